This design comes from an exercise in tuning for small area, a short achievable clock period and few clock cycles per item on the open sky130 flow, not from production work.
RTL that was checked went through simulation tests only; none was proved equivalent to the original.
Runs are listed by start time; runs that overlapped did not see each other's results, and the first one shown may already differ from the original design.
Some runs may be left out. An edit can pass the tests and still lose a function that they never use.
The RTL of runs 5, 6, 9, 11, 16 to 20, 22 to 24, 26, 27, 35, 39 and 40 was laid out without a check of its function.
Power is estimated from default activity; no workload was simulated.

## run.sh

```bash
#!/bin/bash
# synth_recipe.tcl (not shown) runs the flow's synth.tcl, then flattens the netlist and writes it again
# the make line also repeats each setting of config.mk as NAME=value (left out here)
make -C /OpenROAD-flow-scripts/flow DESIGN_CONFIG=/design/flow/config.mk WORK_HOME=/design/flow/orfs CLKGATE_MAP_FILE= SYNTH_SCRIPT=/design/flow/synth_recipe.tcl finish
```

## config.mk

```make
export PLATFORM = sky130hd
export DESIGN_NAME = teavault_cipher
export DESIGN_NICKNAME = teavault_cipher
export VERILOG_FILES = /design/flow/design.v
export SDC_FILE = /design/flow/constraint.sdc
export NUM_CORES = 4
export LEC_CHECK = 0
export CAP_MARGIN = 20
export CORE_MARGIN = 2
export CORE_UTILIZATION = 40
export SLEW_MARGIN = 20
```

## constraint.sdc

```tcl
create_clock -name core_clock -period 12.0 [get_ports {clk}]
set_input_delay 2.4000 -clock core_clock [delete_from_list [all_inputs] [get_ports {clk}]]
set_output_delay 2.4000 -clock core_clock [all_outputs]
set_load 0.01 [all_outputs]
```

## design.v

```verilog
module teavault_cipher (
    input  wire         clk,
    input  wire         rst,           
    input  wire         in_valid,
    output wire         in_ready,
    input  wire         in_decrypt,    
    input  wire [127:0] in_key,
    input  wire [63:0]  in_block,
    output wire         out_valid,
    input  wire         out_ready,
    output wire [63:0]  out_block
);
    localparam [31:0] DELTA   = 32'h9E3779B9;
    localparam [31:0] INITSUM = 32'h8DDE6E40;    
    localparam [1:0] S_IDLE = 2'd0,
                     S_RUN  = 2'd1,
                     S_DONE = 2'd2;
    reg [1:0]  state;
    reg [6:0]  rnd;
    reg        decrypt;
    reg [31:0] k0, k1, k2, k3;
    reg [31:0] w0, w1;
    reg [31:0] sum;
    wire [31:0] enc_sum = sum + DELTA;
    wire [31:0] enc_f0  = ((w1 << 4) + k0) ^ (w1 + enc_sum) ^ ((w1 >> 5) + k1);
    wire [31:0] enc_v0  = w0 + enc_f0;
    wire [31:0] enc_f1  = ((enc_v0 << 4) + k2) ^ (enc_v0 + enc_sum) ^ ((enc_v0 >> 5) + k3);
    wire [31:0] enc_v1  = w1 + enc_f1;
    wire [31:0] dec_f1  = ((w0 << 4) + k2) ^ (w0 + sum) ^ ((w0 >> 5) + k3);
    wire [31:0] dec_v1  = w1 - dec_f1;
    wire [31:0] dec_f0  = ((dec_v1 << 4) + k0) ^ (dec_v1 + sum) ^ ((dec_v1 >> 5) + k1);
    wire [31:0] dec_v0  = w0 - dec_f0;
    wire [31:0] dec_sum = sum - DELTA;
    assign in_ready  = (state == S_IDLE);
    assign out_valid = (state == S_DONE);
    assign out_block = {w0, w1};
    always @(posedge clk) begin
        if (rst) begin
            state <= S_IDLE;
        end else begin
            case (state)
                S_IDLE: begin
                    if (in_valid) begin
                        decrypt <= in_decrypt;
                        k0      <= in_key[127:96];
                        k1      <= in_key[95:64];
                        k2      <= in_key[63:32];
                        k3      <= in_key[31:0];
                        w0      <= in_block[63:32];
                        w1      <= in_block[31:0];
                        sum     <= in_decrypt ? INITSUM : 32'd0;
                        rnd     <= 7'd0;
                        state   <= S_RUN;
                    end
                end
                S_RUN: begin
                    if (decrypt) begin
                        w0  <= dec_v0;
                        w1  <= dec_v1;
                        sum <= dec_sum;
                    end else begin
                        w0  <= enc_v0;
                        w1  <= enc_v1;
                        sum <= enc_sum;
                    end
                    rnd <= rnd + 7'd1;
                    if (rnd == 7'd63)
                        state <= S_DONE;
                end
                S_DONE: begin
                    if (out_ready)
                        state <= S_IDLE;
                end
                default: state <= S_IDLE;
            endcase
        end
    end
endmodule
```

==> summary.txt, run 1 <==
Port-buffer cells ~260; FMAX approximately 88 MHz; number of flops mapped to enable cells by yosys 232; Net count, final 4,787; top-area cell type share of the netlist area about a fifth; Initial DRT Pass Iterations 6; worst slew pin tran approximately 1.1 ns; worst stage delay on the critical path about 0.59 ns; Synth Cell Area roughly 0.033 mm²; Layout fillers 8,177; Mapped Nets ~4,500; site row count between 100 and 150; clk buf depth 3; CTS Buf Count 31; critical path class reg -> reg; Clock Sinks 234; Critical Path Fanout Max 8; maxcap violations 0; DR vias roughly 31,000; CP required 12.38 ns; die height between 200 and 300 µm; # DRC 0; final period utilization 95.1%; Area Overhead vs Synth 15.4%; nature of the critical path endpoint flip-flop; status complete, no violations; share of cells above drive strength 1 roughly 3.4%; RSZ-0062 raised after global routing no; #FFs+latches synth roughly 230; CTS clk-pin slew, worst paths roughly 0.06 ns; initial core utilization about two fifths; routed wire length approximately 130,000 µm; gr ovfl total 0; Via density slightly below 6; Iter 0 DRT Violations between 2,000 and 3,000; register area share after synthesis a little over a fifth; Clock Skews roughly 0.024 ns; Clock Latency Late Sink 0.63 ns; prevailing post-synth register cell edfxtp_1; cts hold-fix bufs 0; Final WS setup a little under 0.6 ns; number of global-route vias before repair 29,616; DIE AREA ~0.086 mm²; pre-CTS setup slack 0.834 ns; # setup viols final 0; root buffer selected by CTS clkbuf_16; endpoint arrival time on the critical path between 10 and 15 ns; Slowest-stage cell, CP xor2_1; Die X 293 µm; IO Count between 200 and 300; CP Launch Type flip-flop; Syn Inst Count 3,827; commonest cells in the synthesized netlist xnor2_1 (621), ha_1 (484), a21oi_1 (381); Post-CTS Setup Bufs 0; GRT Total Usage between 20 and 30%; Synth area leaders edfxtp_1 (21%), ha_1 (18%), xnor2_1 (16%), a21oi_1 (5.7%), a21o_1 (5.5%); pin count of the biggest net entering global routing between 100 and 150; top-count cell post-synth xnor2_1; first-pass GRT wire length approximately 190,000 µm; final hold vios 0; setup total negative slack 0 ns; fin crit period around 11 ns; DP HPWL about 100,000 µm; CTS tree built; H-tree depth 1; area leader, netlist edfxtp_1; HP Class reg -> reg; initial antenna violation count 2; fin. max-slew vios 0; core area 0.0833 mm²; Async SR Flop Fraction 0%; antenna fix cells 0; R2R Setup Slk ~0.59 ns; ANT nets after route 0; count of cell types in the netlist 93; Ys Warns 1; Synth Area per Inst a little under 9 µm²; WL/cell 24.4 µm; RePlAce Congestion between 0.9 and 1; Relative slew margins 29.1%; CTS resizes 0
## sequential cells by signal (all words and copies together), names as in the netlist
| register | flops |
|---|---|
| state | 2 |
| k1 | 32 |
| k2 | 32 |
| w1 | 32 |
| rnd | 7 |
| w0 | 32 |
| sum | 32 |
| k0 | 32 |
| k3 | 32 |
| decrypt | 1 |
## routing by layer
layer,wire length [µm],vias up,track usage [%]
met5,13,-,0
met4,2340,2,5.20
met3,11200,129,4.05
met2,54100,1239,44.0
met1,59200,14757,42.8
li1,-,14674,-
## worst paths after layout
| path | to | cells past startpoint | from |
|---|---|---|---|
| setup reg to reg | w1[31] | 39 | sum[1] |
| hold reg to reg | rnd[0] | 1 | rnd[0] |
| setup / recovery | w1[31] | 39 | sum[1] |
| hold / removal | rnd[0] | 1 | rnd[0] |
## metrics by stage
step | instances | util (%) | area (µm²) | hold slack (ns)
floorplan | 3827 | - | 33500 | 0.513
CTS | 5195 | 46.4 | 38600 | 0.609
finish | 5195 | 46.4 | 38600 | 0.604
global placement | 5137 | 45.0 | 37500 | 0.590
detailed placement | 5137 | 45.0 | 37500 | 0.600
global route | 5195 | 46.4 | 38600 | 0.634
## worst max-delay path, delay by kind of cell (launching register included)
kind,cells,cell delay (ns)
AO/OA/AOI/OAI,17,4.21
XOR/XNOR,7,2.52
adder cells (fa/ha/maj),5,1.83
AND/OR/NAND/NOR,8,1.74
flip-flops,1,0.52
multiplexers,1,0.22
buffers and inverters,1,0.08
## cell usage in the layout (no fill, tap or decap), types with 17 or more instances in the layout
cell	Yosys	layout
buf_4	1	30
or3_1	22	22
o31ai_1	19	19
and2_1	25	25
nand2b_1	62	61
clkbuf_16	0	31
edfxtp_1	232	232
o21ai_1	46	46
mux2i_1	24	24
xnor2_1	621	621
o21a_1	47	47
a31oi_1	38	38
nor2_1	252	252
nor3_1	73	72
xor2_1	130	130
or2_2	17	17
nor2b_1	54	53
a211oi_1	31	31
o21ai_0	200	200
nand2_1	209	209
and3_1	40	40
nand4_1	19	19
a21oi_1	381	381
o21bai_1	52	52
inv_1	109	108
a21o_1	247	247
ha_1	484	484
nand3_1	76	76
clkdlybuf4s50_1	0	262
## cell type report
type                       count  area (µm²)  area share [%]
timing repair buffer         293        2870            7.43
inverter                     110         413            1.07
clock inverter                19         274           0.710
clock buffer                  39         856            2.22
sequential                   234        7010            18.1
multi-input combinational   3420       25900            66.9
tap                         1080        1350            3.50
## cell families (layout without fill, tap and decap cells)
group	Yosys count	after routing	share of synthesized area (%)
compound gates	1246	1246	24.3
fa+ha+maj	500	500	19.0
simple gates	890	890	12.8
xor+xnor	759	759	20.2
flops	234	234	20.9
mux	25	25	0.762
buf+inv	173	461	1.97
Testbench counts, summed over its fixed seeds: cycles 84,480, items 1,280.
Power of run 1 is not shown: default switching activity piles up to over one toggle a cycle in this logic, so the estimate is an artifact.
==> inputs of run 2 (changes only) <==
==> design.v (replaced) <==
module teavault_cipher (
    input  wire         clk,
    input  wire         rst,           
    input  wire         in_valid,
    output wire         in_ready,
    input  wire         in_decrypt,    
    input  wire [127:0] in_key,
    input  wire [63:0]  in_block,
    output wire         out_valid,
    input  wire         out_ready,
    output wire [63:0]  out_block
);
    localparam [31:0] DELTA   = 32'h9E3779B9;
    localparam [31:0] INITSUM = 32'h8DDE6E40;    
    reg        busy;       
    reg        full;       
    reg        last;       
    reg [6:0]  cnt;        
    reg        dec;
    reg [31:0] a, b;       
    reg [31:0] sum;        
    reg [63:0] kp;         
    wire [31:0] ka = kp[63:32];
    wire [31:0] kb = kp[31:0];
    wire [31:0] f  = ((b << 4) + ka) ^ (b + sum) ^ ((b >> 5) + kb);
    wire [31:0] nb = dec ? a - f : a + f;
    wire ld = !busy && (!full || out_ready);     
    wire [31:0] in_v0 = in_block[63:32];
    wire [31:0] in_v1 = in_block[31:0];
    wire [63:0] k01   = in_key[127:64];
    wire [63:0] k23   = in_key[63:0];
    assign in_ready  = last;
    assign out_valid = full;
    assign out_block = dec ? {b, a} : {a, b};
    always @(posedge clk) begin
        if (ld)
            kp <= in_decrypt ? k23 : k01;
        else
            kp <= (cnt[0] ^ dec) ? k01 : k23;
        if (ld) begin
            a   <= in_decrypt ? in_v1 : in_v0;
            b   <= in_decrypt ? in_v0 : in_v1;
            sum <= in_decrypt ? INITSUM : DELTA;
            dec <= in_decrypt;
            cnt <= 7'd0;
        end else if (busy) begin
            a   <= b;
            b   <= nb;
            if (cnt[0])
                sum <= dec ? sum - DELTA : sum + DELTA;
            cnt <= cnt + 7'd1;
        end
        if (rst) begin
            busy <= 1'b0;
            full <= 1'b0;
            last <= 1'b0;
        end else begin
            if (ld) begin
                busy <= in_valid;
                full <= 1'b0;
                last <= 1'b0;
            end else if (busy) begin
                last <= (cnt == 7'd126);
                if (last) begin
                    busy <= 1'b0;
                    full <= 1'b1;
                end
            end
        end
    end
endmodule
==> run 2 against run 1 <==
Largest cell class unchanged. Die area is 51% lower. Global-route usage fell by 5.2 points. Clock skew down 0.011 ns. Sequential cell count decreased by 63. Core utilization up 3.7 points. Cell area shrank 49%. Hold slack got worse by 0.11 ns. Via count decreased by 54%.
==> summary.txt, run 2 <==
Biggest register kp; Ys Warns 1 (unchanged); CTS Buf Count 17 (-45%); first-pass GRT wire length 76,000 µm (-59%); wire length on met3 3010 µm (-73%); critical path class reg -> reg; Via density 5.60 (-5.5%); fin crit period 6.54 ns (-4.88 ns); worst slew pin tran 0.913 ns (-0.142 ns); DIE AREA 0.0420 mm² (-51%); max FFs per register 64; CP delay by family, top compound AO/OA/AOI/OAI gates; Critical Path Start b[5]; worst r2r src b[5]; M1 WL 24,400 µm (-59%); utilization after layout 50.1% (+3.7 points); Critical Path Sink b[31]; Clock Latency Late Sink 0.45 ns (-0.18 ns); final hold vios 0 (unchanged); top-area cell type share of the netlist area 18.1% (-2.8 points); most frequent cells in the layout clkdlybuf4s50_1 (261), xnor2_1 (150), ha_1 (149), a21oi_1 (133), nand2_1 (132); Port-buffer cells 262 (unchanged); RSZ-0062 raised after global routing no; ANT nets after route 0 (unchanged); top-count cell post-synth xnor2_1; DR vias 14,181 (-54%); nature of the critical path endpoint flip-flop; top sig layer met4; FMAX 153 MHz (+75%); Async SR Flop Fraction 0% (unchanged); # setup viols final 0 (unchanged); die height 205 µm (-30%); Critical Path Fanout Max 7 (-1); area leader, netlist edfxtp_1; CTS tree built; CTS resizes 0 (unchanged); routed wire length 49,600 µm (-61%); CP required 12.22 ns (-0.16 ns); Reg-to-Reg End b[31]; GRT Total Usage 23.5% (-5.2 points); Mapped Nets 2,110 (-53%); R2R Setup Slk 5.46 ns (+4.88 ns); commonest non-fill, non-tap cell in the layout clkdlybuf4s50_1; antenna fix cells 0 (unchanged); most used cell, CP o211ai_1; CTS clk-pin slew, worst paths 0.07 ns (about the same); Syn Inst Count 1,759 (-54%); worst stage delay on the critical path 0.58 ns (about the same); HP Class reg -> reg; share of cells above drive strength 1 10.2% (+6.8 points); maxcap violations 0 (unchanged); status complete, no violations; count of cell types in the netlist 82 (-12%); initial core utilization 40.6% (+0.41 points); cts hold-fix bufs 0 (unchanged); Area Overhead vs Synth 23.3%; commonest cells in the synthesized netlist xnor2_1 (150), ha_1 (149), a21oi_1 (133), nand2_1 (133), mux2_2 (127); Met2 Routed Length 21,500 µm (-60%); crit path buf inv count 0 (-1); CP Launch Type flip-flop; # DRC 0 (unchanged); site row count 73 (-31%); Synth Cell Area 0.0161 mm² (-52%); critical path, cell by cell ha_1, fa_1, a21oi_2, o211ai_1, a311o_1, o21a_1, xnor2_1, xnor2_1, nor4_1, nor2_1, xor2_1, ha_1, a21o_1, a21o_1, nor2b_1, a211oi_1, a41oi_1, o31ai_1, o211ai_1, nand4_1, o211ai_1, nor2_1, o21ai_0, and3b_1; Iter 0 DRT Violations 1,176 (-60%); root buffer selected by CTS clkbuf_16; DP HPWL 38,500 µm (-63%); Clock Skews 0.0125 ns (-0.0112 ns); prevailing post-synth register cell edfxtp_1; H-tree depth 4 (+3); IO Count 263 (unchanged); core area 0.0397 mm² (-52%); Die X 205 µm (-30%); number of global-route vias before repair 13,810 (-53%); Synth area leaders edfxtp_1 (18%), ha_1 (12%), dfxtp_1 (9.2%), mux2_2 (8.9%), xnor2_1 (8.1%); register area share after synthesis 27.2% (+6.3 points); pin count of the biggest net entering global routing 81 (-38%); clk buf depth 2 (-1); fin. max-slew vios 0 (unchanged); critical path depth 24 (-38%); Clock Sinks 171 (-27%); #FFs+latches synth 171 (-27%); endpoint arrival time on the critical path 6.75 ns (-5.04 ns); final period utilization 54.5% (-41 points); setup total negative slack 0 ns (unchanged); initial antenna violation count 0 (-2); WL/cell 19.6 µm (-20%); Relative slew margins 39.1% (+10 points); Post-CTS Setup Bufs 0 (unchanged); gr ovfl total 0 (unchanged); Initial DRT Pass Iterations 7 (+1); Worst Reg-to-Reg Cells 24 (-38%); Synth Area per Inst 9.17 µm² (+4.8%); Slowest-stage cell, CP o31ai_1; RePlAce Congestion 0.918 (-5.8%); Net count, final 2,344 (-51%); number of flops mapped to enable cells by yosys 97 (-58%)
-- run 2: cell types whose count changed after synthesis, moves of 47 or more --
cell and change:
a21o_1 -175, a21oi_1 -248, dfxtp_1 +72, edfxtp_1 -135, ha_1 -335, inv_1 -64
mux2_2 +127, nand2_1 -76, nand3_1 -47, nor2_1 -148, nor3_1 -49, o21ai_0 -84
xnor2_1 -471, xor2_1 -65
-- run 2: layout make-up --
cell class                      count  area, µm²
Sequential cell                   171       4390
Multi-Input combinational cell   1486      11400
Fill cell                        3687      19800
Inverter                           46        173
Clock buffer                       24        536
Clock inverter                      8       77.6
Tap cell                          525        657
Timing Repair Buffer              271       2690
-- run 2: per-layer routing --
| metal | GRT usage (%) | up-vias |
|---|---|---|
| li1 | - | 6979 |
| met1 | 34.5 | 6674 |
| met2 | 36.1 | 476 |
| met3 | 3.39 | 52 |
| met4 | 5.38 | 0 |
| met5 | 0 | - |
-- run 2: logic make-up after synthesis --
| family | count (synthesis) | share of synthesized area (%) |
|---|---|---|
| AO/OA/AOI/OAI | 504 | 20.4 |
| AND/OR/NAND/NOR | 421 | 12.8 |
| XOR/XNOR | 221 | 12.5 |
| multiplexers | 186 | 12.5 |
| flip-flops | 171 | 27.2 |
| adder cells (fa/ha/maj) | 154 | 12.2 |
| buffers and inverters | 102 | 2.43 |
-- run 2: worst min path at each step --
stage	from	endpoint	slack (ns)	depth (start not counted)
finish	cnt[6]	cnt[6]	0.49	2
global route	cnt[5]	cnt[5]	0.53	2
CTS	cnt[6]	cnt[6]	0.49	2
detailed placement	cnt[6]	cnt[6]	0.48	2
global placement	cnt[5]	cnt[5]	0.48	2
floorplan	cnt[5]	cnt[5]	0.46	2
-- run 2: worst reg2reg max path, cell delays in order (launching register included) --
cell	delay, ns
edfxtp_1	0.55
ha_1	0.31
fa_1	0.43
a21oi_2	0.18
o211ai_1	0.15
a311o_1	0.41
o21a_1	0.22
xnor2_1	0.21
xnor2_1	0.20
nor4_1	0.44
nor2_1	0.09
xor2_1	0.17
ha_1	0.46
a21o_1	0.15
a21o_1	0.15
nor2b_1	0.05
a211oi_1	0.52
a41oi_1	0.23
o31ai_1	0.58
o211ai_1	0.22
nand4_1	0.12
o211ai_1	0.11
nor2_1	0.09
o21ai_0	0.08
and3b_1	0.16
-- run 2: metrics by stage --
stage          hold slack [ns]  instances  setup slack [ns]  cell area [µm²]
6_report                 0.493       2531              5.46            19900
5_1_grt                  0.532       2531              4.97            19900
4_1_cts                  0.492       2531              5.53            19900
3_5_place_dp             0.482       2499              5.56            19300
3_3_place_gp             0.477       2499              5.71            19300
2_1_floorplan            0.458       1759              6.51            16100
Testbench counts for the RTL of run 2, summed over its fixed seeds: cycles 165,128, items 1,280.
Power of run 2 is left out for the same reason.
==> inputs of run 3 (changes only) <==
--- a/config.mk
+++ b/config.mk
@@ -9,3 +9,4 @@
 export CORE_MARGIN = 2
 export CORE_UTILIZATION = 40
+export SETUP_SLACK_MARGIN = 5
 export SLEW_MARGIN = 20
==> run 3 against run 2 <==
Still clean on timing, DRC and antenna. Largest cell class unchanged. Non-clock buffer count unchanged. Critical endpoint unchanged. Die area unchanged. Cell count is the same. Core utilization about the same. Clock-buffer cell count did not move. Worst setup slack improved by 0.14 ns. Wire length is essentially flat. Via count is 0.18% lower. Critical path type unchanged.
==> summary.txt, run 3 <==
status complete, no violations; number of global-route vias before repair 13,810 (unchanged); #FFs+latches synth 171 (unchanged); Biggest register kp; register area share after synthesis 27.2% (unchanged); worst r2r src b[5]; antenna fix cells 0 (unchanged); Critical Path Sink b[31]; CP Launch Type flip-flop; fin crit period 6.40 ns (-0.135 ns); pin count of the biggest net entering global routing 81 (unchanged); ANT nets after route 0 (unchanged); site row count 73 (unchanged); Clock Latency Late Sink 0.46 ns (about the same); HP Class reg -> reg; top-count cell post-synth xnor2_1; number of flops mapped to enable cells by yosys 97 (unchanged); share of cells above drive strength 1 10.3% (+0.050 points); GRT Total Usage 23.5% (unchanged); Critical Path Start b[5]; setup total negative slack 0 ns (unchanged); CTS tree built; H-tree depth 4 (unchanged); cts hold-fix bufs 0 (unchanged); Mapped Nets 2,110 (unchanged); Post-Layout Cell Count 2,531 (unchanged); RSZ-0062 raised after global routing no; # DRC 0 (unchanged); Synth area leaders edfxtp_1 (18%), ha_1 (12%), dfxtp_1 (9.2%), mux2_2 (8.9%), xnor2_1 (8.1%); final hold vios 0 (unchanged); first-pass GRT wire length 76,000 µm (unchanged); Die X 205 µm (unchanged); die height 205 µm (unchanged); Port-buffer cells 262 (unchanged); Relative slew margins 39.3% (+0.11 points); final period utilization 53.4% (-1.1 points); top-area cell type share of the netlist area 18.1% (unchanged); fin. max-slew vios 0 (unchanged); Synth Cell Area 0.0161 mm² (unchanged); commonest non-fill, non-tap cell in the layout clkdlybuf4s50_1; endpoint arrival time on the critical path 6.62 ns (-0.13 ns); CTS resizes 0 (unchanged); DR vias 14,155 (-0.18%); initial core utilization 40.6% (unchanged); root buffer selected by CTS clkbuf_16; WL/cell 19.6 µm (about the same); initial antenna violation count 0 (unchanged); max FFs per register 64 (unchanged); maxcap violations 0 (unchanged); Post-CTS Setup Bufs 0 (unchanged); Synth Area per Inst 9.17 µm² (unchanged); gr ovfl total 0 (unchanged); IO Count 263 (unchanged); # setup viols final 0 (unchanged); RePlAce Congestion 0.918 (unchanged); most frequent cells in the layout clkdlybuf4s50_1 (261), xnor2_1 (150), ha_1 (149), a21oi_1 (133), nand2_1 (132); CTS Buf Count 17 (unchanged); CP required 12.22 ns (about the same); Iter 0 DRT Violations 1,171 (-0.43%); nature of the critical path endpoint flip-flop; DP HPWL 38,500 µm (unchanged); area leader, netlist edfxtp_1; routed wire length 49,600 µm (about the same); Initial DRT Pass Iterations 5 (-2); Ys Warns 1 (unchanged); Async SR Flop Fraction 0% (unchanged); commonest cells in the synthesized netlist xnor2_1 (150), ha_1 (149), a21oi_1 (133), nand2_1 (133), mux2_2 (127); worst slew pin tran 0.911 ns (-0.00158 ns); Net count, final 2,344 (unchanged); R2R Setup Slk 5.60 ns (+0.14 ns); Placed Cells 2,499 (unchanged); Worst Reg-to-Reg Cells 24 (unchanged); critical path class reg -> reg; Clock Sinks 171 (unchanged); count of cell types in the netlist 82 (unchanged); FMAX 156 MHz (+2.1%); Syn Inst Count 1,759 (unchanged); CTS clk-pin slew, worst paths 0.07 ns (about the same); Reg-to-Reg End b[31]; clk buf depth 2 (unchanged); Critical Path Fanout Max 7 (unchanged); prevailing post-synth register cell edfxtp_1; Clock Skews 0.0132 ns (+0.000771 ns); Via density 5.59 (-0.18%); core area 0.0397 mm² (unchanged); DIE AREA 0.0420 mm² (unchanged); Area Overhead vs Synth 23.3% (about the same)
## run 3: cell counts after synthesis
No cell type changed its count.
## run 3: metal layers
| metal | wire [µm] | track usage (%) |
|---|---|---|
| met3 | 2870 | 3.39 |
| met2 | 21500 | 36.1 |
| met5 | 0 | 0 |
| met4 | 729 | 5.38 |
| met1 | 24500 | 34.5 |
## run 3: cells by family after synthesis
| family | count (synthesis) | synth area share (%) |
|---|---|---|
| xor+xnor | 221 | 12.5 |
| compound gates | 504 | 20.4 |
| flops | 171 | 27.2 |
| mux | 186 | 12.5 |
| simple gates | 421 | 12.8 |
| fa+ha+maj | 154 | 12.2 |
| buf+inv | 102 | 2.43 |
## run 3: how the worst min path moves through the flow
stage / start / to / depth (start not counted)
floorplan: cnt[5] / cnt[5] / 2
detailed placement: cnt[6] / cnt[6] / 2
global placement: cnt[5] / cnt[5] / 2
finish: cnt[6] / cnt[6] / 2
global route: cnt[5] / cnt[5] / 2
CTS: cnt[6] / cnt[6] / 2
## run 3: area by class of cell
type	instances	area (µm²)
Clock buffer	24	536
Clock inverter	8	77.6
Fill cell	3686	19800
Inverter	46	173
Multi-Input combinational cell	1486	11400
Sequential cell	171	4390
Tap cell	525	657
Timing Repair Buffer	271	2690
## run 3: worst max-delay path, cell delays in order, from the launching register on
cell	delay, ns
edfxtp_1	0.55
ha_1	0.31
fa_1	0.43
a21oi_2	0.18
o211ai_1	0.15
a311o_1	0.41
o21a_1	0.22
xnor2_1	0.21
xnor2_1	0.20
nor4_1	0.43
nor2_1	0.09
xor2_1	0.17
ha_1	0.46
a21o_1	0.15
a21o_1	0.15
nor2b_1	0.05
a211oi_1	0.52
a41oi_1	0.25
o31ai_2	0.46
o211ai_1	0.19
nand4_1	0.11
o211ai_1	0.11
nor2_1	0.09
o21ai_0	0.08
and3b_1	0.16
## run 3: per-stage QoR
| step | utilization (%) | instance area, µm² | setup slack (ns) | hold WS, ns |
|---|---|---|---|---|
| after floorplan | - | 16100 | 6.51 | 0.458 |
| after global placement | 48.5 | 19300 | 5.71 | 0.477 |
| after CTS | 50.1 | 19900 | 5.53 | 0.492 |
| after detailed placement | 48.5 | 19300 | 5.56 | 0.482 |
| final | 50.1 | 19900 | 5.60 | 0.493 |
| after global routing | 50.1 | 19900 | 5.11 | 0.532 |
Power of run 3 is left out for the same reason.
==> inputs of run 4 (changes only) <==
--- a/config.mk
+++ b/config.mk
@@ -6,4 +6,5 @@
 export NUM_CORES = 4
 export LEC_CHECK = 0
+export ABC_CLOCK_PERIOD_IN_PS = 4000
 export CAP_MARGIN = 20
 export CORE_MARGIN = 2
==> run 4 against run 3 <==
Non-clock buffer count unchanged. Synthesized cell count unchanged. Core utilization unchanged. Still clean. Clock-buffer cell count unchanged. First-iteration DRC count unchanged.
==> summary.txt, run 4 <==
Via density 5.59 (unchanged); Post-CTS Setup Bufs 0 (unchanged); core area 0.0397 mm² (unchanged); first-pass GRT wire length 76,000 µm (unchanged); Multi-input gate area 0.0114 mm² (unchanged); routed wire length 49,600 µm (unchanged); Biggest register kp; Hold Crit Depth 2 (unchanged); Clock Latency Late Sink 0.46 ns (about the same); Async SR Flop Fraction 0% (unchanged); FMAX 156 MHz (unchanged); Reg-to-Reg End b[31]; max FFs per register 64 (unchanged); CTS Buf Count 17 (unchanged); RePlAce Congestion 0.918 (unchanged); Die X 205 µm (unchanged); prevailing post-synth register cell edfxtp_1; Placed Cells 2,499 (unchanged); Mapped Nets 2,110 (unchanged); Syn Inst Count 1,759 (unchanged); Synth area leaders edfxtp_1 (18%), ha_1 (12%), dfxtp_1 (9.2%), mux2_2 (8.9%), xnor2_1 (8.1%); cts hold-fix bufs 0 (unchanged); initial core utilization 40.6% (unchanged); Hold Path End cnt[6]; #FFs+latches synth 171 (unchanged); register area share after synthesis 27.2% (unchanged); critical path class reg -> reg; top-count cell post-synth xnor2_1; Layout fillers 3,686 (unchanged); CP delay by family, top compound AO/OA/AOI/OAI gates; pin count of the biggest net entering global routing 81 (unchanged); R2R Setup Slk 5.60 ns (about the same); area leader, netlist edfxtp_1; IO Count 263 (unchanged); Worst Hold Launch cnt[6]; worst r2r src b[5]; # setup viols final 0 (unchanged); clk buf depth 2 (unchanged); register area 0.00439 mm² (unchanged); H-tree depth 4 (unchanged); Post-Layout Cell Count 2,531 (unchanged); commonest non-fill, non-tap cell in the layout clkdlybuf4s50_1; maxcap violations 0 (unchanged); Initial DRT Pass Iterations 5 (unchanged); Net count, final 2,344 (unchanged); status complete, no violations; share of cells above drive strength 1 10.3% (unchanged); number of flops mapped to enable cells by yosys 97 (unchanged); DR vias 14,155 (unchanged); final hold vios 0 (unchanged); HP Class reg -> reg; crit path buf inv count 0 (unchanged); setup total negative slack 0 ns (unchanged); number of global-route vias before repair 13,810 (unchanged); final period utilization 53.4% (unchanged); CP Launch Type flip-flop; Area Overhead vs Synth 23.3% (unchanged); most used cell, CP o211ai_1; DP HPWL 38,500 µm (unchanged); CTS clk-pin slew, worst paths 0.07 ns (about the same); initial antenna violation count 0 (unchanged); Critical Path Fanout Max 7 (unchanged); CP required 12.22 ns (about the same); worst stage delay on the critical path 0.55 ns (about the same); Ys Warns 1 (unchanged); nature of the critical path endpoint flip-flop; Slowest-stage cell, CP edfxtp_1; worst slew pin tran 0.911 ns (unchanged); gr ovfl total 0 (unchanged); fin crit period 6.40 ns (unchanged); Relative slew margins 39.3% (unchanged); site row count 73 (unchanged); RSZ-0062 raised after global routing no; CTS tree built; Worst Reg-to-Reg Cells 24 (unchanged); critical path, cell by cell ha_1, fa_1, a21oi_2, o211ai_1, a311o_1, o21a_1, xnor2_1, xnor2_1, nor4_1, nor2_1, xor2_1, ha_1, a21o_1, a21o_1, nor2b_1, a211oi_1, a41oi_1, o31ai_2, o211ai_1, nand4_1, o211ai_1, nor2_1, o21ai_0, and3b_1; Synth Area per Inst 9.17 µm² (unchanged); antenna fix cells 0 (unchanged); GRT Total Usage 23.5% (unchanged); top-area cell type share of the netlist area 18.1% (unchanged); ANT nets after route 0 (unchanged); Clock Skews 0.0132 ns (unchanged); most frequent cells in the layout clkdlybuf4s50_1 (261), xnor2_1 (150), ha_1 (149), a21oi_1 (133), nand2_1 (132); DIE AREA 0.0420 mm² (unchanged); fin. max-slew vios 0 (unchanged); root buffer selected by CTS clkbuf_16; count of cell types in the netlist 82 (unchanged); Iter 0 DRT Violations 1,171 (unchanged); endpoint arrival time on the critical path 6.62 ns (about the same); # DRC 0 (unchanged); Clock Sinks 171 (unchanged); WL/cell 19.6 µm (unchanged); Port-buffer cells 262 (unchanged); die height 205 µm (unchanged); commonest cells in the synthesized netlist xnor2_1 (150), ha_1 (149), a21oi_1 (133), nand2_1 (133), mux2_2 (127); Synth Cell Area 0.0161 mm² (unchanged)
-- run 4: cell counts after synthesis --
No cell type changed its count.
-- run 4: cell families (layout without fill, tap and decap cells) --
family,Yosys count,in the layout,share of synthesized area (%)
AOI/OAI and AO/OA,504,504,20.4
xor gates and xnor gates,221,221,12.5
adders and majority gates,154,154,12.2
buffers and inverters,102,349,2.43
DFF,171,171,27.2
muxes,186,186,12.5
and+or+nand+nor,421,421,12.8
-- run 4: worst reg2reg max path: stages (launching register included) --
cell	delay (ns)
edfxtp_1	0.55
ha_1	0.31
fa_1	0.43
a21oi_2	0.18
o211ai_1	0.15
a311o_1	0.41
o21a_1	0.22
xnor2_1	0.21
xnor2_1	0.20
nor4_1	0.44
nor2_1	0.09
xor2_1	0.17
ha_1	0.46
a21o_1	0.15
a21o_1	0.15
nor2b_1	0.05
a211oi_1	0.52
a41oi_1	0.25
o31ai_2	0.46
o211ai_1	0.20
nand4_1	0.11
o211ai_1	0.11
nor2_1	0.09
o21ai_0	0.08
and3b_1	0.16
-- run 4: metrics by stage --
step	setup slack [ns]	utilization (%)	hold slack (ns)	instance area, µm²
6_report	5.60	50.1	0.493	19900
5_1_grt	5.11	50.1	0.532	19900
4_1_cts	5.53	50.1	0.492	19900
3_5_place_dp	5.56	48.5	0.482	19300
3_3_place_gp	5.71	48.5	0.477	19300
2_1_floorplan	6.51	-	0.458	16100
-- run 4: what timing repair did --
action / CTS / global route
endpoints found under the setup margin: 0 / 2
endpoints found under the hold margin: 0 / 0
resized for setup: 0 / 1
-- run 4: how the worst max path moves through the flow --
stage | from | to | slack (ns) | depth (start not counted)
2_1_floorplan | b[5] | b[31] | 6.51 | 25
3_3_place_gp | b[5] | b[31] | 5.71 | 24
3_5_place_dp | b[5] | b[29] | 5.56 | 23
4_1_cts | b[5] | b[29] | 5.53 | 23
5_1_grt | b[1] | b[31] | 5.11 | 26
6_report | b[5] | b[31] | 5.60 | 24
-- run 4: cell type report --
| class | count | share of cell area, % |
|---|---|---|
| flip-flops and latches | 171 | 22.1 |
| inverters | 46 | 0.868 |
| clock inverters | 8 | 0.390 |
| multi-input cells | 1486 | 57.1 |
| well taps | 525 | 3.30 |
| repair buffers | 271 | 13.5 |
| clock buffers | 24 | 2.69 |
-- run 4: routing by layer --
layer	share of wire (%)	wire (µm)	GRT usage, %
met4	1.5	729	5.38
met5	0	0	0
met1	49	24500	34.5
met2	43	21500	36.1
met3	5.8	2870	3.39
Power of run 4 is left out for the same reason.
==> inputs of run 5 (changes only) <==
==> design.v (replaced) <==
module teavault_cipher (
    input  wire         clk,
    input  wire         rst,           
    input  wire         in_valid,
    output wire         in_ready,
    input  wire         in_decrypt,    
    input  wire [127:0] in_key,
    input  wire [63:0]  in_block,
    output wire         out_valid,
    input  wire         out_ready,
    output wire [63:0]  out_block
);
    localparam [31:0] DELTA   = 32'h9E3779B9;
    localparam [31:0] INITSUM = 32'h8DDE6E40;    
    reg        busy;       
    reg        full;       
    reg        last;       
    reg        pre;        
    reg        post;       
    reg [6:0]  cnt;        
    reg        dec;
    reg [31:0] a, b;       
    reg [31:0] sum;        
    reg [63:0] kp;         
    wire        z   = pre | post;
    wire        sub = dec & ~z;
    wire [31:0] ka  = kp[63:32];
    wire [31:0] kb  = kp[31:0];
    wire [31:0] f   = ((b << 4) + ka) ^ (b + sum) ^ ((b >> 5) + kb);
    wire [31:0] fx  = (f & {32{~z}}) ^ {32{sub}};
    wire [32:0] nbc = {a, 1'b1} + {fx, sub};      
    wire [31:0] nb  = nbc[32:1];
    wire [31:0] dd  = {DELTA[31:1] ^ {31{dec}}, 1'b1};    
    wire ld = !busy && (!full || out_ready);     
    assign in_ready  = last;
    assign out_valid = full;
    assign out_block = {a, b};
    always @(posedge clk) begin
        if (ld ? in_decrypt : (pre | (cnt[0] ^ ~dec)))
            kp <= in_key[63:0];
        else
            kp <= in_key[127:64];
        if (ld) begin
            a    <= in_block[63:32];
            b    <= in_block[31:0];
            sum  <= in_decrypt ? INITSUM : DELTA;
            dec  <= in_decrypt;
            cnt  <= 7'd0;
            pre  <= in_decrypt;
            post <= 1'b0;
        end else if (busy) begin
            a    <= b;
            b    <= nb;
            if (cnt[0])
                sum <= sum + dd;
            if (!pre)
                cnt <= cnt + 7'd1;
            pre  <= 1'b0;
            post <= dec & ~pre & ~post & (cnt == 7'd127);
        end
        if (rst) begin
            busy <= 1'b0;
            full <= 1'b0;
            last <= 1'b0;
        end else begin
            if (ld) begin
                busy <= in_valid;
                full <= 1'b0;
                last <= 1'b0;
            end else if (busy) begin
                last <= ~pre & ~post & (cnt == (dec ? 7'd127 : 7'd126));
                if (last) begin
                    busy <= 1'b0;
                    full <= 1'b1;
                end
            end
        end
    end
endmodule
--- a/config.mk
+++ b/config.mk
@@ -6,8 +6,7 @@
 export NUM_CORES = 4
 export LEC_CHECK = 0
-export ABC_CLOCK_PERIOD_IN_PS = 4000
+export ABC_AREA = 1
 export CAP_MARGIN = 20
 export CORE_MARGIN = 2
 export CORE_UTILIZATION = 40
-export SETUP_SLACK_MARGIN = 5
 export SLEW_MARGIN = 20
==> run 5 against run 4 <==
Cell area down 2.4%. Still clean on timing, DRC and antenna. Sequential share of layout area up 0.81 points. Register-to-register slack better by 1.3 ns. Core utilization up 0.28 points. Via count up 9.3%. Synthesized area down 3.3%. Die area down 3.3%. Critical path depth down 1. Synthesized cell count up 19%.
==> summary.txt, run 5 <==
status complete, no violations; final hold vios 0 (unchanged); prevailing post-synth register cell edfxtp_1; CTS clk-pin slew, worst paths 0.08 ns (about the same); # setup viols final 0 (unchanged); antenna fix cells 0 (unchanged); CP Launch Type flip-flop; CTS Buf Count 17 (unchanged); setup total negative slack 0 ns (unchanged); Syn Inst Count 2,099 (+19%); max FFs per register 64 (unchanged); DR vias 15,475 (+9.3%); number of global-route vias before repair 15,382 (+11%); critical path class reg -> reg; Via density 5.36 (-4.2%); site row count 72 (-1.4%); initial antenna violation count 0 (unchanged); final period utilization 42.3% (-11 points); H-tree depth 4 (unchanged); Area Overhead vs Synth 24.5%; DIE AREA 0.0406 mm² (-3.3%); Iter 0 DRT Violations 1,087 (-7.2%); Initial DRT Pass Iterations 6 (+1); pre-CTS setup slack 6.81 ns (+1.25 ns); share of cells above drive strength 1 6.20% (-4.1 points); nature of the critical path endpoint flip-flop; commonest non-fill, non-tap cell in the layout nand2_1; CTS tree built; clk buf depth 2 (unchanged); cts hold-fix bufs 0 (unchanged); routed wire length 57,900 µm (+17%); Final WS setup 6.93 ns (+1.33 ns); fin crit period 5.07 ns (-1.33 ns); endpoint arrival time on the critical path 5.27 ns (-1.35 ns); HP Class reg -> reg; Async SR Flop Fraction 0% (unchanged); top-area cell type share of the netlist area 18.9% (+0.82 points); maxcap violations 0 (unchanged); top-count cell post-synth nand2_1; register area share after synthesis 28.5% (+1.3 points); Net count, final 2,710 (+16%); area leader, netlist edfxtp_1; Clock Skews 0.0101 ns (-0.00316 ns); FMAX 197 MHz (+26%); Worst Hold Launch cnt[6]; Biggest register kp; RePlAce Congestion 0.929 (+1.2%); ANT nets after route 0 (unchanged); CP required 12.20 ns (-0.02 ns); Ys Warns 1 (unchanged); Critical Path Start b[7]; number of flops mapped to enable cells by yosys 98 (+1.0%); Mapped Nets 2,452 (+16%); die height 201 µm (-1.7%); #FFs+latches synth 173 (+1.2%); worst r2r src b[7]; worst slew pin tran 1.05 ns (+0.142 ns); GRT Total Usage 28.5% (+5.0 points); first-pass GRT wire length 88,000 µm (+16%); most frequent cells in the layout nand2_1 (543), clkdlybuf4s50_1 (262), nor2_1 (190), a21oi_1 (186), inv_1 (178); DP HPWL 47,000 µm (+22%); pin count of the biggest net entering global routing 103 (+27%); count of cell types in the netlist 57 (-30%); core area 0.0386 mm² (-3.0%); fin. max-slew vios 0 (unchanged); Critical Path Fanout Max 5 (-2); IO Count 263 (unchanged); Port-buffer cells 262 (unchanged); initial core utilization 40.4% (-0.16 points); Synth area leaders edfxtp_1 (19%), nand2_1 (13%), ha_1 (12%), dfxtp_1 (9.6%), a21oi_1 (6.0%); root buffer selected by CTS clkbuf_16; Die X 201 µm (-1.7%); Clock Sinks 173 (+1.2%); Synth Area per Inst 7.43 µm² (-19%); commonest cells in the synthesized netlist nand2_1 (544), nor2_1 (190), a21oi_1 (186); # DRC 0 (unchanged); RSZ-0062 raised after global routing no; WL/cell 20.1 µm (+2.3%); CTS resizes 0 (unchanged); Relative slew margins 29.8% (-9.5 points); Synth Cell Area 0.0156 mm² (-3.3%); Post-CTS Setup Bufs 0 (unchanged); gr ovfl total 0 (unchanged); Clock Latency Late Sink 0.47 ns (about the same)
-- run 5: layout make-up --
class | instances | area (µm²)
clock inverter | 13 | 175
timing repair buffer | 270 | 2680
clock buffer | 19 | 433
fill | 3891 | 19100
inverter | 183 | 687
tap | 518 | 648
sequential | 173 | 4440
multi-input combinational | 1712 | 10300
-- run 5: per-stage QoR --
stage	util (%)	instance area, µm²	hold WS, ns	std cells
floorplan	-	15600	0.442	2099
global placement	48.8	18800	0.452	2856
detailed placement	48.8	18800	0.462	2856
CTS	50.3	19400	0.474	2888
global route	50.3	19400	0.503	2888
finish	50.3	19400	0.472	2888
-- run 5: cell families after synthesis --
logic type | after synthesis | synth area share [%]
AOI/OAI and AO/OA | 412 | 15.2
xor gates and xnor gates | 182 | 10.2
muxes | 64 | 4.62
adders and majority gates | 156 | 12.7
and+or+nand+nor | 898 | 23.6
buffers and inverters | 214 | 5.22
DFF | 173 | 28.5
-- run 5: layer usage --
| layer | up-vias | wire length [µm] | track usage [%] |
|---|---|---|---|
| li1 | 7624 | - | - |
| met1 | 7263 | 26800 | 38.8 |
| met2 | 524 | 25700 | 45.5 |
| met3 | 64 | 4200 | 5.73 |
| met4 | 0 | 1300 | 8.30 |
| met5 | - | 0 | 0 |
-- run 5: final timing paths --
kind                               end  slack (ns)  cells past startpoint
worst max-delay path             b[28]        6.93                     23
worst min-delay path            cnt[6]        0.47                      2
worst max register to register   b[28]        6.93                     23
worst min register to register  cnt[6]        0.47                      2
-- run 5: critical path: stages, from the launching register on --
cell       delay, ns
edfxtp_1        0.60
ha_1            0.42
or2_1           0.24
nand2_1         0.12
o21ai_1         0.10
nand2_1         0.08
nand3_1         0.10
nand2_1         0.09
nand2_1         0.13
xnor2_1         0.17
inv_1           0.10
o21ai_0         0.54
o21ai_0         0.17
ha_1            0.38
nand2_1         0.09
nand2_1         0.07
a21oi_1         0.23
inv_1           0.10
a21oi_1         0.17
nor3_1          0.06
a2111oi_0       0.53
nand2_1         0.11
nand2_1         0.09
a31oi_1         0.07
Power of run 5 is not shown: the default activity estimate is doubtful for this run.
==> inputs of run 6 (changes only) <==
==> flow/run.sh (new file) <==
#!/bin/bash
set -e
cp standard.sh standard.sh.txt
echo "export SETUP_SLACK_MARGIN = 8" >> "$FLOW_CONFIG"
bash standard.sh > standard.log 2>&1
==> standard.sh (new file) <==
#!/bin/bash
# synth_recipe.tcl (not shown) runs the flow's synth.tcl, then flattens the netlist and writes it again
# the make line also repeats each setting of config.mk as NAME=value (left out here)
make -C /OpenROAD-flow-scripts/flow DESIGN_CONFIG=/design/flow/config.mk WORK_HOME=/design/flow/orfs CLKGATE_MAP_FILE= SYNTH_SCRIPT=/design/flow/synth_recipe.tcl "${@:-finish}"
--- a/config.mk
+++ b/config.mk
@@ -11,2 +11,3 @@
 export CORE_UTILIZATION = 40
 export SLEW_MARGIN = 20
+export SETUP_SLACK_MARGIN = 8
removed: run.sh
==> run 6 against run 5 <==
Still clean. Die area did not move. Via count rose by 6.7%. Maximum frequency up 15%. Hold slack better by 0.0078 ns. First-iteration DRC count grew 24%. Synthesized cell count stayed put. Sequential share of layout area down 3.1 points. Critical path depth shrank 2. Non-clock buffer count rose by 153. Clock skew rose by 0.0046 ns.
==> summary.txt, run 6 <==
status complete, no violations; final hold vios 0 (unchanged); CTS clk-pin slew, worst paths 0.08 ns (about the same); simple-gate portion of the synthesized area 23.6% (unchanged); CTS tree built; endpoint arrival time on the critical path 4.63 ns (-0.64 ns); fin. max-slew vios 0 (unchanged); top-count cell post-synth nand2_1; Clock Sinks 173 (unchanged); CTS Buf Count 17 (unchanged); Mapped Nets 2,452 (unchanged); largest family of logic cells by synthesized area simple AND/OR/NAND/NOR gates; Port-buffer cells 262 (unchanged); xor-xnor portion of the synthesized cell area 10.2% (unchanged); Async SR Flop Fraction 0% (unchanged); DP HPWL 47,200 µm (+0.35%); RSZ-0062 raised after global routing yes; FMAX 226 MHz (+15%); area leader, netlist edfxtp_1; core area 0.0386 mm² (unchanged); count of cell types in the netlist 57 (unchanged); GRT Total Usage 30.1% (+1.6 points); first-pass GRT wire length 92,400 µm (+4.9%); Critical Path Fanout Max 5 (unchanged); Net count, final 2,865 (+5.7%); Post-Layout Cell Count 3,044 (+5.4%); most frequent cells in the layout nand2_1 (490), clkdlybuf4s50_1 (236), nor2_1 (161), inv_1 (160), buf_4 (142); register area share after synthesis 28.5% (unchanged); commonest cells in the synthesized netlist nand2_1 (544), nor2_1 (190), a21oi_1 (186); setup total negative slack 0 ns (unchanged); pre-CTS setup slack 6.73 ns (-0.0838 ns); Area Overhead vs Synth 44.1%; clk buf depth 2 (unchanged); H-tree depth 4 (unchanged); maxcap violations 0 (unchanged); commonest non-fill, non-tap cell in the layout nand2_1; final period utilization 36.8% (-5.5 points); cts hold-fix bufs 0 (unchanged); site row count 72 (unchanged); gr ovfl total 0 (unchanged); routed wire length 62,700 µm (+8.2%); Layout fillers 3,551 (-8.7%); initial antenna violation count 2 (+2); root buffer selected by CTS clkbuf_16; top-area cell type share of the netlist area 18.9% (unchanged); # DRC 0 (unchanged); Initial DRT Pass Iterations 6 (unchanged); worst slew pin tran 0.948 ns (-0.105 ns); DR vias 16,507 (+6.7%); compound-gate portion of the synthesized area 15.2% (unchanged); HP Class reg -> reg; Iter 0 DRT Violations 1,346 (+24%); nature of the critical path endpoint flip-flop; Die X 201 µm (unchanged); Biggest register kp; Synth area leaders edfxtp_1 (19%), nand2_1 (13%), ha_1 (12%), dfxtp_1 (9.6%), a21oi_1 (6.0%); Placed Cells 2,857 (+0.035%); Ys Warns 1 (unchanged); RePlAce Congestion 0.909 (-2.2%); number of flops mapped to enable cells by yosys 98 (unchanged); Final WS setup 7.58 ns (+0.655 ns); adder-cell share of the synthesized area 12.7% (unchanged); WL/cell 20.6 µm (+2.7%); Via density 5.42 (+1.2%); critical path class reg -> reg; DIE AREA 0.0406 mm² (unchanged); Relative slew margins 36.8% (+7.0 points); number of global-route vias before repair 16,326 (+6.1%); fin crit period 4.42 ns (-0.655 ns); # setup viols final 0 (unchanged); die height 201 µm (unchanged); #FFs+latches synth 173 (unchanged); CP required 12.21 ns (about the same); CP Launch Type flip-flop; Clock Skews 0.0146 ns (+0.00455 ns); share of cells above drive strength 1 22.4% (+16 points); post-synthesis mux area share 4.62% (unchanged); Synth Area per Inst 7.43 µm² (unchanged); max FFs per register 64 (unchanged); ANT nets after route 0 (unchanged); IO Count 263 (unchanged); Clock Latency Late Sink 0.48 ns (about the same); pin count of the biggest net entering global routing 103 (unchanged); Syn Inst Count 2,099 (unchanged); initial core utilization 40.4% (unchanged); prevailing post-synth register cell edfxtp_1; Synth Cell Area 0.0156 mm² (unchanged)
run 6: changes by cell type in the layout (fill, tap and decap cells not counted), sizes merged, moves of 2 or more:
cell / change
dlymetal6s2s: +9
clkdlybuf4s50: -26
inv: -6
clkinv: +3
buf: +152
dlygate4sd2: +17
clkinvlp: +2
run 6: cell families after synthesis:
family	count (synthesis)
compound gates	412
buf+inv	214
flops	173
mux	64
simple gates	898
xor+xnor	182
fa+ha+maj	156
run 6: timing repair:
item / 4_1_cts / 5_1_grt
resized for setup: 246 / 179
cloned: 3 / 1
pin swaps: 81 / 109
setup buffers: 102 / 48
setup endpoints to repair: 210 / 85
hold endpoints to repair: 0 / 0
run 6: per-layer routing:
layer | share of wire [%] | vias up | GRT usage, %
met3 | 7.4 | 103 | 6.48
met4 | 2.6 | 8 | 8.74
met5 | 0.085 | - | 0
met1 | 44 | 7861 | 40.5
met2 | 45 | 618 | 48.4
li1 | - | 7917 | -
run 6: cell type report:
class | count | area, µm² | share of cell area [%]
Clock inverter | 13 | 165 | 0.735
Multi-Input combinational cell | 1714 | 12100 | 53.8
Antenna cell | 1 | 2.50 | 0.0111
Inverter | 183 | 693 | 3.08
Clock buffer | 19 | 433 | 1.93
Timing Repair Buffer | 423 | 3990 | 17.7
Sequential cell | 173 | 4440 | 19.8
Tap cell | 518 | 648 | 2.88
run 6: path summary, 6_finish.rpt:
check / to / startpoint / cells after the start / slack, ns
worst max-delay path: b[25] / b[0] / 21 / 7.58
worst min-delay path: cnt[6] / cnt[6] / 2 / 0.48
worst max register to register: b[25] / b[0] / 21 / 7.58
worst min register to register: cnt[6] / cnt[6] / 2 / 0.48
run 6: metrics by stage:
step	util, %	cell area [µm²]	hold slack (ns)
final	58.3	22500	0.480
after global routing	58.3	22500	0.512
after CTS	55.0	21200	0.481
after detailed placement	48.8	18800	0.466
after global placement	48.8	18800	0.455
after floorplan	-	15600	0.442
run 6: worst max-delay path: stages (launching register included):
cell	delay, ns
edfxtp_1	0.51
buf_6	0.17
ha_4	0.15
fa_2	0.40
inv_2	0.07
o21a_1	0.20
o21ai_2	0.08
a21o_1	0.20
buf_6	0.14
xnor2_4	0.13
xnor2_2	0.15
buf_4	0.14
a21oi_2	0.30
ha_4	0.29
a21oi_4	0.19
o21ai_0	0.13
a21o_1	0.26
nand2_2	0.13
nand2_4	0.06
a21oi_4	0.12
xor2_1	0.22
o21ai_1	0.08
Power of run 6 is left out: the tool's default activity adds up to more than one toggle a clock period on the data nets, which glitch-free logic cannot reach.
==> inputs of run 7 (changes only) <==
--- a/design.v
+++ b/design.v
@@ -23,12 +23,31 @@
     reg [31:0] sum;        
     reg [63:0] kp;         
+    function [31:0] add32(input [31:0] x, input [31:0] y, input ci);
+        reg [31:0] g, p, gg, pp, gn, pn;
+        integer i, l;
+        begin
+            g = x & y;
+            p = x ^ y;
+            gg = g; pp = p;
+            gg[0] = g[0] | (p[0] & ci);
+            for (l = 0; l < 5; l = l + 1) begin
+                gn = gg; pn = pp;
+                for (i = 0; i < 32; i = i + 1)
+                    if (i[l]) begin
+                        gn[i] = gg[i] | (pp[i] & gg[((i >> l) << l) - 1]);
+                        pn[i] = pp[i] & pp[((i >> l) << l) - 1];
+                    end
+                gg = gn; pp = pn;
+            end
+            add32 = p ^ {gg[30:0], ci};
+        end
+    endfunction
     wire        z   = pre | post;
     wire        sub = dec & ~z;
     wire [31:0] ka  = kp[63:32];
     wire [31:0] kb  = kp[31:0];
-    wire [31:0] f   = ((b << 4) + ka) ^ (b + sum) ^ ((b >> 5) + kb);
+    wire [31:0] f   = add32(b << 4, ka, 1'b0) ^ add32(b, sum, 1'b0) ^ add32(b >> 5, kb, 1'b0);
     wire [31:0] fx  = (f & {32{~z}}) ^ {32{sub}};
-    wire [32:0] nbc = {a, 1'b1} + {fx, sub};      
-    wire [31:0] nb  = nbc[32:1];
+    wire [31:0] nb  = add32(a, fx, sub);           
     wire [31:0] dd  = {DELTA[31:1] ^ {31{dec}}, 1'b1};    
     wire ld = !busy && (!full || out_ready);     
==> flow/run.sh (replaced) <==
#!/bin/bash
set -e
cat >> "$FLOW_CONFIG" <<'EOC'
export BUFFER_PORTS_ARGS = -buffer_cell sky130_fd_sc_hd__buf_1
EOC
bash standard.sh > standard.log 2>&1
--- a/config.mk
+++ b/config.mk
@@ -11,3 +11,3 @@
 export CORE_UTILIZATION = 40
 export SLEW_MARGIN = 20
-export SETUP_SLACK_MARGIN = 8
+export BUFFER_PORTS_ARGS = -buffer_cell sky130_fd_sc_hd__buf_1
==> run 7 against run 6 <==
Core utilization down 12 points. Maximum frequency is 19% lower. Sequential share of layout area increased by 7.4 points. Synthesized cell count decreased by 16%. Still clean on timing, DRC and antenna. Sequential cell count did not move. Largest cell class unchanged. Critical endpoint is now kp[59]. Register-to-register slack got worse by 0.87 ns.
==> summary.txt, run 7 <==
status complete, no violations; Synth Cell Area 0.0142 mm² (-8.6%); DP HPWL 30,900 µm (-35%); clk buf depth 2 (unchanged); CP required 12.34 ns (+0.13 ns); routed wire length 40,600 µm (-35%); number of flops mapped to enable cells by yosys 98 (unchanged); core area 0.0353 mm² (-8.4%); area leader, netlist edfxtp_1; Net count, final 2,377 (-17%); commonest cells in the synthesized netlist nand2_1 (447), inv_1 (190), ha_1 (142); IO Count 263 (unchanged); nature of the critical path endpoint flip-flop; CTS resizes 0 (-100%); Ys Warns 1 (unchanged); Clock Sinks 173 (unchanged); gr ovfl total 0 (unchanged); RSZ-0062 raised after global routing no; commonest non-fill, non-tap cell in the layout nand2_1; root buffer selected by CTS clkbuf_16; fin crit period 5.43 ns (+1.01 ns); R2R Setup Slk 6.71 ns (-0.87 ns); Critical Path Start out_ready; RePlAce Congestion 0.860 (-5.3%); max FFs per register 64 (unchanged); Syn Inst Count 1,761 (-16%); setup total negative slack 0 ns (unchanged); first-pass GRT wire length 62,000 µm (-33%); initial core utilization 40.3% (-0.097 points); Hold Worst Slack 0.474 ns (-0.00588 ns); Via density 5.04 (-7.0%); final hold vios 0 (unchanged); maxcap violations 0 (unchanged); Area Overhead vs Synth 14.9%; top-area cell type share of the netlist area 20.7% (+1.8 points); Layout fillers 3,466 (-2.4%); GRT Total Usage 21.8% (-8.3 points); Initial DRT Pass Iterations 7 (+1); Relative slew margins 32.5% (-4.3 points); Biggest register kp; Reg-to-Reg End b[31]; DR vias 12,561 (-24%); CTS tree built; Worst Hold Launch cnt[6]; worst slew pin tran 1.01 ns (+0.0649 ns); fin. max-slew vios 0 (unchanged); most frequent cells in the layout nand2_1 (445), buf_1 (262), inv_1 (188), ha_1 (142), a21oi_1 (117); critical path class in -> reg; die height 193 µm (-4.3%); number of global-route vias before repair 11,794 (-28%); Port-buffer cells 262 (unchanged); CP Launch Type input port; ANT nets after route 0 (unchanged); Hold Path End cnt[6]; # setup viols final 0 (unchanged); HP Class reg -> reg; initial antenna violation count 0 (-2); endpoint arrival time on the critical path 5.76 ns (+1.13 ns); Async SR Flop Fraction 0% (unchanged); prevailing post-synth register cell edfxtp_1; FMAX 184 MHz (-19%); antenna fix cells 0 (-1); CTS Buf Count 17 (unchanged); Clock Latency Late Sink 0.46 ns (-0.02 ns); count of cell types in the netlist 61 (+7.0%); share of cells above drive strength 1 8.76% (-14 points); # DRC 0 (unchanged); #FFs+latches synth 173 (unchanged); cts hold-fix bufs 0 (unchanged); pin count of the biggest net entering global routing 66 (-36%); Critical Path Fanout Max 64 (+59); Synth Area per Inst 8.09 µm² (+8.9%); Synth area leaders edfxtp_1 (21%), ha_1 (12%), nand2_1 (12%), dfxtp_1 (11%), mux2_2 (5.1%); WL/cell 16.3 µm (-21%); Worst Reg-to-Reg Cells 24 (+14%); Mapped Nets 2,120 (-14%); Post-CTS Setup Bufs 0 (-100%); site row count 69 (-4.2%); Clock Skews 0.0163 ns (+0.00170 ns); CTS clk-pin slew, worst paths 0.07 ns (about the same); DIE AREA 0.0371 mm² (-8.5%); final period utilization 45.2% (+8.4 points); top-count cell post-synth nand2_1; H-tree depth 4 (unchanged); worst r2r src b[5]; Iter 0 DRT Violations 699 (-48%); register area share after synthesis 31.2% (+2.7 points); Hold Crit Depth 2 (unchanged); Die X 193 µm (-4.3%)
-- run 7: cell count changes after synthesis, moves of 9 or more --
cell,delta
nor2_1,-99
nand2_1,-97
a21oi_1,-69
o21ai_0,-40
xnor2_1,-38
fa_1,+16
ha_1,-10
inv_1,+10
nand3b_1,+9
-- run 7: final cells by class --
type	instances	area, µm²	area share [%]
multi-input cells	1364	8960	54.8
flip-flops and latches	173	4440	27.2
repair buffers	270	1040	6.38
inverters	192	722	4.41
well taps	461	577	3.52
clock buffers	18	439	2.68
clock inverters	14	179	1.09
-- run 7: worst max path at each step --
stage,to,slack (ns),cells past startpoint
global route,kp[58],6.24,10
CTS,kp[14],6.49,10
global placement,kp[49],6.06,10
floorplan,sum[0],7.35,5
finish,kp[59],6.57,10
detailed placement,kp[14],6.00,10
-- run 7: critical path, cell delays in order --
cell and delay (ns):
buf_1 0.07, inv_1 0.04, nand2_1 0.07, nand2_2 0.06, buf_4 0.63, clkinv_2 0.88
nor2_1 0.28, nand2_1 0.12, nand2_4 0.58, mux2_2 0.42
-- run 7: through the flow --
stage          util, %  area, µm²  setup slack (ns)  std cells
6_report          46.3      16400              6.57       2492
5_1_grt           46.3      16400              6.24       2492
4_1_cts           46.3      16400              6.49       2492
3_5_place_dp      44.6      15700              6.00       2460
3_3_place_gp      44.6      15700              6.06       2460
2_1_floorplan        -      14200              7.35       1761
-- run 7: logic make-up (layout without fill, tap and decap cells) --
family | count (synthesis) | in the layout | synth area share, %
adders and majority gates | 162 | 162 | 15.3
muxes | 64 | 64 | 5.06
AOI/OAI and AO/OA | 278 | 278 | 11.9
DFF | 173 | 173 | 31.2
and+or+nand+nor | 720 | 720 | 21.7
buffers and inverters | 224 | 494 | 6.02
xor gates and xnor gates | 140 | 140 | 8.77
-- run 7: routing by layer --
layer / GRT usage [%] / part of all wire, %
met1: 30.0 / 48
met2: 36.1 / 46
met3: 2.91 / 4.2
met4: 5.14 / 1.5
met5: 0 / 0
Testbench counts for the RTL of run 7, summed over its fixed seeds: cycles 166,398, items 1,280.
Power of run 7 is not shown: the default activity estimate is doubtful for this run.
==> inputs of run 8 (changes only) <==
==> flow/run.sh (replaced) <==
#!/bin/bash
set -e
cat >> "$FLOW_CONFIG" <<'EOC'
export SETUP_SLACK_MARGIN = 8
export TNS_END_PERCENT = 0
EOC
bash standard.sh > standard.log 2>&1
--- a/config.mk
+++ b/config.mk
@@ -11,3 +11,4 @@
 export CORE_UTILIZATION = 40
 export SLEW_MARGIN = 20
-export BUFFER_PORTS_ARGS = -buffer_cell sky130_fd_sc_hd__buf_1
+export SETUP_SLACK_MARGIN = 8
+export TNS_END_PERCENT = 0
==> run 8 against run 7 <==
Critical path depth grew 16. Via count up 3.3%. Sequential cell count unchanged. Cell count up 2.3%. Still clean on timing, DRC and antenna. Register-to-register slack improved by 0.63 ns. Sequential share of layout area down 3.5 points. Global-route usage rose by 1.9 points. Clock skew is essentially flat. Die area unchanged. Largest cell class unchanged.
==> summary.txt, run 8 <==
status complete, no violations; Critical Path Start b[5]; Clock Latency Late Sink 0.46 ns (about the same); critical path class reg -> reg; Met2 Routed Length 20,100 µm (+8.2%); prevailing post-synth register cell edfxtp_1; CP required 12.22 ns (-0.12 ns); CTS Buf Count 17 (unchanged); die height 193 µm (unchanged); number of flops mapped to enable cells by yosys 98 (unchanged); share of cells above drive strength 1 14.2% (+5.4 points); # setup viols final 0 (unchanged); commonest cells in the synthesized netlist nand2_1 (447), inv_1 (190), ha_1 (142); HP Class reg -> reg; maxcap violations 0 (unchanged); largest family of logic cells by synthesized area simple AND/OR/NAND/NOR gates; top sig layer met4; #FFs+latches synth 173 (unchanged); DIE AREA 0.0371 mm² (unchanged); compound-gate portion of the synthesized area 11.9% (unchanged); final period utilization 38.8% (-6.4 points); nature of the critical path endpoint flip-flop; site row count 69 (unchanged); # DRC 0 (unchanged); Ys Warns 1 (unchanged); routed wire length 43,900 µm (+8.2%); pin count of the biggest net entering global routing 64 (-3.0%); final hold vios 0 (unchanged); Area Overhead vs Synth 31.9%; Synth area leaders edfxtp_1 (21%), ha_1 (12%), nand2_1 (12%), dfxtp_1 (11%), mux2_2 (5.1%); endpoint arrival time on the critical path 4.87 ns (-0.89 ns); Initial DRT Pass Iterations 6 (-1); fin. max-slew vios 0 (unchanged); RSZ-0062 raised after global routing yes; Iter 0 DRT Violations 809 (+16%); initial core utilization 40.3% (unchanged); setup total negative slack 0 ns (unchanged); RePlAce Congestion 0.860 (about the same); clk buf depth 2 (unchanged); root buffer selected by CTS clkbuf_16; xor-xnor portion of the synthesized cell area 8.77% (unchanged); wire length on met3 2680 µm (+56%); Clock Skews 0.0161 ns (-0.000261 ns); FMAX 215 MHz (+17%); gr ovfl total 0 (unchanged); adder-cell share of the synthesized area 15.3% (unchanged); area leader, netlist edfxtp_1; Clock Sinks 173 (unchanged); CTS clk-pin slew, worst paths 0.07 ns (about the same); worst slew pin tran 0.974 ns (-0.0391 ns); simple-gate portion of the synthesized area 21.7% (unchanged); cts hold-fix bufs 0 (unchanged); core area 0.0353 mm² (unchanged); Async SR Flop Fraction 0% (unchanged); GRT Total Usage 23.7% (+1.9 points); count of cell types in the netlist 61 (unchanged); Relative slew margins 35.1% (+2.6 points); max FFs per register 64 (unchanged); Via density 5.09 (+0.95%); Syn Inst Count 1,761 (unchanged); DP HPWL 32,200 µm (+4.5%); commonest non-fill, non-tap cell in the layout nand2_1; Port-buffer cells 262 (unchanged); DR vias 12,975 (+3.3%); top-count cell post-synth nand2_1; Die X 193 µm (unchanged); Net count, final 2,434 (+2.4%); post-synthesis mux area share 5.06% (unchanged); CP Launch Type flip-flop; Placed Cells 2,459 (-0.041%); IO Count 263 (unchanged); Biggest register kp; number of global-route vias before repair 12,543 (+6.4%); Synth Cell Area 0.0142 mm² (unchanged); initial antenna violation count 1 (+1); ANT nets after route 0 (unchanged); top-area cell type share of the netlist area 20.7% (unchanged); fin crit period 4.66 ns (-0.771 ns); M1 WL 20,300 µm (+3.6%); register area share after synthesis 31.2% (unchanged); most frequent cells in the layout nand2_1 (431), clkdlybuf4s50_1 (262), inv_1 (186), ha_1 (131), a21oi_1 (108); Synth Area per Inst 8.09 µm² (unchanged); CTS tree built; H-tree depth 4 (unchanged); worst r2r src b[5]; Mapped Nets 2,120 (unchanged); Worst Hold Launch cnt[6]; first-pass GRT wire length 66,900 µm (+7.8%); WL/cell 17.2 µm (+5.8%); Hold Worst Slack 0.474 ns (-0.000601 ns); Post-Layout Cell Count 2,550 (+2.3%); Critical Path Fanout Max 4 (-94%)
[run 8: through the flow]
step           setup WS (ns)  cell area [µm²]  utilization, %
3_3_place_gp            5.82            17400            49.2
5_1_grt                 7.02            18800            53.2
6_report                7.34            18800            53.2
2_1_floorplan           7.76            14200               -
3_5_place_dp            5.72            17400            49.2
4_1_cts                 7.42            18400            52.0
[run 8: logic make-up after synthesis]
family	Yosys count
compound gates	278
xor+xnor	140
fa+ha+maj	162
buf+inv	224
flops	173
mux	64
simple gates	720
[run 8: timing repair]
item	CTS	global route
setup endpoints to repair	244	211
gates cloned	1	0
setup buffers	29	28
resized for setup	51	34
pin swaps	27	33
[run 8: worst paths after layout]
kind,cells after the start,slack [ns],endpoint
worst min register to register,2,0.47,cnt[6]
worst min-delay path,2,0.47,cnt[6]
worst max-delay path,26,7.34,b[27]
worst max register to register,26,7.34,b[27]
[run 8: worst max-delay path, cell delays in order (launching register included)]
cell and delay [ns]:
edfxtp_1 0.47, buf_4 0.21, ha_4 0.25, nand2_1 0.06, nand2_1 0.08, a21oi_2 0.19
nand2_4 0.10, nand2_4 0.10, nand2_8 0.07, fa_2 0.40, xor2_2 0.18, xnor2_1 0.24
o21ai_1 0.12, a21oi_1 0.14, ha_1 0.26, a21o_1 0.18, a31oi_1 0.17, o21ai_1 0.12
a31oi_1 0.17, o21ai_1 0.12, a21oi_4 0.25, inv_2 0.11, nand2_2 0.09, nand2_2 0.06
nor2_2 0.09, nand3b_1 0.11, nand2_1 0.05
[run 8: per-layer routing]
layer,global-route usage [%],vias up
li1,-,6524
met3,3.67,31
met1,31.9,6040
met4,6.52,0
met5,0,-
met2,39.2,380
[run 8: layout make-up]
type                       count  area, µm²
clock inverter                10       77.6
antenna                        1       2.50
clock buffer                  22        485
fill                        3278      16500
inverter                     192        734
sequential                   173       4440
multi-input combinational   1365       9330
tap                          461        577
timing repair buffer         326       3130
Power of run 8 is not shown: the default activity estimate is doubtful for this run.
==> inputs of run 9 (changes only) <==
==> design.v (replaced) <==
module teavault_cipher (
    input  wire         clk,
    input  wire         rst,           
    input  wire         in_valid,
    output wire         in_ready,
    input  wire         in_decrypt,    
    input  wire [127:0] in_key,
    input  wire [63:0]  in_block,
    output wire         out_valid,
    input  wire         out_ready,
    output wire [63:0]  out_block
);
    localparam [31:0] DELTA   = 32'h9E3779B9;
    localparam [31:0] SUMENC  = 32'h9E3779B9;    
    localparam [31:0] SUMDEC  = 32'h2C15E7F9;    
    function [37:0] add38(input [37:0] x, input [37:0] y, input ci);
        reg [37:0] g, p, gg, pp, gn, pn;
        integer i, l;
        begin
            g = x & y;
            p = x ^ y;
            gg = g; pp = p;
            gg[0] = g[0] | (p[0] & ci);
            for (l = 0; l < 6; l = l + 1) begin
                gn = gg; pn = pp;
                for (i = 0; i < 38; i = i + 1)
                    if (i[l]) begin
                        gn[i] = gg[i] | (pp[i] & gg[((i >> l) << l) - 1]);
                        pn[i] = pp[i] & pp[((i >> l) << l) - 1];
                    end
                gg = gn; pp = pn;
            end
            add38 = p ^ {gg[36:0], ci};
        end
    endfunction
    function [31:0] maj(input [31:0] x, input [31:0] y, input [31:0] w);
        maj = (x & y) | (x & w) | (y & w);
    endfunction
    reg        busy;       
    reg        full;       
    reg        last;       
    reg [7:0]  c;          
    reg        dec;
    reg [31:0] a, b;       
    reg [31:0] t1, t2, t3;   
    reg        ov;
    reg [31:0] sn;         
    reg [63:0] kp;         
    reg         nz;        
    reg         sub;       
    wire [31:0] ka  = kp[63:32];
    wire [31:0] kb  = kp[31:0];
    wire [31:0] f   = t1 ^ t2 ^ {t3[31:27] - {4'd0, ov}, t3[26:0]};
    wire [31:0] fx  = (f & {32{nz}}) ^ {32{sub}};    
    wire [37:0] nbc = add38({6'd0, a}, {6'd0, fx}, sub);
    wire [31:0] nb  = nbc[31:0];
    wire [27:0] s1  = a[27:0] ^ fx[27:0] ^ ka[31:4];
    wire [27:0] m1  = maj({4'd0, a[27:0]}, {4'd0, fx[27:0]}, {4'd0, ka[31:4]});
    wire [37:0] t1c = add38({6'd0, s1, ka[3:0]}, {6'd0, m1[26:0], sub, 4'd0}, 1'b0);
    wire [31:0] s2  = a ^ fx ^ sn;
    wire [31:0] m2  = maj(a, fx, sn);
    wire [37:0] t2c = add38({6'd0, s2}, {6'd0, m2[30:0], sub}, 1'b0);
    wire [36:0] a3  = {5'd0, a};
    wire [36:0] f3  = {5'd0, fx};
    wire [36:0] k3  = {kb, 5'd0};
    wire [36:0] s3  = a3 ^ f3 ^ k3;
    wire [36:0] m3  = (a3 & f3) | (a3 & k3) | (f3 & k3);
    wire [37:0] t3c = add38({1'b0, s3}, {m3, sub}, 1'b0);
    wire [31:0] dd  = {DELTA[31:1] ^ {31{dec}}, 1'b1};    
    assign in_ready  = last;
    assign out_valid = full;
    assign out_block = {a, b};
    always @(posedge clk) begin
        t1 <= t1c[31:0];
        t2 <= t2c[31:0];
        t3 <= t3c[36:5];
        ov <= nbc[32];
        if (busy) begin
            if (!c[0])
                sn <= sn + dd;
            kp  <= (c[0] ^ dec) ? in_key[63:0] : in_key[127:64];
            c   <= c + 8'd1;
            nz  <= (c != 8'd254) && (c != 8'd127);
            sub <= dec && (c != 8'd254) && (c != 8'd127);
        end else begin
            sn  <= in_decrypt ? SUMDEC : SUMENC;
            kp  <= in_key[127:64];
            c   <= in_decrypt ? 8'd254 : 8'd255;
            dec <= in_decrypt;
            nz  <= 1'b0;
            sub <= 1'b0;
        end
        if (busy) begin
            a <= b;
            b <= nb;
        end else if (!full) begin
            a <= in_block[31:0];
            b <= in_block[63:32];
        end
        if (rst) begin
            busy <= 1'b0;
            full <= 1'b0;
            last <= 1'b0;
        end else if (busy) begin
            last <= ~last & (c == (dec ? 8'd127 : 8'd126));
            if (last) begin
                busy <= 1'b0;
                full <= 1'b1;
            end
        end else if (full) begin
            if (out_ready)
                full <= 1'b0;
        end else begin
            busy <= in_valid;
        end
    end
endmodule
==> flow/run.sh (replaced) <==
#!/bin/bash
set -e
cat >> "$FLOW_CONFIG" <<'EOC'
export BUFFER_PORTS_ARGS = -buffer_cell sky130_fd_sc_hd__buf_1
export SETUP_SLACK_MARGIN = 9
export TNS_END_PERCENT = 0
EOC
bash standard.sh > standard.log 2>&1
--- a/config.mk
+++ b/config.mk
@@ -11,4 +11,5 @@
 export CORE_UTILIZATION = 40
 export SLEW_MARGIN = 20
-export SETUP_SLACK_MARGIN = 8
+export BUFFER_PORTS_ARGS = -buffer_cell sky130_fd_sc_hd__buf_1
+export SETUP_SLACK_MARGIN = 9
 export TNS_END_PERCENT = 0
==> run 9 against run 8 <==
Clock skew is 0.0048 ns higher. Cell area is 32% higher. Hold slack worse by 0.15 ns. Sequential share of layout area up 2.3 points. Register-to-register slack improved by 1.1 ns. Non-clock buffer count shrank 6. Maximum frequency is 29% higher. Cell count up 45%. First-iteration DRC count increased by 27%. Core utilization fell by 4.8 points. Synthesized area increased by 44%.
==> summary.txt, run 9 <==
status complete, no violations; Ys Warns 1 (unchanged); Mapped Nets 3,120 (+47%); Logic pwr share ~59%; Synth Area per Inst 7.72 µm² (-4.6%); endpoint arrival time on the critical path 1.22 ns (-3.65 ns); DIE AREA 0.0532 mm² (+43%); RePlAce Congestion 0.891 (+3.7%); routed wire length 56,600 µm (+29%); first-pass GRT wire length 88,500 µm (+32%); register area 0.00641 mm² (+44%); sw power about 2.9 mW; area leader, netlist dfxtp_1; cts hold-fix bufs 0 (unchanged); final period utilization 30.1% (-8.7 points); site row count 83 (+20%); Syn Inst Count 2,663 (+51%); RSZ-0062 raised after global routing yes; dpl cell area 0.0226 mm² (+30%); crit path buf inv count 1 (-1); Relative slew margins 32.3% (-2.8 points); worst slew pin tran 1.02 ns (+0.0422 ns); Iter 0 DRT Violations 1,027 (+27%); top-area cell type share of the netlist area 16.9% (-3.7 points); pin count of the biggest net entering global routing 65 (+1.6%); # setup viols final 0 (unchanged); DR vias 17,503 (+35%); Port-buffer cells 262 (unchanged); Slowest-stage cell, CP edfxtp_1; Tot Pwr between 6 and 7 mW; fin. max-slew vios 0 (unchanged); Die X 231 µm (+20%); top-count cell post-synth nand2_1; setup total negative slack 0 ns (unchanged); WL/cell 15.3 µm (-11%); Peak supply drop 0.104 mV; #FFs+latches synth 271 (+57%); most frequent cells in the layout nand2_1 (678), inv_1 (555), buf_1 (262), dfxtp_1 (165), nand3_1 (160); critical path, cell by cell buf_1; Power per Cell Area about 260 mW/mm²; utilization after layout 48.4% (-4.8 points); commonest cells in the synthesized netlist nand2_1 (694), inv_1 (562), dfxtp_1 (174); gr ovfl total 0 (unchanged); H-tree depth 2 (-2); number of global-route vias before repair 16,926 (+35%); worst stage delay on the critical path 0.45 ns (-0.02 ns); Flop pwr share 22.3%; ANT nets after route 0 (unchanged); Clock Latency Late Sink 0.55 ns (+0.09 ns); Layout fillers 5,019 (+53%); initial core utilization 40.2% (-0.11 points); count of cell types in the netlist 48 (-21%); Clk pwr share 18.7%; final hold vios 0 (unchanged); GRT Total Usage 21.0% (-2.7 points); Net count, final 3,441 (+41%); P_int between 3 and 4 mW; register area share after synthesis 31.1% (-0.084 points); CP delay by family, top flip-flops; Area Overhead vs Synth 20.3%; commonest non-fill, non-tap cell in the layout nand2_1; root buffer selected by CTS clkbuf_16; maxcap violations 0 (unchanged); Multi-input gate area 0.0125 mm² (+34%); Critical Path Fanout Max 4 (unchanged); DP HPWL 43,000 µm (+33%); switching share of power between 40% and 50%; Async SR Flop Fraction 0% (unchanged); CP required 9.60 ns (-2.62 ns); Via density 4.74 (-6.8%); die height 231 µm (+20%); Clock Sinks 271 (+57%); fin crit period 3.62 ns (-1.04 ns); CP Launch Type flip-flop; number of flops mapped to enable cells by yosys 97 (-1.0%); share of cells above drive strength 1 11.3% (-2.9 points); initial antenna violation count 0 (-1); CTS clk-pin slew, worst paths 0.06 ns (about the same); prevailing post-synth register cell dfxtp_1; Clock Skews 0.0209 ns (+0.00483 ns); CTS tree built; Synth Cell Area 0.0206 mm² (+44%); core area 0.0511 mm² (+45%); Synth area leaders dfxtp_1 (17%), edfxtp_1 (14%), nand2_1 (13%), inv_1 (10%), fa_1 (10%); Initial DRT Pass Iterations 6 (unchanged); # DRC 0 (unchanged); final instance area 0.0247 mm² (+32%); CTS Buf Count 34 (+17); HP Class reg -> reg; critical path class reg -> out; Biggest register kp; nature of the critical path endpoint primary output; max FFs per register 64 (unchanged); P_leak around 13 nW; clk buf depth 3 (+1); FMAX 277 MHz (+29%); IO Count 263 (unchanged); antenna fix cells 0 (-1)
[run 9: cell count changes after synthesis, sizes merged, moves of 21 or more]
cell | before | now
fa | 20 | 105
dfxtp | 75 | 174
o21ai | 87 | 51
nand3 | 85 | 174
inv | 191 | 567
nand2 | 457 | 714
nor2 | 97 | 134
or2 | 21 | 42
[run 9: area by class of cell]
type / instances / area share [%]
Tap cell: 680 / 3.44
Sequential cell: 271 / 25.9
Clock buffer: 44 / 4.10
Timing Repair Buffer: 320 / 6.17
Timing Repair inverter: 1 / 0.0303
Multi-Input combinational cell: 1789 / 50.5
Clock inverter: 18 / 1.18
Inverter: 567 / 8.63
[run 9: cells by family (layout without fill, tap and decap cells)]
kind of cell,Yosys count,count (layout),synth area share (%)
compound gates,234,234,6.40
xor+xnor,124,124,5.28
fa+ha+maj,260,260,19.7
buf+inv,604,950,11.3
flops,271,271,31.1
mux,64,64,3.51
simple gates,1106,1107,22.8
[run 9: per-layer routing]
| metal | track usage [%] | vias up | share of wire, % |
|---|---|---|---|
| li1 | - | 8875 | - |
| met1 | 29.7 | 8191 | 48 |
| met2 | 34.3 | 365 | 46 |
| met3 | 2.57 | 72 | 4.5 |
| met4 | 4.78 | 0 | 2.0 |
| met5 | 0 | - | 0 |
[run 9: metrics by stage]
stage                     setup WS, ns  cells  hold WS [ns]
after floorplan                   8.79   2663         0.310
after global placement            7.90   3570         0.319
after detailed placement          7.86   3570         0.318
after CTS                         8.28   3640         0.325
after global routing              8.31   3690         0.338
final                             8.38   3690         0.321
[run 9: worst paths after layout]
path	end	slack, ns	depth (start not counted)	startpoint
hold reg to reg	t1[0]	0.32	0	kp[32]
hold / removal	t1[0]	0.32	0	kp[32]
setup reg to reg	t1[30]	8.48	16	t1[13]
setup / recovery	out_block[52]	8.38	1	a[20]
[run 9: what timing repair did]
action | in CTS | in global routing
pin swaps | 0 | 21
cloned | 1 | 1
setup buffers | 7 | 48
endpoints found under the setup margin | 341 | 248
gates resized for setup | 6 | 55
[run 9: power groups by stage]
stage               logic, mW  registers (mW)  clock network, mW
finish                   3.77            1.43               1.19
global route             4.28            1.45               1.26
CTS                      3.53            1.43               1.22
global placement         3.39            1.46                  0
detailed placement       3.46            1.46                  0
floorplan                2.67            1.40                  0
==> inputs of run 10 (changes only) <==
==> design.v: back to that of run 7 <==
==> flow/run.sh (replaced) <==
#!/bin/bash
set -e
cat >> "$FLOW_CONFIG" <<'EOC'
export BUFFER_PORTS_ARGS = -buffer_cell sky130_fd_sc_hd__buf_1
export SETUP_SLACK_MARGIN = 8
export TNS_END_PERCENT = 0
EOC
bash standard.sh > standard.log 2>&1
--- a/config.mk
+++ b/config.mk
@@ -12,4 +12,4 @@
 export SLEW_MARGIN = 20
 export BUFFER_PORTS_ARGS = -buffer_cell sky130_fd_sc_hd__buf_1
-export SETUP_SLACK_MARGIN = 9
+export SETUP_SLACK_MARGIN = 8
 export TNS_END_PERCENT = 0
==> run 10 against run 9 <==
Sequential cell count is 98 lower. Die area is 30% lower. Via count is 26% lower. Cell area is 31% lower. Register-to-register slack worse by 1.1 ns. First-iteration DRC count is 26% lower. Largest cell class unchanged.
==> summary.txt, run 10 <==
endpoint arrival time on the critical path 4.82 ns (+3.60 ns); WL/cell 16.4 µm (+7.2%); CTS Buf Count 17 (-50%); DIE AREA 0.0371 mm² (-30%); RePlAce Congestion 0.861 (-3.4%); Critical Path Fanout Max 5 (+1); Net count, final 2,430 (-29%); Iter 0 DRT Violations 763 (-26%); root buffer selected by CTS clkbuf_16; register area share after synthesis 31.2% (+0.084 points); Clock Latency Late Sink 0.47 ns (-0.08 ns); Worst Reg-to-Reg Cells 27 (+11); Async SR Flop Fraction 0% (unchanged); top-count cell post-synth nand2_1; Initial DRT Pass Iterations 5 (-1); DR vias 12,911 (-26%); initial antenna violation count 0 (unchanged); IO Count 263 (unchanged); final hold vios 0 (unchanged); gr ovfl total 0 (unchanged); final period utilization 38.5% (+8.3 points); Area Overhead vs Synth 20.4% (about the same); max FFs per register 64 (unchanged); Via density 5.07 (+7.0%); Mapped Nets 2,120 (-32%); Synth area leaders edfxtp_1 (21%), ha_1 (12%), nand2_1 (12%), dfxtp_1 (11%), mux2_2 (5.1%); setup total negative slack 0 ns (unchanged); nature of the critical path endpoint flip-flop; critical path class reg -> reg; first-pass GRT wire length 64,700 µm (-27%); # setup viols final 0 (unchanged); count of cell types in the netlist 61 (+27%); share of cells above drive strength 1 13.9% (+2.6 points); Relative slew margins 45.2% (+13 points); CTS tree built; Syn Inst Count 1,761 (-34%); CP Launch Type flip-flop; Biggest register kp; Worst Hold Launch cnt[6]; maxcap violations 0 (unchanged); # DRC 0 (unchanged); area leader, netlist edfxtp_1; #FFs+latches synth 173 (-36%); R2R Setup Slk 7.38 ns (-1.10 ns); Synth Area per Inst 8.09 µm² (+4.8%); ANT nets after route 0 (unchanged); most frequent cells in the layout nand2_1 (434), buf_1 (262), inv_1 (186), ha_1 (130), a21oi_1 (105); number of flops mapped to enable cells by yosys 98 (+1.0%); fin. max-slew vios 0 (unchanged); clk buf depth 2 (-1); worst r2r src b[0]; Hold Path End cnt[6]; worst slew pin tran 0.821 ns (-0.195 ns); Synth Cell Area 0.0142 mm² (-31%); routed wire length 41,800 µm (-26%); CP required 12.21 ns (+2.61 ns); antenna fix cells 0 (unchanged); fin crit period 4.62 ns (+0.999 ns); Die X 193 µm (-16%); Reg-to-Reg End b[27]; initial core utilization 40.3% (+0.11 points); FMAX 217 MHz (-22%); cts hold-fix bufs 0 (unchanged); commonest cells in the synthesized netlist nand2_1 (447), inv_1 (190), ha_1 (142); site row count 69 (-17%); die height 193 µm (-16%); Layout fillers 3,446 (-31%); H-tree depth 4 (+2); number of global-route vias before repair 12,522 (-26%); RSZ-0062 raised after global routing yes; core area 0.0353 mm² (-31%); Clock Skews 0.0186 ns (-0.00233 ns); prevailing post-synth register cell edfxtp_1; HP Class reg -> reg; Clock Sinks 173 (-36%); CTS clk-pin slew, worst paths 0.07 ns (about the same); Hold Worst Slack 0.473 ns (+0.152 ns); DP HPWL 30,900 µm (-28%); Hold Crit Depth 2 (+2); commonest non-fill, non-tap cell in the layout nand2_1; Port-buffer cells 262 (unchanged); Ys Warns 1 (unchanged); pin count of the biggest net entering global routing 65 (unchanged); status complete, no violations; GRT Total Usage 22.7% (+1.7 points); top-area cell type share of the netlist area 20.7% (+3.7 points)
==> run 10: kinds of logic (layout without fill, tap and decap cells) <==
family	after synthesis	after routing	share of synthesized area, %
AOI/OAI and AO/OA	278	278	11.9
xor gates and xnor gates	140	140	8.77
adders and majority gates	162	162	15.3
buffers and inverters	224	547	6.02
DFF	173	173	31.2
muxes	64	64	5.06
and+or+nand+nor	720	720	21.7
==> run 10: worst max-delay path, cell delays in order (launching register included) <==
cell	delay, ns
edfxtp_1	0.46
buf_6	0.15
ha_2	0.17
fa_2	0.38
nand2_2	0.07
nand2_2	0.06
nand3_2	0.10
nand2_4	0.08
nand2_4	0.10
nand2_8	0.08
fa_2	0.35
xor2_1	0.17
xnor2_1	0.21
o21ai_1	0.11
a21oi_1	0.14
ha_1	0.26
a21o_1	0.18
a31oi_1	0.16
o21ai_1	0.13
a31oi_1	0.15
o21ai_1	0.12
a21oi_4	0.24
inv_2	0.10
nand2_2	0.08
nand2_1	0.07
nor2_1	0.08
nand3b_1	0.10
nand2_1	0.05
==> run 10: worst max path at each step <==
stage	from	slack (ns)	endpoint	depth (start not counted)
final	b[0]	7.38	b[27]	27
after global routing	b[0]	7.11	b[31]	33
after CTS	b[5]	7.47	b[27]	27
after detailed placement	out_ready	6.04	kp[14]	10
after global placement	out_ready	6.09	kp[19]	10
after floorplan	out_ready	7.76	a[0]	4
==> run 10: per-layer routing <==
layer,vias up,GRT usage (%),wire length [µm]
li1,6504,-,-
met1,6001,30.5,19500
met2,342,37.6,19300
met3,64,3.16,2160
met4,0,6.96,915
met5,-,0,0
==> run 10: final cells by class <==
type                       count  area (µm²)  share of cell area (%)
sequential                   173        4440                    25.9
inverter                     192         733                    4.28
multi-input combinational   1364        9310                    54.3
clock buffer                  18         429                    2.50
tap                          461         577                    3.36
clock inverter                14         190                    1.11
timing repair buffer         323        1460                    8.52
==> run 10: repair_timing <==
item                       CTS  global route
pin swaps                   32            34
setup endpoints to repair  150           119
setup buffers               37            16
gates resized for setup     57            24
==> run 10: through the flow <==
step                area [µm²]  setup WS [ns]  utilization, %  std cells
detailed placement       15700           6.04            44.6       2460
CTS                      16900           7.47            47.9       2529
global placement         15700           6.09            44.6       2460
global route             17100           7.11            48.6       2545
finish                   17100           7.38            48.6       2545
floorplan                14200           7.76               -       1761
Testbench counts for the RTL of run 10, summed over its fixed seeds: cycles 166,398, items 1,280.
Power of run 10 is not shown: the default activity estimate is doubtful for this run.
==> inputs of run 11 (changes only) <==
==> design.v: back to that of run 9 <==
==> flow/run.sh (replaced) <==
#!/bin/bash
# The standard ORFS layout (standard.sh), with these changes to how the
# layout is made (the SDC and clock period stay the standard flow's):
#  - ports are buffered with buf_1 cells instead of delay buffers;
#  - synthesis does not map adders to the library's fa/ha cells (same
#    synthesis script and registers, the adders are left to ABC);
#  - timing repair aims for more setup slack, on the worst path only.
set -e
cat >> "$FLOW_CONFIG" <<'EOC'
export BUFFER_PORTS_ARGS = -buffer_cell sky130_fd_sc_hd__buf_1
export ADDER_MAP_FILE = 
export SETUP_SLACK_MARGIN = 9.5
export TNS_END_PERCENT = 0
EOC
bash standard.sh > standard.log 2>&1
--- a/config.mk
+++ b/config.mk
@@ -12,4 +12,5 @@
 export SLEW_MARGIN = 20
 export BUFFER_PORTS_ARGS = -buffer_cell sky130_fd_sc_hd__buf_1
-export SETUP_SLACK_MARGIN = 8
+export ADDER_MAP_FILE = 
+export SETUP_SLACK_MARGIN = 9.5
 export TNS_END_PERCENT = 0
==> run 11 against run 10 <==
Maximum frequency increased by 27%. Core utilization is 2.4 points lower. Die area increased by 43%. Register-to-register slack better by 1.2 ns. Critical path depth fell by 26. Sequential cell count rose by 98. Synthesized cell count increased by 79%. First-iteration DRC count increased by 59%. Hold slack got worse by 0.15 ns. Sequential share of layout area rose by 1.6 points. Wire length rose by 41%. Worst setup slack improved by 0.99 ns. Critical endpoint is now out_block[58]. Largest cell class unchanged.
==> summary.txt, run 11 <==
worst slew pin tran 1.01 ns (+0.190 ns); area leader, netlist nand2_1; CTS clk-pin slew, worst paths 0.06 ns (about the same); die height 230 µm (+19%); Port-buffer cells 262 (unchanged); commonest cells in the synthesized netlist nand2_1 (1,149), inv_1 (417), nand3_1 (268); cts hold-fix bufs 0 (unchanged); first-pass GRT wire length 92,600 µm (+43%); antenna fix cells 0 (unchanged); Ys Warns 1 (unchanged); Net count, final 3,613 (+49%); routed wire length 58,900 µm (+41%); Iter 0 DRT Violations 1,215 (+59%); IO Count 263 (unchanged); root buffer selected by CTS clkbuf_16; clk buf depth 3 (+1); CP required 9.60 ns (-2.61 ns); HP Class reg -> reg; Power per Cell Area 229 mW/mm²; Slowest-stage cell, CP edfxtp_1; top-area cell type share of the netlist area 21.1% (+0.41 points); initial core utilization 40.6% (+0.29 points); Critical Path Fanout Max 2 (-3); status complete, no violations; ANT nets after route 0 (unchanged); most frequent cells in the layout nand2_1 (1,146), inv_1 (417), nand3_1 (267), buf_1 (261), nor2_1 (210); WL/cell 14.3 µm (-13%); DP HPWL 44,400 µm (+43%); max FFs per register 64 (unchanged); CTS tree built; Final WS setup 8.38 ns (+0.991 ns); # DRC 0 (unchanged); nature of the critical path endpoint primary output; Synth Area per Inst 6.48 µm² (-20%); fin. max-slew vios 0 (unchanged); initial antenna violation count 0 (unchanged); site row count 82 (+19%); Synth area leaders nand2_1 (21%), dfxtp_1 (17%), edfxtp_1 (14%), inv_1 (7.6%), nand3_1 (6.6%); Die X 230 µm (+19%); final hold vios 0 (unchanged); Clock Sinks 271 (+57%); commonest non-fill, non-tap cell in the layout nand2_1; count of cell types in the netlist 65 (+6.6%); Post-Layout Cell Count 4,116 (+62%); Placed Cells 4,045 (+64%); pre-CTS setup slack 8.23 ns (+2.19 ns); number of flops mapped to enable cells by yosys 97 (-1.0%); DIE AREA 0.0530 mm² (+43%); P_leak 12.2 nW; Mapped Nets 3,355 (+58%); Biggest register kp; CP Launch Type flip-flop; critical path, cell by cell buf_6; core area 0.0504 mm² (+43%); CTS Buf Count 36 (+19); Area Overhead vs Synth 13.7%; maxcap violations 0 (unchanged); Async SR Flop Fraction 0% (unchanged); Peak supply drop roughly 0.095 mV; # setup viols final 0 (unchanged); setup total negative slack 0 ns (unchanged); share of cells above drive strength 1 9.26% (-4.6 points); FMAX 276 MHz (+27%); Initial DRT Pass Iterations 6 (+1); Syn Inst Count 3,158 (+79%); final period utilization 30.2% (-8.3 points); crit path buf inv count 1 (-1); Via density 4.80 (-5.3%); GRT Total Usage 21.8% (-0.91 points); prevailing post-synth register cell dfxtp_1; top-count cell post-synth nand2_1; worst stage delay on the critical path 0.49 ns (+0.03 ns); H-tree depth 2 (-2); gr ovfl total 0 (unchanged); fin crit period 3.62 ns (-0.991 ns); CP delay by family, top flip-flops; pin count of the biggest net entering global routing 78 (+20%); endpoint arrival time on the critical path 1.22 ns (-3.60 ns); critical path class reg -> out; Relative slew margins 32.6% (-13 points); register area share after synthesis 31.2% (+0.051 points); RePlAce Congestion 0.895 (+3.9%); #FFs+latches synth 271 (+57%); Synth Cell Area 0.0205 mm² (+44%); DR vias 19,775 (+53%); utilization after layout 46.2% (-2.4 points); Clock Skews 0.0165 ns (-0.00203 ns); RSZ-0062 raised after global routing yes; Clock Latency Late Sink 0.56 ns (+0.09 ns); number of global-route vias before repair 18,003 (+44%)
## run 11: changes by cell type after synthesis, sizes merged, moves of 20 or more
cell / before / now
inv: 191 / 451
nand3: 85 / 285
dfxtp: 75 / 174
nand3b: 12 / 38
ha: 142 / 0
a21oi: 130 / 154
nand2: 457 / 1218
nor2: 97 / 225
nand4: 16 / 39
fa: 20 / 0
## run 11: routing by layer
| layer | vias to the layer above | routed length, µm | global-route usage (%) |
|---|---|---|---|
| li1 | 10517 | - | - |
| met1 | 8790 | 28800 | 29.7 |
| met2 | 397 | 25900 | 35.4 |
| met3 | 71 | 2770 | 3.29 |
| met4 | 0 | 1480 | 6.75 |
| met5 | - | 0 | 0 |
## run 11: area by class of cell
class | instances | area, µm²
fillers | 5306 | 27100
multi-input cells | 2380 | 12000
flip-flops and latches | 271 | 6400
inverters | 453 | 1710
repair buffers | 274 | 1120
clock buffers | 47 | 1020
well taps | 672 | 841
clock inverters | 19 | 134
## run 11: cells by family after synthesis
| family | synth area share [%] |
|---|---|
| compound gates | 8.31 |
| xor+xnor | 6.71 |
| buf+inv | 10.1 |
| flops | 31.2 |
| mux | 3.63 |
| simple gates | 40.0 |
## run 11: path summary, 6_finish.rpt
| path | from | end | slack (ns) | cells after the start |
|---|---|---|---|---|
| hold / removal | kp[35] | t1[3] | 0.32 | 0 |
| hold reg to reg | kp[35] | t1[3] | 0.32 | 0 |
| setup / recovery | a[26] | out_block[58] | 8.38 | 1 |
| setup reg to reg | dec | sn[25] | 8.61 | 20 |
## run 11: timing repair
action / in CTS / in global routing
endpoints found under the hold margin: 0 / 0
pin swaps: 0 / 0
endpoints found under the setup margin: 296 / 268
gates resized for setup: 3 / 12
setup buffers: 1 / 3
## run 11: power by group
group,internal (mW),total [mW],switching [mW]
registers,1.24,1.45,0.212
logic,0.954,2.82,1.87
clock network,0.624,1.06,0.436
## run 11: metrics by stage
step | hold WS, ns | power (mW) | cell area (µm²)
2_1_floorplan | 0.310 | 3.58 | 20500
3_3_place_gp | 0.312 | 4.23 | 22000
3_5_place_dp | 0.314 | 4.25 | 22000
4_1_cts | 0.328 | 5.35 | 23200
5_1_grt | 0.332 | 5.82 | 23300
6_report | 0.325 | 5.33 | 23300
==> inputs of run 12 (changes only) <==
==> design.v: back to that of run 7 <==
--- a/flow/run.sh
+++ b/flow/run.sh
@@ -10,5 +10,5 @@
 export BUFFER_PORTS_ARGS = -buffer_cell sky130_fd_sc_hd__buf_1
 export ADDER_MAP_FILE = 
-export SETUP_SLACK_MARGIN = 9.5
+export SETUP_SLACK_MARGIN = 9
 export TNS_END_PERCENT = 0
 EOC
--- a/config.mk
+++ b/config.mk
@@ -13,4 +13,4 @@
 export BUFFER_PORTS_ARGS = -buffer_cell sky130_fd_sc_hd__buf_1
 export ADDER_MAP_FILE = 
-export SETUP_SLACK_MARGIN = 9.5
+export SETUP_SLACK_MARGIN = 9
 export TNS_END_PERCENT = 0
==> run 12 against run 11 <==
Sequential cell count is 98 lower. Synthesized cell count shrank 19%. Total power is 6.5% lower. Largest power group unchanged. Die area shrank 22%. Critical endpoint is now out_block[14]. Clock power down 44%. Critical path type unchanged. Highest routed layer unchanged. Wire length decreased by 10%.
==> summary.txt, run 12 <==
post-synthesis mux area share 4.56% (+0.93 points); commonest cells in the synthesized netlist nand2_1 (888), inv_1 (331), nand3_1 (254); die height 203 µm (-12%); adder-cell share of the synthesized area 0% (unchanged); Async SR Flop Fraction 0% (unchanged); initial core utilization 40.7% (+0.11 points); RePlAce Congestion 0.947 (+5.8%); CTS clk-pin slew, worst paths 0.07 ns (about the same); Iter 0 DRT Violations 1,197 (-1.5%); fin. max-slew vios 0 (unchanged); Ys Warns 1 (unchanged); Initial DRT Pass Iterations 5 (-1); core area 0.0388 mm² (-23%); CTS Buf Count 17 (-53%); number of global-route vias before repair 15,575 (-13%); Syn Inst Count 2,567 (-19%); endpoint arrival time on the critical path 1.39 ns (+0.17 ns); xor-xnor portion of the synthesized cell area 4.37% (-2.3 points); area leader, netlist nand2_1; Synth area leaders nand2_1 (21%), edfxtp_1 (19%), dfxtp_1 (9.5%), nand3_1 (8.0%), inv_1 (7.9%); Peak supply drop 0.107 mV (+13%); # setup viols final 0 (unchanged); Synth Area per Inst 6.16 µm² (-4.9%); met2 GRT Util 40.9% (+5.5 points); Synth Cell Area 0.0158 mm² (-23%); Clock Latency Late Sink 0.48 ns (-0.08 ns); Worst Reg-to-Reg Cells 26 (+30%); register area share after synthesis 28.1% (-3.2 points); Via density 5.08 (+5.6%); simple-gate portion of the synthesized area 43.6% (+3.6 points); Relative slew margins 32.1% (-0.46 points); DIE AREA 0.0412 mm² (-22%); HP Class reg -> reg; H-tree depth 4 (+2); WL/cell 15.3 µm (+6.9%); P_leak 9.98 nW (-18%); routed wire length 52,800 µm (-10%); FMAX 264 MHz (-4.4%); R2R Setup Slk 8.37 ns (-0.24 ns); ANT nets after route 0 (unchanged); # DRC 0 (unchanged); Clock Sinks 173 (-36%); Power per Cell Area 253 mW/mm² (+11%); most frequent cells in the layout nand2_1 (824), inv_1 (323), buf_1 (256), nand3_1 (231), nor2_1 (211); pre-CTS setup slack 6.99 ns (-1.24 ns); top-area cell type share of the netlist area 21.1% (about the same); CP Launch Type flip-flop; number of flops mapped to enable cells by yosys 98 (+1.0%); CTS tree built; top-count cell post-synth nand2_1; Biggest register kp; initial antenna violation count 0 (unchanged); Placed Cells 3,303 (-18%); status complete, no violations; final period utilization 31.6% (+1.4 points); Worst Hold Launch cnt[1]; Clock Skews 0.0171 ns (+0.000568 ns); Port-buffer cells 262 (unchanged); first-pass GRT wire length 80,000 µm (-14%); Die X 203 µm (-12%); site row count 72 (-12%); final hold vios 0 (unchanged); RSZ-0062 raised after global routing yes; share of cells above drive strength 1 17.5% (+8.2 points); #FFs+latches synth 173 (-36%); maxcap violations 0 (unchanged); met1 usage 33.4% (+3.8 points); most crowded layer after global routing met2; gr ovfl total 0 (unchanged); critical path class reg -> out; count of cell types in the netlist 53 (-18%); largest family of logic cells by synthesized area simple AND/OR/NAND/NOR gates; fin crit period 3.79 ns (+0.166 ns); Hold Crit Depth 2 (+2); Reg-to-Reg End b[29]; DP HPWL 38,400 µm (-13%); Hold Path End cnt[1]; root buffer selected by CTS clkbuf_16; max FFs per register 64 (unchanged); Net count, final 3,114 (-14%); Post-Layout Cell Count 3,448 (-16%); worst r2r src b[19]; Mapped Nets 2,764 (-18%); prevailing post-synth register cell edfxtp_1; compound-gate portion of the synthesized area 8.93% (+0.62 points); setup total negative slack 0 ns (unchanged); Critical Path Fanout Max 4 (+2); worst slew pin tran 1.02 ns (+0.00689 ns); Final WS setup 8.21 ns (-0.166 ns); Area Overhead vs Synth 24.4%; nature of the critical path endpoint primary output; CP required 9.60 ns (about the same); met3 usage 2.89% (-0.40 points); IO Count 263 (unchanged); DR vias 17,501 (-11%); GRT Total Usage 24.7% (+2.9 points); commonest non-fill, non-tap cell in the layout nand2_1; antenna fix cells 0 (unchanged); clk buf depth 2 (-1); pin count of the biggest net entering global routing 110 (+41%)
run 12: cell count changes after synthesis, sizes merged, moves of 26 or more:
cell | before | now
xor2 | 92 | 37
dfxtp | 174 | 75
inv | 451 | 361
nand2 | 1218 | 931
o21ai | 88 | 114
a21oi | 154 | 85
nor2 | 225 | 277
run 12: layout make-up:
class,count,area [µm²]
repair buffers,384,2110
multi-input cells,1977,10500
clock buffers,18,429
fillers,3910,19100
flip-flops and latches,173,4440
inverters,364,1390
well taps,518,648
clock inverters,14,168
run 12: repair_timing:
action | in CTS | in global routing
gates resized for setup | 60 | 188
endpoints found under the setup margin | 335 | 334
hold buffers | 0 | 0
endpoints found under the hold margin | 0 | 0
gates cloned | 0 | 1
pin swaps | 9 | 57
setup buffers | 56 | 56
run 12: critical path, cell delays in order (launching register included):
cell      delay, ns
edfxtp_1       0.50
buf_6          0.19
buf_12         0.12
buf_6          0.11
run 12: metrics by stage:
step,power [mW],hold WS [ns],util (%),area (µm²)
3_3_place_gp,3.65,0.460,44.5,17300
3_5_place_dp,3.73,0.465,44.5,17300
2_1_floorplan,3.08,0.445,-,15900
5_1_grt,5.43,0.496,50.7,19700
6_report,4.98,0.471,50.7,19700
4_1_cts,4.53,0.475,47.9,18600
run 12: worst max path at each step:
stage,from,end,slack (ns)
global placement,out_ready,sum[24],7.10
floorplan,out_ready,a[0],8.06
global route,b[13],b[25],8.13
finish,b[14],out_block[14],8.21
CTS,b[14],out_block[14],8.32
detailed placement,out_ready,sum[6],6.99
run 12: cell families after synthesis:
kind of cell              after synthesis
and+or+nand+nor                      1584
buffers and inverters                 418
AOI/OAI and AO/OA                     250
DFF                                   173
xor gates and xnor gates               78
muxes                                  64
run 12: report_power, final:
group,internal [mW],switching (mW),leakage [nW]
logic,1.29,2.21,8.05
clock network,0.328,0.267,0.278
registers,0.756,0.130,1.65
run 12: routing by layer:
layer	wire, µm	up-vias
met4	1400	0
li1	-	8915
met2	24200	525
met3	3260	80
met1	23900	7981
met5	0	-
Testbench counts for the RTL of run 12, summed over its fixed seeds: cycles 166,398, items 1,280.
==> inputs of run 13 (changes only) <==
--- a/flow/run.sh
+++ b/flow/run.sh
@@ -10,5 +10,5 @@
 export BUFFER_PORTS_ARGS = -buffer_cell sky130_fd_sc_hd__buf_1
 export ADDER_MAP_FILE = 
-export SETUP_SLACK_MARGIN = 9
+export SETUP_SLACK_MARGIN = 8.5
 export TNS_END_PERCENT = 0
 EOC
--- a/config.mk
+++ b/config.mk
@@ -13,4 +13,4 @@
 export BUFFER_PORTS_ARGS = -buffer_cell sky130_fd_sc_hd__buf_1
 export ADDER_MAP_FILE = 
-export SETUP_SLACK_MARGIN = 9
+export SETUP_SLACK_MARGIN = 8.5
 export TNS_END_PERCENT = 0
==> run 13 against run 12 <==
Total power decreased by 2.7%. Die area unchanged. Combinational power decreased by 4%. Wire length decreased by 1.7%. Clock-buffer cell count unchanged. First-iteration DRC count decreased by 5.1%. Sequential cell count unchanged. Global-route usage decreased by 0.45 points. Clock skew about the same. Via count decreased by 0.61%. Synthesized cell count unchanged. Maximum frequency increased by 0.68%. Largest cell class unchanged. Largest power group unchanged.
==> summary.txt, run 13 <==
status complete, no violations; Peak supply drop 0.108 mV (+1.3%); Port-buffer cells 262 (unchanged); routed wire length 51,900 µm (-1.7%); site row count 72 (unchanged); DR vias 17,394 (-0.61%); share of cells above drive strength 1 15.9% (-1.6 points); Clock Skews 0.0175 ns (+0.000426 ns); dpl cell area 0.0173 mm² (unchanged); setup total negative slack 0 ns (unchanged); R2R Setup Slk 8.33 ns (-0.04 ns); sw power 2.55 mW (-2.2%); Synth area leaders nand2_1 (21%), edfxtp_1 (19%), dfxtp_1 (9.5%), nand3_1 (8.0%), inv_1 (7.9%); WL/cell 15.1 µm (-1.2%); top-count cell post-synth nand2_1; DIE AREA 0.0412 mm² (unchanged); Clk pwr share 12.2% (+0.3 points); Iter 0 DRT Violations 1,136 (-5.1%); Via density 5.07 (about the same); Net count, final 3,096 (-0.58%); max FFs per register 64 (unchanged); Flop pwr share 18.4% (+0.6 points); Ys Warns 1 (unchanged); maxcap violations 0 (unchanged); CTS tree built; #FFs+latches synth 173 (unchanged); register area share after synthesis 28.1% (unchanged); root buffer selected by CTS clkbuf_16; Relative slew margins 32.4% (+0.32 points); RePlAce Congestion 0.947 (unchanged); Critical Path Fanout Max 7 (+3); count of cell types in the netlist 53 (unchanged); Area Overhead vs Synth 22.7%; core area 0.0388 mm² (unchanged); CP required 9.60 ns (about the same); top-area cell type share of the netlist area 21.1% (unchanged); die height 203 µm (unchanged); final hold vios 0 (unchanged); Critical Path Start b[17]; final instance area 0.0194 mm² (-1.4%); Clock Latency Late Sink 0.47 ns (about the same); initial antenna violation count 0 (unchanged); Power per Cell Area 250 mW/mm² (-1.3%); initial core utilization 40.7% (unchanged); CTS Buf Count 17 (unchanged); commonest cells in the synthesized netlist nand2_1 (888), inv_1 (331), nand3_1 (254); Initial DRT Pass Iterations 7 (+2); H-tree depth 4 (unchanged); Layout fillers 3,962 (+1.3%); Multi-input gate area 0.0104 mm² (-0.79%); FMAX 266 MHz (+0.68%); critical path class reg -> out; RSZ-0062 raised after global routing yes; antenna fix cells 0 (unchanged); endpoint arrival time on the critical path 1.37 ns (-0.02 ns); fin. max-slew vios 0 (unchanged); most frequent cells in the layout nand2_1 (830), inv_1 (325), buf_1 (261), nand3_1 (233), nor2_1 (220); worst slew pin tran 1.01 ns (-0.00485 ns); Syn Inst Count 2,567 (unchanged); commonest non-fill, non-tap cell in the layout nand2_1; # setup viols final 0 (unchanged); Post-Layout Cell Count 3,430 (-0.52%); Mapped Nets 2,764 (unchanged); Synth Cell Area 0.0158 mm² (unchanged); # DRC 0 (unchanged); Worst Hold Launch cnt[1]; Tot Pwr 4.85 mW (-2.7%); gr ovfl total 0 (unchanged); fin crit period 3.77 ns (-0.0254 ns); Synth Area per Inst 6.16 µm² (unchanged); Logic pwr share 69.4% (-0.9 points); Biggest register kp; IO Count 263 (unchanged); CTS clk-pin slew, worst paths 0.08 ns (about the same); switching share of power 52.6% (+0.28 points); ANT nets after route 0 (unchanged); DP HPWL 38,400 µm (unchanged); prevailing post-synth register cell edfxtp_1; clk buf depth 2 (unchanged); register area 0.00444 mm² (unchanged); HP Class reg -> reg; Placed Cells 3,303 (unchanged); Die X 203 µm (unchanged); Async SR Flop Fraction 0% (unchanged); number of global-route vias before repair 15,354 (-1.4%); first-pass GRT wire length 78,600 µm (-1.8%); number of flops mapped to enable cells by yosys 98 (unchanged); area leader, netlist nand2_1; GRT Total Usage 24.2% (-0.45 points); nature of the critical path endpoint primary output; cts hold-fix bufs 0 (unchanged); P_int 2.30 mW (-3.3%); final period utilization 31.4% (-0.21 points); CP Launch Type flip-flop; Clock Sinks 173 (unchanged); pin count of the biggest net entering global routing 110 (unchanged); P_leak 9.85 nW (-1.3%); worst r2r src b[10]
==> run 13: cell types whose count changed in the layout (fill, tap and decap cells not counted), sizes merged <==
cell / before / now
buf: 384 / 365
nand2: 932 / 933
==> run 13: cells by family after synthesis <==
logic type | count (synthesis) | synth area share, %
buffers and inverters | 418 | 10.5
flip-flops | 173 | 28.1
multiplexers | 64 | 4.56
AO/OA/AOI/OAI | 250 | 8.93
AND/OR/NAND/NOR | 1584 | 43.6
XOR/XNOR | 78 | 4.37
==> run 13: metrics by stage <==
stage	hold WS [ns]	setup slack (ns)	utilization [%]
after floorplan	0.445	8.06	-
after global placement	0.460	7.10	44.5
after detailed placement	0.465	6.99	44.5
after CTS	0.475	8.17	46.7
after global routing	0.496	8.06	50.0
final	0.471	8.23	50.0
==> run 13: repair_timing <==
action	CTS	global route
gates cloned	0	2
setup buffers	23	70
pin swaps	2	43
endpoints found under the setup margin	311	300
resized for setup	23	180
==> run 13: final timing paths <==
kind,cells after the start,endpoint
worst min register to register,2,cnt[1]
worst max register to register,28,b[29]
worst min-delay path,2,cnt[1]
worst max-delay path,2,out_block[17]
==> run 13: metal layers <==
layer / vias up / global-route usage, % / part of all wire (%)
li1: 8888 / - / -
met1: 7908 / 33.2 / 45
met2: 534 / 40.1 / 46
met3: 64 / 2.66 / 6.3
met4: 0 / 7.38 / 2.4
met5: - / 0 / 0
==> run 13: power groups by stage <==
| stage | Clock (mW) | Sequential (mW) | Combinational [mW] |
|---|---|---|---|
| detailed placement | 0 | 0.974 | 2.75 |
| finish | 0.593 | 0.890 | 3.36 |
| floorplan | 0 | 0.890 | 2.19 |
| global placement | 0 | 0.975 | 2.68 |
| global route | 0.622 | 0.902 | 3.77 |
| CTS | 0.604 | 0.924 | 2.87 |
==> run 13: worst max-delay path: stages (launching register included) <==
cell and delay (ns):
edfxtp_1 0.55, buf_4 0.18, buf_1 0.16
==> run 13: cell type report <==
type | count | area share (%)
inverter | 364 | 7.18
clock inverter | 14 | 0.864
timing repair buffer | 365 | 9.84
clock buffer | 18 | 2.21
sequential | 173 | 22.9
multi-input combinational | 1978 | 53.7
tap | 518 | 3.34
==> inputs of run 14 (changes only) <==
--- a/flow/run.sh
+++ b/flow/run.sh
@@ -10,5 +10,5 @@
 export BUFFER_PORTS_ARGS = -buffer_cell sky130_fd_sc_hd__buf_1
 export ADDER_MAP_FILE = 
-export SETUP_SLACK_MARGIN = 8.5
+export SETUP_SLACK_MARGIN = 8
 export TNS_END_PERCENT = 0
 EOC
--- a/config.mk
+++ b/config.mk
@@ -13,4 +13,4 @@
 export BUFFER_PORTS_ARGS = -buffer_cell sky130_fd_sc_hd__buf_1
 export ADDER_MAP_FILE = 
-export SETUP_SLACK_MARGIN = 8.5
+export SETUP_SLACK_MARGIN = 8
 export TNS_END_PERCENT = 0
==> run 14 against run 13 <==
Cell count is 1.6% lower. Cell area is 5.8% lower. Wire length is 2.9% lower. Critical endpoint is now b[30]. Largest cell class unchanged. Largest power group unchanged.
==> summary.txt, run 14 <==
Iter 0 DRT Violations 1,123 (-1.1%); final hold vios 0 (unchanged); share of cells above drive strength 1 10.0% (-5.8 points); antenna fix cells 0 (unchanged); # setup viols final 0 (unchanged); final instance area 0.0183 mm² (-5.8%); H-tree depth 4 (unchanged); DIE AREA 0.0412 mm² (unchanged); CTS Buf Count 17 (unchanged); Net count, final 3,042 (-1.7%); FMAX 258 MHz (-2.8%); Power per Cell Area 243 mW/mm² (-2.7%); register area share after synthesis 28.1% (unchanged); Biggest register kp; Peak supply drop 0.0952 mV (-12%); RSZ-0062 raised after global routing yes; Synth Area per Inst 6.16 µm² (unchanged); Hold Crit Depth 2 (unchanged); CP required 12.22 ns (+2.62 ns); most frequent cells in the layout nand2_1 (885), inv_1 (328), buf_1 (262), nand3_1 (252), nor2_1 (248); site row count 72 (unchanged); # DRC 0 (unchanged); Mapped Nets 2,764 (unchanged); first-pass GRT wire length 78,900 µm (+0.40%); most used cell, CP nand2_1; routed wire length 50,400 µm (-2.9%); area leader, netlist nand2_1; dpl cell area 0.0173 mm² (-0.12%); Synth area leaders nand2_1 (21%), edfxtp_1 (19%), dfxtp_1 (9.5%), nand3_1 (8.0%), inv_1 (7.9%); number of global-route vias before repair 15,612 (+1.7%); critical path class reg -> reg; ANT nets after route 0 (unchanged); HP Class reg -> reg; Ys Warns 1 (unchanged); top-count cell post-synth nand2_1; pin count of the biggest net entering global routing 110 (unchanged); DP HPWL 38,200 µm (-0.53%); Via density 5.09 (+0.38%); clk buf depth 2 (unchanged); RePlAce Congestion 0.935 (-1.3%); cts hold-fix bufs 0 (unchanged); P_leak 9.41 nW (-4.5%); root buffer selected by CTS clkbuf_16; Multi-input gate area 0.00981 mm² (-5.8%); worst stage delay on the critical path 0.50 ns (-0.05 ns); Synth Cell Area 0.0158 mm² (unchanged); Async SR Flop Fraction 0% (unchanged); CP Launch Type flip-flop; worst slew pin tran 1.06 ns (+0.0422 ns); Relative slew margins 29.6% (-2.8 points); Initial DRT Pass Iterations 5 (-2); prevailing post-synth register cell edfxtp_1; DR vias 17,185 (-1.2%); Area Overhead vs Synth 15.6%; WL/cell 14.9 µm (-1.3%); Syn Inst Count 2,567 (unchanged); CTS tree built; gr ovfl total 0 (unchanged); count of cell types in the netlist 53 (unchanged); Port-buffer cells 262 (unchanged); initial antenna violation count 0 (unchanged); core area 0.0388 mm² (unchanged); initial core utilization 40.7% (unchanged); max FFs per register 64 (unchanged); Die X 203 µm (unchanged); #FFs+latches synth 173 (unchanged); commonest cells in the synthesized netlist nand2_1 (888), inv_1 (331), nand3_1 (254); IO Count 263 (unchanged); Critical Path Fanout Max 8 (+1); Clock Skews 0.0179 ns (+0.000340 ns); die height 203 µm (unchanged); Clock Latency Late Sink 0.47 ns (about the same); GRT Total Usage 24.2% (about the same); Clock Sinks 173 (unchanged); endpoint arrival time on the critical path 4.09 ns (+2.72 ns); number of flops mapped to enable cells by yosys 98 (unchanged); CTS clk-pin slew, worst paths 0.07 ns (about the same); fin. max-slew vios 0 (unchanged); final period utilization 32.3% (+0.92 points); commonest non-fill, non-tap cell in the layout nand2_1; Worst Reg-to-Reg Cells 25 (-11%); top-area cell type share of the netlist area 21.1% (unchanged); fin crit period 3.88 ns (+0.110 ns); register area 0.00444 mm² (unchanged); Slowest-stage cell, CP edfxtp_1; Layout fillers 4,076 (+2.9%); maxcap violations 0 (unchanged); nature of the critical path endpoint flip-flop; status complete, no violations; setup total negative slack 0 ns (unchanged)
-- run 14: cell counts after synthesis --
No cell type changed its count.
-- run 14: area by class of cell --
class | instances | share of cell area, %
clock buffers | 17 | 2.33
clock inverters | 15 | 0.808
inverters | 364 | 7.53
multi-input cells | 1976 | 53.7
flip-flops and latches | 173 | 24.3
well taps | 518 | 3.55
repair buffers | 313 | 7.83
-- run 14: through the flow --
stage / setup WS (ns) / hold WS [ns] / total power [mW] / utilization, % / instances
2_1_floorplan: 7.94 / 0.445 / 3.08 / - / 2567
3_3_place_gp: 7.24 / 0.459 / 3.65 / 44.5 / 3304
3_5_place_dp: 7.15 / 0.467 / 3.73 / 44.5 / 3304
4_1_cts: 7.85 / 0.477 / 4.31 / 46.0 / 3336
5_1_grt: 7.84 / 0.506 / 4.89 / 47.1 / 3376
6_report: 8.12 / 0.474 / 4.44 / 47.1 / 3376
-- run 14: path summary, 6_finish.rpt --
check,to,slack [ns],startpoint
hold / removal,cnt[1],0.47,cnt[1]
hold reg to reg,cnt[1],0.47,cnt[1]
setup / recovery,b[30],8.12,b[3]
setup reg to reg,b[30],8.12,b[3]
-- run 14: report_power, final --
part / leakage, nW / switching (mW) / total [mW] / internal, mW
Combinational: 7.50 / 1.94 / 2.96 / 1.02
Sequential: 1.65 / 0.162 / 0.918 / 0.756
Clock: 0.260 / 0.260 / 0.565 / 0.305
Total: 9.41 / 2.37 / 4.44 / 2.08
-- run 14: critical path: cells and delay by family, from the launching register on --
family	cells	cell delay, ns
simple gates	23	2.78
buf+inv	1	0.17
flops	1	0.50
compound gates	1	0.17
-- run 14: layer usage --
layer	global-route usage (%)	part of all wire (%)	vias up
li1	-	-	8787
met1	33.0	47	7809
met2	39.6	45	522
met3	3.48	5.4	67
met4	7.72	2.4	0
met5	0	0	-
-- run 14: what timing repair did --
action | CTS | global route
pin swaps | 0 | 6
cloned | 0 | 0
setup buffers | 0 | 40
resized for setup | 2 | 36
setup endpoints to repair | 145 | 102
-- run 14: cell families after synthesis --
logic type                count (synthesis)  synth area share, %
AOI/OAI and AO/OA                       250                 8.93
xor gates and xnor gates                 78                 4.37
buffers and inverters                   418                 10.5
muxes                                    64                 4.56
and+or+nand+nor                        1584                 43.6
DFF                                     173                 28.1
==> inputs of run 15 (changes only) <==
--- a/config.mk
+++ b/config.mk
@@ -9,5 +9,5 @@
 export CAP_MARGIN = 20
 export CORE_MARGIN = 2
-export CORE_UTILIZATION = 40
+export CORE_UTILIZATION = 65
 export SLEW_MARGIN = 20
 export BUFFER_PORTS_ARGS = -buffer_cell sky130_fd_sc_hd__buf_1
==> run 15 against run 14 <==
Sequential power down 2%. Sequential cell count unchanged. Worst setup slack worse by 0.051 ns. Core utilization up 28 points. Clock-buffer cell count unchanged. First-iteration DRC count up 73%. Largest cell class unchanged. Largest power group unchanged.
==> summary.txt, run 15 <==
status complete, no violations; gr ovfl total 0 (unchanged); register area 0.00444 mm² (unchanged); setup total negative slack 0 ns (unchanged); Peak supply drop 0.110 mV (+15%); met3 usage 5.35% (+1.9 points); switching share of power 53.7% (+0.47 points); Logic pwr share 67.1% (+0.5 points); P_int 2.06 mW (-0.67%); routed wire length 47,800 µm (-5.2%); share of cells above drive strength 1 11.1% (+1.0 points); # setup viols final 0 (unchanged); top-area cell type share of the netlist area 21.1% (unchanged); die height 160 µm (-21%); Iter 0 DRT Violations 1,943 (+73%); commonest non-fill, non-tap cell in the layout nand2_1; max FFs per register 64 (unchanged); utilization after layout 75.4% (+28 points); met2 GRT Util 58.7% (+19 points); Critical Path Fanout Max 63 (+55); P_leak 9.50 nW (+0.93%); FMAX 255 MHz (-1.3%); Biggest register kp; CP Launch Type input port; CTS tree built; Power per Cell Area 245 mW/mm² (+0.94%); H-tree depth 4 (unchanged); Ys Warns 1 (unchanged); Syn Inst Count 2,567 (unchanged); Clock Sinks 173 (unchanged); CP required 12.34 ns (+0.12 ns); cts hold-fix bufs 0 (unchanged); endpoint arrival time on the critical path 4.27 ns (+0.18 ns); DP HPWL 34,900 µm (-8.7%); met1 usage 48.8% (+16 points); register area share after synthesis 28.1% (unchanged); Synth Cell Area 0.0158 mm² (unchanged); HP Class reg -> reg; antenna fix cells 0 (unchanged); DIE AREA 0.0256 mm² (-38%); count of cell types in the netlist 53 (unchanged); number of flops mapped to enable cells by yosys 98 (unchanged); final period utilization 32.7% (+0.42 points); maxcap violations 0 (unchanged); CTS clk-pin slew, worst paths 0.07 ns (about the same); Synth Area per Inst 6.16 µm² (unchanged); nature of the critical path endpoint flip-flop; final instance area 0.0182 mm² (-0.60%); ANT nets after route 0 (unchanged); Mapped Nets 2,764 (unchanged); #FFs+latches synth 173 (unchanged); most frequent cells in the layout nand2_1 (880), inv_1 (329), buf_1 (262), nand3_1 (249), nor2_1 (240); final hold vios 0 (unchanged); site row count 57 (-21%); first-pass GRT wire length 74,800 µm (-5.2%); sw power 2.40 mW (+1.2%); # DRC 0 (unchanged); root buffer selected by CTS clkbuf_16; fin crit period 3.93 ns (+0.0508 ns); R2R Setup Slk 8.18 ns (+0.06 ns); Synth area leaders nand2_1 (21%), edfxtp_1 (19%), dfxtp_1 (9.5%), nand3_1 (8.0%), inv_1 (7.9%); CTS Buf Count 17 (unchanged); initial core utilization 65.6% (+25 points); fin. max-slew vios 0 (unchanged); most used cell, CP inv_1; Die X 160 µm (-21%); core area 0.0241 mm² (-38%); Clk pwr share 12.6% (about the same); DR vias 17,668 (+2.8%); Slowest-stage cell, CP mux2_2; top-count cell post-synth nand2_1; Placed Cells 3,108 (-5.9%); most crowded layer after global routing met2; WL/cell 15.0 µm (+0.21%); Net count, final 3,052 (+0.33%); Area Overhead vs Synth 14.9%; IO Count 263 (unchanged); initial antenna violation count 0 (unchanged); worst stage delay on the critical path 0.38 ns (-0.12 ns); prevailing post-synth register cell edfxtp_1; Via density 5.54 (+8.7%); clk buf depth 2 (unchanged); Tot Pwr 4.46 mW (+0.34%); dpl cell area 0.0170 mm² (-1.5%); Initial DRT Pass Iterations 6 (+1); RePlAce Congestion 0.939 (+0.51%); GRT Total Usage 35.8% (+12 points); worst slew pin tran 0.828 ns (-0.227 ns); area leader, netlist nand2_1; Multi-input gate area 0.00988 mm² (+0.70%); Clock Latency Late Sink 0.46 ns (about the same); number of global-route vias before repair 15,877 (+1.7%); Post-Layout Cell Count 3,192 (-5.5%); Port-buffer cells 262 (unchanged); Flop pwr share 20.3% (-0.4 points); pin count of the biggest net entering global routing 110 (unchanged); Async SR Flop Fraction 0% (unchanged); critical path class in -> reg; RSZ-0062 raised after global routing yes; Clock Skews 0.0188 ns (+0.000886 ns); commonest cells in the synthesized netlist nand2_1 (888), inv_1 (331), nand3_1 (254); critical path, cell by cell buf_1, inv_1, nand2_1, nand2_2, buf_12, nor2_1, inv_1, o31ai_4, buf_6, mux2_2; Layout fillers 2,016 (-51%); Relative slew margins 44.8% (+15 points)
run 15: cell counts after synthesis:
Identical to the previous run, type by type.
run 15: power by group through the flow:
| stage | Clock (mW) | Sequential, mW | Combinational, mW |
|---|---|---|---|
| final | 0.562 | 0.903 | 2.99 |
| after global routing | 0.585 | 0.912 | 3.38 |
| after CTS | 0.565 | 0.945 | 2.74 |
| after detailed placement | 0 | 0.956 | 2.71 |
| after global placement | 0 | 0.956 | 2.62 |
| after floorplan | 0 | 0.890 | 2.19 |
run 15: metrics by stage:
| step | worst slack, ns | hold slack [ns] |
|---|---|---|
| global placement | 7.20 | 0.459 |
| CTS | 7.96 | 0.479 |
| detailed placement | 7.10 | 0.472 |
| floorplan | 7.94 | 0.445 |
| global route | 7.92 | 0.509 |
| finish | 8.07 | 0.478 |
run 15: cell families after synthesis:
kind of cell / count (synthesis) / synth area share [%]
mux: 64 / 4.56
buf+inv: 418 / 10.5
xor+xnor: 78 / 4.37
simple gates: 1584 / 43.6
flops: 173 / 28.1
compound gates: 250 / 8.93
run 15: metal layers:
metal	share of wire (%)	wire length, µm
met1	42	20300
met2	45	21700
met3	9.6	4600
met4	2.5	1170
met5	0	0
run 15: cell type report:
| class | instances | share of cell area, % |
|---|---|---|
| timing repair buffer | 322 | 8.23 |
| tap | 324 | 2.23 |
| timing repair inverter | 1 | 0.0275 |
| clock buffer | 17 | 2.34 |
| clock inverter | 15 | 0.799 |
| sequential | 173 | 24.5 |
| multi-input combinational | 1976 | 54.4 |
| inverter | 364 | 7.56 |
run 15: critical path: cells and delay by family:
family	cells	cell delay, ns
AOI/OAI and AO/OA	1	0.19
buffers and inverters	5	0.87
and+or+nand+nor	3	0.37
muxes	1	0.38
run 15: path summary, 6_finish.rpt:
kind         startpoint     end  cells past startpoint
max           out_ready  kp[33]                     10
min              cnt[6]  cnt[6]                      2
min reg2reg      cnt[6]  cnt[6]                      2
max reg2reg         dec   b[20]                     21
run 15: what timing repair did:
| item | 4_1_cts | 5_1_grt |
|---|---|---|
| endpoints found under the hold margin | 0 | 0 |
| setup buffers | 1 | 49 |
| resized for setup | 7 | 43 |
| setup endpoints to repair | 83 | 96 |
| gates cloned | 0 | 2 |
| pin swaps | 1 | 11 |
==> inputs of run 16 (changes only) <==
==> design.v (replaced) <==
module teavault_cipher (
    input  wire         clk,
    input  wire         rst,           
    input  wire         in_valid,
    output wire         in_ready,
    input  wire         in_decrypt,    
    input  wire [127:0] in_key,
    input  wire [63:0]  in_block,
    output wire         out_valid,
    input  wire         out_ready,
    output wire [63:0]  out_block
);
    localparam [31:0] DELTA   = 32'h9E3779B9;
    localparam [31:0] INITSUM = 32'h8DDE6E40;    
    function [31:0] add32(input [31:0] x, input [31:0] y, input ci);
        reg [31:0] g, p, gg, pp, gn, pn;
        integer i, l;
        begin
            g = x & y;
            p = x ^ y;
            gg = g; pp = p;
            gg[0] = g[0] | (p[0] & ci);
            for (l = 0; l < 5; l = l + 1) begin
                gn = gg; pn = pp;
                for (i = 0; i < 32; i = i + 1)
                    if (i[l]) begin
                        gn[i] = gg[i] | (pp[i] & gg[((i >> l) << l) - 1]);
                        pn[i] = pp[i] & pp[((i >> l) << l) - 1];
                    end
                gg = gn; pp = pn;
            end
            add32 = p ^ {gg[30:0], ci};
        end
    endfunction
    reg        busy;       
    reg        full;       
    reg        ph;         
    reg        last;       
    reg        nz;         
    reg        sub;        
    reg [7:0]  cnt;        
    reg        dec;
    reg [31:0] a, b;       
    reg [31:0] sum;        
    reg [63:0] kp;         
    wire [31:0] ka  = kp[63:32];
    wire [31:0] kb  = kp[31:0];
    wire [31:0] f   = add32(b << 4, ka, 1'b0) ^ add32(b, sum, 1'b0) ^ add32(b >> 5, kb, 1'b0);
    wire [31:0] fx  = (f & {32{nz}}) ^ {32{sub}};    
    wire [31:0] nb  = add32(a, fx, sub);             
    wire [31:0] dd  = {DELTA[31:1] ^ {31{dec}}, 1'b1};    
    assign in_ready  = last;
    assign out_valid = full;
    assign out_block = {a, b};
    always @(posedge clk) begin
        if (dec ^ (busy & ~cnt[0]))
            kp <= in_key[63:0];
        else
            kp <= in_key[127:64];
        if (busy) begin
            a   <= b;
            if (cnt[0])
                sum <= sum + dd;
            cnt <= cnt + 8'd1;
            nz  <= (cnt != 8'd127);
            sub <= dec & (cnt != 8'd127);
        end else begin
            if (!full)
                a <= (ph ^ in_decrypt) ? in_block[63:32] : in_block[31:0];
            sum <= dec ? INITSUM : DELTA;
            cnt <= 8'd0;
            dec <= in_decrypt;
            nz  <= ph;
            sub <= ph & dec;
        end
        if (!full)
            b <= nb;
        if (rst) begin
            busy <= 1'b0;
            full <= 1'b0;
            ph   <= 1'b0;
            last <= 1'b0;
        end else if (busy) begin
            last <= ~last & (cnt == (dec ? 8'd127 : 8'd126));
            if (last) begin
                busy <= 1'b0;
                full <= 1'b1;
            end
        end else if (full) begin
            if (out_ready)
                full <= 1'b0;
        end else if (ph) begin
            ph   <= 1'b0;
            busy <= 1'b1;
        end else begin
            ph   <= in_valid;
        end
    end
endmodule
--- a/config.mk
+++ b/config.mk
@@ -9,5 +9,5 @@
 export CAP_MARGIN = 20
 export CORE_MARGIN = 2
-export CORE_UTILIZATION = 65
+export CORE_UTILIZATION = 40
 export SLEW_MARGIN = 20
 export BUFFER_PORTS_ARGS = -buffer_cell sky130_fd_sc_hd__buf_1
==> run 16 against run 15 <==
Sequential power rose by 17%. Critical path depth shrank 7. Global-route usage down 12 points. Core utilization fell by 29 points. Synthesized area up 1.9%. Register-to-register slack gained 0.12 ns. Via count shrank 4.2%. Clock-buffer cell count grew 1. Critical endpoint is now out_block[7].
==> summary.txt, run 16 <==
ANT nets after route 0 (unchanged); setup total negative slack 0 ns (unchanged); Die X 205 µm (+28%); number of flops mapped to enable cells by yosys 97 (-1.0%); critical path class reg -> out; top-count cell post-synth nand2_1; #FFs+latches synth 175 (+1.2%); pre-CTS setup slack 7.91 ns (+0.807 ns); DR vias 16,926 (-4.2%); core area 0.0397 mm² (+65%); CP Launch Type flip-flop; commonest cells in the synthesized netlist nand2_1 (834), inv_1 (363), nor2_1 (293); final period utilization 31.5% (-1.2 points); CTS Buf Count 17 (unchanged); number of global-route vias before repair 15,511 (-2.3%); maxcap violations 0 (unchanged); Synth area leaders nand2_1 (19%), edfxtp_1 (18%), dfxtp_1 (9.7%), inv_1 (8.5%), nand3_1 (7.1%); Ys Warns 1 (unchanged); top sig layer met4; Mapped Nets 2,766 (+0.072%); Peak supply drop 0.0983 mV (-11%); fin crit period 3.78 ns (-0.144 ns); # DRC 0 (unchanged); GRT Total Usage 23.4% (-12 points); Final WS setup 8.22 ns (+0.144 ns); CTS clk-pin slew, worst paths 0.08 ns (about the same); DP HPWL 37,300 µm (+6.9%); share of cells above drive strength 1 8.92% (-2.1 points); Syn Inst Count 2,569 (+0.078%); Biggest register kp; first-pass GRT wire length 77,400 µm (+3.4%); max FFs per register 64 (unchanged); Clock Sinks 175 (+1.2%); sw power 2.78 mW (+16%); die height 205 µm (+28%); initial core utilization 40.6% (-25 points); RSZ-0062 raised after global routing yes; IO Count 263 (unchanged); WL/cell 14.6 µm (-2.1%); Port-buffer cells 262 (unchanged); clk buf depth 2 (unchanged); DIE AREA 0.0419 mm² (+64%); Power per Cell Area 278 mW/mm² (+13%); gr ovfl total 0 (unchanged); Async SR Flop Fraction 0% (unchanged); Post-Layout Cell Count 3,374 (+5.7%); site row count 73 (+28%); Placed Cells 3,312 (+6.6%); routed wire length 49,400 µm (+3.4%); pin count of the biggest net entering global routing 93 (-15%); initial antenna violation count 0 (unchanged); Initial DRT Pass Iterations 6 (unchanged); Met2 Routed Length 22,600 µm (+4.1%); status complete, no violations; FMAX 264 MHz (+3.8%); HP Class reg -> reg; Clk pwr share 10.8% (-1.8 points); Via density 5.02 (-9.4%); Iter 0 DRT Violations 965 (-50%); P_int 2.36 mW (+15%); CP required 9.60 ns (-2.74 ns); commonest non-fill, non-tap cell in the layout nand2_1; Relative slew margins 29.7% (-15 points); wire length on met3 2740 µm (-41%); R2R Setup Slk 8.30 ns (+0.12 ns); prevailing post-synth register cell edfxtp_1; endpoint arrival time on the critical path 1.38 ns (-2.89 ns); worst slew pin tran 1.05 ns (+0.222 ns); P_leak 9.40 nW (-1.0%); register area share after synthesis 27.7% (-0.35 points); Clock Latency Late Sink 0.48 ns (+0.02 ns); top-area cell type share of the netlist area 19.4% (-1.7 points); antenna fix cells 0 (unchanged); M1 WL 23,100 µm (+14%); CTS tree built; RePlAce Congestion 0.873 (-7.0%); Flop pwr share 20.6% (+0.3 points); H-tree depth 4 (unchanged); Synth Cell Area 0.0161 mm² (+1.9%); root buffer selected by CTS clkbuf_16; count of cell types in the netlist 61 (+15%); Clock Skews 0.0216 ns (+0.00286 ns); Critical Path Fanout Max 5 (-92%); area leader, netlist nand2_1; most frequent cells in the layout nand2_1 (831), inv_1 (361), nor2_1 (290), buf_1 (262), nand3_1 (227); Tot Pwr 5.14 mW (+15%); Area Overhead vs Synth 14.6%; # setup viols final 0 (unchanged); switching share of power 54.0% (+0.30 points); final hold vios 0 (unchanged); Net count, final 3,033 (-0.62%); Logic pwr share 68.6% (+1.5 points); nature of the critical path endpoint primary output; Hold Worst Slack 0.461 ns (-0.0177 ns); fin. max-slew vios 0 (unchanged); Synth Area per Inst 6.28 µm² (+1.9%)
run 16: cell count changes in the layout (fill, tap and decap cells not counted), sizes merged, moves of 8 or more:
cell | previous run | this run
a31oi | 11 | 37
buf | 321 | 301
inv | 370 | 378
nand2 | 931 | 867
nand3 | 267 | 238
nor2 | 277 | 317
o21ai | 114 | 87
or2 | 8 | 17
xnor2 | 41 | 52
xor2 | 37 | 49
run 16: final timing paths:
path	depth (start not counted)	end	startpoint
setup reg to reg	24	b[25]	b[8]
setup / recovery	3	out_block[7]	b[7]
hold reg to reg	1	cnt[7]	cnt[7]
hold / removal	1	cnt[7]	cnt[7]
run 16: cells by family after synthesis:
group / count (synthesis) / share of synthesized area, %
AOI/OAI and AO/OA: 250 / 9.04
xor gates and xnor gates: 109 / 6.67
buffers and inverters: 430 / 10.6
DFF: 175 / 27.7
muxes: 64 / 4.47
and+or+nand+nor: 1541 / 41.5
run 16: power groups by stage:
stage	logic, mW	registers, mW	clock network [mW]
after global routing	4.03	1.08	0.588
after CTS	3.32	1.11	0.570
final	3.53	1.06	0.555
after global placement	3.23	1.12	0
after detailed placement	3.30	1.13	0
after floorplan	2.64	1.03	0
run 16: area by class of cell:
type	count	area, µm²
Clock buffer	18	450
Clock inverter	14	104
Fill cell	4113	21300
Inverter	375	1410
Multi-Input combinational cell	1965	10100
Sequential cell	175	4480
Tap cell	525	657
Timing Repair Buffer	301	1300
Timing Repair inverter	1	5.00
run 16: metrics by stage:
stage / util [%] / area (µm²)
2_1_floorplan: - / 16100
3_3_place_gp: 44.2 / 17600
3_5_place_dp: 44.2 / 17600
4_1_cts: 45.6 / 18100
5_1_grt: 46.5 / 18500
6_report: 46.5 / 18500
run 16: critical path, cell delays in order (launching register included):
cell and delay [ns]:
edfxtp_1 0.45, buf_4 0.19, buf_4 0.14, buf_1 0.12
run 16: metal layers:
layer  GRT usage [%]  vias to the layer above
li1                -                     8771
met1            31.6                     7702
met2            38.2                      395
met3            3.88                       58
met4            7.17                        0
met5               0                        -
run 16: timing repair:
action,in CTS,in global routing
pin swaps,0,3
setup buffers,0,28
hold buffers,0,0
gates cloned,1,1
resized for setup,1,25
endpoints found under the setup margin,6,28
==> inputs of run 17 (changes only) <==
==> design.v (replaced) <==
module teavault_cipher (
    input  wire         clk,
    input  wire         rst,           
    input  wire         in_valid,
    output wire         in_ready,
    input  wire         in_decrypt,    
    input  wire [127:0] in_key,
    input  wire [63:0]  in_block,
    output wire         out_valid,
    input  wire         out_ready,
    output wire [63:0]  out_block
);
    localparam [31:0] DELTA   = 32'h9E3779B9;
    localparam [31:0] INITSUM = 32'h8DDE6E40;    
    reg        busy;       
    reg        full;       
    reg        last;       
    reg        pre;        
    reg        post;       
    reg [6:0]  cnt;        
    reg        dec;
    reg [31:0] a, b;       
    reg [31:0] sum;        
    reg [63:0] kp;         
    function [31:0] add32(input [31:0] x, input [31:0] y, input ci);
        reg [31:0] g, p, gg, pp, gn, pn;
        integer i, l;
        begin
            g = x & y;
            p = x ^ y;
            gg = g; pp = p;
            gg[0] = g[0] | (p[0] & ci);
            for (l = 0; l < 5; l = l + 1) begin
                gn = gg; pn = pp;
                for (i = 0; i < 32; i = i + 1)
                    if (i[l]) begin
                        gn[i] = gg[i] | (pp[i] & gg[((i >> l) << l) - 1]);
                        pn[i] = pp[i] & pp[((i >> l) << l) - 1];
                    end
                gg = gn; pp = pn;
            end
            add32 = p ^ {gg[30:0], ci};
        end
    endfunction
    function [31:0] add32bk(input [31:0] x, input [31:0] y, input ci);
        reg [31:0] g, p, gg, pp;
        integer i, l;
        begin
            g = x & y;
            p = x ^ y;
            gg = g; pp = p;
            gg[0] = g[0] | (p[0] & ci);
            for (l = 0; l < 5; l = l + 1)
                for (i = 0; i < 32; i = i + 1)
                    if (((i + 1) % (2 << l)) == 0) begin
                        gg[i] = gg[i] | (pp[i] & gg[i - (1 << l)]);
                        pp[i] = pp[i] & pp[i - (1 << l)];
                    end
            for (l = 3; l >= 0; l = l - 1)
                for (i = 0; i < 32; i = i + 1)
                    if (((i + 1) % (2 << l)) == (1 << l) && i >= (2 << l)) begin
                        gg[i] = gg[i] | (pp[i] & gg[i - (1 << l)]);
                        pp[i] = pp[i] & pp[i - (1 << l)];
                    end
            add32bk = p ^ {gg[30:0], ci};
        end
    endfunction
    function [31:0] add32r(input [31:0] x, input [31:0] y);
        reg c;
        integer i;
        begin
            c = 1'b0;
            for (i = 0; i < 32; i = i + 1) begin
                add32r[i] = x[i] ^ y[i] ^ c;
                c = (x[i] & y[i]) | (x[i] & c) | (y[i] & c);
            end
        end
    endfunction
    wire        z   = pre | post;
    wire        sub = dec & ~z;
    wire [31:0] ka  = kp[63:32];
    wire [31:0] kb  = kp[31:0];
    wire [31:0] f   = add32(b << 4, ka, 1'b0) ^ add32(b, sum, 1'b0) ^ add32(b >> 5, kb, 1'b0);
    wire [31:0] fx  = (f & {32{~z}}) ^ {32{sub}};
    wire [31:0] nb  = add32(a, fx, sub);           
    wire [31:0] dd  = {DELTA[31:1] ^ {31{dec}}, 1'b1};    
    wire ld = !busy && (!full || out_ready);     
    assign in_ready  = last;
    assign out_valid = full;
    assign out_block = {a, b};
    always @(posedge clk) begin
        if (ld ? in_decrypt : (pre | (cnt[0] ^ ~dec)))
            kp <= in_key[63:0];
        else
            kp <= in_key[127:64];
        if (ld) begin
            a    <= in_block[63:32];
            b    <= in_block[31:0];
            sum  <= in_decrypt ? INITSUM : DELTA;
            dec  <= in_decrypt;
            cnt  <= 7'd0;
            pre  <= in_decrypt;
            post <= 1'b0;
        end else if (busy) begin
            a    <= b;
            b    <= nb;
            if (cnt[0])
                sum <= add32r(sum, dd);
            if (!pre)
                cnt <= cnt + 7'd1;
            pre  <= 1'b0;
            post <= dec & ~pre & ~post & (cnt == 7'd127);
        end
        if (rst) begin
            busy <= 1'b0;
            full <= 1'b0;
            last <= 1'b0;
        end else begin
            if (ld) begin
                busy <= in_valid;
                full <= 1'b0;
                last <= 1'b0;
            end else if (busy) begin
                last <= ~pre & ~post & (cnt == (dec ? 7'd127 : 7'd126));
                if (last) begin
                    busy <= 1'b0;
                    full <= 1'b1;
                end
            end
        end
    end
endmodule
==> run 17 against run 16 <==
Hold slack better by 0.010 ns. Maximum frequency down 25%. Synthesized area down 16%. Sequential cell count down 2. Sequential share of layout area up 2.8 points. First-iteration DRC count down 24%. Worst setup slack worse by 1.2 ns. Synthesized cell count down 28%. Non-clock buffer count up 45. Cell count down 22%.
==> summary.txt, run 17 <==
M1 WL 17,500 µm (-24%); register area share after synthesis 32.7% (+4.9 points); clk buf depth 2 (unchanged); Slowest-stage cell, CP edfxtp_1; Mapped Nets 2,048 (-26%); number of global-route vias before repair 12,065 (-22%); count of cell types in the netlist 61 (unchanged); Met2 Routed Length 18,700 µm (-17%); GRT Total Usage 21.6% (-1.8 points); xor-xnor portion of the synthesized cell area 13.6% (+6.9 points); top-area cell type share of the netlist area 21.6% (+2.2 points); Clock Skews 0.0148 ns (-0.00679 ns); RePlAce Congestion 0.889 (+1.8%); Synth Area per Inst 7.34 µm² (+17%); Critical Path Fanout Max 5 (unchanged); Synth area leaders edfxtp_1 (22%), nand2_1 (14%), dfxtp_1 (11%), xor2_1 (8.8%), inv_1 (5.6%); cts hold-fix bufs 0 (unchanged); root buffer selected by CTS clkbuf_16; initial core utilization 40.5% (-0.045 points); endpoint arrival time on the critical path 5.18 ns (+3.80 ns); routed wire length 39,200 µm (-21%); antenna fix cells 0 (unchanged); Via density 4.86 (-3.2%); Async SR Flop Fraction 0% (unchanged); most frequent cells in the layout nand2_1 (464), buf_1 (262), inv_1 (199), nor2_1 (187), xor2_1 (134); prevailing post-synth register cell edfxtp_1; setup total negative slack 0 ns (unchanged); Die X 188 µm (-8.0%); area leader, netlist edfxtp_1; maxcap violations 0 (unchanged); Final WS setup 6.98 ns (-1.24 ns); pin count of the biggest net entering global routing 91 (-2.2%); commonest cells in the synthesized netlist nand2_1 (497), inv_1 (203), nor2_1 (195); top sig layer met4; # setup viols final 0 (unchanged); nature of the critical path endpoint flip-flop; site row count 67 (-8.2%); Initial DRT Pass Iterations 6 (unchanged); adder-cell share of the synthesized area 0.166% (+0.17 points); Clock Latency Late Sink 0.45 ns (-0.03 ns); CP delay by family, top simple AND/OR/NAND/NOR gates; gr ovfl total 0 (unchanged); CTS Buf Count 17 (unchanged); Net count, final 2,366 (-22%); initial antenna violation count 0 (unchanged); commonest non-fill, non-tap cell in the layout nand2_1; worst stage delay on the critical path 0.52 ns (+0.07 ns); # DRC 0 (unchanged); core area 0.0335 mm² (-16%); critical path class reg -> reg; most used cell, CP nand2_2; CP Launch Type flip-flop; number of flops mapped to enable cells by yosys 98 (+1.0%); wire length on met3 2140 µm (-22%); compound-gate portion of the synthesized area 8.57% (-0.47 points); fin. max-slew vios 0 (unchanged); status complete, no violations; worst slew pin tran 1.12 ns (+0.0654 ns); top-count cell post-synth nand2_1; utilization after layout 49.1% (+2.6 points); share of cells above drive strength 1 20.1% (+11 points); DP HPWL 28,100 µm (-25%); DIE AREA 0.0355 mm² (-15%); CP required 12.16 ns (+2.56 ns); #FFs+latches synth 173 (-1.1%); Relative slew margins 25.6% (-4.1 points); Port-buffer cells 262 (unchanged); RSZ-0062 raised after global routing yes; Ys Warns 1 (unchanged); IO Count 263 (unchanged); Iter 0 DRT Violations 737 (-24%); largest family of logic cells by synthesized area simple AND/OR/NAND/NOR gates; FMAX 199 MHz (-25%); WL/cell 14.9 µm (+1.7%); max FFs per register 64 (unchanged); crit path buf inv count 4 (+1); Area Overhead vs Synth 21.1%; DR vias 12,776 (-25%); final hold vios 0 (unchanged); CTS clk-pin slew, worst paths 0.08 ns (about the same); post-synthesis mux area share 5.30% (+0.83 points); pre-CTS setup slack 6.53 ns (-1.38 ns); Biggest register kp; fin crit period 5.02 ns (+1.24 ns); Syn Inst Count 1,851 (-28%); H-tree depth 4 (unchanged); CTS tree built; simple-gate portion of the synthesized area 30.9% (-11 points); ANT nets after route 0 (unchanged); die height 188 µm (-8.0%); HP Class reg -> reg; Synth Cell Area 0.0136 mm² (-16%); final period utilization 41.8% (+10 points); Clock Sinks 173 (-1.1%); first-pass GRT wire length 60,400 µm (-22%)
-- run 17: cell count changes in the layout (fill, tap and decap cells not counted), moves of 30 or more --
| cell | before | now |
|---|---|---|
| nand2_1 | 831 | 464 |
| a31oi_1 | 37 | 5 |
| nand3_1 | 227 | 78 |
| nand2_2 | 26 | 111 |
| o21ai_0 | 77 | 36 |
| inv_1 | 361 | 199 |
| buf_4 | 37 | 78 |
| nor2_1 | 290 | 187 |
| xor2_1 | 49 | 134 |
| nand4_1 | 47 | 17 |
-- run 17: kinds of logic (layout without fill, tap and decap cells) --
| group | after synthesis | in the layout |
|---|---|---|
| AO/OA/AOI/OAI | 181 | 181 |
| multiplexers | 64 | 64 |
| buffers and inverters | 270 | 601 |
| flip-flops | 173 | 173 |
| XOR/XNOR | 210 | 210 |
| AND/OR/NAND/NOR | 951 | 951 |
| adder cells (fa/ha/maj) | 2 | 2 |
-- run 17: cell type report --
| class | instances | area [µm²] |
|---|---|---|
| Sequential cell | 173 | 4440 |
| Timing Repair Buffer | 346 | 1700 |
| Multi-Input combinational cell | 1408 | 8310 |
| Fill cell | 3283 | 17100 |
| Tap cell | 448 | 561 |
| Inverter | 223 | 848 |
| Clock buffer | 21 | 503 |
| Clock inverter | 11 | 93.8 |
-- run 17: metal layers --
layer | track usage (%) | vias up
met5 | 0 | -
met4 | 6.91 | 0
met3 | 3.22 | 48
met2 | 37.7 | 367
met1 | 27.4 | 5862
li1 | - | 6499
-- run 17: final timing paths --
path / startpoint / end / slack [ns] / cells after the start
min: cnt[6] / cnt[6] / 0.47 / 2
min reg2reg: cnt[6] / cnt[6] / 0.47 / 2
max: b[1] / b[23] / 6.98 / 38
max reg2reg: b[1] / b[23] / 6.98 / 38
-- run 17: tightest hold or removal path, stage by stage (launching register included) --
cell and delay [ns]:
dfxtp_1 0.31, inv_1 0.06, a21oi_1 0.05
-- run 17: what timing repair did --
item,4_1_cts,5_1_grt
pin swaps,53,55
setup buffers,58,17
cloned,2,0
setup endpoints to repair,125,129
resized for setup,51,41
-- run 17: stage by stage --
stage	hold WS (ns)	std cells	instance area, µm²
2_1_floorplan	0.439	1851	13600
3_3_place_gp	0.454	2521	14900
3_5_place_dp	0.462	2521	14900
4_1_cts	0.475	2613	16200
5_1_grt	0.507	2630	16500
6_report	0.471	2630	16500
Power of run 17 is not shown: the default activity estimate is doubtful for this run.
==> inputs of run 18 (changes only) <==
--- a/design.v
+++ b/design.v
@@ -81,7 +81,7 @@
     wire [31:0] ka  = kp[63:32];
     wire [31:0] kb  = kp[31:0];
-    wire [31:0] f   = add32(b << 4, ka, 1'b0) ^ add32(b, sum, 1'b0) ^ add32(b >> 5, kb, 1'b0);
+    wire [31:0] f   = add32bk(b << 4, ka, 1'b0) ^ add32bk(b, sum, 1'b0) ^ add32bk(b >> 5, kb, 1'b0);
     wire [31:0] fx  = (f & {32{~z}}) ^ {32{sub}};
-    wire [31:0] nb  = add32(a, fx, sub);           
+    wire [31:0] nb  = add32bk(a, fx, sub);           
     wire [31:0] dd  = {DELTA[31:1] ^ {31{dec}}, 1'b1};    
     wire ld = !busy && (!full || out_ready);     
==> run 18 against run 17 <==
First-iteration DRC count down 12%. Die area down 1.1%. Cell area down 0.39%. Sequential share of layout area up 0.11 points. Sequential cell count unchanged. Worst setup slack worse by 0.0030 ns. Via count down 0.70%. Clock skew about the same. Cell count down 0.61%. Clock-buffer cell count up 1. Critical path depth up 2. Largest cell class unchanged.
==> summary.txt, run 18 <==
Layout fillers 3,295 (+0.37%); ANT nets after route 0 (unchanged); first-pass GRT wire length 61,500 µm (+1.7%); # DRC 0 (unchanged); Clock Latency Late Sink 0.45 ns (about the same); maxcap violations 0 (unchanged); prevailing post-synth register cell edfxtp_1; Iter 0 DRT Violations 646 (-12%); Initial DRT Pass Iterations 5 (-1); RePlAce Congestion 0.854 (-3.9%); Via density 4.85 (about the same); # setup viols final 0 (unchanged); site row count 67 (unchanged); HP Class reg -> reg; Biggest register kp; critical path class reg -> reg; setup total negative slack 0 ns (unchanged); DR vias 12,686 (-0.70%); die height 187 µm (-0.54%); WL/cell 15.0 µm (+0.98%); routed wire length 39,300 µm (+0.37%); max FFs per register 64 (unchanged); CTS clk-pin slew, worst paths 0.07 ns (about the same); pin count of the biggest net entering global routing 84 (-7.7%); GRT Total Usage 22.2% (+0.59 points); CP delay by family, top simple AND/OR/NAND/NOR gates; most used cell, CP nand2_2; final hold vios 0 (unchanged); core area 0.0333 mm² (-0.75%); gr ovfl total 0 (unchanged); clk buf depth 2 (unchanged); CP required 12.19 ns (+0.03 ns); fin crit period 5.02 ns (+0.00298 ns); Port-buffer cells 262 (unchanged); area leader, netlist edfxtp_1; Mapped Nets 2,025 (-1.1%); Syn Inst Count 1,828 (-1.2%); IO Count 263 (unchanged); DIE AREA 0.0351 mm² (-1.1%); commonest non-fill, non-tap cell in the layout nand2_1; CTS Buf Count 17 (unchanged); root buffer selected by CTS clkbuf_16; antenna fix cells 0 (unchanged); commonest cells in the synthesized netlist nand2_1 (506), nor2_1 (190), inv_1 (183); endpoint arrival time on the critical path 5.21 ns (+0.03 ns); H-tree depth 4 (unchanged); Synth Cell Area 0.0134 mm² (-1.1%); nature of the critical path endpoint flip-flop; top-count cell post-synth nand2_1; status complete, no violations; top-area cell type share of the netlist area 21.9% (+0.24 points); Relative slew margins 32.6% (+7.0 points); worst stage delay on the critical path 0.45 ns (-0.07 ns); initial core utilization 40.4% (-0.14 points); share of cells above drive strength 1 20.3% (+0.19 points); Slowest-stage cell, CP edfxtp_1; Clock Sinks 173 (unchanged); final period utilization 41.8% (about the same); FMAX 199 MHz (about the same); Async SR Flop Fraction 0% (unchanged); #FFs+latches synth 173 (unchanged); CTS tree built; worst slew pin tran 1.01 ns (-0.104 ns); Area Overhead vs Synth 22.0%; DP HPWL 28,700 µm (+2.0%); most frequent cells in the layout nand2_1 (483), buf_1 (262), nor2_1 (182), inv_1 (178), xor2_1 (115); register area share after synthesis 33.1% (+0.36 points); Die X 187 µm (-0.54%); initial antenna violation count 0 (unchanged); Synth area leaders edfxtp_1 (22%), nand2_1 (14%), dfxtp_1 (11%), xor2_1 (7.9%), mux2_2 (5.4%); Synth Area per Inst 7.35 µm² (+0.15%); Net count, final 2,352 (-0.59%); crit path buf inv count 1 (-3); number of flops mapped to enable cells by yosys 98 (unchanged); number of global-route vias before repair 12,116 (+0.42%); Clock Skews 0.0151 ns (+0.000292 ns); count of cell types in the netlist 61 (unchanged); Ys Warns 1 (unchanged); fin. max-slew vios 0 (unchanged); RSZ-0062 raised after global routing yes; Critical Path Fanout Max 4 (-1); CP Launch Type flip-flop
## run 18: final timing paths
path | start | slack (ns) | cells past startpoint | to
setup / recovery | b[6] | 6.98 | 40 | b[31]
hold / removal | cnt[6] | 0.48 | 2 | cnt[6]
setup reg to reg | b[6] | 6.98 | 40 | b[31]
hold reg to reg | cnt[6] | 0.48 | 2 | cnt[6]
## run 18: cell type report
class / instances / area [µm²] / area share, %
flip-flops and latches: 173 / 4440 / 27.1
well taps: 448 / 561 / 3.42
repair buffers: 355 / 1760 / 10.7
inverters: 191 / 726 / 4.43
clock buffers: 22 / 454 / 2.77
clock inverters: 8 / 71.3 / 0.435
multi-input cells: 1417 / 8380 / 51.1
## run 18: cell families (layout without fill, tap and decap cells)
| group | count (synthesis) | in the layout | share of synthesized area (%) |
|---|---|---|---|
| flip-flops | 173 | 173 | 33.1 |
| AO/OA/AOI/OAI | 157 | 157 | 8.05 |
| buffers and inverters | 238 | 576 | 7.29 |
| adder cells (fa/ha/maj) | 3 | 3 | 0.223 |
| AND/OR/NAND/NOR | 1003 | 1003 | 33.4 |
| XOR/XNOR | 190 | 190 | 12.6 |
| multiplexers | 64 | 64 | 5.36 |
## run 18: what timing repair did
item / 4_1_cts / 5_1_grt
setup endpoints to repair: 183 / 184
cloned: 1 / 1
setup buffers: 42 / 40
pin swaps: 36 / 75
gates resized for setup: 32 / 67
hold buffers: 0 / 0
## run 18: metal layers
metal / wire length, µm / global-route usage [%] / share of wire [%] / up-vias
met4: 1010 / 7.14 / 2.6 / 0
met5: 0 / 0 / 0 / -
met2: 18500 / 38.0 / 47 / 380
met3: 2200 / 3.68 / 5.6 / 61
li1: - / - / - / 6493
met1: 17600 / 28.5 / 45 / 5752
## run 18: worst register-to-register path: cells and delay by family (launching register included)
kind	cells	cell delay, ns
flip-flops	1	0.45
AO/OA/AOI/OAI	9	1.48
XOR/XNOR	1	0.08
AND/OR/NAND/NOR	29	2.58
buffers and inverters	1	0.17
## run 18: stage by stage
stage          hold WS, ns  area, µm²  std cells  utilization, %  setup slack [ns]
2_1_floorplan        0.446      13400       1828               -              7.60
3_3_place_gp         0.462      14800       2500            44.5              6.29
3_5_place_dp         0.474      14800       2500            44.5              6.22
4_1_cts              0.486      15800       2573            47.6              6.96
5_1_grt              0.536      16400       2614            49.3              6.65
6_report             0.483      16400       2614            49.3              6.98
Power of run 18 is not shown: the default activity estimate is doubtful for this run.
==> inputs of run 19 (changes only) <==
==> design.v: back to that of run 16 <==
--- a/flow/run.sh
+++ b/flow/run.sh
@@ -10,5 +10,5 @@
 export BUFFER_PORTS_ARGS = -buffer_cell sky130_fd_sc_hd__buf_1
 export ADDER_MAP_FILE = 
-export SETUP_SLACK_MARGIN = 8
+export SETUP_SLACK_MARGIN = 8.5
 export TNS_END_PERCENT = 0
 EOC
--- a/config.mk
+++ b/config.mk
@@ -13,4 +13,4 @@
 export BUFFER_PORTS_ARGS = -buffer_cell sky130_fd_sc_hd__buf_1
 export ADDER_MAP_FILE = 
-export SETUP_SLACK_MARGIN = 8
+export SETUP_SLACK_MARGIN = 8.5
 export TNS_END_PERCENT = 0
==> run 19 against run 18 <==
Wire length up 34%. Cell area up 22%. Global-route usage up 1.2 points. Worst setup slack better by 1.3 ns. Hold slack worse by 0.023 ns. Clock-buffer cell count down 4. First-iteration DRC count up 82%. Synthesized area up 20%. Synthesized cell count up 41%. Via count up 38%. Critical path depth down 37. Maximum frequency up 35%. Critical endpoint is now out_block[1]. Largest cell class unchanged.
==> summary.txt, run 19 <==
Critical Path Fanout Max 5 (+1); count of cell types in the netlist 61 (unchanged); Hold Crit Depth 1 (-1); HP Class reg -> reg; worst slew pin tran 1.05 ns (+0.0366 ns); Slowest-stage cell, CP edfxtp_1; # DRC 0 (unchanged); nature of the critical path endpoint primary output; Hold Path End cnt[7]; CTS Buf Count 17 (unchanged); Synth Area per Inst 6.28 µm² (-15%); Relative slew margins 29.9% (-2.7 points); compound-gate portion of the synthesized area 9.04% (+0.99 points); Synth area leaders nand2_1 (19%), edfxtp_1 (18%), dfxtp_1 (9.7%), inv_1 (8.5%), nand3_1 (7.1%); Hold Worst Slack 0.461 ns (-0.0226 ns); number of flops mapped to enable cells by yosys 97 (-1.0%); top-area cell type share of the netlist area 19.4% (-2.5 points); setup total negative slack 0 ns (unchanged); commonest non-fill, non-tap cell in the layout nand2_1; Synth Cell Area 0.0161 mm² (+20%); max FFs per register 64 (unchanged); root buffer selected by CTS clkbuf_16; CTS clk-pin slew, worst paths 0.07 ns (about the same); #FFs+latches synth 175 (+1.2%); share of cells above drive strength 1 16.8% (-3.5 points); Clock Skews 0.0215 ns (+0.00633 ns); Ys Warns 1 (unchanged); Multi-input gate area 0.0109 mm² (+30%); Worst Reg-to-Reg Cells 26 (-35%); critical path class reg -> out; gr ovfl total 0 (unchanged); final period utilization 31.1% (-11 points); Power per Cell Area a little under 300 mW/mm²; RePlAce Congestion 0.873 (+2.3%); # setup viols final 0 (unchanged); CP required 9.60 ns (-2.59 ns); P_leak around 10 nW; ANT nets after route 0 (unchanged); core area 0.0397 mm² (+19%); WL/cell 15.2 µm (+1.1%); maxcap violations 0 (unchanged); endpoint arrival time on the critical path 1.33 ns (-3.88 ns); initial antenna violation count 0 (unchanged); GRT Total Usage 23.5% (+1.2 points); most used cell, CP buf_4; routed wire length 52,500 µm (+34%); Async SR Flop Fraction 0% (unchanged); clk buf depth 2 (unchanged); Die X 205 µm (+9.3%); DP HPWL 37,300 µm (+30%); first-pass GRT wire length 77,900 µm (+27%); initial core utilization 40.6% (+0.19 points); critical path, cell by cell buf_4, buf_4, buf_1; worst stage delay on the critical path 0.43 ns (-0.02 ns); top-count cell post-synth nand2_1; register area share after synthesis 27.7% (-5.3 points); DIE AREA 0.0419 mm² (+19%); worst r2r src b[11]; Worst Hold Launch cnt[7]; H-tree depth 4 (unchanged); Net count, final 3,112 (+32%); Iter 0 DRT Violations 1,178 (+82%); area leader, netlist nand2_1; register area 0.00448 mm² (+0.70%); CP Launch Type flip-flop; Port-buffer cells 262 (unchanged); post-synthesis mux area share 4.47% (-0.89 points); Via density 5.07 (+4.6%); die height 205 µm (+9.3%); pin count of the biggest net entering global routing 93 (+11%); fin crit period 3.73 ns (-1.29 ns); fin. max-slew vios 0 (unchanged); xor-xnor portion of the synthesized cell area 6.67% (-6.0 points); commonest cells in the synthesized netlist nand2_1 (834), inv_1 (363), nor2_1 (293); adder-cell share of the synthesized area 0% (-0.22 points); FMAX 268 MHz (+35%); site row count 73 (+9.0%); Clock Sinks 175 (+1.2%); DR vias 17,521 (+38%); RSZ-0062 raised after global routing yes; Layout fillers 4,017 (+22%); prevailing post-synth register cell edfxtp_1; Syn Inst Count 2,569 (+41%); Area Overhead vs Synth 23.9%; IO Count 263 (unchanged); status complete, no violations; Placed Cells 3,312 (+32%); Biggest register kp; Peak supply drop 0.111 mV; cts hold-fix bufs 0 (unchanged); most frequent cells in the layout nand2_1 (751), inv_1 (359), buf_1 (262), nor2_1 (257), nand3_1 (203); pre-CTS setup slack 7.91 ns (+1.69 ns); CTS tree built; antenna fix cells 0 (unchanged); Clock Latency Late Sink 0.48 ns (+0.03 ns); Mapped Nets 2,766 (+37%); Post-Layout Cell Count 3,453 (+32%); Final WS setup 8.27 ns (+1.29 ns); final hold vios 0 (unchanged); largest family of logic cells by synthesized area simple AND/OR/NAND/NOR gates; R2R Setup Slk 8.34 ns (+1.36 ns); number of global-route vias before repair 15,602 (+29%); Initial DRT Pass Iterations 5 (unchanged); simple-gate portion of the synthesized area 41.5% (+8.1 points); Reg-to-Reg End b[25]
[run 19: final cells by class]
cell class,instances,area share (%)
multi-input cells,1969,54.6
flip-flops and latches,175,22.4
repair buffers,376,9.86
inverters,375,7.07
well taps,525,3.29
clock buffers,18,2.25
clock inverters,14,0.520
repair inverters,1,0.0251
[run 19: worst max path at each step]
stage	from	endpoint	slack, ns	cells after the start
after global placement	in_decrypt	a[12]	7.99	7
after CTS	b[14]	out_block[14]	8.26	1
after global routing	b[9]	b[31]	8.12	28
after detailed placement	in_decrypt	a[14]	7.91	7
final	b[1]	out_block[1]	8.27	3
after floorplan	in_decrypt	a[28]	8.52	6
[run 19: report_power, final]
group / switching [mW] / total [mW] / internal, mW
logic: 2.65 / 4.20 / 1.55
registers: 0.173 / 1.02 / 0.847
clock network: 0.276 / 0.556 / 0.280
[run 19: routing by layer]
layer  share of wire, %  vias to the layer above  GRT usage [%]
li1                   -                     8929              -
met1                 46                     8052           31.8
met2                 47                      467           38.6
met3                5.7                       73           3.61
met4                2.1                        0           6.39
met5                  0                        -              0
[run 19: timing repair]
| item | in CTS | in global routing |
|---|---|---|
| setup endpoints to repair | 103 | 115 |
| pin swaps | 0 | 75 |
| setup buffers | 13 | 89 |
| endpoints found under the hold margin | 0 | 0 |
| resized for setup | 7 | 248 |
| cloned | 1 | 6 |
[run 19: cell families (layout without fill, tap and decap cells)]
kind of cell	after synthesis	after routing
and+or+nand+nor	1541	1546
buffers and inverters	430	784
AOI/OAI and AO/OA	250	250
DFF	175	175
xor gates and xnor gates	109	109
muxes	64	64
[run 19: stage by stage]
stage | total power [mW] | instance area (µm²) | util (%)
floorplan | 3.67 | 16100 | -
CTS | 5.05 | 18300 | 45.9
finish | 5.78 | 20000 | 50.3
detailed placement | 4.43 | 17600 | 44.2
global placement | 4.35 | 17600 | 44.2
global route | 6.31 | 20000 | 50.3
[run 19: worst max-delay path: cells and delay by family (launching register included)]
family,cells,cell delay (ns)
flip-flops,1,0.43
buffers and inverters,3,0.43
==> inputs of run 20 (changes only) <==
--- a/flow/run.sh
+++ b/flow/run.sh
@@ -10,5 +10,5 @@
 export BUFFER_PORTS_ARGS = -buffer_cell sky130_fd_sc_hd__buf_1
 export ADDER_MAP_FILE = 
-export SETUP_SLACK_MARGIN = 8.5
+export SETUP_SLACK_MARGIN = 8
 export TNS_END_PERCENT = 0
 EOC
--- a/config.mk
+++ b/config.mk
@@ -10,7 +10,9 @@
 export CORE_MARGIN = 2
 export CORE_UTILIZATION = 40
+export CTS_CLUSTER_DIAMETER = 100
+export CTS_CLUSTER_SIZE = 30
 export SLEW_MARGIN = 20
 export BUFFER_PORTS_ARGS = -buffer_cell sky130_fd_sc_hd__buf_1
 export ADDER_MAP_FILE = 
-export SETUP_SLACK_MARGIN = 8.5
+export SETUP_SLACK_MARGIN = 8
 export TNS_END_PERCENT = 0
==> run 20 against run 19 <==
Clock-buffer cell count unchanged. Via count decreased by 3.4%. Sequential cell count unchanged. Critical path type unchanged. Largest cell class unchanged. Sequential share of layout area increased by 1.8 points.
==> summary.txt, run 20 <==
status complete, no violations; commonest non-fill, non-tap cell in the layout nand2_1; RSZ-0062 raised after global routing yes; Initial DRT Pass Iterations 6 (+1); simple-gate portion of the synthesized area 41.5% (unchanged); Critical Path Fanout Max 5 (unchanged); setup total negative slack 0 ns (unchanged); DR vias 16,926 (-3.4%); Biggest register kp; DIE AREA 0.0419 mm² (unchanged); HP Class reg -> reg; pin count of the biggest net entering global routing 93 (unchanged); ANT nets after route 0 (unchanged); gr ovfl total 0 (unchanged); final hold vios 0 (unchanged); prevailing post-synth register cell edfxtp_1; top-count cell post-synth nand2_1; initial core utilization 40.6% (unchanged); initial antenna violation count 0 (unchanged); root buffer selected by CTS clkbuf_16; max FFs per register 64 (unchanged); CTS Buf Count 17 (unchanged); # setup viols final 0 (unchanged); Synth area leaders nand2_1 (19%), edfxtp_1 (18%), dfxtp_1 (9.7%), inv_1 (8.5%), nand3_1 (7.1%); RePlAce Congestion 0.873 (unchanged); Tot Pwr 5.14 mW (-11%); post-synthesis mux area share 4.47% (unchanged); final period utilization 31.5% (+0.43 points); Area Overhead vs Synth 14.6%; Synth Cell Area 0.0161 mm² (unchanged); Ys Warns 1 (unchanged); Mapped Nets 2,766 (unchanged); Hold Worst Slack 0.461 ns (+0.0000540 ns); Clock Sinks 175 (unchanged); register area share after synthesis 27.7% (unchanged); CP required 9.60 ns (about the same); CTS tree built; endpoint arrival time on the critical path 1.38 ns (+0.05 ns); Peak supply drop 0.0983 mV (-12%); share of cells above drive strength 1 8.92% (-7.9 points); CTS clk-pin slew, worst paths 0.08 ns (about the same); Clock Latency Late Sink 0.48 ns (about the same); critical path class reg -> out; adder-cell share of the synthesized area 0% (unchanged); Relative slew margins 29.7% (-0.15 points); clk buf depth 2 (unchanged); Net count, final 3,033 (-2.5%); most frequent cells in the layout nand2_1 (831), inv_1 (361), nor2_1 (290), buf_1 (262), nand3_1 (227); WL/cell 14.6 µm (-3.8%); commonest cells in the synthesized netlist nand2_1 (834), inv_1 (363), nor2_1 (293); Via density 5.02 (-1.1%); # DRC 0 (unchanged); Synth Area per Inst 6.28 µm² (unchanged); area leader, netlist nand2_1; die height 205 µm (unchanged); FMAX 264 MHz (-1.4%); P_leak 9.40 nW (-6.4%); Iter 0 DRT Violations 965 (-18%); Clock Skews 0.0216 ns (+0.000167 ns); Async SR Flop Fraction 0% (unchanged); count of cell types in the netlist 61 (unchanged); first-pass GRT wire length 77,400 µm (-0.63%); worst slew pin tran 1.05 ns (+0.00229 ns); Power per Cell Area 278 mW/mm² (-3.7%); GRT Total Usage 23.4% (-0.037 points); antenna fix cells 0 (unchanged); IO Count 263 (unchanged); core area 0.0397 mm² (unchanged); H-tree depth 4 (unchanged); site row count 73 (unchanged); largest family of logic cells by synthesized area simple AND/OR/NAND/NOR gates; Syn Inst Count 2,569 (unchanged); CP Launch Type flip-flop; routed wire length 49,400 µm (-6.0%); #FFs+latches synth 175 (unchanged); fin crit period 3.78 ns (+0.0517 ns); Die X 205 µm (unchanged); Port-buffer cells 262 (unchanged); top-area cell type share of the netlist area 19.4% (unchanged); number of flops mapped to enable cells by yosys 97 (unchanged); xor-xnor portion of the synthesized cell area 6.67% (unchanged); maxcap violations 0 (unchanged); compound-gate portion of the synthesized area 9.04% (unchanged); number of global-route vias before repair 15,511 (-0.58%); DP HPWL 37,300 µm (unchanged); fin. max-slew vios 0 (unchanged); nature of the critical path endpoint primary output
==> run 20: cell counts after synthesis <==
Identical to the previous run, type by type.
==> run 20: final cells by class <==
type	count	area, µm²
Timing Repair Buffer	301	1300
Clock buffer	18	450
Timing Repair inverter	1	5.00
Tap cell	525	657
Fill cell	4113	21300
Sequential cell	175	4480
Inverter	375	1410
Clock inverter	14	104
Multi-Input combinational cell	1965	10100
==> run 20: repair_timing <==
| action | in CTS | in global routing |
|---|---|---|
| setup buffers | 0 | 28 |
| hold buffers | 0 | 0 |
| pin swaps | 0 | 3 |
| gates resized for setup | 1 | 25 |
| endpoints found under the setup margin | 6 | 28 |
| gates cloned | 1 | 1 |
==> run 20: worst max-delay path: stages (launching register included) <==
cell and delay [ns]:
edfxtp_1 0.45, buf_4 0.19, buf_4 0.14, buf_1 0.12
==> run 20: cells by family (layout without fill, tap and decap cells) <==
logic type,count (synthesis),count (layout)
mux,64,64
buf+inv,430,709
simple gates,1541,1542
compound gates,250,250
xor+xnor,109,109
flops,175,175
==> run 20: per-stage QoR <==
stage                     setup slack [ns]  cells  instance area (µm²)  util, %
after floorplan                       8.52   2569                16100        -
after global placement                7.99   3312                17600     44.2
after detailed placement              7.91   3312                17600     44.2
after CTS                             8.02   3345                18100     45.6
after global routing                  7.95   3374                18500     46.5
final                                 8.22   3374                18500     46.5
==> run 20: power breakdown <==
group / total, mW / switching [mW] / leakage [nW] / internal [mW]
clock: 0.555 / 0.274 / 0.281 / 0.280
combinational: 3.53 / 2.29 / 7.46 / 1.24
sequential: 1.06 / 0.211 / 1.67 / 0.847
total: 5.14 / 2.78 / 9.40 / 2.36
==> run 20: path summary, 6_finish.rpt <==
| kind | startpoint | endpoint | slack, ns | cells after the start |
|---|---|---|---|---|
| max | b[7] | out_block[7] | 8.22 | 3 |
| min | cnt[7] | cnt[7] | 0.46 | 1 |
| max reg2reg | b[8] | b[25] | 8.30 | 24 |
| min reg2reg | cnt[7] | cnt[7] | 0.46 | 1 |
==> run 20: metal layers <==
metal  global-route usage [%]  up-vias  wire, µm
met5                        0        -         0
met4                     7.17        0      1000
met3                     3.88       58      2740
met2                     38.2      395     22600
met1                     31.6     7702     23100
li1                         -     8771         -
==> inputs of run 21 (changes only) <==
--- a/design.v
+++ b/design.v
@@ -33,4 +33,60 @@
         end
     endfunction
+    function [31:0] add32bk(input [31:0] x, input [31:0] y, input ci);
+        reg [31:0] g, p, gg, pp;
+        integer i, l;
+        begin
+            g = x & y;
+            p = x ^ y;
+            gg = g; pp = p;
+            gg[0] = g[0] | (p[0] & ci);
+            for (l = 0; l < 5; l = l + 1)
+                for (i = 0; i < 32; i = i + 1)
+                    if (((i + 1) % (2 << l)) == 0) begin
+                        gg[i] = gg[i] | (pp[i] & gg[i - (1 << l)]);
+                        pp[i] = pp[i] & pp[i - (1 << l)];
+                    end
+            for (l = 3; l >= 0; l = l - 1)
+                for (i = 0; i < 32; i = i + 1)
+                    if (((i + 1) % (2 << l)) == (1 << l) && i >= (2 << l)) begin
+                        gg[i] = gg[i] | (pp[i] & gg[i - (1 << l)]);
+                        pp[i] = pp[i] & pp[i - (1 << l)];
+                    end
+            add32bk = p ^ {gg[30:0], ci};
+        end
+    endfunction
+    function [31:0] add32sp4(input [31:0] x, input [31:0] y, input ci);
+        reg [31:0] g, p;
+        reg [31:0] c;   
+        reg [31:0] BG, BP, GG, PP, GN, PN;   
+        integer i, j, l, nb;
+        begin
+            g = x & y; p = x ^ y;
+            nb = 32 / 4;
+            for (i = 0; i < 32 / 4; i = i + 1) begin
+                BG[i] = 1'b0; BP[i] = 1'b1;
+                for (j = 0; j < 4; j = j + 1) begin
+                    BG[i] = g[i*4+j] | (p[i*4+j] & BG[i]);
+                    BP[i] = BP[i] & p[i*4+j];
+                end
+            end
+            GG = BG; PP = BP;
+            for (l = 0; l < 5; l = l + 1) begin
+                GN = GG; PN = PP;
+                for (i = 0; i < 32 / 4; i = i + 1)
+                    if (i[l]) begin
+                        GN[i] = GG[i] | (PP[i] & GG[((i >> l) << l) - 1]);
+                        PN[i] = PP[i] & PP[((i >> l) << l) - 1];
+                    end
+                GG = GN; PP = PN;
+            end
+            for (i = 0; i < 32 / 4; i = i + 1) begin
+                c[i*4] = (i == 0) ? ci : (GG[i-1] | (PP[i-1] & ci));
+                for (j = 1; j < 4; j = j + 1)
+                    c[i*4+j] = g[i*4+j-1] | (p[i*4+j-1] & c[i*4+j-1]);
+            end
+            add32sp4 = p ^ c;
+        end
+    endfunction
     reg        busy;       
     reg        full;       
@@ -61,5 +117,5 @@
             a   <= b;
             if (cnt[0])
-                sum <= sum + dd;
+                sum <= add32bk(sum, dd, 1'b0);
             cnt <= cnt + 8'd1;
             nz  <= (cnt != 8'd127);
--- a/config.mk
+++ b/config.mk
@@ -10,6 +10,4 @@
 export CORE_MARGIN = 2
 export CORE_UTILIZATION = 40
-export CTS_CLUSTER_DIAMETER = 100
-export CTS_CLUSTER_SIZE = 30
 export SLEW_MARGIN = 20
 export BUFFER_PORTS_ARGS = -buffer_cell sky130_fd_sc_hd__buf_1
==> run 21 against run 20 <==
Synthesized cell count down 4.9%. Global-route usage down 0.23 points. Worst setup slack better by 0.084 ns. Clock power up 5.6%. Sequential share of layout area up 0.69 points.
==> summary.txt, run 21 <==
WL/cell 14.8 µm (+0.74%); Synth area leaders nand2_1 (20%), edfxtp_1 (19%), dfxtp_1 (10%), inv_1 (6.9%), nand3_1 (6.2%); Final WS setup 8.30 ns (+0.0838 ns); fin crit period 3.70 ns (-0.0838 ns); CP delay by family, top flip-flops; Iter 0 DRT Violations 1,033 (+7.0%); number of global-route vias before repair 14,781 (-4.7%); RePlAce Congestion 0.856 (-2.0%); largest family of logic cells by synthesized area simple AND/OR/NAND/NOR gates; Clock Skews 0.0146 ns (-0.00706 ns); DP HPWL 36,500 µm (-2.1%); prevailing post-synth register cell edfxtp_1; switching share of power 53.3% (-0.76 points); CP required 9.60 ns (about the same); final period utilization 30.8% (-0.70 points); GRT Total Usage 23.2% (-0.23 points); Logic pwr share 67.2% (-1.4 points); fin. max-slew vios 0 (unchanged); Slowest-stage cell, CP edfxtp_1; final hold vios 0 (unchanged); top-count cell post-synth nand2_1; Initial DRT Pass Iterations 5 (-1); number of flops mapped to enable cells by yosys 97 (unchanged); critical path class reg -> out; crit path buf inv count 1 (-2); share of cells above drive strength 1 10.6% (+1.7 points); Relative slew margins 28.6% (-1.1 points); simple-gate portion of the synthesized area 41.0% (-0.48 points); maxcap violations 0 (unchanged); DIE AREA 0.0408 mm² (-2.6%); Synth Cell Area 0.0157 mm² (-2.7%); commonest non-fill, non-tap cell in the layout nand2_1; clk buf depth 2 (unchanged); CTS tree built; Area Overhead vs Synth 14.6% (about the same); site row count 72 (-1.4%); Net count, final 2,900 (-4.4%); initial core utilization 40.6% (about the same); area leader, netlist nand2_1; register area share after synthesis 28.5% (+0.77 points); Critical Path Fanout Max 10 (+5); cts hold-fix bufs 0 (unchanged); gr ovfl total 0 (unchanged); IO Count 263 (unchanged); Mapped Nets 2,640 (-4.6%); initial antenna violation count 0 (unchanged); adder-cell share of the synthesized area 0% (unchanged); Multi-input gate area 0.00973 mm² (-3.3%); pin count of the biggest net entering global routing 64 (-31%); compound-gate portion of the synthesized area 8.71% (-0.33 points); R2R Setup Slk 8.35 ns (+0.05 ns); CP Launch Type flip-flop; RSZ-0062 raised after global routing yes; Peak supply drop 0.0917 mV (-6.7%); Clock Latency Late Sink 0.46 ns (-0.02 ns); # setup viols final 0 (unchanged); Syn Inst Count 2,443 (-4.9%); Clk pwr share 11.5% (+0.7 points); top-area cell type share of the netlist area 19.6% (+0.18 points); Die X 202 µm (-1.3%); commonest cells in the synthesized netlist nand2_1 (819), inv_1 (290), nor2_1 (249); H-tree depth 4 (unchanged); setup total negative slack 0 ns (unchanged); worst slew pin tran 1.07 ns (+0.0167 ns); Layout fillers 4,042 (-1.7%); count of cell types in the netlist 55 (-9.8%); Synth Area per Inst 6.42 µm² (+2.3%); post-synthesis mux area share 4.59% (+0.12 points); core area 0.0386 mm² (-2.7%); xor-xnor portion of the synthesized cell area 7.40% (+0.73 points); most frequent cells in the layout nand2_1 (818), inv_1 (289), buf_1 (262), nor2_1 (249), nand3_1 (195); Power per Cell Area 284 mW/mm² (+1.9%); first-pass GRT wire length 75,500 µm (-2.5%); Clock Sinks 175 (unchanged); Biggest register kp; P_leak 9.13 nW (-2.9%); Async SR Flop Fraction 0% (unchanged); utilization after layout 46.5% (about the same); critical path, cell by cell buf_1; sw power 2.72 mW (-2.3%); max FFs per register 64 (unchanged); antenna fix cells 0 (unchanged); nature of the critical path endpoint primary output; DR vias 16,162 (-4.5%); Via density 5.00 (-0.38%); # DRC 0 (unchanged); Tot Pwr 5.10 mW (-0.86%); endpoint arrival time on the critical path 1.30 ns (-0.08 ns); die height 202 µm (-1.3%); status complete, no violations; worst stage delay on the critical path 0.64 ns (+0.19 ns); Flop pwr share 21.3% (+0.7 points); HP Class reg -> reg; FMAX 270 MHz (+2.3%); CTS Buf Count 17 (unchanged); pre-CTS setup slack 8.01 ns (+0.102 ns); Port-buffer cells 262 (unchanged); P_int 2.38 mW (+0.79%); root buffer selected by CTS clkbuf_16; register area 0.00448 mm² (about the same); ANT nets after route 0 (unchanged); routed wire length 47,700 µm (-3.4%); Ys Warns 1 (unchanged); #FFs+latches synth 175 (unchanged); CTS clk-pin slew, worst paths 0.07 ns (about the same)
-- run 21: final cells by class --
cell class              instances  area share [%]
clock buffers                  21            2.74
flip-flops and latches        175            24.9
multi-input cells            1880            54.1
clock inverters                11           0.550
repair buffers                299            7.13
inverters                     330            6.94
well taps                     518            3.60
-- run 21: metrics by stage --
step | area, µm² | cells | hold WS [ns]
CTS | 17700 | 3207 | 0.485
global placement | 17100 | 3175 | 0.434
detailed placement | 17100 | 3175 | 0.474
global route | 18000 | 3234 | 0.501
finish | 18000 | 3234 | 0.483
floorplan | 15700 | 2443 | 0.424
-- run 21: repair_timing --
item,CTS,global route
setup buffers,0,27
endpoints found under the setup margin,0,29
gates resized for setup,0,13
endpoints found under the hold margin,0,0
-- run 21: logic make-up after synthesis --
kind of cell    Yosys count
compound gates          234
xor+xnor                116
buf+inv                 388
flops                   175
simple gates           1466
mux                      64
-- run 21: worst min-delay path, stage by stage (launching register included) --
cell and delay [ns]:
dfxtp_1 0.32, inv_1 0.06, a21oi_1 0.06
-- run 21: routing by layer --
layer | GRT usage (%) | up-vias | wire, µm
met5 | 0 | - | 0
met4 | 5.62 | 0 | 805
met3 | 2.92 | 47 | 2380
met2 | 38.5 | 393 | 21700
met1 | 32.0 | 7364 | 22800
li1 | - | 8358 | -
-- run 21: final timing paths --
check	start	end	depth (start not counted)
min	cnt[3]	cnt[3]	2
max reg2reg	b[6]	b[25]	27
min reg2reg	cnt[3]	cnt[3]	2
max	b[26]	out_block[26]	1
-- run 21: power by group through the flow --
stage          Clock [mW]  Combinational (mW)  Sequential, mW
5_1_grt             0.618                3.90            1.11
2_1_floorplan           0                2.62            1.03
3_3_place_gp            0                3.19            1.14
4_1_cts             0.600                3.27            1.13
3_5_place_dp            0                3.25            1.15
6_report            0.586                3.43            1.09
Testbench counts for the RTL of run 21, summed over its fixed seeds: cycles 168,315, items 1,280.
==> inputs of run 22 (changes only) <==
--- a/design.v
+++ b/design.v
@@ -102,5 +102,9 @@
     wire [31:0] ka  = kp[63:32];
     wire [31:0] kb  = kp[31:0];
-    wire [31:0] f   = add32(b << 4, ka, 1'b0) ^ add32(b, sum, 1'b0) ^ add32(b >> 5, kb, 1'b0);
+    wire [31:0] t1, t2, t3;
+    tv_add_bk u_t1 (.x(b << 4), .y(ka),  .ci(1'b0), .s(t1));    
+    tv_add_bk u_t2 (.x(b),      .y(sum), .ci(1'b0), .s(t2));    
+    tv_add_bk u_t3 (.x(b >> 5), .y(kb),  .ci(1'b0), .s(t3));    
+    wire [31:0] f   = t1 ^ t2 ^ t3;
     wire [31:0] fx  = (f & {32{nz}}) ^ {32{sub}};    
     wire [31:0] nb  = add32(a, fx, sub);             
@@ -154,2 +158,41 @@
     end
 endmodule
+module tv_add_bk (
+    input  wire [31:0] x,
+    input  wire [31:0] y,
+    input  wire        ci,
+    output wire [31:0] s
+);
+    wire [31:0] g0 = x & y;
+    wire [31:0] p0 = x ^ y;
+    wire [31:0] g [0:9];
+    wire [31:0] p [0:9];
+    assign g[0] = {g0[31:1], g0[0] | (p0[0] & ci)};
+    assign p[0] = p0;
+    genvar l, i;
+    generate
+        for (l = 1; l <= 5; l = l + 1) begin : up
+            for (i = 0; i < 32; i = i + 1) begin : b
+                if (((i + 1) % (1 << l)) == 0) begin : n
+                    assign g[l][i] = g[l-1][i] | (p[l-1][i] & g[l-1][i - (1 << (l-1))]);
+                    assign p[l][i] = p[l-1][i] & p[l-1][i - (1 << (l-1))];
+                end else begin : w
+                    assign g[l][i] = g[l-1][i];
+                    assign p[l][i] = p[l-1][i];
+                end
+            end
+        end
+        for (l = 6; l <= 9; l = l + 1) begin : dn
+            for (i = 0; i < 32; i = i + 1) begin : b
+                if ((((i + 1) % (1 << (10 - l))) == (1 << (9 - l))) && (i >= (1 << (10 - l)))) begin : n
+                    assign g[l][i] = g[l-1][i] | (p[l-1][i] & g[l-1][i - (1 << (9 - l))]);
+                    assign p[l][i] = p[l-1][i] & p[l-1][i - (1 << (9 - l))];
+                end else begin : w
+                    assign g[l][i] = g[l-1][i];
+                    assign p[l][i] = p[l-1][i];
+                end
+            end
+        end
+    endgenerate
+    assign s = p0 ^ {g[9][30:0], ci};
+endmodule
==> run 22 against run 21 <==
Core utilization rose by 1.3 points. Still clean. Combinational power fell by 7.3%. First-iteration DRC count fell by 15%. Highest routed layer unchanged. Critical endpoint is now b[31]. Clock skew rose by 0.0012 ns. Clock-buffer cell count fell by 2.
==> summary.txt, run 22 <==
status complete, no violations; gr ovfl total 0 (unchanged); Post-Layout Cell Count 2,985 (-7.7%); Reg-to-Reg End b[31]; most crowded layer after global routing met2; # DRC 0 (unchanged); Iter 0 DRT Violations 879 (-15%); met3 usage 3.21% (+0.29 points); most used cell, CP nand2_1; Synth Area per Inst 6.57 µm² (+2.2%); initial antenna violation count 0 (unchanged); nature of the critical path endpoint flip-flop; Net count, final 2,708 (-6.6%); count of cell types in the netlist 51 (-7.3%); Port-buffer cells 262 (unchanged); Mapped Nets 2,412 (-8.6%); share of cells above drive strength 1 12.6% (+2.0 points); Peak supply drop 0.112 mV (+22%); Async SR Flop Fraction 0% (unchanged); setup total negative slack 0 ns (unchanged); RePlAce Congestion 0.905 (+5.7%); Relative slew margins 32.3% (+3.6 points); max FFs per register 64 (unchanged); routed wire length 42,800 µm (-10%); maxcap violations 0 (unchanged); met1 usage 29.9% (-2.1 points); Tot Pwr 4.80 mW (-6.0%); Biggest register kp; GRT Total Usage 22.3% (-0.91 points); IO Count 263 (unchanged); Clock Skews 0.0157 ns (+0.00117 ns); die height 195 µm (-3.6%); Clock Latency Late Sink 0.46 ns (about the same); initial core utilization 40.8% (+0.20 points); RSZ-0062 raised after global routing yes; CTS clk-pin slew, worst paths 0.07 ns (about the same); clk buf depth 2 (unchanged); fin crit period 3.74 ns (+0.0390 ns); area leader, netlist edfxtp_1; CTS tree built; Clock Sinks 175 (unchanged); fin. max-slew vios 0 (unchanged); critical path class reg -> reg; Layout fillers 3,633 (-10%); #FFs+latches synth 175 (unchanged); site row count 69 (-4.2%); Slowest-stage cell, CP edfxtp_1; Critical Path Sink b[31]; Initial DRT Pass Iterations 5 (unchanged); DP HPWL 31,600 µm (-13%); HP Class reg -> reg; WL/cell 14.4 µm (-2.7%); met2 GRT Util 37.2% (-1.2 points); CP required 12.21 ns (+2.61 ns); Placed Cells 2,894 (-8.9%); Area Overhead vs Synth 17.3%; CTS Buf Count 17 (unchanged); # setup viols final 0 (unchanged); pin count of the biggest net entering global routing 93 (+45%); pre-CTS setup slack 7.98 ns (-0.0290 ns); CP Launch Type flip-flop; most frequent cells in the layout nand2_1 (726), buf_1 (262), inv_1 (254), nor2_1 (217), nand3_1 (179); Via density 4.94 (-1.1%); Synth Cell Area 0.0145 mm² (-7.3%); P_leak 8.50 nW (-7.0%); Ys Warns 2 (+1); FMAX 268 MHz (-1.0%); worst stage delay on the critical path 0.43 ns (-0.21 ns); DIE AREA 0.0379 mm² (-7.2%); antenna fix cells 0 (unchanged); root buffer selected by CTS clkbuf_16; number of global-route vias before repair 13,368 (-9.6%); Power per Cell Area 281 mW/mm² (-0.86%); prevailing post-synth register cell edfxtp_1; R2R Setup Slk 8.26 ns (-0.09 ns); worst slew pin tran 1.01 ns (-0.0541 ns); utilization after layout 47.8% (+1.3 points); Final WS setup 8.26 ns (-0.0390 ns); worst r2r src b[6]; top-count cell post-synth nand2_1; Syn Inst Count 2,215 (-9.3%); H-tree depth 4 (unchanged); Critical Path Start b[6]; endpoint arrival time on the critical path 3.95 ns (+2.65 ns); Die X 195 µm (-3.6%); first-pass GRT wire length 67,100 µm (-11%); crit path buf inv count 2 (+1); final period utilization 31.2% (+0.33 points); register area share after synthesis 30.8% (+2.2 points); Critical Path Fanout Max 10 (unchanged); commonest non-fill, non-tap cell in the layout nand2_1; Worst Reg-to-Reg Cells 27 (unchanged); ANT nets after route 0 (unchanged); number of flops mapped to enable cells by yosys 97 (unchanged); DR vias 14,749 (-8.7%); CP delay by family, top simple AND/OR/NAND/NOR gates; final hold vios 0 (unchanged); commonest cells in the synthesized netlist nand2_1 (734), inv_1 (256), nor2_1 (221); core area 0.0357 mm² (-7.7%); top-area cell type share of the netlist area 20.0% (+0.43 points); Synth area leaders edfxtp_1 (20%), nand2_1 (19%), dfxtp_1 (11%), inv_1 (6.6%), nand3_1 (6.2%); critical path depth 27 (+26)
[run 22: cell types whose count changed after synthesis, sizes merged, moves of 9 or more]
cell and delta:
buf +9, nand3 -17, clkbuf -13, xnor2 +11, a21oi -33, inv -50, nor2 -36, nand2 -78
[run 22: area by class of cell]
cell class	count	area (µm²)	share of cell area, %
multi-input cells	1710	8890	52.1
repair inverters	2	10.0	0.0587
repair buffers	329	1500	8.78
flip-flops and latches	175	4480	26.2
clock inverters	13	129	0.756
clock buffers	19	433	2.54
inverters	276	1040	6.10
well taps	461	577	3.38
[run 22: how the worst min path moves through the flow]
stage | startpoint | to | slack (ns) | cells after the start
after floorplan | cnt[7] | cnt[7] | 0.45 | 2
after global placement | cnt[7] | cnt[7] | 0.47 | 2
after detailed placement | cnt[7] | cnt[7] | 0.49 | 2
after CTS | cnt[7] | cnt[7] | 0.50 | 2
after global routing | cnt[7] | cnt[7] | 0.52 | 2
final | cnt[7] | cnt[7] | 0.49 | 2
[run 22: cell families after synthesis]
kind of cell | Yosys count | synth area share (%)
simple gates | 1339 | 40.4
buf+inv | 330 | 8.80
compound gates | 188 | 7.67
flops | 175 | 30.8
xor+xnor | 118 | 7.30
mux | 64 | 4.95
fa+ha+maj | 1 | 0.0688
[run 22: timing repair]
| action | CTS | global route |
|---|---|---|
| gates cloned | 0 | 2 |
| setup buffers | 0 | 57 |
| setup endpoints to repair | 40 | 25 |
| pin swaps | 0 | 4 |
| gates resized for setup | 1 | 25 |
| hold buffers | 0 | 0 |
[run 22: metrics by stage]
step                area, µm²  hold WS [ns]
CTS                     16500         0.496
floorplan               14500         0.455
detailed placement      16000         0.486
finish                  17100         0.492
global placement        16000         0.469
global route            17100         0.518
[run 22: report_power, final]
| part | leakage [nW] | total, mW | switching [mW] | internal [mW] |
|---|---|---|---|---|
| registers | 1.66 | 1.06 | 0.213 | 0.848 |
| clock network | 0.270 | 0.558 | 0.267 | 0.291 |
| logic | 6.56 | 3.18 | 1.99 | 1.19 |
| total | 8.50 | 4.80 | 2.47 | 2.32 |
[run 22: metal layers]
layer,share of wire (%),wire length (µm)
met1,47,20100
met2,47,19900
met3,4.7,2020
met4,1.8,769
met5,0,0
[run 22: tightest hold or removal path, delay by kind of cell (launching register included)]
kind            cells  cell delay [ns]
simple gates        1             0.07
flops               1             0.33
compound gates      1             0.05
==> inputs of run 23 (changes only) <==
--- a/design.v
+++ b/design.v
@@ -108,5 +108,6 @@
     wire [31:0] f   = t1 ^ t2 ^ t3;
     wire [31:0] fx  = (f & {32{nz}}) ^ {32{sub}};    
-    wire [31:0] nb  = add32(a, fx, sub);             
+    wire [31:0] nb;                                   
+    tv_add_bk u_nb (.x(a), .y(fx), .ci(sub), .s(nb));
     wire [31:0] dd  = {DELTA[31:1] ^ {31{dec}}, 1'b1};    
     assign in_ready  = last;
==> run 23 against run 22 <==
Largest power group unchanged. Still clean. Clock-buffer cell count down 1. Clock power is 2% lower. Worst setup slack lost 0.15 ns. Via count decreased by 5.7%. Global-route usage fell by 1.5 points. Wire length fell by 9.1%. Highest routed layer unchanged.
==> summary.txt, run 23 <==
top-count cell post-synth nand2_1; CP Launch Type input port; CTS Buf Count 17 (unchanged); worst slew pin tran 1.06 ns (+0.0435 ns); final instance area 0.0166 mm² (-2.9%); cts hold-fix bufs 0 (unchanged); Worst Reg-to-Reg Cells 31 (+15%); final hold vios 0 (unchanged); status complete, no violations; worst stage delay on the critical path 0.63 ns (+0.20 ns); Syn Inst Count 2,117 (-4.4%); GRT Total Usage 20.7% (-1.5 points); Ys Warns 2 (unchanged); Async SR Flop Fraction 0% (unchanged); area leader, netlist edfxtp_1; RSZ-0062 raised after global routing yes; critical path class in -> reg; CTS clk-pin slew, worst paths 0.08 ns (about the same); Net count, final 2,578 (-4.8%); Power per Cell Area 281 mW/mm² (-0.17%); nature of the critical path endpoint flip-flop; # DRC 0 (unchanged); Port-buffer cells 262 (unchanged); Synth Cell Area 0.0144 mm² (-1.1%); prevailing post-synth register cell edfxtp_1; max FFs per register 64 (unchanged); Relative slew margins 29.3% (-2.9 points); critical path depth 7 (-74%); CP delay by family, top simple AND/OR/NAND/NOR gates; # setup viols final 0 (unchanged); #FFs+latches synth 175 (unchanged); Final WS setup 8.11 ns (-0.152 ns); number of global-route vias before repair 12,956 (-3.1%); gr ovfl total 0 (unchanged); core area 0.0355 mm² (-0.48%); Hold Crit Depth 2 (unchanged); DIE AREA 0.0375 mm² (-1.1%); pin count of the biggest net entering global routing 65 (-30%); WL/cell 13.6 µm (-4.9%); share of cells above drive strength 1 12.6% (-0.024 points); commonest non-fill, non-tap cell in the layout nand2_1; P_leak 8.16 nW (-4.0%); critical path, cell by cell buf_1, or2_2, nand2_2, inv_1, buf_4, nand2_1, a31oi_1; initial antenna violation count 0 (unchanged); H-tree depth 4 (unchanged); first-pass GRT wire length 62,800 µm (-6.5%); Post-Layout Cell Count 2,855 (-4.4%); maxcap violations 0 (unchanged); Clock Skews 0.0126 ns (-0.00311 ns); dpl cell area 0.0157 mm² (-1.3%); Critical Path Fanout Max 33 (+23); Peak supply drop 0.121 mV (+7.8%); Hold Worst Slack 0.488 ns (-0.00425 ns); clk buf depth 2 (unchanged); Iter 0 DRT Violations 621 (-29%); Die X 194 µm (-0.54%); top-area cell type share of the netlist area 20.2% (+0.22 points); antenna fix cells 0 (unchanged); most frequent cells in the layout nand2_1 (654), buf_1 (262), inv_1 (234), nor2_1 (222), nand3_1 (156); fin crit period 3.89 ns (+0.152 ns); Area Overhead vs Synth 15.2%; ANT nets after route 0 (unchanged); commonest cells in the synthesized netlist nand2_1 (662), inv_1 (236), nor2_1 (229); Biggest register kp; Clock Sinks 175 (unchanged); CTS tree built; final period utilization 32.4% (+1.3 points); Via density 4.87 (-1.4%); Synth Area per Inst 6.80 µm² (+3.5%); FMAX 257 MHz (-3.9%); root buffer selected by CTS clkbuf_16; CP required 12.17 ns (-0.04 ns); Slowest-stage cell, CP nand2_2; number of flops mapped to enable cells by yosys 97 (unchanged); RePlAce Congestion 0.861 (-4.8%); die height 194 µm (-0.54%); Clock Latency Late Sink 0.45 ns (about the same); setup total negative slack 0 ns (unchanged); DP HPWL 29,000 µm (-8.4%); Mapped Nets 2,314 (-4.1%); register area share after synthesis 31.1% (+0.34 points); fin. max-slew vios 0 (unchanged); HP Class reg -> reg; crit path buf inv count 3 (+1); initial core utilization 40.5% (-0.25 points); pre-CTS setup slack 7.60 ns (-0.384 ns); IO Count 263 (unchanged); DR vias 13,910 (-5.7%); routed wire length 38,900 µm (-9.1%); Synth area leaders edfxtp_1 (20%), nand2_1 (17%), dfxtp_1 (11%), inv_1 (6.2%), nor2_1 (6.0%); endpoint arrival time on the critical path 4.06 ns (+0.11 ns); site row count 69 (unchanged); Placed Cells 2,796 (-3.4%); count of cell types in the netlist 56 (+9.8%); Initial DRT Pass Iterations 6 (+1); Layout fillers 3,603 (-0.83%)
-- run 23: power by group --
part / switching [mW] / total, mW / internal, mW
sequential: 0.230 / 1.08 / 0.852
clock: 0.273 / 0.546 / 0.273
combinational: 1.88 / 3.02 / 1.14
total: 2.38 / 4.65 / 2.27
-- run 23: per-stage QoR --
step                      util, %  power [mW]
final                        46.7        4.65
after global routing         46.7        5.15
after CTS                    46.0        4.59
after detailed placement     44.4        4.02
after global placement       44.4        3.96
after floorplan                 -        3.41
-- run 23: layout make-up --
cell class / instances / area (µm²) / area share [%]
timing repair inverter: 1 / 5.00 / 0.0302
clock inverter: 14 / 126 / 0.763
timing repair buffer: 296 / 1240 / 7.51
multi-input combinational: 1632 / 8730 / 52.7
tap: 461 / 577 / 3.48
clock buffer: 18 / 429 / 2.59
inverter: 258 / 975 / 5.88
sequential: 175 / 4480 / 27.0
-- run 23: path summary, 6_finish.rpt --
check	to	startpoint	slack, ns
hold reg to reg	cnt[7]	cnt[7]	0.49
setup / recovery	a[21]	in_decrypt	8.11
setup reg to reg	b[31]	b[17]	8.17
hold / removal	cnt[7]	cnt[7]	0.49
-- run 23: logic make-up after synthesis --
kind of cell    share of synthesized area, %
compound gates                          7.50
xor+xnor                                9.10
fa+ha+maj                             0.0696
buf+inv                                 8.66
flops                                   31.1
mux                                     5.01
simple gates                            38.6
-- run 23: metal layers --
metal,track usage (%),vias to the layer above,share of wire [%]
met4,4.52,0,1.3
met5,0,-,0
met1,27.3,6278,47
met3,3.18,32,4.4
met2,35.8,286,48
li1,-,7314,-
-- run 23: repair_timing --
action                                  4_1_cts  5_1_grt
setup buffers                                 0       26
endpoints found under the hold margin         0        0
pin swaps                                     0        3
endpoints found under the setup margin        9       95
cloned                                        1        0
gates resized for setup                       2       17
-- run 23: worst register-to-register path, delay by kind of cell (launching register included) --
family                 cells  cell delay [ns]
DFF                        1             0.62
buffers and inverters      3             0.20
and+or+nand+nor           26             2.30
AOI/OAI and AO/OA          2             0.48
==> inputs of run 24 (changes only) <==
--- a/design.v
+++ b/design.v
@@ -108,6 +108,5 @@
     wire [31:0] f   = t1 ^ t2 ^ t3;
     wire [31:0] fx  = (f & {32{nz}}) ^ {32{sub}};    
-    wire [31:0] nb;                                   
-    tv_add_bk u_nb (.x(a), .y(fx), .ci(sub), .s(nb));
+    wire [31:0] nb  = add32(a, fx, sub);             
     wire [31:0] dd  = {DELTA[31:1] ^ {31{dec}}, 1'b1};    
     assign in_ready  = last;
--- a/flow/run.sh
+++ b/flow/run.sh
@@ -12,4 +12,5 @@
 export SETUP_SLACK_MARGIN = 8
 export TNS_END_PERCENT = 0
+export CTS_ARGS = -sink_clustering_enable -repair_clock_nets -dont_use_dummy_load
 EOC
 bash standard.sh > standard.log 2>&1
--- a/config.mk
+++ b/config.mk
@@ -15,2 +15,3 @@
 export SETUP_SLACK_MARGIN = 8
 export TNS_END_PERCENT = 0
+export CTS_ARGS = -sink_clustering_enable -repair_clock_nets -dont_use_dummy_load
==> run 24 against run 23 <==
Sequential cell count did not move. Maximum frequency rose by 2.9%. Die area rose by 1.1%. First-iteration DRC count rose by 45%. Cell area rose by 1.8%. Worst setup slack improved by 0.11 ns. Sequential share of layout area fell by 0.49 points. Sequential power barely moved. Hold slack improved by 0.0042 ns. Critical path type is now reg -> out.
==> summary.txt, run 24 <==
CP required 9.60 ns (-2.57 ns); top-area cell type share of the netlist area 20.0% (-0.22 points); commonest non-fill, non-tap cell in the layout nand2_1; gr ovfl total 0 (unchanged); Power per Cell Area 277 mW/mm² (-1.2%); Peak supply drop 0.112 mV (-6.8%); number of flops mapped to enable cells by yosys 97 (unchanged); Async SR Flop Fraction 0% (unchanged); endpoint arrival time on the critical path 1.38 ns (-2.68 ns); Relative slew margins 31.5% (+2.2 points); worst slew pin tran 1.02 ns (-0.0322 ns); # DRC 0 (unchanged); commonest cells in the synthesized netlist nand2_1 (734), inv_1 (256), nor2_1 (221); most used cell, CP buf_4; Critical Path Sink out_block[8]; CP delay by family, top flip-flops; share of cells above drive strength 1 11.9% (-0.73 points); Synth Cell Area 0.0145 mm² (+1.1%); pin count of the biggest net entering global routing 93 (+43%); fin. max-slew vios 0 (unchanged); Critical Path Fanout Max 7 (-79%); Ys Warns 2 (unchanged); routed wire length 42,500 µm (+9.2%); area leader, netlist edfxtp_1; Hold Worst Slack 0.492 ns (+0.00416 ns); CP Launch Type flip-flop; Slowest-stage cell, CP edfxtp_1; top-count cell post-synth nand2_1; nature of the critical path endpoint primary output; Synth area leaders edfxtp_1 (20%), nand2_1 (19%), dfxtp_1 (11%), inv_1 (6.6%), nand3_1 (6.2%); Critical Path Start b[8]; most frequent cells in the layout nand2_1 (727), buf_1 (262), inv_1 (254), nor2_1 (218), nand3_1 (180); GRT Total Usage 22.2% (+1.4 points); core area 0.0357 mm² (+0.49%); H-tree depth 4 (unchanged); FMAX 265 MHz (+2.9%); final period utilization 31.5% (-0.93 points); Net count, final 2,706 (+5.0%); initial core utilization 40.8% (+0.25 points); Initial DRT Pass Iterations 5 (-1); DR vias 14,626 (+5.1%); Reg-to-Reg End b[31]; count of cell types in the netlist 51 (-8.9%); CTS tree built; Syn Inst Count 2,215 (+4.6%); critical path depth 3 (-4); Synth Area per Inst 6.57 µm² (-3.4%); die height 195 µm (+0.54%); CTS clk-pin slew, worst paths 0.07 ns (about the same); Clock Skews 0.0267 ns (+0.0141 ns); fin crit period 3.78 ns (-0.111 ns); site row count 69 (unchanged); first-pass GRT wire length 66,900 µm (+6.5%); worst r2r src b[6]; worst stage delay on the critical path 0.50 ns (-0.13 ns); status complete, no violations; Die X 195 µm (+0.54%); Mapped Nets 2,412 (+4.2%); # setup viols final 0 (unchanged); prevailing post-synth register cell edfxtp_1; RSZ-0062 raised after global routing yes; maxcap violations 0 (unchanged); DP HPWL 31,600 µm (+9.2%); Iter 0 DRT Violations 903 (+45%); DIE AREA 0.0379 mm² (+1.1%); final hold vios 0 (unchanged); setup total negative slack 0 ns (unchanged); antenna fix cells 0 (unchanged); RePlAce Congestion 0.905 (+5.0%); Clock Latency Late Sink 0.46 ns (about the same); Clock Sinks 175 (unchanged); IO Count 263 (unchanged); cts hold-fix bufs 0 (unchanged); crit path buf inv count 3 (unchanged); max FFs per register 64 (unchanged); Via density 4.93 (+1.1%); P_leak 8.42 nW (+3.2%); critical path class reg -> out; root buffer selected by CTS clkbuf_16; register area share after synthesis 30.8% (-0.34 points); #FFs+latches synth 175 (unchanged); R2R Setup Slk 8.27 ns (+0.10 ns); Biggest register kp; WL/cell 14.3 µm (+5.0%); CTS Buf Count 17 (unchanged); clk buf depth 2 (unchanged); number of global-route vias before repair 13,288 (+2.6%); Area Overhead vs Synth 16.0%; initial antenna violation count 0 (unchanged); critical path, cell by cell buf_4, buf_4, buf_1; Port-buffer cells 262 (unchanged); Worst Reg-to-Reg Cells 26 (-16%); ANT nets after route 0 (unchanged); HP Class reg -> reg
-- run 24: changes by cell type after synthesis, moves of 6 or more --
cell	delta
nor3_1	+6
inv_1	+20
xor2_1	-17
nand2_1	+72
nor2_1	-8
nand4_1	+14
nand3_1	+23
nand2_2	-6
buf_6	-6
xnor2_1	+7
buf_2	+7
-- run 24: worst min path at each step --
stage | startpoint | endpoint | depth (start not counted) | slack [ns]
6_report | cnt[7] | cnt[7] | 2 | 0.49
5_1_grt | cnt[7] | cnt[7] | 2 | 0.52
4_1_cts | cnt[7] | cnt[7] | 2 | 0.50
3_5_place_dp | cnt[7] | cnt[7] | 2 | 0.49
3_3_place_gp | cnt[7] | cnt[7] | 2 | 0.47
2_1_floorplan | cnt[7] | cnt[7] | 2 | 0.45
-- run 24: kinds of logic after synthesis --
group                    count (synthesis)  synth area share (%)
XOR/XNOR                               118                  7.30
multiplexers                            64                  4.95
AO/OA/AOI/OAI                          188                  7.67
buffers and inverters                  330                  8.80
AND/OR/NAND/NOR                       1339                  40.4
flip-flops                             175                  30.8
adder cells (fa/ha/maj)                  1                0.0688
-- run 24: timing repair --
action | CTS | global route
endpoints found under the setup margin | 40 | 25
gates resized for setup | 1 | 17
gates cloned | 0 | 2
pin swaps | 0 | 3
setup buffers | 0 | 55
-- run 24: worst reg2reg max path: cells and delay by family (launching register included) --
kind | cells | cell delay [ns]
simple gates | 22 | 2.02
flops | 1 | 0.53
xor+xnor | 2 | 0.45
compound gates | 1 | 0.25
buf+inv | 1 | 0.21
-- run 24: report_power, final --
group | switching [mW] | internal, mW
Clock | 0.225 | 0.246
Combinational | 1.98 | 1.18
Sequential | 0.207 | 0.848
Total | 2.41 | 2.27
-- run 24: layout make-up --
cell class              count  area (µm²)
fillers                  3658       18800
multi-input cells        1710        8860
flip-flops and latches    175        4480
repair buffers            327        1480
inverters                 276        1040
well taps                 461         577
clock buffers              17         425
repair inverters            2        10.0
-- run 24: through the flow --
step / instances / power, mW / area (µm²) / utilization, % / setup slack (ns)
floorplan: 2215 / 3.38 / 14500 / - / 8.52
global placement: 2894 / 3.99 / 16000 / 44.7 / 8.09
detailed placement: 2894 / 4.05 / 16000 / 44.7 / 7.98
CTS: 2911 / 4.54 / 16400 / 46.0 / 8.02
global route: 2968 / 5.18 / 16900 / 47.3 / 7.92
finish: 2968 / 4.68 / 16900 / 47.3 / 8.22
-- run 24: per-layer routing --
layer / vias up / track usage [%] / share of wire [%]
li1: 7679 / - / -
met1: 6649 / 29.9 / 48
met2: 270 / 37.4 / 47
met3: 28 / 3.07 / 3.8
met4: 0 / 5.27 / 1.1
met5: - / 0 / 0
==> inputs of run 25 (changes only) <==
--- a/design.v
+++ b/design.v
@@ -126,5 +126,5 @@
             sub <= dec & (cnt != 8'd127);
         end else begin
-            if (!full)
+            if (!full || out_ready)
                 a <= (ph ^ in_decrypt) ? in_block[63:32] : in_block[31:0];
             sum <= dec ? INITSUM : DELTA;
@@ -134,5 +134,5 @@
             sub <= ph & dec;
         end
-        if (!full)
+        if (!full || out_ready)
             b <= nb;
         if (rst) begin
@@ -148,6 +148,8 @@
             end
         end else if (full) begin
-            if (out_ready)
+            if (out_ready) begin
                 full <= 1'b0;
+                ph   <= in_valid;
+            end
         end else if (ph) begin
             ph   <= 1'b0;
--- a/flow/run.sh
+++ b/flow/run.sh
@@ -12,5 +12,4 @@
 export SETUP_SLACK_MARGIN = 8
 export TNS_END_PERCENT = 0
-export CTS_ARGS = -sink_clustering_enable -repair_clock_nets -dont_use_dummy_load
 EOC
 bash standard.sh > standard.log 2>&1
--- a/config.mk
+++ b/config.mk
@@ -15,3 +15,2 @@
 export SETUP_SLACK_MARGIN = 8
 export TNS_END_PERCENT = 0
-export CTS_ARGS = -sink_clustering_enable -repair_clock_nets -dont_use_dummy_load
==> run 25 against run 24 <==
Still clean on timing, DRC and antenna. Wire length fell by 0.54%. Clock-buffer cell count rose by 4. Synthesized area rose by 0.28%. Register-to-register slack got worse by 0.02 ns. Via count fell by 0.84%. Non-clock buffer count fell by 17. First-iteration DRC count fell by 13%.
==> summary.txt, run 25 <==
status complete, no violations; RSZ-0062 raised after global routing yes; maxcap violations 0 (unchanged); final hold vios 0 (unchanged); Clock Sinks 175 (unchanged); Mapped Nets 2,395 (-0.70%); number of global-route vias before repair 13,272 (-0.12%); CTS Buf Count 17 (unchanged); gr ovfl total 0 (unchanged); DIE AREA 0.0380 mm² (+0.28%); site row count 69 (unchanged); nature of the critical path endpoint primary output; P_leak 8.47 nW (+0.57%); register area share after synthesis 30.7% (-0.087 points); first-pass GRT wire length 66,700 µm (-0.28%); endpoint arrival time on the critical path 1.38 ns (about the same); Die X 195 µm (+0.14%); fin. max-slew vios 0 (unchanged); HP Class reg -> reg; top-area cell type share of the netlist area 20.0% (-0.057 points); CP Launch Type flip-flop; #FFs+latches synth 175 (unchanged); final period utilization 31.5% (about the same); prevailing post-synth register cell edfxtp_1; IO Count 263 (unchanged); worst stage delay on the critical path 0.50 ns (about the same); setup total negative slack 0 ns (unchanged); Placed Cells 2,881 (-0.45%); DP HPWL 31,400 µm (-0.71%); worst r2r src b[8]; DR vias 14,503 (-0.84%); R2R Setup Slk 8.25 ns (-0.02 ns); H-tree depth 4 (unchanged); Async SR Flop Fraction 0% (unchanged); # setup viols final 0 (unchanged); area leader, netlist edfxtp_1; Post-Layout Cell Count 2,950 (-0.61%); Iter 0 DRT Violations 784 (-13%); Layout fillers 3,692 (+0.93%); Synth Area per Inst 6.64 µm² (+1.1%); initial antenna violation count 0 (unchanged); Syn Inst Count 2,198 (-0.77%); pin count of the biggest net entering global routing 91 (-2.2%); FMAX 264 MHz (about the same); number of flops mapped to enable cells by yosys 97 (unchanged); antenna fix cells 0 (unchanged); fin crit period 3.78 ns (+0.00355 ns); core area 0.0357 mm² (+0.24%); GRT Total Usage 22.0% (-0.13 points); # DRC 0 (unchanged); routed wire length 42,300 µm (-0.54%); Via density 4.92 (-0.24%); utilization after layout 47.3% (about the same); Critical Path Start b[2]; clk buf depth 2 (unchanged); WL/cell 14.3 µm (about the same); Peak supply drop 0.114 mV (+1.6%); most used cell, CP buf_4; Synth area leaders edfxtp_1 (20%), nand2_1 (19%), dfxtp_1 (11%), inv_1 (6.8%), nand3_1 (6.1%); Biggest register kp; Port-buffer cells 262 (unchanged); initial core utilization 40.8% (about the same); worst slew pin tran 1.02 ns (-0.00863 ns); Worst Hold Launch last; Clock Latency Late Sink 0.45 ns (about the same); Power per Cell Area 277 mW/mm² (-0.21%); most frequent cells in the layout nand2_1 (727), inv_1 (262), buf_1 (262), nor2_1 (211), nand3_1 (176); CP required 9.60 ns (about the same); root buffer selected by CTS clkbuf_16; commonest cells in the synthesized netlist nand2_1 (730), inv_1 (264), nor2_1 (217); Slowest-stage cell, CP edfxtp_1; CTS clk-pin slew, worst paths 0.07 ns (about the same); Net count, final 2,673 (-1.2%); Critical Path Fanout Max 4 (-3); CTS tree built; share of cells above drive strength 1 11.1% (-0.76 points); top-count cell post-synth nand2_1; Area Overhead vs Synth 15.9% (about the same); Clock Skews 0.0141 ns (-0.0127 ns); critical path class reg -> out; Hold Worst Slack 0.483 ns (-0.00933 ns); critical path, cell by cell buf_4, buf_4, buf_1; ANT nets after route 0 (unchanged); Synth Cell Area 0.0146 mm² (+0.28%); Relative slew margins 32.3% (+0.82 points); count of cell types in the netlist 56 (+9.8%); die height 195 µm (+0.14%); Initial DRT Pass Iterations 5 (unchanged); max FFs per register 64 (unchanged); Ys Warns 2 (unchanged); commonest non-fill, non-tap cell in the layout nand2_1; RePlAce Congestion 0.885 (-2.2%)
-- run 25: critical path: cells and delay by family (launching register included) --
| family | cells | cell delay [ns] |
|---|---|---|
| flip-flops | 1 | 0.50 |
| buffers and inverters | 3 | 0.44 |
-- run 25: cells by family (layout without fill, tap and decap cells) --
group | Yosys count | after routing | synth area share [%]
adder cells (fa/ha/maj) | 1 | 1 | 0.0686
multiplexers | 64 | 64 | 4.94
AO/OA/AOI/OAI | 192 | 192 | 7.74
buffers and inverters | 332 | 623 | 8.90
AND/OR/NAND/NOR | 1305 | 1305 | 39.0
XOR/XNOR | 129 | 129 | 8.71
flip-flops | 175 | 175 | 30.7
-- run 25: area by class of cell --
| type | count | area, µm² | area share (%) |
|---|---|---|---|
| multi-input cells | 1691 | 8920 | 52.8 |
| flip-flops and latches | 175 | 4480 | 26.5 |
| repair buffers | 310 | 1360 | 8.07 |
| inverters | 280 | 1060 | 6.25 |
| well taps | 461 | 577 | 3.41 |
| clock buffers | 21 | 440 | 2.60 |
| clock inverters | 11 | 68.8 | 0.407 |
| repair inverters | 1 | 5.00 | 0.0296 |
-- run 25: path summary, 6_finish.rpt --
| kind | cells after the start | end |
|---|---|---|
| max | 3 | out_block[2] |
| min | 2 | last |
| max reg2reg | 28 | b[30] |
| min reg2reg | 2 | last |
-- run 25: where the power goes --
part	switching [mW]	internal, mW	leakage, nW	total [mW]
clock	0.255	0.263	0.248	0.519
sequential	0.228	0.847	1.67	1.08
combinational	1.94	1.15	6.56	3.09
total	2.42	2.26	8.47	4.68
-- run 25: timing repair --
action,CTS,global route
setup endpoints to repair,6,21
cloned,1,0
gates resized for setup,2,27
hold buffers,0,0
pin swaps,0,1
setup buffers,0,36
-- run 25: metrics by stage --
stage / cell area (µm²) / setup WS, ns / total power, mW
floorplan: 14600 / 8.23 / 3.36
global placement: 16000 / 7.87 / 3.95
detailed placement: 16000 / 7.83 / 4.01
CTS: 16500 / 8.16 / 4.56
global route: 16900 / 7.90 / 5.18
finish: 16900 / 8.22 / 4.68
-- run 25: routing by layer --
layer | up-vias | part of all wire (%) | wire, µm | track usage, %
met4 | 0 | 1.9 | 798 | 6.08
met5 | - | 0 | 0 | 0
met1 | 6528 | 47 | 19800 | 28.9
met3 | 49 | 5.2 | 2190 | 4.08
li1 | 7594 | - | - | -
met2 | 332 | 46 | 19500 | 37.1
Testbench counts for the RTL of run 25, summed over its fixed seeds: cycles 167,043, items 1,280.
==> inputs of run 26 (changes only) <==
--- a/design.v
+++ b/design.v
@@ -31,4 +31,23 @@
             end
             add32 = p ^ {gg[30:0], ci};
+        end
+    endfunction
+    function [31:0] add32i(input [31:0] x, input [31:0] y, input inv);
+        reg [31:0] g, p, gg, pp, gn, pn;
+        integer i, l;
+        begin
+            g = x & y;
+            p = x ^ y;
+            gg = g; pp = p;
+            for (l = 0; l < 5; l = l + 1) begin
+                gn = gg; pn = pp;
+                for (i = 0; i < 32; i = i + 1)
+                    if (i[l]) begin
+                        gn[i] = gg[i] | (pp[i] & gg[((i >> l) << l) - 1]);
+                        pn[i] = pp[i] & pp[((i >> l) << l) - 1];
+                    end
+                gg = gn; pp = pn;
+            end
+            add32i = (p ^ {32{inv}}) ^ {gg[30:0], 1'b0};
         end
     endfunction
@@ -107,6 +126,7 @@
     tv_add_bk u_t3 (.x(b >> 5), .y(kb),  .ci(1'b0), .s(t3));    
     wire [31:0] f   = t1 ^ t2 ^ t3;
-    wire [31:0] fx  = (f & {32{nz}}) ^ {32{sub}};    
-    wire [31:0] nb  = add32(a, fx, sub);             
+    wire [31:0] fz  = f & {32{nz}};                  
+    wire [31:0] ax  = a ^ {32{sub}};
+    wire [31:0] nb  = add32i(ax, fz, sub);           
     wire [31:0] dd  = {DELTA[31:1] ^ {31{dec}}, 1'b1};    
     assign in_ready  = last;
--- a/flow/run.sh
+++ b/flow/run.sh
@@ -12,4 +12,5 @@
 export SETUP_SLACK_MARGIN = 8
 export TNS_END_PERCENT = 0
+export CTS_ARGS = -sink_clustering_enable -repair_clock_nets -dont_use_dummy_load
 EOC
 bash standard.sh > standard.log 2>&1
--- a/config.mk
+++ b/config.mk
@@ -15,2 +15,3 @@
 export SETUP_SLACK_MARGIN = 8
 export TNS_END_PERCENT = 0
+export CTS_ARGS = -sink_clustering_enable -repair_clock_nets -dont_use_dummy_load
==> run 26 against run 25 <==
Largest power group unchanged. Via count down 0.26%. Non-clock buffer count fell by 31. Sequential cell count unchanged. Cell area shrank 3.1%. Global-route usage about the same. Still clean on timing, DRC and antenna. Die area decreased by 0.90%.
==> summary.txt, run 26 <==
initial core utilization 40.6% (-0.18 points); switching share of power 52.2% (+0.38 points); Worst Reg-to-Reg Cells 27 (-3.6%); area leader, netlist edfxtp_1; CTS Buf Count 17 (unchanged); fin crit period 3.85 ns (+0.0707 ns); CP required 12.20 ns (+2.60 ns); site row count 69 (unchanged); most frequent cells in the layout nand2_1 (767), inv_1 (287), buf_1 (262), nor2_1 (226), nand3_1 (176); Iter 0 DRT Violations 872 (+11%); maxcap violations 0 (unchanged); R2R Setup Slk 8.15 ns (-0.10 ns); Via density 4.93 (+0.35%); max FFs per register 64 (unchanged); number of flops mapped to enable cells by yosys 97 (unchanged); nature of the critical path endpoint flip-flop; Initial DRT Pass Iterations 5 (unchanged); DP HPWL 31,900 µm (+1.7%); commonest cells in the synthesized netlist nand2_1 (767), inv_1 (289), nor2_1 (226); #FFs+latches synth 175 (unchanged); final period utilization 32.1% (+0.59 points); Critical Path Fanout Max 8 (+4); H-tree depth 4 (unchanged); Area Overhead vs Synth 13.4%; die height 194 µm (-0.45%); Hold Path End cnt[7]; Clock Latency Late Sink 0.45 ns (about the same); Clk pwr share 10.6% (-0.5 points); endpoint arrival time on the critical path 4.05 ns (+2.67 ns); final hold vios 0 (unchanged); sw power 2.29 mW (-5.6%); Placed Cells 2,907 (+0.90%); critical path class reg -> reg; Tot Pwr 4.38 mW (-6.3%); root buffer selected by CTS clkbuf_16; Reg-to-Reg End b[31]; Clock Sinks 175 (unchanged); P_int 2.10 mW (-7.1%); Mapped Nets 2,421 (+1.1%); status complete, no violations; Peak supply drop 0.0901 mV (-21%); commonest non-fill, non-tap cell in the layout nand2_1; setup total negative slack 0 ns (unchanged); first-pass GRT wire length 66,700 µm (about the same); IO Count 263 (unchanged); fin. max-slew vios 0 (unchanged); DR vias 14,465 (-0.26%); DIE AREA 0.0377 mm² (-0.90%); top-count cell post-synth nand2_1; Async SR Flop Fraction 0% (unchanged); number of global-route vias before repair 13,467 (+1.5%); top-area cell type share of the netlist area 20.2% (+0.18 points); Ys Warns 2 (unchanged); Die X 194 µm (-0.45%); ANT nets after route 0 (unchanged); Post-Layout Cell Count 2,932 (-0.61%); worst r2r src b[5]; FMAX 260 MHz (-1.8%); Hold Crit Depth 2 (unchanged); Relative slew margins 31.3% (-1.0 points); CP Launch Type flip-flop; GRT Total Usage 22.0% (about the same); register area share after synthesis 31.0% (+0.28 points); # DRC 0 (unchanged); gr ovfl total 0 (unchanged); Synth Area per Inst 6.50 µm² (-2.1%); WL/cell 14.3 µm (-0.26%); Clock Skews 0.0247 ns (+0.0107 ns); CTS tree built; Power per Cell Area 268 mW/mm² (-3.3%); Synth area leaders edfxtp_1 (20%), nand2_1 (20%), dfxtp_1 (11%), inv_1 (7.5%), nand3_1 (6.1%); register area 0.00448 mm² (about the same); Port-buffer cells 262 (unchanged); Synth Cell Area 0.0145 mm² (-0.92%); antenna fix cells 0 (unchanged); count of cell types in the netlist 49 (-13%); Syn Inst Count 2,224 (+1.2%); initial antenna violation count 0 (unchanged); RSZ-0062 raised after global routing yes; Logic pwr share 64.4% (-1.5 points); P_leak 8.34 nW (-1.6%); Biggest register kp; RePlAce Congestion 0.869 (-1.8%); clk buf depth 2 (unchanged); worst slew pin tran 1.03 ns (+0.0156 ns); Layout fillers 3,772 (+2.2%); routed wire length 41,900 µm (-0.87%); HP Class reg -> reg; Flop pwr share 25.0% (+2.0 points); Net count, final 2,670 (-0.11%); pin count of the biggest net entering global routing 94 (+3.3%); share of cells above drive strength 1 6.64% (-4.5 points); # setup viols final 0 (unchanged); core area 0.0356 mm² (-0.48%); Worst Hold Launch cnt[7]; CTS clk-pin slew, worst paths 0.07 ns (about the same); prevailing post-synth register cell edfxtp_1; Multi-input gate area 0.00869 mm² (-2.6%)
## run 26: cell count changes after synthesis, sizes merged, moves of 3 or more
cell / before / now
a21oi: 50 / 47
clkinv: 3 / 0
inv: 277 / 290
nand2: 780 / 791
nand3: 186 / 181
nand4: 37 / 40
nor2: 235 / 232
o21bai: 7 / 4
xnor2: 49 / 62
xnor3: 6 / 0
xor2: 73 / 87
## run 26: layer usage
metal	vias to the layer above	global-route usage, %	wire (µm)	share of wire, %
met1	6555	30.1	20100	48
met5	-	0	0	0
met2	299	37.2	19500	47
met4	0	4.29	472	1.1
met3	28	3.03	1870	4.5
li1	7583	-	-	-
## run 26: worst max path at each step
stage | startpoint | to | depth (start not counted)
floorplan | out_ready | a[0] | 2
global route | b[5] | b[28] | 27
global placement | out_ready | a[14] | 3
finish | b[5] | b[31] | 27
detailed placement | out_ready | a[14] | 3
CTS | dec | sum[31] | 18
## run 26: area by class of cell
class | instances | share of cell area [%]
sequential | 175 | 27.3
timing repair inverter | 1 | 0.0305
multi-input combinational | 1709 | 53.0
inverter | 290 | 6.67
clock buffer | 17 | 2.60
tap | 461 | 3.52
timing repair buffer | 279 | 6.80
## run 26: timing repair
item	in CTS	in global routing
resized for setup	0	3
setup buffers	0	7
endpoints found under the setup margin	0	19
hold buffers	0	0
## run 26: cells by family (layout without fill, tap and decap cells)
kind of cell / Yosys count / in the layout / share of synthesized area, %
buffers and inverters: 340 / 587 / 9.09
AO/OA/AOI/OAI: 179 / 179 / 7.17
XOR/XNOR: 149 / 149 / 9.08
adder cells (fa/ha/maj): 1 / 1 / 0.0693
AND/OR/NAND/NOR: 1316 / 1316 / 38.7
multiplexers: 64 / 64 / 4.99
flip-flops: 175 / 175 / 31.0
## run 26: per-stage QoR
| stage | setup slack (ns) | utilization, % | hold WS [ns] | area [µm²] |
|---|---|---|---|---|
| global route | 7.82 | 46.1 | 0.495 | 16400 |
| CTS | 8.05 | 45.9 | 0.475 | 16300 |
| global placement | 7.99 | 44.7 | 0.450 | 15900 |
| finish | 8.15 | 46.1 | 0.480 | 16400 |
| floorplan | 8.24 | - | 0.440 | 14500 |
| detailed placement | 7.99 | 44.7 | 0.466 | 15900 |
## run 26: critical path: stages (launching register included)
cell and delay, ns:
edfxtp_1 0.55, nand2_1 0.14, o21ai_2 0.21, nand3_1 0.09
nand2_1 0.15, nand2_1 0.18, nand2_2 0.16, nand2_1 0.12
nand2_2 0.13, nand2_1 0.14, nand2_1 0.18, nand2_1 0.10
nand2_1 0.06, nand2_1 0.06, nand2_1 0.13, inv_1 0.05
nand2_1 0.08, nand4_1 0.15, nand2_1 0.18, inv_1 0.06
nand3_1 0.09, nand2_1 0.11, nand2_1 0.12, nor2_1 0.06
nor2_1 0.12, nand2_1 0.07, nand2_1 0.05, nand2_1 0.04
## run 26: power groups by stage
| stage | sequential (mW) | clock (mW) | combinational (mW) |
|---|---|---|---|
| 3_5_place_dp | 1.13 | 0 | 2.77 |
| 2_1_floorplan | 1.02 | 0 | 2.21 |
| 4_1_cts | 1.12 | 0.480 | 2.79 |
| 5_1_grt | 1.12 | 0.500 | 3.26 |
| 6_report | 1.10 | 0.465 | 2.82 |
| 3_3_place_gp | 1.13 | 0 | 2.70 |
==> inputs of run 27 (changes only) <==
--- a/design.v
+++ b/design.v
@@ -121,9 +121,10 @@
     wire [31:0] ka  = kp[63:32];
     wire [31:0] kb  = kp[31:0];
-    wire [31:0] t1, t2, t3;
-    tv_add_bk u_t1 (.x(b << 4), .y(ka),  .ci(1'b0), .s(t1));    
-    tv_add_bk u_t2 (.x(b),      .y(sum), .ci(1'b0), .s(t2));    
-    tv_add_bk u_t3 (.x(b >> 5), .y(kb),  .ci(1'b0), .s(t3));    
-    wire [31:0] f   = t1 ^ t2 ^ t3;
+    wire [31:0] c1, c2, c3;
+    tv_carry_bk u_t1 (.x(b << 4), .y(ka),  .c(c1));    
+    tv_carry_bk u_t2 (.x(b),      .y(sum), .c(c2));    
+    tv_carry_bk u_t3 (.x(b >> 5), .y(kb),  .c(c3));    
+    wire [31:0] pf  = ((b << 4) ^ ka) ^ (b ^ sum) ^ ((b >> 5) ^ kb);
+    wire [31:0] f   = pf ^ c1 ^ c2 ^ c3;
     wire [31:0] fz  = f & {32{nz}};                  
     wire [31:0] ax  = a ^ {32{sub}};
@@ -180,9 +181,8 @@
     end
 endmodule
-module tv_add_bk (
+module tv_carry_bk (
     input  wire [31:0] x,
     input  wire [31:0] y,
-    input  wire        ci,
-    output wire [31:0] s
+    output wire [31:0] c       
 );
     wire [31:0] g0 = x & y;
@@ -190,5 +190,5 @@
     wire [31:0] g [0:9];
     wire [31:0] p [0:9];
-    assign g[0] = {g0[31:1], g0[0] | (p0[0] & ci)};
+    assign g[0] = g0;
     assign p[0] = p0;
     genvar l, i;
@@ -217,4 +217,4 @@
         end
     endgenerate
-    assign s = p0 ^ {g[9][30:0], ci};
+    assign c = {g[9][30:0], 1'b0};
 endmodule
==> run 27 against run 26 <==
Still clean. Non-clock buffer count is 8 lower. Global-route usage is 0.17 points higher. Via count is 0.22% higher. Combinational power is 13% higher. Synthesized cell count is 1.0% higher. Clock-buffer cell count stayed put. Synthesized area is 3.0% higher. Cell count is 0.51% higher. Critical endpoint unchanged. Largest cell class unchanged. Largest power group unchanged. Highest routed layer unchanged.
==> summary.txt, run 27 <==
Layout fillers 3,823 (+1.4%); Port-buffer cells 262 (unchanged); R2R Setup Slk 8.22 ns (+0.07 ns); Synth Area per Inst 6.62 µm² (+1.9%); Peak supply drop 0.125 mV (+38%); CTS clk-pin slew, worst paths 0.08 ns (about the same); # setup viols final 0 (unchanged); Clock Latency Late Sink 0.46 ns (about the same); Iter 0 DRT Violations 894 (+2.5%); register area share after synthesis 30.1% (-0.90 points); Critical Path Fanout Max 8 (unchanged); Power per Cell Area 287 mW/mm² (+7.2%); Clock Sinks 175 (unchanged); Net count, final 2,678 (+0.30%); commonest non-fill, non-tap cell in the layout nand2_1; cts hold-fix bufs 0 (unchanged); CTS Buf Count 17 (unchanged); Relative slew margins 37.3% (+6.0 points); RSZ-0062 raised after global routing yes; dpl cell area 0.0163 mm² (+2.4%); status complete, no violations; site row count 70 (+1.4%); switching share of power 53.2% (+1.0 points); Ys Warns 2 (unchanged); final instance area 0.0167 mm² (+2.0%); CP required 12.20 ns (about the same); core area 0.0366 mm² (+2.9%); worst slew pin tran 0.940 ns (-0.0912 ns); Reg-to-Reg End b[31]; clk buf depth 2 (unchanged); share of cells above drive strength 1 8.87% (+2.2 points); critical path class reg -> reg; Clk pwr share 9.8% (-0.8 points); Area Overhead vs Synth 12.2%; gr ovfl total 0 (unchanged); P_int 2.25 mW (+7.0%); endpoint arrival time on the critical path 3.98 ns (-0.07 ns); initial antenna violation count 0 (unchanged); Initial DRT Pass Iterations 6 (+1); Clock Skews 0.0327 ns (+0.00796 ns); Flop pwr share 23.9% (-1.1 points); Hold Path End cnt[7]; Hold Crit Depth 2 (unchanged); top-area cell type share of the netlist area 19.6% (-0.58 points); top-count cell post-synth nand2_1; setup total negative slack 0 ns (unchanged); # DRC 0 (unchanged); Biggest register kp; Synth Cell Area 0.0149 mm² (+3.0%); P_leak 8.33 nW (about the same); root buffer selected by CTS clkbuf_16; CTS tree built; first-pass GRT wire length 67,400 µm (+1.1%); Logic pwr share 66.3% (+1.9 points); Worst Reg-to-Reg Cells 25 (-7.4%); WL/cell 14.7 µm (+2.5%); most frequent cells in the layout nand2_1 (719), inv_1 (293), buf_1 (262), nor2_1 (214), nand3_1 (151); area leader, netlist edfxtp_1; RePlAce Congestion 0.886 (+2.0%); fin. max-slew vios 0 (unchanged); final hold vios 0 (unchanged); worst r2r src b[8]; prevailing post-synth register cell edfxtp_1; Synth area leaders edfxtp_1 (20%), nand2_1 (18%), dfxtp_1 (10%), inv_1 (7.4%), xor2_1 (6.2%); DR vias 14,497 (+0.22%); DP HPWL 33,300 µm (+4.4%); H-tree depth 4 (unchanged); Worst Hold Launch cnt[7]; IO Count 263 (unchanged); ANT nets after route 0 (unchanged); nature of the critical path endpoint flip-flop; maxcap violations 0 (unchanged); fin crit period 3.78 ns (-0.0722 ns); Syn Inst Count 2,247 (+1.0%); die height 197 µm (+1.4%); initial core utilization 40.7% (about the same); max FFs per register 64 (unchanged); #FFs+latches synth 175 (unchanged); count of cell types in the netlist 52 (+6.1%); commonest cells in the synthesized netlist nand2_1 (719), inv_1 (295), nor2_1 (214); Via density 4.92 (-0.29%); Async SR Flop Fraction 0% (unchanged); routed wire length 43,200 µm (+3.0%); number of flops mapped to enable cells by yosys 97 (unchanged); GRT Total Usage 22.2% (+0.17 points); DIE AREA 0.0388 mm² (+2.9%); number of global-route vias before repair 13,194 (-2.0%); Post-CTS Setup Bufs 0 (unchanged); sw power 2.55 mW (+11%); antenna fix cells 0 (unchanged); final period utilization 31.5% (-0.60 points); Mapped Nets 2,444 (+0.95%); FMAX 265 MHz (+1.9%); CP Launch Type flip-flop; pin count of the biggest net entering global routing 92 (-2.1%); Die X 197 µm (+1.4%); HP Class reg -> reg
## run 27: changes by cell type in the layout (fill, tap and decap cells not counted), sizes merged, moves of 3 or more
cell and delta:
a21oi +12, and2 -3, buf -8, clkinv +3
inv +26, nand2 -21, nand3 -20, nand3b -22
xnor2 +27, xor2 +20
## run 27: kinds of logic (layout without fill, tap and decap cells)
| logic type | count (synthesis) | after routing | share of synthesized area (%) |
|---|---|---|---|
| flip-flops | 175 | 175 | 30.1 |
| multiplexers | 64 | 64 | 4.84 |
| adder cells (fa/ha/maj) | 1 | 1 | 0.0757 |
| XOR/XNOR | 196 | 196 | 11.7 |
| AO/OA/AOI/OAI | 193 | 193 | 7.52 |
| AND/OR/NAND/NOR | 1242 | 1242 | 35.8 |
| buffers and inverters | 376 | 608 | 9.93 |
## run 27: power groups by stage
| stage | combinational [mW] | clock [mW] | sequential [mW] |
|---|---|---|---|
| floorplan | 2.59 | 0 | 1.01 |
| global placement | 3.07 | 0 | 1.16 |
| detailed placement | 3.14 | 0 | 1.16 |
| CTS | 3.16 | 0.485 | 1.15 |
| global route | 3.64 | 0.503 | 1.17 |
| finish | 3.18 | 0.471 | 1.14 |
## run 27: worst max-delay path by stage
| stage | from | end | slack [ns] | cells after the start |
|---|---|---|---|---|
| floorplan | out_ready | a[0] | 8.23 | 2 |
| global placement | in_decrypt | a[18] | 7.88 | 8 |
| detailed placement | in_decrypt | a[25] | 7.87 | 8 |
| CTS | busy | kp[45] | 8.05 | 6 |
| global route | dec | sum[31] | 7.87 | 18 |
| finish | b[8] | b[31] | 8.22 | 25 |
## run 27: what timing repair did
item | in CTS | in global routing
endpoints found under the hold margin | 0 | 0
endpoints found under the setup margin | 0 | 55
resized for setup | 0 | 2
## run 27: layout make-up
cell class | instances | area [µm²] | share of cell area, %
multi-input combinational | 1696 | 8960 | 53.6
timing repair buffer | 271 | 1050 | 6.31
inverter | 319 | 1200 | 7.20
clock buffer | 17 | 425 | 2.55
timing repair inverter | 1 | 5.00 | 0.0300
sequential | 175 | 4480 | 26.8
tap | 468 | 586 | 3.51
## run 27: worst max-delay path: stages, from the launching register on
cell      delay (ns)
edfxtp_1        0.61
inv_2           0.12
nand2_1         0.08
nand2_1         0.09
nor3_1          0.34
nand2_1         0.12
nor2_1          0.12
nand2_1         0.07
nand2_2         0.15
nand2_1         0.09
nand2_2         0.10
inv_1           0.05
nand3_1         0.08
nand3_1         0.13
nand4_1         0.18
nand2_1         0.12
inv_2           0.07
nand3_2         0.11
nor2_4          0.11
nand2_2         0.07
nor2_4          0.20
nand2_1         0.09
nand3_1         0.19
nand2_1         0.09
nand3_1         0.08
nand2_1         0.05
## run 27: per-layer routing
layer  routed length (µm)  global-route usage, %  vias up
met5                    0                      0        -
met4                  826                   5.18        0
met3                 2410                   3.63       44
met2                19700                   37.1      347
met1                20200                   30.0     6546
li1                     -                      -     7560
## run 27: stage by stage
| stage | hold slack (ns) | power, mW | util, % | setup WS (ns) | instances |
|---|---|---|---|---|---|
| detailed placement | 0.458 | 4.31 | 44.4 | 7.87 | 2929 |
| global placement | 0.457 | 4.23 | 44.4 | 7.88 | 2929 |
| CTS | 0.470 | 4.80 | 45.6 | 8.05 | 2946 |
| global route | 0.488 | 5.31 | 45.6 | 7.87 | 2947 |
| floorplan | 0.444 | 3.60 | - | 8.23 | 2247 |
| finish | 0.467 | 4.79 | 45.6 | 8.22 | 2947 |
==> inputs of run 28 (changes only) <==
--- a/design.v
+++ b/design.v
@@ -33,23 +33,4 @@
         end
     endfunction
-    function [31:0] add32i(input [31:0] x, input [31:0] y, input inv);
-        reg [31:0] g, p, gg, pp, gn, pn;
-        integer i, l;
-        begin
-            g = x & y;
-            p = x ^ y;
-            gg = g; pp = p;
-            for (l = 0; l < 5; l = l + 1) begin
-                gn = gg; pn = pp;
-                for (i = 0; i < 32; i = i + 1)
-                    if (i[l]) begin
-                        gn[i] = gg[i] | (pp[i] & gg[((i >> l) << l) - 1]);
-                        pn[i] = pp[i] & pp[((i >> l) << l) - 1];
-                    end
-                gg = gn; pp = pn;
-            end
-            add32i = (p ^ {32{inv}}) ^ {gg[30:0], 1'b0};
-        end
-    endfunction
     function [31:0] add32bk(input [31:0] x, input [31:0] y, input ci);
         reg [31:0] g, p, gg, pp;
@@ -121,13 +102,11 @@
     wire [31:0] ka  = kp[63:32];
     wire [31:0] kb  = kp[31:0];
-    wire [31:0] c1, c2, c3;
-    tv_carry_bk u_t1 (.x(b << 4), .y(ka),  .c(c1));    
-    tv_carry_bk u_t2 (.x(b),      .y(sum), .c(c2));    
-    tv_carry_bk u_t3 (.x(b >> 5), .y(kb),  .c(c3));    
-    wire [31:0] pf  = ((b << 4) ^ ka) ^ (b ^ sum) ^ ((b >> 5) ^ kb);
-    wire [31:0] f   = pf ^ c1 ^ c2 ^ c3;
-    wire [31:0] fz  = f & {32{nz}};                  
-    wire [31:0] ax  = a ^ {32{sub}};
-    wire [31:0] nb  = add32i(ax, fz, sub);           
+    wire [31:0] t1, t2, t3;
+    tv_add_bk u_t1 (.x(b << 4), .y(ka),  .ci(1'b0), .s(t1));    
+    tv_add_bk u_t2 (.x(b),      .y(sum), .ci(1'b0), .s(t2));    
+    tv_add_bk u_t3 (.x(b >> 5), .y(kb),  .ci(1'b0), .s(t3));    
+    wire [31:0] f   = t1 ^ t2 ^ t3;
+    wire [31:0] fx  = (f & {32{nz}}) ^ {32{sub}};    
+    wire [31:0] nb  = add32(a, fx, sub);             
     wire [31:0] dd  = {DELTA[31:1] ^ {31{dec}}, 1'b1};    
     assign in_ready  = last;
@@ -181,8 +160,9 @@
     end
 endmodule
-module tv_carry_bk (
+module tv_add_bk (
     input  wire [31:0] x,
     input  wire [31:0] y,
-    output wire [31:0] c       
+    input  wire        ci,
+    output wire [31:0] s
 );
     wire [31:0] g0 = x & y;
@@ -190,5 +170,5 @@
     wire [31:0] g [0:9];
     wire [31:0] p [0:9];
-    assign g[0] = g0;
+    assign g[0] = {g0[31:1], g0[0] | (p0[0] & ci)};
     assign p[0] = p0;
     genvar l, i;
@@ -217,4 +197,4 @@
         end
     endgenerate
-    assign c = {g[9][30:0], 1'b0};
+    assign s = p0 ^ {g[9][30:0], ci};
 endmodule
==> run 28 against run 27 <==
Synthesized area down 2.0%. Global-route usage down 0.22 points. Still clean. Sequential power down 5%. Critical path depth down 22. Die area down 2.0%. Cell area up 0.67%.
==> summary.txt, run 28 <==
FMAX 264 MHz (about the same); register area share after synthesis 30.7% (+0.61 points); RePlAce Congestion 0.885 (-0.18%); first-pass GRT wire length 66,500 µm (-1.3%); Via density 4.92 (about the same); Hold Worst Slack 0.482 ns (+0.0155 ns); sw power 2.39 mW (-6.0%); status complete, no violations; adder-cell share of the synthesized area 0.0686% (-0.0070 points); Syn Inst Count 2,198 (-2.2%); Relative slew margins 32.9% (-4.4 points); commonest cells in the synthesized netlist nand2_1 (730), inv_1 (264), nor2_1 (217); Critical Path Fanout Max 4 (-4); CP Launch Type flip-flop; WL/cell 14.4 µm (-1.9%); CTS Buf Count 17 (unchanged); Net count, final 2,672 (-0.22%); Synth Cell Area 0.0146 mm² (-2.0%); die height 195 µm (-0.98%); worst r2r src b[8]; commonest non-fill, non-tap cell in the layout nand2_1; Hold Path End last; # DRC 0 (unchanged); cts hold-fix bufs 0 (unchanged); Power per Cell Area 276 mW/mm² (-4.0%); Hold Crit Depth 2 (unchanged); site row count 69 (-1.4%); endpoint arrival time on the critical path 1.38 ns (-2.60 ns); Clock Sinks 175 (unchanged); core area 0.0357 mm² (-2.4%); compound-gate portion of the synthesized area 7.74% (+0.22 points); post-synthesis mux area share 4.94% (+0.098 points); switching share of power 51.7% (-1.5 points); # setup viols final 0 (unchanged); most frequent cells in the layout nand2_1 (727), inv_1 (262), buf_1 (262), nor2_1 (211), nand3_1 (176); Clock Skews 0.0196 ns (-0.0131 ns); maxcap violations 0 (unchanged); P_int 2.24 mW (-0.30%); final hold vios 0 (unchanged); register area 0.00448 mm² (about the same); share of cells above drive strength 1 10.8% (+2.0 points); Worst Hold Launch last; critical path class reg -> out; Area Overhead vs Synth 15.3%; #FFs+latches synth 175 (unchanged); HP Class reg -> reg; prevailing post-synth register cell edfxtp_1; largest family of logic cells by synthesized area simple AND/OR/NAND/NOR gates; Flop pwr share 23.2% (-0.7 points); final instance area 0.0168 mm² (+0.67%); Layout fillers 3,705 (-3.1%); initial core utilization 40.8% (+0.16 points); pin count of the biggest net entering global routing 91 (-1.1%); top-count cell post-synth nand2_1; CP required 9.60 ns (-2.60 ns); Async SR Flop Fraction 0% (unchanged); worst slew pin tran 1.01 ns (+0.0676 ns); count of cell types in the netlist 56 (+7.7%); ANT nets after route 0 (unchanged); Clock Latency Late Sink 0.45 ns (about the same); number of global-route vias before repair 13,263 (+0.52%); simple-gate portion of the synthesized area 39.0% (+3.1 points); Biggest register kp; Multi-input gate area 0.00892 mm² (-0.38%); Synth Area per Inst 6.64 µm² (+0.19%); DP HPWL 31,400 µm (-5.8%); clk buf depth 2 (unchanged); CTS tree built; Initial DRT Pass Iterations 5 (-1); area leader, netlist edfxtp_1; initial antenna violation count 0 (unchanged); Peak supply drop 0.114 mV (-8.3%); root buffer selected by CTS clkbuf_16; Clk pwr share 10.2% (+0.4 points); R2R Setup Slk 8.26 ns (+0.04 ns); number of flops mapped to enable cells by yosys 97 (unchanged); nature of the critical path endpoint primary output; DIE AREA 0.0380 mm² (-2.0%); Die X 195 µm (-0.98%); max FFs per register 64 (unchanged); DR vias 14,427 (-0.48%); fin. max-slew vios 0 (unchanged); P_leak 8.43 nW (+1.1%); antenna fix cells 0 (unchanged); Ys Warns 2 (unchanged); Synth area leaders edfxtp_1 (20%), nand2_1 (19%), dfxtp_1 (11%), inv_1 (6.8%), nand3_1 (6.1%); gr ovfl total 0 (unchanged); RSZ-0062 raised after global routing yes; Mapped Nets 2,395 (-2.0%); setup total negative slack 0 ns (unchanged); Port-buffer cells 262 (unchanged); Worst Reg-to-Reg Cells 28 (+12%); Logic pwr share 66.6% (+0.3 points); GRT Total Usage 22.0% (-0.22 points); CTS clk-pin slew, worst paths 0.07 ns (about the same); dpl cell area 0.0160 mm² (-1.5%); H-tree depth 4 (unchanged); xor-xnor portion of the synthesized cell area 8.71% (-3.0 points); final period utilization 31.5% (about the same); routed wire length 42,200 µm (-2.4%); top-area cell type share of the netlist area 20.0% (+0.40 points); fin crit period 3.78 ns (+0.00267 ns); Iter 0 DRT Violations 715 (-20%); IO Count 263 (unchanged); Reg-to-Reg End b[30]
-- run 28: power groups by stage --
| stage | Combinational [mW] | Clock [mW] | Sequential [mW] |
|---|---|---|---|
| 5_1_grt | 3.53 | 0.506 | 1.10 |
| 6_report | 3.08 | 0.475 | 1.08 |
| 3_5_place_dp | 2.89 | 0 | 1.12 |
| 3_3_place_gp | 2.83 | 0 | 1.12 |
| 4_1_cts | 2.91 | 0.486 | 1.11 |
| 2_1_floorplan | 2.34 | 0 | 1.02 |
-- run 28: worst max-delay path, cell delays in order, from the launching register on --
cell and delay [ns]:
edfxtp_1 0.50, buf_4 0.19, buf_4 0.13, buf_1 0.12
-- run 28: routing by layer --
layer / part of all wire, % / global-route usage (%) / wire (µm) / vias up
met4: 1.7 / 6.05 / 733 / 0
met3: 4.8 / 3.94 / 2030 / 48
met2: 46 / 37.1 / 19500 / 303
li1: - / - / - / 7575
met5: 0 / 0 / 0 / -
met1: 47 / 28.9 / 19900 / 6501
-- run 28: cell type report --
class                           count  share of cell area (%)
Clock buffer                       17                    2.53
Timing Repair inverter              1                  0.0298
Timing Repair Buffer              309                    8.06
Tap cell                          461                    3.43
Inverter                          280                    6.28
Multi-Input combinational cell   1691                    53.1
Sequential cell                   175                    26.6
-- run 28: cell families (layout without fill, tap and decap cells) --
kind of cell / count (synthesis) / count (layout)
xor gates and xnor gates: 129 / 129
muxes: 64 / 64
and+or+nand+nor: 1305 / 1305
buffers and inverters: 332 / 607
DFF: 175 / 175
adders and majority gates: 1 / 1
AOI/OAI and AO/OA: 192 / 192
-- run 28: repair_timing --
action / in CTS / in global routing
setup endpoints to repair: 6 / 22
gates cloned: 1 / 0
setup buffers: 0 / 35
resized for setup: 2 / 27
-- run 28: worst max path at each step --
stage / endpoint / depth (start not counted) / start
final: out_block[2] / 3 / b[2]
after global routing: b[31] / 31 / b[8]
after CTS: b[30] / 26 / b[6]
after detailed placement: a[26] / 8 / in_decrypt
after global placement: a[16] / 8 / in_decrypt
after floorplan: a[0] / 2 / out_ready
-- run 28: metrics by stage --
step           utilization (%)  setup slack [ns]  power (mW)  cells
3_3_place_gp              44.8              7.87        3.95   2880
3_5_place_dp              44.8              7.83        4.01   2881
4_1_cts                   46.1              8.15        4.51   2899
2_1_floorplan                -              8.23        3.36   2198
5_1_grt                   47.1              7.92        5.13   2934
6_report                  47.1              8.22        4.63   2934
Testbench counts for the RTL of run 28, summed over its fixed seeds: cycles 167,043, items 1,280.
==> inputs of run 29 (changes only) <==
--- a/config.mk
+++ b/config.mk
@@ -10,4 +10,5 @@
 export CORE_MARGIN = 2
 export CORE_UTILIZATION = 40
+export PLACE_DENSITY = 0.8
 export SLEW_MARGIN = 20
 export BUFFER_PORTS_ARGS = -buffer_cell sky130_fd_sc_hd__buf_1
==> run 29 against run 28 <==
Still clean. Via count grew 3.8%. Hold slack gained 0.019 ns. Total power grew 0.26%. Sequential power is essentially flat. Maximum frequency shrank 1.1%. Core utilization grew 0.098 points. Combinational power is essentially flat. Clock-buffer cell count is the same. Synthesized cell count is the same. Die area is the same. Critical path type is now in -> reg. Critical endpoint is now a[12].
==> summary.txt, run 29 <==
ANT nets after route 0 (unchanged); status complete, no violations; CTS Buf Count 17 (unchanged); fin crit period 3.83 ns (+0.0437 ns); # setup viols final 0 (unchanged); Via density 5.09 (+3.5%); share of cells above drive strength 1 11.2% (+0.38 points); final hold vios 0 (unchanged); number of flops mapped to enable cells by yosys 97 (unchanged); Worst Reg-to-Reg Cells 26 (-7.1%); top sig layer met4; Critical Path Fanout Max 33 (+29); Area Overhead vs Synth 15.5%; initial core utilization 40.8% (unchanged); crit path buf inv count 4 (+1); site row count 69 (unchanged); dpl cell area 0.0160 mm² (-0.13%); clk buf depth 2 (unchanged); Clock Skews 0.0222 ns (+0.00263 ns); Reg-to-Reg End b[29]; final instance area 0.0169 mm² (+0.21%); Async SR Flop Fraction 0% (unchanged); wire length on met3 2500 µm (+23%); Final WS setup 8.17 ns (-0.0437 ns); DP HPWL 31,700 µm (+0.84%); pin count of the biggest net entering global routing 92 (+1.1%); Die X 195 µm (unchanged); antenna fix cells 0 (unchanged); Clock Sinks 175 (unchanged); most frequent cells in the layout nand2_1 (721), buf_1 (262), inv_1 (261), nor2_1 (211), nand3_1 (174); DR vias 14,969 (+3.8%); Net count, final 2,678 (+0.22%); Met2 Routed Length 20,700 µm (+6.4%); WL/cell 14.3 µm (-0.15%); critical path, cell by cell buf_1, or2_2, nand2_1, buf_4, clkinvlp_4, buf_4, nand2_1, a31oi_1; setup total negative slack 0 ns (unchanged); Power per Cell Area 276 mW/mm² (about the same); routed wire length 42,200 µm (about the same); gr ovfl total 0 (unchanged); Syn Inst Count 2,198 (unchanged); Worst Hold Launch cnt[7]; RSZ-0062 raised after global routing yes; count of cell types in the netlist 56 (unchanged); Relative slew margins 31.5% (-1.3 points); initial antenna violation count 0 (unchanged); # DRC 0 (unchanged); IO Count 263 (unchanged); Hold Path End cnt[7]; CTS tree built; top-count cell post-synth nand2_1; Mapped Nets 2,395 (unchanged); first-pass GRT wire length 65,700 µm (-1.2%); R2R Setup Slk 8.25 ns (about the same); Ys Warns 2 (unchanged); Initial DRT Pass Iterations 7 (+2); top-area cell type share of the netlist area 20.0% (unchanged); Hold Crit Depth 2 (unchanged); pre-CTS setup slack 7.43 ns (-0.392 ns); Synth Area per Inst 6.64 µm² (unchanged); CP Launch Type input port; area leader, netlist edfxtp_1; max FFs per register 64 (unchanged); Iter 0 DRT Violations 1,039 (+45%); cts hold-fix bufs 0 (unchanged); Clock Latency Late Sink 0.45 ns (about the same); worst slew pin tran 1.03 ns (+0.0196 ns); endpoint arrival time on the critical path 3.98 ns (+2.60 ns); Biggest register kp; Multi-input gate area 0.00892 mm² (about the same); number of global-route vias before repair 13,921 (+5.0%); RePlAce Congestion 0.887 (+0.21%); Port-buffer cells 262 (unchanged); P_leak 8.44 nW (+0.19%); HP Class reg -> reg; nature of the critical path endpoint flip-flop; CP delay by family, top buffers and inverters; M1 WL 18,100 µm (-8.9%); register area 0.00448 mm² (unchanged); register area share after synthesis 30.7% (unchanged); final period utilization 31.9% (+0.36 points); H-tree depth 4 (unchanged); worst r2r src b[5]; root buffer selected by CTS clkbuf_16; worst stage delay on the critical path 0.41 ns (-0.09 ns); DIE AREA 0.0380 mm² (unchanged); #FFs+latches synth 175 (unchanged); Synth Cell Area 0.0146 mm² (unchanged); CTS clk-pin slew, worst paths 0.07 ns (about the same); Synth area leaders edfxtp_1 (20%), nand2_1 (19%), dfxtp_1 (11%), inv_1 (6.8%), nand3_1 (6.1%); die height 195 µm (unchanged); CP required 12.15 ns (+2.55 ns); Tot Pwr 4.65 mW (+0.26%); Slowest-stage cell, CP buf_4; critical path class in -> reg; core area 0.0357 mm² (unchanged); fin. max-slew vios 0 (unchanged); Peak supply drop 0.111 mV (-2.5%); FMAX 261 MHz (-1.1%); maxcap violations 0 (unchanged); commonest non-fill, non-tap cell in the layout nand2_1; GRT Total Usage 21.5% (-0.49 points); commonest cells in the synthesized netlist nand2_1 (730), inv_1 (264), nor2_1 (217); Layout fillers 3,551 (-4.2%); prevailing post-synth register cell edfxtp_1
[run 29: final cells by class]
| type | instances | share of cell area, % |
|---|---|---|
| Tap cell | 461 | 3.42 |
| Timing Repair Buffer | 315 | 8.24 |
| Sequential cell | 175 | 26.6 |
| Inverter | 280 | 6.30 |
| Clock buffer | 17 | 2.52 |
| Multi-Input combinational cell | 1691 | 52.9 |
| Timing Repair inverter | 1 | 0.0297 |
[run 29: worst max path at each step]
| stage | startpoint | end | slack, ns | cells after the start |
|---|---|---|---|---|
| after floorplan | out_ready | a[0] | 8.23 | 2 |
| after global placement | in_decrypt | a[20] | 7.54 | 8 |
| after detailed placement | in_decrypt | a[8] | 7.43 | 8 |
| after CTS | dec | sum[31] | 7.97 | 22 |
| after global routing | b[5] | b[29] | 7.93 | 26 |
| final | in_decrypt | a[12] | 8.17 | 8 |
[run 29: kinds of logic (layout without fill, tap and decap cells)]
logic type               Yosys count  after routing  synth area share, %
multiplexers                      64             64                 4.94
XOR/XNOR                         129            129                 8.71
buffers and inverters            332            613                 8.90
AND/OR/NAND/NOR                 1305           1305                 39.0
AO/OA/AOI/OAI                    192            192                 7.74
adder cells (fa/ha/maj)            1              1               0.0686
flip-flops                       175            175                 30.7
[run 29: worst reg2reg max path, stage by stage (launching register included)]
cell	delay, ns
edfxtp_1	0.54
nand2_1	0.15
o21ai_2	0.21
nand2_1	0.10
nand2_2	0.12
nand2_2	0.10
nand2_2	0.09
nand2_1	0.11
nand2_2	0.16
nand3_2	0.12
nand2_2	0.12
nand2_2	0.10
o21bai_2	0.16
xor2_1	0.22
inv_1	0.06
nand2_1	0.08
nand3_1	0.07
nand2_1	0.10
nand2_1	0.07
nand2_2	0.08
nand2_2	0.07
nor2_2	0.18
nand2_2	0.14
nor2_1	0.14
nand2_2	0.07
nand3_1	0.07
nand2_1	0.06
[run 29: where the power goes]
| part | leakage (nW) | internal [mW] | switching [mW] |
|---|---|---|---|
| combinational | 6.57 | 1.15 | 1.96 |
| sequential | 1.67 | 0.848 | 0.220 |
| clock | 0.209 | 0.246 | 0.218 |
[run 29: per-stage QoR]
stage / std cells / hold WS, ns / util [%]
after floorplan: 2198 / 0.454 / -
after global placement: 2880 / 0.466 / 44.8
after detailed placement: 2880 / 0.493 / 44.8
after CTS: 2898 / 0.503 / 46.0
after global routing: 2940 / 0.515 / 47.2
final: 2940 / 0.501 / 47.2
[run 29: routing by layer]
| metal | up-vias | track usage, % |
|---|---|---|
| li1 | 7594 | - |
| met1 | 6881 | 26.6 |
| met2 | 440 | 38.1 |
| met3 | 54 | 3.21 |
| met4 | 0 | 7.21 |
| met5 | - | 0 |
[run 29: repair_timing]
item | CTS | global route
pin swaps | 0 | 6
resized for setup | 1 | 31
endpoints found under the hold margin | 0 | 0
setup endpoints to repair | 23 | 29
setup buffers | 1 | 41
cloned | 0 | 1
==> inputs of run 30 (changes only) <==
--- a/flow/run.sh
+++ b/flow/run.sh
@@ -12,5 +12,5 @@
 export SETUP_SLACK_MARGIN = 8
 export TNS_END_PERCENT = 0
-export CTS_ARGS = -sink_clustering_enable -repair_clock_nets -dont_use_dummy_load
+export CTS_ARGS = -sink_clustering_enable -repair_clock_nets -dont_use_dummy_load -sink_clustering_size 25 -sink_clustering_max_diameter 60
 EOC
 bash standard.sh > standard.log 2>&1
--- a/config.mk
+++ b/config.mk
@@ -10,5 +10,4 @@
 export CORE_MARGIN = 2
 export CORE_UTILIZATION = 40
-export PLACE_DENSITY = 0.8
 export SLEW_MARGIN = 20
 export BUFFER_PORTS_ARGS = -buffer_cell sky130_fd_sc_hd__buf_1
@@ -16,3 +15,3 @@
 export SETUP_SLACK_MARGIN = 8
 export TNS_END_PERCENT = 0
-export CTS_ARGS = -sink_clustering_enable -repair_clock_nets -dont_use_dummy_load
+export CTS_ARGS = -sink_clustering_enable -repair_clock_nets -dont_use_dummy_load -sink_clustering_size 25 -sink_clustering_max_diameter 60
==> run 30 against run 29 <==
First-iteration DRC count down 31%. Critical endpoint is now out_block[2]. Clock-buffer cell count unchanged. Via count down 3.6%. Clock skew down 0.0026 ns. Critical path type is now reg -> out. Worst setup slack better by 0.044 ns.
==> summary.txt, run 30 <==
Flop pwr share 23.2% (+0.2 points); crit path buf inv count 3 (-1); CP Launch Type flip-flop; routed wire length 42,200 µm (about the same); Ys Warns 2 (unchanged); switching share of power 51.7% (+0.091 points); Biggest register kp; antenna fix cells 0 (unchanged); RePlAce Congestion 0.885 (-0.21%); site row count 69 (unchanged); endpoint arrival time on the critical path 1.38 ns (-2.60 ns); Port-buffer cells 262 (unchanged); pin count of the biggest net entering global routing 91 (-1.1%); most used cell, CP buf_4; Synth Cell Area 0.0146 mm² (unchanged); die height 195 µm (unchanged); Die X 195 µm (unchanged); Synth area leaders edfxtp_1 (20%), nand2_1 (19%), dfxtp_1 (11%), inv_1 (6.8%), nand3_1 (6.1%); share of cells above drive strength 1 10.8% (-0.38 points); Mapped Nets 2,395 (unchanged); setup total negative slack 0 ns (unchanged); IO Count 263 (unchanged); fin crit period 3.78 ns (-0.0437 ns); area leader, netlist edfxtp_1; Peak supply drop 0.114 mV (+2.5%); final period utilization 31.5% (-0.36 points); # DRC 0 (unchanged); Clock Latency Late Sink 0.45 ns (about the same); commonest cells in the synthesized netlist nand2_1 (730), inv_1 (264), nor2_1 (217); Net count, final 2,672 (-0.22%); number of global-route vias before repair 13,263 (-4.7%); # setup viols final 0 (unchanged); number of flops mapped to enable cells by yosys 97 (unchanged); status complete, no violations; count of cell types in the netlist 56 (unchanged); Logic pwr share 66.6% (-0.4 points); DIE AREA 0.0380 mm² (unchanged); CTS Buf Count 17 (unchanged); maxcap violations 0 (unchanged); Area Overhead vs Synth 15.3%; GRT Total Usage 22.0% (+0.49 points); nature of the critical path endpoint primary output; Clock Sinks 175 (unchanged); critical path, cell by cell buf_4, buf_4, buf_1; WL/cell 14.4 µm (+0.15%); worst slew pin tran 1.01 ns (-0.0196 ns); H-tree depth 4 (unchanged); first-pass GRT wire length 66,500 µm (+1.3%); Syn Inst Count 2,198 (unchanged); initial core utilization 40.8% (unchanged); P_int 2.24 mW (-0.45%); initial antenna violation count 0 (unchanged); commonest non-fill, non-tap cell in the layout nand2_1; Critical Path Fanout Max 4 (-88%); DP HPWL 31,400 µm (-0.84%); fin. max-slew vios 0 (unchanged); Hold Worst Slack 0.482 ns (-0.0189 ns); top-area cell type share of the netlist area 20.0% (unchanged); CP required 9.60 ns (-2.55 ns); Iter 0 DRT Violations 715 (-31%); critical path class reg -> out; P_leak 8.43 nW (-0.19%); max FFs per register 64 (unchanged); Synth Area per Inst 6.64 µm² (unchanged); cts hold-fix bufs 0 (unchanged); final hold vios 0 (unchanged); top-count cell post-synth nand2_1; Initial DRT Pass Iterations 5 (-2); most frequent cells in the layout nand2_1 (727), inv_1 (262), buf_1 (262), nor2_1 (211), nand3_1 (176); register area share after synthesis 30.7% (unchanged); ANT nets after route 0 (unchanged); Clock Skews 0.0196 ns (-0.00263 ns); Async SR Flop Fraction 0% (unchanged); core area 0.0357 mm² (unchanged); FMAX 264 MHz (+1.2%); Clk pwr share 10.2% (+0.2 points); Power per Cell Area 276 mW/mm² (about the same); worst stage delay on the critical path 0.50 ns (+0.09 ns); gr ovfl total 0 (unchanged); Via density 4.92 (-3.4%); Relative slew margins 32.9% (+1.3 points); Slowest-stage cell, CP edfxtp_1; CTS tree built; sw power 2.39 mW (about the same); #FFs+latches synth 175 (unchanged); RSZ-0062 raised after global routing yes; HP Class reg -> reg; clk buf depth 2 (unchanged); prevailing post-synth register cell edfxtp_1; utilization after layout 47.1% (-0.098 points); DR vias 14,427 (-3.6%); CTS clk-pin slew, worst paths 0.07 ns (about the same); root buffer selected by CTS clkbuf_16; CP delay by family, top flip-flops
## run 30: cell counts after synthesis
Identical to the previous run, type by type.
## run 30: layout make-up
class	instances	area, µm²
well taps	461	577
inverters	280	1060
clock buffers	17	425
flip-flops and latches	175	4480
repair inverters	1	5.00
multi-input cells	1691	8920
fillers	3705	18900
repair buffers	309	1360
## run 30: path summary, 6_finish.rpt
| kind | from | end | slack (ns) | cells after the start |
|---|---|---|---|---|
| max | b[2] | out_block[2] | 8.22 | 3 |
| min | last | last | 0.48 | 2 |
| max reg2reg | b[8] | b[30] | 8.26 | 28 |
| min reg2reg | last | last | 0.48 | 2 |
## run 30: logic make-up after synthesis
logic type / after synthesis / share of synthesized area [%]
adders and majority gates: 1 / 0.0686
xor gates and xnor gates: 129 / 8.71
DFF: 175 / 30.7
muxes: 64 / 4.94
and+or+nand+nor: 1305 / 39.0
AOI/OAI and AO/OA: 192 / 7.74
buffers and inverters: 332 / 8.90
## run 30: stage by stage
step / std cells / power [mW] / instance area (µm²) / setup WS (ns)
after detailed placement: 2881 / 4.01 / 16000 / 7.83
after floorplan: 2198 / 3.36 / 14600 / 8.23
final: 2934 / 4.63 / 16800 / 8.22
after CTS: 2899 / 4.51 / 16500 / 8.15
after global routing: 2934 / 5.13 / 16800 / 7.92
after global placement: 2880 / 3.95 / 16000 / 7.87
## run 30: tightest hold or removal path: cells and delay by family (launching register included)
family | cells | cell delay (ns)
flip-flops | 1 | 0.32
AO/OA/AOI/OAI | 1 | 0.05
AND/OR/NAND/NOR | 1 | 0.06
## run 30: routing by layer
metal	GRT usage (%)	wire length [µm]	vias to the layer above	part of all wire, %
met4	6.05	733	0	1.7
met2	37.1	19500	303	46
met1	28.9	19900	6501	47
met5	0	0	-	0
met3	3.94	2030	48	4.8
li1	-	-	7575	-
## run 30: timing repair
item,CTS,global route
endpoints found under the setup margin,6,22
setup buffers,0,35
cloned,1,0
resized for setup,2,27
## run 30: power by group through the flow
| stage | combinational, mW | clock [mW] | sequential [mW] |
|---|---|---|---|
| 2_1_floorplan | 2.34 | 0 | 1.02 |
| 3_3_place_gp | 2.83 | 0 | 1.12 |
| 3_5_place_dp | 2.89 | 0 | 1.12 |
| 4_1_cts | 2.91 | 0.486 | 1.11 |
| 5_1_grt | 3.53 | 0.506 | 1.10 |
| 6_report | 3.08 | 0.475 | 1.08 |
==> inputs of run 31 (changes only) <==
--- a/flow/run.sh
+++ b/flow/run.sh
@@ -12,5 +12,5 @@
 export SETUP_SLACK_MARGIN = 8
 export TNS_END_PERCENT = 0
-export CTS_ARGS = -sink_clustering_enable -repair_clock_nets -dont_use_dummy_load -sink_clustering_size 25 -sink_clustering_max_diameter 60
+export CTS_ARGS = -sink_clustering_enable -repair_clock_nets -dont_use_dummy_load -buf_list sky130_fd_sc_hd__clkbuf_8
 EOC
 bash standard.sh > standard.log 2>&1
--- a/config.mk
+++ b/config.mk
@@ -15,3 +15,3 @@
 export SETUP_SLACK_MARGIN = 8
 export TNS_END_PERCENT = 0
-export CTS_ARGS = -sink_clustering_enable -repair_clock_nets -dont_use_dummy_load -sink_clustering_size 25 -sink_clustering_max_diameter 60
+export CTS_ARGS = -sink_clustering_enable -repair_clock_nets -dont_use_dummy_load -buf_list sky130_fd_sc_hd__clkbuf_8
==> run 31 against run 30 <==
Hold slack improved by 0.0035 ns. Worst setup slack got worse by 0.10 ns. Critical path type unchanged. Core utilization decreased by 0.57 points. Clock skew increased by 0.014 ns. Register-to-register slack got worse by 0.03 ns. Synthesized cell count unchanged. Still clean. Die area unchanged. Critical path depth decreased by 1. Maximum frequency decreased by 2.6%. Clock-buffer cell count unchanged. Synthesized area unchanged. Total power decreased by 3.2%.
==> summary.txt, run 31 <==
status complete, no violations; Final WS setup 8.12 ns (-0.101 ns); Initial DRT Pass Iterations 5 (unchanged); Async SR Flop Fraction 0% (unchanged); FMAX 257 MHz (-2.6%); WL/cell 14.4 µm (about the same); RePlAce Congestion 0.885 (unchanged); P_int 2.11 mW (-5.6%); routed wire length 42,200 µm (+0.12%); Clk pwr share 7.5% (-2.7 points); Flop pwr share 24.0% (+0.8 points); fin crit period 3.88 ns (+0.101 ns); Worst Hold Launch last; top-area cell type share of the netlist area 20.0% (unchanged); Area Overhead vs Synth 13.9%; Ys Warns 2 (unchanged); antenna fix cells 0 (unchanged); # DRC 0 (unchanged); DP HPWL 31,400 µm (unchanged); P_leak 8.34 nW (-1.0%); endpoint arrival time on the critical path 1.48 ns (+0.10 ns); Relative slew margins 32.5% (-0.37 points); Power per Cell Area 270 mW/mm² (-2.0%); RSZ-0062 raised after global routing yes; maxcap violations 0 (unchanged); critical path, cell by cell buf_4, buf_1; Clock Sinks 175 (unchanged); IO Count 263 (unchanged); Worst Reg-to-Reg Cells 28 (unchanged); register area share after synthesis 30.7% (unchanged); Layout fillers 3,734 (+0.78%); Synth Cell Area 0.0146 mm² (unchanged); core area 0.0357 mm² (unchanged); final period utilization 32.4% (+0.85 points); CP delay by family, top flip-flops; CTS Buf Count 17 (unchanged); max FFs per register 64 (unchanged); prevailing post-synth register cell edfxtp_1; R2R Setup Slk 8.23 ns (-0.03 ns); Die X 195 µm (unchanged); ANT nets after route 0 (unchanged); commonest non-fill, non-tap cell in the layout nand2_1; worst slew pin tran 1.01 ns (+0.00559 ns); worst r2r src b[6]; setup total negative slack 0 ns (unchanged); Logic pwr share 68.5% (+1.9 points); DR vias 14,511 (+0.58%); CTS tree built; pin count of the biggest net entering global routing 91 (unchanged); Tot Pwr 4.49 mW (-3.2%); # setup viols final 0 (unchanged); switching share of power 52.9% (+1.2 points); crit path buf inv count 2 (-1); CP required 9.60 ns (about the same); fin. max-slew vios 0 (unchanged); clk buf depth 2 (unchanged); number of flops mapped to enable cells by yosys 97 (unchanged); Hold Crit Depth 2 (unchanged); commonest cells in the synthesized netlist nand2_1 (730), inv_1 (264), nor2_1 (217); Peak supply drop 0.0937 mV (-18%); Clock Latency Late Sink 0.51 ns (+0.06 ns); Critical Path Fanout Max 6 (+2); pre-CTS setup slack 7.83 ns (unchanged); Syn Inst Count 2,198 (unchanged); top-count cell post-synth nand2_1; initial antenna violation count 0 (unchanged); number of global-route vias before repair 13,117 (-1.1%); Slowest-stage cell, CP edfxtp_1; CTS clk-pin slew, worst paths 0.10 ns (+0.03 ns); root buffer selected by CTS clkbuf_8; Reg-to-Reg End b[29]; H-tree depth 4 (unchanged); HP Class reg -> reg; nature of the critical path endpoint primary output; Synth area leaders edfxtp_1 (20%), nand2_1 (19%), dfxtp_1 (11%), inv_1 (6.8%), nand3_1 (6.1%); #FFs+latches synth 175 (unchanged); Biggest register kp; gr ovfl total 0 (unchanged); initial core utilization 40.8% (unchanged); Via density 4.94 (+0.55%); sw power 2.37 mW (-0.91%); share of cells above drive strength 1 10.7% (-0.13 points); count of cell types in the netlist 56 (unchanged); critical path class reg -> out; CP Launch Type flip-flop; die height 195 µm (unchanged); GRT Total Usage 22.0% (about the same); Critical Path Start b[6]; Port-buffer cells 262 (unchanged); Hold Path End last; Synth Area per Inst 6.64 µm² (unchanged); Mapped Nets 2,395 (unchanged); final hold vios 0 (unchanged); Net count, final 2,673 (+0.037%); most frequent cells in the layout nand2_1 (729), inv_1 (262), buf_1 (262), nor2_1 (210), nand3_1 (176); site row count 69 (unchanged); first-pass GRT wire length 66,500 µm (about the same); final instance area 0.0166 mm² (-1.2%); Iter 0 DRT Violations 707 (-1.1%); dpl cell area 0.0160 mm² (unchanged); cts hold-fix bufs 0 (unchanged); Hold Worst Slack 0.486 ns (+0.00349 ns); Clock Skews 0.0333 ns (+0.0138 ns); area leader, netlist edfxtp_1; worst stage delay on the critical path 0.58 ns (+0.08 ns); DIE AREA 0.0380 mm² (unchanged)
## run 31: cell counts after synthesis
No cell type changed its count.
## run 31: per-layer routing
metal / part of all wire (%) / routed length, µm / GRT usage [%] / vias up
met4: 1.2 / 525 / 5.12 / 0
met5: 0 / 0 / 0 / -
met3: 4.4 / 1840 / 3.42 / 34
met1: 48 / 20300 / 29.5 / 6597
li1: - / - / - / 7583
met2: 46 / 19600 / 37.2 / 297
## run 31: worst max-delay path by stage
stage | end | slack [ns] | depth (start not counted)
2_1_floorplan | a[0] | 8.23 | 2
3_3_place_gp | a[16] | 7.87 | 8
3_5_place_dp | a[26] | 7.83 | 8
4_1_cts | b[30] | 8.15 | 26
5_1_grt | b[31] | 7.94 | 30
6_report | out_block[6] | 8.12 | 2
## run 31: per-stage QoR
step	std cells	utilization [%]
floorplan	2198	-
global placement	2880	44.8
detailed placement	2881	44.8
CTS	2899	45.5
global route	2935	46.5
finish	2935	46.5
## run 31: worst register-to-register path: cells and delay by family, from the launching register on
kind,cells,cell delay [ns]
AND/OR/NAND/NOR,24,2.31
flip-flops,1,0.56
XOR/XNOR,1,0.18
buffers and inverters,2,0.27
AO/OA/AOI/OAI,1,0.22
## run 31: logic make-up (layout without fill, tap and decap cells)
logic type	after synthesis	count (layout)	synth area share (%)
AO/OA/AOI/OAI	192	192	7.74
XOR/XNOR	129	129	8.71
adder cells (fa/ha/maj)	1	1	0.0686
buffers and inverters	332	608	8.90
flip-flops	175	175	30.7
multiplexers	64	64	4.94
AND/OR/NAND/NOR	1305	1305	39.0
## run 31: power groups by stage
| stage | clock, mW | combinational (mW) | sequential (mW) |
|---|---|---|---|
| after global placement | 0 | 2.83 | 1.12 |
| after CTS | 0.349 | 2.91 | 1.11 |
| final | 0.338 | 3.07 | 1.08 |
| after floorplan | 0 | 2.34 | 1.02 |
| after detailed placement | 0 | 2.89 | 1.12 |
| after global routing | 0.370 | 3.51 | 1.10 |
## run 31: area by class of cell
class                           count  area [µm²]  area share (%)
Inverter                          280        1060            6.36
Timing Repair Buffer              310        1360            8.21
Sequential cell                   175        4480            26.9
Timing Repair inverter              1        5.00          0.0301
Multi-Input combinational cell   1691        8900            53.6
Clock buffer                       17         234            1.41
Tap cell                          461         577            3.47
## run 31: repair_timing
action / 4_1_cts / 5_1_grt
endpoints found under the setup margin: 6 / 23
setup buffers: 0 / 36
endpoints found under the hold margin: 0 / 0
gates resized for setup: 2 / 23
pin swaps: 0 / 4
gates cloned: 1 / 0
==> inputs of run 32 (changes only) <==
--- a/flow/run.sh
+++ b/flow/run.sh
@@ -5,10 +5,14 @@
 #  - synthesis does not map adders to the library's fa/ha cells (same
 #    synthesis script and registers, the adders are left to ABC);
-#  - timing repair aims for more setup slack, on the worst path only.
+#  - timing repair aims for more setup slack, on the worst path only;
+#  - clock tree synthesis (when CTS_ARGS is set below) inserts no dummy
+#    loads.
+# The ORFS logs of every step are kept under orfs/logs, and standard.sh's own
+# output in standard.log.
 set -e
 cat >> "$FLOW_CONFIG" <<'EOC'
 export BUFFER_PORTS_ARGS = -buffer_cell sky130_fd_sc_hd__buf_1
 export ADDER_MAP_FILE = 
-export SETUP_SLACK_MARGIN = 8
+export SETUP_SLACK_MARGIN = 8.4
 export TNS_END_PERCENT = 0
 export CTS_ARGS = -sink_clustering_enable -repair_clock_nets -dont_use_dummy_load -buf_list sky130_fd_sc_hd__clkbuf_8
--- a/config.mk
+++ b/config.mk
@@ -13,5 +13,5 @@
 export BUFFER_PORTS_ARGS = -buffer_cell sky130_fd_sc_hd__buf_1
 export ADDER_MAP_FILE = 
-export SETUP_SLACK_MARGIN = 8
+export SETUP_SLACK_MARGIN = 8.4
 export TNS_END_PERCENT = 0
 export CTS_ARGS = -sink_clustering_enable -repair_clock_nets -dont_use_dummy_load -buf_list sky130_fd_sc_hd__clkbuf_8
==> run 32 against run 31 <==
Clock skew rose by 0.00066 ns. Cell count rose by 1.5%. Cell area rose by 4.8%. Critical endpoint is now out_block[7].
==> summary.txt, run 32 <==
Critical Path Start b[7]; Biggest register kp; GRT Total Usage 22.2% (+0.26 points); Iter 0 DRT Violations 698 (-1.3%); share of cells above drive strength 1 16.3% (+5.6 points); DIE AREA 0.0380 mm² (unchanged); cts hold-fix bufs 0 (unchanged); CTS Buf Count 17 (unchanged); RePlAce Congestion 0.882 (-0.34%); utilization after layout 48.7% (+2.2 points); setup total negative slack 0 ns (unchanged); pin count of the biggest net entering global routing 92 (+1.1%); Synth Area per Inst 6.64 µm² (unchanged); nature of the critical path endpoint primary output; prevailing post-synth register cell edfxtp_1; Peak supply drop 0.0921 mV (-1.7%); Hold Crit Depth 2 (unchanged); WL/cell 14.5 µm (+0.53%); initial core utilization 40.8% (unchanged); Layout fillers 3,664 (-1.9%); # setup viols final 0 (unchanged); area leader, netlist edfxtp_1; Net count, final 2,717 (+1.6%); dpl cell area 0.0160 mm² (about the same); Port-buffer cells 262 (unchanged); Area Overhead vs Synth 19.3%; FMAX 260 MHz (+1.0%); first-pass GRT wire length 67,700 µm (+1.8%); critical path class reg -> out; P_leak 8.69 nW (+4.2%); Post-Layout Cell Count 2,979 (+1.5%); Syn Inst Count 2,198 (unchanged); initial antenna violation count 0 (unchanged); maxcap violations 0 (unchanged); gr ovfl total 0 (unchanged); Mapped Nets 2,395 (unchanged); routed wire length 43,100 µm (+2.0%); Power per Cell Area 276 mW/mm² (+2.3%); Die X 195 µm (unchanged); Relative slew margins 30.8% (-1.7 points); CP Launch Type flip-flop; Critical Path Fanout Max 6 (unchanged); number of global-route vias before repair 13,735 (+4.7%); commonest cells in the synthesized netlist nand2_1 (730), inv_1 (264), nor2_1 (217); Worst Reg-to-Reg Cells 28 (unchanged); final period utilization 32.0% (-0.33 points); number of flops mapped to enable cells by yosys 97 (unchanged); site row count 69 (unchanged); most frequent cells in the layout nand2_1 (683), buf_1 (261), inv_1 (258), nor2_1 (195), nand3_1 (155); P_int 2.29 mW (+8.3%); max FFs per register 64 (unchanged); core area 0.0357 mm² (unchanged); worst r2r src b[11]; Placed Cells 2,880 (-0.035%); H-tree depth 4 (unchanged); Initial DRT Pass Iterations 7 (+2); Clock Skews 0.0340 ns (+0.000660 ns); root buffer selected by CTS clkbuf_8; DP HPWL 31,500 µm (+0.21%); Synth area leaders edfxtp_1 (20%), nand2_1 (19%), dfxtp_1 (11%), inv_1 (6.8%), nand3_1 (6.1%); R2R Setup Slk 8.32 ns (+0.09 ns); DR vias 14,767 (+1.8%); CP required 9.60 ns (about the same); Synth Cell Area 0.0146 mm² (unchanged); # DRC 0 (unchanged); die height 195 µm (unchanged); top-area cell type share of the netlist area 20.0% (unchanged); top-count cell post-synth nand2_1; IO Count 263 (unchanged); fin. max-slew vios 0 (unchanged); HP Class reg -> reg; Via density 4.96 (+0.26%); Critical Path Sink out_block[7]; register area share after synthesis 30.7% (unchanged); Ys Warns 2 (unchanged); Clk pwr share 6.9% (-0.6 points); CTS tree built; Reg-to-Reg End b[29]; clk buf depth 2 (unchanged); endpoint arrival time on the critical path 1.45 ns (-0.03 ns); count of cell types in the netlist 56 (unchanged); antenna fix cells 0 (unchanged); status complete, no violations; #FFs+latches synth 175 (unchanged); Logic pwr share 71.2% (+2.7 points); Clock Sinks 175 (unchanged); sw power 2.52 mW (+6.2%); commonest non-fill, non-tap cell in the layout nand2_1; Clock Latency Late Sink 0.51 ns (about the same); final instance area 0.0174 mm² (+4.8%); RSZ-0062 raised after global routing yes; worst slew pin tran 1.04 ns (+0.0250 ns); fin crit period 3.85 ns (-0.0395 ns); CTS clk-pin slew, worst paths 0.09 ns (about the same); Async SR Flop Fraction 0% (unchanged); final hold vios 0 (unchanged); Flop pwr share 21.8% (-2.2 points); switching share of power 52.4% (-0.50 points); ANT nets after route 0 (unchanged)
run 32: cell types whose count changed in the layout (fill, tap and decap cells not counted), sizes merged:
cell and delta:
buf +44, clkinv -1, inv +1
run 32: metrics by stage:
step	hold slack [ns]	total power, mW	worst slack (ns)
after floorplan	0.454	3.36	8.46
after CTS	0.495	4.39	8.21
after global routing	0.523	5.33	7.99
after global placement	0.470	3.95	7.86
final	0.497	4.81	8.15
after detailed placement	0.478	4.03	7.83
run 32: how the worst min path moves through the flow:
stage / to / startpoint
floorplan: cnt[7] / cnt[7]
global placement: cnt[7] / cnt[7]
detailed placement: cnt[7] / cnt[7]
CTS: cnt[7] / cnt[7]
global route: cnt[6] / cnt[6]
finish: last / last
run 32: worst max-delay path: stages, from the launching register on:
cell	delay, ns
edfxtp_1	0.55
buf_6	0.19
buf_6	0.10
buf_6	0.11
run 32: layout make-up:
type / instances / area (µm²) / area share, %
Inverter: 280 / 1060 / 6.07
Sequential cell: 175 / 4480 / 25.7
Clock buffer: 17 / 234 / 1.34
Tap cell: 461 / 577 / 3.31
Multi-Input combinational cell: 1691 / 9350 / 53.7
Timing Repair inverter: 1 / 5.00 / 0.0287
Timing Repair Buffer: 354 / 1710 / 9.82
run 32: repair_timing:
action | CTS | global route
pin swaps | 0 | 43
gates resized for setup | 2 | 154
gates cloned | 1 | 0
setup buffers | 8 | 73
endpoints found under the setup margin | 86 | 103
run 32: per-layer routing:
layer | wire [µm] | vias to the layer above | share of wire [%] | GRT usage (%)
met3 | 1960 | 57 | 4.5 | 3.09
met5 | 0 | - | 0 | 0
li1 | - | 7669 | - | -
met2 | 20400 | 342 | 47 | 38.3
met1 | 20000 | 6699 | 46 | 29.4
met4 | 768 | 0 | 1.8 | 5.46
run 32: cell families (layout without fill, tap and decap cells):
group,Yosys count,after routing,share of synthesized area (%)
multiplexers,64,64,4.94
AND/OR/NAND/NOR,1305,1305,39.0
AO/OA/AOI/OAI,192,192,7.74
buffers and inverters,332,652,8.90
flip-flops,175,175,30.7
adder cells (fa/ha/maj),1,1,0.0686
XOR/XNOR,129,129,8.71
run 32: power by group through the flow:
stage / clock network, mW / registers, mW / logic (mW)
after global placement: 0 / 1.13 / 2.82
after CTS: 0.345 / 1.11 / 2.94
final: 0.333 / 1.05 / 3.43
after global routing: 0.368 / 1.07 / 3.89
after detailed placement: 0 / 1.13 / 2.89
after floorplan: 0 / 1.02 / 2.34
==> inputs of run 33 (changes only) <==
--- a/flow/run.sh
+++ b/flow/run.sh
@@ -14,5 +14,5 @@
 export BUFFER_PORTS_ARGS = -buffer_cell sky130_fd_sc_hd__buf_1
 export ADDER_MAP_FILE = 
-export SETUP_SLACK_MARGIN = 8.4
+export SETUP_SLACK_MARGIN = 7.5
 export TNS_END_PERCENT = 0
 export CTS_ARGS = -sink_clustering_enable -repair_clock_nets -dont_use_dummy_load -buf_list sky130_fd_sc_hd__clkbuf_8
--- a/config.mk
+++ b/config.mk
@@ -13,5 +13,5 @@
 export BUFFER_PORTS_ARGS = -buffer_cell sky130_fd_sc_hd__buf_1
 export ADDER_MAP_FILE = 
-export SETUP_SLACK_MARGIN = 8.4
+export SETUP_SLACK_MARGIN = 7.5
 export TNS_END_PERCENT = 0
 export CTS_ARGS = -sink_clustering_enable -repair_clock_nets -dont_use_dummy_load -buf_list sky130_fd_sc_hd__clkbuf_8
==> run 33 against run 32 <==
Still clean on timing, DRC and antenna. Critical path depth is 23 higher. Sequential share of layout area is 1.8 points higher. Cell count is 2.7% lower. Largest cell class unchanged.
==> summary.txt, run 33 <==
#FFs+latches synth 175 (unchanged); Power per Cell Area 268 mW/mm² (-3.0%); area leader, netlist edfxtp_1; most frequent cells in the layout nand2_1 (730), inv_1 (262), buf_1 (262), nor2_1 (217), nand3_1 (176); fin crit period 3.88 ns (+0.0344 ns); share of cells above drive strength 1 8.86% (-7.5 points); initial core utilization 40.8% (unchanged); commonest non-fill, non-tap cell in the layout nand2_1; clk buf depth 2 (unchanged); worst slew pin tran 1.01 ns (-0.0313 ns); Via density 4.92 (-0.73%); # DRC 0 (unchanged); max FFs per register 64 (unchanged); Iter 0 DRT Violations 716 (+2.6%); dpl cell area 0.0160 mm² (about the same); status complete, no violations; GRT Total Usage 22.0% (-0.30 points); Slowest-stage cell, CP edfxtp_1; Post-CTS Setup Bufs 0 (-8); CP required 12.27 ns (+2.67 ns); setup total negative slack 0 ns (unchanged); Port-buffer cells 262 (unchanged); Die X 195 µm (unchanged); routed wire length 41,700 µm (-3.2%); Clock Latency Late Sink 0.51 ns (about the same); FMAX 258 MHz (-0.89%); Synth area leaders edfxtp_1 (20%), nand2_1 (19%), dfxtp_1 (11%), inv_1 (6.8%), nand3_1 (6.1%); maxcap violations 0 (unchanged); critical path class reg -> reg; endpoint arrival time on the critical path 4.15 ns (+2.70 ns); Critical Path Fanout Max 10 (+4); cts hold-fix bufs 0 (unchanged); R2R Setup Slk 8.12 ns (-0.20 ns); WL/cell 14.4 µm (-0.48%); CTS tree built; prevailing post-synth register cell edfxtp_1; core area 0.0357 mm² (unchanged); DR vias 14,266 (-3.4%); Hold Worst Slack 0.486 ns (-0.0115 ns); Met2 Routed Length 19,200 µm (-6.0%); DP HPWL 31,400 µm (-0.21%); P_leak 8.16 nW (-6.2%); Biggest register kp; Mapped Nets 2,395 (unchanged); Syn Inst Count 2,198 (unchanged); nature of the critical path endpoint flip-flop; number of flops mapped to enable cells by yosys 97 (unchanged); gr ovfl total 0 (unchanged); Area Overhead vs Synth 11.5%; H-tree depth 4 (unchanged); final period utilization 32.3% (+0.29 points); Async SR Flop Fraction 0% (unchanged); Relative slew margins 32.9% (+2.1 points); top-area cell type share of the netlist area 20.0% (unchanged); utilization after layout 45.5% (-3.2 points); HP Class reg -> reg; register area share after synthesis 30.7% (unchanged); antenna fix cells 0 (unchanged); IO Count 263 (unchanged); CP Launch Type flip-flop; Peak supply drop 0.0929 mV (+0.88%); Tot Pwr 4.36 mW (-9.3%); pin count of the biggest net entering global routing 91 (-1.1%); # setup viols final 0 (unchanged); count of cell types in the netlist 56 (unchanged); wire length on met3 1830 µm (-6.7%); number of global-route vias before repair 13,110 (-4.6%); Initial DRT Pass Iterations 5 (-2); CTS Buf Count 17 (unchanged); worst stage delay on the critical path 0.64 ns (+0.09 ns); Ys Warns 2 (unchanged); final hold vios 0 (unchanged); M1 WL 20,100 µm (+0.91%); die height 195 µm (unchanged); top-count cell post-synth nand2_1; Synth Cell Area 0.0146 mm² (unchanged); RSZ-0062 raised after global routing no; site row count 69 (unchanged); final instance area 0.0163 mm² (-6.6%); initial antenna violation count 0 (unchanged); Synth Area per Inst 6.64 µm² (unchanged); top sig layer met4; Clock Skews 0.0335 ns (-0.000533 ns); ANT nets after route 0 (unchanged); most used cell, CP nand2_2; Net count, final 2,637 (-2.9%); root buffer selected by CTS clkbuf_8; RePlAce Congestion 0.885 (+0.34%); first-pass GRT wire length 66,400 µm (-1.9%); DIE AREA 0.0380 mm² (unchanged); Clock Sinks 175 (unchanged); CTS clk-pin slew, worst paths 0.10 ns (about the same); fin. max-slew vios 0 (unchanged); commonest cells in the synthesized netlist nand2_1 (730), inv_1 (264), nor2_1 (217)
==> run 33: logic make-up (layout without fill, tap and decap cells) <==
| family | Yosys count | after routing | synth area share (%) |
|---|---|---|---|
| buffers and inverters | 332 | 572 | 8.90 |
| AND/OR/NAND/NOR | 1305 | 1305 | 39.0 |
| multiplexers | 64 | 64 | 4.94 |
| adder cells (fa/ha/maj) | 1 | 1 | 0.0686 |
| flip-flops | 175 | 175 | 30.7 |
| XOR/XNOR | 129 | 129 | 8.71 |
| AO/OA/AOI/OAI | 192 | 192 | 7.74 |
==> run 33: worst paths after layout <==
path | start | to | cells after the start
setup / recovery | b[6] | b[30] | 26
hold / removal | last | last | 2
setup reg to reg | b[6] | b[30] | 26
hold reg to reg | last | last | 2
==> run 33: stage by stage <==
| stage | std cells | worst slack [ns] |
|---|---|---|
| after detailed placement | 2881 | 7.83 |
| after CTS | 2898 | 7.88 |
| after global routing | 2899 | 7.69 |
| after floorplan | 2198 | 8.23 |
| final | 2899 | 8.12 |
| after global placement | 2880 | 7.87 |
==> run 33: critical path, delay by kind of cell, from the launching register on <==
kind,cells,cell delay (ns)
AND/OR/NAND/NOR,22,2.31
flip-flops,1,0.64
AO/OA/AOI/OAI,2,0.38
XOR/XNOR,1,0.23
buffers and inverters,1,0.07
==> run 33: final cells by class <==
cell class	instances	area, µm²
clock buffers	17	234
fillers	3746	19500
inverters	280	1060
multi-input cells	1691	8830
flip-flops and latches	175	4480
well taps	461	577
repair buffers	274	1090
repair inverters	1	5.00
==> run 33: repair_timing <==
| item | CTS | global route |
|---|---|---|
| endpoints found under the hold margin | 0 | 0 |
| endpoints found under the setup margin | 0 | 2 |
| gates resized for setup | 0 | 2 |
==> run 33: where the power goes <==
part	internal, mW	switching (mW)	leakage [nW]
clock network	0.125	0.212	0.122
logic	1.06	1.86	6.37
registers	0.847	0.261	1.67
total	2.03	2.33	8.16
==> run 33: layer usage <==
layer	track usage (%)	vias up
met2	37.2	264
met3	3.40	37
li1	-	7510
met1	29.4	6455
met4	5.12	0
met5	0	-
==> inputs of run 34 (changes only) <==
--- a/flow/run.sh
+++ b/flow/run.sh
@@ -12,7 +12,7 @@
 set -e
 cat >> "$FLOW_CONFIG" <<'EOC'
-export BUFFER_PORTS_ARGS = -buffer_cell sky130_fd_sc_hd__buf_1
+export BUFFER_PORTS_ARGS = -buffer_cell sky130_fd_sc_hd__buf_2
 export ADDER_MAP_FILE = 
-export SETUP_SLACK_MARGIN = 7.5
+export SETUP_SLACK_MARGIN = 8
 export TNS_END_PERCENT = 0
 export CTS_ARGS = -sink_clustering_enable -repair_clock_nets -dont_use_dummy_load -buf_list sky130_fd_sc_hd__clkbuf_8
--- a/config.mk
+++ b/config.mk
@@ -11,7 +11,7 @@
 export CORE_UTILIZATION = 40
 export SLEW_MARGIN = 20
-export BUFFER_PORTS_ARGS = -buffer_cell sky130_fd_sc_hd__buf_1
+export BUFFER_PORTS_ARGS = -buffer_cell sky130_fd_sc_hd__buf_2
 export ADDER_MAP_FILE = 
-export SETUP_SLACK_MARGIN = 7.5
+export SETUP_SLACK_MARGIN = 8
 export TNS_END_PERCENT = 0
 export CTS_ARGS = -sink_clustering_enable -repair_clock_nets -dont_use_dummy_load -buf_list sky130_fd_sc_hd__clkbuf_8
==> run 34 against run 33 <==
Wire length barely moved. Clock power fell by 1%. Critical path type is now reg -> out. Largest cell class unchanged. Sequential cell count did not move. Still clean. Synthesized cell count did not move.
==> summary.txt, run 34 <==
Initial DRT Pass Iterations 6 (+1); P_leak 8.99 nW (+10%); Post-Layout Cell Count 2,920 (+0.72%); initial core utilization 40.8% (unchanged); status complete, no violations; number of global-route vias before repair 13,340 (+1.8%); max FFs per register 64 (unchanged); gr ovfl total 0 (unchanged); register area share after synthesis 30.7% (unchanged); Iter 0 DRT Violations 758 (+5.9%); number of flops mapped to enable cells by yosys 97 (unchanged); worst slew pin tran 0.961 ns (-0.0451 ns); routed wire length 41,700 µm (about the same); initial antenna violation count 0 (unchanged); critical path class reg -> out; Relative slew margins 35.7% (+2.8 points); die height 195 µm (unchanged); Synth Area per Inst 6.64 µm² (unchanged); maxcap violations 0 (unchanged); Biggest register kp; nature of the critical path endpoint primary output; HP Class reg -> reg; area leader, netlist edfxtp_1; IO Count 263 (unchanged); most frequent cells in the layout nand2_1 (726), inv_1 (262), buf_2 (262), nor2_1 (213), nand3_1 (176); top-area cell type share of the netlist area 20.0% (unchanged); ANT nets after route 0 (unchanged); clk buf depth 2 (unchanged); Clock Skews 0.0391 ns (+0.00562 ns); # DRC 0 (unchanged); fin crit period 3.77 ns (-0.112 ns); commonest cells in the synthesized netlist nand2_1 (730), inv_1 (264), nor2_1 (217); final hold vios 0 (unchanged); Slowest-stage cell, CP edfxtp_1; RSZ-0062 raised after global routing yes; Peak supply drop 0.0845 mV (-9.1%); endpoint arrival time on the critical path 1.37 ns (-2.78 ns); Async SR Flop Fraction 0% (unchanged); Ys Warns 2 (unchanged); top-count cell post-synth nand2_1; Clock Sinks 175 (unchanged); GRT Total Usage 21.8% (-0.13 points); CP Launch Type flip-flop; Port-buffer cells 262 (unchanged); Placed Cells 2,881 (unchanged); Via density 4.89 (-0.68%); Die X 195 µm (unchanged); H-tree depth 4 (unchanged); CP required 9.60 ns (-2.67 ns); final period utilization 31.4% (-0.94 points); root buffer selected by CTS clkbuf_8; DIE AREA 0.0380 mm² (unchanged); Mapped Nets 2,395 (unchanged); # setup viols final 0 (unchanged); fin. max-slew vios 0 (unchanged); core area 0.0357 mm² (unchanged); #FFs+latches synth 175 (unchanged); Clock Latency Late Sink 0.50 ns (about the same); prevailing post-synth register cell edfxtp_1; setup total negative slack 0 ns (unchanged); commonest non-fill, non-tap cell in the layout nand2_1; pin count of the biggest net entering global routing 61 (-33%); Net count, final 2,657 (+0.76%); Synth Cell Area 0.0146 mm² (unchanged); RePlAce Congestion 0.865 (-2.2%); site row count 69 (unchanged); FMAX 265 MHz (+3.0%); CTS clk-pin slew, worst paths 0.11 ns (about the same); CTS tree built; DP HPWL 31,700 µm (+1.1%); critical path, cell by cell buf_4, buf_2; count of cell types in the netlist 56 (unchanged); share of cells above drive strength 1 20.8% (+12 points); first-pass GRT wire length 66,400 µm (about the same); worst stage delay on the critical path 0.54 ns (-0.10 ns); Layout fillers 3,718 (-0.75%); DR vias 14,272 (+0.042%); Area Overhead vs Synth 15.2%; Critical Path Fanout Max 7 (-3); Syn Inst Count 2,198 (unchanged); Synth area leaders edfxtp_1 (20%), nand2_1 (19%), dfxtp_1 (11%), inv_1 (6.8%), nand3_1 (6.1%); WL/cell 14.3 µm (-0.69%); Power per Cell Area 265 mW/mm² (-1.1%); CTS Buf Count 17 (unchanged)
run 34: worst max-delay path: cells and delay by family (launching register included):
kind / cells / cell delay [ns]
flops: 1 / 0.54
buf+inv: 2 / 0.33
run 34: stage by stage:
stage               power [mW]  cell area, µm²  utilization (%)  setup WS [ns]  hold slack, ns
floorplan                 3.36           14600                -           8.23           0.454
global placement          3.98           16300             45.7           7.86           0.469
detailed placement        4.04           16300             45.7           7.82           0.469
CTS                       4.39           16600             46.4           8.04           0.484
global route              4.95           16800             47.0           7.82           0.519
finish                    4.46           16800             47.0           8.23           0.483
run 34: logic make-up after synthesis:
group | Yosys count | share of synthesized area, %
buf+inv | 332 | 8.90
compound gates | 192 | 7.74
simple gates | 1305 | 39.0
xor+xnor | 129 | 8.71
fa+ha+maj | 1 | 0.0686
flops | 175 | 30.7
mux | 64 | 4.94
run 34: layout make-up:
type / count / area [µm²] / share of cell area, %
well taps: 461 / 577 / 3.43
repair inverters: 1 / 5.00 / 0.0298
multi-input cells: 1691 / 8890 / 52.9
diodes: 1 / 2.50 / 0.0149
flip-flops and latches: 175 / 4480 / 26.6
inverters: 280 / 1050 / 6.28
clock buffers: 17 / 234 / 1.39
repair buffers: 294 / 1570 / 9.33
run 34: per-layer routing:
layer	wire, µm	GRT usage [%]	share of wire (%)	vias up
li1	-	-	-	7545
met1	19400	28.6	47	6395
met2	19500	37.6	47	295
met3	2190	3.39	5.2	37
met4	588	5.37	1.4	0
met5	0	0	0	-
run 34: power by group:
group	internal [mW]	switching [mW]	leakage, nW	total, mW
combinational	1.14	1.90	7.20	3.04
clock	0.125	0.208	0.122	0.333
sequential	0.847	0.240	1.67	1.09
run 34: worst paths after layout:
kind,slack [ns],cells after the start,end,startpoint
worst max-delay path,8.23,2,out_block[3],b[3]
worst min register to register,0.48,2,last,last
worst max register to register,8.23,24,b[30],b[0]
worst min-delay path,0.48,2,last,last
run 34: timing repair:
item | in CTS | in global routing
hold buffers | 0 | 0
setup buffers | 0 | 20
setup endpoints to repair | 3 | 30
cloned | 1 | 0
resized for setup | 1 | 19
endpoints found under the hold margin | 0 | 0
==> inputs of run 35 (changes only) <==
--- a/design.v
+++ b/design.v
@@ -12,5 +12,5 @@
 );
     localparam [31:0] DELTA   = 32'h9E3779B9;
-    localparam [31:0] INITSUM = 32'h8DDE6E40;    
+    localparam [31:0] INITSUM = 32'h2C15E7F9;    
     function [31:0] add32(input [31:0] x, input [31:0] y, input ci);
         reg [31:0] g, p, gg, pp, gn, pn;
@@ -98,4 +98,5 @@
     reg        dec;
     reg [31:0] a, b;       
+    reg [31:0] bf;         
     reg [31:0] sum;        
     reg [63:0] kp;         
@@ -103,7 +104,7 @@
     wire [31:0] kb  = kp[31:0];
     wire [31:0] t1, t2, t3;
-    tv_add_bk u_t1 (.x(b << 4), .y(ka),  .ci(1'b0), .s(t1));    
-    tv_add_bk u_t2 (.x(b),      .y(sum), .ci(1'b0), .s(t2));    
-    tv_add_bk u_t3 (.x(b >> 5), .y(kb),  .ci(1'b0), .s(t3));    
+    tv_add_bk u_t1 (.x(bf << 4), .y(ka),  .ci(1'b0), .s(t1));   
+    tv_add_bk u_t2 (.x(bf),      .y(sum), .ci(1'b0), .s(t2));   
+    tv_add_bk u_t3 (.x(bf >> 5), .y(kb),  .ci(1'b0), .s(t3));   
     wire [31:0] f   = t1 ^ t2 ^ t3;
     wire [31:0] fx  = (f & {32{nz}}) ^ {32{sub}};    
@@ -127,13 +128,14 @@
         end else begin
             if (!full || out_ready)
-                a <= (ph ^ in_decrypt) ? in_block[63:32] : in_block[31:0];
+                a <= ph ? in_block[63:32] : in_block[31:0];
             sum <= dec ? INITSUM : DELTA;
-            cnt <= 8'd0;
+            cnt <= dec ? 8'd255 : 8'd0;
             dec <= in_decrypt;
-            nz  <= ph;
-            sub <= ph & dec;
+            nz  <= ph & ~dec;
+            sub <= 1'b0;
         end
         if (!full || out_ready)
             b <= nb;
+        bf <= nb;
         if (rst) begin
             busy <= 1'b0;
--- a/flow/run.sh
+++ b/flow/run.sh
@@ -12,5 +12,5 @@
 set -e
 cat >> "$FLOW_CONFIG" <<'EOC'
-export BUFFER_PORTS_ARGS = -buffer_cell sky130_fd_sc_hd__buf_2
+export BUFFER_PORTS_ARGS = -buffer_cell sky130_fd_sc_hd__buf_1
 export ADDER_MAP_FILE = 
 export SETUP_SLACK_MARGIN = 8
--- a/config.mk
+++ b/config.mk
@@ -11,5 +11,5 @@
 export CORE_UTILIZATION = 40
 export SLEW_MARGIN = 20
-export BUFFER_PORTS_ARGS = -buffer_cell sky130_fd_sc_hd__buf_2
+export BUFFER_PORTS_ARGS = -buffer_cell sky130_fd_sc_hd__buf_1
 export ADDER_MAP_FILE = 
 export SETUP_SLACK_MARGIN = 8
==> run 35 against run 34 <==
Die area up 4.3%. Largest cell class unchanged. Still clean. Clock-buffer cell count up 21. Hold slack worse by 0.0033 ns. Maximum frequency is 1.4% higher. Cell area increased by 3.5%. Worst setup slack improved by 0.050 ns. Highest routed layer unchanged. First-iteration DRC count is 17% higher. Critical path type unchanged.
==> summary.txt, run 35 <==
status complete, no violations; number of flops mapped to enable cells by yosys 97 (unchanged); Layout fillers 3,892 (+4.7%); ANT nets after route 0 (unchanged); antenna fix cells 0 (-1); Critical Path Start a[23]; CP required 9.60 ns (about the same); CP Launch Type flip-flop; fin crit period 3.72 ns (-0.0505 ns); Iter 0 DRT Violations 890 (+17%); clk buf depth 3 (+1); Async SR Flop Fraction 0% (unchanged); Placed Cells 3,013 (+4.6%); Clock Latency Late Sink 0.61 ns (+0.11 ns); Worst Reg-to-Reg Cells 26 (+8.3%); WL/cell 14.5 µm (+1.6%); # DRC 0 (unchanged); Tot Pwr 4.63 mW (+4.0%); final hold vios 0 (unchanged); top-count cell post-synth nand2_1; FMAX 269 MHz (+1.4%); nature of the critical path endpoint primary output; routed wire length 44,400 µm (+6.4%); Via density 4.92 (+0.63%); root buffer selected by CTS clkbuf_8; prevailing post-synth register cell dfxtp_1; worst slew pin tran 0.992 ns (+0.0310 ns); Die X 199 µm (+2.1%); Peak supply drop 0.0910 mV (+7.8%); pin count of the biggest net entering global routing 60 (-1.6%); commonest cells in the synthesized netlist nand2_1 (741), inv_1 (284), nor2_1 (226); # setup viols final 0 (unchanged); worst r2r src sum[6]; Slowest-stage cell, CP edfxtp_1; CTS clk-pin slew, worst paths 0.05 ns (-0.06 ns); maxcap violations 0 (unchanged); R2R Setup Slk 8.34 ns (+0.11 ns); initial antenna violation count 0 (unchanged); worst stage delay on the critical path 0.45 ns (-0.09 ns); area leader, netlist edfxtp_1; Net count, final 2,745 (+3.3%); IO Count 263 (unchanged); first-pass GRT wire length 67,800 µm (+2.0%); endpoint arrival time on the critical path 1.32 ns (-0.05 ns); Biggest register kp; count of cell types in the netlist 50 (-11%); DR vias 15,035 (+5.3%); core area 0.0376 mm² (+5.1%); Critical Path Sink out_block[55]; Power per Cell Area 266 mW/mm² (+0.43%); Clock Sinks 207 (+18%); RSZ-0062 raised after global routing yes; max FFs per register 64 (unchanged); number of global-route vias before repair 13,515 (+1.3%); most frequent cells in the layout nand2_1 (737), inv_1 (284), buf_1 (262), nor2_1 (222), nand3_1 (197); CP delay by family, top flip-flops; utilization after layout 46.3% (-0.73 points); top-area cell type share of the netlist area 19.1% (-0.84 points); #FFs+latches synth 207 (+18%); Clock Skews 0.0694 ns (+0.0303 ns); HP Class reg -> reg; Synth area leaders edfxtp_1 (19%), nand2_1 (18%), dfxtp_1 (14%), inv_1 (7.0%), nand3_1 (6.5%); DIE AREA 0.0396 mm² (+4.3%); share of cells above drive strength 1 9.62% (-11 points); CTS tree built; RePlAce Congestion 0.891 (+2.9%); final period utilization 31.0% (-0.42 points); Relative slew margins 33.6% (-2.1 points); GRT Total Usage 22.0% (+0.22 points); critical path, cell by cell buf_1; Mapped Nets 2,475 (+3.3%); Synth Cell Area 0.0152 mm² (+4.4%); critical path class reg -> out; commonest non-fill, non-tap cell in the layout nand2_1; fin. max-slew vios 0 (unchanged); P_leak 8.72 nW (-3.0%); Critical Path Fanout Max 4 (-3); cts hold-fix bufs 0 (unchanged); site row count 71 (+2.9%); DP HPWL 33,500 µm (+5.7%); Initial DRT Pass Iterations 8 (+2); setup total negative slack 0 ns (unchanged); Synth Area per Inst 6.68 µm² (+0.73%); critical path depth 1 (-1); Post-Layout Cell Count 3,057 (+4.7%); Ys Warns 2 (unchanged); Hold Worst Slack 0.480 ns (-0.00325 ns); H-tree depth 2 (-2); Area Overhead vs Synth 14.2%; CTS Buf Count 38 (+21); Port-buffer cells 262 (unchanged); register area share after synthesis 33.6% (+2.9 points); gr ovfl total 0 (unchanged); Reg-to-Reg End b[30]; crit path buf inv count 1 (-1); Syn Inst Count 2,278 (+3.6%); initial core utilization 40.5% (-0.29 points); die height 199 µm (+2.1%)
==> run 35: changes by cell type after synthesis, sizes merged, moves of 9 or more <==
cell,delta
a21oi,+70
a31oi,-33
dfxtp,+32
nand3,+19
inv,+18
xor2,-15
o21ai,-9
==> run 35: final cells by class <==
cell class	count	area, µm²	area share (%)
Multi-Input combinational cell	1725	8820	50.7
Sequential cell	207	5130	29.5
Timing Repair Buffer	279	1170	6.70
Inverter	297	1120	6.42
Tap cell	511	639	3.67
Clock buffer	38	523	3.01
==> run 35: power breakdown <==
| part | internal, mW | switching, mW |
|---|---|---|
| Sequential | 1.01 | 0.262 |
| Clock | 0.278 | 0.279 |
| Combinational | 0.980 | 1.82 |
==> run 35: worst min-delay path by stage <==
stage / start / to / slack [ns] / depth (start not counted)
after floorplan: cnt[7] / cnt[7] / 0.46 / 2
after global placement: last / last / 0.47 / 2
after detailed placement: last / last / 0.47 / 2
after CTS: last / last / 0.48 / 2
after global routing: last / last / 0.51 / 2
final: last / last / 0.48 / 2
==> run 35: metrics by stage <==
step | setup WS, ns | area (µm²)
floorplan | 8.24 | 15200
global placement | 7.93 | 16700
finish | 8.28 | 17400
detailed placement | 7.96 | 16700
CTS | 8.10 | 17200
global route | 7.95 | 17400
==> run 35: logic make-up (layout without fill, tap and decap cells) <==
kind of cell | after synthesis | count (layout) | share of synthesized area, %
compound gates | 223 | 223 | 8.15
xor+xnor | 115 | 115 | 7.18
buf+inv | 346 | 614 | 8.97
flops | 207 | 207 | 33.6
mux | 64 | 64 | 4.73
simple gates | 1323 | 1323 | 37.4
==> run 35: repair_timing <==
| item | CTS | global route |
|---|---|---|
| gates resized for setup | 1 | 28 |
| endpoints found under the setup margin | 1 | 46 |
| pin swaps | 0 | 1 |
| endpoints found under the hold margin | 0 | 0 |
| setup buffers | 0 | 4 |
| cloned | 0 | 1 |
==> run 35: metal layers <==
metal  track usage (%)  up-vias  wire length [µm]
met3              4.12       65              2690
met1              29.1     6756             20600
met4              6.77        0              1110
met5                 0        -                 0
li1                  -     7817                 -
met2              36.5      397             19900
==> inputs of run 36 (changes only) <==
--- a/design.v
+++ b/design.v
@@ -98,5 +98,4 @@
     reg        dec;
     reg [31:0] a, b;       
-    reg [31:0] bf;         
     reg [31:0] sum;        
     reg [63:0] kp;         
@@ -104,7 +103,7 @@
     wire [31:0] kb  = kp[31:0];
     wire [31:0] t1, t2, t3;
-    tv_add_bk u_t1 (.x(bf << 4), .y(ka),  .ci(1'b0), .s(t1));   
-    tv_add_bk u_t2 (.x(bf),      .y(sum), .ci(1'b0), .s(t2));   
-    tv_add_bk u_t3 (.x(bf >> 5), .y(kb),  .ci(1'b0), .s(t3));   
+    tv_add_bk u_t1 (.x(b << 4), .y(ka),  .ci(1'b0), .s(t1));    
+    tv_add_bk u_t2 (.x(b),      .y(sum), .ci(1'b0), .s(t2));    
+    tv_add_bk u_t3 (.x(b >> 5), .y(kb),  .ci(1'b0), .s(t3));    
     wire [31:0] f   = t1 ^ t2 ^ t3;
     wire [31:0] fx  = (f & {32{nz}}) ^ {32{sub}};    
@@ -137,5 +136,4 @@
         if (!full || out_ready)
             b <= nb;
-        bf <= nb;
         if (rst) begin
             busy <= 1'b0;
==> run 36 against run 35 <==
Still clean. Synthesized area fell by 5.3%. Critical path depth did not move. Core utilization rose by 0.26 points. Critical endpoint is now out_block[26]. Largest power group unchanged.
==> summary.txt, run 36 <==
Critical Path Start b[26]; Clock Skews 0.0477 ns (-0.0217 ns); Syn Inst Count 2,199 (-3.5%); antenna fix cells 0 (unchanged); CP delay by family, top flip-flops; final hold vios 0 (unchanged); gr ovfl total 0 (unchanged); RSZ-0062 raised after global routing yes; P_leak 8.37 nW (-4.0%); CP Launch Type flip-flop; number of global-route vias before repair 13,068 (-3.3%); # DRC 0 (unchanged); Multi-input gate area 0.00878 mm² (-0.50%); share of cells above drive strength 1 10.7% (+1.1 points); register area 0.00448 mm² (-13%); endpoint arrival time on the critical path 1.41 ns (+0.09 ns); dpl cell area 0.0158 mm² (-5.3%); Ys Warns 2 (unchanged); Synth Area per Inst 6.56 µm² (-1.9%); number of flops mapped to enable cells by yosys 97 (unchanged); Mapped Nets 2,396 (-3.2%); ANT nets after route 0 (unchanged); most frequent cells in the layout nand2_1 (715), buf_1 (262), inv_1 (260), nor2_1 (209), nand3_1 (190); initial antenna violation count 0 (unchanged); site row count 69 (-2.8%); cts hold-fix bufs 0 (unchanged); critical path depth 1 (unchanged); M1 WL 20,600 µm (-0.32%); commonest non-fill, non-tap cell in the layout nand2_1; register area share after synthesis 31.0% (-2.6 points); Hold Worst Slack 0.496 ns (+0.0159 ns); CTS clk-pin slew, worst paths 0.12 ns (+0.07 ns); final instance area 0.0166 mm² (-4.8%); Iter 0 DRT Violations 860 (-3.4%); IO Count 263 (unchanged); root buffer selected by CTS clkbuf_8; FMAX 263 MHz (-2.4%); # setup viols final 0 (unchanged); Relative slew margins 28.7% (-4.9 points); routed wire length 44,000 µm (-0.93%); top-count cell post-synth nand2_1; Slowest-stage cell, CP edfxtp_1; Tot Pwr 4.28 mW (-7.5%); Met2 Routed Length 20,500 µm (+3.0%); maxcap violations 0 (unchanged); clk buf depth 2 (-1); critical path class reg -> out; crit path buf inv count 1 (unchanged); Synth Cell Area 0.0144 mm² (-5.3%); worst r2r src b[11]; area leader, netlist edfxtp_1; worst stage delay on the critical path 0.70 ns (+0.25 ns); GRT Total Usage 22.6% (+0.55 points); Initial DRT Pass Iterations 5 (-3); CTS Buf Count 17 (-55%); max FFs per register 64 (unchanged); final period utilization 31.7% (+0.76 points); R2R Setup Slk 8.31 ns (-0.03 ns); Critical Path Sink out_block[26]; utilization after layout 46.6% (+0.26 points); pin count of the biggest net entering global routing 74 (+23%); top sig layer met4; H-tree depth 4 (+2); die height 194 µm (-2.6%); Clock Sinks 175 (-15%); Layout fillers 3,756 (-3.5%); count of cell types in the netlist 54 (+8.0%); fin. max-slew vios 0 (unchanged); Worst Reg-to-Reg Cells 24 (-7.7%); DP HPWL 32,800 µm (-2.1%); WL/cell 14.9 µm (+2.9%); initial core utilization 40.6% (about the same); RePlAce Congestion 0.866 (-2.8%); #FFs+latches synth 175 (-15%); Die X 194 µm (-2.6%); fin crit period 3.81 ns (+0.0918 ns); Biggest register kp; Peak supply drop 0.120 mV (+32%); HP Class reg -> reg; status complete, no violations; prevailing post-synth register cell edfxtp_1; DR vias 14,838 (-1.3%); worst slew pin tran 1.07 ns (+0.0734 ns); Via density 5.04 (+2.5%); core area 0.0356 mm² (-5.3%); wire length on met3 2210 µm (-18%); Port-buffer cells 262 (unchanged); Worst Hold Launch last; nature of the critical path endpoint primary output; Final WS setup 8.19 ns (-0.0918 ns); pre-CTS setup slack 8.01 ns (+0.0512 ns); Net count, final 2,681 (-2.3%); critical path, cell by cell buf_1; DIE AREA 0.0376 mm² (-5.2%); Critical Path Fanout Max 8 (+4); Synth area leaders edfxtp_1 (20%), nand2_1 (19%), dfxtp_1 (11%), inv_1 (6.8%), nand3_1 (6.6%); Post-Layout Cell Count 2,943 (-3.7%); setup total negative slack 0 ns (unchanged); commonest cells in the synthesized netlist nand2_1 (726), inv_1 (261), nor2_1 (216); Area Overhead vs Synth 14.8%; Power per Cell Area 259 mW/mm² (-2.9%); first-pass GRT wire length 67,500 µm (-0.32%); top-area cell type share of the netlist area 20.2% (+1.1 points); Reg-to-Reg End b[31]; Placed Cells 2,876 (-4.5%); Clock Latency Late Sink 0.50 ns (-0.11 ns); CTS tree built; Async SR Flop Fraction 0% (unchanged); CP required 9.60 ns (about the same)
[run 36: cell count changes after synthesis, sizes merged, moves of 9 or more]
cell	previous run	this run
a21oi	120	99
nand2	782	773
dfxtp	110	78
nand3b	23	33
nor2	241	227
inv	295	270
a22oi	0	17
[run 36: timing repair]
item	4_1_cts	5_1_grt
gates resized for setup	1	28
cloned	0	1
pin swaps	0	4
setup buffers	0	49
endpoints found under the setup margin	1	16
[run 36: worst reg2reg max path: cells and delay by family (launching register included)]
kind	cells	cell delay (ns)
flops	1	0.45
compound gates	3	0.52
buf+inv	4	0.56
simple gates	17	1.95
[run 36: final cells by class]
cell class              count  share of cell area, %
well taps                 461                   3.48
repair buffers            322                   8.80
clock buffers              17                   1.41
inverters                 274                   6.23
multi-input cells        1693                   53.0
flip-flops and latches    175                   27.0
repair inverters            1                 0.0302
[run 36: cell families (layout without fill, tap and decap cells)]
family / count (synthesis) / in the layout / share of synthesized area, %
and+or+nand+nor: 1303 / 1303 / 39.3
buffers and inverters: 331 / 614 / 8.93
AOI/OAI and AO/OA: 218 / 218 / 8.93
DFF: 175 / 175 / 31.0
xor gates and xnor gates: 107 / 107 / 6.80
muxes: 64 / 64 / 5.00
adders and majority gates: 1 / 1 / 0.0694
[run 36: routing by layer]
layer | vias to the layer above | global-route usage (%)
li1 | 7643 | -
met1 | 6770 | 30.6
met2 | 387 | 38.0
met3 | 38 | 3.22
met4 | 0 | 5.42
met5 | - | 0
[run 36: power breakdown]
group / switching [mW] / internal, mW / leakage (nW)
logic: 1.85 / 1.07 / 6.59
clock network: 0.202 / 0.125 / 0.122
registers: 0.205 / 0.830 / 1.66
total: 2.26 / 2.03 / 8.37
[run 36: worst min path at each step]
stage          endpoint  slack (ns)  cells after the start
6_report           last        0.50                      2
5_1_grt            last        0.55                      2
4_1_cts            last        0.50                      2
3_5_place_dp       last        0.48                      2
3_3_place_gp       last        0.48                      2
2_1_floorplan    cnt[7]        0.47                      2
Testbench counts for the RTL of run 36, summed over its fixed seeds: cycles 167,678, items 1,280.
==> inputs of run 37 (changes only) <==
--- a/flow/run.sh
+++ b/flow/run.sh
@@ -6,6 +6,6 @@
 #    synthesis script and registers, the adders are left to ABC);
 #  - timing repair aims for more setup slack, on the worst path only;
-#  - clock tree synthesis (when CTS_ARGS is set below) inserts no dummy
-#    loads.
+#  - clock tree synthesis (when CTS_ARGS is set below) builds the tree from
+#    clkbuf_8 cells and inserts no dummy loads.
 # The ORFS logs of every step are kept under orfs/logs, and standard.sh's own
 # output in standard.log.
@@ -14,5 +14,5 @@
 export BUFFER_PORTS_ARGS = -buffer_cell sky130_fd_sc_hd__buf_1
 export ADDER_MAP_FILE = 
-export SETUP_SLACK_MARGIN = 8
+export SETUP_SLACK_MARGIN = 8.2
 export TNS_END_PERCENT = 0
 export CTS_ARGS = -sink_clustering_enable -repair_clock_nets -dont_use_dummy_load -buf_list sky130_fd_sc_hd__clkbuf_8
--- a/config.mk
+++ b/config.mk
@@ -13,5 +13,5 @@
 export BUFFER_PORTS_ARGS = -buffer_cell sky130_fd_sc_hd__buf_1
 export ADDER_MAP_FILE = 
-export SETUP_SLACK_MARGIN = 8
+export SETUP_SLACK_MARGIN = 8.2
 export TNS_END_PERCENT = 0
 export CTS_ARGS = -sink_clustering_enable -repair_clock_nets -dont_use_dummy_load -buf_list sky130_fd_sc_hd__clkbuf_8
==> run 37 against run 36 <==
Critical endpoint is now out_block[7]. Still clean on timing, DRC and antenna. Non-clock buffer count up 20. Core utilization is 1.6 points higher. Clock power about the same. Largest power group unchanged.
==> summary.txt, run 37 <==
Worst Hold Launch last; Clock Sinks 175 (unchanged); Ys Warns 2 (unchanged); setup total negative slack 0 ns (unchanged); register area share after synthesis 31.0% (unchanged); CP required 9.60 ns (about the same); Net count, final 2,701 (+0.75%); critical path, cell by cell buf_6, buf_4, clkbuf_2; Clock Skews 0.0508 ns (+0.00310 ns); endpoint arrival time on the critical path 1.40 ns (about the same); met1 usage 30.6% (unchanged); site row count 69 (unchanged); count of cell types in the netlist 54 (unchanged); root buffer selected by CTS clkbuf_8; max FFs per register 64 (unchanged); fin crit period 3.80 ns (-0.00855 ns); critical path class reg -> out; Power per Cell Area 262 mW/mm² (+1.2%); H-tree depth 4 (unchanged); IO Count 263 (unchanged); Critical Path Start b[7]; worst r2r src b[6]; Area Overhead vs Synth 18.8%; GRT Total Usage 22.6% (unchanged); initial antenna violation count 0 (unchanged); Iter 0 DRT Violations 948 (+10%); switching share of power 52.6% (about the same); share of cells above drive strength 1 14.8% (+4.1 points); FMAX 263 MHz (+0.23%); initial core utilization 40.6% (unchanged); Synth Area per Inst 6.56 µm² (unchanged); RePlAce Congestion 0.866 (unchanged); Mapped Nets 2,396 (unchanged); die height 194 µm (unchanged); # DRC 0 (unchanged); final hold vios 0 (unchanged); top-count cell post-synth nand2_1; number of global-route vias before repair 13,068 (unchanged); Syn Inst Count 2,199 (unchanged); CP Launch Type flip-flop; met2 GRT Util 38.0% (unchanged); CTS clk-pin slew, worst paths 0.12 ns (about the same); Clock Latency Late Sink 0.51 ns (about the same); most crowded layer after global routing met2; utilization after layout 48.2% (+1.6 points); number of flops mapped to enable cells by yosys 97 (unchanged); prevailing post-synth register cell edfxtp_1; Async SR Flop Fraction 0% (unchanged); most frequent cells in the layout nand2_1 (686), buf_1 (261), inv_1 (258), nor2_1 (186), nand3_1 (176); P_int 2.13 mW (+4.8%); nature of the critical path endpoint primary output; final period utilization 31.7% (-0.071 points); DR vias 14,878 (+0.27%); Slowest-stage cell, CP edfxtp_1; CTS Buf Count 17 (unchanged); first-pass GRT wire length 67,500 µm (unchanged); core area 0.0356 mm² (unchanged); CTS tree built; WL/cell 15.1 µm (+0.74%); Port-buffer cells 262 (unchanged); clk buf depth 2 (unchanged); area leader, netlist edfxtp_1; dpl cell area 0.0158 mm² (unchanged); gr ovfl total 0 (unchanged); pin count of the biggest net entering global routing 74 (unchanged); P_leak 8.60 nW (+2.8%); Flop pwr share 23.0% (-1.2 points); Logic pwr share 69.7% (+1.5 points); DIE AREA 0.0376 mm² (unchanged); status complete, no violations; sw power 2.36 mW (+4.8%); antenna fix cells 0 (unchanged); cts hold-fix bufs 0 (unchanged); Die X 194 µm (unchanged); #FFs+latches synth 175 (unchanged); Biggest register kp; final instance area 0.0171 mm² (+3.5%); Peak supply drop 0.121 mV (+1.2%); Clk pwr share 7.3% (-0.3 points); HP Class reg -> reg; Post-Layout Cell Count 2,963 (+0.68%); # setup viols final 0 (unchanged); commonest cells in the synthesized netlist nand2_1 (726), inv_1 (261), nor2_1 (216); top-area cell type share of the netlist area 20.2% (unchanged); fin. max-slew vios 0 (unchanged); Via density 5.02 (-0.41%); met3 usage 3.22% (unchanged); Synth area leaders edfxtp_1 (20%), nand2_1 (19%), dfxtp_1 (11%), inv_1 (6.8%), nand3_1 (6.6%); Placed Cells 2,876 (unchanged); DP HPWL 32,800 µm (unchanged); maxcap violations 0 (unchanged); commonest non-fill, non-tap cell in the layout nand2_1; routed wire length 44,600 µm (+1.4%); Relative slew margins 27.9% (-0.78 points); worst stage delay on the critical path 0.51 ns (-0.19 ns); ANT nets after route 0 (unchanged); worst slew pin tran 1.08 ns (+0.0116 ns); Initial DRT Pass Iterations 7 (+2); Synth Cell Area 0.0144 mm² (unchanged); Critical Path Fanout Max 5 (-3); RSZ-0062 raised after global routing yes
## run 37: changes by cell type in the layout (fill, tap and decap cells not counted), moves of 5 or more
cell and delta:
nand2_2 +21, nand3_1 -14, nor2_1 -23, nor2_2 +16
nand2_1 -29, buf_4 +15, xor2_1 -5, nor2_4 +7
nand3_2 +13, nand2_4 +8
## run 37: kinds of logic after synthesis
logic type               synth area share, %
multiplexers                            5.00
flip-flops                              31.0
AO/OA/AOI/OAI                           8.93
adder cells (fa/ha/maj)               0.0694
AND/OR/NAND/NOR                         39.3
buffers and inverters                   8.93
XOR/XNOR                                6.80
## run 37: worst paths after layout
kind                        to  slack (ns)  depth (start not counted)
setup / recovery  out_block[7]        8.20                          3
hold / removal            last        0.50                          2
setup reg to reg         b[29]        8.36                         27
hold reg to reg           last        0.50                          2
## run 37: timing repair
action                     4_1_cts  5_1_grt
gates resized for setup          1      141
pin swaps                        0       49
hold endpoints to repair         0        0
setup buffers                    0       69
gates cloned                     0        1
setup endpoints to repair       12       32
## run 37: layout make-up
cell class              instances  area, µm²
clock buffers                  17        234
fillers                      3699      18400
inverters                     274       1030
multi-input cells            1693       9170
flip-flops and latches        175       4480
well taps                     461        577
repair buffers                342       1640
repair inverters                1       5.00
## run 37: stage by stage
stage / hold WS [ns] / setup WS (ns) / power, mW
3_5_place_dp: 0.478 / 8.01 / 3.78
6_report: 0.495 / 8.20 / 4.49
2_1_floorplan: 0.474 / 8.24 / 3.13
4_1_cts: 0.497 / 8.12 / 4.13
5_1_grt: 0.549 / 8.06 / 4.93
3_3_place_gp: 0.475 / 8.12 / 3.73
## run 37: layer usage
layer	share of wire (%)	up-vias
met5	0	-
met4	1.3	0
met3	4.3	35
met2	47	346
met1	47	6814
li1	-	7683
## run 37: power groups by stage
stage / Combinational (mW) / Clock, mW / Sequential (mW)
after detailed placement: 2.67 / 0 / 1.11
after CTS: 2.69 / 0.343 / 1.10
final: 3.13 / 0.330 / 1.03
after global placement: 2.62 / 0 / 1.11
after floorplan: 2.13 / 0 / 0.997
after global routing: 3.52 / 0.360 / 1.05
## run 37: worst max-delay path: cells and delay by family (launching register included)
family,cells,cell delay [ns]
flops,1,0.51
buf+inv,3,0.42
==> inputs of run 38 (changes only) <==
--- a/flow/run.sh
+++ b/flow/run.sh
@@ -14,7 +14,7 @@
 export BUFFER_PORTS_ARGS = -buffer_cell sky130_fd_sc_hd__buf_1
 export ADDER_MAP_FILE = 
-export SETUP_SLACK_MARGIN = 8.2
+export SETUP_SLACK_MARGIN = 8
 export TNS_END_PERCENT = 0
-export CTS_ARGS = -sink_clustering_enable -repair_clock_nets -dont_use_dummy_load -buf_list sky130_fd_sc_hd__clkbuf_8
+export CTS_ARGS = -sink_clustering_enable -repair_clock_nets -dont_use_dummy_load
 EOC
 bash standard.sh > standard.log 2>&1
--- a/config.mk
+++ b/config.mk
@@ -13,5 +13,5 @@
 export BUFFER_PORTS_ARGS = -buffer_cell sky130_fd_sc_hd__buf_1
 export ADDER_MAP_FILE = 
-export SETUP_SLACK_MARGIN = 8.2
+export SETUP_SLACK_MARGIN = 8
 export TNS_END_PERCENT = 0
-export CTS_ARGS = -sink_clustering_enable -repair_clock_nets -dont_use_dummy_load -buf_list sky130_fd_sc_hd__clkbuf_8
+export CTS_ARGS = -sink_clustering_enable -repair_clock_nets -dont_use_dummy_load
==> run 38 against run 37 <==
Cell count fell by 0.61%. Global-route usage grew 0.067 points. Still clean. Worst setup slack improved by 0.069 ns. Core utilization decreased by 1.0 points. Largest power group unchanged. Synthesized cell count is the same. Clock skew is 0.023 ns lower. Synthesized area did not move. Combinational power decreased by 6%. Critical path type unchanged. Sequential share of layout area grew 0.56 points.
==> summary.txt, run 38 <==
status complete, no violations; number of flops mapped to enable cells by yosys 97 (unchanged); Power per Cell Area 264 mW/mm² (+0.96%); site row count 69 (unchanged); DP HPWL 32,800 µm (unchanged); simple-gate portion of the synthesized area 39.3% (unchanged); CP required 9.60 ns (about the same); Relative slew margins 28.4% (+0.47 points); Critical Path Start b[26]; count of cell types in the netlist 54 (unchanged); Reg-to-Reg End b[31]; Die X 194 µm (unchanged); DR vias 14,787 (-0.61%); prevailing post-synth register cell edfxtp_1; antenna fix cells 0 (unchanged); # DRC 0 (unchanged); GRT Total Usage 22.7% (+0.067 points); Synth Cell Area 0.0144 mm² (unchanged); final period utilization 31.1% (-0.58 points); RSZ-0062 raised after global routing yes; area leader, netlist edfxtp_1; largest family of logic cells by synthesized area simple AND/OR/NAND/NOR gates; root buffer selected by CTS clkbuf_16; Biggest register kp; Port-buffer cells 262 (unchanged); gr ovfl total 0 (unchanged); Mapped Nets 2,396 (unchanged); CTS tree built; endpoint arrival time on the critical path 1.33 ns (-0.07 ns); critical path class reg -> out; Clock Latency Late Sink 0.45 ns (-0.06 ns); top-area cell type share of the netlist area 20.2% (unchanged); Via density 5.02 (about the same); Iter 0 DRT Violations 861 (-9.2%); commonest non-fill, non-tap cell in the layout nand2_1; Met2 Routed Length 20,700 µm (-2.3%); WL/cell 15.0 µm (-0.63%); Initial DRT Pass Iterations 5 (-2); top-count cell post-synth nand2_1; Net count, final 2,683 (-0.67%); xor-xnor portion of the synthesized cell area 6.80% (unchanged); Async SR Flop Fraction 0% (unchanged); final hold vios 0 (unchanged); P_leak 8.47 nW (-1.5%); HP Class reg -> reg; # setup viols final 0 (unchanged); Flop pwr share 23.2% (+0.2 points); R2R Setup Slk 8.33 ns (-0.03 ns); worst slew pin tran 1.07 ns (-0.00697 ns); Logic pwr share 66.3% (-3.4 points); Synth area leaders edfxtp_1 (20%), nand2_1 (19%), dfxtp_1 (11%), inv_1 (6.8%), nand3_1 (6.6%); FMAX 268 MHz (+1.8%); adder-cell share of the synthesized area 0.0694% (unchanged); initial core utilization 40.6% (unchanged); #FFs+latches synth 175 (unchanged); die height 194 µm (unchanged); worst stage delay on the critical path 0.67 ns (+0.16 ns); nature of the critical path endpoint primary output; post-synthesis mux area share 5.00% (unchanged); Clock Skews 0.0275 ns (-0.0233 ns); Critical Path Sink out_block[26]; crit path buf inv count 1 (-2); CTS clk-pin slew, worst paths 0.08 ns (-0.04 ns); setup total negative slack 0 ns (unchanged); IO Count 263 (unchanged); clk buf depth 2 (unchanged); Clock Sinks 175 (unchanged); commonest cells in the synthesized netlist nand2_1 (726), inv_1 (261), nor2_1 (216); Synth Area per Inst 6.56 µm² (unchanged); Area Overhead vs Synth 16.4%; CP Launch Type flip-flop; first-pass GRT wire length 67,700 µm (+0.30%); critical path, cell by cell buf_1; pin count of the biggest net entering global routing 74 (unchanged); most frequent cells in the layout nand2_1 (714), buf_1 (262), inv_1 (260), nor2_1 (207), nand3_1 (189); Syn Inst Count 2,199 (unchanged); compound-gate portion of the synthesized area 8.93% (unchanged); routed wire length 44,000 µm (-1.2%); Tot Pwr 4.44 mW (-1.1%); Ys Warns 2 (unchanged); share of cells above drive strength 1 11.0% (-3.8 points); P_int 2.16 mW (+1.4%); Worst Reg-to-Reg Cells 25 (-7.4%); ANT nets after route 0 (unchanged); fin crit period 3.73 ns (-0.0690 ns); critical path depth 1 (-2); Critical Path Fanout Max 8 (+3); top sig layer met4; DIE AREA 0.0376 mm² (unchanged); wire length on met3 2210 µm (+14%); RePlAce Congestion 0.866 (unchanged); sw power 2.28 mW (-3.5%); utilization after layout 47.2% (-1.0 points); fin. max-slew vios 0 (unchanged); Clk pwr share 10.5% (+3.2 points); CTS Buf Count 17 (unchanged); number of global-route vias before repair 13,084 (+0.12%); Peak supply drop 0.119 mV (-2.2%); register area share after synthesis 31.0% (unchanged); CP delay by family, top flip-flops; worst r2r src b[6]; switching share of power 51.4% (-1.2 points); initial antenna violation count 0 (unchanged); core area 0.0356 mm² (unchanged); max FFs per register 64 (unchanged); cts hold-fix bufs 0 (unchanged); Slowest-stage cell, CP edfxtp_1; H-tree depth 4 (unchanged); maxcap violations 0 (unchanged); M1 WL 20,500 µm (-1.9%)
run 38: layer usage:
| layer | GRT usage, % | vias up |
|---|---|---|
| met5 | 0 | - |
| met4 | 5.44 | 0 |
| met3 | 3.29 | 37 |
| met2 | 38.3 | 410 |
| met1 | 30.6 | 6690 |
| li1 | - | 7650 |
run 38: cell families (layout without fill, tap and decap cells):
family          Yosys count  after routing
mux                      64             64
buf+inv                 331            616
fa+ha+maj                 1              1
flops                   175            175
xor+xnor                107            107
simple gates           1303           1303
compound gates          218            218
run 38: timing repair:
action / in CTS / in global routing
setup buffers: 0 / 51
gates resized for setup: 0 / 34
endpoints found under the setup margin: 0 / 20
run 38: worst min path at each step:
stage / start / endpoint / slack [ns] / cells after the start
after floorplan: cnt[7] / cnt[7] / 0.47 / 2
after global placement: last / last / 0.48 / 2
after detailed placement: last / last / 0.48 / 2
after CTS: last / last / 0.49 / 2
after global routing: last / last / 0.54 / 2
final: last / last / 0.49 / 2
run 38: worst register-to-register path: cells and delay by family (launching register included):
kind	cells	cell delay [ns]
xor gates and xnor gates	1	0.23
buffers and inverters	1	0.19
DFF	1	0.50
and+or+nand+nor	23	2.50
run 38: area by class of cell:
class	count	area, µm²
fill	3737	18800
timing repair inverter	1	5.00
inverter	274	1030
sequential	175	4480
timing repair buffer	324	1470
multi-input combinational	1693	8790
tap	461	577
clock buffer	17	425
run 38: power groups by stage:
stage | Sequential [mW] | Combinational (mW) | Clock, mW
6_report | 1.03 | 2.94 | 0.466
5_1_grt | 1.05 | 3.33 | 0.498
4_1_cts | 1.10 | 2.69 | 0.481
3_5_place_dp | 1.11 | 2.67 | 0
3_3_place_gp | 1.11 | 2.62 | 0
2_1_floorplan | 0.997 | 2.13 | 0
run 38: stage by stage:
step	cells	instance area, µm²	hold slack, ns	setup slack [ns]
finish	2945	16800	0.490	8.27
global route	2945	16800	0.543	7.97
CTS	2893	16300	0.491	8.00
detailed placement	2876	15800	0.478	8.01
global placement	2876	15800	0.475	8.12
floorplan	2199	14400	0.474	8.24
==> inputs of run 39 (changes only) <==
--- a/design.v
+++ b/design.v
@@ -31,4 +31,23 @@
             end
             add32 = p ^ {gg[30:0], ci};
+        end
+    endfunction
+    function [31:0] add32i(input [31:0] x, input [31:0] y, input inv);
+        reg [31:0] g, p, gg, pp, gn, pn;
+        integer i, l;
+        begin
+            g = x & y;
+            p = x ^ y;
+            gg = g; pp = p;
+            for (l = 0; l < 5; l = l + 1) begin
+                gn = gg; pn = pp;
+                for (i = 0; i < 32; i = i + 1)
+                    if (i[l]) begin
+                        gn[i] = gg[i] | (pp[i] & gg[((i >> l) << l) - 1]);
+                        pn[i] = pp[i] & pp[((i >> l) << l) - 1];
+                    end
+                gg = gn; pp = pn;
+            end
+            add32i = (p ^ {32{inv}}) ^ {gg[30:0], 1'b0};
         end
     endfunction
@@ -107,6 +126,7 @@
     tv_add_bk u_t3 (.x(b >> 5), .y(kb),  .ci(1'b0), .s(t3));    
     wire [31:0] f   = t1 ^ t2 ^ t3;
-    wire [31:0] fx  = (f & {32{nz}}) ^ {32{sub}};    
-    wire [31:0] nb  = add32(a, fx, sub);             
+    wire [31:0] fz  = f & {32{nz}};                  
+    wire [31:0] ax  = a ^ {32{sub}};
+    wire [31:0] nb  = add32i(ax, fz, sub);           
     wire [31:0] dd  = {DELTA[31:1] ^ {31{dec}}, 1'b1};    
     assign in_ready  = last;
--- a/flow/run.sh
+++ b/flow/run.sh
@@ -16,5 +16,5 @@
 export SETUP_SLACK_MARGIN = 8
 export TNS_END_PERCENT = 0
-export CTS_ARGS = -sink_clustering_enable -repair_clock_nets -dont_use_dummy_load
+export CTS_ARGS = -sink_clustering_enable -repair_clock_nets -dont_use_dummy_load -buf_list sky130_fd_sc_hd__clkbuf_8
 EOC
 bash standard.sh > standard.log 2>&1
--- a/config.mk
+++ b/config.mk
@@ -15,3 +15,3 @@
 export SETUP_SLACK_MARGIN = 8
 export TNS_END_PERCENT = 0
-export CTS_ARGS = -sink_clustering_enable -repair_clock_nets -dont_use_dummy_load
+export CTS_ARGS = -sink_clustering_enable -repair_clock_nets -dont_use_dummy_load -buf_list sky130_fd_sc_hd__clkbuf_8
==> run 39 against run 38 <==
Maximum frequency down 0.66%. Critical path depth unchanged. Synthesized cell count up 0.36%. Register-to-register slack better by 0.05 ns. Core utilization down 2.1 points. Die area up 2.5%. Non-clock buffer count down 50. Combinational power down 11%. Clock skew down 0.0043 ns. Wire length down 5.0%. Global-route usage down 0.86 points. First-iteration DRC count down 8.4%.
==> summary.txt, run 39 <==
Net count, final 2,643 (-1.5%); crit path buf inv count 1 (unchanged); commonest cells in the synthesized netlist nand2_1 (647), inv_1 (294), nor2_1 (214); ANT nets after route 0 (unchanged); WL/cell 14.4 µm (-3.9%); final period utilization 31.3% (+0.21 points); Tot Pwr 3.99 mW (-10%); pre-CTS setup slack 8.11 ns (+0.0973 ns); register area share after synthesis 30.2% (-0.78 points); status complete, no violations; Post-Layout Cell Count 2,912 (-1.1%); P_leak 8.36 nW (-1.3%); Relative slew margins 43.5% (+15 points); max FFs per register 64 (unchanged); CTS Buf Count 17 (unchanged); #FFs+latches synth 175 (unchanged); Slowest-stage cell, CP edfxtp_1; critical path, cell by cell buf_1; antenna fix cells 0 (unchanged); CTS clk-pin slew, worst paths 0.09 ns (about the same); number of global-route vias before repair 13,398 (+2.4%); Power per Cell Area 242 mW/mm² (-8.5%); Biggest register kp; first-pass GRT wire length 66,200 µm (-2.3%); count of cell types in the netlist 55 (+1.9%); endpoint arrival time on the critical path 1.36 ns (+0.03 ns); initial core utilization 40.5% (-0.045 points); prevailing post-synth register cell edfxtp_1; most frequent cells in the layout nand2_1 (647), inv_1 (294), buf_1 (262), nor2_1 (214), nand3_1 (164); Iter 0 DRT Violations 789 (-8.4%); Initial DRT Pass Iterations 5 (unchanged); maxcap violations 0 (unchanged); die height 196 µm (+1.2%); number of flops mapped to enable cells by yosys 97 (unchanged); Clock Latency Late Sink 0.50 ns (+0.05 ns); IO Count 263 (unchanged); FMAX 266 MHz (-0.66%); Final WS setup 8.24 ns (-0.0248 ns); CTS tree built; Post-CTS Setup Bufs 0 (unchanged); Clock Skews 0.0232 ns (-0.00428 ns); GRT Total Usage 21.8% (-0.86 points); Clock Sinks 175 (unchanged); worst slew pin tran 0.844 ns (-0.227 ns); Critical Path Fanout Max 8 (unchanged); clk buf depth 2 (unchanged); fin. max-slew vios 0 (unchanged); HP Class reg -> reg; gr ovfl total 0 (unchanged); top-area cell type share of the netlist area 19.7% (-0.51 points); utilization after layout 45.1% (-2.1 points); # DRC 0 (unchanged); core area 0.0365 mm² (+2.7%); Area Overhead vs Synth 11.4%; Port-buffer cells 262 (unchanged); Syn Inst Count 2,207 (+0.36%); Peak supply drop 0.0794 mV (-33%); CTS resizes 0 (unchanged); Ys Warns 2 (unchanged); dpl cell area 0.0162 mm² (+2.5%); Synth Cell Area 0.0148 mm² (+2.6%); compound-gate portion of the synthesized area 8.34% (-0.59 points); area leader, netlist edfxtp_1; final hold vios 0 (unchanged); setup total negative slack 0 ns (unchanged); Via density 4.89 (-2.6%); DR vias 14,241 (-3.7%); RePlAce Congestion 0.854 (-1.3%); DIE AREA 0.0385 mm² (+2.5%); initial antenna violation count 0 (unchanged); Hold Worst Slack 0.488 ns (-0.00189 ns); DP HPWL 31,800 µm (-3.3%); CP required 9.60 ns (about the same); critical path class reg -> out; fin crit period 3.76 ns (+0.0248 ns); cts hold-fix bufs 0 (unchanged); largest family of logic cells by synthesized area simple AND/OR/NAND/NOR gates; nature of the critical path endpoint primary output; Placed Cells 2,895 (+0.66%); share of cells above drive strength 1 10.4% (-0.56 points); simple-gate portion of the synthesized area 37.1% (-2.2 points); routed wire length 41,900 µm (-5.0%); site row count 70 (+1.4%); CP delay by family, top flip-flops; RSZ-0062 raised after global routing no; pin count of the biggest net entering global routing 62 (-16%); final instance area 0.0165 mm² (-1.8%); top-count cell post-synth nand2_1; H-tree depth 4 (unchanged); post-synthesis mux area share 4.87% (-0.13 points); Async SR Flop Fraction 0% (unchanged); Mapped Nets 2,404 (+0.33%); Die X 196 µm (+1.2%); CP Launch Type flip-flop; worst stage delay on the critical path 0.67 ns (about the same); # setup viols final 0 (unchanged); adder-cell share of the synthesized area 0% (-0.069 points); xor-xnor portion of the synthesized cell area 9.84% (+3.0 points); root buffer selected by CTS clkbuf_8; Synth Area per Inst 6.70 µm² (+2.2%); commonest non-fill, non-tap cell in the layout nand2_1; Synth area leaders edfxtp_1 (20%), nand2_1 (16%), dfxtp_1 (11%), inv_1 (7.5%), xor2_1 (5.6%)
==> run 39: cell count changes after synthesis, moves of 7 or more <==
cell	change
nand4_1	-12
inv_2	+8
nand2_1	-79
o21ai_0	-9
xnor2_1	+15
xor2_1	+38
nand3b_1	-12
nand2_2	+27
inv_1	+33
nand4_2	+7
nand3_1	-26
clkbuf_1	-8
==> run 39: worst register-to-register path: cells and delay by family (launching register included) <==
kind,cells,cell delay (ns)
simple gates,19,1.87
buf+inv,2,0.76
flops,1,0.32
compound gates,3,0.46
==> run 39: kinds of logic after synthesis <==
| logic type | count (synthesis) |
|---|---|
| buffers and inverters | 368 |
| flip-flops | 175 |
| AND/OR/NAND/NOR | 1228 |
| XOR/XNOR | 162 |
| AO/OA/AOI/OAI | 210 |
| multiplexers | 64 |
==> run 39: power by group <==
group	internal [mW]	switching [mW]	total (mW)	leakage [nW]
combinational	0.920	1.70	2.62	6.58
clock	0.125	0.207	0.332	0.122
sequential	0.809	0.228	1.04	1.66
==> run 39: area by class of cell <==
type,instances,area [µm²]
multi-input cells,1664,8920
repair buffers,274,1090
flip-flops and latches,175,4480
inverters,314,1180
clock buffers,17,234
well taps,468,586
fillers,3745,20000
==> run 39: final timing paths <==
check,start,to,slack [ns],cells after the start
worst max-delay path,b[23],out_block[23],8.24,1
worst max register to register,nz,b[29],8.38,24
worst min register to register,last,last,0.49,2
worst min-delay path,last,last,0.49,2
==> run 39: metal layers <==
metal  part of all wire [%]  global-route usage, %  vias to the layer above  wire length [µm]
li1                       -                      -                     7466                 -
met1                     48                   28.8                     6463             20100
met2                     47                   37.7                      281             19600
met3                    3.9                   2.91                       31              1650
met4                    1.3                   5.16                        0               553
met5                      0                      0                        -                 0
==> inputs of run 40 (changes only) <==
--- a/design.v
+++ b/design.v
@@ -33,23 +33,4 @@
         end
     endfunction
-    function [31:0] add32i(input [31:0] x, input [31:0] y, input inv);
-        reg [31:0] g, p, gg, pp, gn, pn;
-        integer i, l;
-        begin
-            g = x & y;
-            p = x ^ y;
-            gg = g; pp = p;
-            for (l = 0; l < 5; l = l + 1) begin
-                gn = gg; pn = pp;
-                for (i = 0; i < 32; i = i + 1)
-                    if (i[l]) begin
-                        gn[i] = gg[i] | (pp[i] & gg[((i >> l) << l) - 1]);
-                        pn[i] = pp[i] & pp[((i >> l) << l) - 1];
-                    end
-                gg = gn; pp = pn;
-            end
-            add32i = (p ^ {32{inv}}) ^ {gg[30:0], 1'b0};
-        end
-    endfunction
     function [31:0] add32bk(input [31:0] x, input [31:0] y, input ci);
         reg [31:0] g, p, gg, pp;
@@ -126,7 +107,7 @@
     tv_add_bk u_t3 (.x(b >> 5), .y(kb),  .ci(1'b0), .s(t3));    
     wire [31:0] f   = t1 ^ t2 ^ t3;
-    wire [31:0] fz  = f & {32{nz}};                  
-    wire [31:0] ax  = a ^ {32{sub}};
-    wire [31:0] nb  = add32i(ax, fz, sub);           
+    wire [31:0] fx  = (f & {32{nz}}) ^ {32{sub}};    
+    wire [31:0] nb;                                   
+    tv_add_bk u_nb (.x(a), .y(fx), .ci(sub), .s(nb));
     wire [31:0] dd  = {DELTA[31:1] ^ {31{dec}}, 1'b1};    
     assign in_ready  = last;
==> run 40 against run 39 <==
Still clean on timing, DRC and antenna. Non-clock buffer count rose by 60. Sequential share of layout area fell by 0.87 points. Die area fell by 3.3%. Clock skew rose by 0.018 ns. Clock-buffer cell count did not move. First-iteration DRC count rose by 14%. Wire length rose by 0.72%. Synthesized cell count fell by 3.6%. Register-to-register slack got worse by 0.15 ns. Hold slack improved by 0.0065 ns. Sequential power barely moved. Via count fell by 0.31%.
==> summary.txt, run 40 <==
status complete, no violations; DIE AREA 0.0373 mm² (-3.3%); DR vias 14,197 (-0.31%); fin. max-slew vios 0 (unchanged); #FFs+latches synth 175 (unchanged); Tot Pwr 4.51 mW (+13%); prevailing post-synth register cell edfxtp_1; setup total negative slack 0 ns (unchanged); CP required 9.60 ns (about the same); # DRC 0 (unchanged); number of flops mapped to enable cells by yosys 97 (unchanged); Placed Cells 2,810 (-2.9%); Port-buffer cells 262 (unchanged); gr ovfl total 0 (unchanged); commonest non-fill, non-tap cell in the layout nand2_1; Relative slew margins 29.0% (-14 points); CTS tree built; pin count of the biggest net entering global routing 60 (-3.2%); most used cell, CP buf_4; RSZ-0062 raised after global routing yes; first-pass GRT wire length 62,700 µm (-5.3%); pre-CTS setup slack 7.94 ns (-0.162 ns); Initial DRT Pass Iterations 5 (unchanged); Clock Sinks 175 (unchanged); P_int 2.16 mW (+16%); Mapped Nets 2,324 (-3.3%); critical path, cell by cell buf_4, buf_4, buf_4, buf_1; Slowest-stage cell, CP edfxtp_1; Clock Latency Late Sink 0.52 ns (+0.02 ns); Area Overhead vs Synth 19.1%; CP delay by family, top buffers and inverters; Net count, final 2,625 (-0.68%); DP HPWL 30,700 µm (-3.2%); final period utilization 32.0% (+0.70 points); cts hold-fix bufs 0 (unchanged); fin crit period 3.84 ns (+0.0844 ns); top-area cell type share of the netlist area 20.4% (+0.69 points); Ys Warns 2 (unchanged); HP Class reg -> reg; Clock Skews 0.0416 ns (+0.0183 ns); nature of the critical path endpoint primary output; initial core utilization 40.4% (-0.13 points); Biggest register kp; Peak supply drop 0.0971 mV (+22%); worst slew pin tran 1.06 ns (+0.216 ns); Multi-input gate area 0.00913 mm² (+2.4%); critical path class reg -> out; utilization after layout 48.1% (+3.0 points); Clk pwr share 7.3% (-1.0 points); P_leak 8.37 nW (about the same); register area 0.00448 mm² (unchanged); clk buf depth 2 (unchanged); routed wire length 42,200 µm (+0.72%); FMAX 260 MHz (-2.2%); antenna fix cells 0 (unchanged); count of cell types in the netlist 58 (+5.5%); area leader, netlist edfxtp_1; share of cells above drive strength 1 17.0% (+6.6 points); Via density 4.92 (+0.55%); final hold vios 0 (unchanged); number of global-route vias before repair 12,528 (-6.5%); Die X 193 µm (-1.7%); Logic pwr share 70.0% (+4.3 points); top-count cell post-synth nand2_1; Iter 0 DRT Violations 900 (+14%); Critical Path Fanout Max 2 (-6); commonest cells in the synthesized netlist nand2_1 (657), inv_1 (266), nor2_1 (227); Synth Cell Area 0.0143 mm² (-3.4%); switching share of power 52.2% (-1.3 points); Flop pwr share 22.7% (-3.3 points); site row count 69 (-1.4%); Async SR Flop Fraction 0% (unchanged); die height 193 µm (-1.7%); initial antenna violation count 0 (unchanged); ANT nets after route 0 (unchanged); sw power 2.35 mW (+10%); Final WS setup 8.16 ns (-0.0844 ns); CTS Buf Count 17 (unchanged); worst stage delay on the critical path 0.40 ns (-0.27 ns); maxcap violations 0 (unchanged); Post-Layout Cell Count 2,887 (-0.86%); Power per Cell Area 265 mW/mm² (+9.5%); # setup viols final 0 (unchanged); most frequent cells in the layout nand2_1 (596), buf_1 (262), inv_1 (259), nor2_1 (200), nand3_1 (138); core area 0.0354 mm² (-3.1%); Layout fillers 3,599 (-3.9%); endpoint arrival time on the critical path 1.44 ns (+0.08 ns); max FFs per register 64 (unchanged); Synth Area per Inst 6.72 µm² (+0.23%); Synth area leaders edfxtp_1 (20%), nand2_1 (17%), dfxtp_1 (11%), inv_1 (7.0%), nor2_1 (6.0%); crit path buf inv count 4 (+3); RePlAce Congestion 0.860 (+0.70%); CTS clk-pin slew, worst paths 0.11 ns (+0.02 ns); GRT Total Usage 21.8% (+0.052 points); CP Launch Type flip-flop; root buffer selected by CTS clkbuf_8; IO Count 263 (unchanged); register area share after synthesis 31.3% (+1.1 points); H-tree depth 4 (unchanged); WL/cell 14.6 µm (+1.6%); Syn Inst Count 2,127 (-3.6%)
run 40: cell count changes after synthesis, moves of 6 or more:
cell,delta
a21oi_1,+14
nand3_2,+6
nor2_1,+13
buf_2,-14
inv_2,-10
nand2_2,-21
nand2_1,+10
xnor2_1,-16
clkbuf_1,+10
inv_1,-28
xor2_1,-22
a22oi_1,-8
nand3_1,-9
nand4_2,-7
run 40: repair_timing:
item / CTS / global route
cloned: 0 / 1
setup buffers: 0 / 59
endpoints found under the setup margin: 3 / 27
pin swaps: 0 / 63
resized for setup: 1 / 169
run 40: cell type report:
cell class | instances | area share, %
multi-input combinational | 1626 | 53.6
tap | 461 | 3.39
sequential | 175 | 26.3
clock buffer | 17 | 1.37
timing repair buffer | 334 | 9.24
inverter | 274 | 6.07
run 40: path summary, 6_finish.rpt:
path | start | endpoint | slack [ns] | cells past startpoint
worst max-delay path | b[6] | out_block[6] | 8.16 | 4
worst min-delay path | last | last | 0.49 | 2
worst min register to register | last | last | 0.49 | 2
worst max register to register | b[2] | b[27] | 8.23 | 29
run 40: per-stage QoR:
| stage | hold WS [ns] | instance area, µm² |
|---|---|---|
| 6_report | 0.494 | 17000 |
| 5_1_grt | 0.518 | 17000 |
| 4_1_cts | 0.493 | 16000 |
| 3_5_place_dp | 0.475 | 15700 |
| 3_3_place_gp | 0.469 | 15700 |
| 2_1_floorplan | 0.457 | 14300 |
run 40: worst reg2reg max path: cells and delay by family (launching register included):
family                 cells  cell delay, ns
AO/OA/AOI/OAI              2            0.28
AND/OR/NAND/NOR           24            2.33
buffers and inverters      3            0.42
flip-flops                 1            0.52
run 40: cell families (layout without fill, tap and decap cells):
group | count (synthesis) | in the layout | synth area share [%]
AOI/OAI and AO/OA | 220 | 220 | 9.17
xor gates and xnor gates | 130 | 130 | 8.80
buffers and inverters | 326 | 625 | 8.79
DFF | 175 | 175 | 31.3
muxes | 64 | 64 | 5.04
and+or+nand+nor | 1212 | 1212 | 36.9
run 40: power groups by stage:
stage                     Sequential, mW  Clock, mW  Combinational, mW
after floorplan                     1.00          0               2.15
after global placement              1.09          0               2.64
after detailed placement            1.09          0               2.68
after CTS                           1.08      0.343               2.70
after global routing                1.04      0.362               3.56
final                               1.02      0.328               3.16
run 40: metal layers:
layer | global-route usage, % | vias up | wire length, µm
met5 | 0 | - | 0
met4 | 5.54 | 0 | 644
met3 | 3.33 | 36 | 1940
met2 | 37.4 | 306 | 20200
met1 | 28.9 | 6452 | 19400
li1 | - | 7403 | -
==> inputs of run 41 (changes only) <==
--- a/design.v
+++ b/design.v
@@ -13,5 +13,5 @@
     localparam [31:0] DELTA   = 32'h9E3779B9;
     localparam [31:0] INITSUM = 32'h2C15E7F9;    
-    function [31:0] add32(input [31:0] x, input [31:0] y, input ci);
+    function [31:0] add32i(input [31:0] x, input [31:0] y, input inv);
         reg [31:0] g, p, gg, pp, gn, pn;
         integer i, l;
@@ -20,5 +20,4 @@
             p = x ^ y;
             gg = g; pp = p;
-            gg[0] = g[0] | (p[0] & ci);
             for (l = 0; l < 5; l = l + 1) begin
                 gn = gg; pn = pp;
@@ -30,5 +29,5 @@
                 gg = gn; pp = pn;
             end
-            add32 = p ^ {gg[30:0], ci};
+            add32i = (p ^ {32{inv}}) ^ {gg[30:0], 1'b0};
         end
     endfunction
@@ -56,37 +55,4 @@
         end
     endfunction
-    function [31:0] add32sp4(input [31:0] x, input [31:0] y, input ci);
-        reg [31:0] g, p;
-        reg [31:0] c;   
-        reg [31:0] BG, BP, GG, PP, GN, PN;   
-        integer i, j, l, nb;
-        begin
-            g = x & y; p = x ^ y;
-            nb = 32 / 4;
-            for (i = 0; i < 32 / 4; i = i + 1) begin
-                BG[i] = 1'b0; BP[i] = 1'b1;
-                for (j = 0; j < 4; j = j + 1) begin
-                    BG[i] = g[i*4+j] | (p[i*4+j] & BG[i]);
-                    BP[i] = BP[i] & p[i*4+j];
-                end
-            end
-            GG = BG; PP = BP;
-            for (l = 0; l < 5; l = l + 1) begin
-                GN = GG; PN = PP;
-                for (i = 0; i < 32 / 4; i = i + 1)
-                    if (i[l]) begin
-                        GN[i] = GG[i] | (PP[i] & GG[((i >> l) << l) - 1]);
-                        PN[i] = PP[i] & PP[((i >> l) << l) - 1];
-                    end
-                GG = GN; PP = PN;
-            end
-            for (i = 0; i < 32 / 4; i = i + 1) begin
-                c[i*4] = (i == 0) ? ci : (GG[i-1] | (PP[i-1] & ci));
-                for (j = 1; j < 4; j = j + 1)
-                    c[i*4+j] = g[i*4+j-1] | (p[i*4+j-1] & c[i*4+j-1]);
-            end
-            add32sp4 = p ^ c;
-        end
-    endfunction
     reg        busy;       
     reg        full;       
@@ -107,7 +73,7 @@
     tv_add_bk u_t3 (.x(b >> 5), .y(kb),  .ci(1'b0), .s(t3));    
     wire [31:0] f   = t1 ^ t2 ^ t3;
-    wire [31:0] fx  = (f & {32{nz}}) ^ {32{sub}};    
-    wire [31:0] nb;                                   
-    tv_add_bk u_nb (.x(a), .y(fx), .ci(sub), .s(nb));
+    wire [31:0] fz  = f & {32{nz}};                  
+    wire [31:0] ax  = a ^ {32{sub}};
+    wire [31:0] nb  = add32i(ax, fz, sub);           
     wire [31:0] dd  = {DELTA[31:1] ^ {31{dec}}, 1'b1};    
     assign in_ready  = last;
==> run 41 against run 40 <==
Still clean on timing, DRC and antenna. Global-route usage fell by 0.31 points. Clock-buffer cell count stayed put. Wire length decreased by 0.37%. Critical path depth shrank 3. Sequential share of layout area rose by 0.72 points. Hold slack lost 0.0018 ns. Register-to-register slack better by 0.09 ns. Cell count is 0.87% higher. Cell area is 2.6% lower. Total power fell by 10%. Synthesized cell count increased by 3.9%. Core utilization shrank 2.9 points. Largest power group unchanged.
==> summary.txt, run 41 <==
status complete, no violations; Synth Cell Area 0.0149 mm² (+4.4%); maxcap violations 0 (unchanged); prevailing post-synth register cell edfxtp_1; DIE AREA 0.0389 mm² (+4.3%); # setup viols final 0 (unchanged); CTS tree built; worst slew pin tran 1.06 ns (+0.00218 ns); CTS resizes 0 (-1); FMAX 263 MHz (+0.90%); routed wire length 42,000 µm (-0.37%); commonest cells in the synthesized netlist nand2_1 (638), inv_1 (296), nor2_1 (212); #FFs+latches synth 175 (unchanged); top-count cell post-synth nand2_1; cts hold-fix bufs 0 (unchanged); Via density 4.92 (+0.14%); count of cell types in the netlist 56 (-3.4%); HP Class reg -> reg; number of global-route vias before repair 13,152 (+5.0%); Layout fillers 3,838 (+6.6%); register area 0.00448 mm² (unchanged); fin crit period 3.81 ns (-0.0344 ns); Reg-to-Reg End b[27]; first-pass GRT wire length 65,900 µm (+5.0%); Port-buffer cells 262 (unchanged); H-tree depth 4 (unchanged); most frequent cells in the layout nand2_1 (638), inv_1 (296), buf_1 (262), nor2_1 (212), nand3_1 (157); critical path, cell by cell buf_1; Synth Area per Inst 6.75 µm² (+0.51%); initial core utilization 40.7% (+0.29 points); final hold vios 0 (unchanged); Tot Pwr 4.04 mW (-10%); P_leak 8.40 nW (+0.41%); top-area cell type share of the netlist area 19.5% (-0.86 points); CP required 9.60 ns (about the same); GRT Total Usage 21.5% (-0.31 points); area leader, netlist edfxtp_1; Peak supply drop 0.0841 mV (-13%); Critical Path Fanout Max 8 (+6); Power per Cell Area 244 mW/mm² (-8.0%); crit path buf inv count 1 (-3); Biggest register kp; clk buf depth 2 (unchanged); R2R Setup Slk 8.32 ns (+0.09 ns); Mapped Nets 2,407 (+3.6%); Initial DRT Pass Iterations 5 (unchanged); register area share after synthesis 30.0% (-1.3 points); Clock Latency Late Sink 0.50 ns (-0.02 ns); Hold Crit Depth 2 (unchanged); Relative slew margins 29.2% (+0.12 points); gr ovfl total 0 (unchanged); CTS Buf Count 17 (unchanged); Area Overhead vs Synth 11.1%; DR vias 14,340 (+1.0%); share of cells above drive strength 1 11.2% (-5.9 points); # DRC 0 (unchanged); Slowest-stage cell, CP edfxtp_1; Clock Sinks 175 (unchanged); critical path class reg -> out; Die X 197 µm (+2.1%); antenna fix cells 0 (unchanged); RePlAce Congestion 0.853 (-0.83%); pin count of the biggest net entering global routing 76 (+27%); final period utilization 31.7% (-0.29 points); CP delay by family, top flip-flops; setup total negative slack 0 ns (unchanged); Synth area leaders edfxtp_1 (20%), nand2_1 (16%), dfxtp_1 (10%), inv_1 (7.4%), xor2_1 (5.5%); number of flops mapped to enable cells by yosys 97 (unchanged); Worst Reg-to-Reg Cells 24 (-17%); Multi-input gate area 0.00902 mm² (-1.1%); utilization after layout 45.2% (-2.9 points); IO Count 263 (unchanged); site row count 70 (+1.4%); Ys Warns 2 (unchanged); WL/cell 14.4 µm (-1.2%); CTS clk-pin slew, worst paths 0.10 ns (about the same); max FFs per register 64 (unchanged); core area 0.0367 mm² (+3.7%); die height 197 µm (+2.1%); worst r2r src nz; fin. max-slew vios 0 (unchanged); Syn Inst Count 2,210 (+3.9%); ANT nets after route 0 (unchanged); Iter 0 DRT Violations 787 (-13%); Post-CTS Setup Bufs 0 (unchanged); Worst Hold Launch last; Hold Path End last; commonest non-fill, non-tap cell in the layout nand2_1; worst stage delay on the critical path 0.68 ns (+0.28 ns); DP HPWL 31,900 µm (+3.7%); Net count, final 2,643 (+0.69%); initial antenna violation count 0 (unchanged); RSZ-0062 raised after global routing no; endpoint arrival time on the critical path 1.41 ns (-0.03 ns); Clock Skews 0.0253 ns (-0.0163 ns); CP Launch Type flip-flop; nature of the critical path endpoint primary output; root buffer selected by CTS clkbuf_8; Async SR Flop Fraction 0% (unchanged)
## run 41: power by group
group	internal [mW]	switching [mW]	total (mW)	leakage [nW]
registers	0.809	0.233	1.04	1.66
logic	0.937	1.73	2.67	6.62
clock network	0.125	0.204	0.329	0.122
## run 41: final cells by class
type | instances | share of cell area (%)
clock buffer | 17 | 1.41
inverter | 315 | 7.15
sequential | 175 | 27.0
tap | 468 | 3.53
timing repair buffer | 272 | 6.43
multi-input combinational | 1665 | 54.5
## run 41: cells by family (layout without fill, tap and decap cells)
kind of cell,after synthesis,after routing,synth area share (%)
AND/OR/NAND/NOR,1230,1230,37.5
XOR/XNOR,162,162,9.81
multiplexers,64,64,4.83
buffers and inverters,370,604,9.66
flip-flops,175,175,30.0
AO/OA/AOI/OAI,209,209,8.26
## run 41: through the flow
stage / instances / area, µm² / hold WS, ns / setup WS, ns
floorplan: 2210 / 14900 / 0.457 / 8.24
global placement: 2895 / 16300 / 0.475 / 8.27
detailed placement: 2895 / 16300 / 0.474 / 8.18
CTS: 2912 / 16600 / 0.494 / 8.17
global route: 2912 / 16600 / 0.534 / 8.03
finish: 2912 / 16600 / 0.493 / 8.19
## run 41: how the worst max path moves through the flow
stage | slack (ns) | startpoint | end | cells past startpoint
final | 8.19 | b[26] | out_block[26] | 1
after global placement | 8.27 | dec | sum[31] | 24
after floorplan | 8.24 | out_ready | a[0] | 2
after global routing | 8.03 | b[5] | b[27] | 27
after CTS | 8.17 | b[26] | out_block[26] | 1
after detailed placement | 8.18 | dec | sum[31] | 24
## run 41: per-layer routing
metal / vias to the layer above / GRT usage, % / part of all wire, %
met5: - / 0 / 0
met4: 0 / 4.57 / 1.3
met3: 28 / 2.70 / 4.5
met2: 322 / 36.8 / 46
met1: 6511 / 29.2 / 48
li1: 7479 / - / -
Testbench counts for the RTL of run 41, summed over its fixed seeds: cycles 167,678, items 1,280.
==> inputs of run 42 (changes only) <==
--- a/config.mk
+++ b/config.mk
@@ -6,5 +6,5 @@
 export NUM_CORES = 4
 export LEC_CHECK = 0
-export ABC_AREA = 1
+export ABC_AREA = 0
 export CAP_MARGIN = 20
 export CORE_MARGIN = 2
==> run 42 against run 41 <==
Core utilization up 3.3 points. Register-to-register slack worse by 1.6 ns. Critical path depth up 18. Cell area up 9.8%. Global-route usage up 1.3 points. Cell count down 14%. Critical endpoint is now b[29]. Critical path type is now reg -> reg. Sequential share of layout area down 2.4 points. Via count down 3.6%.
==> summary.txt, run 42 <==
status complete, no violations; critical path, cell by cell buf_4, a21o_1, a221o_1, nand3_2, nand3_4, a21o_1, maj3_1, xor2_2, mux2_4, xnor2_4, nor4_2, mux2i_2, or2_1, o21ba_4, o2111ai_4, nand2_2, maj3_2, maj3_2, xnor2_1; fin crit period 5.23 ns (+1.43 ns); Port-buffer cells 262 (unchanged); #FFs+latches synth 175 (unchanged); CTS clk-pin slew, worst paths 0.09 ns (about the same); Clock Sinks 175 (unchanged); Synth Area per Inst 8.88 µm² (+32%); endpoint arrival time on the critical path 5.46 ns (+4.05 ns); fin. max-slew vios 0 (unchanged); Critical Path Fanout Max 6 (-2); number of global-route vias before repair 12,900 (-1.9%); Iter 0 DRT Violations 794 (+0.89%); antenna fix cells 0 (unchanged); top-area cell type share of the netlist area 19.1% (-0.39 points); CP required 12.23 ns (+2.63 ns); IO Count 263 (unchanged); max FFs per register 64 (unchanged); FMAX 191 MHz (-27%); Clock Skews 0.0341 ns (+0.00888 ns); CP Launch Type flip-flop; Via density 5.49 (+12%); core area 0.0376 mm² (+2.4%); initial core utilization 40.5% (-0.13 points); RSZ-0062 raised after global routing yes; final period utilization 43.6% (+12 points); Relative slew margins 44.3% (+15 points); commonest cells in the synthesized netlist xnor2_1 (253), nand2_1 (166), nor2_1 (103); DP HPWL 32,000 µm (+0.44%); worst slew pin tran 0.835 ns (-0.228 ns); number of flops mapped to enable cells by yosys 97 (unchanged); share of cells above drive strength 1 18.6% (+7.4 points); clk buf depth 2 (unchanged); Slowest-stage cell, CP edfxtp_1; maxcap violations 0 (unchanged); Syn Inst Count 1,715 (-22%); top-count cell post-synth xnor2_1; commonest non-fill, non-tap cell in the layout buf_1; DIE AREA 0.0397 mm² (+2.0%); root buffer selected by CTS clkbuf_8; worst stage delay on the critical path 0.47 ns (-0.21 ns); Die X 199 µm (+1.0%); CP delay by family, top compound AO/OA/AOI/OAI gates; die height 199 µm (+1.0%); area leader, netlist edfxtp_1; initial antenna violation count 0 (unchanged); Async SR Flop Fraction 0% (unchanged); WL/cell 18.6 µm (+29%); site row count 71 (+1.4%); HP Class reg -> reg; Clock Latency Late Sink 0.50 ns (about the same); setup total negative slack 0 ns (unchanged); ANT nets after route 0 (unchanged); most frequent cells in the layout buf_1 (262), xnor2_1 (240), nand2_1 (165), buf_4 (130), nor2_1 (101); nature of the critical path endpoint flip-flop; Synth Cell Area 0.0152 mm² (+2.1%); Ys Warns 2 (unchanged); count of cell types in the netlist 107 (+91%); Synth area leaders edfxtp_1 (19%), xnor2_1 (15%), dfxtp_1 (10%), mux2_2 (4.9%), nand2_1 (4.1%); prevailing post-synth register cell edfxtp_1; final hold vios 0 (unchanged); critical path class reg -> reg; cts hold-fix bufs 0 (unchanged); Biggest register kp; H-tree depth 4 (unchanged); gr ovfl total 0 (unchanged); RePlAce Congestion 0.886 (+3.8%); Area Overhead vs Synth 19.5%; crit path buf inv count 1 (unchanged); CTS Buf Count 17 (unchanged); GRT Total Usage 22.9% (+1.3 points); CTS tree built; # setup viols final 0 (unchanged); # DRC 0 (unchanged); pin count of the biggest net entering global routing 75 (-1.3%); Initial DRT Pass Iterations 5 (unchanged); Mapped Nets 1,912 (-21%); routed wire length 46,700 µm (+11%); register area share after synthesis 29.4% (-0.61 points); first-pass GRT wire length 70,000 µm (+6.3%); DR vias 13,825 (-3.6%); Net count, final 2,204 (-17%)
==> run 42: changes by cell type after synthesis, moves of 37 or more <==
cell      delta
a31oi_1     +37
clkbuf_1    +47
inv_1      -260
mux2i_1     +44
nand2_1    -472
nand2_2     -73
nand3_1    -119
nor2_1     -109
o21ai_0     +40
xnor2_1    +191
==> run 42: logic make-up after synthesis <==
family	Yosys count	share of synthesized area, %
AOI/OAI and AO/OA	422	19.4
xor gates and xnor gates	339	20.9
adders and majority gates	38	2.60
buffers and inverters	160	4.54
DFF	175	29.4
muxes	113	8.03
and+or+nand+nor	468	15.1
==> run 42: final timing paths <==
check | start | endpoint | slack (ns) | depth (start not counted)
setup / recovery | b[12] | b[29] | 6.77 | 19
hold / removal | cnt[7] | sub | 0.54 | 2
setup reg to reg | b[12] | b[29] | 6.77 | 19
hold reg to reg | cnt[7] | sub | 0.54 | 2
==> run 42: timing repair <==
item | CTS | global route
setup buffers | 82 | 41
gates resized for setup | 34 | 42
pin swaps | 19 | 26
gates cloned | 0 | 0
endpoints found under the setup margin | 36 | 37
==> run 42: through the flow <==
stage	instances	utilization [%]	area (µm²)	setup WS, ns	hold WS (ns)
3_3_place_gp	2376	44.0	16500	6.29	0.512
5_1_grt	2516	48.4	18200	6.58	0.588
2_1_floorplan	1715	-	15400	7.23	0.484
4_1_cts	2475	47.0	17600	6.82	0.557
6_report	2516	48.4	18200	6.77	0.539
3_5_place_dp	2376	44.0	16500	6.23	0.521
==> run 42: final cells by class <==
| cell class | count | area, µm² |
|---|---|---|
| flip-flops and latches | 175 | 4480 |
| inverters | 37 | 143 |
| repair buffers | 396 | 2010 |
| well taps | 511 | 639 |
| fillers | 3593 | 19400 |
| clock buffers | 17 | 234 |
| multi-input cells | 1380 | 10700 |
==> run 42: routing by layer <==
metal | wire [µm] | vias up | track usage (%)
met2 | 22300 | 428 | 38.8
li1 | - | 6757 | -
met1 | 21000 | 6586 | 30.2
met3 | 2370 | 54 | 3.38
met4 | 1010 | 0 | 6.25
met5 | 0 | - | 0
==> run 42: tightest hold or removal path: cells and delay by family, from the launching register on <==
kind          cells  cell delay (ns)
flops             1             0.37
simple gates      2             0.14
Power of run 42 is not shown: the default activity estimate is doubtful for this run.
==> inputs of run 43 (changes only) <==
--- a/flow/run.sh
+++ b/flow/run.sh
@@ -13,5 +13,4 @@
 cat >> "$FLOW_CONFIG" <<'EOC'
 export BUFFER_PORTS_ARGS = -buffer_cell sky130_fd_sc_hd__buf_1
-export ADDER_MAP_FILE = 
 export SETUP_SLACK_MARGIN = 8
 export TNS_END_PERCENT = 0
--- a/config.mk
+++ b/config.mk
@@ -6,5 +6,5 @@
 export NUM_CORES = 4
 export LEC_CHECK = 0
-export ABC_AREA = 0
+export ABC_AREA = 1
 export CAP_MARGIN = 20
 export CORE_MARGIN = 2
@@ -12,5 +12,4 @@
 export SLEW_MARGIN = 20
 export BUFFER_PORTS_ARGS = -buffer_cell sky130_fd_sc_hd__buf_1
-export ADDER_MAP_FILE = 
 export SETUP_SLACK_MARGIN = 8
 export TNS_END_PERCENT = 0
==> run 43 against run 42 <==
Die area is 8.3% lower. Core utilization shrank 0.27 points. Synthesized area shrank 8.4%. First-iteration DRC count down 17%. Critical path depth up 5. Register-to-register slack better by 1.0 ns. Global-route usage shrank 1.3 points. Non-clock buffer count down 77. Hold slack got worse by 0.050 ns. Critical path type unchanged. Critical endpoint unchanged.
==> summary.txt, run 43 <==
most frequent cells in the layout buf_1 (262), nand2_1 (256), inv_1 (182), ha_1 (133), a21oi_1 (124); die height 191 µm (-4.2%); Relative slew margins 31.5% (-13 points); crit path buf inv count 2 (+1); fin. max-slew vios 0 (unchanged); Port-buffer cells 262 (unchanged); setup total negative slack 0 ns (unchanged); site row count 68 (-4.2%); Post-Layout Cell Count 2,298 (-8.7%); Async SR Flop Fraction 0% (unchanged); Met2 Routed Length 18,300 µm (-18%); Critical Path Fanout Max 7 (+1); nature of the critical path endpoint flip-flop; worst slew pin tran 1.02 ns (+0.189 ns); utilization after layout 48.2% (-0.27 points); area leader, netlist edfxtp_1; pre-CTS setup slack 7.27 ns (+1.04 ns); routed wire length 39,300 µm (-16%); Ys Warns 2 (unchanged); Biggest register kp; final period utilization 35.1% (-8.5 points); fin crit period 4.22 ns (-1.01 ns); Clock Latency Late Sink 0.49 ns (about the same); Synth Cell Area 0.0139 mm² (-8.4%); first-pass GRT wire length 59,900 µm (-14%); critical path class reg -> reg; # DRC 0 (unchanged); DIE AREA 0.0364 mm² (-8.3%); Net count, final 2,244 (+1.8%); pin count of the biggest net entering global routing 82 (+9.3%); Syn Inst Count 1,543 (-10%); Clock Sinks 175 (unchanged); prevailing post-synth register cell edfxtp_1; DR vias 11,544 (-16%); Mapped Nets 1,942 (+1.6%); FMAX 237 MHz (+24%); RePlAce Congestion 0.872 (-1.6%); core area 0.0345 mm² (-8.3%); CTS Buf Count 17 (unchanged); endpoint arrival time on the critical path 4.47 ns (-0.99 ns); CP Launch Type flip-flop; final hold vios 0 (unchanged); Final WS setup 7.78 ns (+1.01 ns); #FFs+latches synth 175 (unchanged); CP required 12.25 ns (+0.02 ns); worst stage delay on the critical path 0.42 ns (-0.05 ns); Initial DRT Pass Iterations 5 (unchanged); ANT nets after route 0 (unchanged); CP delay by family, top adder cells; gr ovfl total 0 (unchanged); RSZ-0062 raised after global routing yes; CTS tree built; most used cell, CP nand2_1; Area Overhead vs Synth 19.0%; Multi-input gate area 0.00918 mm² (-14%); Clock Skews 0.0329 ns (-0.00127 ns); initial antenna violation count 0 (unchanged); top sig layer met4; share of cells above drive strength 1 15.6% (-3.0 points); CTS clk-pin slew, worst paths 0.09 ns (about the same); Iter 0 DRT Violations 662 (-17%); top-count cell post-synth nand2_1; WL/cell 17.1 µm (-8.0%); critical path, cell by cell ha_2, inv_1, fa_2, nand3b_1, nand2_2, nand3b_1, nand3_2, nand2_1, nand3_2, a31oi_2, fa_2, xnor2_2, xnor2_1, o21ai_1, a21oi_1, ha_1, a21oi_2, a21boi_4, nand2_4, inv_1, o21a_1, nand2_1, nand2_1, nand2_1; wire length on met3 1870 µm (-21%); status complete, no violations; GRT Total Usage 21.5% (-1.3 points); register area share after synthesis 32.1% (+2.7 points); count of cell types in the netlist 40 (-63%); root buffer selected by CTS clkbuf_8; M1 WL 18,600 µm (-12%); Layout fillers 3,249 (-9.6%); top-area cell type share of the netlist area 20.9% (+1.8 points); register area 0.00448 mm² (about the same); antenna fix cells 0 (unchanged); H-tree depth 4 (unchanged); HP Class reg -> reg; DP HPWL 28,800 µm (-10%); maxcap violations 0 (unchanged); commonest non-fill, non-tap cell in the layout buf_1; Synth area leaders edfxtp_1 (21%), ha_1 (13%), dfxtp_1 (11%), fa_1 (8.6%), nand2_1 (7.8%); number of flops mapped to enable cells by yosys 97 (unchanged); Slowest-stage cell, CP edfxtp_1; commonest cells in the synthesized netlist nand2_1 (291), inv_1 (189), ha_1 (142); # setup viols final 0 (unchanged); number of global-route vias before repair 11,122 (-14%); Die X 191 µm (-4.2%); IO Count 263 (unchanged); Synth Area per Inst 9.04 µm² (+1.8%); cts hold-fix bufs 0 (unchanged); Placed Cells 2,235 (-5.9%); initial core utilization 40.5% (-0.052 points); Via density 5.02 (-8.6%); clk buf depth 2 (unchanged); max FFs per register 64 (unchanged)
## run 43: metal layers
metal	vias up	GRT usage, %
met4	0	5.25
met1	5457	29.8
met5	-	0
met2	311	35.4
li1	5734	-
met3	42	3.00
## run 43: repair_timing
item | in CTS | in global routing
setup buffers | 29 | 16
endpoints found under the setup margin | 20 | 22
pin swaps | 47 | 71
resized for setup | 74 | 88
cloned | 1 | 0
## run 43: worst paths after layout
path | from | end | slack [ns] | cells after the start
max | b[0] | b[29] | 7.78 | 24
min | last | last | 0.49 | 2
max reg2reg | b[0] | b[29] | 7.78 | 24
min reg2reg | last | last | 0.49 | 2
## run 43: kinds of logic (layout without fill, tap and decap cells)
group,count (synthesis),count (layout),synth area share (%)
xor+xnor,173,173,10.9
compound gates,265,265,10.8
buf+inv,228,527,6.58
simple gates,436,437,13.2
flops,175,175,32.1
fa+ha+maj,202,202,21.3
mux,64,64,5.17
## run 43: worst min-delay path: stages, from the launching register on
cell and delay [ns]:
dfxtp_1 0.33, nand2_1 0.06, a21oi_1 0.05
## run 43: per-stage QoR
stage / hold WS (ns) / area [µm²]
floorplan: 0.496 / 13900
global placement: 0.470 / 15400
detailed placement: 0.472 / 15400
CTS: 0.487 / 16100
global route: 0.535 / 16600
finish: 0.489 / 16600
## run 43: area by class of cell
| type | instances | area share, % |
|---|---|---|
| clock buffer | 17 | 1.41 |
| inverter | 191 | 4.33 |
| multi-input combinational | 1141 | 55.3 |
| sequential | 175 | 27.0 |
| tap | 455 | 3.43 |
| timing repair buffer | 319 | 8.53 |
Power of run 43 is not shown: the default activity estimate is doubtful for this run.
==> inputs of run 44 (changes only) <==
--- a/design.v
+++ b/design.v
@@ -87,6 +87,5 @@
         if (busy) begin
             a   <= b;
-            if (cnt[0])
-                sum <= add32bk(sum, dd, 1'b0);
+            sum <= add32bk(sum, dd & {32{cnt[0]}}, 1'b0);    
             cnt <= cnt + 8'd1;
             nz  <= (cnt != 8'd127);
--- a/flow/run.sh
+++ b/flow/run.sh
@@ -13,4 +13,5 @@
 cat >> "$FLOW_CONFIG" <<'EOC'
 export BUFFER_PORTS_ARGS = -buffer_cell sky130_fd_sc_hd__buf_1
+export ADDER_MAP_FILE = 
 export SETUP_SLACK_MARGIN = 8
 export TNS_END_PERCENT = 0
--- a/config.mk
+++ b/config.mk
@@ -12,4 +12,5 @@
 export SLEW_MARGIN = 20
 export BUFFER_PORTS_ARGS = -buffer_cell sky130_fd_sc_hd__buf_1
+export ADDER_MAP_FILE = 
 export SETUP_SLACK_MARGIN = 8
 export TNS_END_PERCENT = 0
==> run 44 against run 43 <==
Still clean on timing, DRC and antenna. Synthesized cell count rose by 43%. Core utilization down 3.0 points. Cell count is 27% higher. Sequential share of layout area shrank 0.96 points. Synthesized area rose by 2.4%. Worst setup slack gained 0.40 ns. Global-route usage rose by 0.98 points. Maximum frequency rose by 10%. First-iteration DRC count rose by 19%. Critical path type unchanged.
==> summary.txt, run 44 <==
DR vias 14,308 (+24%); fin. max-slew vios 0 (unchanged); Mapped Nets 2,406 (+24%); CP Launch Type flip-flop; met3 usage 2.84% (-0.16 points); top-area cell type share of the netlist area 18.5% (-2.3 points); Clk pwr share between 8 and 9%; Clock Latency Late Sink 0.51 ns (+0.02 ns); P_int about 1.8 mW; Worst Reg-to-Reg Cells 28 (+17%); met1 usage 29.7% (-0.042 points); count of cell types in the netlist 52 (+30%); CTS Buf Count 17 (unchanged); Biggest register kp; maxcap violations 0 (unchanged); cts hold-fix bufs 0 (unchanged); H-tree depth 4 (unchanged); worst stage delay on the critical path 0.53 ns (+0.11 ns); CTS tree built; Reg-to-Reg End b[27]; commonest non-fill, non-tap cell in the layout nand2_1; Async SR Flop Fraction 0% (unchanged); core area 0.0354 mm² (+2.7%); Critical Path Start b[7]; final period utilization 31.8% (-3.3 points); status complete, no violations; GRT Total Usage 22.5% (+0.98 points); Initial DRT Pass Iterations 5 (unchanged); # DRC 0 (unchanged); pre-CTS setup slack 7.94 ns (+0.669 ns); critical path class reg -> reg; clk buf depth 2 (unchanged); nature of the critical path endpoint flip-flop; Peak supply drop about 0.093 mV; root buffer selected by CTS clkbuf_8; Critical Path Sink b[27]; Post-Layout Cell Count 2,909 (+27%); first-pass GRT wire length 65,400 µm (+9.2%); initial core utilization 40.3% (-0.14 points); met2 GRT Util 38.5% (+3.1 points); number of flops mapped to enable cells by yosys 65 (-33%); antenna fix cells 0 (unchanged); Flop pwr share about a quarter; die height 193 µm (+1.1%); most used cell, CP nand2_1; RePlAce Congestion 0.862 (-1.1%); critical path depth 28 (+17%); ANT nets after route 0 (unchanged); initial antenna violation count 0 (unchanged); most crowded layer after global routing met2; Synth Area per Inst 6.46 µm² (-29%); area leader, netlist nand2_1; number of global-route vias before repair 13,241 (+19%); Iter 0 DRT Violations 790 (+19%); Clock Sinks 175 (unchanged); RSZ-0062 raised after global routing yes; max FFs per register 64 (unchanged); commonest cells in the synthesized netlist nand2_1 (705), inv_1 (287), nor2_1 (215); Port-buffer cells 262 (unchanged); fin crit period 3.82 ns (-0.400 ns); gr ovfl total 0 (unchanged); sw power 2.04 mW; prevailing post-synth register cell dfxtp_1; final hold vios 0 (unchanged); Critical Path Fanout Max 8 (+1); Final WS setup 8.18 ns (+0.400 ns); most frequent cells in the layout nand2_1 (705), inv_1 (287), buf_1 (262), nor2_1 (214), nand3_1 (165); IO Count 263 (unchanged); FMAX 262 MHz (+10%); crit path buf inv count 1 (-1); CTS resizes 0 (-100%); Synth Cell Area 0.0143 mm² (+2.4%); #FFs+latches synth 175 (unchanged); Synth area leaders nand2_1 (19%), dfxtp_1 (15%), edfxtp_1 (14%), inv_1 (7.5%), nand3_1 (5.8%); pin count of the biggest net entering global routing 76 (-7.3%); Ys Warns 2 (unchanged); DIE AREA 0.0372 mm² (+2.3%); register area share after synthesis 29.1% (-3.0 points); Net count, final 2,647 (+18%); HP Class reg -> reg; Area Overhead vs Synth 11.9%; CTS clk-pin slew, worst paths 0.12 ns (+0.03 ns); worst r2r src b[7]; CP required 12.26 ns (about the same); Tot Pwr between 3 and 4 mW; R2R Setup Slk 8.18 ns (+0.40 ns); endpoint arrival time on the critical path 4.07 ns (-0.40 ns); Post-CTS Setup Bufs 0 (-100%); Placed Cells 2,892 (+29%); setup total negative slack 0 ns (unchanged); Logic pwr share 65.1%; Syn Inst Count 2,209 (+43%); CP delay by family, top simple AND/OR/NAND/NOR gates; Die X 193 µm (+1.1%); Power per Cell Area 240 mW/mm²; P_leak about 8 nW; Hold Worst Slack 0.486 ns (-0.00342 ns); # setup viols final 0 (unchanged); Relative slew margins 39.1% (+7.6 points); routed wire length 41,400 µm (+5.4%); worst slew pin tran 0.913 ns (-0.110 ns); DP HPWL 31,900 µm (+11%); Clock Skews 0.0424 ns (+0.00955 ns); switching share of power between 50% and 60%; Via density 4.92 (-2.1%); WL/cell 14.2 µm (-17%); site row count 69 (+1.5%); Slowest-stage cell, CP edfxtp_1; share of cells above drive strength 1 8.54% (-7.0 points); top-count cell post-synth nand2_1
## run 44: how the worst min path moves through the flow
stage / start / depth (start not counted) / slack (ns) / to
after floorplan: cnt[1] / 2 / 0.44 / last
after global placement: cnt[7] / 2 / 0.47 / cnt[7]
after global routing: last / 2 / 0.52 / last
after detailed placement: cnt[7] / 2 / 0.47 / cnt[7]
final: last / 2 / 0.49 / last
after CTS: last / 2 / 0.49 / last
## run 44: power groups by stage
stage | clock network, mW | logic (mW) | registers, mW
floorplan | 0 | 1.97 | 0.937
global placement | 0 | 2.43 | 1.02
detailed placement | 0 | 2.48 | 1.02
CTS | 0.344 | 2.50 | 1.01
global route | 0.364 | 2.88 | 1.03
finish | 0.335 | 2.50 | 1.00
## run 44: kinds of logic (layout without fill, tap and decap cells)
logic type	after synthesis	in the layout	share of synthesized area, %
xor+xnor	151	151	9.31
flops	175	175	29.1
mux	64	64	5.05
compound gates	219	219	9.04
simple gates	1255	1255	38.2
buf+inv	345	584	9.31
## run 44: routing by layer
| layer | vias up | wire (µm) |
|---|---|---|
| met5 | - | 0 |
| met4 | 0 | 827 |
| met3 | 44 | 1930 |
| met2 | 315 | 19300 |
| met1 | 6461 | 19400 |
| li1 | 7488 | - |
## run 44: cell type report
| class | count | area (µm²) |
|---|---|---|
| timing repair buffer | 271 | 1070 |
| sequential | 175 | 4160 |
| inverter | 296 | 1110 |
| tap | 461 | 577 |
| fill | 3710 | 19400 |
| clock buffer | 17 | 234 |
| multi-input combinational | 1689 | 8830 |
## run 44: metrics by stage
step / instance area (µm²) / utilization (%)
2_1_floorplan: 14300 / -
3_3_place_gp: 15700 / 44.4
3_5_place_dp: 15700 / 44.4
4_1_cts: 16000 / 45.1
5_1_grt: 16000 / 45.1
6_report: 16000 / 45.1
## run 44: worst register-to-register path: cells and delay by family, from the launching register on
family / cells / cell delay (ns)
and+or+nand+nor: 27 / 2.96
DFF: 1 / 0.53
buffers and inverters: 1 / 0.07
Testbench counts for the RTL of run 44, summed over its fixed seeds: cycles 167,678, items 1,280.
==> inputs of run 45 (changes only) <==
--- a/design.v
+++ b/design.v
@@ -12,5 +12,5 @@
 );
     localparam [31:0] DELTA   = 32'h9E3779B9;
-    localparam [31:0] INITSUM = 32'h2C15E7F9;    
+    localparam [31:0] INITSUM = 32'h8DDE6E40;    
     function [31:0] add32i(input [31:0] x, input [31:0] y, input inv);
         reg [31:0] g, p, gg, pp, gn, pn;
@@ -93,10 +93,10 @@
         end else begin
             if (!full || out_ready)
-                a <= ph ? in_block[63:32] : in_block[31:0];
+                a <= (ph ^ in_decrypt) ? in_block[63:32] : in_block[31:0];
             sum <= dec ? INITSUM : DELTA;
-            cnt <= dec ? 8'd255 : 8'd0;
+            cnt <= 8'd0;
             dec <= in_decrypt;
-            nz  <= ph & ~dec;
-            sub <= 1'b0;
+            nz  <= ph;
+            sub <= ph & dec;
         end
         if (!full || out_ready)
==> run 45 against run 44 <==
Cell count rose by 2.3%. Sequential power up 6%. Synthesized cell count is 3.1% higher. Wire length is 2.2% higher. Critical path depth shrank 27. Sequential share of layout area decreased by 0.43 points. Critical endpoint is now out_block[25].
==> summary.txt, run 45 <==
root buffer selected by CTS clkbuf_8; Worst Reg-to-Reg Cells 25 (-11%); pin count of the biggest net entering global routing 96 (+26%); gr ovfl total 0 (unchanged); P_leak 8.52 nW (+3.4%); WL/cell 14.2 µm (about the same); register area share after synthesis 28.5% (-0.64 points); core area 0.0357 mm² (+0.98%); Placed Cells 2,958 (+2.3%); top sig layer met4; H-tree depth 4 (unchanged); crit path buf inv count 1 (unchanged); Synth Area per Inst 6.41 µm² (-0.85%); Clock Skews 0.0496 ns (+0.00717 ns); critical path class reg -> out; Peak supply drop 0.0848 mV (-8.5%); Multi-input gate area 0.00903 mm² (+2.3%); setup total negative slack 0 ns (unchanged); Hold Crit Depth 2 (unchanged); Reg-to-Reg End b[29]; commonest cells in the synthesized netlist nand2_1 (747), inv_1 (299), nor2_1 (228); Ys Warns 2 (unchanged); #FFs+latches synth 175 (unchanged); worst stage delay on the critical path 0.70 ns (+0.17 ns); ANT nets after route 0 (unchanged); Synth area leaders nand2_1 (19%), dfxtp_1 (15%), edfxtp_1 (13%), inv_1 (7.7%), nand3_1 (6.1%); Net count, final 2,713 (+2.5%); CP delay by family, top flip-flops; Met2 Routed Length 19,600 µm (+1.9%); CP required 9.60 ns (-2.66 ns); Clock Latency Late Sink 0.50 ns (about the same); DIE AREA 0.0380 mm² (+2.2%); Via density 4.87 (-0.93%); antenna fix cells 0 (unchanged); clk buf depth 2 (unchanged); final period utilization 31.6% (-0.21 points); Layout fillers 3,736 (+0.70%); number of flops mapped to enable cells by yosys 65 (unchanged); fin crit period 3.79 ns (-0.0255 ns); status complete, no violations; worst slew pin tran 1.00 ns (+0.0914 ns); Mapped Nets 2,475 (+2.9%); FMAX 264 MHz (+0.67%); Biggest register kp; Power per Cell Area 251 mW/mm² (+4.7%); IO Count 263 (unchanged); cts hold-fix bufs 0 (unchanged); top-count cell post-synth nand2_1; Worst Hold Launch cnt[7]; Clock Sinks 175 (unchanged); CTS tree built; count of cell types in the netlist 51 (-1.9%); Hold Path End cnt[7]; area leader, netlist nand2_1; number of global-route vias before repair 13,254 (+0.098%); CTS clk-pin slew, worst paths 0.12 ns (about the same); prevailing post-synth register cell dfxtp_1; Die X 195 µm (+1.1%); commonest non-fill, non-tap cell in the layout nand2_1; final hold vios 0 (unchanged); max FFs per register 64 (unchanged); first-pass GRT wire length 67,000 µm (+2.4%); Post-CTS Setup Bufs 0 (unchanged); DR vias 14,496 (+1.3%); # DRC 0 (unchanged); M1 WL 19,800 µm (+2.5%); Critical Path Fanout Max 8 (unchanged); Post-Layout Cell Count 2,975 (+2.3%); most frequent cells in the layout nand2_1 (747), inv_1 (298), buf_1 (262), nor2_1 (228), nand3_1 (176); Iter 0 DRT Violations 897 (+14%); routed wire length 42,300 µm (+2.2%); fin. max-slew vios 0 (unchanged); Syn Inst Count 2,278 (+3.1%); wire length on met3 2260 µm (+17%); RePlAce Congestion 0.885 (+2.8%); worst r2r src b[7]; endpoint arrival time on the critical path 1.39 ns (-2.68 ns); nature of the critical path endpoint primary output; GRT Total Usage 22.3% (-0.23 points); Synth Cell Area 0.0146 mm² (+2.2%); # setup viols final 0 (unchanged); die height 195 µm (+1.1%); maxcap violations 0 (unchanged); Initial DRT Pass Iterations 5 (unchanged); initial core utilization 40.8% (+0.51 points); top-area cell type share of the netlist area 19.2% (+0.67 points); CP Launch Type flip-flop; Area Overhead vs Synth 11.2%; Async SR Flop Fraction 0% (unchanged); RSZ-0062 raised after global routing yes; Relative slew margins 32.9% (-6.2 points); initial antenna violation count 0 (unchanged); DP HPWL 33,000 µm (+3.6%); share of cells above drive strength 1 9.82% (+1.3 points); CTS resizes 0 (unchanged); site row count 69 (unchanged); Port-buffer cells 262 (unchanged); critical path, cell by cell buf_1; CTS Buf Count 17 (unchanged); register area 0.00416 mm² (about the same); Slowest-stage cell, CP edfxtp_1; R2R Setup Slk 8.28 ns (+0.10 ns); HP Class reg -> reg
run 45: cell count changes in the layout (fill, tap and decap cells not counted), moves of 7 or more:
cell,previous run,this run
xor2_1,92,84
nand2_2,49,58
nor3_1,3,10
nand2_1,705,747
a22oi_1,16,0
a21oi_1,94,42
nor2_2,9,18
a31oi_1,2,33
nor2_1,214,228
inv_1,287,298
nand3_1,165,176
inv_2,8,16
run 45: where the power goes:
part / total, mW / leakage (nW) / switching [mW] / internal (mW)
clock network: 0.329 / 0.122 / 0.204 / 0.125
registers: 1.06 / 1.61 / 0.260 / 0.804
logic: 2.69 / 6.79 / 1.74 / 0.952
run 45: kinds of logic (layout without fill, tap and decap cells):
logic type	after synthesis	in the layout	share of synthesized area, %
buf+inv	370	606	9.81
mux	64	64	4.94
simple gates	1359	1359	41.2
flops	175	175	28.5
compound gates	171	171	7.14
xor+xnor	139	139	8.49
run 45: through the flow:
step / setup WS [ns] / area [µm²] / hold WS, ns / util (%) / total power [mW]
after floorplan: 8.24 / 14600 / 0.457 / - / 3.11
after global placement: 7.48 / 16000 / 0.470 / 44.8 / 3.69
after detailed placement: 7.80 / 16000 / 0.480 / 44.8 / 3.75
after CTS: 8.05 / 16200 / 0.499 / 45.4 / 4.10
after global routing: 7.95 / 16200 / 0.532 / 45.4 / 4.55
final: 8.21 / 16200 / 0.500 / 45.4 / 4.08
run 45: cell type report:
type,instances,area share [%]
clock buffers,17,1.44
inverters,320,7.42
multi-input cells,1733,55.6
flip-flops and latches,175,25.6
well taps,461,3.55
repair buffers,269,6.40
run 45: how the worst max path moves through the flow:
stage               startpoint             to  slack (ns)  cells after the start
floorplan            out_ready           a[0]        8.24                      2
global placement    in_decrypt          a[12]        7.48                      7
detailed placement  in_decrypt          a[14]        7.80                      7
CTS                       busy         kp[46]        8.05                      6
global route              b[6]          b[29]        7.95                     29
finish                   b[25]  out_block[25]        8.21                      1
run 45: per-layer routing:
metal	global-route usage (%)	vias to the layer above
met1	30.0	6464
met5	0	-
met3	3.11	33
met4	4.58	0
li1	-	7650
met2	37.9	349
Testbench counts for the RTL of run 45, summed over its fixed seeds: cycles 167,043, items 1,280.

port drivers added, routing unchanged:
The flow's constraints put no driver on any port. The routed layouts listed below were extracted and timed again, unchanged, in two steps. Step 1 (the two cells are an assumption about what drives the block):
set clk [get_ports {clk}]
set_driving_cell -lib_cell sky130_fd_sc_hd__clkbuf_16 $clk
set_driving_cell -lib_cell sky130_fd_sc_hd__buf_2 [delete_from_list [all_inputs] $clk]
Step 2, shift: input delay + t, output delay - t, t = (earliest + latest rising clock arrival at the registers) / 2. This alone moves slack from input paths to output paths. Three values: ideal, step 1, step 2; two values: the first two.
| run | shift t [ns] | setup slack, ns | worst setup path after step 2 | cell pins on the clock port's net |
|---|---|---|---|---|
| run 1 | 0.691 | 0.586 / 0.586 / 0.586 | register to register | 1 |
| run 2 | 0.500 | 5.462 / 5.462 / 5.462 | register to register | 1 |
| run 3 | 0.501 | 5.598 / 5.598 / 5.598 | register to register | 1 |
| run 4 | 0.501 | 5.598 / 5.598 / 5.598 | register to register | 1 |
| run 5 | 0.528 | 6.927 / 6.927 / 6.805 | input to register | 1 |
| run 6 | 0.528 | 7.581 / 7.581 / 7.581 | register to register | 1 |
| run 7 | 0.500 | 6.573 / 6.602 / 6.102 | input to register | 1 |
| run 8 | 0.499 | 7.345 / 7.345 / 6.977 | input to register | 1 |
| run 9 | 0.591 | 8.384 / 8.331 / 8.476 | register to register | 1 |
| run 10 | 0.506 | 7.385 / 7.385 / 7.149 | input to register | 1 |
| run 11 | 0.612 | 8.376 / 8.319 / 8.484 | input to register | 1 |
| run 12 | 0.522 | 8.209 / 8.156 / 7.828 | input to register | 1 |
| run 13 | 0.522 | 8.235 / 8.179 / 7.827 | input to register | 1 |
| run 14 | 0.520 | 8.124 / 8.124 / 7.645 | input to register | 1 |
| run 15 | 0.497 | 8.074 / 8.097 / 7.600 | input to register | 1 |
| run 16 | 0.522 | 8.217 / 8.163 / 7.870 | input to register | 1 |
| run 17 | 0.495 | 6.982 / 6.982 / 6.967 | input to register | 1 |
| run 18 | 0.496 | 6.979 / 6.979 / 6.554 | input to register | 1 |
| run 19 | 0.522 | 8.269 / 8.215 / 7.863 | input to register | 1 |
| run 20 | 0.522 | 8.217 / 8.163 / 7.870 | input to register | 1 |
| run 21 | 0.500 | 8.301 / 8.250 / 8.018 | input to register | 1 |
| run 22 | 0.503 | 8.262 / 8.216 / 8.167 | input to register | 1 |
| run 23 | 0.500 | 8.110 / 8.141 / 7.641 | input to register | 1 |
| run 24 | 0.497 | 8.221 / 8.169 / 8.154 | input to register | 1 |
| run 25 | 0.492 | 8.218 / 8.169 / 7.862 | input to register | 1 |
| run 26 | 0.490 | 8.147 / 8.147 / 8.050 | input to register | 1 |
| run 27 | 0.490 | 8.219 / 8.183 / 7.879 | input to register | 1 |
| run 28 | 0.491 | 8.217 / 8.163 / 7.857 | input to register | 1 |
| run 29 | 0.492 | 8.173 / 8.200 / 7.708 | input to register | 1 |
| run 30 | 0.491 | 8.217 / 8.163 / 7.857 | input to register | 1 |
| run 31 | 0.540 | 8.115 / 8.068 / 7.856 | input to register | 1 |
| run 32 | 0.539 | 8.155 / 8.106 / 7.875 | input to register | 1 |
| run 33 | 0.538 | 8.120 / 8.120 / 7.873 | input to register | 1 |
| run 34 | 0.536 | 8.233 / 8.180 / 7.817 | input to register | 1 |
| run 35 | 0.623 | 8.283 / 8.235 / 8.328 | input to register | 1 |
| run 36 | 0.528 | 8.191 / 8.143 / 8.246 | input to register | 1 |
| run 37 | 0.530 | 8.200 / 8.151 / 8.239 | input to register | 1 |
| run 38 | 0.493 | 8.269 / 8.215 / 8.230 | input to register | 1 |
| run 39 | 0.531 | 8.244 / 8.198 / 8.385 | register to register | 1 |
| run 40 | 0.550 | 8.160 / 8.109 / 8.226 | register to register | 1 |
| run 41 | 0.528 | 8.194 / 8.149 / 8.323 | register to register | 1 |
| run 42 | 0.529 | 6.769 / 6.769 / 6.769 | register to register | 1 |
| run 43 | 0.524 | 7.784 / 7.784 / 7.784 | register to register | 1 |
| run 44 | 0.540 | 8.184 / 8.184 / 8.184 | register to register | 1 |
| run 45 | 0.526 | 8.209 / 8.163 / 7.830 | input to register | 1 |
After both steps every run listed still meets setup and hold. The setup slack of run 14, which loses most, moves by 0.000 ns with the drivers and by -0.479 ns with both steps.
